What follows belongs to an exercise in optimizing a design on an open flow for small area, a short achievable clock period and few clock cycles per item; a production flow would make more cautious choices. RTL that was checked went through simulation tests only; none was proved equivalent to the original. Runs are listed by start time; runs that overlapped did not see each other's results, and the first one shown may already differ from the original design. Not every run is shown, and edits may drop behaviour that the tests do not exercise. For runs 2 to 4, 7 to 18, 21, 22, 24 and 25, only the layout was checked, not whether the RTL still works. No activity file was given, so power comes from the tool's default toggle rates.

===== flow/config.mk =====
export PLATFORM = sky130hd
export DESIGN_NAME = gr_codec
export DESIGN_NICKNAME = gr_codec
export VERILOG_FILES = /design/flow/design.v
export SDC_FILE = /design/flow/constraint.sdc
export NUM_CORES = 4
export LEC_CHECK = 0
export CAP_MARGIN = 20
export CORE_MARGIN = 2
export CORE_UTILIZATION = 40
export PLACE_DENSITY = 0.6
export SLEW_MARGIN = 20

===== flow/constraint.sdc =====
create_clock -name core_clock -period 10.0 [get_ports {clk}]
set_input_delay 2.0000 -clock core_clock [delete_from_list [all_inputs] [get_ports {clk}]]
set_output_delay 2.0000 -clock core_clock [all_outputs]
set_load 0.01 [all_outputs]

===== flow/design.v =====
module gr_pe (
    input  wire       clk,
    input  wire       rst,
    input  wire       init,        
    input  wire       obs_valid,   
    input  wire [7:0] obs_rank,
    output reg  [2:0] k
);
    reg  [15:0] sum;
    reg  [7:0]  count;
    wire [15:0] sum_next = sum + {8'd0, obs_rank};
    function [2:0] retune;
        input [15:0] s;
        begin
            if      (s[15]) retune = 3'd7;
            else if (s[14]) retune = 3'd6;
            else if (s[13]) retune = 3'd5;
            else if (s[12]) retune = 3'd4;
            else if (s[11]) retune = 3'd3;
            else if (s[10]) retune = 3'd2;
            else if (s[9])  retune = 3'd1;
            else            retune = 3'd0;
        end
    endfunction
    always @(posedge clk) begin
        if (rst || init) begin
            k     <= 3'd3;
            sum   <= 16'd0;
            count <= 8'd0;
        end else if (obs_valid) begin
            if (count == 8'd255) begin
                k     <= retune(sum_next);
                sum   <= 16'd0;
                count <= 8'd0;
            end else begin
                sum   <= sum_next;
                count <= count + 8'd1;
            end
        end
    end
endmodule
module gr_encoder (
    input  wire        clk,
    input  wire        rst,
    input  wire        in_valid,
    output wire        in_ready,
    input  wire        in_eos,
    input  wire [7:0]  in_rank,
    output reg         out_valid,
    input  wire        out_ready,
    output reg  [31:0] out_word,
    output reg         out_last
);
    localparam S_IDLE  = 2'd0,    
               S_ZRUN  = 2'd1,    
               S_TAIL  = 2'd2,    
               S_FINAL = 2'd3;    
    reg  [1:0]  state;
    reg  [31:0] acc;      
    reg  [5:0]  cnt;      
    reg  [8:0]  zleft;    
    reg  [7:0]  tail;     
    reg  [3:0]  tlen;     
    reg         eos;      
    wire [2:0]  k;
    wire [8:0]  n_val  = in_eos ? 9'd256 : {1'b0, in_rank};
    wire        accept = in_valid && in_ready;
    wire        free   = !out_valid || out_ready;
    wire [6:0]  room   = 7'd32 - {1'b0, cnt};
    wire        z_fill = ({7'd0, zleft} >= {9'd0, room});
    wire [8:0]  z_m    = z_fill ? {2'd0, room} : zleft;
    wire        t_fill = ({3'd0, tlen} >= room);
    wire [3:0]  t_m    = t_fill ? room[3:0] : tlen;
    wire [7:0]  t_bits = tail & ((8'd1 << t_m) - 8'd1);
    wire [31:0] t_acc  = acc | ({24'd0, t_bits} << cnt);
    wire        t_done = (t_m == tlen);
    reg         pe_init;
    assign in_ready = (state == S_IDLE);
    gr_pe u_pe (
        .clk       (clk),
        .rst       (rst),
        .init      (pe_init),
        .obs_valid (accept && !in_eos),
        .obs_rank  (in_rank),
        .k         (k)
    );
    always @(*) begin
        pe_init = 1'b0;
        if (state == S_TAIL && t_done && eos && t_fill && free)
            pe_init = 1'b1;
        if (state == S_FINAL && free)
            pe_init = 1'b1;
    end
    always @(posedge clk) begin
        if (rst) begin
            state     <= S_IDLE;
            acc       <= 32'd0;
            cnt       <= 6'd0;
            zleft     <= 9'd0;
            tail      <= 8'd0;
            tlen      <= 4'd0;
            eos       <= 1'b0;
            out_valid <= 1'b0;
            out_word  <= 32'd0;
            out_last  <= 1'b0;
        end else begin
            if (out_valid && out_ready)
                out_valid <= 1'b0;
            case (state)
            S_IDLE: begin
                if (accept) begin
                    zleft <= n_val >> k;
                    tail  <= {(n_val[6:0] & ((7'd1 << k) - 7'd1)), 1'b1};
                    tlen  <= {1'b0, k} + 4'd1;
                    eos   <= in_eos;
                    state <= ((n_val >> k) != 9'd0) ? S_ZRUN : S_TAIL;
                end
            end
            S_ZRUN: begin
                if (!z_fill || free) begin
                    if (z_fill) begin
                        out_valid <= 1'b1;
                        out_word  <= acc;
                        out_last  <= 1'b0;
                        acc       <= 32'd0;
                        cnt       <= 6'd0;
                    end else begin
                        cnt <= cnt + z_m[5:0];
                    end
                    zleft <= zleft - z_m;
                    if (zleft == z_m)
                        state <= S_TAIL;
                end
            end
            S_TAIL: begin
                if (!t_fill || free) begin
                    if (t_fill) begin
                        out_valid <= 1'b1;
                        out_word  <= t_acc;
                        out_last  <= eos && t_done;
                        acc       <= 32'd0;
                        cnt       <= 6'd0;
                    end else begin
                        acc <= t_acc;
                        cnt <= cnt + {2'd0, t_m};
                    end
                    tail <= tail >> t_m;
                    tlen <= tlen - t_m;
                    if (t_done)
                        state <= (eos && !t_fill) ? S_FINAL : S_IDLE;
                end
            end
            S_FINAL: begin
                if (free) begin
                    out_valid <= 1'b1;
                    out_word  <= acc;
                    out_last  <= 1'b1;
                    acc       <= 32'd0;
                    cnt       <= 6'd0;
                    state     <= S_IDLE;
                end
            end
            endcase
        end
    end
endmodule
module gr_decoder (
    input  wire        clk,
    input  wire        rst,
    input  wire        in_valid,
    output wire        in_ready,
    input  wire [31:0] in_word,
    output reg         out_valid,
    input  wire        out_ready,
    output reg  [7:0]  out_rank,
    output reg         out_eos
);
    localparam S_UNARY = 2'd0,    
               S_REM   = 2'd1,    
               S_EMIT  = 2'd2;    
    reg  [1:0]  state;
    reg  [31:0] acc;      
    reg  [5:0]  cnt;      
    reg  [8:0]  q;        
    reg  [6:0]  r;        
    reg  [2:0]  got;      
    wire [2:0]  k;
    wire        free  = !out_valid || out_ready;
    wire [31:0] bits  = acc >> cnt;
    wire [6:0]  avail = 7'd32 - {1'b0, cnt};
    function [5:0] ctz;
        input [31:0] v;
        integer i;
        begin
            ctz = 6'd32;
            for (i = 31; i >= 0; i = i - 1)
                if (v[i]) ctz = i[5:0];
        end
    endfunction
    wire [5:0]  tz     = ctz(bits);
    wire [9:0]  q_zero = {1'b0, q} + {3'd0, avail};           
    wire [9:0]  q_one  = {1'b0, q} + {4'd0, tz};              
    wire [2:0]  need   = k - got;
    wire        r_all  = ({4'd0, need} <= avail);
    wire [2:0]  r_m    = r_all ? need : avail[2:0];
    wire [6:0]  r_bits = bits[6:0] & ((7'd1 << r_m) - 7'd1);
    wire        is_eos = (q >= (9'd256 >> k));
    wire [8:0]  d_val  = (q << k) | {2'd0, r};
    reg         pe_init;
    reg         pe_obs;
    assign in_ready = (cnt == 6'd32) && (state != S_EMIT);
    gr_pe u_pe (
        .clk       (clk),
        .rst       (rst),
        .init      (pe_init),
        .obs_valid (pe_obs),
        .obs_rank  (d_val[7:0]),
        .k         (k)
    );
    always @(*) begin
        pe_init = (state == S_EMIT) && free && is_eos;
        pe_obs  = (state == S_EMIT) && free && !is_eos;
    end
    always @(posedge clk) begin
        if (rst) begin
            state     <= S_UNARY;
            acc       <= 32'd0;
            cnt       <= 6'd32;
            q         <= 9'd0;
            r         <= 7'd0;
            got       <= 3'd0;
            out_valid <= 1'b0;
            out_rank  <= 8'd0;
            out_eos   <= 1'b0;
        end else begin
            if (out_valid && out_ready)
                out_valid <= 1'b0;
            case (state)
            S_UNARY: begin
                if (cnt == 6'd32) begin
                    if (in_valid) begin
                        acc <= in_word;
                        cnt <= 6'd0;
                    end
                end else if (bits == 32'd0) begin
                    q   <= q_zero[9] ? 9'd511 : q_zero[8:0];
                    cnt <= 6'd32;
                end else begin
                    q     <= q_one[9] ? 9'd511 : q_one[8:0];
                    cnt   <= cnt + tz + 6'd1;
                    r     <= 7'd0;
                    got   <= 3'd0;
                    state <= (k == 3'd0) ? S_EMIT : S_REM;
                end
            end
            S_REM: begin
                if (cnt == 6'd32) begin
                    if (in_valid) begin
                        acc <= in_word;
                        cnt <= 6'd0;
                    end
                end else begin
                    r   <= r | (r_bits << got);
                    got <= got + r_m;
                    cnt <= cnt + {3'd0, r_m};
                    if (r_all)
                        state <= S_EMIT;
                end
            end
            S_EMIT: begin
                if (free) begin
                    out_valid <= 1'b1;
                    if (is_eos) begin
                        out_rank <= 8'd0;
                        out_eos  <= 1'b1;
                        cnt      <= 6'd32;
                    end else begin
                        out_rank <= d_val[7:0];
                        out_eos  <= 1'b0;
                    end
                    q     <= 9'd0;
                    state <= S_UNARY;
                end
            end
            default: state <= S_UNARY;
            endcase
        end
    end
endmodule
module gr_codec (
    input  wire        clk,
    input  wire        rst,
    input  wire        enc_in_valid,
    output wire        enc_in_ready,
    input  wire        enc_in_eos,
    input  wire [7:0]  enc_in_rank,
    output wire        enc_out_valid,
    input  wire        enc_out_ready,
    output wire [31:0] enc_out_word,
    output wire        enc_out_last,
    input  wire        dec_in_valid,
    output wire        dec_in_ready,
    input  wire [31:0] dec_in_word,
    output wire        dec_out_valid,
    input  wire        dec_out_ready,
    output wire [7:0]  dec_out_rank,
    output wire        dec_out_eos
);
    gr_encoder u_enc (
        .clk       (clk),
        .rst       (rst),
        .in_valid  (enc_in_valid),
        .in_ready  (enc_in_ready),
        .in_eos    (enc_in_eos),
        .in_rank   (enc_in_rank),
        .out_valid (enc_out_valid),
        .out_ready (enc_out_ready),
        .out_word  (enc_out_word),
        .out_last  (enc_out_last)
    );
    gr_decoder u_dec (
        .clk       (clk),
        .rst       (rst),
        .in_valid  (dec_in_valid),
        .in_ready  (dec_in_ready),
        .in_word   (dec_in_word),
        .out_valid (dec_out_valid),
        .out_ready (dec_out_ready),
        .out_rank  (dec_out_rank),
        .out_eos   (dec_out_eos)
    );
endmodule

===== flow/run.sh =====
#!/bin/bash
# synth_recipe.tcl (not shown) runs the flow's synth.tcl, then flattens the netlist and writes it again
# the make line also repeats each setting of config.mk as NAME=value (left out here)
make -C /OpenROAD-flow-scripts/flow DESIGN_CONFIG=/design/flow/config.mk WORK_HOME=/design/flow/orfs CLKGATE_MAP_FILE= SYNTH_SCRIPT=/design/flow/synth_recipe.tcl finish

==> results of run 1 <==
[critical path: stages (launching register included)]
cell	delay [ns]
dfxtp_1	0.31
buf_4	0.31
inv_1	0.40
ha_1	0.42
xnor2_1	0.32
inv_1	0.19
ha_1	0.32
o21ai_0	0.07
nand2b_1	0.09
and3_1	0.49
nand2_1	0.35
a21o_1	0.38
nor2_1	0.18
nand2_1	0.08
ha_1	0.35
nand2b_1	0.22
nor4b_1	0.27
o211ai_1	0.17
a21oi_1	0.18
a21oi_1	0.10
a21oi_1	0.59
mux2i_1	0.35
o41ai_1	0.40
[layout make-up]
cell class / count / area (um^2) / share of cell area
Sequential cell: 219 / 4390 / 0.218
Multi-Input combinational cell: 1847 / 12500 / 0.623
Clock inverter: 16 / 203 / 0.0101
Inverter: 103 / 387 / 0.0192
Timing Repair Buffer: 117 / 1110 / 0.0550
Clock buffer: 34 / 753 / 0.0374
Tap cell: 592 / 741 / 0.0368
[worst max path at each step]
stage	from	to	slack [ns]	cells after the start
6_report	u_enc.cnt[0]	u_enc.out_word[23]	3.33	22
5_1_grt	u_enc.cnt[0]	u_enc.out_word[23]	2.75	22
4_1_cts	u_enc.cnt[0]	u_enc.out_word[23]	3.50	22
3_5_place_dp	u_enc.cnt[0]	u_enc.out_word[23]	3.53	22
3_3_place_gp	u_enc.cnt[0]	u_enc.out_word[23]	3.73	22
2_1_floorplan	u_enc.cnt[1]	u_enc.out_word[17]	4.41	24
[metal layers]
| metal | GRT usage | wire (um) | vias to the layer above |
|---|---|---|---|
| met5 | 0 | 0 | - |
| met4 | 0.0740 | 1430 | 0 |
| met3 | 0.0285 | 3340 | 109 |
| met2 | 0.400 | 26800 | 581 |
| met1 | 0.327 | 25700 | 8621 |
| li1 | - | - | 8588 |
[flip-flops by register name, indices dropped and copies added (netlist names), 2 cells and up]
signal            count
u_dec.acc            32
u_dec.cnt             6
u_dec.got             3
u_dec.out_rank        8
u_dec.q               9
u_dec.r               7
u_dec.state           2
u_dec.u_pe.count      8
u_dec.u_pe.k          3
u_dec.u_pe.sum       16
u_enc.acc            32
u_enc.cnt             6
u_enc.out_word       32
u_enc.state           2
u_enc.tail            8
u_enc.tlen            4
u_enc.u_pe.count      8
u_enc.u_pe.k          3
u_enc.u_pe.sum       16
u_enc.zleft           9
[power by group through the flow]
stage / clock network [W] / registers [W] / logic, W
2_1_floorplan: 0 / 0.00113 / 0.00264
3_3_place_gp: 0 / 0.00121 / 0.00345
3_5_place_dp: 0 / 0.00121 / 0.00348
4_1_cts: 0.00107 / 0.00119 / 0.00350
5_1_grt: 0.00112 / 0.00122 / 0.00391
6_report: 0.00105 / 0.00120 / 0.00354
[per-stage QoR]
step | instance area [um^2] | hold slack (ns) | total power, W
2_1_floorplan | 18000 | 0.417 | 0.00377
3_3_place_gp | 19200 | 0.425 | 0.00465
3_5_place_dp | 19200 | 0.438 | 0.00469
4_1_cts | 20100 | 0.451 | 0.00577
5_1_grt | 20100 | 0.470 | 0.00624
6_report | 20100 | 0.448 | 0.00579
[cell usage in the layout (no fill, tap or decap), types with 10 or more instances in the layout]
cell | Yosys | routed
nand2_1 | 248 | 248
nor2_1 | 219 | 218
dfxtp_1 | 219 | 216
a21oi_1 | 196 | 196
o21ai_0 | 153 | 152
inv_1 | 99 | 99
ha_1 | 94 | 94
clkdlybuf4s50_1 | 0 | 91
nand3_1 | 69 | 69
nor3_1 | 68 | 68
mux2i_1 | 55 | 55
mux4_2 | 45 | 45
a31oi_1 | 43 | 43
xnor2_1 | 42 | 42
a21o_1 | 35 | 35
nand2b_1 | 32 | 32
xor2_1 | 31 | 31
and3_1 | 28 | 28
clkbuf_16 | 0 | 28
nor2b_1 | 27 | 27
or3_1 | 26 | 26
a22oi_1 | 26 | 26
buf_4 | 2 | 26
o211ai_1 | 24 | 24
a211oi_1 | 25 | 24
o31ai_1 | 23 | 23
o22ai_1 | 19 | 19
a32oi_1 | 17 | 17
and2_1 | 16 | 16
a311oi_1 | 16 | 15
o21a_1 | 15 | 15
nor4_1 | 15 | 15
mux2_2 | 14 | 14
or2_2 | 14 | 14
fa_1 | 12 | 12
o311ai_0 | 10 | 10
nand4_1 | 10 | 10
[cell families after synthesis]
| logic type | after synthesis | share of synthesized area |
|---|---|---|
| AOI/OAI and AO/OA | 730 | 0.266 |
| and+or+nand+nor | 819 | 0.217 |
| buffers and inverters | 262 | 0.0600 |
| adders and majority gates | 106 | 0.0788 |
| DFF | 219 | 0.244 |
| muxes | 119 | 0.0991 |
| xor gates and xnor gates | 73 | 0.0356 |
==> metrics.md, run 1 <==
| Metric | Value |
|---|---|
| CP endpoint kind | `flop` |
| PortBufs | `92` |
| Total GRT Usage | `0.241` |
| Post-Syn Area | `0.0180 mm^2` |
| Min-delay src | `u_enc.acc[10]` |
| CTS Hold Bufs | `0` |
| CTS tree | `done` |
| Slew Limit Fails | `0` |
| Slew headroom | `0.265` |
| CTS Buf Count | `28` |
| P_sw | `0.00283 W` |
| Num Clock Sinks | `219` |
| CP max FO | `31` |
| Htree depth | `1` |
| Root buffer cell | `clkbuf_16` |
| Worst slew pin tran | `1.09 ns` |
| Worst setup margin | `3.33 ns` |
| Synth Flop Type | `dfxtp_1` |
| First-pass GRT wire length | `93400 um` |
| Sw frac | `0.489` |
| Filler cells | `4431` |
| Final GP Congestion | `0.921` |
| Setup TNS | `0 ns` |
| Residual DRC count | `0` |
| Leak | `7.45 nW` |
| Yosys top cell area share | `0.244` |
| Worst r2r path cells | `22` |
| Asr flop ratio synth | `0` |
| Clock Path Buffers | `3` |
| Cell Count, Final, Fillers Out | `2928` |
| Share of layout cells above drive strength 1 | `0.0745` |
| Post-CTS setup buffer count | `0` |
| Syn_area_per_cell | `7.72 um^2` |
| Core Footprint | `0.0443 mm^2` |
| Req. time, crit path | `10.49 ns` |
| Post-synth top cells | `248 x nand2_1, 219 x dfxtp_1, 219 x nor2_1` |
| DP HPWL | `40700 um` |
| WHS Endpoint | `u_enc.acc[10]` |
| Cells after synthesis | `2328` |
| Clock network power share | `0.181` |
| DIE HEIGHT | `216 um` |
| Avg WL per Cell | `19.5 um` |
| Top cells by area, synth | `dfxtp_1 24%, ha_1 6.5%, mux4_2 5.6%` |
| Total Wirelength | `57200 um` |
| Die area | `0.0466 mm^2` |
| Worst min path class | `flop to flop` |
| RSZ-0062 raised after global routing | `no` |
| Clk slew on worst S/H paths | `0.07 ns` |
| Post-synth EDFFs | `0` |
| Worst r2r dst | `u_enc.out_word[23]` |
| Hold Path Depth | `2` |
| Final Util | `0.454` |
| R2r setup slk | `3.33 ns` |
| Post-CTS Resized | `0` |
| Cells after DPL | `2878` |
| Layout Nets | `2469` |
| Row count | `77` |
| Yosys reg bits | `219` |
| Area delta synth->final | `11.9%` |
| Power Density | `288 mW/mm^2` |
| I/O pins | `93` |
| Initial DRC Count | `1504` |
| N_diodes | `0` |
| Crit path DAT | `7.16 ns` |
| Place WS | `3.53 ns` |
| CP Launch Type | `flop` |
| Global route overflow | `0` |
| Peak supply drop | `0.200 mV` |
| TritonRoute pass-1 iters | `6` |
| Gate power share | `0.612` |
| Worst R2R Start | `u_enc.cnt[0]` |
| Chip Width | `216 um` |
| Count leader, synth | `nand2_1` |
| Critical Setup Path Class | `flop to flop` |
| Via Count | `17900` |
| Sequential share of the synthesized area | `0.244` |
| Vias in the first global route | `17300` |
| Final Cycle Share | `0.667` |
| Setup Viol. Count Final | `0` |
| Clock skew | `0.0363 ns` |
| Vias per inst | `6.11` |
| Max Cap Viol | `0` |
| Clock latency (worst-skew pair) | `0.59 ns` |
| Largest area contributor in the synthesized netlist | `dfxtp_1` |
| Final Hold Fails | `0` |
| Initial Utilization | `0.405` |
| Cell-internal power | `0.00296 W` |
| Post-DRT Antenna Nets | `0` |
| Largest net degree at the start of global routing | `66` |
| Minimum clock period | `6.67 ns` |
| Yosys warns | `3` |
| Status | `no timing/DRC/antenna violations` |
| Distinct cells, synth | `92` |
| Flop pwr share | `0.207` |
| Initial antenna violation count | `0` |
| F_max | `150 MHz` |
Testbench counts, summed over its fixed seeds: cycles 184,443, items 62,376.
==> run 2, diff against run 1 <==
==> flow/design.v (replaced) <==
module gr_pe (
    input  wire       clk,
    input  wire       rst,
    input  wire       init,        
    input  wire       obs_valid,   
    input  wire [7:0] obs_rank,
    output reg  [2:0] k
);
    reg  [15:0] sum;
    reg  [7:0]  count;
    wire [15:0] sum_next = sum + {8'd0, obs_rank};
    function [2:0] retune;
        input [15:0] s;
        begin
            if      (s[15]) retune = 3'd7;
            else if (s[14]) retune = 3'd6;
            else if (s[13]) retune = 3'd5;
            else if (s[12]) retune = 3'd4;
            else if (s[11]) retune = 3'd3;
            else if (s[10]) retune = 3'd2;
            else if (s[9])  retune = 3'd1;
            else            retune = 3'd0;
        end
    endfunction
    always @(posedge clk) begin
        if (rst || init) begin
            k     <= 3'd3;
            sum   <= 16'd0;
            count <= 8'd0;
        end else if (obs_valid) begin
            if (count == 8'd255) begin
                k     <= retune(sum_next);
                sum   <= 16'd0;
                count <= 8'd0;
            end else begin
                sum   <= sum_next;
                count <= count + 8'd1;
            end
        end
    end
endmodule
module gr_encoder (
    input  wire        clk,
    input  wire        rst,
    input  wire        in_valid,
    output wire        in_ready,
    input  wire        in_eos,
    input  wire [7:0]  in_rank,
    output reg         out_valid,
    input  wire        out_ready,
    output reg  [31:0] out_word,
    output reg         out_last
);
    reg         f0v, f1v;
    reg  [8:0]  f0, f1;       
    assign in_ready = !f1v;
    wire        push   = in_valid && !f1v;
    wire [8:0]  in_sym = in_eos ? 9'd256 : {1'b0, in_rank};
    reg  [30:0] acc;          
    reg  [4:0]  cnt;          
    reg  [7:0]  zl;           
    reg         lng;          
    reg         flush;        
    wire [2:0]  k;
    wire        eos    = f0[8];
    wire [8:0]  qs     = f0 >> k;
    wire [8:0]  qu     = lng ? {1'b0, zl} : qs;
    wire [9:0]  pos    = {5'd0, cnt} + {1'b0, qu};      
    wire        zstep  = (pos[9:5] != 5'd0);
    wire [6:0]  rbits  = f0[6:0] & ((7'd1 << k) - 7'd1);
    wire [38:0] comb   = {8'd0, acc} | ({31'd0, rbits, 1'b1} << pos[4:0]);
    wire [5:0]  tot    = {1'b0, pos[4:0]} + {3'd0, k} + 6'd1;
    wire        wfull  = tot[5];
    wire        free   = !out_valid || out_ready;
    wire        busy   = flush || f0v;
    wire        emit   = flush || zstep || wfull || eos;
    wire        step   = busy && (!emit || free);
    wire        pop    = step && !flush && !zstep;
    gr_pe u_pe (
        .clk       (clk),
        .rst       (rst),
        .init      (pop && eos),
        .obs_valid (pop && !eos),
        .obs_rank  (f0[7:0]),
        .k         (k)
    );
    always @(posedge clk) begin
        if (rst) begin
            f0v <= 1'b0;
            f1v <= 1'b0;
        end else if (!f0v || pop) begin
            f0v <= f1v || push;
            f1v <= 1'b0;
        end else if (push) begin
            f1v <= 1'b1;
        end
    end
    always @(posedge clk) begin
        if (!f0v || pop)
            f0 <= f1v ? f1 : in_sym;
        if (f0v && !pop && push)
            f1 <= in_sym;
    end
    always @(posedge clk) begin
        if (rst) begin
            acc       <= 31'd0;
            cnt       <= 5'd0;
            zl        <= 8'd0;
            lng       <= 1'b0;
            flush     <= 1'b0;
            out_valid <= 1'b0;
            out_word  <= 32'd0;
            out_last  <= 1'b0;
        end else begin
            if (out_ready)
                out_valid <= 1'b0;
            if (step) begin
                if (flush) begin
                    out_valid <= 1'b1;
                    out_word  <= {1'b0, acc};
                    out_last  <= 1'b1;
                    acc       <= 31'd0;
                    cnt       <= 5'd0;
                    flush     <= 1'b0;
                end else if (zstep) begin
                    out_valid <= 1'b1;
                    out_word  <= {1'b0, acc};
                    out_last  <= 1'b0;
                    acc       <= 31'd0;
                    cnt       <= 5'd0;
                    zl        <= pos[7:0] - 8'd32;
                    lng       <= 1'b1;
                end else begin
                    lng <= 1'b0;
                    if (wfull) begin
                        out_valid <= 1'b1;
                        out_word  <= comb[31:0];
                        out_last  <= eos && (tot[4:0] == 5'd0);
                        acc       <= {24'd0, comb[38:32]};
                        cnt       <= tot[4:0];
                        flush     <= eos && (tot[4:0] != 5'd0);
                    end else if (eos) begin
                        out_valid <= 1'b1;
                        out_word  <= comb[31:0];
                        out_last  <= 1'b1;
                        acc       <= 31'd0;
                        cnt       <= 5'd0;
                    end else begin
                        acc <= comb[30:0];
                        cnt <= tot[4:0];
                    end
                end
            end
        end
    end
endmodule
module gr_decoder (
    input  wire        clk,
    input  wire        rst,
    input  wire        in_valid,
    output wire        in_ready,
    input  wire [31:0] in_word,
    output reg         out_valid,
    input  wire        out_ready,
    output reg  [7:0]  out_rank,
    output reg         out_eos
);
    localparam W = 16;
    reg  [31:0] a, b;         
    reg         av, bv;       
    reg  [4:0]  p;            
    reg  [8:0]  qacc;         
    reg         rem;          
    reg  [2:0]  k;
    reg  [7:0]  count;
    reg  [15:0] sum;
    reg         obs;          
    reg         retune;       
    assign in_ready = !bv;
    wire        push  = in_valid && !bv;
    wire        free  = !out_valid || out_ready;
    wire [63:0] src   = {b & {32{bv}}, a};
    wire [W-1:0] win  = src[p +: W];
    function [3:0] ctz;
        input [W-1:0] v;
        integer i;
        begin
            ctz = 4'd0;
            for (i = W - 1; i >= 0; i = i - 1)
                if (v[i]) ctz = i[3:0];
        end
    endfunction
    wire        found = (win != {W{1'b0}});
    wire [3:0]  tz    = ctz(win);
    wire [6:0]  mask  = (7'd1 << k) - 7'd1;
    wire [4:0]  clen  = {1'b0, tz} + {2'd0, k} + 5'd1;
    wire [6:0]  cend  = {2'd0, p} + {2'd0, clen};
    wire        fits  = (clen <= W) && (bv || cend <= 7'd32);
    wire [W-1:0] wsh  = win >> tz;
    wire [6:0]  r_one = wsh[7:1] & mask;
    wire [6:0]  rend  = {2'd0, p} + {4'd0, k};
    wire        rfits = bv || rend <= 7'd32;
    wire [6:0]  r_rem = win[6:0] & mask;
    wire [6:0]  zend  = (bv || p < 5'd16) ? {2'd0, p} + W : 7'd32;
    wire [9:0]  qsum  = {1'b0, qacc} + {6'd0, tz};
    wire [9:0]  qtot  = rem ? {1'b0, qacc} : qsum;
    wire [6:0]  r     = rem ? r_rem : r_one;
    wire        d_eos = (qtot >= (10'd256 >> k));
    wire [7:0]  d     = qtot[7:0] << k | {1'b0, r};
    wire        go    = av && !retune;
    wire        done  = go && (rem ? rfits : (found && fits));
    wire        emit  = done && free;
    wire        part  = go && !rem && found && !fits;
    wire        zrun  = go && !rem && !found;
    reg  [6:0]  pend;         
    always @(*) begin
        if (rem)
            pend = rend;
        else if (!found)
            pend = zend;
        else if (fits)
            pend = cend;
        else
            pend = {2'd0, p} + {2'd0, tz} + 7'd1;
    end
    wire        adv   = emit || part || zrun;
    wire        drop1 = emit && d_eos;                  
    wire        drop2 = drop1 && (pend > 7'd32);        
    wire        nexta = adv && (pend[5] || drop1);      
    always @(posedge clk) begin
        if (rst) begin
            av <= 1'b0;
            bv <= 1'b0;
            p  <= 5'd0;
        end else begin
            if (adv)
                p <= drop1 ? 5'd0 : pend[4:0];
            if (drop2) begin
                av <= 1'b0;
                bv <= 1'b0;
            end else if (!av || nexta) begin
                av <= bv || push;
                bv <= 1'b0;
            end else if (push) begin
                bv <= 1'b1;
            end
        end
    end
    always @(posedge clk) begin
        if (!av || nexta)
            a <= bv ? b : in_word;
        if (av && !nexta && push)
            b <= in_word;
    end
    always @(posedge clk) begin
        if (rst) begin
            qacc      <= 9'd0;
            rem       <= 1'b0;
            out_valid <= 1'b0;
            out_rank  <= 8'd0;
            out_eos   <= 1'b0;
        end else begin
            if (out_ready)
                out_valid <= 1'b0;
            if (emit) begin
                out_valid <= 1'b1;
                out_rank  <= d_eos ? 8'd0 : d;
                out_eos   <= d_eos;
                qacc      <= 9'd0;
                rem       <= 1'b0;
            end else if (part) begin
                qacc      <= qsum[8] ? 9'd256 : qsum[8:0];
                rem       <= 1'b1;
            end else if (zrun) begin
                qacc      <= (qsum[8] || ({1'b0, qacc} + (zend - {2'd0, p})) >= 10'd256) ? 9'd256
                           : qacc + {2'd0, zend - {2'd0, p}};
            end
        end
    end
    wire [15:0] sum_next = sum + {8'd0, out_rank};
    function [2:0] retune_k;
        input [15:0] s;
        begin
            if      (s[15]) retune_k = 3'd7;
            else if (s[14]) retune_k = 3'd6;
            else if (s[13]) retune_k = 3'd5;
            else if (s[12]) retune_k = 3'd4;
            else if (s[11]) retune_k = 3'd3;
            else if (s[10]) retune_k = 3'd2;
            else if (s[9])  retune_k = 3'd1;
            else            retune_k = 3'd0;
        end
    endfunction
    always @(posedge clk) begin
        if (rst || drop1) begin
            k      <= 3'd3;
            count  <= 8'd0;
            sum    <= 16'd0;
            obs    <= 1'b0;
            retune <= 1'b0;
        end else begin
            obs    <= emit;
            retune <= emit && (count == 8'd255);
            if (emit)
                count <= count + 8'd1;
            if (obs) begin
                if (retune) begin
                    k   <= retune_k(sum_next);
                    sum <= 16'd0;
                end else begin
                    sum <= sum_next;
                end
            end
        end
    end
endmodule
module gr_codec (
    input  wire        clk,
    input  wire        rst,
    input  wire        enc_in_valid,
    output wire        enc_in_ready,
    input  wire        enc_in_eos,
    input  wire [7:0]  enc_in_rank,
    output wire        enc_out_valid,
    input  wire        enc_out_ready,
    output wire [31:0] enc_out_word,
    output wire        enc_out_last,
    input  wire        dec_in_valid,
    output wire        dec_in_ready,
    input  wire [31:0] dec_in_word,
    output wire        dec_out_valid,
    input  wire        dec_out_ready,
    output wire [7:0]  dec_out_rank,
    output wire        dec_out_eos
);
    gr_encoder u_enc (
        .clk       (clk),
        .rst       (rst),
        .in_valid  (enc_in_valid),
        .in_ready  (enc_in_ready),
        .in_eos    (enc_in_eos),
        .in_rank   (enc_in_rank),
        .out_valid (enc_out_valid),
        .out_ready (enc_out_ready),
        .out_word  (enc_out_word),
        .out_last  (enc_out_last)
    );
    gr_decoder u_dec (
        .clk       (clk),
        .rst       (rst),
        .in_valid  (dec_in_valid),
        .in_ready  (dec_in_ready),
        .in_word   (dec_in_word),
        .out_valid (dec_out_valid),
        .out_ready (dec_out_ready),
        .out_rank  (dec_out_rank),
        .out_eos   (dec_out_eos)
    );
endmodule
==> run 2 against run 1 <==
  * Global-route usage fell by 2.2 points
  * Register-to-register slack got worse by 1.9 ns
  * Critical endpoint is now u_dec.b[2]
  * Largest power group unchanged
  * Still clean
  * Worst hold slack improved by 0.0083 ns
  * Critical path depth rose by 3
  * Clock power barely moved
  * Synthesized area fell by 3.5%
  * Count of clock-buffer cells in the layout rose by 4
  * Power fell by 18%
  * Highest routed layer unchanged
  * Die area fell by 3.5%
==> metrics.md, run 2 <==
| Metric | Value |
|---|---|
| Largest registers | `u_dec.a x32, u_dec.b x32, u_enc.out_word x32` |
| First-pass GRT wire length | `79900 um (-14%)` |
| Row count | `76 (-1.3%)` |
| Synth Flop Type | `dfxtp_1` |
| Asr flop ratio synth | `0 (unchanged)` |
| Layout Nets | `2122 (-14%)` |
| Place WS | `1.50 ns (-2.03 ns)` |
| CTS Buf Count | `28 (unchanged)` |
| Post-CTS Resized | `0 (unchanged)` |
| Clock latency (worst-skew pair) | `0.58 ns (about the same)` |
| Critical Setup Path Class | `flop to flop` |
| Final Hold Fails | `0 (unchanged)` |
| I/O pins | `93 (unchanged)` |
| F_max | `116 MHz (-23%)` |
| Yosys warns | `3 (unchanged)` |
| Initial DRC Count | `1282 (-15%)` |
| Chip Width | `212 um (-1.8%)` |
| Total Wirelength | `49900 um (-13%)` |
| Clock skew | `0.0425 ns (+0.00623 ns)` |
| Worst slew pin tran | `1.02 ns (-0.0741 ns)` |
| Commonest non-fill, non-tap cell in the layout | `nor2_1` |
| Final Cycle Share | `0.861 (+0.194)` |
| Worst setup margin | `1.39 ns (-1.94 ns)` |
| Via Count | `15300 (-14%)` |
| Post-DRT Antenna Nets | `0 (unchanged)` |
| Largest net degree at the start of global routing | `65 (-1.5%)` |
| Overall power | `0.00474 W (-18%)` |
| Minimum clock period | `8.61 ns (+1.94 ns)` |
| Post-synth EDFFs | `82 (+82)` |
| Vias in the first global route | `14800 (-15%)` |
| Distinct cells, synth | `96 (+4.3%)` |
| Post-synth top cells | `215 x nor2_1, 165 x dfxtp_1, 153 x nand2_1` |
| CTS tree | `done` |
| Req. time, crit path | `10.19 ns (-0.30 ns)` |
| Initial antenna violation count | `0 (unchanged)` |
| Yosys reg bits | `247 (+13%)` |
| Power Density | `242 mW/mm^2 (-16%)` |
| TritonRoute pass-1 iters | `6 (unchanged)` |
| Final GP Congestion | `0.907 (-1.5%)` |
| Simple-gate share of the synthesized area | `0.184 (-0.0323)` |
| Xor and xnor area share after synthesis | `0.0354 (-0.000211)` |
| Filler cells | `4151 (-6.3%)` |
| Num Clock Sinks | `247 (+13%)` |
| Post-Syn Area | `0.0173 mm^2 (-3.5%)` |
| Vias per inst | `5.88 (-3.8%)` |
| Largest area contributor in the synthesized netlist | `dfxtp_1` |
| Status | `no timing/DRC/antenna violations` |
| Avg WL per Cell | `19.1 um (-2.0%)` |
| Post-CTS setup buffer count | `0 (unchanged)` |
| Global route overflow | `0 (unchanged)` |
| Sequential share of the synthesized area | `0.333 (+0.0886)` |
| Post-synthesis adder-cell area fraction | `0.0592 (-0.0196)` |
| Residual DRC count | `0 (unchanged)` |
| CP max FO | `35 (+13%)` |
| Syn_area_per_cell | `8.82 um^2 (+14%)` |
| Root buffer cell | `clkbuf_16` |
| Cells after synthesis | `1965 (-16%)` |
| CP endpoint kind | `flop` |
| N_diodes | `0 (unchanged)` |
| Cells after DPL | `2554 (-11%)` |
| DIE HEIGHT | `212 um (-1.8%)` |
| Clock Path Buffers | `3 (unchanged)` |
| Area delta synth->final | `13.2%` |
| Most frequent cells in the layout | `215 x nor2_1, 161 x dfxtp_1, 153 x nand2_1, 148 x a21oi_1, 91 x clkdlybuf4s50_1` |
| Slew headroom | `0.315 (+0.0494)` |
| Cell Count, Final, Fillers Out | `2604 (-11%)` |
| Max Cap Viol | `0 (unchanged)` |
| Initial Utilization | `0.404 (-0.00129)` |
| Die area | `0.0450 mm^2 (-3.5%)` |
| PortBufs | `92 (unchanged)` |
| DP HPWL | `36500 um (-10%)` |
| Crit path DAT | `8.80 ns (+1.64 ns)` |
| R2r setup slk | `1.39 ns (-1.94 ns)` |
| Slew Limit Fails | `0 (unchanged)` |
| Largest family of logic cells by synthesized area | `compound AO/OA/AOI/OAI gates` |
| Post-synthesis mux area share | `0.126 (+0.0270)` |
| Setup Viol. Count Final | `0 (unchanged)` |
| Top cells by area, synth | `dfxtp_1 19%, edfxtp_1 14%, mux4_2 4.8%` |
| Multi-input logic area | `0.0108 mm^2 (-14%)` |
| Yosys top cell area share | `0.191 (-0.0534)` |
| Htree depth | `1 (unchanged)` |
| Peak supply drop | `0.154 mV (-23%)` |
| Core Footprint | `0.0429 mm^2 (-3.2%)` |
| Clk slew on worst S/H paths | `0.06 ns (about the same)` |
| Share of layout cells above drive strength 1 | `0.107 (+0.0325)` |
| CP Launch Type | `flop` |
| Count leader, synth | `nor2_1` |
| Compound-Gate Fraction of Synth Area | `0.212 (-0.0538)` |
| CTS Hold Bufs | `0 (unchanged)` |
| Leak | `7.36 nW (-1.3%)` |
| Area taken by flip-flops and latches | `0.00577 mm^2 (+31%)` |
| Worst min path class | `flop to flop` |
| RSZ-0062 raised after global routing | `no` |
| Total GRT Usage | `0.219 (-0.0218)` |
| Worst hold margin | `0.457 ns (+0.00828 ns)` |
| Setup TNS | `0 ns (unchanged)` |
## run 2: cell families (layout without fill, tap and decap cells)
kind of cell,count (synthesis),count (layout)
compound gates,547,547
xor+xnor,70,70
fa+ha+maj,76,76
buf+inv,192,243
flops,247,247
mux,164,164
other cells,1,4
simple gates,668,668
## run 2: final cells by class
type | count | area share
timing repair buffer | 126 | 0.0597
multi-input combinational | 1529 | 0.549
clock inverter | 12 | 0.00772
clock buffer | 38 | 0.0395
sequential | 247 | 0.294
tap | 585 | 0.0373
inverter | 67 | 0.0128
## run 2: metrics by stage
step	utilization	area [um^2]
floorplan	-	17300
finish	0.457	19600
detailed placement	0.436	18700
CTS	0.457	19600
global route	0.457	19600
global placement	0.436	18700
## run 2: routing by layer
layer / global-route usage / up-vias / wire length (um)
li1: - / 7379 / -
met1: 0.297 / 7370 / 22400
met2: 0.365 / 472 / 23400
met3: 0.0276 / 92 / 2740
met4: 0.0636 / 0 / 1320
met5: 0 / - / 0
## run 2: worst max-delay path: stages (launching register included)
cell and delay, ns:
dfxtp_2 0.84, buf_4 0.43, mux4_2 0.41, nand3_1 0.11, nand2_1 0.07, or4_1 0.68
nor4_4 0.69, nand2_1 0.37, and2_1 0.35, inv_1 0.26, ha_1 0.34, xnor2_1 0.16
ha_1 0.34, a21o_1 0.17, a21oi_1 0.16, xor2_1 0.11, a311oi_1 0.67, a2111oi_1 0.19
o31ai_2 0.28, buf_4 0.23, o21a_2 0.23, and2_1 0.19, a31oi_4 0.04, buf_4 0.28
nor3b_2 0.21, buf_4 0.40
## run 2: path summary, 6_finish.rpt
path                      start                 end  depth (start not counted)
min          u_enc.out_word[31]  u_enc.out_word[31]                          2
min reg2reg  u_enc.out_word[31]  u_enc.out_word[31]                          2
max reg2reg          u_dec.p[2]          u_dec.b[2]                         25
max                  u_dec.p[2]          u_dec.b[2]                         25
## run 2: where the power goes
group	switching [W]	internal, W
sequential	0.000143	0.00115
clock	0.000418	0.000619
combinational	0.00146	0.000948
total	0.00203	0.00272
==> run 3, diff against run 2 <==
--- a/flow/design.v
+++ b/flow/design.v
@@ -70,3 +70,9 @@
     wire [6:0]  rbits  = f0[6:0] & ((7'd1 << k) - 7'd1);
-    wire [38:0] comb   = {8'd0, acc} | ({31'd0, rbits, 1'b1} << pos[4:0]);
+    wire [7:0]  t0     = {rbits, 1'b1};
+    wire [8:0]  t1     = pos[0] ? {t0, 1'b0}  : {1'b0, t0};
+    wire [10:0] t2     = pos[1] ? {t1, 2'd0}  : {2'd0, t1};
+    wire [14:0] t3     = pos[2] ? {t2, 4'd0}  : {4'd0, t2};
+    wire [22:0] t4     = pos[3] ? {t3, 8'd0}  : {8'd0, t3};
+    wire [38:0] t5     = pos[4] ? {t4, 16'd0} : {16'd0, t4};
+    wire [38:0] comb   = {8'd0, acc} | t5;
     wire [5:0]  tot    = {1'b0, pos[4:0]} + {3'd0, k} + 6'd1;
@@ -168,7 +174,7 @@
     localparam W = 16;
-    reg  [31:0] a, b;         
-    reg         av, bv;       
-    reg  [4:0]  p;            
+    reg  [31:0] w0, w1;       
+    reg         v0, v1;       
+    reg         wp;           
+    reg  [5:0]  p;            
     reg  [8:0]  qacc;         
-    reg         rem;          
     reg  [2:0]  k;
@@ -178,14 +184,46 @@
     reg         retune;       
-    assign in_ready = !bv;
-    wire        push  = in_valid && !bv;
+    wire        full  = v0 && v1;
+    assign in_ready = !full;
+    wire        push  = in_valid && !full;
     wire        free  = !out_valid || out_ready;
-    wire [63:0] src   = {b & {32{bv}}, a};
-    wire [W-1:0] win  = src[p +: W];
+    wire        cur   = p[5];
+    wire        cv    = cur ? v1 : v0;           
+    wire        nv    = cur ? v0 : v1;           
+    wire [4:0]  po    = p[4:0];
+    wire [63:0] ring  = {w1, w0};
+    wire [46:0] l5;
+    wire [30:0] l4;
+    wire [22:0] l3;
+    wire [18:0] l2;
+    wire [16:0] l1;
+    wire [W-1:0] raw, win;
+    genvar gi;
+    generate
+        for (gi = 0; gi < 47; gi = gi + 1) begin : g_l5
+            assign l5[gi] = p[5] ? ring[(gi + 32) % 64] : ring[gi];
+        end
+        for (gi = 0; gi < 31; gi = gi + 1) begin : g_l4
+            assign l4[gi] = p[4] ? l5[gi + 16] : l5[gi];
+        end
+        for (gi = 0; gi < 23; gi = gi + 1) begin : g_l3
+            assign l3[gi] = p[3] ? l4[gi + 8] : l4[gi];
+        end
+        for (gi = 0; gi < 19; gi = gi + 1) begin : g_l2
+            assign l2[gi] = p[2] ? l3[gi + 4] : l3[gi];
+        end
+        for (gi = 0; gi < 17; gi = gi + 1) begin : g_l1
+            assign l1[gi] = p[1] ? l2[gi + 2] : l2[gi];
+        end
+        for (gi = 0; gi < W; gi = gi + 1) begin : g_l0
+            assign raw[gi] = p[0] ? l1[gi + 1] : l1[gi];
+            assign win[gi] = raw[gi] && (nv || (po <= 5'd31 - gi));
+        end
+    endgenerate
     function [3:0] ctz;
         input [W-1:0] v;
-        integer i;
+        integer j;
         begin
             ctz = 4'd0;
-            for (i = W - 1; i >= 0; i = i - 1)
-                if (v[i]) ctz = i[3:0];
+            for (j = W - 1; j >= 0; j = j - 1)
+                if (v[j]) ctz = j[3:0];
         end
@@ -194,53 +232,51 @@
     wire [3:0]  tz    = ctz(win);
-    wire [6:0]  mask  = (7'd1 << k) - 7'd1;
     wire [4:0]  clen  = {1'b0, tz} + {2'd0, k} + 5'd1;
-    wire [6:0]  cend  = {2'd0, p} + {2'd0, clen};
-    wire        fits  = (clen <= W) && (bv || cend <= 7'd32);
+    wire [5:0]  cend  = {1'b0, po} + {1'b0, clen};
+    wire        fit   = found && (clen <= W) && (nv || cend <= 6'd32);
+    wire [5:0]  zmax  = (nv || po <= 5'd16) ? W : 6'd32 - {1'b0, po};
+    wire [5:0]  z     = found ? {2'd0, tz} : zmax;
     wire [W-1:0] wsh  = win >> tz;
-    wire [6:0]  r_one = wsh[7:1] & mask;
-    wire [6:0]  rend  = {2'd0, p} + {4'd0, k};
-    wire        rfits = bv || rend <= 7'd32;
-    wire [6:0]  r_rem = win[6:0] & mask;
-    wire [6:0]  zend  = (bv || p < 5'd16) ? {2'd0, p} + W : 7'd32;
-    wire [9:0]  qsum  = {1'b0, qacc} + {6'd0, tz};
-    wire [9:0]  qtot  = rem ? {1'b0, qacc} : qsum;
-    wire [6:0]  r     = rem ? r_rem : r_one;
+    wire [6:0]  r     = wsh[7:1] & ((7'd1 << k) - 7'd1);
+    wire [9:0]  qz    = {1'b0, qacc} + {4'd0, z};
+    wire [9:0]  qtot  = qz;                       
     wire        d_eos = (qtot >= (10'd256 >> k));
-    wire [7:0]  d     = qtot[7:0] << k | {1'b0, r};
-    wire        go    = av && !retune;
-    wire        done  = go && (rem ? rfits : (found && fits));
-    wire        emit  = done && free;
-    wire        part  = go && !rem && found && !fits;
-    wire        zrun  = go && !rem && !found;
-    reg  [6:0]  pend;         
-    always @(*) begin
-        if (rem)
-            pend = rend;
-        else if (!found)
-            pend = zend;
-        else if (fits)
-            pend = cend;
-        else
-            pend = {2'd0, p} + {2'd0, tz} + 7'd1;
-    end
-    wire        adv   = emit || part || zrun;
-    wire        drop1 = emit && d_eos;                  
-    wire        drop2 = drop1 && (pend > 7'd32);        
-    wire        nexta = adv && (pend[5] || drop1);      
+    wire [7:0]  d     = (qtot[7:0] << k) | {1'b0, r};
+    wire        go    = cv && !retune;
+    wire        emit  = go && fit && free;
+    wire        zrun  = go && !fit;
+    wire [5:0]  amt   = fit ? {1'b0, clen} : z;
+    wire [6:0]  pend  = {1'b0, p} + {1'b0, amt};
+    wire        xslot = ({1'b0, po} + amt) >= 6'd32;   
+    wire        drop2 = emit && d_eos && (cend > 6'd32);
     always @(posedge clk) begin
         if (rst) begin
-            av <= 1'b0;
-            bv <= 1'b0;
-            p  <= 5'd0;
+            v0 <= 1'b0;
+            v1 <= 1'b0;
+            wp <= 1'b0;
+            p  <= 6'd0;
         end else begin
-            if (adv)
-                p <= drop1 ? 5'd0 : pend[4:0];
-            if (drop2) begin
-                av <= 1'b0;
-                bv <= 1'b0;
-            end else if (!av || nexta) begin
-                av <= bv || push;
-                bv <= 1'b0;
-            end else if (push) begin
-                bv <= 1'b1;
+            if (emit && d_eos) begin
+                p <= drop2 ? {cur, 5'd0} : {!cur, 5'd0};
+                if (drop2) begin
+                    v0 <= 1'b0;
+                    v1 <= 1'b0;
+                end else if (cur)
+                    v1 <= 1'b0;
+                else
+                    v0 <= 1'b0;
+            end else if (emit || zrun) begin
+                p <= pend[5:0];
+                if (xslot) begin
+                    if (cur)
+                        v1 <= 1'b0;
+                    else
+                        v0 <= 1'b0;
+                end
+            end
+            if (push) begin
+                wp <= !wp;
+                if (wp)
+                    v1 <= 1'b1;
+                else
+                    v0 <= 1'b1;
             end
@@ -249,6 +285,6 @@
     always @(posedge clk) begin
-        if (!av || nexta)
-            a <= bv ? b : in_word;
-        if (av && !nexta && push)
-            b <= in_word;
+        if (push && !wp)
+            w0 <= in_word;
+        if (push && wp)
+            w1 <= in_word;
     end
@@ -257,3 +293,2 @@
             qacc      <= 9'd0;
-            rem       <= 1'b0;
             out_valid <= 1'b0;
@@ -269,9 +304,4 @@
                 qacc      <= 9'd0;
-                rem       <= 1'b0;
-            end else if (part) begin
-                qacc      <= qsum[8] ? 9'd256 : qsum[8:0];
-                rem       <= 1'b1;
             end else if (zrun) begin
-                qacc      <= (qsum[8] || ({1'b0, qacc} + (zend - {2'd0, p})) >= 10'd256) ? 9'd256
-                           : qacc + {2'd0, zend - {2'd0, p}};
+                qacc      <= qz[8] ? 9'd256 : qz[8:0];
             end
@@ -294,3 +324,3 @@
     always @(posedge clk) begin
-        if (rst || drop1) begin
+        if (rst || (emit && d_eos)) begin
             k      <= 3'd3;
--- a/flow/config.mk
+++ b/flow/config.mk
@@ -11,2 +11,3 @@
 export PLACE_DENSITY = 0.6
+export SETUP_SLACK_MARGIN = 3
 export SLEW_MARGIN = 20
==> run 3 against run 2 <==
  * Maximum frequency up 25%
  * Synthesized cell count down 2.4%
  * Flip-flop and latch count up 1
  * Critical endpoint is now u_dec.p[5]
  * Register-to-register slack better by 1.7 ns
  * Count of clock-buffer cells in the layout down 9
  * Synthesized area down 4.5%
  * Global-route usage down 0.71 points
  * Sequential share of layout area down 0.29 points
  * First-iteration DRC count down 5.9%
  * Power down 14%
==> metrics.md, run 3 <==
| Metric | Value |
|---|---|
| Status | `no timing/DRC/antenna violations` |
| Final GP Congestion | `0.941 (+3.7%)` |
| Layout Nets | `2109 (-0.61%)` |
| Avg WL per Cell | `18.6 um (-2.9%)` |
| Share of layout cells above drive strength 1 | `0.154 (+0.0473)` |
| Largest registers | `u_dec.w0 x32, u_dec.w1 x32, u_enc.out_word x32` |
| Slew headroom | `0.299 (-0.0160)` |
| Cells after synthesis | `1917 (-2.4%)` |
| Initial Utilization | `0.405 (+0.00118)` |
| Worst setup margin | `3.10 ns (+1.71 ns)` |
| Top cells by area, synth | `dfxtp_1 20%, edfxtp_1 15%, a21oi_1 5.6%` |
| First-pass GRT wire length | `75800 um (-5.1%)` |
| Post-route cell area | `0.0199 mm^2 (+1.6%)` |
| Largest net degree at the start of global routing | `69 (+6.2%)` |
| Distinct cells, synth | `96 (unchanged)` |
| I/O pins | `93 (unchanged)` |
| Leak | `7.26 nW (-1.4%)` |
| Clock skew | `0.0221 ns (-0.0204 ns)` |
| Setup TNS | `0 ns (unchanged)` |
| RSZ-0062 raised after global routing | `yes` |
| Initial DRC Count | `1207 (-5.9%)` |
| Total Wirelength | `47400 um (-5.0%)` |
| Yosys warns | `3 (unchanged)` |
| DP HPWL | `33400 um (-8.5%)` |
| Htree depth | `1 (unchanged)` |
| Post-DRT Antenna Nets | `0 (unchanged)` |
| P_sw | `0.00159 W (-21%)` |
| Final Hold Fails | `0 (unchanged)` |
| CTS Hold Bufs | `0 (unchanged)` |
| Crit path DAT | `7.36 ns (-1.44 ns)` |
| Cell Count, Final, Fillers Out | `2549 (-2.1%)` |
| Clock Path Buffers | `3 (unchanged)` |
| Minimum clock period | `6.90 ns (-1.71 ns)` |
| Vias per inst | `5.84 (-0.66%)` |
| Initial antenna violation count | `1 (+1)` |
| Chip Width | `207 um (-2.2%)` |
| CP Launch Type | `flop` |
| Peak supply drop | `0.150 mV (-2.5%)` |
| Number of buffer and inverter stages on the critical path | `5 (unchanged)` |
| Cells after DPL | `2443 (-4.3%)` |
| Yosys top cell area share | `0.201 (+0.0102)` |
| Commonest non-fill, non-tap cell in the layout | `nor2_1` |
| Count leader, synth | `nor2_1` |
| Worst slew pin tran | `1.05 ns (+0.0313 ns)` |
| Largest delay share family, worst path | `compound AO/OA/AOI/OAI gates` |
| Cell-internal power | `0.00249 W (-8.3%)` |
| Post-Syn Area | `0.0165 mm^2 (-4.5%)` |
| Clock latency (worst-skew pair) | `0.59 ns (about the same)` |
| Req. time, crit path | `10.46 ns (+0.27 ns)` |
| Setup Viol. Count Final | `0 (unchanged)` |
| CP max stage cell | `or4_4` |
| Asr flop ratio synth | `0 (unchanged)` |
| Row count | `74 (-2.6%)` |
| Post-synth top cells | `226 x nor2_1, 185 x a21oi_1, 166 x dfxtp_1` |
| Via Count | `14900 (-2.8%)` |
| Sequential share of the synthesized area | `0.350 (+0.0169)` |
| Area delta synth->final | `20.5%` |
| PortBufs | `92 (unchanged)` |
| F_max | `145 MHz (+25%)` |
| Root buffer cell | `clkbuf_16` |
| R2r setup slk | `3.10 ns (+1.71 ns)` |
| Residual DRC count | `0 (unchanged)` |
| Die area | `0.0430 mm^2 (-4.4%)` |
| Vias in the first global route | `14100 (-4.2%)` |
| Sw frac | `0.390 (-0.0374)` |
| Synth Flop Type | `dfxtp_1` |
| Power Density | `205 mW/mm^2 (-15%)` |
| Final Cycle Share | `0.690 (-0.171)` |
| Clk slew on worst S/H paths | `0.06 ns (about the same)` |
| Post-synth EDFFs | `82 (unchanged)` |
| CTS Buf Count | `28 (unchanged)` |
| Global route overflow | `0 (unchanged)` |
| Most frequent cells in the layout | `219 x nor2_1, 178 x a21oi_1, 160 x dfxtp_1, 132 x nand2_1, 91 x clkdlybuf4s50_1` |
| Slew Limit Fails | `0 (unchanged)` |
| Num Clock Sinks | `248 (+0.40%)` |
| Yosys reg bits | `248 (+0.40%)` |
| CP max FO | `8 (-77%)` |
| Max Cap Viol | `0 (unchanged)` |
| Crit. path cell count | `30 (+20%)` |
| CTS tree | `done` |
| Place WS | `1.24 ns (-0.258 ns)` |
| Core Footprint | `0.0408 mm^2 (-4.8%)` |
| Worst r2r path cells | `30 (+20%)` |
| Syn_area_per_cell | `8.63 um^2 (-2.1%)` |
| Worst min path class | `flop to flop` |
| Critical Setup Path Class | `flop to flop` |
| Flop pwr share | `0.290 (+0.017)` |
| Hold Path Depth | `2 (unchanged)` |
| Worst path max stage delay | `0.53 ns (-0.31 ns)` |
| CP endpoint kind | `flop` |
| Largest area contributor in the synthesized netlist | `dfxtp_1` |
| Gate power share | `0.452 (-0.057)` |
| TritonRoute pass-1 iters | `5 (-1)` |
| Total GRT Usage | `0.212 (-0.00705)` |
| Cell Area, Placed | `0.0178 mm^2 (-4.9%)` |
| DIE HEIGHT | `207 um (-2.2%)` |
| Clock network power share | `0.258 (+0.039)` |
## run 3: cell count changes in the layout (fill, tap and decap cells not counted), sizes merged, moves of 21 or more
cell   previous run  this run
nand2           153       132
mux2             65        29
buf              35        73
a21oi           150       186
mux2i            62        88
mux4             37        15
nor3             69        42
## run 3: what timing repair did
action                                  4_1_cts  5_1_grt
setup buffers                                17       33
resized for setup                            83       80
endpoints found under the setup margin       55       70
gates cloned                                  1        2
pin swaps                                    10       34
## run 3: metrics by stage
| stage | total power (W) | hold WS [ns] | util |
|---|---|---|---|
| detailed placement | 0.00276 | 0.451 | 0.436 |
| CTS | 0.00394 | 0.464 | 0.471 |
| global route | 0.00434 | 0.484 | 0.488 |
| finish | 0.00408 | 0.461 | 0.488 |
| global placement | 0.00275 | 0.442 | 0.435 |
| floorplan | 0.00234 | 0.436 | - |
## run 3: power groups by stage
stage	clock, W	sequential [W]	combinational (W)
detailed placement	0	0.00120	0.00155
global placement	0	0.00120	0.00155
floorplan	0	0.00118	0.00116
global route	0.00113	0.00119	0.00202
finish	0.00105	0.00118	0.00184
CTS	0.00109	0.00118	0.00166
## run 3: logic make-up after synthesis
logic type | after synthesis | synth area share
simple gates | 627 | 0.180
compound gates | 591 | 0.238
flops | 248 | 0.350
buf+inv | 185 | 0.0485
mux | 132 | 0.0941
fa+ha+maj | 68 | 0.0550
xor+xnor | 66 | 0.0349
## run 3: final cells by class
class | instances | area (um^2)
Antenna cell | 1 | 2.50
Clock buffer | 29 | 704
Clock inverter | 23 | 245
Fill cell | 3856 | 20900
Inverter | 65 | 251
Multi-Input combinational cell | 1484 | 10600
Sequential cell | 248 | 5810
Tap cell | 532 | 666
Timing Repair Buffer | 167 | 1610
## run 3: metal layers
layer	share of wire	track usage	wire [um]
met4	0.023	0.0498	1090
met3	0.056	0.0315	2630
met1	0.44	0.287	21100
met2	0.48	0.357	22600
met5	0	0	0
## run 3: path summary, 6_finish.rpt
check / from / end
max: u_dec.p[4] / u_dec.p[5]
min: u_enc.u_pe.sum[7] / u_enc.u_pe.sum[7]
max reg2reg: u_dec.p[4] / u_dec.p[5]
min reg2reg: u_enc.u_pe.sum[7] / u_enc.u_pe.sum[7]
## run 3: tightest hold or removal path, delay by kind of cell, from the launching register on
kind | cells | cell delay, ns
flip-flops | 1 | 0.32
AND/OR/NAND/NOR | 1 | 0.05
AO/OA/AOI/OAI | 1 | 0.05
==> run 4, diff against run 3 <==
--- a/flow/config.mk
+++ b/flow/config.mk
@@ -7,2 +7,3 @@
 export LEC_CHECK = 0
+export ABC_CLOCK_PERIOD_IN_PS = 5000
 export CAP_MARGIN = 20
@@ -11,3 +12,3 @@
 export PLACE_DENSITY = 0.6
-export SETUP_SLACK_MARGIN = 3
+export SETUP_SLACK_MARGIN = 5
 export SLEW_MARGIN = 20
==> run 4 against run 3 <==
  * Still clean on timing, DRC and antenna
  * Worst setup slack lost 0.012 ns
  * Global-route usage grew 1.1 points
  * Critical path depth grew 1
  * Non-clock buffer count grew 66
  * Via count grew 4.2%
  * Clock power is essentially flat
  * Flip-flop and latch count is the same
  * Routed wire length grew 6.0%
  * Count of clock-buffer cells in the layout grew 8
  * Core utilization grew 3.0 points
  * Final cell count grew 2.9%
  * Register-to-register slack is essentially flat
==> metrics.md, run 4 <==
| Metric | Value |
|---|---|
| Status | `no timing/DRC/antenna violations` |
| Chip Width | `207 um (unchanged)` |
| Final Hold Fails | `0 (unchanged)` |
| Worst R2R Start | `u_dec.p[4]` |
| Layout Nets | `2184 (+3.6%)` |
| Share of layout cells above drive strength 1 | `0.218 (+0.0633)` |
| Syn_area_per_cell | `8.63 um^2 (unchanged)` |
| Peak supply drop | `0.147 mV (-2.2%)` |
| TritonRoute pass-1 iters | `6 (+1)` |
| Worst r2r dst | `u_dec.p[5]` |
| Most frequent cells in the layout | `211 x nor2_1, 166 x a21oi_1, 160 x dfxtp_1, 127 x nand2_1, 109 x buf_4` |
| Worst slew pin tran | `1.05 ns (+0.000194 ns)` |
| Initial antenna violation count | `1 (unchanged)` |
| Residual DRC count | `0 (unchanged)` |
| WHS Endpoint | `u_enc.u_pe.sum[7]` |
| Number of buffer and inverter stages on the critical path | `4 (-1)` |
| Initial DRC Count | `1321 (+9.4%)` |
| Top cells by area, synth | `dfxtp_1 20%, edfxtp_1 15%, a21oi_1 5.6%` |
| Post-synth top cells | `226 x nor2_1, 185 x a21oi_1, 166 x dfxtp_1` |
| Total GRT Usage | `0.224 (+0.0115)` |
| CP max FO | `16 (+8)` |
| CP endpoint kind | `flop` |
| Vias in the first global route | `15000 (+6.1%)` |
| Slew Limit Fails | `0 (unchanged)` |
| First-pass GRT wire length | `80500 um (+6.1%)` |
| Largest area contributor in the synthesized netlist | `dfxtp_1` |
| Cells after synthesis | `1917 (unchanged)` |
| Via Count | `15500 (+4.2%)` |
| Row count | `74 (unchanged)` |
| Final Cycle Share | `0.691 (+0.00123)` |
| Post-synth EDFFs | `82 (unchanged)` |
| R2r setup slk | `3.09 ns (about the same)` |
| Largest delay share family, worst path | `compound AO/OA/AOI/OAI gates` |
| Largest net degree at the start of global routing | `78 (+13%)` |
| Critical Setup Path Class | `flop to flop` |
| Leak | `7.75 nW (+6.8%)` |
| Worst r2r path cells | `31 (+3.3%)` |
| Area delta synth->final | `27.8%` |
| Worst min path class | `flop to flop` |
| Minimum clock period | `6.91 ns (+0.0122 ns)` |
| Post-Syn Area | `0.0165 mm^2 (unchanged)` |
| Clock latency (worst-skew pair) | `0.56 ns (-0.03 ns)` |
| Crit path DAT | `7.34 ns (-0.02 ns)` |
| Crit path launch | `u_dec.p[4]` |
| Max Cap Viol | `0 (unchanged)` |
| Slew headroom | `0.294 (-0.00517)` |
| Global route overflow | `0 (unchanged)` |
| Htree depth | `1 (unchanged)` |
| CP max stage cell | `a2111o_1` |
| Setup Viol. Count Final | `0 (unchanged)` |
| Asr flop ratio synth | `0 (unchanged)` |
| Final Util | `0.518 (+0.0298)` |
| Yosys reg bits | `248 (unchanged)` |
| Post-DRT Antenna Nets | `0 (unchanged)` |
| CTS tree | `done` |
| DIE HEIGHT | `207 um (unchanged)` |
| Clock Path Buffers | `3 (unchanged)` |
| Vias per inst | `5.91 (+1.2%)` |
| F_max | `145 MHz (-0.18%)` |
| Num Clock Sinks | `248 (unchanged)` |
| RSZ-0062 raised after global routing | `yes` |
| Core Footprint | `0.0408 mm^2 (unchanged)` |
| Sequential share of the synthesized area | `0.350 (unchanged)` |
| PortBufs | `92 (unchanged)` |
| CTS Buf Count | `28 (unchanged)` |
| Total Wirelength | `50200 um (+6.0%)` |
| Root buffer cell | `clkbuf_16` |
| I/O pins | `93 (unchanged)` |
| CTS Hold Bufs | `0 (unchanged)` |
| DP HPWL | `33400 um (-0.22%)` |
| Commonest non-fill, non-tap cell in the layout | `nor2_1` |
| Yosys warns | `3 (unchanged)` |
| Hold Path Depth | `2 (unchanged)` |
| Setup TNS | `0 ns (unchanged)` |
| Yosys top cell area share | `0.201 (unchanged)` |
| Req. time, crit path | `10.43 ns (-0.03 ns)` |
| Final GP Congestion | `0.929 (-1.3%)` |
| Power Density | `200 mW/mm^2 (-2.4%)` |
| Synth Flop Type | `dfxtp_1` |
| Count leader, synth | `nor2_1` |
| Worst path max stage delay | `0.41 ns (-0.12 ns)` |
| Die area | `0.0430 mm^2 (unchanged)` |
| Initial Utilization | `0.405 (unchanged)` |
| Clock skew | `0.0156 ns (-0.00642 ns)` |
| Avg WL per Cell | `19.1 um (+2.9%)` |
| Min-delay src | `u_enc.u_pe.sum[7]` |
| CP Launch Type | `flop` |
| Largest registers | `u_dec.w0 x32, u_dec.w1 x32, u_enc.out_word x32` |
| Clk slew on worst S/H paths | `0.06 ns (about the same)` |
| Distinct cells, synth | `96 (unchanged)` |
## run 4: worst min-delay path: cells and delay by family (launching register included)
kind / cells / cell delay, ns
AND/OR/NAND/NOR: 1 / 0.05
AO/OA/AOI/OAI: 1 / 0.05
flip-flops: 1 / 0.32
## run 4: power breakdown
group | total (W) | switching, W | internal, W
clock | 0.00103 | 0.000416 | 0.000616
combinational | 0.00202 | 0.00114 | 0.000882
sequential | 0.00118 | 0.0000697 | 0.00111
## run 4: per-stage QoR
stage	power [W]	hold WS, ns	setup slack [ns]	std cells	area (um^2)
2_1_floorplan	0.00237	0.436	3.24	1917	16800
3_3_place_gp	0.00277	0.443	1.78	2441	17900
3_5_place_dp	0.00278	0.448	1.67	2441	17900
4_1_cts	0.00411	0.463	3.21	2577	20500
5_1_grt	0.00447	0.483	2.81	2623	21200
6_report	0.00423	0.458	3.09	2624	21200
## run 4: timing repair
| action | CTS | global route |
|---|---|---|
| pin swaps | 48 | 46 |
| gates resized for setup | 197 | 74 |
| setup buffers | 73 | 43 |
| endpoints found under the setup margin | 183 | 166 |
| cloned | 11 | 3 |
## run 4: cell type report
type | count | area, um^2
repair inverters | 1 | 5.00
clock inverters | 15 | 169
clock buffers | 37 | 764
multi-input cells | 1492 | 11200
diodes | 1 | 2.50
repair buffers | 233 | 2280
well taps | 532 | 666
fillers | 3675 | 19700
flip-flops and latches | 248 | 5800
inverters | 65 | 267
## run 4: routing by layer
layer / GRT usage / wire length (um) / share of wire / up-vias
met1: 0.298 / 21700 / 0.43 / 7478
met4: 0.0527 / 1090 / 0.022 / 0
met3: 0.0327 / 3180 / 0.063 / 104
met5: 0 / 0 / 0 / -
li1: - / - / - / 7394
met2: 0.381 / 24300 / 0.48 / 540
## run 4: how the worst max path moves through the flow
stage,cells past startpoint,endpoint,slack (ns)
2_1_floorplan,32,u_dec.p[5],3.24
3_3_place_gp,31,u_dec.p[5],1.78
3_5_place_dp,30,u_dec.p[5],1.67
4_1_cts,30,u_dec.p[5],3.21
5_1_grt,32,u_dec.p[5],2.81
6_report,31,u_dec.p[5],3.09
## run 4: cells by family (layout without fill, tap and decap cells)
logic type	after synthesis	count (layout)	synth area share
simple gates	627	635	0.180
compound gates	591	591	0.238
flops	248	248	0.350
buf+inv	185	351	0.0485
mux	132	132	0.0941
fa+ha+maj	68	68	0.0550
xor+xnor	66	66	0.0349
other cells	0	1	0
==> run 5, diff against run 4 <==
--- a/flow/design.v
+++ b/flow/design.v
@@ -58,28 +58,36 @@
     wire [8:0]  in_sym = in_eos ? 9'd256 : {1'b0, in_rank};
+    reg         bv;
+    reg  [8:0]  bq;           
+    reg  [7:0]  btail;        
+    reg  [5:0]  bqk;          
+    reg         beos;
     reg  [30:0] acc;          
     reg  [4:0]  cnt;          
-    reg  [7:0]  zl;           
-    reg         lng;          
+    reg  [2:0]  zc;           
     reg         flush;        
     wire [2:0]  k;
-    wire        eos    = f0[8];
-    wire [8:0]  qs     = f0 >> k;
-    wire [8:0]  qu     = lng ? {1'b0, zl} : qs;
-    wire [9:0]  pos    = {5'd0, cnt} + {1'b0, qu};      
-    wire        zstep  = (pos[9:5] != 5'd0);
-    wire [6:0]  rbits  = f0[6:0] & ((7'd1 << k) - 7'd1);
-    wire [7:0]  t0     = {rbits, 1'b1};
-    wire [8:0]  t1     = pos[0] ? {t0, 1'b0}  : {1'b0, t0};
-    wire [10:0] t2     = pos[1] ? {t1, 2'd0}  : {2'd0, t1};
-    wire [14:0] t3     = pos[2] ? {t2, 4'd0}  : {4'd0, t2};
-    wire [22:0] t4     = pos[3] ? {t3, 8'd0}  : {8'd0, t3};
-    wire [38:0] t5     = pos[4] ? {t4, 16'd0} : {16'd0, t4};
-    wire [38:0] comb   = {8'd0, acc} | t5;
-    wire [5:0]  tot    = {1'b0, pos[4:0]} + {3'd0, k} + 6'd1;
+    wire        a_eos  = f0[8];
+    wire [8:0]  a_q    = f0 >> k;
+    wire [6:0]  a_r    = f0[6:0] & ((7'd1 << k) - 7'd1);
+    wire [5:0]  a_qk   = a_q[5:0] + {3'd0, k} + 6'd1;
+    wire [5:0]  pos5   = {1'b0, cnt} + {1'b0, bq[4:0]};
+    wire        zstep  = (bq[8:5] != 4'd0) || pos5[5];
+    wire [3:0]  zw     = bq[8:5] + {3'd0, pos5[5]};         
+    wire [5:0]  tot    = {1'b0, cnt} + bqk;
     wire        wfull  = tot[5];
+    wire [7:0]  t0     = btail;
+    wire [8:0]  t1     = pos5[0] ? {t0, 1'b0}  : {1'b0, t0};
+    wire [10:0] t2     = pos5[1] ? {t1, 2'd0}  : {2'd0, t1};
+    wire [14:0] t3     = pos5[2] ? {t2, 4'd0}  : {4'd0, t2};
+    wire [22:0] t4     = pos5[3] ? {t3, 8'd0}  : {8'd0, t3};
+    wire [38:0] t5     = pos5[4] ? {t4, 16'd0} : {16'd0, t4};
+    wire [38:0] comb   = {8'd0, acc & {31{!zstep}}} | t5;
+    wire        zfit   = (tot[4:0] > pos5[4:0]) && !beos;
     wire        free   = !out_valid || out_ready;
-    wire        busy   = flush || f0v;
-    wire        emit   = flush || zstep || wfull || eos;
-    wire        step   = busy && (!emit || free);
-    wire        pop    = step && !flush && !zstep;
+    wire        zbusy  = (zc != 3'd0);
+    wire        oslot  = free && !zbusy;                    
+    wire        pk_out = flush || zstep || wfull || beos;   
+    wire        pk_go  = (flush || bv) && (!pk_out || oslot);
+    wire        bdone  = pk_go && !flush && (!zstep || zfit);
+    wire        bload  = f0v && (!bv || bdone);
     gr_pe u_pe (
@@ -87,4 +95,4 @@
         .rst       (rst),
-        .init      (pop && eos),
-        .obs_valid (pop && !eos),
+        .init      (bload && a_eos),
+        .obs_valid (bload && !a_eos),
         .obs_rank  (f0[7:0]),
@@ -96,3 +104,3 @@
             f1v <= 1'b0;
-        end else if (!f0v || pop) begin
+        end else if (!f0v || bload) begin
             f0v <= f1v || push;
@@ -104,5 +112,5 @@
     always @(posedge clk) begin
-        if (!f0v || pop)
+        if (!f0v || bload)
             f0 <= f1v ? f1 : in_sym;
-        if (f0v && !pop && push)
+        if (f0v && !bload && push)
             f1 <= in_sym;
@@ -110,2 +118,21 @@
     always @(posedge clk) begin
+        if (rst)
+            bv <= 1'b0;
+        else if (bload)
+            bv <= 1'b1;
+        else if (bdone)
+            bv <= 1'b0;
+    end
+    always @(posedge clk) begin
+        if (bload) begin
+            bq    <= a_q;
+            btail <= {a_r, 1'b1};
+            bqk   <= a_qk;
+            beos  <= a_eos;
+        end else if (pk_go && !flush && zstep && !zfit) begin
+            bq    <= 9'd0;
+            bqk   <= bqk - bq[5:0];
+        end
+    end
+    always @(posedge clk) begin
         if (rst) begin
@@ -113,8 +140,5 @@
             cnt       <= 5'd0;
-            zl        <= 8'd0;
-            lng       <= 1'b0;
+            zc        <= 3'd0;
             flush     <= 1'b0;
             out_valid <= 1'b0;
-            out_word  <= 32'd0;
-            out_last  <= 1'b0;
         end else begin
@@ -122,3 +146,9 @@
                 out_valid <= 1'b0;
-            if (step) begin
+            if (zbusy && free) begin
+                out_valid <= 1'b1;
+                out_word  <= 32'd0;
+                out_last  <= 1'b0;
+                zc        <= zc - 3'd1;
+            end
+            if (pk_go) begin
                 if (flush) begin
@@ -134,25 +164,21 @@
                     out_last  <= 1'b0;
+                    acc       <= zfit ? comb[30:0] : 31'd0;
+                    cnt       <= zfit ? tot[4:0] : pos5[4:0];
+                    zc        <= zw[2:0] - 3'd1;
+                end else if (wfull) begin
+                    out_valid <= 1'b1;
+                    out_word  <= comb[31:0];
+                    out_last  <= beos && (tot[4:0] == 5'd0);
+                    acc       <= {24'd0, comb[38:32]};
+                    cnt       <= tot[4:0];
+                    flush     <= beos && (tot[4:0] != 5'd0);
+                end else if (beos) begin
+                    out_valid <= 1'b1;
+                    out_word  <= comb[31:0];
+                    out_last  <= 1'b1;
                     acc       <= 31'd0;
                     cnt       <= 5'd0;
-                    zl        <= pos[7:0] - 8'd32;
-                    lng       <= 1'b1;
                 end else begin
-                    lng <= 1'b0;
-                    if (wfull) begin
-                        out_valid <= 1'b1;
-                        out_word  <= comb[31:0];
-                        out_last  <= eos && (tot[4:0] == 5'd0);
-                        acc       <= {24'd0, comb[38:32]};
-                        cnt       <= tot[4:0];
-                        flush     <= eos && (tot[4:0] != 5'd0);
-                    end else if (eos) begin
-                        out_valid <= 1'b1;
-                        out_word  <= comb[31:0];
-                        out_last  <= 1'b1;
-                        acc       <= 31'd0;
-                        cnt       <= 5'd0;
-                    end else begin
-                        acc <= comb[30:0];
-                        cnt <= tot[4:0];
-                    end
+                    acc <= comb[30:0];
+                    cnt <= tot[4:0];
                 end
@@ -232,12 +258,21 @@
     wire [3:0]  tz    = ctz(win);
-    wire [4:0]  clen  = {1'b0, tz} + {2'd0, k} + 5'd1;
-    wire [5:0]  cend  = {1'b0, po} + {1'b0, clen};
-    wire        fit   = found && (clen <= W) && (nv || cend <= 6'd32);
-    wire [5:0]  zmax  = (nv || po <= 5'd16) ? W : 6'd32 - {1'b0, po};
-    wire [5:0]  z     = found ? {2'd0, tz} : zmax;
-    wire [W-1:0] wsh  = win >> tz;
-    wire [6:0]  r     = wsh[7:1] & ((7'd1 << k) - 7'd1);
-    wire [9:0]  qz    = {1'b0, qacc} + {4'd0, z};
-    wire [9:0]  qtot  = qz;                       
-    wire        d_eos = (qtot >= (10'd256 >> k));
+    wire [6:0]  lim_s = 7'd31 - {2'd0, po} - {4'd0, k};    
+    wire        s_neg = lim_s[6];
+    wire        s_big = !s_neg && (lim_s[5:4] != 2'd0);
+    wire [3:0]  lim_w = 4'd15 - {1'b0, k};                    
+    wire        in_s  = !s_neg && (s_big || tz <= lim_s[3:0]);
+    wire        fit   = found && (tz <= lim_w) && (nv || in_s);
+    wire [9:0]  thr   = (10'd256 >> k) - {1'b0, qacc};       
+    wire        t_le0 = thr[9] || (thr == 10'd0);
+    wire        t_big = !t_le0 && (thr[8:4] != 5'd0);
+    wire        d_eos = t_le0 || (!t_big && tz >= thr[3:0]);
+    wire [5:0]  p_k   = p + {3'd0, k} + 6'd1;
+    wire [5:0]  p_fit = p_k + {2'd0, tz};
+    wire [5:0]  p_tz  = p + {2'd0, tz};
+    wire        zfull = nv || (po <= 5'd16);
+    wire [5:0]  p_z   = zfull ? p + 6'd16 : {!cur, 5'd0};
+    wire [5:0]  z     = zfull ? 6'd16 : 6'd32 - {1'b0, po};
+    wire [W-1:0] u    = win >> tz;
+    wire [6:0]  r     = u[7:1] & ((7'd1 << k) - 7'd1);
+    wire [9:0]  qtot  = {1'b0, qacc} + {6'd0, tz};
     wire [7:0]  d     = (qtot[7:0] << k) | {1'b0, r};
@@ -246,6 +281,6 @@
     wire        zrun  = go && !fit;
-    wire [5:0]  amt   = fit ? {1'b0, clen} : z;
-    wire [6:0]  pend  = {1'b0, p} + {1'b0, amt};
-    wire        xslot = ({1'b0, po} + amt) >= 6'd32;   
-    wire        drop2 = emit && d_eos && (cend > 6'd32);
+    wire        dropx = emit && d_eos;
+    wire        drop2 = dropx && !in_s;                  
+    wire [5:0]  p_nx  = fit ? p_fit : (found ? p_tz : p_z);
+    wire [9:0]  qz    = {1'b0, qacc} + (found ? {6'd0, tz} : {4'd0, z});
     always @(posedge clk) begin
@@ -257,3 +292,3 @@
         end else begin
-            if (emit && d_eos) begin
+            if (dropx) begin
                 p <= drop2 ? {cur, 5'd0} : {!cur, 5'd0};
@@ -267,4 +302,4 @@
             end else if (emit || zrun) begin
-                p <= pend[5:0];
-                if (xslot) begin
+                p <= p_nx;
+                if (p_nx[5] != cur) begin
                     if (cur)
@@ -294,4 +329,2 @@
             out_valid <= 1'b0;
-            out_rank  <= 8'd0;
-            out_eos   <= 1'b0;
         end else begin
@@ -301,4 +334,2 @@
                 out_valid <= 1'b1;
-                out_rank  <= d_eos ? 8'd0 : d;
-                out_eos   <= d_eos;
                 qacc      <= 9'd0;
@@ -309,2 +340,8 @@
     end
+    always @(posedge clk) begin
+        if (emit) begin
+            out_rank <= d_eos ? 8'd0 : d;
+            out_eos  <= d_eos;
+        end
+    end
     wire [15:0] sum_next = sum + {8'd0, out_rank};
@@ -324,3 +361,3 @@
     always @(posedge clk) begin
-        if (rst || (emit && d_eos)) begin
+        if (rst || dropx) begin
             k      <= 3'd3;
--- a/flow/config.mk
+++ b/flow/config.mk
@@ -7,3 +7,2 @@
 export LEC_CHECK = 0
-export ABC_CLOCK_PERIOD_IN_PS = 5000
 export CAP_MARGIN = 20
==> run 5 against run 4 <==
  * Highest routed layer is now met5
  * Clock skew shrank 0.0014 ns
  * Worst setup slack better by 1.3 ns
  * Flip-flop and latch count rose by 18
  * Global-route usage increased by 0.69 points
  * Sequential share of layout area up 0.79 points
  * Critical endpoint is now u_dec.p[0]
  * Sequential power rose by 23%
  * Final area increased by 14%
==> metrics.md, run 5 <==
| Metric | Value |
|---|---|
| Clk slew on worst S/H paths | `0.06 ns (about the same)` |
| Num Clock Sinks | `266 (+7.3%)` |
| Vias in the first global route | `16900 (+12%)` |
| Sequential share of the synthesized area | `0.353 (+0.00305)` |
| Slew headroom | `0.337 (+0.0439)` |
| Cell Area, Placed | `0.0206 mm^2 (+15%)` |
| Total Wirelength | `60000 um (+20%)` |
| Post-synth EDFFs | `147 (+79%)` |
| Initial antenna violation count | `4 (+3)` |
| Peak supply drop | `0.188 mV (+28%)` |
| Setup TNS | `0 ns (unchanged)` |
| Avg WL per Cell | `20.5 um (+7.1%)` |
| Cells after synthesis | `2140 (+12%)` |
| Setup Viol. Count Final | `0 (unchanged)` |
| Most frequent cells in the layout | `194 x nor2_1, 163 x nand2_1, 157 x a21oi_1, 147 x edfxtp_1, 115 x dfxtp_1` |
| First-pass GRT wire length | `93400 um (+16%)` |
| CP max FO | `7 (-9)` |
| Share of layout cells above drive strength 1 | `0.206 (-0.0114)` |
| Critical Setup Path Class | `flop to flop` |
| CP Launch Type | `flop` |
| Yosys top cell area share | `0.229 (+0.0282)` |
| Worst hold margin | `0.466 ns (+0.00801 ns)` |
| Residual DRC count | `0 (unchanged)` |
| Area delta synth->final | `25.2%` |
| Asr flop ratio synth | `0 (unchanged)` |
| Max Cap Viol | `0 (unchanged)` |
| Layout Nets | `2441 (+12%)` |
| Global route overflow | `0 (unchanged)` |
| Status | `no timing/DRC/antenna violations` |
| Synth Flop Type | `edfxtp_1` |
| Post-synth top cells | `225 x nor2_1, 176 x a21oi_1, 170 x nand2_1` |
| Commonest non-fill, non-tap cell in the layout | `nor2_1` |
| Root buffer cell | `clkbuf_16` |
| Largest net degree at the start of global routing | `60 (-23%)` |
| Clock Path Buffers | `3 (unchanged)` |
| RSZ-0062 raised after global routing | `yes` |
| Leak | `8.90 nW (+15%)` |
| Final Cycle Share | `0.562 (-0.129)` |
| TritonRoute pass-1 iters | `5 (-1)` |
| Largest area contributor in the synthesized netlist | `edfxtp_1` |
| Crit path DAT | `6.08 ns (-1.26 ns)` |
| Total GRT Usage | `0.230 (+0.00689)` |
| F_max | `178 MHz (+23%)` |
| Row count | `80 (+8.1%)` |
| Htree depth | `1 (unchanged)` |
| DP HPWL | `40200 um (+20%)` |
| Final Hold Fails | `0 (unchanged)` |
| CTS Hold Bufs | `0 (unchanged)` |
| Clock latency (worst-skew pair) | `0.59 ns (+0.03 ns)` |
| Overall power | `0.00664 W (+57%)` |
| CTS Buf Count | `31 (+11%)` |
| Vias per inst | `5.97 (+0.94%)` |
| PortBufs | `92 (unchanged)` |
| CTS tree | `done` |
| R2r setup slk | `4.38 ns (+1.29 ns)` |
| Slew Limit Fails | `0 (unchanged)` |
| Clock skew | `0.0142 ns (-0.00141 ns)` |
| Top cells by area, synth | `edfxtp_1 23%, dfxtp_1 12%, ha_1 6.0%` |
| Minimum clock period | `5.62 ns (-1.29 ns)` |
| Worst min path class | `flop to flop` |
| Initial Utilization | `0.405 (-0.000797)` |
| Via Count | `17500 (+13%)` |
| Final GP Congestion | `0.970 (+4.3%)` |
| Post-route cell area | `0.0241 mm^2 (+14%)` |
| Syn_area_per_cell | `9.01 um^2 (+4.3%)` |
| Distinct cells, synth | `101 (+5.2%)` |
| Chip Width | `224 um (+7.8%)` |
| Post-Syn Area | `0.0193 mm^2 (+16%)` |
| I/O pins | `93 (unchanged)` |
| Largest registers | `u_dec.w0 x32, u_dec.w1 x32, u_enc.out_word x32` |
| DIE HEIGHT | `224 um (+7.8%)` |
| Initial DRC Count | `1638 (+24%)` |
| Req. time, crit path | `10.46 ns (+0.03 ns)` |
| Worst slew pin tran | `0.992 ns (-0.0606 ns)` |
| Core Footprint | `0.0476 mm^2 (+17%)` |
| Yosys warns | `3 (unchanged)` |
| Count leader, synth | `nor2_1` |
| Die area | `0.0500 mm^2 (+16%)` |
| Post-DRT Antenna Nets | `0 (unchanged)` |
| Yosys reg bits | `266 (+7.3%)` |
| Power Density | `275 mW/mm^2 (+38%)` |
| CP endpoint kind | `flop` |
==> run 5: cell types whose count changed after synthesis, sizes merged, moves of 14 or more <==
cell	previous run	this run
nor3	42	83
edfxtp	82	147
nand2	132	171
a22oi	43	28
a211oi	52	38
o21ai	95	111
ha	60	92
inv	61	95
dfxtp	166	119
mux2i	88	69
mux4	15	31
==> run 5: metal layers <==
| layer | track usage | part of all wire | routed length, um |
|---|---|---|---|
| met5 | 0 | 0.00050 | 30 |
| met4 | 0.0658 | 0.025 | 1470 |
| met3 | 0.0353 | 0.063 | 3780 |
| met2 | 0.372 | 0.47 | 28000 |
| met1 | 0.321 | 0.45 | 26700 |
==> run 5: logic make-up (layout without fill, tap and decap cells) <==
| family | count (synthesis) | in the layout | synth area share |
|---|---|---|---|
| other | 0 | 2 | 0 |
| AND/OR/NAND/NOR | 721 | 725 | 0.178 |
| multiplexers | 140 | 140 | 0.0980 |
| buffers and inverters | 229 | 398 | 0.0565 |
| XOR/XNOR | 72 | 72 | 0.0327 |
| AO/OA/AOI/OAI | 606 | 606 | 0.208 |
| adder cells (fa/ha/maj) | 106 | 106 | 0.0743 |
| flip-flops | 266 | 266 | 0.353 |
==> run 5: final cells by class <==
type	instances	area, um^2
timing repair buffer	241	2560
sequential	266	6810
inverter	99	409
multi-input combinational	1649	12500
fill	4325	23500
clock buffer	37	818
tap	615	769
antenna	2	5.00
clock inverter	21	231
==> run 5: final timing paths <==
check | cells after the start | from | to
max | 27 | u_dec.p[4] | u_dec.p[0]
min | 2 | u_enc.u_pe.sum[2] | u_enc.u_pe.sum[2]
max reg2reg | 27 | u_dec.p[4] | u_dec.p[0]
min reg2reg | 2 | u_enc.u_pe.sum[2] | u_enc.u_pe.sum[2]
==> run 5: power by group <==
group | internal [W] | switching (W)
Combinational | 0.00171 | 0.00231
Clock | 0.000689 | 0.000474
Sequential | 0.00134 | 0.000107
==> run 5: stage by stage <==
step	worst slack [ns]	std cells	util
final	4.38	2930	0.506
after global routing	4.22	2928	0.506
after CTS	4.59	2878	0.489
after detailed placement	2.46	2744	0.433
after global placement	2.66	2744	0.433
after floorplan	4.58	2140	-
==> run 5: critical path, cell delays in order (launching register included) <==
cell	delay (ns)
dfxtp_4	0.41
buf_12	0.15
buf_16	0.14
mux2_4	0.33
mux4_2	0.49
a32oi_4	0.29
o21ai_2	0.12
a32o_2	0.29
or2_4	0.25
buf_4	0.14
a221oi_4	0.29
o21ai_4	0.09
buf_8	0.16
ha_4	0.26
nor2b_4	0.13
o21ai_2	0.05
nand2b_1	0.08
a21oi_2	0.05
a41o_1	0.22
nor2b_4	0.14
o32ai_4	0.30
a22oi_2	0.09
buf_6	0.17
buf_8	0.13
nand2b_4	0.16
o2bb2ai_4	0.23
a211oi_2	0.21
a211oi_2	0.08
==> run 5: timing repair <==
| item | 4_1_cts | 5_1_grt |
|---|---|---|
| resized for setup | 180 | 91 |
| cloned | 11 | 5 |
| setup buffers | 65 | 45 |
| setup endpoints to repair | 143 | 138 |
| pin swaps | 37 | 45 |
Testbench counts for the RTL of run 5, summed over its fixed seeds: cycles 66,723, items 62,376.
==> run 6, diff against run 5 <==
--- a/flow/config.mk
+++ b/flow/config.mk
@@ -11,3 +11,3 @@
 export PLACE_DENSITY = 0.6
-export SETUP_SLACK_MARGIN = 5
+export SETUP_SLACK_MARGIN = 4
 export SLEW_MARGIN = 20
==> run 6 against run 5 <==
  * Clock skew increased by 0.0029 ns
  * Still clean
  * Final area decreased by 7.7%
  * Worst hold slack got worse by 0.0099 ns
  * Critical endpoint is now u_dec.p[1]
  * Synthesized area unchanged
  * Critical path depth decreased by 3
==> metrics.md, run 6 <==
| Metric | Value |
|---|---|
| Leak | `8.19 nW (-7.9%)` |
| Clock latency (worst-skew pair) | `0.60 ns (about the same)` |
| Post-synth top cells | `225 x nor2_1, 176 x a21oi_1, 170 x nand2_1` |
| Top cells by area, synth | `edfxtp_1 23%, dfxtp_1 12%, ha_1 6.0%` |
| Final Util | `0.467 (-0.0391)` |
| Final Cycle Share | `0.586 (+0.0238)` |
| Distinct cells, synth | `101 (unchanged)` |
| Setup TNS | `0 ns (unchanged)` |
| Cells after synthesis | `2140 (unchanged)` |
| Layout Nets | `2357 (-3.4%)` |
| Yosys top cell area share | `0.229 (unchanged)` |
| Residual DRC count | `0 (unchanged)` |
| CP max stage cell | `dfxtp_4` |
| Die area | `0.0500 mm^2 (unchanged)` |
| Worst path max stage delay | `0.48 ns (about the same)` |
| CP Launch Type | `flop` |
| Overall power | `0.00610 W (-8.2%)` |
| Chip Width | `224 um (unchanged)` |
| CTS tree | `done` |
| DP HPWL | `40400 um (+0.50%)` |
| Status | `no timing/DRC/antenna violations` |
| Worst min path class | `flop to flop` |
| R2r setup slk | `4.14 ns (-0.24 ns)` |
| Initial DRC Count | `1656 (+1.1%)` |
| Worst slew pin tran | `1.05 ns (+0.0584 ns)` |
| Final Hold Fails | `0 (unchanged)` |
| Final GP Congestion | `0.963 (-0.68%)` |
| Cells after DPL | `2747 (+0.11%)` |
| CP endpoint kind | `flop` |
| Slew Limit Fails | `0 (unchanged)` |
| Max Cap Viol | `0 (unchanged)` |
| Cell Area, Placed | `0.0205 mm^2 (-0.63%)` |
| Crit path top cell by count | `nor2b_1` |
| Crit path DAT | `6.34 ns (+0.26 ns)` |
| PortBufs | `92 (unchanged)` |
| Setup Viol. Count Final | `0 (unchanged)` |
| Vias in the first global route | `15800 (-6.4%)` |
| DIE HEIGHT | `224 um (unchanged)` |
| Total GRT Usage | `0.220 (-0.0109)` |
| Post-DRT Antenna Nets | `0 (unchanged)` |
| Clock skew | `0.0172 ns (+0.00293 ns)` |
| Share of layout cells above drive strength 1 | `0.120 (-0.0860)` |
| Syn_area_per_cell | `9.01 um^2 (unchanged)` |
| Initial antenna violation count | `0 (-4)` |
| Post-Syn Area | `0.0193 mm^2 (unchanged)` |
| Largest net degree at the start of global routing | `60 (unchanged)` |
| Req. time, crit path | `10.48 ns (+0.02 ns)` |
| Area delta synth->final | `15.5%` |
| Global route overflow | `0 (unchanged)` |
| Post-route cell area | `0.0223 mm^2 (-7.7%)` |
| Core Footprint | `0.0476 mm^2 (unchanged)` |
| Largest registers | `u_dec.w0 x32, u_dec.w1 x32, u_enc.out_word x32` |
| Total Wirelength | `57300 um (-4.5%)` |
| CP max FO | `36 (+29)` |
| Peak supply drop | `0.173 mV (-7.9%)` |
| Slew headroom | `0.295 (-0.0427)` |
| Via Count | `17000 (-2.6%)` |
| Count leader, synth | `nor2_1` |
| Vias per inst | `5.99 (+0.37%)` |
| Post-synth EDFFs | `147 (unchanged)` |
| First-pass GRT wire length | `88500 um (-5.3%)` |
| Commonest non-fill, non-tap cell in the layout | `nor2_1` |
| RSZ-0062 raised after global routing | `yes` |
| Htree depth | `1 (unchanged)` |
| CTS Buf Count | `31 (unchanged)` |
| CP Cell Sequence | `buf_16, mux2_4, mux4_2, a32oi_2, o21ai_1, a32o_1, or2_4, a221oi_2, o21ai_2, buf_6, ha_1, nor2b_1, o21ai_0, nand2b_1, a21oi_1, a41o_1, nor2b_1, o32ai_2, a22oi_2, buf_4, nand2b_4, o2bb2ai_4, a211oi_2, a211oi_1` |
| Root buffer cell | `clkbuf_16` |
| Synth Flop Type | `edfxtp_1` |
| Yosys warns | `3 (unchanged)` |
| Num Clock Sinks | `266 (unchanged)` |
| Clk slew on worst S/H paths | `0.07 ns (about the same)` |
| Sequential share of the synthesized area | `0.353 (unchanged)` |
| Avg WL per Cell | `20.2 um (-1.6%)` |
| Minimum clock period | `5.86 ns (+0.238 ns)` |
| Cell Count, Final, Fillers Out | `2844 (-2.9%)` |
| Initial Utilization | `0.405 (unchanged)` |
| Most frequent cells in the layout | `223 x nor2_1, 172 x a21oi_1, 166 x nand2_1, 147 x edfxtp_1, 115 x dfxtp_1` |
| N_diodes | `0 (-2)` |
| Critical Setup Path Class | `flop to flop` |
| I/O pins | `93 (unchanged)` |
| Largest area contributor in the synthesized netlist | `edfxtp_1` |
| TritonRoute pass-1 iters | `6 (+1)` |
| Yosys reg bits | `266 (unchanged)` |
| Row count | `80 (unchanged)` |
| Filler cells | `4551 (+5.2%)` |
| Asr flop ratio synth | `0 (unchanged)` |
| Clock Path Buffers | `3 (unchanged)` |
| F_max | `171 MHz (-4.1%)` |
| Power Density | `274 mW/mm^2 (-0.52%)` |
[run 6: repair_timing]
action / 4_1_cts / 5_1_grt
hold buffers: 0 / 0
setup buffers: 8 / 25
pin swaps: 3 / 7
cloned: 2 / 4
gates resized for setup: 33 / 51
endpoints found under the setup margin: 67 / 63
[run 6: cell families after synthesis]
kind of cell | after synthesis | synth area share
and+or+nand+nor | 721 | 0.178
adders and majority gates | 106 | 0.0743
muxes | 140 | 0.0980
DFF | 266 | 0.353
buffers and inverters | 229 | 0.0565
AOI/OAI and AO/OA | 606 | 0.208
xor gates and xnor gates | 72 | 0.0327
[run 6: final timing paths]
check,from,endpoint,depth (start not counted)
worst min-delay path,u_dec.count[7],u_dec.retune,2
worst max-delay path,u_dec.p[4],u_dec.p[1],24
worst min register to register,u_dec.count[7],u_dec.retune,2
worst max register to register,u_dec.p[4],u_dec.p[1],24
[run 6: report_power, final]
group | switching (W) | total (W) | leakage (nW) | internal [W]
combinational | 0.00210 | 0.00351 | 5.33 | 0.00142
clock | 0.000488 | 0.00111 | 0.469 | 0.000624
sequential | 0.000127 | 0.00147 | 2.39 | 0.00134
total | 0.00271 | 0.00610 | 8.19 | 0.00338
[run 6: critical path: cells and delay by family, from the launching register on]
kind	cells	cell delay [ns]
AO/OA/AOI/OAI	13	2.42
AND/OR/NAND/NOR	5	0.93
multiplexers	2	0.81
buffers and inverters	3	0.72
flip-flops	1	0.48
adder cells (fa/ha/maj)	1	0.32
[run 6: area by class of cell]
class,count,area [um^2],area share
timing repair buffer,158,1580,0.0711
sequential,266,6810,0.306
tap,615,769,0.0346
clock inverter,22,190,0.00854
inverter,99,380,0.0171
clock buffer,36,795,0.0357
multi-input combinational,1648,11700,0.527
[run 6: per-stage QoR]
step / worst slack (ns) / hold slack [ns]
after floorplan: 4.23 / 0.426
after global placement: 2.81 / 0.439
after detailed placement: 2.62 / 0.441
after CTS: 4.00 / 0.446
after global routing: 3.90 / 0.487
final: 4.14 / 0.456
[run 6: metal layers]
metal  track usage  share of wire  up-vias
met5             0              0        -
met4        0.0649          0.025        0
met3        0.0369          0.072       94
met2         0.348           0.46      662
met1         0.308           0.45     8208
li1              -              -     8074
==> run 7, diff against run 6 <==
--- a/flow/design.v
+++ b/flow/design.v
@@ -196,3 +196,3 @@
     input  wire        out_ready,
-    output reg  [7:0]  out_rank,
+    output wire [7:0]  out_rank,
     output reg         out_eos
@@ -205,2 +205,6 @@
     reg  [8:0]  qacc;         
+    reg  [W-2:0] o_win;
+    reg  [3:0]  o_tz;
+    reg  [7:0]  o_q;
+    reg  [2:0]  o_k;
     reg  [2:0]  k;
@@ -210,2 +214,3 @@
     reg         retune;       
+    reg         clr;          
     wire        full  = v0 && v1;
@@ -259,14 +264,19 @@
     wire [6:0]  lim_s = 7'd31 - {2'd0, po} - {4'd0, k};    
-    wire        s_neg = lim_s[6];
-    wire        s_big = !s_neg && (lim_s[5:4] != 2'd0);
-    wire [3:0]  lim_w = 4'd15 - {1'b0, k};                    
-    wire        in_s  = !s_neg && (s_big || tz <= lim_s[3:0]);
-    wire        fit   = found && (tz <= lim_w) && (nv || in_s);
+    wire [3:0]  lim_w = 4'd15 - {1'b0, k};
     wire [9:0]  thr   = (10'd256 >> k) - {1'b0, qacc};       
-    wire        t_le0 = thr[9] || (thr == 10'd0);
-    wire        t_big = !t_le0 && (thr[8:4] != 5'd0);
-    wire        d_eos = t_le0 || (!t_big && tz >= thr[3:0]);
+    reg  [W-1:0] m_s, m_fit, m_lo;
+    integer mi;
+    always @(*)
+        for (mi = 0; mi < W; mi = mi + 1) begin
+            m_s[mi]   = !lim_s[6] && (lim_s[5:0] >= mi);
+            m_fit[mi] = (mi <= lim_w) && (nv || m_s[mi]);
+            m_lo[mi]  = !thr[9] && (thr > mi);
+        end
+    wire        fit   = (win & m_fit) != {W{1'b0}};
+    wire        in_s  = (win & m_s) != {W{1'b0}};
+    wire        d_eos = (win & m_lo) == {W{1'b0}};
+    wire        lo0   = (win[7:0] == 8'd0);
     wire [5:0]  p_k   = p + {3'd0, k} + 6'd1;
     wire [5:0]  p_fit = p_k + {2'd0, tz};
-    wire [5:0]  p_tz  = p + {2'd0, tz};
+    wire [5:0]  p_8   = p + 6'd8;
     wire        zfull = nv || (po <= 5'd16);
@@ -274,13 +284,11 @@
     wire [5:0]  z     = zfull ? 6'd16 : 6'd32 - {1'b0, po};
-    wire [W-1:0] u    = win >> tz;
-    wire [6:0]  r     = u[7:1] & ((7'd1 << k) - 7'd1);
-    wire [9:0]  qtot  = {1'b0, qacc} + {6'd0, tz};
-    wire [7:0]  d     = (qtot[7:0] << k) | {1'b0, r};
+    wire [9:0]  q_8   = {1'b0, qacc} + 10'd8;
+    wire [9:0]  q_z   = {1'b0, qacc} + {4'd0, z};
     wire        go    = cv && !retune;
     wire        emit  = go && fit && free;
-    wire        zrun  = go && !fit;
+    wire        zrun  = go && !fit && (!found || lo0);
     wire        dropx = emit && d_eos;
     wire        drop2 = dropx && !in_s;                  
-    wire [5:0]  p_nx  = fit ? p_fit : (found ? p_tz : p_z);
-    wire [9:0]  qz    = {1'b0, qacc} + (found ? {6'd0, tz} : {4'd0, z});
+    wire [5:0]  p_nx  = fit ? p_fit : (found ? p_8 : p_z);
+    wire [9:0]  qz    = found ? q_8 : q_z;
     always @(posedge clk) begin
@@ -342,7 +350,15 @@
         if (emit) begin
-            out_rank <= d_eos ? 8'd0 : d;
-            out_eos  <= d_eos;
+            o_win   <= win[W-1:1];
+            o_tz    <= tz;
+            o_q     <= qacc[7:0];
+            o_k     <= k;
+            out_eos <= d_eos;
         end
     end
+    wire [W-2:0] o_u   = o_win >> o_tz;
+    wire [6:0]  o_r    = o_u[6:0] & ((7'd1 << o_k) - 7'd1);
+    wire [7:0]  o_qt   = o_q + {4'd0, o_tz};
+    assign out_rank = out_eos ? 8'd0 : ((o_qt << o_k) | {1'b0, o_r});
     wire [15:0] sum_next = sum + {8'd0, out_rank};
+    wire [7:0]  count_c  = clr ? 8'd0 : count;
     function [2:0] retune_k;
@@ -361,3 +377,3 @@
     always @(posedge clk) begin
-        if (rst || dropx) begin
+        if (rst) begin
             k      <= 3'd3;
@@ -367,15 +383,16 @@
             retune <= 1'b0;
+            clr    <= 1'b0;
         end else begin
-            obs    <= emit;
-            retune <= emit && (count == 8'd255);
-            if (emit)
-                count <= count + 8'd1;
-            if (obs) begin
-                if (retune) begin
-                    k   <= retune_k(sum_next);
-                    sum <= 16'd0;
-                end else begin
-                    sum <= sum_next;
-                end
-            end
+            clr    <= dropx;
+            obs    <= emit && !d_eos;
+            retune <= emit && !d_eos && (count_c == 8'd255);
+            count  <= count_c + {7'd0, emit && !d_eos};
+            if (dropx)
+                k <= 3'd3;
+            else if (obs && retune)
+                k <= retune_k(sum_next);
+            if (clr || (obs && retune))
+                sum <= 16'd0;
+            else if (obs)
+                sum <= sum_next;
         end
==> run 7 against run 6 <==
  * Highest routed layer unchanged
  * Sequential power rose by 9%
  * Final area rose by 1.4%
  * Core utilization fell by 0.70 points
  * Worst setup slack gained 0.13 ns
  * Largest cell class unchanged
  * Register-to-register slack improved by 0.13 ns
  * Flip-flop and latch count grew 23
==> metrics.md, run 7 <==
| Metric | Value |
|---|---|
| Asr flop ratio synth | `0 (unchanged)` |
| TritonRoute pass-1 iters | `6 (unchanged)` |
| Root buffer cell | `clkbuf_16` |
| Core Footprint | `0.0491 mm^2 (+3.0%)` |
| Final Cycle Share | `0.573 (-0.0130)` |
| Commonest non-fill, non-tap cell in the layout | `nor2_1` |
| CP Launch Type | `flop` |
| Total GRT Usage | `0.215 (-0.00408)` |
| Global route overflow | `0 (unchanged)` |
| Final GP Congestion | `0.981 (+1.9%)` |
| GRT Max-Usage Layer | `met2` |
| Row count | `81 (+1.3%)` |
| Post-route cell area | `0.0226 mm^2 (+1.4%)` |
| Yosys reg bits | `289 (+8.6%)` |
| Clock skew | `0.0189 ns (+0.00175 ns)` |
| CTS Hold Bufs | `0 (unchanged)` |
| Cells after synthesis | `2189 (+2.3%)` |
| Post-DRT Antenna Nets | `0 (unchanged)` |
| Slew headroom | `0.340 (+0.0455)` |
| CTS tree | `done` |
| Power Density | `234 mW/mm^2 (-14%)` |
| Max Cap Viol | `0 (unchanged)` |
| Leak | `8.20 nW (about the same)` |
| First-pass GRT wire length | `89400 um (+1.0%)` |
| Sequential share of the synthesized area | `0.375 (+0.0226)` |
| Peak supply drop | `0.107 mV (-38%)` |
| Htree depth | `2 (+1)` |
| Syn_area_per_cell | `9.10 um^2 (+1.1%)` |
| Crit path DAT | `6.20 ns (-0.14 ns)` |
| Req. time, crit path | `10.47 ns (about the same)` |
| Setup TNS | `0 ns (unchanged)` |
| Top cells by area, synth | `edfxtp_1 25%, dfxtp_1 12%, ha_1 5.6%` |
| GRT met3 Usage | `0.0327 (-0.00422)` |
| Clock Path Buffers | `3 (unchanged)` |
| Met2 Usage GRT | `0.336 (-0.0118)` |
| Worst hold margin | `0.457 ns (+0.000813 ns)` |
| Post-synth EDFFs | `169 (+15%)` |
| Post-Syn Area | `0.0199 mm^2 (+3.4%)` |
| Initial DRC Count | `1444 (-13%)` |
| Residual DRC count | `0 (unchanged)` |
| Distinct cells, synth | `97 (-4.0%)` |
| Synth Flop Type | `edfxtp_1` |
| Critical Setup Path Class | `flop to flop` |
| Largest net degree at the start of global routing | `78 (+30%)` |
| Worst min path class | `flop to flop` |
| PortBufs | `92 (unchanged)` |
| CTS Buf Count | `35 (+13%)` |
| CP max FO | `77 (+110%)` |
| Overall power | `0.00529 W (-13%)` |
| Chip Width | `227 um (+1.7%)` |
| Share of layout cells above drive strength 1 | `0.0866 (-0.0336)` |
| CP endpoint kind | `flop` |
| Vias per inst | `5.92 (-1.2%)` |
| Vias in the first global route | `16500 (+4.3%)` |
| Cell Area, Placed | `0.0214 mm^2 (+4.2%)` |
| Slew Limit Fails | `0 (unchanged)` |
| DP HPWL | `40800 um (+0.99%)` |
| Worst slew pin tran | `0.987 ns (-0.0625 ns)` |
| Status | `no timing/DRC/antenna violations` |
| Minimum clock period | `5.73 ns (-0.130 ns)` |
| Largest area contributor in the synthesized netlist | `edfxtp_1` |
| Most frequent cells in the layout | `228 x nor2_1, 212 x a21oi_1, 169 x edfxtp_1, 167 x nand2_1, 117 x dfxtp_1` |
| Post-synth top cells | `232 x nor2_1, 212 x a21oi_1, 169 x edfxtp_1` |
| Via Count | `17300 (+1.3%)` |
| Yosys warns | `3 (unchanged)` |
| Clock latency (worst-skew pair) | `0.55 ns (-0.05 ns)` |
| Area delta synth->final | `13.3%` |
| Clk slew on worst S/H paths | `0.07 ns (about the same)` |
| F_max | `175 MHz (+2.3%)` |
| GR Layer Usage met1 | `0.303 (-0.00447)` |
| N_diodes | `0 (unchanged)` |
| Die area | `0.0516 mm^2 (+3.3%)` |
| I/O pins | `93 (unchanged)` |
| Initial Utilization | `0.406 (+0.00172)` |
| DIE HEIGHT | `227 um (+1.7%)` |
| Yosys top cell area share | `0.255 (+0.0256)` |
| Setup Viol. Count Final | `0 (unchanged)` |
| Layout Nets | `2375 (+0.76%)` |
| Count leader, synth | `nor2_1` |
| Avg WL per Cell | `19.3 um (-4.2%)` |
| Final Hold Fails | `0 (unchanged)` |
| Initial antenna violation count | `0 (unchanged)` |
| RSZ-0062 raised after global routing | `no` |
| Num Clock Sinks | `289 (+8.6%)` |
| Largest registers | `u_dec.w0 x32, u_dec.w1 x32, u_enc.out_word x32` |
| Total Wirelength | `56300 um (-1.8%)` |
[run 7: cell count changes after synthesis, sizes merged, moves of 8 or more]
cell | before | now
a21oi | 176 | 214
a22oi | 28 | 44
nor3 | 83 | 54
mux4 | 31 | 23
a211oi | 38 | 24
edfxtp | 147 | 169
nand4 | 10 | 21
mux2i | 69 | 97
buf | 43 | 33
o21ai | 111 | 102
[run 7: path summary, 6_finish.rpt]
check / start / to / slack (ns) / cells after the start
worst max-delay path: u_dec.p[4] / u_dec.p[5] / 4.27 / 21
worst min-delay path: u_enc.u_pe.sum[7] / u_enc.u_pe.sum[7] / 0.46 / 2
worst max register to register: u_dec.p[4] / u_dec.p[5] / 4.27 / 21
worst min register to register: u_enc.u_pe.sum[7] / u_enc.u_pe.sum[7] / 0.46 / 2
[run 7: worst max-delay path, cell delays in order (launching register included)]
cell and delay, ns:
dfxtp_4 0.35, clkbuf_8 0.52, mux4_2 0.58, mux2_2 0.31, a22oi_1 0.21, o211ai_1 0.18
a32oi_2 0.42, nand2_1 0.12, a31oi_1 0.18, o31ai_1 0.10, a31oi_1 0.26, nor2b_1 0.13
fa_1 0.54, ha_1 0.30, a21o_1 0.10, a21oi_1 0.09, o21bai_1 0.15, a21oi_1 0.08
mux2i_1 0.23, a21oi_2 0.08, or4_1 0.50, a21oi_1 0.16
[run 7: area by class of cell]
cell class / count / area [um^2]
clock buffers: 43 / 916
clock inverters: 19 / 169
fillers: 4701 / 26500
inverters: 94 / 364
multi-input cells: 1680 / 11600
flip-flops and latches: 289 / 7480
well taps: 664 / 831
repair buffers: 126 / 1180
[run 7: power breakdown]
| part | switching, W | leakage, nW | total (W) | internal [W] |
|---|---|---|---|---|
| Combinational | 0.00151 | 5.07 | 0.00245 | 0.000940 |
| Sequential | 0.000125 | 2.60 | 0.00160 | 0.00148 |
| Clock | 0.000527 | 0.523 | 0.00124 | 0.000709 |
[run 7: what timing repair did]
item                                    4_1_cts  5_1_grt
setup buffers                                 2        8
resized for setup                             3       10
endpoints found under the setup margin        5       16
hold endpoints to repair                      0        0
pin swaps                                     0        1
[run 7: layer usage]
metal,vias to the layer above,part of all wire
li1,8215,-
met1,8351,0.46
met2,571,0.45
met3,115,0.060
met4,0,0.029
met5,-,0
[run 7: logic make-up (layout without fill, tap and decap cells)]
group,count (synthesis),in the layout,synth area share
DFF,289,289,0.375
muxes,162,162,0.0988
buffers and inverters,220,282,0.0446
and+or+nand+nor,697,697,0.165
adders and majority gates,102,102,0.0689
xor gates and xnor gates,82,82,0.0364
AOI/OAI and AO/OA,637,637,0.211
[run 7: through the flow]
step | util | setup slack, ns | instances
final | 0.460 | 4.27 | 2915
after global routing | 0.460 | 4.02 | 2915
after CTS | 0.458 | 3.89 | 2907
after detailed placement | 0.435 | 3.87 | 2843
after global placement | 0.435 | 3.92 | 2843
after floorplan | - | 5.03 | 2189
==> run 8, diff against run 7 <==
--- a/flow/design.v
+++ b/flow/design.v
@@ -84,3 +84,3 @@
     wire [38:0] comb   = {8'd0, acc & {31{!zstep}}} | t5;
-    wire        zfit   = (tot[4:0] > pos5[4:0]) && !beos;
+    wire        zfit   = !(pos5[4] && pos5[3]) && !beos;
     wire        free   = !out_valid || out_ready;
==> run 8 against run 7 <==
  * Worst hold slack improved by 0.00087 ns
  * Critical path depth did not move
  * Sequential share of layout area fell by 0.54 points
  * Clock skew rose by 0.024 ns
  * Critical endpoint unchanged
  * Via count barely moved
  * Non-clock buffer count fell by 1
  * Synthesized cell count barely moved
  * Routed wire length rose by 2.9%
  * Worst setup slack got worse by 0.069 ns
  * Largest cell class unchanged
  * Largest power group unchanged
  * Clock power barely moved
==> metrics.md, run 8 <==
| Metric | Value |
|---|---|
| Status | `no timing/DRC/antenna violations` |
| Yosys reg bits | `289 (unchanged)` |
| Post-DRT Antenna Nets | `0 (unchanged)` |
| Worst slew pin tran | `1.07 ns (+0.0873 ns)` |
| Core Footprint | `0.0501 mm^2 (+2.1%)` |
| Die area | `0.0524 mm^2 (+1.5%)` |
| DP HPWL | `41700 um (+2.4%)` |
| First-pass GRT wire length | `92000 um (+2.9%)` |
| Residual DRC count | `0 (unchanged)` |
| F_max | `172 MHz (-1.2%)` |
| Largest registers | `u_dec.w0 x32, u_dec.w1 x32, u_enc.out_word x32` |
| Global route overflow | `0 (unchanged)` |
| Area delta synth->final | `13.4%` |
| Cells after synthesis | `2191 (+0.091%)` |
| Chip Width | `229 um (+0.74%)` |
| Largest delay share family, worst path | `compound AO/OA/AOI/OAI gates` |
| Slew Limit Fails | `0 (unchanged)` |
| GRT Max-Usage Layer | `met2` |
| Yosys warns | `3 (unchanged)` |
| Worst path max stage delay | `0.66 ns (+0.08 ns)` |
| CTS tree | `done` |
| Total GRT Usage | `0.216 (about the same)` |
| Crit path DAT | `6.21 ns (about the same)` |
| Max Cap Viol | `0 (unchanged)` |
| GR Layer Usage met1 | `0.303 (about the same)` |
| Root buffer cell | `clkbuf_16` |
| Worst min path class | `flop to flop` |
| I/O pins | `93 (unchanged)` |
| Final Hold Fails | `0 (unchanged)` |
| Minimum clock period | `5.80 ns (+0.0688 ns)` |
| Commonest non-fill, non-tap cell in the layout | `nor2_1` |
| Initial DRC Count | `1453 (+0.62%)` |
| CP max stage cell | `fa_1` |
| Slew headroom | `0.282 (-0.0584)` |
| CTS Hold Bufs | `0 (unchanged)` |
| Initial Utilization | `0.404 (-0.00220)` |
| Crit path top cell by count | `a21oi_1` |
| Syn_area_per_cell | `9.23 um^2 (+1.4%)` |
| Total Wirelength | `58000 um (+2.9%)` |
| Number of buffer and inverter stages on the critical path | `2 (+1)` |
| Htree depth | `2 (unchanged)` |
| PortBufs | `92 (unchanged)` |
| Layout Nets | `2369 (-0.25%)` |
| RSZ-0062 raised after global routing | `yes` |
| Vias in the first global route | `16500 (+0.35%)` |
| Clock latency (worst-skew pair) | `0.57 ns (+0.02 ns)` |
| Most frequent cells in the layout | `224 x nor2_1, 189 x a21oi_1, 169 x edfxtp_1, 150 x nand2_1, 128 x o21ai_0` |
| Yosys top cell area share | `0.251 (-0.00381)` |
| Post-synth top cells | `227 x nor2_1, 189 x a21oi_1, 169 x edfxtp_1` |
| Power Density | `217 mW/mm^2 (-7.4%)` |
| Share of layout cells above drive strength 1 | `0.0995 (+0.0129)` |
| Distinct cells, synth | `99 (+2.1%)` |
| Via Count | `17300 (+0.058%)` |
| TritonRoute pass-1 iters | `5 (-1)` |
| Clk slew on worst S/H paths | `0.06 ns (about the same)` |
| Post-synth EDFFs | `169 (unchanged)` |
| Met2 Usage GRT | `0.345 (+0.00970)` |
| Critical Setup Path Class | `flop to flop` |
| GRT met3 Usage | `0.0291 (-0.00359)` |
| Largest area contributor in the synthesized netlist | `edfxtp_1` |
| Row count | `82 (+1.2%)` |
| Req. time, crit path | `10.41 ns (-0.06 ns)` |
| Largest net degree at the start of global routing | `68 (-13%)` |
| Num Clock Sinks | `289 (unchanged)` |
| Final GP Congestion | `0.941 (-4.1%)` |
| Post-Syn Area | `0.0202 mm^2 (+1.5%)` |
| Leak | `8.26 nW (+0.73%)` |
| Initial antenna violation count | `0 (unchanged)` |
| DIE HEIGHT | `229 um (+0.74%)` |
| Peak supply drop | `0.0984 mV (-7.9%)` |
| CP endpoint kind | `flop` |
| Setup TNS | `0 ns (unchanged)` |
| Synth Flop Type | `edfxtp_1` |
| Overall power | `0.00498 W (-5.9%)` |
| Setup Viol. Count Final | `0 (unchanged)` |
| Asr flop ratio synth | `0 (unchanged)` |
| Avg WL per Cell | `19.8 um (+2.6%)` |
| N_diodes | `0 (unchanged)` |
| Top cells by area, synth | `edfxtp_1 25%, dfxtp_1 12%, ha_1 5.2%` |
| CP Cell Sequence | `buf_4, ha_1, inv_1, nor2_1, o21ai_0, a211oi_1, o2bb2ai_1, nor2_1, o31ai_1, nand2_1, a21boi_1, fa_1, ha_1, a21o_1, a21oi_1, o21bai_1, a21oi_1, mux2i_1, a21oi_1, a211oi_2, mux2_1` |
| Clock skew | `0.0428 ns (+0.0239 ns)` |
| CP max FO | `52 (-32%)` |
| Vias per inst | `5.91 (-0.22%)` |
| Sequential share of the synthesized area | `0.370 (-0.00562)` |
| Final Cycle Share | `0.580 (+0.00688)` |
| Count leader, synth | `nor2_1` |
| CP Launch Type | `flop` |
| Clock Path Buffers | `3 (unchanged)` |
| CTS Buf Count | `34 (-2.9%)` |
[run 8: cell count changes after synthesis, sizes merged, moves of 7 or more]
cell    previous run  this run
nand4             21        10
o21a              18         9
a22oi             44        30
o21ai            102       134
a21oi            214       190
o211ai             8        15
or3                7        22
a31oi             21        30
mux4              23        36
nand2            167       150
xor2              35        43
[run 8: worst min-delay path, stage by stage (launching register included)]
cell	delay, ns
dfxtp_1	0.31
nand2_1	0.05
a21oi_1	0.05
[run 8: timing repair]
| action | in CTS | in global routing |
|---|---|---|
| pin swaps | 0 | 1 |
| gates resized for setup | 5 | 22 |
| cloned | 0 | 0 |
| setup endpoints to repair | 8 | 14 |
| setup buffers | 2 | 8 |
[run 8: path summary, 6_finish.rpt]
kind | slack [ns] | to | startpoint | depth (start not counted)
worst min register to register | 0.46 | u_enc.u_pe.sum[7] | u_enc.u_pe.sum[7] | 2
worst max-delay path | 4.20 | u_dec.p[5] | u_dec.p[3] | 21
worst max register to register | 4.20 | u_dec.p[5] | u_dec.p[3] | 21
worst min-delay path | 0.46 | u_enc.u_pe.sum[7] | u_enc.u_pe.sum[7] | 2
[run 8: stage by stage]
| step | setup slack [ns] | utilization | hold WS [ns] | area [um^2] | std cells |
|---|---|---|---|---|---|
| finish | 4.20 | 0.458 | 0.458 | 22900 | 2923 |
| global route | 3.76 | 0.458 | 0.485 | 22900 | 2923 |
| CTS | 3.90 | 0.454 | 0.459 | 22800 | 2915 |
| detailed placement | 3.67 | 0.432 | 0.452 | 21600 | 2851 |
| global placement | 3.74 | 0.432 | 0.442 | 21600 | 2851 |
| floorplan | 5.00 | - | 0.424 | 20200 | 2191 |
[run 8: where the power goes]
group / internal (W) / total [W] / switching [W]
clock network: 0.000697 / 0.00121 / 0.000517
logic: 0.000851 / 0.00221 / 0.00136
registers: 0.00145 / 0.00155 / 0.000105
[run 8: logic make-up (layout without fill, tap and decap cells)]
group	after synthesis	in the layout	share of synthesized area
fa+ha+maj	97	97	0.0648
flops	289	289	0.370
simple gates	676	676	0.164
compound gates	637	637	0.205
xor+xnor	95	95	0.0411
buf+inv	223	283	0.0451
mux	174	174	0.111
[run 8: layout make-up]
| type | instances | area, um^2 |
|---|---|---|
| Tap cell | 672 | 841 |
| Clock inverter | 16 | 129 |
| Timing Repair Buffer | 125 | 1210 |
| Sequential cell | 289 | 7480 |
| Multi-Input combinational cell | 1679 | 12000 |
| Fill cell | 4853 | 27100 |
| Inverter | 96 | 373 |
| Clock buffer | 46 | 947 |
[run 8: metal layers]
layer / vias to the layer above / part of all wire
li1: 8246 / -
met1: 8360 / 0.46
met2: 561 / 0.46
met3: 95 / 0.056
met4: 0 / 0.026
met5: - / 0
==> run 9, diff against run 8 <==
--- a/flow/design.v
+++ b/flow/design.v
@@ -252,13 +252,16 @@
     endgenerate
-    function [3:0] ctz;
-        input [W-1:0] v;
-        integer j;
-        begin
-            ctz = 4'd0;
-            for (j = W - 1; j >= 0; j = j - 1)
-                if (v[j]) ctz = j[3:0];
+    reg  [W-1:0] first;
+    reg  [3:0]  tz;
+    integer fi, fb;
+    always @(*) begin
+        for (fi = 0; fi < W; fi = fi + 1)
+            first[fi] = win[fi] && ((win & ((16'd1 << fi) - 16'd1)) == 16'd0);
+        for (fb = 0; fb < 4; fb = fb + 1) begin
+            tz[fb] = 1'b0;
+            for (fi = 0; fi < W; fi = fi + 1)
+                if ((fi >> fb) & 1)
+                    tz[fb] = tz[fb] | first[fi];
         end
-    endfunction
+    end
     wire        found = (win != {W{1'b0}});
-    wire [3:0]  tz    = ctz(win);
     wire [6:0]  lim_s = 7'd31 - {2'd0, po} - {4'd0, k};    
@@ -291,4 +294,12 @@
     wire        drop2 = dropx && !in_s;                  
-    wire [5:0]  p_nx  = fit ? p_fit : (found ? p_8 : p_z);
+    wire        sel_fit = emit && !d_eos;
     wire [9:0]  qz    = found ? q_8 : q_z;
+    wire [5:0]  p_zr  = found ? p_8 : p_z;
+    wire [5:0]  p_drp = drop2 ? {cur, 5'd0} : {!cur, 5'd0};
+    wire [5:0]  p_erl = dropx ? p_drp : (zrun ? p_zr : p);
+    wire [5:0]  p_d   = sel_fit ? p_fit : p_erl;
+    wire        clr_c = dropx || (sel_fit && (p_fit[5] != cur))
+                        || (zrun && (p_zr[5] != cur));
+    wire        clr0  = cur ? drop2 : clr_c;
+    wire        clr1  = cur ? clr_c : drop2;
     always @(posedge clk) begin
@@ -300,27 +311,7 @@
         end else begin
-            if (dropx) begin
-                p <= drop2 ? {cur, 5'd0} : {!cur, 5'd0};
-                if (drop2) begin
-                    v0 <= 1'b0;
-                    v1 <= 1'b0;
-                end else if (cur)
-                    v1 <= 1'b0;
-                else
-                    v0 <= 1'b0;
-            end else if (emit || zrun) begin
-                p <= p_nx;
-                if (p_nx[5] != cur) begin
-                    if (cur)
-                        v1 <= 1'b0;
-                    else
-                        v0 <= 1'b0;
-                end
-            end
-            if (push) begin
+            p  <= p_d;
+            v0 <= (v0 && !clr0) || (push && !wp);
+            v1 <= (v1 && !clr1) || (push && wp);
+            if (push)
                 wp <= !wp;
-                if (wp)
-                    v1 <= 1'b1;
-                else
-                    v0 <= 1'b1;
-            end
         end
@@ -352,3 +343,3 @@
             o_tz    <= tz;
-            o_q     <= qacc[7:0];
+            o_q     <= qacc[7:0] + {4'd0, tz};
             o_k     <= k;
@@ -359,4 +350,3 @@
     wire [6:0]  o_r    = o_u[6:0] & ((7'd1 << o_k) - 7'd1);
-    wire [7:0]  o_qt   = o_q + {4'd0, o_tz};
-    assign out_rank = out_eos ? 8'd0 : ((o_qt << o_k) | {1'b0, o_r});
+    assign out_rank = out_eos ? 8'd0 : ((o_q << o_k) | {1'b0, o_r});
     wire [15:0] sum_next = sum + {8'd0, out_rank};
==> run 9 against run 8 <==
  * Still clean
  * Sequential power is essentially flat
  * Maximum frequency up 0.47%
  * Non-clock buffer count decreased by 5
  * Synthesized area down 4.9%
  * Sequential share of layout area is 1.5 points higher
  * Clock skew fell by 0.019 ns
  * Die area is 4.8% lower
==> metrics.md, run 9 <==
| Metric | Value |
|---|---|
| Status | `no timing/DRC/antenna violations` |
| Core Footprint | `0.0476 mm^2 (-4.8%)` |
| Top cells by area, synth | `edfxtp_1 26%, dfxtp_1 12%, a21oi_1 5.4%` |
| First-pass GRT wire length | `84000 um (-8.7%)` |
| Post-DRT Antenna Nets | `0 (unchanged)` |
| Max Cap Viol | `0 (unchanged)` |
| Final Hold Fails | `0 (unchanged)` |
| Row count | `80 (-2.4%)` |
| Power Density | `225 mW/mm^2 (+3.6%)` |
| Cell Count, Final, Fillers Out | `2794 (-4.4%)` |
| TritonRoute pass-1 iters | `6 (+1)` |
| GRT Max-Usage Layer | `met2` |
| CP endpoint kind | `flop` |
| Worst hold margin | `0.470 ns (+0.0123 ns)` |
| Asr flop ratio synth | `0 (unchanged)` |
| Distinct cells, synth | `94 (-5.1%)` |
| Crit path DAT | `6.19 ns (-0.02 ns)` |
| Cells after synthesis | `2104 (-4.0%)` |
| Worst path max stage delay | `0.53 ns (-0.13 ns)` |
| Global route overflow | `0 (unchanged)` |
| RSZ-0062 raised after global routing | `yes` |
| Root buffer cell | `clkbuf_16` |
| Slew headroom | `0.288 (+0.00635)` |
| CP Launch Type | `flop` |
| Largest registers | `u_dec.w0 x32, u_dec.w1 x32, u_enc.out_word x32` |
| Final Util | `0.461 (+0.00237)` |
| Clk slew on worst S/H paths | `0.06 ns (about the same)` |
| Largest delay share family, worst path | `compound AO/OA/AOI/OAI gates` |
| Final Cycle Share | `0.577 (-0.00274)` |
| Critical Setup Path Class | `flop to flop` |
| Area delta synth->final | `14.1%` |
| Commonest non-fill, non-tap cell in the layout | `nor2_1` |
| Setup TNS | `0 ns (unchanged)` |
| F_max | `173 MHz (+0.47%)` |
| Synth Flop Type | `edfxtp_1` |
| DIE HEIGHT | `223 um (-2.4%)` |
| Largest net degree at the start of global routing | `69 (+1.5%)` |
| DP HPWL | `37800 um (-9.4%)` |
| Cells after DPL | `2722 (-4.5%)` |
| CP max stage cell | `fa_1` |
| Slew Limit Fails | `0 (unchanged)` |
| Vias in the first global route | `15800 (-4.8%)` |
| Total GRT Usage | `0.207 (-0.00847)` |
| Htree depth | `2 (unchanged)` |
| Clock skew | `0.0233 ns (-0.0195 ns)` |
| Clock Path Buffers | `3 (unchanged)` |
| Met2 Usage GRT | `0.333 (-0.0121)` |
| Vias per inst | `5.85 (-1.0%)` |
| Worst slew pin tran | `1.07 ns (-0.00951 ns)` |
| Number of buffer and inverter stages on the critical path | `4 (+2)` |
| Share of layout cells above drive strength 1 | `0.0886 (-0.0109)` |
| CTS Buf Count | `36 (+5.9%)` |
| Place WS | `3.86 ns (+0.186 ns)` |
| Most frequent cells in the layout | `238 x nor2_1, 208 x a21oi_1, 169 x edfxtp_1, 126 x nand2_1, 123 x o21ai_0` |
| Die area | `0.0499 mm^2 (-4.8%)` |
| CP max FO | `68 (+31%)` |
| CTS Hold Bufs | `0 (unchanged)` |
| Minimum clock period | `5.77 ns (-0.0274 ns)` |
| Post-Syn Area | `0.0192 mm^2 (-4.9%)` |
| Initial antenna violation count | `1 (+1)` |
| PortBufs | `92 (unchanged)` |
| Initial Utilization | `0.404 (about the same)` |
| Largest area contributor in the synthesized netlist | `edfxtp_1` |
| Avg WL per Cell | `18.7 um (-5.8%)` |
| Worst min path class | `flop to flop` |
| GR Layer Usage met1 | `0.285 (-0.0182)` |
| Worst setup margin | `4.23 ns (+0.0274 ns)` |
| Num Clock Sinks | `289 (unchanged)` |
| Peak supply drop | `0.0935 mV (-4.9%)` |
| Final GP Congestion | `0.897 (-4.6%)` |
| Yosys warns | `3 (unchanged)` |
| Leak | `8.13 nW (-1.6%)` |
| Via Count | `16300 (-5.4%)` |
| Post-synth top cells | `243 x nor2_1, 208 x a21oi_1, 169 x edfxtp_1` |
| Residual DRC count | `0 (unchanged)` |
| Clock latency (worst-skew pair) | `0.55 ns (-0.02 ns)` |
| CTS tree | `done` |
| Setup Viol. Count Final | `0 (unchanged)` |
| Total Wirelength | `52200 um (-9.9%)` |
| Yosys reg bits | `289 (unchanged)` |
| Initial DRC Count | `1321 (-9.1%)` |
| Syn_area_per_cell | `9.14 um^2 (-0.97%)` |
| Sequential share of the synthesized area | `0.389 (+0.0190)` |
| Count leader, synth | `nor2_1` |
| CP Cell Sequence | `buf_12, mux2_2, a221oi_1, nand2_1, a221oi_2, inv_2, nor4b_2, nand3_1, nor2_1, a21o_1, inv_1, fa_1, inv_1, ha_1, a21o_1, a21oi_1, nor2b_1, o21ai_0, a31o_2, a21oi_1, mux2_1` |
| I/O pins | `93 (unchanged)` |
| Layout Nets | `2294 (-3.2%)` |
| Req. time, crit path | `10.42 ns (about the same)` |
| Post-synth EDFFs | `169 (unchanged)` |
| Yosys top cell area share | `0.264 (+0.0129)` |
| GRT met3 Usage | `0.0311 (+0.00201)` |
| Chip Width | `223 um (-2.4%)` |
## run 9: cell count changes after synthesis, moves of 13 or more
cell and change:
a21oi_1 +19, inv_1 +14, nor3_1 +13, mux2i_1 -18
nor2_1 +16, nand2_1 -24, mux4_2 -15, o22ai_1 -14
## run 9: report_power, final
group	internal, W	switching, W	total (W)
registers	0.00146	0.000113	0.00157
logic	0.000783	0.00127	0.00205
clock network	0.000802	0.000506	0.00131
## run 9: cell type report
class                      instances  area [um^2]
antenna                            1         2.50
fill                            4556        25700
tap                              615          769
multi-input combinational       1589        10900
inverter                         115          435
clock buffer                      52         1040
timing repair buffer             120         1140
clock inverter                    13          165
sequential                       289         7480
## run 9: stage by stage
step / instance area (um^2) / total power [W]
2_1_floorplan: 19200 / 0.00295
6_report: 21900 / 0.00493
4_1_cts: 21800 / 0.00490
3_3_place_gp: 20600 / 0.00354
3_5_place_dp: 20600 / 0.00357
5_1_grt: 21900 / 0.00523
## run 9: repair_timing
item                       CTS  global route
setup buffers                0             5
setup endpoints to repair    4            53
pin swaps                    1             1
resized for setup            5            16
## run 9: per-layer routing
layer  share of wire  vias to the layer above  wire length [um]
li1                -                     7885                 -
met4           0.030                        0              1580
met1            0.46                     7813             23800
met5               0                        -                 0
met2            0.45                      522             23700
met3           0.060                      115              3120
## run 9: worst register-to-register path, cell delays in order, from the launching register on
cell	delay (ns)
dfxtp_2	0.34
buf_12	0.32
mux2_2	0.45
a221oi_1	0.46
nand2_1	0.21
a221oi_2	0.49
inv_2	0.15
nor4b_2	0.37
nand3_1	0.20
nor2_1	0.19
a21o_1	0.28
inv_1	0.11
fa_1	0.53
inv_1	0.07
ha_1	0.29
a21o_1	0.16
a21oi_1	0.19
nor2b_1	0.09
o21ai_0	0.16
a31o_2	0.20
a21oi_1	0.08
mux2_1	0.32
## run 9: cell families after synthesis
| logic type | Yosys count | share of synthesized area |
|---|---|---|
| flip-flops | 289 | 0.389 |
| AO/OA/AOI/OAI | 606 | 0.200 |
| multiplexers | 137 | 0.0884 |
| XOR/XNOR | 85 | 0.0387 |
| AND/OR/NAND/NOR | 665 | 0.167 |
| adder cells (fa/ha/maj) | 96 | 0.0675 |
| buffers and inverters | 226 | 0.0493 |
## run 9: final timing paths
check / slack (ns) / startpoint / to / cells past startpoint
max: 4.23 / u_dec.p[4] / u_dec.p[5] / 21
min: 0.47 / u_enc.acc[3] / u_enc.acc[3] / 2
max reg2reg: 4.23 / u_dec.p[4] / u_dec.p[5] / 21
min reg2reg: 0.47 / u_enc.acc[3] / u_enc.acc[3] / 2
==> run 10, diff against run 9 <==
--- a/flow/config.mk
+++ b/flow/config.mk
@@ -11,3 +11,3 @@
 export PLACE_DENSITY = 0.6
-export SETUP_SLACK_MARGIN = 4
+export SETUP_SLACK_MARGIN = 5
 export SLEW_MARGIN = 20
==> run 10 against run 9 <==
  * First-iteration DRC count up 21%
  * Critical endpoint unchanged
  * Highest routed layer unchanged
  * Final area increased by 6.4%
  * Largest power group unchanged
  * Routed wire length is 7.3% higher
  * Critical path depth is 1 higher
==> metrics.md, run 10 <==
| Metric | Value |
|---|---|
| Global route overflow | `0 (unchanged)` |
| Worst min path class | `flop to flop` |
| Met2 Usage GRT | `0.356 (+0.0227)` |
| Layout Nets | `2380 (+3.7%)` |
| Via Count | `16800 (+3.1%)` |
| Top cells by area, synth | `edfxtp_1 26%, dfxtp_1 12%, a21oi_1 5.4%` |
| Clock latency (worst-skew pair) | `0.57 ns (+0.02 ns)` |
| Status | `no timing/DRC/antenna violations` |
| Power Density | `229 mW/mm^2 (+2.0%)` |
| Post-Syn Area | `0.0192 mm^2 (unchanged)` |
| Yosys top cell area share | `0.264 (unchanged)` |
| TritonRoute pass-1 iters | `8 (+2)` |
| Syn_area_per_cell | `9.14 um^2 (unchanged)` |
| Chip Width | `223 um (unchanged)` |
| CP max FO | `8 (-88%)` |
| Avg WL per Cell | `19.4 um (+4.1%)` |
| CP Launch Type | `flop` |
| Die area | `0.0499 mm^2 (unchanged)` |
| Post-DRT Antenna Nets | `0 (unchanged)` |
| Cell Count, Final, Fillers Out | `2881 (+3.1%)` |
| Clk slew on worst S/H paths | `0.06 ns (about the same)` |
| Total GRT Usage | `0.215 (+0.00824)` |
| Final GP Congestion | `0.926 (+3.2%)` |
| Slew headroom | `0.245 (-0.0432)` |
| Vias per inst | `5.85 (about the same)` |
| GRT Max-Usage Layer | `met2` |
| CP endpoint kind | `flop` |
| Minimum clock period | `5.00 ns (-0.771 ns)` |
| Clock Path Buffers | `3 (unchanged)` |
| DP HPWL | `38200 um (+1.1%)` |
| Vias in the first global route | `16100 (+2.1%)` |
| Post-synth top cells | `243 x nor2_1, 208 x a21oi_1, 169 x edfxtp_1` |
| Crit path DAT | `5.44 ns (-0.75 ns)` |
| CTS tree | `done` |
| Root buffer cell | `clkbuf_16` |
| Num Clock Sinks | `289 (unchanged)` |
| Most frequent cells in the layout | `233 x nor2_1, 199 x a21oi_1, 169 x edfxtp_1, 122 x nand2_1, 117 x o21ai_0` |
| Asr flop ratio synth | `0 (unchanged)` |
| Critical Setup Path Class | `flop to flop` |
| CTS Hold Bufs | `0 (unchanged)` |
| Worst slew pin tran | `1.13 ns (+0.0646 ns)` |
| CTS Buf Count | `36 (unchanged)` |
| RSZ-0062 raised after global routing | `yes` |
| Total Wirelength | `56000 um (+7.3%)` |
| Share of layout cells above drive strength 1 | `0.163 (+0.0743)` |
| F_max | `200 MHz (+15%)` |
| Clock skew | `0.0243 ns (+0.000910 ns)` |
| Worst setup margin | `5.00 ns (+0.771 ns)` |
| Setup Viol. Count Final | `0 (unchanged)` |
| Row count | `80 (unchanged)` |
| Yosys reg bits | `289 (unchanged)` |
| Distinct cells, synth | `94 (unchanged)` |
| Commonest non-fill, non-tap cell in the layout | `nor2_1` |
| Yosys warns | `3 (unchanged)` |
| Place WS | `3.45 ns (-0.406 ns)` |
| PortBufs | `92 (unchanged)` |
| Htree depth | `2 (unchanged)` |
| Final Util | `0.490 (+0.0293)` |
| Filler cells | `4430 (-2.8%)` |
| Slew Limit Fails | `0 (unchanged)` |
| Final Cycle Share | `0.500 (-0.0771)` |
| Core Footprint | `0.0476 mm^2 (unchanged)` |
| Final Hold Fails | `0 (unchanged)` |
| Leak | `8.69 nW (+7.0%)` |
| Post-synth EDFFs | `169 (unchanged)` |
| Cells after synthesis | `2104 (unchanged)` |
| Largest area contributor in the synthesized netlist | `edfxtp_1` |
| First-pass GRT wire length | `87300 um (+4.0%)` |
| Residual DRC count | `0 (unchanged)` |
| Sequential share of the synthesized area | `0.389 (unchanged)` |
| GR Layer Usage met1 | `0.289 (+0.00403)` |
| Peak supply drop | `0.148 mV (+58%)` |
| Largest registers | `u_dec.w0 x32, u_dec.w1 x32, u_enc.out_word x32` |
| Area delta synth->final | `21.3%` |
| DIE HEIGHT | `223 um (unchanged)` |
| Initial DRC Count | `1597 (+21%)` |
| I/O pins | `93 (unchanged)` |
| Largest net degree at the start of global routing | `68 (-1.4%)` |
| Count leader, synth | `nor2_1` |
| Synth Flop Type | `edfxtp_1` |
| Initial Utilization | `0.404 (unchanged)` |
| Setup TNS | `0 ns (unchanged)` |
| Req. time, crit path | `10.44 ns (+0.02 ns)` |
| GRT met3 Usage | `0.0281 (-0.00303)` |
| Cells after DPL | `2723 (+0.037%)` |
| Max Cap Viol | `0 (unchanged)` |
| Initial antenna violation count | `1 (unchanged)` |
-- run 10: cell counts after synthesis --
Identical to the previous run, type by type.
-- run 10: cells by family after synthesis --
group / count (synthesis) / synth area share
buffers and inverters: 226 / 0.0493
and+or+nand+nor: 665 / 0.167
xor gates and xnor gates: 85 / 0.0387
AOI/OAI and AO/OA: 606 / 0.200
adders and majority gates: 96 / 0.0675
DFF: 289 / 0.389
muxes: 137 / 0.0884
-- run 10: repair_timing --
item | in CTS | in global routing
setup endpoints to repair | 100 | 74
gates cloned | 1 | 4
pin swaps | 8 | 32
gates resized for setup | 66 | 98
hold endpoints to repair | 0 | 0
setup buffers | 37 | 49
-- run 10: per-stage QoR --
stage	cell area (um^2)	hold WS (ns)	power, W
after global placement	20600	0.452	0.00354
final	23300	0.464	0.00535
after global routing	23300	0.505	0.00565
after CTS	22400	0.464	0.00505
after floorplan	19200	0.406	0.00295
after detailed placement	20600	0.455	0.00357
-- run 10: metal layers --
metal  part of all wire  routed length (um)
met1               0.44               24800
met2               0.47               26200
met4              0.033                1850
met5                  0                   0
met3              0.055                3090
-- run 10: critical path, stage by stage (launching register included) --
cell	delay, ns
dfxtp_4	0.43
buf_12	0.15
mux2_4	0.30
mux4_2	0.54
a2bb2oi_2	0.20
nand3_4	0.13
a32oi_4	0.33
inv_1	0.16
nor3_1	0.29
nor3_1	0.09
nor2_1	0.10
a21o_1	0.13
inv_2	0.04
fa_1	0.52
inv_2	0.05
ha_1	0.29
a21o_1	0.17
a21oi_2	0.15
nor2b_2	0.06
o21ai_1	0.13
a31o_2	0.21
a21oi_2	0.07
mux2_4	0.31
-- run 10: final timing paths --
path,startpoint,endpoint,slack [ns],depth (start not counted)
worst max-delay path,u_dec.p[4],u_dec.p[5],5.00,22
worst max register to register,u_dec.p[4],u_dec.p[5],5.00,22
worst min-delay path,u_enc.acc[3],u_enc.acc[3],0.46,2
worst min register to register,u_enc.acc[3],u_enc.acc[3],0.46,2
-- run 10: power breakdown --
| part | total, W | switching, W | internal, W |
|---|---|---|---|
| combinational | 0.00247 | 0.00143 | 0.00104 |
| sequential | 0.00157 | 0.000107 | 0.00146 |
| clock | 0.00131 | 0.000523 | 0.000786 |
| total | 0.00535 | 0.00206 | 0.00329 |
-- run 10: area by class of cell --
class	count	area, um^2	area share
Clock buffer	44	951	0.0407
Multi-Input combinational cell	1589	11500	0.491
Sequential cell	289	7490	0.321
Inverter	115	458	0.0196
Timing Repair Buffer	206	1980	0.0846
Clock inverter	22	239	0.0102
Antenna cell	1	2.50	0.000107
Tap cell	615	769	0.0330
==> run 11, diff against run 10 <==
--- a/flow/design.v
+++ b/flow/design.v
@@ -53,6 +53,2 @@
 );
-    reg         f0v, f1v;
-    reg  [8:0]  f0, f1;       
-    assign in_ready = !f1v;
-    wire        push   = in_valid && !f1v;
     wire [8:0]  in_sym = in_eos ? 9'd256 : {1'b0, in_rank};
@@ -67,6 +63,12 @@
     reg         flush;        
-    wire [2:0]  k;
-    wire        a_eos  = f0[8];
-    wire [8:0]  a_q    = f0 >> k;
-    wire [6:0]  a_r    = f0[6:0] & ((7'd1 << k) - 7'd1);
+    reg  [2:0]  k;
+    reg  [7:0]  count;
+    reg  [15:0] sum;
+    reg  [7:0]  lr;           
+    reg         lrv;          
+    reg         retune;       
+    reg         clr;          
+    wire        a_eos  = in_eos;
+    wire [8:0]  a_q    = in_sym >> k;
+    wire [6:0]  a_r    = in_sym[6:0] & ((7'd1 << k) - 7'd1);
     wire [5:0]  a_qk   = a_q[5:0] + {3'd0, k} + 6'd1;
@@ -91,28 +93,45 @@
     wire        bdone  = pk_go && !flush && (!zstep || zfit);
-    wire        bload  = f0v && (!bv || bdone);
-    gr_pe u_pe (
-        .clk       (clk),
-        .rst       (rst),
-        .init      (bload && a_eos),
-        .obs_valid (bload && !a_eos),
-        .obs_rank  (f0[7:0]),
-        .k         (k)
-    );
+    assign in_ready = (!bv || bdone) && !retune;
+    wire        bload  = in_valid && in_ready;
+    wire [15:0] sum_next = sum + {8'd0, lr};
+    wire [7:0]  count_c  = clr ? 8'd0 : count;
+    function [2:0] retune_k;
+        input [15:0] s;
+        begin
+            if      (s[15]) retune_k = 3'd7;
+            else if (s[14]) retune_k = 3'd6;
+            else if (s[13]) retune_k = 3'd5;
+            else if (s[12]) retune_k = 3'd4;
+            else if (s[11]) retune_k = 3'd3;
+            else if (s[10]) retune_k = 3'd2;
+            else if (s[9])  retune_k = 3'd1;
+            else            retune_k = 3'd0;
+        end
+    endfunction
     always @(posedge clk) begin
         if (rst) begin
-            f0v <= 1'b0;
-            f1v <= 1'b0;
-        end else if (!f0v || bload) begin
-            f0v <= f1v || push;
-            f1v <= 1'b0;
-        end else if (push) begin
-            f1v <= 1'b1;
+            k      <= 3'd3;
+            count  <= 8'd0;
+            sum    <= 16'd0;
+            lrv    <= 1'b0;
+            retune <= 1'b0;
+            clr    <= 1'b0;
+        end else begin
+            clr    <= bload && a_eos;
+            lrv    <= bload && !a_eos;
+            retune <= bload && !a_eos && (count_c == 8'd255);
+            count  <= count_c + {7'd0, bload && !a_eos};
+            if (bload && a_eos)
+                k <= 3'd3;
+            else if (lrv && retune)
+                k <= retune_k(sum_next);
+            if (clr || (lrv && retune))
+                sum <= 16'd0;
+            else if (lrv)
+                sum <= sum_next;
         end
     end
-    always @(posedge clk) begin
-        if (!f0v || bload)
-            f0 <= f1v ? f1 : in_sym;
-        if (f0v && !bload && push)
-            f1 <= in_sym;
-    end
+    always @(posedge clk)
+        if (bload)
+            lr <= in_rank;
     always @(posedge clk) begin
--- a/flow/config.mk
+++ b/flow/config.mk
@@ -7,2 +7,3 @@
 export LEC_CHECK = 0
+export ABC_AREA = 1
 export CAP_MARGIN = 20
@@ -11,3 +12,3 @@
 export PLACE_DENSITY = 0.6
-export SETUP_SLACK_MARGIN = 5
+export SETUP_SLACK_MARGIN = 4
 export SLEW_MARGIN = 20
==> run 11 against run 10 <==
  * Combinational power is 5% lower
  * Final cell count increased by 22%
  * Count of clock-buffer cells in the layout fell by 1
  * Routed wire length fell by 1.2%
  * Sequential share of layout area rose by 0.066 points
  * Final area shrank 4.1%
  * Maximum frequency fell by 14%
  * Power shrank 4.4%
  * Die area increased by 2.6%
==> metrics.md, run 11 <==
| Metric | Value |
|---|---|
| Initial DRC Count | `1347 (-16%)` |
| DIE HEIGHT | `226 um (+1.3%)` |
| Sequential share of the synthesized area | `0.364 (-0.0243)` |
| Clk slew on worst S/H paths | `0.06 ns (about the same)` |
| Sw frac | `0.423 (+0.0372)` |
| Worst hold margin | `0.480 ns (+0.0159 ns)` |
| Global route overflow | `0 (unchanged)` |
| Total GRT Usage | `0.216 (+0.000419)` |
| Count leader, synth | `nand2_1` |
| Row count | `81 (+1.3%)` |
| Initial Utilization | `0.404 (+0.000527)` |
| Total Wirelength | `55300 um (-1.2%)` |
| Min-delay src | `u_enc.sum[0]` |
| Yosys warns | `2 (-1)` |
| Post-synth top cells | `723 x nand2_1, 323 x inv_1, 319 x nand3_1` |
| Worst slew pin tran | `1.07 ns (-0.0565 ns)` |
| DP HPWL | `40600 um (+6.2%)` |
| Area delta synth->final | `13.4%` |
| Post-DRT Antenna Nets | `0 (unchanged)` |
| CP endpoint kind | `output pin` |
| Critical Setup Path Class | `input port to output pin` |
| Synth Flop Type | `edfxtp_1` |
| Cell-internal power | `0.00295 W (-10%)` |
| Slew Limit Fails | `0 (unchanged)` |
| Crit path launch | `enc_out_ready` |
| Vias per inst | `5.27 (-9.9%)` |
| Clock latency (worst-skew pair) | `0.55 ns (-0.02 ns)` |
| Share of layout cells above drive strength 1 | `0.0536 (-0.109)` |
| Multi-input logic area | `0.0108 mm^2 (-6.0%)` |
| Chip Width | `226 um (+1.3%)` |
| Setup TNS | `0 ns (unchanged)` |
| Via Count | `18500 (+10%)` |
| Root buffer cell | `clkbuf_16` |
| Area taken by flip-flops and latches | `0.00720 mm^2 (-3.9%)` |
| Yosys reg bits | `280 (-3.1%)` |
| Layout Nets | `2972 (+25%)` |
| Worst path max stage delay | `0.46 ns (-0.08 ns)` |
| RSZ-0062 raised after global routing | `yes` |
| Cells after synthesis | `2775 (+32%)` |
| Status | `no timing/DRC/antenna violations` |
| F_max | `173 MHz (-14%)` |
| P_sw | `0.00216 W (+4.9%)` |
| N_diodes | `0 (-1)` |
| Largest area contributor in the synthesized netlist | `edfxtp_1` |
| Residual DRC count | `0 (unchanged)` |
| Asr flop ratio synth | `0 (unchanged)` |
| Slew headroom | `0.282 (+0.0372)` |
| CP Launch Type | `input port` |
| Post-Syn Area | `0.0198 mm^2 (+2.7%)` |
| Most frequent cells in the layout | `721 x nand2_1, 320 x inv_1, 319 x nand3_1, 248 x nor2_1, 182 x o21ai_0` |
| Core Footprint | `0.0488 mm^2 (+2.5%)` |
| Worst R2R Start | `u_dec.p[4]` |
| Minimum clock period | `5.79 ns (+0.789 ns)` |
| Largest delay share family, worst path | `buffers and inverters` |
| Syn_area_per_cell | `7.12 um^2 (-22%)` |
| Top cells by area, synth | `edfxtp_1 24%, nand2_1 14%, dfxtp_1 12%` |
| Num Clock Sinks | `280 (-3.1%)` |
| Peak supply drop | `0.138 mV (-6.2%)` |
| CTS Buf Count | `35 (-2.8%)` |
| Crit path DAT | `3.79 ns (-1.65 ns)` |
| Avg WL per Cell | `15.7 um (-19%)` |
| Req. time, crit path | `8.00 ns (-2.44 ns)` |
| Die area | `0.0512 mm^2 (+2.6%)` |
| Max Cap Viol | `0 (unchanged)` |
| Filler cells | `4946 (+12%)` |
| Post-synth EDFFs | `159 (-5.9%)` |
| Final GP Congestion | `0.950 (+2.6%)` |
| CTS tree | `done` |
| Leak | `9.95 nW (+14%)` |
| Distinct cells, synth | `69 (-27%)` |
| Final Cycle Share | `0.579 (+0.0789)` |
| Htree depth | `2 (unchanged)` |
| Commonest non-fill, non-tap cell in the layout | `nand2_1` |
| PortBufs | `92 (unchanged)` |
| First-pass GRT wire length | `89100 um (+2.1%)` |
| TritonRoute pass-1 iters | `5 (-3)` |
| Power Density | `229 mW/mm^2 (-0.27%)` |
| Setup Viol. Count Final | `0 (unchanged)` |
| Gate power share | `0.457 (-0.005)` |
| Final Util | `0.458 (-0.0316)` |
| Clock Path Buffers | `3 (unchanged)` |
| Initial antenna violation count | `1 (unchanged)` |
| Clock network power share | `0.244 (about the same)` |
| Worst min path class | `flop to flop` |
| Flop pwr share | `0.299 (+0.006)` |
| Yosys top cell area share | `0.242 (-0.0220)` |
| CP max stage cell | `clkdlybuf4s50_1` |
| Largest registers | `u_dec.w0 x32, u_dec.w1 x32, u_enc.out_word x32` |
| Vias in the first global route | `17200 (+7.1%)` |
| Clock skew | `0.0149 ns (-0.00936 ns)` |
| CP max FO | `39 (+31)` |
| Largest net degree at the start of global routing | `58 (-15%)` |
| I/O pins | `93 (unchanged)` |
| Final Hold Fails | `0 (unchanged)` |
| CP Cell Sequence | `clkdlybuf4s50_1, inv_1, a21oi_1, inv_1, nand2_1, o21ai_2, buf_12, nor2_4, nand2_1, nand2_1, inv_1, nor2_2, clkbuf_2` |
| Number of buffer and inverter stages on the critical path | `6 (+2)` |
[run 11: cell types whose count changed after synthesis, sizes merged, moves of 21 or more]
cell   delta
nand2   +607
nand3   +265
inv     +230
a21oi    -82
mux2i    -69
o21ai    +62
xnor2    -44
mux2     -39
nor2b    -36
nor3     -35
a21o     -23
nor2     +23
mux4     -21
[run 11: final timing paths]
check | endpoint | slack, ns | depth (start not counted)
max | enc_in_ready | 4.21 | 13
min | u_enc.sum[0] | 0.48 | 2
max reg2reg | u_dec.p[5] | 4.48 | 28
min reg2reg | u_enc.sum[0] | 0.48 | 2
[run 11: timing repair]
| item | CTS | global route |
|---|---|---|
| cloned | 2 | 0 |
| resized for setup | 7 | 11 |
| setup buffers | 3 | 4 |
| hold buffers | 0 | 0 |
| setup endpoints to repair | 1 | 4 |
| pin swaps | 2 | 0 |
[run 11: through the flow]
stage / area (um^2) / cells / setup WS (ns) / total power, W
after CTS: 22300 / 3514 / 4.02 / 0.00510
after global placement: 21100 / 3445 / 3.51 / 0.00377
after floorplan: 19800 / 2775 / 5.07 / 0.00312
final: 22400 / 3518 / 4.21 / 0.00512
after global routing: 22400 / 3518 / 4.00 / 0.00549
after detailed placement: 21100 / 3445 / 3.51 / 0.00381
[run 11: cell families (layout without fill, tap and decap cells)]
logic type                 Yosys count  count (layout)  synth area share
xor gates and xnor gates            61              61            0.0274
adders and majority gates           98              98            0.0670
DFF                                280             280             0.364
muxes                                8               8           0.00405
buffers and inverters              452             530            0.0920
AOI/OAI and AO/OA                  481             481             0.142
and+or+nand+nor                   1395            1396             0.303
[run 11: power by group through the flow]
stage          registers [W]  logic [W]  clock network [W]
2_1_floorplan        0.00155    0.00158                  0
3_3_place_gp         0.00155    0.00222                  0
3_5_place_dp         0.00156    0.00225                  0
4_1_cts              0.00153    0.00228            0.00129
5_1_grt              0.00155    0.00261            0.00133
6_report             0.00153    0.00234            0.00125
[run 11: per-layer routing]
metal,vias up,part of all wire,track usage
met2,496,0.43,0.334
met5,-,0.00031,0
li1,9400,-,-
met4,2,0.025,0.0639
met3,90,0.052,0.0329
met1,8555,0.49,0.310
[run 11: area by class of cell]
type | instances | area share
Sequential cell | 280 | 0.322
Tap cell | 664 | 0.0371
Timing Repair Buffer | 118 | 0.0503
Timing Repair inverter | 1 | 0.000224
Multi-Input combinational cell | 2044 | 0.481
Clock buffer | 43 | 0.0424
Clock inverter | 21 | 0.00861
Inverter | 347 | 0.0588
[run 11: worst min-delay path: stages (launching register included)]
cell and delay [ns]:
dfxtp_1 0.31, nand2_1 0.06, a21oi_1 0.05
==> run 12, diff against run 11 <==
--- a/flow/design.v
+++ b/flow/design.v
@@ -301,3 +301,13 @@
     wire [5:0]  p_k   = p + {3'd0, k} + 6'd1;
-    wire [5:0]  p_fit = p_k + {2'd0, tz};
+    reg  [5:0]  p_fit;
+    reg  [5:0]  p_ki;
+    integer pi, pb;
+    always @(*) begin
+        p_fit = 6'd0;
+        for (pi = 0; pi < W; pi = pi + 1) begin
+            p_ki  = p_k + pi;
+            for (pb = 0; pb < 6; pb = pb + 1)
+                p_fit[pb] = p_fit[pb] | (first[pi] & p_ki[pb]);
+        end
+    end
     wire [5:0]  p_8   = p + 6'd8;
--- a/flow/config.mk
+++ b/flow/config.mk
@@ -7,3 +7,2 @@
 export LEC_CHECK = 0
-export ABC_AREA = 1
 export CAP_MARGIN = 20
@@ -12,3 +11,3 @@
 export PLACE_DENSITY = 0.6
-export SETUP_SLACK_MARGIN = 4
+export SETUP_SLACK_MARGIN = 5
 export SLEW_MARGIN = 20
==> run 12 against run 11 <==
  * Clock power hardly changed
  * Critical path depth down 1
  * Register-to-register slack better by 0.56 ns
  * Clock skew up 0.0031 ns
  * Flip-flop and latch count unchanged
  * Routed wire length is 14% higher
  * Synthesized area grew 2.8%
  * Non-clock buffer count rose by 81
==> metrics.md, run 12 <==
| Metric | Value |
|---|---|
| Status | `no timing/DRC/antenna violations` |
| Simple-gate share of the synthesized area | `0.177 (-0.126)` |
| Crit path DAT | `3.19 ns (-0.60 ns)` |
| Initial DRC Count | `1862 (+38%)` |
| TritonRoute pass-1 iters | `8 (+3)` |
| Largest net degree at the start of global routing | `52 (-10%)` |
| Root buffer cell | `clkbuf_16` |
| Most frequent cells in the layout | `235 x nor2_1, 186 x a21oi_1, 159 x nand2_1, 159 x edfxtp_1, 139 x o21ai_0` |
| Post-synth top cells | `247 x nor2_1, 194 x a21oi_1, 162 x nand2_1` |
| RSZ-0062 raised after global routing | `yes` |
| Overall power | `0.00725 W (+42%)` |
| Largest family of logic cells by synthesized area | `compound AO/OA/AOI/OAI gates` |
| Chip Width | `229 um (+1.4%)` |
| Gate power share | `0.602 (+0.145)` |
| Yosys warns | `2 (unchanged)` |
| Largest registers | `u_dec.w0 x32, u_dec.w1 x32, u_enc.out_word x32` |
| Slew headroom | `0.329 (+0.0468)` |
| Asr flop ratio synth | `0 (unchanged)` |
| Post-synth EDFFs | `159 (unchanged)` |
| Htree depth | `2 (unchanged)` |
| Core Footprint | `0.0502 mm^2 (+2.7%)` |
| CP max FO | `3 (-92%)` |
| Clock skew | `0.0180 ns (+0.00312 ns)` |
| Cells after synthesis | `2333 (-16%)` |
| Share of layout cells above drive strength 1 | `0.127 (+0.0734)` |
| Final GP Congestion | `0.956 (+0.67%)` |
| Syn_area_per_cell | `8.71 um^2 (+22%)` |
| Minimum clock period | `5.19 ns (-0.604 ns)` |
| F_max | `193 MHz (+12%)` |
| Compound-Gate Fraction of Synth Area | `0.227 (+0.0849)` |
| Vias in the first global route | `17800 (+3.1%)` |
| Place WS | `3.58 ns (+0.0697 ns)` |
| Layout Nets | `2585 (-13%)` |
| Max Cap Viol | `0 (unchanged)` |
| Largest area contributor in the synthesized netlist | `edfxtp_1` |
| Yosys reg bits | `280 (unchanged)` |
| Clock latency (worst-skew pair) | `0.56 ns (about the same)` |
| CTS Hold Bufs | `0 (unchanged)` |
| Xor and xnor area share after synthesis | `0.0452 (+0.0178)` |
| Slew Limit Fails | `0 (unchanged)` |
| N_diodes | `0 (unchanged)` |
| Post-synthesis adder-cell area fraction | `0.0694 (+0.00234)` |
| Total GRT Usage | `0.231 (+0.0150)` |
| Leak | `9.02 nW (-9.4%)` |
| CP Launch Type | `flop` |
| P_sw | `0.00345 W (+59%)` |
| Final Hold Fails | `0 (unchanged)` |
| Row count | `82 (+1.2%)` |
| Post-synthesis mux area share | `0.0774 (+0.0733)` |
| Synth Flop Type | `edfxtp_1` |
| Sequential share of the synthesized area | `0.354 (-0.0100)` |
| Post-Syn Area | `0.0203 mm^2 (+2.8%)` |
| Sw frac | `0.475 (+0.0523)` |
| DIE HEIGHT | `229 um (+1.4%)` |
| Initial Utilization | `0.405 (+0.000500)` |
| CTS Buf Count | `35 (unchanged)` |
| CTS tree | `done` |
| Distinct cells, synth | `108 (+57%)` |
| Initial antenna violation count | `0 (-1)` |
| DP HPWL | `44400 um (+9.4%)` |
| Worst slew pin tran | `1.01 ns (-0.0681 ns)` |
| Avg WL per Cell | `20.1 um (+28%)` |
| Yosys top cell area share | `0.235 (-0.00666)` |
| Req. time, crit path | `8.00 ns (about the same)` |
| Critical Setup Path Class | `flop to output pin` |
| Count leader, synth | `nor2_1` |
| Clock network power share | `0.173 (-0.071)` |
| Global route overflow | `0 (unchanged)` |
| Setup TNS | `0 ns (unchanged)` |
| Cell-internal power | `0.00380 W (+29%)` |
| Top cells by area, synth | `edfxtp_1 24%, dfxtp_1 12%, ha_1 5.9%` |
| Area delta synth->final | `18.6%` |
| Via Count | `18800 (+1.5%)` |
| Setup Viol. Count Final | `0 (unchanged)` |
| Num Clock Sinks | `280 (unchanged)` |
| Residual DRC count | `0 (unchanged)` |
| Worst min path class | `flop to flop` |
| CP endpoint kind | `output pin` |
| PortBufs | `92 (unchanged)` |
| Clk slew on worst S/H paths | `0.06 ns (about the same)` |
| Total Wirelength | `63000 um (+14%)` |
| Die area | `0.0526 mm^2 (+2.8%)` |
| Commonest non-fill, non-tap cell in the layout | `nor2_1` |
| Worst setup margin | `4.81 ns (+0.604 ns)` |
| Flop pwr share | `0.225 (-0.074)` |
| Vias per inst | `6.01 (+14%)` |
| Final Cycle Share | `0.519 (-0.0604)` |
| Clock Path Buffers | `3 (unchanged)` |
| I/O pins | `93 (unchanged)` |
| Post-DRT Antenna Nets | `0 (unchanged)` |
| Peak supply drop | `0.240 mV (+73%)` |
| Power Density | `301 mW/mm^2 (+32%)` |
| First-pass GRT wire length | `98200 um (+10%)` |
==> run 12: per-layer routing <==
layer,part of all wire,vias to the layer above,track usage
met2,0.45,725,0.366
li1,-,8881,-
met1,0.45,9066,0.321
met4,0.036,0,0.0785
met3,0.066,141,0.0345
met5,0,-,0
==> run 12: cell type report <==
class / instances / area [um^2]
Tap cell: 672 / 841
Multi-Input combinational cell: 1802 / 12600
Fill cell: 4753 / 26100
Inverter: 114 / 455
Sequential cell: 280 / 7220
Timing Repair Buffer: 199 / 1850
Clock buffer: 44 / 950
Clock inverter: 18 / 201
==> run 12: per-stage QoR <==
step | hold WS [ns] | area (um^2) | utilization | cells
2_1_floorplan | 0.435 | 20300 | - | 2333
3_3_place_gp | 0.455 | 21800 | 0.434 | 2995
3_5_place_dp | 0.461 | 21800 | 0.434 | 2995
4_1_cts | 0.472 | 23700 | 0.472 | 3102
5_1_grt | 0.496 | 24100 | 0.480 | 3129
6_report | 0.466 | 24100 | 0.480 | 3129
==> run 12: power by group through the flow <==
stage | registers, W | clock network [W] | logic (W)
final | 0.00163 | 0.00125 | 0.00436
after global placement | 0.00169 | 0 | 0.00373
after floorplan | 0.00161 | 0 | 0.00259
after CTS | 0.00163 | 0.00129 | 0.00409
after detailed placement | 0.00169 | 0 | 0.00376
after global routing | 0.00165 | 0.00134 | 0.00467
==> run 12: cells by family (layout without fill, tap and decap cells) <==
family,count (synthesis),in the layout
AO/OA/AOI/OAI,705,705
XOR/XNOR,104,104
adder cells (fa/ha/maj),106,106
buffers and inverters,251,375
flip-flops,280,280
multiplexers,142,142
AND/OR/NAND/NOR,745,745
==> run 12: worst max-delay path, cell delays in order, from the launching register on <==
cell,delay (ns)
edfxtp_1,0.40
ha_1,0.29
a21o_1,0.19
a21oi_2,0.16
o21bai_1,0.10
a21oi_2,0.25
xnor2_4,0.13
nor3_4,0.20
o22ai_2,0.12
buf_6,0.14
or3_4,0.35
a21oi_4,0.17
buf_6,0.12
==> run 12: repair_timing <==
item / in CTS / in global routing
resized for setup: 90 / 46
pin swaps: 20 / 16
setup buffers: 43 / 27
setup endpoints to repair: 108 / 31
cloned: 2 / 0
==> run 12: worst paths after layout <==
check	start	endpoint	slack, ns	depth (start not counted)
worst max-delay path	u_enc.bqk[1]	enc_in_ready	4.81	12
worst min-delay path	u_enc.sum[6]	u_enc.sum[6]	0.47	2
worst max register to register	u_dec.k[2]	u_dec.count[4]	5.04	18
worst min register to register	u_enc.sum[6]	u_enc.sum[6]	0.47	2
==> run 13, diff against run 12 <==
--- a/flow/design.v
+++ b/flow/design.v
@@ -63,9 +63,3 @@
     reg         flush;        
-    reg  [2:0]  k;
-    reg  [7:0]  count;
-    reg  [15:0] sum;
-    reg  [7:0]  lr;           
-    reg         lrv;          
-    reg         retune;       
-    reg         clr;          
+    wire [2:0]  k;
     wire        a_eos  = in_eos;
@@ -93,45 +87,12 @@
     wire        bdone  = pk_go && !flush && (!zstep || zfit);
-    assign in_ready = (!bv || bdone) && !retune;
+    assign in_ready = !bv || bdone;
     wire        bload  = in_valid && in_ready;
-    wire [15:0] sum_next = sum + {8'd0, lr};
-    wire [7:0]  count_c  = clr ? 8'd0 : count;
-    function [2:0] retune_k;
-        input [15:0] s;
-        begin
-            if      (s[15]) retune_k = 3'd7;
-            else if (s[14]) retune_k = 3'd6;
-            else if (s[13]) retune_k = 3'd5;
-            else if (s[12]) retune_k = 3'd4;
-            else if (s[11]) retune_k = 3'd3;
-            else if (s[10]) retune_k = 3'd2;
-            else if (s[9])  retune_k = 3'd1;
-            else            retune_k = 3'd0;
-        end
-    endfunction
-    always @(posedge clk) begin
-        if (rst) begin
-            k      <= 3'd3;
-            count  <= 8'd0;
-            sum    <= 16'd0;
-            lrv    <= 1'b0;
-            retune <= 1'b0;
-            clr    <= 1'b0;
-        end else begin
-            clr    <= bload && a_eos;
-            lrv    <= bload && !a_eos;
-            retune <= bload && !a_eos && (count_c == 8'd255);
-            count  <= count_c + {7'd0, bload && !a_eos};
-            if (bload && a_eos)
-                k <= 3'd3;
-            else if (lrv && retune)
-                k <= retune_k(sum_next);
-            if (clr || (lrv && retune))
-                sum <= 16'd0;
-            else if (lrv)
-                sum <= sum_next;
-        end
-    end
-    always @(posedge clk)
-        if (bload)
-            lr <= in_rank;
+    gr_pe u_pe (
+        .clk       (clk),
+        .rst       (rst),
+        .init      (bload && a_eos),
+        .obs_valid (bload && !a_eos),
+        .obs_rank  (in_rank),
+        .k         (k)
+    );
     always @(posedge clk) begin
--- a/flow/config.mk
+++ b/flow/config.mk
@@ -7,2 +7,3 @@
 export LEC_CHECK = 0
+export ABC_AREA = 1
 export CAP_MARGIN = 20
==> run 13 against run 12 <==
  * Largest cell class unchanged
  * Critical path type unchanged
  * Sequential share of layout area fell by 0.44 points
  * Final area shrank 3.0%
  * Highest routed layer unchanged
  * Synthesized area is 1.1% lower
==> metrics.md, run 13 <==
| Metric | Value |
|---|---|
| Die area | `0.0520 mm^2 (-1.0%)` |
| Largest area contributor in the synthesized netlist | `edfxtp_1` |
| Final GP Congestion | `0.943 (-1.4%)` |
| Commonest non-fill, non-tap cell in the layout | `nand2_1` |
| Htree depth | `1 (-1)` |
| Count leader, synth | `nand2_1` |
| Slew headroom | `0.337 (+0.00842)` |
| Total Wirelength | `59800 um (-5.1%)` |
| Clock skew | `0.0163 ns (-0.00176 ns)` |
| Layout Nets | `3023 (+17%)` |
| Area delta synth->final | `16.3%` |
| RSZ-0062 raised after global routing | `yes` |
| I/O pins | `93 (unchanged)` |
| Post-Syn Area | `0.0201 mm^2 (-1.1%)` |
| Peak supply drop | `0.172 mV (-28%)` |
| Avg WL per Cell | `16.8 um (-17%)` |
| Top cells by area, synth | `edfxtp_1 23%, nand2_1 12%, dfxtp_1 12%` |
| Global route overflow | `0 (unchanged)` |
| Worst hold margin | `0.473 ns (+0.00721 ns)` |
| Slew Limit Fails | `0 (unchanged)` |
| Minimum clock period | `5.02 ns (-0.165 ns)` |
| Worst min path class | `flop to flop` |
| Clk slew on worst S/H paths | `0.06 ns (about the same)` |
| N_diodes | `0 (unchanged)` |
| CTS Buf Count | `31 (-11%)` |
| Initial Utilization | `0.403 (-0.00184)` |
| CTS tree | `done` |
| Synth Flop Type | `edfxtp_1` |
| Worst setup margin | `4.98 ns (+0.165 ns)` |
| Crit path DAT | `3.02 ns (-0.17 ns)` |
| Setup TNS | `0 ns (unchanged)` |
| Final Hold Fails | `0 (unchanged)` |
| Initial antenna violation count | `0 (unchanged)` |
| Post-synth EDFFs | `151 (-5.0%)` |
| Post-DRT Antenna Nets | `0 (unchanged)` |
| Max Cap Viol | `0 (unchanged)` |
| Final Util | `0.469 (-0.0115)` |
| CP endpoint kind | `output pin` |
| Core Footprint | `0.0499 mm^2 (-0.61%)` |
| Worst slew pin tran | `0.992 ns (-0.0136 ns)` |
| DP HPWL | `42200 um (-5.1%)` |
| Leak | `9.94 nW (+10%)` |
| Vias per inst | `5.44 (-9.5%)` |
| Place WS | `4.10 ns (+0.527 ns)` |
| Syn_area_per_cell | `7.25 um^2 (-17%)` |
| Yosys top cell area share | `0.226 (-0.00942)` |
| Req. time, crit path | `8.00 ns (about the same)` |
| Chip Width | `228 um (-0.53%)` |
| Critical Setup Path Class | `flop to output pin` |
| CTS Hold Bufs | `0 (unchanged)` |
| Sequential share of the synthesized area | `0.343 (-0.0111)` |
| CP Launch Type | `flop` |
| Most frequent cells in the layout | `639 x nand2_1, 283 x nand3_1, 264 x inv_1, 240 x nor2_1, 160 x o21ai_0` |
| Row count | `82 (unchanged)` |
| Post-synth top cells | `648 x nand2_1, 284 x nand3_1, 276 x inv_1` |
| Total GRT Usage | `0.219 (-0.0114)` |
| PortBufs | `92 (unchanged)` |
| TritonRoute pass-1 iters | `6 (-2)` |
| Via Count | `19400 (+3.2%)` |
| Share of layout cells above drive strength 1 | `0.104 (-0.0234)` |
| DIE HEIGHT | `228 um (-0.53%)` |
| Vias in the first global route | `18200 (+2.5%)` |
| CP max FO | `4 (+1)` |
| First-pass GRT wire length | `94500 um (-3.8%)` |
| Cells after synthesis | `2773 (+19%)` |
| Final Cycle Share | `0.502 (-0.0165)` |
| Initial DRC Count | `1537 (-17%)` |
| Largest registers | `u_dec.w0 x32, u_dec.w1 x32, u_enc.out_word x32` |
| Status | `no timing/DRC/antenna violations` |
| Yosys warns | `3 (+1)` |
| Clock latency (worst-skew pair) | `0.61 ns (+0.05 ns)` |
| Setup Viol. Count Final | `0 (unchanged)` |
| Distinct cells, synth | `70 (-35%)` |
| Clock Path Buffers | `3 (unchanged)` |
| Residual DRC count | `0 (unchanged)` |
| Num Clock Sinks | `269 (-3.9%)` |
| Power Density | `262 mW/mm^2 (-13%)` |
| Largest net degree at the start of global routing | `57 (+9.6%)` |
| F_max | `199 MHz (+3.3%)` |
| Asr flop ratio synth | `0 (unchanged)` |
| Root buffer cell | `clkbuf_16` |
| Yosys reg bits | `269 (-3.9%)` |
## run 13: cell count changes in the layout (fill, tap and decap cells not counted), sizes merged, moves of 31 or more
cell	previous run	this run
mux2i	115	11
xor2	39	70
nand2	163	664
nand3	76	297
o21ai	152	184
a21o	31	0
inv	110	295
nor2b	39	0
xnor2	65	23
## run 13: final timing paths
check | start | end | slack, ns | cells after the start
setup / recovery | u_enc.bqk[2] | enc_in_ready | 4.98 | 16
hold / removal | u_enc.u_pe.sum[0] | u_enc.u_pe.sum[0] | 0.47 | 2
setup reg to reg | u_enc.bqk[2] | u_enc.acc[10] | 5.08 | 37
hold reg to reg | u_enc.u_pe.sum[0] | u_enc.u_pe.sum[0] | 0.47 | 2
## run 13: cell type report
cell class | instances | area (um^2)
Clock buffer | 35 | 791
Timing Repair inverter | 3 | 17.5
Fill cell | 4980 | 26500
Tap cell | 672 | 841
Clock inverter | 23 | 211
Sequential cell | 269 | 6900
Multi-Input combinational cell | 2082 | 11700
Inverter | 305 | 1200
Timing Repair Buffer | 179 | 1680
## run 13: power by group
part	total, W	internal, W	switching [W]	leakage, nW
Combinational	0.00347	0.00115	0.00232	7.05
Clock	0.00113	0.000647	0.000488	0.476
Sequential	0.00151	0.00141	0.000102	2.41
## run 13: what timing repair did
item	in CTS	in global routing
setup endpoints to repair	17	64
pin swaps	10	25
resized for setup	35	80
cloned	4	3
setup buffers	34	35
## run 13: kinds of logic after synthesis
logic type,share of synthesized area
flip-flops,0.343
AO/OA/AOI/OAI,0.161
buffers and inverters,0.0890
multiplexers,0.00548
adder cells (fa/ha/maj),0.0695
XOR/XNOR,0.0409
AND/OR/NAND/NOR,0.291
## run 13: layer usage
metal / vias up / wire (um) / GRT usage
li1: 9605 / - / -
met1: 9113 / 27100 / 0.305
met2: 601 / 27300 / 0.357
met3: 104 / 3990 / 0.0309
met4: 0 / 1440 / 0.0580
met5: - / 0 / 0
## run 13: critical path, cell delays in order (launching register included)
cell and delay, ns:
edfxtp_1 0.45, ha_4 0.29, nand2_2 0.07, nand2_2 0.08, a31oi_4 0.19, nor2_1 0.07, nor2_1 0.13, o21bai_2 0.11
xnor2_2 0.22, nand3_2 0.14, nand2_2 0.10, o21ai_4 0.08, nor2_4 0.12, buf_6 0.11, nand2_4 0.05, nand2_4 0.09
buf_6 0.11
## run 13: through the flow
stage          instance area [um^2]  total power (W)  cells
2_1_floorplan                 20100          0.00374   2773
6_report                      23400          0.00611   3568
3_3_place_gp                  21400          0.00466   3434
5_1_grt                       23400          0.00656   3568
3_5_place_dp                  21400          0.00470   3434
4_1_cts                       22700          0.00596   3530
==> run 14, diff against run 13 <==
--- a/flow/design.v
+++ b/flow/design.v
@@ -87,3 +87,4 @@
     wire        bdone  = pk_go && !flush && (!zstep || zfit);
-    assign in_ready = !bv || bdone;
+    wire        pk_goc = (flush || bv) && (!pk_out || (!out_valid && !zbusy));
+    assign in_ready = !bv || (pk_goc && !flush && (!zstep || zfit));
     wire        bload  = in_valid && in_ready;
@@ -262,13 +263,3 @@
     wire [5:0]  p_k   = p + {3'd0, k} + 6'd1;
-    reg  [5:0]  p_fit;
-    reg  [5:0]  p_ki;
-    integer pi, pb;
-    always @(*) begin
-        p_fit = 6'd0;
-        for (pi = 0; pi < W; pi = pi + 1) begin
-            p_ki  = p_k + pi;
-            for (pb = 0; pb < 6; pb = pb + 1)
-                p_fit[pb] = p_fit[pb] | (first[pi] & p_ki[pb]);
-        end
-    end
+    wire [5:0]  p_fit = p_k + {2'd0, tz};
     wire [5:0]  p_8   = p + 6'd8;
--- a/flow/config.mk
+++ b/flow/config.mk
@@ -7,3 +7,2 @@
 export LEC_CHECK = 0
-export ABC_AREA = 1
 export CAP_MARGIN = 20
==> run 14 against run 13 <==
  * Synthesized cell count down 23%
  * Routed wire length down 6.3%
  * Synthesized area down 6.4%
  * Critical path depth up 8
  * Die area down 6.3%
  * Largest power group unchanged
  * Worst hold slack worse by 0.012 ns
==> metrics.md, run 14 <==
| Metric | Value |
|---|---|
| Status | `no timing/DRC/antenna violations` |
| CTS Hold Bufs | `0 (unchanged)` |
| CP Cell Sequence | `buf_6, buf_16, mux2i_4, mux4_2, a22oi_2, o21ai_2, buf_4, a2111oi_4, nand3b_1, a31oi_1, o21a_1, o21ai_2, a21oi_2, o21ai_1, ha_1, inv_2, ha_4, a21o_1, a21oi_4, nor2b_1, o21a_1, o31ai_4, a21boi_2, mux2_4` |
| CTS Buf Count | `31 (unchanged)` |
| Initial Utilization | `0.405 (+0.00191)` |
| Post-DRT Antenna Nets | `0 (unchanged)` |
| Total GRT Usage | `0.221 (+0.00194)` |
| CTS tree | `done` |
| CP max stage cell | `mux4_2` |
| Largest delay share family, worst path | `compound AO/OA/AOI/OAI gates` |
| Yosys reg bits | `269 (unchanged)` |
| Most frequent cells in the layout | `212 x a21oi_1, 202 x nor2_1, 158 x nand2_1, 151 x edfxtp_1, 121 x o21ai_0` |
| F_max | `199 MHz (about the same)` |
| Post-synth EDFFs | `151 (unchanged)` |
| Vias in the first global route | `16100 (-11%)` |
| Commonest non-fill, non-tap cell in the layout | `a21oi_1` |
| CP Launch Type | `flop` |
| Layout Nets | `2393 (-21%)` |
| Setup TNS | `0 ns (unchanged)` |
| Clk slew on worst S/H paths | `0.06 ns (about the same)` |
| Share of layout cells above drive strength 1 | `0.154 (+0.0503)` |
| Post-Syn Area | `0.0188 mm^2 (-6.4%)` |
| Htree depth | `1 (unchanged)` |
| Place WS | `3.57 ns (-0.530 ns)` |
| Top cells by area, synth | `edfxtp_1 24%, dfxtp_1 13%, a21oi_1 5.9%` |
| Initial antenna violation count | `2 (+2)` |
| Global route overflow | `0 (unchanged)` |
| Cell Count, Final, Fillers Out | `2881 (-19%)` |
| Area delta synth->final | `20.6%` |
| Cells after synthesis | `2137 (-23%)` |
| Clock Path Buffers | `3 (unchanged)` |
| First-pass GRT wire length | `89400 um (-5.4%)` |
| RSZ-0062 raised after global routing | `yes` |
| Crit path DAT | `5.50 ns (+2.48 ns)` |
| Largest registers | `u_dec.w0 x32, u_dec.w1 x32, u_enc.out_word x32` |
| Critical Setup Path Class | `flop to flop` |
| Initial DRC Count | `1433 (-6.8%)` |
| Distinct cells, synth | `101 (+44%)` |
| Cells after DPL | `2738 (-20%)` |
| Setup Viol. Count Final | `0 (unchanged)` |
| Clock latency (worst-skew pair) | `0.60 ns (about the same)` |
| Synth Flop Type | `edfxtp_1` |
| Asr flop ratio synth | `0 (unchanged)` |
| Final GP Congestion | `0.922 (-2.2%)` |
| Req. time, crit path | `10.48 ns (+2.48 ns)` |
| Vias per inst | `5.88 (+8.0%)` |
| CP endpoint kind | `flop` |
| Slew headroom | `0.359 (+0.0213)` |
| Root buffer cell | `clkbuf_16` |
| Total Wirelength | `56100 um (-6.3%)` |
| Die area | `0.0488 mm^2 (-6.3%)` |
| Num Clock Sinks | `269 (unchanged)` |
| Row count | `79 (-3.7%)` |
| Chip Width | `221 um (-3.2%)` |
| Largest area contributor in the synthesized netlist | `edfxtp_1` |
| Syn_area_per_cell | `8.80 um^2 (+21%)` |
| Final Cycle Share | `0.502 (about the same)` |
| Via Count | `16900 (-13%)` |
| Core Footprint | `0.0465 mm^2 (-6.8%)` |
| Slew Limit Fails | `0 (unchanged)` |
| Minimum clock period | `5.02 ns (+0.00255 ns)` |
| Residual DRC count | `0 (unchanged)` |
| Largest net degree at the start of global routing | `64 (+12%)` |
| Filler cells | `4389 (-12%)` |
| Power Density | `238 mW/mm^2 (-9.1%)` |
| DP HPWL | `38900 um (-7.7%)` |
| Worst setup margin | `4.98 ns (-0.00255 ns)` |
| Number of buffer and inverter stages on the critical path | `4 (+2)` |
| I/O pins | `93 (unchanged)` |
| TritonRoute pass-1 iters | `6 (unchanged)` |
| Peak supply drop | `0.195 mV (+13%)` |
| N_diodes | `0 (unchanged)` |
| Worst slew pin tran | `0.960 ns (-0.0318 ns)` |
| Yosys top cell area share | `0.241 (+0.0154)` |
| PortBufs | `92 (unchanged)` |
| Post-synth top cells | `223 x a21oi_1, 221 x nor2_1, 159 x nand2_1` |
| Yosys warns | `3 (unchanged)` |
| DIE HEIGHT | `221 um (-3.2%)` |
| Worst min path class | `flop to flop` |
| Worst path max stage delay | `0.53 ns (+0.08 ns)` |
| Leak | `8.41 nW (-15%)` |
| CP max FO | `7 (+3)` |
| Count leader, synth | `a21oi_1` |
| Clock skew | `0.0109 ns (-0.00534 ns)` |
| Sequential share of the synthesized area | `0.367 (+0.0234)` |
| Final Hold Fails | `0 (unchanged)` |
| Avg WL per Cell | `19.5 um (+16%)` |
| Max Cap Viol | `0 (unchanged)` |
[run 14: cell count changes after synthesis, moves of 26 or more]
cell      previous run  this run
inv_1              276        90
xor2_1              70        29
mux2i_1             11        79
xnor2_1             22        55
nand3_1            284        50
a21o_1               0        28
nand2b_1             0        29
a21oi_1            164       223
o21ai_0            162       128
o22ai_1             47        21
nand2_1            648       159
nor2b_1              0        31
nor2_1             250       221
[run 14: worst register-to-register path: cells and delay by family (launching register included)]
kind	cells	cell delay, ns
buf+inv	4	0.48
flops	1	0.38
mux	3	1.02
simple gates	2	0.21
fa+ha+maj	2	0.47
compound gates	13	2.37
[run 14: what timing repair did]
action / CTS / global route
pin swaps: 29 / 32
gates cloned: 5 / 2
setup buffers: 58 / 20
gates resized for setup: 127 / 73
endpoints found under the setup margin: 101 / 35
[run 14: layout make-up]
type | count | area, um^2 | area share
repair inverters | 1 | 5.00 | 0.000221
clock buffers | 49 | 940 | 0.0414
flip-flops and latches | 269 | 6920 | 0.305
well taps | 607 | 759 | 0.0335
clock inverters | 9 | 87.6 | 0.00386
repair buffers | 195 | 1840 | 0.0810
multi-input cells | 1656 | 11800 | 0.519
inverters | 95 | 368 | 0.0162
[run 14: per-layer routing]
metal | routed length [um] | share of wire | track usage | vias to the layer above
li1 | - | - | - | 8134
met1 | 25800 | 0.46 | 0.318 | 8134
met2 | 25500 | 0.46 | 0.351 | 566
met3 | 3420 | 0.061 | 0.0288 | 93
met4 | 1230 | 0.022 | 0.0578 | 4
met5 | 27 | 0.00048 | 0 | -
[run 14: path summary, 6_finish.rpt]
check        slack (ns)               from                 to  depth (start not counted)
min reg2reg        0.46  u_enc.u_pe.sum[7]  u_enc.u_pe.sum[7]                          2
min                0.46  u_enc.u_pe.sum[7]  u_enc.u_pe.sum[7]                          2
max                4.98         u_dec.p[5]         u_dec.p[5]                         24
max reg2reg        4.98         u_dec.p[5]         u_dec.p[5]                         24
[run 14: cell families after synthesis]
logic type	share of synthesized area
AOI/OAI and AO/OA	0.229
xor gates and xnor gates	0.0400
adders and majority gates	0.0702
buffers and inverters	0.0477
DFF	0.367
muxes	0.0678
and+or+nand+nor	0.179
[run 14: power breakdown]
| group | switching [W] | internal (W) |
|---|---|---|
| registers | 0.000124 | 0.00140 |
| logic | 0.00161 | 0.00112 |
| clock network | 0.000470 | 0.000670 |
| total | 0.00220 | 0.00319 |
[run 14: through the flow]
stage	utilization	total power [W]	hold slack (ns)	cell area, um^2
floorplan	-	0.00308	0.429	18800
global placement	0.433	0.00381	0.444	20100
detailed placement	0.433	0.00383	0.455	20100
CTS	0.478	0.00524	0.464	22200
global route	0.488	0.00572	0.483	22700
finish	0.488	0.00539	0.461	22700
==> run 15, diff against run 14 <==
--- a/flow/design.v
+++ b/flow/design.v
@@ -263,3 +263,13 @@
     wire [5:0]  p_k   = p + {3'd0, k} + 6'd1;
-    wire [5:0]  p_fit = p_k + {2'd0, tz};
+    reg  [5:0]  p_fit;
+    reg  [5:0]  p_ki;
+    integer pi, pb;
+    always @(*) begin
+        p_fit = 6'd0;
+        for (pi = 0; pi < W; pi = pi + 1) begin
+            p_ki  = p_k + pi;
+            for (pb = 0; pb < 6; pb = pb + 1)
+                p_fit[pb] = p_fit[pb] | (first[pi] & p_ki[pb]);
+        end
+    end
     wire [5:0]  p_8   = p + 6'd8;
--- a/flow/config.mk
+++ b/flow/config.mk
@@ -7,2 +7,3 @@
 export LEC_CHECK = 0
+export ABC_AREA = 1
 export CAP_MARGIN = 20
==> run 15 against run 14 <==
  * Maximum frequency is 0.96% lower
  * Power rose by 18%
  * Die area is 4.7% higher
  * Clock power hardly changed
  * Critical path depth down 11
  * Combinational power grew 33%
  * Routed wire length up 5.5%
  * Synthesized area rose by 4.8%
  * Flip-flop and latch count unchanged
  * Critical endpoint is now enc_in_ready
  * Count of clock-buffer cells in the layout down 12
==> metrics.md, run 15 <==
| Metric | Value |
|---|---|
| Top cells by area, synth | `edfxtp_1 23%, nand2_1 13%, dfxtp_1 12%` |
| Most frequent cells in the layout | `684 x nand2_1, 298 x nand3_1, 250 x inv_1, 218 x nor2_1, 169 x o21ai_0` |
| Simple-gate share of the synthesized area | `0.297 (+0.118)` |
| N_diodes | `0 (unchanged)` |
| CTS Hold Bufs | `0 (unchanged)` |
| Residual DRC count | `0 (unchanged)` |
| Max Cap Viol | `0 (unchanged)` |
| Final Util | `0.466 (-0.0222)` |
| Largest area contributor in the synthesized netlist | `edfxtp_1` |
| CP Launch Type | `flop` |
| Final Cycle Share | `0.507 (+0.00488)` |
| Post-DRT Antenna Nets | `0 (unchanged)` |
| Root buffer cell | `clkbuf_16` |
| Chip Width | `226 um (+2.3%)` |
| Final GP Congestion | `0.928 (+0.68%)` |
| Clock latency (worst-skew pair) | `0.61 ns (about the same)` |
| Post-synth top cells | `690 x nand2_1, 298 x nand3_1, 257 x inv_1` |
| I/O pins | `93 (unchanged)` |
| Yosys top cell area share | `0.230 (-0.0111)` |
| Req. time, crit path | `8.00 ns (-2.48 ns)` |
| Row count | `81 (+2.5%)` |
| Largest family of logic cells by synthesized area | `simple AND/OR/NAND/NOR gates` |
| CTS Buf Count | `31 (unchanged)` |
| Worst setup margin | `4.93 ns (-0.0488 ns)` |
| F_max | `197 MHz (-0.96%)` |
| Distinct cells, synth | `64 (-37%)` |
| Htree depth | `1 (unchanged)` |
| Post-synthesis adder-cell area fraction | `0.0708 (+0.000576)` |
| DP HPWL | `43100 um (+11%)` |
| CP endpoint kind | `output pin` |
| First-pass GRT wire length | `95200 um (+6.4%)` |
| Core Footprint | `0.0487 mm^2 (+4.9%)` |
| Synth Flop Type | `edfxtp_1` |
| Sw frac | `0.481 (+0.0726)` |
| Critical Setup Path Class | `flop to output pin` |
| Setup TNS | `0 ns (unchanged)` |
| Sequential share of the synthesized area | `0.350 (-0.0169)` |
| Global route overflow | `0 (unchanged)` |
| Cell-internal power | `0.00331 W (+3.6%)` |
| Post-synth EDFFs | `151 (unchanged)` |
| Vias in the first global route | `18100 (+12%)` |
| CP max FO | `4 (-3)` |
| Final Hold Fails | `0 (unchanged)` |
| Clock Path Buffers | `3 (unchanged)` |
| Initial DRC Count | `1537 (+7.3%)` |
| PortBufs | `92 (unchanged)` |
| Area delta synth->final | `15.3%` |
| Largest net degree at the start of global routing | `59 (-7.8%)` |
| Commonest non-fill, non-tap cell in the layout | `nand2_1` |
| RSZ-0062 raised after global routing | `yes` |
| Leak | `9.71 nW (+15%)` |
| Post-synthesis mux area share | `0.00457 (-0.0632)` |
| Count leader, synth | `nand2_1` |
| Asr flop ratio synth | `0 (unchanged)` |
| Flop pwr share | `0.246 (-0.037)` |
| Die area | `0.0511 mm^2 (+4.7%)` |
| Post-Syn Area | `0.0197 mm^2 (+4.8%)` |
| Largest registers | `u_dec.w0 x32, u_dec.w1 x32, u_enc.out_word x32` |
| Share of layout cells above drive strength 1 | `0.0814 (-0.0725)` |
| Slew headroom | `0.344 (-0.0145)` |
| Clock skew | `0.0143 ns (+0.00338 ns)` |
| Total Wirelength | `59100 um (+5.5%)` |
| Crit path DAT | `3.07 ns (-2.43 ns)` |
| TritonRoute pass-1 iters | `5 (-1)` |
| Cells after synthesis | `2750 (+29%)` |
| Num Clock Sinks | `269 (unchanged)` |
| CTS tree | `done` |
| Avg WL per Cell | `16.8 um (-14%)` |
| Initial Utilization | `0.404 (-0.000419)` |
| Syn_area_per_cell | `7.17 um^2 (-19%)` |
| P_sw | `0.00306 W (+39%)` |
| Setup Viol. Count Final | `0 (unchanged)` |
| Yosys reg bits | `269 (unchanged)` |
| Clk slew on worst S/H paths | `0.06 ns (about the same)` |
| Place WS | `4.29 ns (+0.713 ns)` |
| Vias per inst | `5.46 (-7.1%)` |
| Power Density | `280 mW/mm^2 (+18%)` |
| DIE HEIGHT | `226 um (+2.3%)` |
| Worst slew pin tran | `0.982 ns (+0.0217 ns)` |
| Minimum clock period | `5.07 ns (+0.0488 ns)` |
| Via Count | `19200 (+13%)` |
| Xor and xnor area share after synthesis | `0.0378 (-0.00222)` |
| Total GRT Usage | `0.229 (+0.00811)` |
| Peak supply drop | `0.151 mV (-23%)` |
| Worst min path class | `flop to flop` |
| Initial antenna violation count | `0 (-2)` |
| Yosys warns | `3 (unchanged)` |
| Gate power share | `0.569 (+0.063)` |
| Status | `no timing/DRC/antenna violations` |
| Clock network power share | `0.185 (-0.026)` |
| Layout Nets | `2977 (+24%)` |
| Compound-Gate Fraction of Synth Area | `0.159 (-0.0700)` |
| Slew Limit Fails | `0 (unchanged)` |
## run 15: cell count changes in the layout (fill, tap and decap cells not counted), sizes merged, moves of 24 or more
cell and delta:
nand2b -29, mux2i -71, nor2b -30, nand2 +540
a21o -26, nand3 +255, and3 -24, xnor2 -36
inv +188, xor2 +36, o21ai +60, buf -42
a21oi -56
## run 15: routing by layer
metal  GRT usage  part of all wire  vias up
met1       0.317              0.45     8956
met2       0.379              0.46      614
met4      0.0645             0.024        0
met3      0.0267             0.061      110
li1            -                 -     9499
met5           0                 0        -
## run 15: what timing repair did
action,in CTS,in global routing
setup buffers,20,19
pin swaps,8,10
resized for setup,37,41
endpoints found under the hold margin,0,0
endpoints found under the setup margin,26,28
cloned,2,2
## run 15: final cells by class
cell class                      count  area [um^2]
Fill cell                        4909        26000
Multi-Input combinational cell   2084        11400
Sequential cell                   269         6900
Timing Repair Buffer              151         1390
Inverter                          286         1100
Tap cell                          664          831
Clock buffer                       37          828
Clock inverter                     21          228
Timing Repair inverter              2         12.5
## run 15: kinds of logic (layout without fill, tap and decap cells)
| group | count (synthesis) | after routing |
|---|---|---|
| and+or+nand+nor | 1346 | 1347 |
| AOI/OAI and AO/OA | 538 | 538 |
| buffers and inverters | 398 | 497 |
| DFF | 269 | 269 |
| adders and majority gates | 105 | 105 |
| xor gates and xnor gates | 85 | 85 |
| muxes | 9 | 9 |
## run 15: power groups by stage
stage / Clock, W / Combinational (W) / Sequential (W)
floorplan: 0 / 0.00233 / 0.00157
global placement: 0 / 0.00336 / 0.00159
detailed placement: 0 / 0.00337 / 0.00160
CTS: 0.00121 / 0.00349 / 0.00156
global route: 0.00125 / 0.00402 / 0.00159
finish: 0.00117 / 0.00363 / 0.00157
## run 15: stage by stage
step / instances / instance area (um^2) / hold WS (ns) / power, W
after floorplan: 2750 / 19700 / 0.422 / 0.00391
after global placement: 3413 / 21100 / 0.434 / 0.00495
after detailed placement: 3413 / 21100 / 0.455 / 0.00496
after CTS: 3493 / 22400 / 0.464 / 0.00627
after global routing: 3514 / 22700 / 0.488 / 0.00685
final: 3514 / 22700 / 0.471 / 0.00637
## run 15: worst paths after layout
kind	startpoint	to	slack [ns]	depth (start not counted)
setup / recovery	u_enc.bq[0]	enc_in_ready	4.93	13
hold / removal	u_dec.count[3]	u_dec.count[3]	0.47	1
setup reg to reg	u_dec.p[3]	u_dec.o_q[4]	5.36	23
hold reg to reg	u_dec.count[3]	u_dec.count[3]	0.47	1
## run 15: critical path: stages, from the launching register on
cell and delay (ns):
edfxtp_1 0.43, ha_4 0.19, fa_2 0.35, a21oi_2 0.13
o21ai_1 0.08, xnor2_1 0.23, buf_6 0.16, clkinvlp_4 0.13
a21oi_4 0.20, inv_2 0.08, a21oi_4 0.16, nand2_4 0.09
nand2_1 0.08, buf_2 0.13
==> run 16, diff against run 15 <==
--- a/flow/design.v
+++ b/flow/design.v
@@ -79,3 +79,2 @@
     wire [38:0] t5     = pos5[4] ? {t4, 16'd0} : {16'd0, t4};
-    wire [38:0] comb   = {8'd0, acc & {31{!zstep}}} | t5;
     wire        zfit   = !(pos5[4] && pos5[3]) && !beos;
@@ -87,4 +86,3 @@
     wire        bdone  = pk_go && !flush && (!zstep || zfit);
-    wire        pk_goc = (flush || bv) && (!pk_out || (!out_valid && !zbusy));
-    assign in_ready = !bv || (pk_goc && !flush && (!zstep || zfit));
+    assign in_ready = !bv || bdone;
     wire        bload  = in_valid && in_ready;
@@ -117,2 +115,12 @@
     end
+    wire        tsend  = !(flush || zstep);
+    wire [31:0] ow     = {1'b0, acc} | (t5[31:0] & {32{tsend}});
+    wire        olast  = flush || (!zstep && beos && (!wfull || tot[4:0] == 5'd0));
+    wire        ka     = !flush && !zstep && !wfull && !beos;
+    wire        kt     = !flush && (zstep ? zfit : (!wfull && !beos));
+    wire        kh     = !flush && !zstep && wfull;
+    wire [30:0] acc_n  = (acc & {31{ka}}) | (t5[30:0] & {31{kt}})
+                         | ({24'd0, t5[38:32]} & {31{kh}});
+    wire [4:0]  cnt_n  = flush ? 5'd0 : zstep ? (zfit ? tot[4:0] : pos5[4:0])
+                         : (beos && !wfull) ? 5'd0 : tot[4:0];
     always @(posedge clk) begin
@@ -129,4 +137,2 @@
                 out_valid <= 1'b1;
-                out_word  <= 32'd0;
-                out_last  <= 1'b0;
                 zc        <= zc - 3'd1;
@@ -134,33 +140,9 @@
             if (pk_go) begin
-                if (flush) begin
+                acc   <= acc_n;
+                cnt   <= cnt_n;
+                flush <= !flush && !zstep && wfull && beos && (tot[4:0] != 5'd0);
+                if (pk_out)
                     out_valid <= 1'b1;
-                    out_word  <= {1'b0, acc};
-                    out_last  <= 1'b1;
-                    acc       <= 31'd0;
-                    cnt       <= 5'd0;
-                    flush     <= 1'b0;
-                end else if (zstep) begin
-                    out_valid <= 1'b1;
-                    out_word  <= {1'b0, acc};
-                    out_last  <= 1'b0;
-                    acc       <= zfit ? comb[30:0] : 31'd0;
-                    cnt       <= zfit ? tot[4:0] : pos5[4:0];
-                    zc        <= zw[2:0] - 3'd1;
-                end else if (wfull) begin
-                    out_valid <= 1'b1;
-                    out_word  <= comb[31:0];
-                    out_last  <= beos && (tot[4:0] == 5'd0);
-                    acc       <= {24'd0, comb[38:32]};
-                    cnt       <= tot[4:0];
-                    flush     <= beos && (tot[4:0] != 5'd0);
-                end else if (beos) begin
-                    out_valid <= 1'b1;
-                    out_word  <= comb[31:0];
-                    out_last  <= 1'b1;
-                    acc       <= 31'd0;
-                    cnt       <= 5'd0;
-                end else begin
-                    acc <= comb[30:0];
-                    cnt <= tot[4:0];
-                end
+                if (!flush && zstep)
+                    zc    <= zw[2:0] - 3'd1;
             end
@@ -168,2 +150,11 @@
     end
+    always @(posedge clk) begin
+        if (zbusy && free) begin
+            out_word <= 32'd0;
+            out_last <= 1'b0;
+        end else if (pk_go && pk_out) begin
+            out_word <= ow;
+            out_last <= olast;
+        end
+    end
 endmodule
@@ -184,2 +175,3 @@
     reg         wp;           
+    reg         h0, h1;       
     reg  [5:0]  p;            
@@ -275,3 +267,4 @@
     wire [5:0]  p_8   = p + 6'd8;
-    wire        zfull = nv || (po <= 5'd16);
+    wire        lowp  = (po <= 5'd16);
+    wire        zfull = lowp ? !(cur ? h1 : h0) : nv;
     wire [5:0]  p_z   = zfull ? p + 6'd16 : {!cur, 5'd0};
@@ -310,6 +303,10 @@
     always @(posedge clk) begin
-        if (push && !wp)
+        if (push && !wp) begin
             w0 <= in_word;
-        if (push && wp)
+            h0 <= (in_word[31:16] == 16'd0);
+        end
+        if (push && wp) begin
             w1 <= in_word;
+            h1 <= (in_word[31:16] == 16'd0);
+        end
     end
--- a/flow/config.mk
+++ b/flow/config.mk
@@ -7,3 +7,2 @@
 export LEC_CHECK = 0
-export ABC_AREA = 1
 export CAP_MARGIN = 20
==> run 16 against run 15 <==
  * Still clean on timing, DRC and antenna
  * Non-clock buffer count rose by 46
  * Power fell by 4.6%
  * Synthesized area is 1.4% lower
  * Routed wire length grew 3.2%
  * Clock skew increased by 0.0020 ns
  * Worst setup slack better by 0.20 ns
  * Synthesized cell count decreased by 17%
  * Core utilization up 1.2 points
  * Sequential power hardly changed
  * Clock power is 9% lower
  * Worst hold slack lost 0.014 ns
  * Register-to-register slack worse by 0.23 ns
==> metrics.md, run 16 <==
| Metric | Value |
|---|---|
| CP max FO | `5 (+1)` |
| Initial Utilization | `0.406 (+0.00187)` |
| Asr flop ratio synth | `0 (unchanged)` |
| Clock Path Buffers | `3 (unchanged)` |
| CP endpoint kind | `output pin` |
| Root buffer cell | `clkbuf_16` |
| Post-synth EDFFs | `120 (-21%)` |
| Cells after synthesis | `2277 (-17%)` |
| Total GRT Usage | `0.235 (+0.00517)` |
| Commonest non-fill, non-tap cell in the layout | `nor2_1` |
| Global route overflow | `0 (unchanged)` |
| TritonRoute pass-1 iters | `8 (+3)` |
| Most frequent cells in the layout | `239 x nor2_1, 171 x nand2_1, 151 x a21oi_1, 147 x dfxtp_1, 120 x edfxtp_1` |
| Distinct cells, synth | `102 (+59%)` |
| Yosys reg bits | `271 (+0.74%)` |
| GRT met3 Usage | `0.0297 (+0.00298)` |
| Setup TNS | `0 ns (unchanged)` |
| Worst min path class | `flop to flop` |
| Initial DRC Count | `1617 (+5.2%)` |
| Post-DRT Antenna Nets | `0 (unchanged)` |
| Final GP Congestion | `0.930 (+0.20%)` |
| Initial antenna violation count | `0 (unchanged)` |
| Htree depth | `1 (unchanged)` |
| Clock latency (worst-skew pair) | `0.59 ns (-0.02 ns)` |
| DP HPWL | `44000 um (+2.1%)` |
| Met2 Usage GRT | `0.377 (-0.00145)` |
| Final Cycle Share | `0.488 (-0.0196)` |
| Core Footprint | `0.0478 mm^2 (-1.9%)` |
| Filler cells | `4621 (-5.9%)` |
| Via Count | `18200 (-5.2%)` |
| Status | `no timing/DRC/antenna violations` |
| CP Launch Type | `flop` |
| Row count | `80 (-1.2%)` |
| Vias per inst | `6.05 (+11%)` |
| Setup Viol. Count Final | `0 (unchanged)` |
| Total Wirelength | `61000 um (+3.2%)` |
| Sequential share of the synthesized area | `0.341 (-0.00895)` |
| CTS tree | `done` |
| Count leader, synth | `nor2_1` |
| Clk slew on worst S/H paths | `0.07 ns (about the same)` |
| Die area | `0.0504 mm^2 (-1.4%)` |
| Slew headroom | `0.288 (-0.0556)` |
| DIE HEIGHT | `224 um (-0.69%)` |
| Worst slew pin tran | `1.06 ns (+0.0821 ns)` |
| Final Hold Fails | `0 (unchanged)` |
| Critical Setup Path Class | `flop to output pin` |
| F_max | `205 MHz (+4.0%)` |
| Num Clock Sinks | `271 (+0.74%)` |
| Chip Width | `224 um (-0.69%)` |
| Cell Count, Final, Fillers Out | `3007 (-14%)` |
| Crit path DAT | `2.88 ns (-0.19 ns)` |
| Slew Limit Fails | `0 (unchanged)` |
| Leak | `8.53 nW (-12%)` |
| Layout Nets | `2523 (-15%)` |
| Power Density | `265 mW/mm^2 (-5.3%)` |
| Avg WL per Cell | `20.3 um (+21%)` |
| Top cells by area, synth | `edfxtp_1 19%, dfxtp_1 16%, ha_1 6.0%` |
| Share of layout cells above drive strength 1 | `0.140 (+0.0582)` |
| CTS Hold Bufs | `0 (unchanged)` |
| I/O pins | `93 (unchanged)` |
| RSZ-0062 raised after global routing | `yes` |
| Largest net degree at the start of global routing | `65 (+10%)` |
| Req. time, crit path | `8.00 ns (about the same)` |
| Minimum clock period | `4.88 ns (-0.196 ns)` |
| GR Layer Usage met1 | `0.324 (+0.00776)` |
| CTS Buf Count | `31 (unchanged)` |
| Area delta synth->final | `17.7%` |
| PortBufs | `92 (unchanged)` |
| Vias in the first global route | `17300 (-4.2%)` |
| Largest registers | `u_dec.w0 x32, u_dec.w1 x32, u_enc.out_word x32` |
| Clock skew | `0.0163 ns (+0.00202 ns)` |
| N_diodes | `0 (unchanged)` |
| Post-synth top cells | `248 x nor2_1, 174 x nand2_1, 160 x a21oi_1` |
| Post-Syn Area | `0.0194 mm^2 (-1.4%)` |
| GRT Max-Usage Layer | `met2` |
| Synth Flop Type | `dfxtp_1` |
| Cells after DPL | `2875 (-16%)` |
| Yosys top cell area share | `0.185 (-0.0446)` |
| First-pass GRT wire length | `95700 um (+0.61%)` |
| Peak supply drop | `0.151 mV (about the same)` |
| Max Cap Viol | `0 (unchanged)` |
| Syn_area_per_cell | `8.54 um^2 (+19%)` |
| Residual DRC count | `0 (unchanged)` |
| Largest area contributor in the synthesized netlist | `edfxtp_1` |
| Yosys warns | `3 (unchanged)` |
run 16: changes by cell type after synthesis, sizes merged, moves of 64 or more:
cell / previous run / this run
inv: 278 / 106
mux2i: 9 / 73
nand2: 698 / 174
nand3: 305 / 77
o21ai: 191 / 105
run 16: worst max-delay path, stage by stage (launching register included):
cell             delay (ns)
edfxtp_1               0.47
buf_4                  0.18
buf_4                  0.13
mux2i_1                0.13
mux2_2                 0.30
o221ai_1               0.18
o211ai_1               0.14
a21oi_2                0.19
clkdlybuf4s50_1        0.56
run 16: per-layer routing:
layer | vias up | wire [um]
met2 | 696 | 27600
met4 | 0 | 2290
li1 | 8620 | -
met1 | 8723 | 27200
met5 | - | 0
met3 | 143 | 3910
run 16: kinds of logic after synthesis:
| group | Yosys count | share of synthesized area |
|---|---|---|
| flip-flops | 271 | 0.341 |
| adder cells (fa/ha/maj) | 106 | 0.0723 |
| XOR/XNOR | 100 | 0.0454 |
| AO/OA/AOI/OAI | 637 | 0.221 |
| multiplexers | 117 | 0.0720 |
| AND/OR/NAND/NOR | 801 | 0.199 |
| buffers and inverters | 245 | 0.0497 |
run 16: where the power goes:
group	leakage (nW)	internal, W	switching [W]
Sequential	2.37	0.00142	0.000158
Combinational	5.70	0.00137	0.00206
Clock	0.459	0.000600	0.000465
run 16: repair_timing:
item / 4_1_cts / 5_1_grt
pin swaps: 12 / 21
setup endpoints to repair: 81 / 38
gates resized for setup: 70 / 76
cloned: 0 / 1
setup buffers: 44 / 33
run 16: final timing paths:
| path | startpoint | endpoint | slack, ns | cells after the start |
|---|---|---|---|---|
| worst max register to register | u_dec.k[0] | u_dec.count[6] | 5.13 | 19 |
| worst min register to register | u_enc.u_pe.sum[2] | u_enc.u_pe.sum[2] | 0.46 | 2 |
| worst max-delay path | u_dec.o_tz[1] | dec_out_rank[5] | 5.12 | 8 |
| worst min-delay path | u_enc.u_pe.sum[2] | u_enc.u_pe.sum[2] | 0.46 | 2 |
run 16: metrics by stage:
| stage | worst slack [ns] | cell area [um^2] | total power (W) | hold slack, ns | utilization |
|---|---|---|---|---|---|
| 2_1_floorplan | 5.05 | 19400 | 0.00364 | 0.435 | - |
| 3_3_place_gp | 3.95 | 20800 | 0.00458 | 0.441 | 0.435 |
| 3_5_place_dp | 3.81 | 20800 | 0.00461 | 0.452 | 0.435 |
| 4_1_cts | 4.82 | 22400 | 0.00588 | 0.461 | 0.468 |
| 5_1_grt | 4.94 | 22900 | 0.00643 | 0.478 | 0.478 |
| 6_report | 5.12 | 22900 | 0.00607 | 0.457 | 0.478 |
run 16: layout make-up:
class	count	area [um^2]	area share
Multi-Input combinational cell	1761	12300	0.538
Clock inverter	12	88.8	0.00388
Clock buffer	42	857	0.0375
Sequential cell	271	6640	0.290
Inverter	109	442	0.0193
Timing Repair Buffer	197	1790	0.0781
Tap cell	615	769	0.0336
==> run 17, diff against run 16 <==
--- a/flow/config.mk
+++ b/flow/config.mk
@@ -7,2 +7,3 @@
 export LEC_CHECK = 0
+export ABC_AREA = 1
 export CAP_MARGIN = 20
==> run 17 against run 16 <==
  * Still clean on timing, DRC and antenna
  * Final area down 2.5%
  * Die area decreased by 0.54%
  * Clock skew is 0.0069 ns lower
  * Combinational power down 9.6%
  * Highest routed layer is now met5
==> metrics.md, run 17 <==
| Metric | Value |
|---|---|
| Status | `no timing/DRC/antenna violations` |
| Final Cycle Share | `0.509 (+0.0212)` |
| Crit path launch | `enc_out_ready` |
| CP Cell Sequence | `dlygate4sd2_1, o21ai_2, nand2_2, o21ai_4, nor2_2, nand2_1, nand2_4, buf_2` |
| Peak supply drop | `0.122 mV (-19%)` |
| Vias per inst | `5.45 (-9.9%)` |
| Root buffer cell | `clkbuf_16` |
| CTS Hold Bufs | `0 (unchanged)` |
| Commonest non-fill, non-tap cell in the layout | `nand2_1` |
| CTS tree | `done` |
| Minimum clock period | `5.09 ns (+0.212 ns)` |
| Synth Flop Type | `dfxtp_1` |
| Setup Viol. Count Final | `0 (unchanged)` |
| Count leader, synth | `nand2_1` |
| Vias in the first global route | `17800 (+2.6%)` |
| Total GRT Usage | `0.234 (-0.000822)` |
| R2r setup slk | `5.26 ns (+0.13 ns)` |
| Leak | `9.59 nW (+12%)` |
| CP max FO | `3 (-2)` |
| Initial antenna violation count | `2 (+2)` |
| Worst hold margin | `0.454 ns (-0.00257 ns)` |
| Slew Limit Fails | `0 (unchanged)` |
| Post-route cell area | `0.0223 mm^2 (-2.5%)` |
| Largest registers | `u_dec.w0 x32, u_dec.w1 x32, u_enc.out_word x32` |
| Initial DRC Count | `1538 (-4.9%)` |
| Yosys reg bits | `271 (unchanged)` |
| Worst slew pin tran | `1.07 ns (+0.00505 ns)` |
| Largest area contributor in the synthesized netlist | `edfxtp_1` |
| Power Density | `258 mW/mm^2 (-2.9%)` |
| Share of layout cells above drive strength 1 | `0.0737 (-0.0659)` |
| Req. time, crit path | `8.00 ns (about the same)` |
| Crit path capture | `enc_in_ready` |
| Worst r2r dst | `u_dec.o_q[7]` |
| Cells after synthesis | `2787 (+22%)` |
| Num Clock Sinks | `271 (unchanged)` |
| Area delta synth->final | `15.4%` |
| Row count | `80 (unchanged)` |
| Cell Area, Placed | `0.0207 mm^2 (-0.44%)` |
| CTS Buf Count | `30 (-3.2%)` |
| Clk slew on worst S/H paths | `0.06 ns (about the same)` |
| Crit path DAT | `3.09 ns (+0.21 ns)` |
| Most frequent cells in the layout | `662 x nand2_1, 288 x inv_1, 285 x nand3_1, 284 x nor2_1, 199 x a21oi_1` |
| Filler cells | `4798 (+3.8%)` |
| Final GP Congestion | `0.966 (+3.9%)` |
| Distinct cells, synth | `57 (-44%)` |
| Residual DRC count | `0 (unchanged)` |
| Top cells by area, synth | `edfxtp_1 19%, dfxtp_1 16%, nand2_1 13%` |
| Slew headroom | `0.286 (-0.00265)` |
| Worst r2r path cells | `26 (+7)` |
| TritonRoute pass-1 iters | `6 (-2)` |
| Yosys warns | `3 (unchanged)` |
| N_diodes | `0 (unchanged)` |
| Post-Syn Area | `0.0193 mm^2 (-0.55%)` |
| DIE HEIGHT | `224 um (-0.27%)` |
| Total Wirelength | `59700 um (-2.1%)` |
| Avg WL per Cell | `17.0 um (-16%)` |
| Clock Path Buffers | `3 (unchanged)` |
| Post-DRT Antenna Nets | `0 (unchanged)` |
| Setup TNS | `0 ns (unchanged)` |
| DP HPWL | `44000 um (about the same)` |
| Final Hold Fails | `0 (unchanged)` |
| CP max stage cell | `dlygate4sd2_1` |
| Worst R2R Start | `u_dec.p[2]` |
| Asr flop ratio synth | `0 (unchanged)` |
| Syn_area_per_cell | `6.94 um^2 (-19%)` |
| Largest net degree at the start of global routing | `57 (-12%)` |
| PortBufs | `92 (unchanged)` |
| Worst min path class | `flop to flop` |
| Post-synth top cells | `666 x nand2_1, 294 x inv_1, 293 x nor2_1` |
| Worst path max stage delay | `0.29 ns (-0.27 ns)` |
| CP endpoint kind | `output pin` |
| Post-synth EDFFs | `120 (unchanged)` |
| Layout Nets | `3020 (+20%)` |
| Chip Width | `224 um (-0.27%)` |
| Htree depth | `1 (unchanged)` |
| Max Cap Viol | `0 (unchanged)` |
| Sequential share of the synthesized area | `0.343 (+0.00190)` |
| RSZ-0062 raised after global routing | `yes` |
| Clock skew | `0.00940 ns (-0.00693 ns)` |
| Yosys top cell area share | `0.186 (+0.00103)` |
| Global route overflow | `0 (unchanged)` |
| I/O pins | `93 (unchanged)` |
| Critical Setup Path Class | `input port to output pin` |
| First-pass GRT wire length | `95200 um (-0.61%)` |
| Via Count | `19100 (+5.1%)` |
| F_max | `197 MHz (-4.2%)` |
| Core Footprint | `0.0477 mm^2 (-0.21%)` |
| Die area | `0.0501 mm^2 (-0.54%)` |
| Clock latency (worst-skew pair) | `0.60 ns (about the same)` |
| Initial Utilization | `0.405 (-0.00140)` |
| CP Launch Type | `input port` |
-- run 17: changes by cell type after synthesis, moves of 39 or more --
cell      before  now
a21oi_1      160  206
a22oi_1       49    3
clkbuf_1     111   61
inv_1        102  294
mux2i_1       72   11
nand2_1      174  666
nand3_1       77  286
nor2_1       248  293
nor3_1        89   40
o21ai_0      101  190
xnor2_1       65   26
-- run 17: power breakdown --
group	internal, W	switching, W	total (W)
Combinational	0.00101	0.00210	0.00310
Sequential	0.00138	0.000107	0.00148
Clock	0.000692	0.000475	0.00117
-- run 17: how the worst min path moves through the flow --
stage                            from                 to  depth (start not counted)
floorplan           u_enc.u_pe.sum[8]  u_enc.u_pe.sum[8]                          1
finish              u_enc.u_pe.sum[8]  u_enc.u_pe.sum[8]                          1
detailed placement  u_enc.u_pe.sum[8]  u_enc.u_pe.sum[8]                          1
global placement    u_enc.u_pe.sum[8]  u_enc.u_pe.sum[8]                          1
global route        u_enc.u_pe.sum[8]  u_enc.u_pe.sum[8]                          1
CTS                 u_enc.u_pe.sum[8]  u_enc.u_pe.sum[8]                          1
-- run 17: cell type report --
cell class                 count  area, um^2  area share
clock buffer                  41         843      0.0378
multi-input combinational   2103       11300       0.506
timing repair buffer         145        1360      0.0611
inverter                     315        1220      0.0546
clock inverter                13         188     0.00841
timing repair inverter         2        10.0    0.000449
tap                          615         769      0.0345
sequential                   271        6630       0.297
-- run 17: through the flow --
step	utilization	power, W	cells	worst slack (ns)
floorplan	-	0.00344	2787	5.30
global placement	0.434	0.00438	3410	4.10
detailed placement	0.434	0.00439	3410	4.10
CTS	0.458	0.00561	3474	4.63
global route	0.467	0.00617	3505	4.78
finish	0.467	0.00575	3505	4.91
-- run 17: cell families after synthesis --
| kind of cell | share of synthesized area |
|---|---|
| xor gates and xnor gates | 0.0412 |
| DFF | 0.343 |
| muxes | 0.00570 |
| and+or+nand+nor | 0.305 |
| AOI/OAI and AO/OA | 0.149 |
| adders and majority gates | 0.0722 |
| buffers and inverters | 0.0844 |
-- run 17: repair_timing --
| action | CTS | global route |
|---|---|---|
| gates cloned | 3 | 1 |
| gates resized for setup | 28 | 52 |
| pin swaps | 3 | 14 |
| setup buffers | 7 | 29 |
| endpoints found under the setup margin | 52 | 22 |
-- run 17: critical path, delay by kind of cell --
kind                   cells  cell delay [ns]
buffers and inverters      2             0.43
and+or+nand+nor            4             0.36
AOI/OAI and AO/OA          2             0.29
-- run 17: per-layer routing --
metal  GRT usage  wire length, um  up-vias  part of all wire
met1       0.329            28100     9017              0.47
met3      0.0298             3120       75             0.052
met5           0               26        -           0.00044
met2       0.379            27200      543              0.46
met4      0.0600             1280        4             0.021
li1            -                -     9463                 -
==> run 18, diff against run 17 <==
--- a/flow/design.v
+++ b/flow/design.v
@@ -86,3 +86,4 @@
     wire        bdone  = pk_go && !flush && (!zstep || zfit);
-    assign in_ready = !bv || bdone;
+    wire        pk_goc = (flush || bv) && (!pk_out || (!out_valid && !zbusy));
+    assign in_ready = !bv || (pk_goc && !flush && (!zstep || zfit));
     wire        bload  = in_valid && in_ready;
@@ -178,4 +179,3 @@
     reg  [8:0]  qacc;         
-    reg  [W-2:0] o_win;
-    reg  [3:0]  o_tz;
+    reg  [6:0]  o_r;
     reg  [7:0]  o_q;
@@ -239,2 +239,10 @@
     wire        found = (win != {W{1'b0}});
+    reg  [6:0]  rb;
+    integer ri, rj;
+    always @(*)
+        for (rj = 0; rj < 7; rj = rj + 1) begin
+            rb[rj] = 1'b0;
+            for (ri = 0; ri + rj + 1 < W; ri = ri + 1)
+                rb[rj] = rb[rj] | (first[ri] & win[ri + rj + 1]);
+        end
     wire [6:0]  lim_s = 7'd31 - {2'd0, po} - {4'd0, k};    
@@ -329,4 +337,3 @@
         if (emit) begin
-            o_win   <= win[W-1:1];
-            o_tz    <= tz;
+            o_r     <= rb & ((7'd1 << k) - 7'd1);
             o_q     <= qacc[7:0] + {4'd0, tz};
@@ -336,4 +343,2 @@
     end
-    wire [W-2:0] o_u   = o_win >> o_tz;
-    wire [6:0]  o_r    = o_u[6:0] & ((7'd1 << o_k) - 7'd1);
     assign out_rank = out_eos ? 8'd0 : ((o_q << o_k) | {1'b0, o_r});
==> flow/flow/run.sh (new file) <==
#!/bin/bash
# Standard layout, with timing repair aiming at a setup slack of 6 ns
# (the clock period and constraints are the design's).
set -euo pipefail
bash standard.sh SETUP_SLACK_MARGIN=6 finish > standard_flow.log 2>&1
==> flow/standard.sh (new file) <==
#!/bin/bash
# synth_recipe.tcl (not shown) runs the flow's synth.tcl, then flattens the netlist and writes it again
# the make line also repeats each setting of config.mk as NAME=value (left out here)
make -C /OpenROAD-flow-scripts/flow DESIGN_CONFIG=/design/flow/config.mk WORK_HOME=/design/flow/orfs CLKGATE_MAP_FILE= SYNTH_SCRIPT=/design/flow/synth_recipe.tcl "${@:-finish}"
--- a/flow/config.mk
+++ b/flow/config.mk
@@ -12,3 +12,2 @@
 export PLACE_DENSITY = 0.6
-export SETUP_SLACK_MARGIN = 5
 export SLEW_MARGIN = 20
removed: flow/run.sh
==> run 18 against run 17 <==
  * Sequential share of layout area down 4.5 points
  * Sequential power fell by 5%
  * Count of clock-buffer cells in the layout stayed put
  * Clock skew grew 0.024 ns
  * Still clean
  * Synthesized cell count decreased by 3.6%
  * Combinational power rose by 57%
  * Critical path depth is 5 higher
  * Synthesized area down 1.9%
  * Power increased by 31%
  * Maximum frequency is 5.5% higher
  * Register-to-register slack better by 0.72 ns
  * Critical endpoint unchanged
==> metrics.md, run 18 <==
| Metric | Value |
|---|---|
| Largest registers | `u_dec.w0 x32, u_dec.w1 x32, u_enc.out_word x32` |
| Final Hold Fails | `0 (unchanged)` |
| Setup Viol. Count Final | `0 (unchanged)` |
| Top cells by area, synth | `edfxtp_1 17%, dfxtp_1 16%, nand2_1 12%` |
| Syn_area_per_cell | `7.06 um^2 (+1.8%)` |
| CTS Buf Count | `30 (unchanged)` |
| Clock skew | `0.0330 ns (+0.0236 ns)` |
| Minimum clock period | `4.82 ns (-0.264 ns)` |
| Via Count | `19600 (+2.8%)` |
| Core Footprint | `0.0467 mm^2 (-2.3%)` |
| Worst R2R Start | `u_dec.p[5]` |
| Cell Area, Placed | `0.0203 mm^2 (-2.1%)` |
| Global route overflow | `0 (unchanged)` |
| Worst slew pin tran | `1.02 ns (-0.0485 ns)` |
| Peak supply drop | `0.152 mV (+24%)` |
| Slew headroom | `0.318 (+0.0324)` |
| Residual DRC count | `0 (unchanged)` |
| Vias per inst | `5.53 (+1.5%)` |
| Worst path max stage delay | `0.43 ns (+0.14 ns)` |
| TritonRoute pass-1 iters | `19 (+13)` |
| Die area | `0.0492 mm^2 (-1.9%)` |
| Max Cap Viol | `0 (unchanged)` |
| Final Util | `0.536 (+0.0686)` |
| Avg WL per Cell | `18.2 um (+7.1%)` |
| Post-DRT Antenna Nets | `0 (unchanged)` |
| Post-Syn Area | `0.0190 mm^2 (-1.9%)` |
| Cells after synthesis | `2687 (-3.6%)` |
| Root buffer cell | `clkbuf_16` |
| I/O pins | `93 (unchanged)` |
| Slew Limit Fails | `0 (unchanged)` |
| Final Cycle Share | `0.482 (-0.0264)` |
| Yosys reg bits | `259 (-4.4%)` |
| Crit path launch | `u_enc.bq[0]` |
| Crit path top cell by count | `buf_6` |
| Filler cells | `4380 (-8.7%)` |
| Htree depth | `1 (unchanged)` |
| Yosys warns | `3 (unchanged)` |
| CP Cell Sequence | `ha_4, fa_2, a21oi_2, o21ai_2, xor2_2, buf_6, clkinvlp_4, a21oi_4, nor2_4, inv_2, nand3_2, nand2_4, buf_6` |
| DP HPWL | `43500 um (-1.1%)` |
| RSZ-0062 raised after global routing | `yes` |
| CTS Hold Bufs | `0 (unchanged)` |
| Yosys top cell area share | `0.171 (-0.0154)` |
| Initial Utilization | `0.407 (+0.00164)` |
| Initial antenna violation count | `1 (-1)` |
| Largest net degree at the start of global routing | `57 (unchanged)` |
| Commonest non-fill, non-tap cell in the layout | `nand2_1` |
| CP max stage cell | `edfxtp_1` |
| Crit path DAT | `2.82 ns (-0.27 ns)` |
| Setup TNS | `0 ns (unchanged)` |
| Synth Flop Type | `dfxtp_1` |
| CP Launch Type | `flop` |
| Vias in the first global route | `17900 (+0.94%)` |
| Share of layout cells above drive strength 1 | `0.234 (+0.160)` |
| Area taken by flip-flops and latches | `0.00630 mm^2 (-5.0%)` |
| Multi-input logic area | `0.0126 mm^2 (+12%)` |
| PortBufs | `92 (unchanged)` |
| CP max FO | `2 (-1)` |
| Status | `no timing/DRC/antenna violations` |
| CP endpoint kind | `output pin` |
| Total GRT Usage | `0.243 (+0.00964)` |
| CTS tree | `done` |
| Clk slew on worst S/H paths | `0.06 ns (about the same)` |
| First-pass GRT wire length | `97500 um (+2.5%)` |
| Largest delay share family, worst path | `adder cells` |
| DIE HEIGHT | `222 um (-0.93%)` |
| Post-synth EDFFs | `108 (-10%)` |
| Clock Path Buffers | `3 (unchanged)` |
| Critical Setup Path Class | `flop to output pin` |
| Sequential share of the synthesized area | `0.330 (-0.0124)` |
| Area delta synth->final | `31.8%` |
| Num Clock Sinks | `259 (-4.4%)` |
| Clock latency (worst-skew pair) | `0.60 ns (about the same)` |
| F_max | `207 MHz (+5.5%)` |
| Post-route cell area | `0.0250 mm^2 (+12%)` |
| Number of buffer and inverter stages on the critical path | `4 (+2)` |
| Leak | `10.5 nW (+9.8%)` |
| Layout Nets | `3068 (+1.6%)` |
| Most frequent cells in the layout | `576 x nand2_1, 231 x inv_1, 204 x nand3_1, 202 x a21oi_1, 193 x nor2_1` |
| Count leader, synth | `nand2_1` |
| Min-delay src | `u_enc.acc[23]` |
| Asr flop ratio synth | `0 (unchanged)` |
| Row count | `79 (-1.3%)` |
| Worst min path class | `flop to flop` |
| Largest area contributor in the synthesized netlist | `edfxtp_1` |
| Total Wirelength | `64700 um (+8.4%)` |
| Post-synth top cells | `625 x nand2_1, 267 x inv_1, 264 x nand3_1` |
| Worst hold margin | `0.460 ns (+0.00574 ns)` |
| Distinct cells, synth | `67 (+18%)` |
| Power Density | `300 mW/mm^2 (+17%)` |
| Final GP Congestion | `0.963 (-0.31%)` |
| Chip Width | `222 um (-0.93%)` |
| Initial DRC Count | `1887 (+23%)` |
| Req. time, crit path | `8.00 ns (about the same)` |
==> run 18: cell types whose count changed in the layout (fill, tap and decap cells not counted), moves of 37 or more <==
cell,change
nand3_1,-81
nor2_1,-91
nand2_2,+38
nand2_1,-86
buf_4,+118
inv_1,-57
o21ai_0,-37
nand3_2,+73
==> run 18: report_power, final <==
| part | internal [W] | leakage (nW) | switching [W] |
|---|---|---|---|
| clock | 0.000769 | 0.558 | 0.000468 |
| sequential | 0.00129 | 2.26 | 0.000110 |
| combinational | 0.00177 | 7.72 | 0.00310 |
==> run 18: cell families after synthesis <==
logic type | share of synthesized area
muxes | 0.00528
DFF | 0.330
AOI/OAI and AO/OA | 0.161
and+or+nand+nor | 0.305
xor gates and xnor gates | 0.0388
buffers and inverters | 0.0863
adders and majority gates | 0.0730
==> run 18: path summary, 6_finish.rpt <==
path	depth (start not counted)	end	slack, ns
min	2	u_enc.acc[23]	0.46
max	13	enc_in_ready	5.18
min reg2reg	2	u_enc.acc[23]	0.46
max reg2reg	28	u_dec.o_q[7]	5.98
==> run 18: timing repair <==
item                                    4_1_cts  5_1_grt
gates cloned                                 10        6
endpoints found under the setup margin      154      133
endpoints found under the hold margin         0        0
setup buffers                                67      112
resized for setup                           248      283
pin swaps                                    56      115
==> run 18: layout make-up <==
class,count,area share
diodes,1,0.000100
clock buffers,41,0.0349
clock inverters,15,0.0104
inverters,298,0.0518
multi-input cells,2028,0.506
flip-flops and latches,259,0.252
well taps,607,0.0304
repair buffers,295,0.113
repair inverters,5,0.00155
==> run 18: per-layer routing <==
layer	wire, um	GRT usage	share of wire
met3	4020	0.0285	0.062
met5	16	0	0.00025
met4	2070	0.0728	0.032
met2	31100	0.417	0.48
met1	27500	0.321	0.42
==> run 18: worst register-to-register path, delay by kind of cell (launching register included) <==
family | cells | cell delay, ns
compound gates | 5 | 0.84
xor+xnor | 1 | 0.14
fa+ha+maj | 1 | 0.29
buf+inv | 10 | 1.00
flops | 1 | 0.38
simple gates | 11 | 1.16
==> run 18: stage by stage <==
| stage | setup slack, ns | power, W | cells |
|---|---|---|---|
| global route | 5.01 | 0.00797 | 3548 |
| finish | 5.18 | 0.00751 | 3549 |
| global placement | 4.33 | 0.00505 | 3297 |
| floorplan | 6.00 | 0.00395 | 2687 |
| CTS | 5.08 | 0.00676 | 3430 |
| detailed placement | 4.27 | 0.00504 | 3297 |
==> run 19, diff against run 18 <==
--- a/flow/design.v
+++ b/flow/design.v
@@ -86,4 +86,3 @@
     wire        bdone  = pk_go && !flush && (!zstep || zfit);
-    wire        pk_goc = (flush || bv) && (!pk_out || (!out_valid && !zbusy));
-    assign in_ready = !bv || (pk_goc && !flush && (!zstep || zfit));
+    assign in_ready = !bv || bdone;
     wire        bload  = in_valid && in_ready;
==> flow/run.sh (new file) <==
#!/bin/bash
# synth_recipe.tcl (not shown) runs the flow's synth.tcl, then flattens the netlist and writes it again
# the make line also repeats each setting of config.mk as NAME=value (left out here)
make -C /OpenROAD-flow-scripts/flow DESIGN_CONFIG=/design/flow/config.mk WORK_HOME=/design/flow/orfs CLKGATE_MAP_FILE= SYNTH_SCRIPT=/design/flow/synth_recipe.tcl finish
--- a/flow/config.mk
+++ b/flow/config.mk
@@ -11,3 +11,6 @@
 export CORE_UTILIZATION = 40
+export CTS_BUF_LIST = sky130_fd_sc_hd__clkbuf_8
+export CTS_CLUSTER_SIZE = 24
 export PLACE_DENSITY = 0.6
+export SETUP_SLACK_MARGIN = 5
 export SLEW_MARGIN = 20
removed: flow/flow/run.sh
removed: flow/standard.sh
==> run 19 against run 18 <==
  * Count of clock-buffer cells in the layout increased by 14
  * Critical endpoint unchanged
  * Largest power group unchanged
  * Combinational power decreased by 38%
  * Core utilization down 7.3 points
==> metrics.md, run 19 <==
| Metric | Value |
|---|---|
| Status | `no timing/DRC/antenna violations` |
| Share of layout cells above drive strength 1 | `0.0894 (-0.145)` |
| Avg WL per Cell | `17.2 um (-5.9%)` |
| Final GP Congestion | `0.941 (-2.3%)` |
| Area delta synth->final | `14.3%` |
| Initial Utilization | `0.405 (-0.00134)` |
| Total Wirelength | `58600 um (-9.4%)` |
| Clock latency (worst-skew pair) | `0.62 ns (+0.02 ns)` |
| CP Launch Type | `flop` |
| Filler cells | `4673 (+6.7%)` |
| Global route overflow | `0 (unchanged)` |
| I/O pins | `93 (unchanged)` |
| Sequential share of the synthesized area | `0.333 (+0.00250)` |
| Clock skew | `0.0339 ns (+0.000926 ns)` |
| Setup TNS | `0 ns (unchanged)` |
| Post-DRT Antenna Nets | `0 (unchanged)` |
| CP max stage cell | `edfxtp_1` |
| Crit path DAT | `2.88 ns (+0.06 ns)` |
| Worst hold margin | `0.462 ns (+0.00230 ns)` |
| Distinct cells, synth | `61 (-9.0%)` |
| Slew headroom | `0.274 (-0.0442)` |
| CP endpoint kind | `output pin` |
| CP max FO | `4 (+2)` |
| Top cells by area, synth | `edfxtp_1 17%, dfxtp_1 16%, nand2_1 12%` |
| First-pass GRT wire length | `94000 um (-3.7%)` |
| Final Hold Fails | `0 (unchanged)` |
| Cells after synthesis | `2697 (+0.37%)` |
| Total GRT Usage | `0.234 (-0.00948)` |
| Layout Nets | `2924 (-4.7%)` |
| Max Cap Viol | `0 (unchanged)` |
| Post-synth EDFFs | `108 (unchanged)` |
| RSZ-0062 raised after global routing | `yes` |
| Cell-internal power | `0.00278 W (-27%)` |
| Worst min path class | `flop to flop` |
| Largest net degree at the start of global routing | `56 (-1.8%)` |
| CP Cell Sequence | `ha_4, nand2_2, nand2_2, a31oi_4, inv_2, a21oi_2, o21bai_1, xnor2_2, nand3_2, nand2_2, o21ai_4, nor2_4, nand2_2, nand2_4, buf_6` |
| Final Cycle Share | `0.488 (+0.00567)` |
| Clock network power share | `0.183 (+0.018)` |
| Yosys warns | `3 (unchanged)` |
| Die area | `0.0488 mm^2 (-0.74%)` |
| Root buffer cell | `clkbuf_8` |
| Critical Setup Path Class | `flop to output pin` |
| Leak | `9.19 nW (-13%)` |
| Initial antenna violation count | `0 (-1)` |
| Via Count | `18700 (-4.8%)` |
| CTS Buf Count | `46 (+53%)` |
| Largest area contributor in the synthesized netlist | `edfxtp_1` |
| Number of buffer and inverter stages on the critical path | `2 (-2)` |
| Flop pwr share | `0.259 (+0.073)` |
| Chip Width | `221 um (-0.37%)` |
| Minimum clock period | `4.88 ns (+0.0567 ns)` |
| CTS tree | `done` |
| Largest delay share family, worst path | `simple AND/OR/NAND/NOR gates` |
| Gate power share | `0.559 (-0.090)` |
| Initial DRC Count | `1404 (-26%)` |
| Row count | `79 (unchanged)` |
| Slew Limit Fails | `0 (unchanged)` |
| Vias per inst | `5.47 (-1.1%)` |
| Yosys top cell area share | `0.172 (+0.00130)` |
| PortBufs | `92 (unchanged)` |
| Clock Path Buffers | `3 (unchanged)` |
| Core Footprint | `0.0465 mm^2 (-0.42%)` |
| Largest registers | `u_dec.w0 x32, u_dec.w1 x32, u_enc.out_word x32` |
| Clk slew on worst S/H paths | `0.06 ns (about the same)` |
| Post-Syn Area | `0.0188 mm^2 (-0.75%)` |
| Req. time, crit path | `8.00 ns (about the same)` |
| Sw frac | `0.487 (-0.00347)` |
| Worst path max stage delay | `0.46 ns (+0.03 ns)` |
| Asr flop ratio synth | `0 (unchanged)` |
| DP HPWL | `42800 um (-1.6%)` |
| Crit path top cell by count | `nand2_2` |
| Place WS | `4.06 ns (-0.211 ns)` |
| DIE HEIGHT | `221 um (-0.37%)` |
| Syn_area_per_cell | `6.98 um^2 (-1.1%)` |
| Setup Viol. Count Final | `0 (unchanged)` |
| F_max | `205 MHz (-1.2%)` |
| Num Clock Sinks | `259 (unchanged)` |
| Htree depth | `2 (+1)` |
| Residual DRC count | `0 (unchanged)` |
| N_diodes | `0 (-1)` |
| Count leader, synth | `nand2_1` |
| Most frequent cells in the layout | `595 x nand2_1, 281 x nand3_1, 260 x inv_1, 255 x nor2_1, 205 x a21oi_1` |
| P_sw | `0.00264 W (-28%)` |
| Worst setup margin | `5.12 ns (-0.0567 ns)` |
| Peak supply drop | `0.167 mV (+9.8%)` |
| CTS Hold Bufs | `0 (unchanged)` |
| Vias in the first global route | `17900 (+0.061%)` |
| Post-synth top cells | `605 x nand2_1, 283 x nand3_1, 263 x nor2_1` |
| Worst slew pin tran | `1.09 ns (+0.0661 ns)` |
| Power Density | `252 mW/mm^2 (-16%)` |
| Yosys reg bits | `259 (unchanged)` |
| Commonest non-fill, non-tap cell in the layout | `nand2_1` |
| Synth Flop Type | `dfxtp_1` |
| TritonRoute pass-1 iters | `6 (-13)` |
-- run 19: kinds of logic (layout without fill, tap and decap cells) --
kind of cell             count (synthesis)  after routing  synth area share
AND/OR/NAND/NOR                       1318           1319             0.309
XOR/XNOR                                86             86            0.0400
multiplexers                             9              9           0.00479
adder cells (fa/ha/maj)                104            104            0.0735
buffers and inverters                  395            506            0.0835
flip-flops                             259            259             0.333
AO/OA/AOI/OAI                          526            526             0.157
-- run 19: worst min-delay path, cell delays in order, from the launching register on --
cell and delay, ns:
dfxtp_1 0.31, nand2_1 0.06, a21oi_1 0.05
-- run 19: worst paths after layout --
path	end	slack [ns]	from	cells after the start
worst max-delay path	enc_in_ready	5.12	u_enc.bqk[2]	15
worst min-delay path	u_enc.acc[18]	0.46	u_enc.acc[18]	2
worst max register to register	u_dec.o_q[7]	5.32	u_dec.p[4]	24
worst min register to register	u_enc.acc[18]	0.46	u_enc.acc[18]	2
-- run 19: layout make-up --
class,count,area (um^2),area share
Timing Repair inverter,1,3.75,0.000174
Sequential cell,259,6280,0.292
Timing Repair Buffer,122,1160,0.0541
Clock inverter,29,161,0.00750
Tap cell,607,759,0.0353
Inverter,299,1160,0.0539
Clock buffer,55,757,0.0352
Multi-Input combinational cell,2044,11200,0.522
-- run 19: timing repair --
item,in CTS,in global routing
resized for setup,34,49
setup buffers,10,10
setup endpoints to repair,22,17
hold endpoints to repair,0,0
gates cloned,2,0
pin swaps,7,16
-- run 19: power groups by stage --
stage	registers [W]	clock network (W)	logic, W
2_1_floorplan	0.00141	0	0.00191
3_3_place_gp	0.00141	0	0.00284
3_5_place_dp	0.00141	0	0.00284
4_1_cts	0.00140	0.00102	0.00292
5_1_grt	0.00142	0.00107	0.00333
6_report	0.00140	0.000989	0.00303
-- run 19: per-stage QoR --
step	utilization	total power, W	area [um^2]	instances
2_1_floorplan	-	0.00332	18800	2697
3_3_place_gp	0.434	0.00425	20100	3309
3_5_place_dp	0.434	0.00425	20200	3310
4_1_cts	0.458	0.00533	21300	3406
5_1_grt	0.463	0.00581	21500	3416
6_report	0.463	0.00542	21500	3416
-- run 19: layer usage --
metal / global-route usage / routed length (um) / vias to the layer above
met1: 0.303 / 26000 / 8753
li1: - / - / 9297
met4: 0.0823 / 1980 / 0
met5: 0 / 0 / -
met3: 0.0417 / 3300 / 126
met2: 0.392 / 27300 / 519
Testbench counts for the RTL of run 19, summed over its fixed seeds: cycles 66,370, items 62,376.
==> run 20, diff against run 19 <==
--- a/flow/config.mk
+++ b/flow/config.mk
@@ -11,3 +11,3 @@
 export CORE_UTILIZATION = 40
-export CTS_BUF_LIST = sky130_fd_sc_hd__clkbuf_8
+export CTS_BUF_LIST = sky130_fd_sc_hd__clkbuf_4
 export CTS_CLUSTER_SIZE = 24
==> run 20 against run 19 <==
  * Still clean
  * Critical path depth stayed put
  * Combinational power hardly changed
  * Sequential share of layout area is 0.19 points lower
  * Routed wire length is 0.67% higher
  * Final cell count is 1.8% higher
  * Final area is 0.70% higher
  * Count of clock-buffer cells in the layout is 53 higher
  * Synthesized area stayed put
  * Global-route usage is 0.31 points higher
  * Worst setup slack worse by 0.11 ns
  * Critical endpoint unchanged
==> metrics.md, run 20 <==
| Metric | Value |
|---|---|
| Status | `no timing/DRC/antenna violations` |
| First-pass GRT wire length | `94700 um (+0.80%)` |
| Commonest non-fill, non-tap cell in the layout | `nand2_1` |
| Most frequent cells in the layout | `598 x nand2_1, 282 x nand3_1, 255 x nor2_1, 251 x inv_1, 203 x a21oi_1` |
| Top cells by area, synth | `edfxtp_1 17%, dfxtp_1 16%, nand2_1 12%` |
| Layout Nets | `2957 (+1.1%)` |
| Post-synth top cells | `605 x nand2_1, 283 x nand3_1, 263 x nor2_1` |
| Largest area contributor in the synthesized netlist | `edfxtp_1` |
| Largest net degree at the start of global routing | `56 (unchanged)` |
| Worst min path class | `flop to flop` |
| Residual DRC count | `0 (unchanged)` |
| Req. time, crit path | `8.00 ns (about the same)` |
| Count leader, synth | `nand2_1` |
| Via Count | `19000 (+1.6%)` |
| Slew headroom | `0.280 (+0.00623)` |
| Core Footprint | `0.0465 mm^2 (unchanged)` |
| CP Launch Type | `flop` |
| Final Cycle Share | `0.499 (+0.0111)` |
| Leak | `9.28 nW (+0.98%)` |
| Critical Setup Path Class | `flop to output pin` |
| Vias per inst | `5.46 (-0.19%)` |
| Setup TNS | `0 ns (unchanged)` |
| Total GRT Usage | `0.237 (+0.00308)` |
| Largest registers | `u_dec.w0 x32, u_dec.w1 x32, u_enc.out_word x32` |
| Row count | `79 (unchanged)` |
| CTS Buf Count | `74 (+61%)` |
| Post-Syn Area | `0.0188 mm^2 (unchanged)` |
| CP endpoint kind | `output pin` |
| Area delta synth->final | `15.1%` |
| Initial DRC Count | `1592 (+13%)` |
| DP HPWL | `42800 um (unchanged)` |
| CTS Hold Bufs | `0 (unchanged)` |
| Initial antenna violation count | `2 (+2)` |
| Htree depth | `3 (+1)` |
| Final Util | `0.466 (+0.00323)` |
| Root buffer cell | `clkbuf_4` |
| Power Density | `254 mW/mm^2 (+0.90%)` |
| Clock Path Buffers | `3 (unchanged)` |
| Synth Flop Type | `dfxtp_1` |
| Syn_area_per_cell | `6.98 um^2 (unchanged)` |
| Num Clock Sinks | `259 (unchanged)` |
| Minimum clock period | `4.99 ns (+0.111 ns)` |
| Vias in the first global route | `18100 (+1.2%)` |
| Cells after synthesis | `2697 (unchanged)` |
| Total Wirelength | `59000 um (+0.67%)` |
| Post-synth EDFFs | `108 (unchanged)` |
| RSZ-0062 raised after global routing | `yes` |
| Slew Limit Fails | `0 (unchanged)` |
| Die area | `0.0488 mm^2 (unchanged)` |
| CP max FO | `4 (unchanged)` |
| PortBufs | `92 (unchanged)` |
| Setup Viol. Count Final | `0 (unchanged)` |
| Final GP Congestion | `0.941 (unchanged)` |
| Global route overflow | `0 (unchanged)` |
| CTS tree | `done` |
| F_max | `200 MHz (-2.2%)` |
| Asr flop ratio synth | `0 (unchanged)` |
| Max Cap Viol | `0 (unchanged)` |
| Sequential share of the synthesized area | `0.333 (unchanged)` |
| TritonRoute pass-1 iters | `6 (unchanged)` |
| Yosys top cell area share | `0.172 (unchanged)` |
| Initial Utilization | `0.405 (unchanged)` |
| Clk slew on worst S/H paths | `0.06 ns (about the same)` |
| Crit path DAT | `2.99 ns (+0.11 ns)` |
| Peak supply drop | `0.194 mV (+17%)` |
| Post-DRT Antenna Nets | `0 (unchanged)` |
| Yosys reg bits | `259 (unchanged)` |
| Yosys warns | `3 (unchanged)` |
| Clock skew | `0.0708 ns (+0.0370 ns)` |
| Distinct cells, synth | `61 (unchanged)` |
| Chip Width | `221 um (unchanged)` |
| I/O pins | `93 (unchanged)` |
| Final Hold Fails | `0 (unchanged)` |
| Clock latency (worst-skew pair) | `0.81 ns (+0.19 ns)` |
| Worst slew pin tran | `1.08 ns (-0.00933 ns)` |
| DIE HEIGHT | `221 um (unchanged)` |
| Avg WL per Cell | `17.0 um (-1.1%)` |
| Share of layout cells above drive strength 1 | `0.106 (+0.0171)` |
run 20: cell counts after synthesis:
No cell type changed its count.
run 20: timing repair:
| action | 4_1_cts | 5_1_grt |
|---|---|---|
| resized for setup | 46 | 39 |
| setup buffers | 13 | 12 |
| gates cloned | 2 | 0 |
| setup endpoints to repair | 25 | 19 |
| pin swaps | 15 | 14 |
run 20: critical path: stages, from the launching register on:
cell	delay [ns]
edfxtp_1	0.44
ha_4	0.27
nand2_1	0.06
nand2_1	0.06
a31oi_2	0.17
inv_1	0.08
a21oi_2	0.13
o21bai_1	0.12
xnor2_2	0.22
nand3_2	0.12
nand2_2	0.09
o21ai_4	0.07
nor2_4	0.12
nand2_2	0.10
nand2_4	0.08
buf_6	0.10
run 20: power breakdown:
group / leakage [nW] / total (W) / switching, W / internal, W
sequential: 2.25 / 0.00140 / 0.000113 / 0.00129
clock: 0.591 / 0.00106 / 0.000479 / 0.000577
combinational: 6.44 / 0.00305 / 0.00207 / 0.000976
run 20: kinds of logic (layout without fill, tap and decap cells):
group                      Yosys count  after routing  synth area share
other                                0              4                 0
and+or+nand+nor                   1318           1319             0.309
adders and majority gates          104            104            0.0735
AOI/OAI and AO/OA                  526            526             0.157
xor gates and xnor gates            86             86            0.0400
DFF                                259            259             0.333
muxes                                9              9           0.00479
buffers and inverters              395            562            0.0835
run 20: final cells by class:
cell class,instances,area (um^2)
fillers,4694,24800
multi-input cells,2044,11200
flip-flops and latches,259,6280
repair buffers,127,1200
inverters,299,1160
clock buffers,108,811
well taps,607,759
clock inverters,27,198
diodes,4,10.0
repair inverters,1,3.75
run 20: worst paths after layout:
kind / startpoint / endpoint / slack, ns / cells past startpoint
max reg2reg: u_dec.p[5] / u_dec.o_q[7] / 5.27 / 22
min: u_enc.acc[21] / u_enc.acc[21] / 0.46 / 2
max: u_enc.bqk[2] / enc_in_ready / 5.01 / 15
min reg2reg: u_enc.acc[21] / u_enc.acc[21] / 0.46 / 2
run 20: through the flow:
step	cells	setup slack [ns]	power [W]	hold slack [ns]	cell area, um^2
floorplan	2697	5.32	0.00332	0.435	18800
detailed placement	3310	4.06	0.00425	0.453	20200
global route	3476	4.82	0.00592	0.477	21700
finish	3476	5.01	0.00550	0.461	21700
CTS	3460	4.83	0.00542	0.462	21400
global placement	3309	3.93	0.00425	0.449	20100
run 20: layer usage:
| layer | wire length (um) | vias up | GRT usage |
|---|---|---|---|
| met3 | 3590 | 137 | 0.0495 |
| met5 | 0 | - | 0 |
| met1 | 25900 | 8847 | 0.303 |
| li1 | - | 9397 | - |
| met2 | 27400 | 607 | 0.391 |
| met4 | 2060 | 0 | 0.0942 |
==> run 21, diff against run 20 <==
--- a/flow/design.v
+++ b/flow/design.v
@@ -57,3 +57,3 @@
     reg  [7:0]  btail;        
-    reg  [5:0]  bqk;          
+    reg  [2:0]  bk;           
     reg         beos;
@@ -63,3 +63,9 @@
     reg         flush;        
-    wire [2:0]  k;
+    reg  [2:0]  k;
+    reg  [7:0]  count;
+    reg  [15:0] sum;
+    reg  [7:0]  lr;           
+    reg         lrv;          
+    reg         retune;       
+    reg         clr;          
     wire        a_eos  = in_eos;
@@ -67,3 +73,2 @@
     wire [6:0]  a_r    = in_sym[6:0] & ((7'd1 << k) - 7'd1);
-    wire [5:0]  a_qk   = a_q[5:0] + {3'd0, k} + 6'd1;
     wire [5:0]  pos5   = {1'b0, cnt} + {1'b0, bq[4:0]};
@@ -71,3 +76,3 @@
     wire [3:0]  zw     = bq[8:5] + {3'd0, pos5[5]};         
-    wire [5:0]  tot    = {1'b0, cnt} + bqk;
+    wire [5:0]  tot    = {1'b0, cnt} + {3'd0, bk} + 6'd1 + bq[5:0];
     wire        wfull  = tot[5];
@@ -86,12 +91,46 @@
     wire        bdone  = pk_go && !flush && (!zstep || zfit);
-    assign in_ready = !bv || bdone;
+    wire        pk_goc = (flush || bv) && (!pk_out || (!out_valid && !zbusy));
+    assign in_ready = (!bv || (pk_goc && !flush && (!zstep || zfit))) && !retune;
     wire        bload  = in_valid && in_ready;
-    gr_pe u_pe (
-        .clk       (clk),
-        .rst       (rst),
-        .init      (bload && a_eos),
-        .obs_valid (bload && !a_eos),
-        .obs_rank  (in_rank),
-        .k         (k)
-    );
+    wire [15:0] sum_next = sum + {8'd0, lr};
+    wire [7:0]  count_c  = clr ? 8'd0 : count;
+    function [2:0] retune_k;
+        input [15:0] s;
+        begin
+            if      (s[15]) retune_k = 3'd7;
+            else if (s[14]) retune_k = 3'd6;
+            else if (s[13]) retune_k = 3'd5;
+            else if (s[12]) retune_k = 3'd4;
+            else if (s[11]) retune_k = 3'd3;
+            else if (s[10]) retune_k = 3'd2;
+            else if (s[9])  retune_k = 3'd1;
+            else            retune_k = 3'd0;
+        end
+    endfunction
+    always @(posedge clk) begin
+        if (rst) begin
+            k      <= 3'd3;
+            count  <= 8'd0;
+            sum    <= 16'd0;
+            lrv    <= 1'b0;
+            retune <= 1'b0;
+            clr    <= 1'b0;
+        end else begin
+            clr    <= bload && a_eos;
+            lrv    <= bload && !a_eos;
+            retune <= bload && !a_eos && (count_c == 8'd255);
+            count  <= count_c + {7'd0, bload && !a_eos};
+            if (bload && a_eos)
+                k <= 3'd3;
+            else if (lrv && retune)
+                k <= retune_k(sum_next);
+            if (clr || (lrv && retune))
+                sum <= 16'd0;
+            else if (lrv)
+                sum <= sum_next;
+        end
+    end
+    always @(posedge clk)
+        if (bload)
+            lr <= in_rank;
     always @(posedge clk) begin
@@ -108,3 +147,3 @@
             btail <= {a_r, 1'b1};
-            bqk   <= a_qk;
+            bk    <= k;
             beos  <= a_eos;
@@ -112,3 +151,2 @@
             bq    <= 9'd0;
-            bqk   <= bqk - bq[5:0];
         end
@@ -262,13 +300,3 @@
     wire [5:0]  p_k   = p + {3'd0, k} + 6'd1;
-    reg  [5:0]  p_fit;
-    reg  [5:0]  p_ki;
-    integer pi, pb;
-    always @(*) begin
-        p_fit = 6'd0;
-        for (pi = 0; pi < W; pi = pi + 1) begin
-            p_ki  = p_k + pi;
-            for (pb = 0; pb < 6; pb = pb + 1)
-                p_fit[pb] = p_fit[pb] | (first[pi] & p_ki[pb]);
-        end
-    end
+    wire [5:0]  p_fit = p_k + {2'd0, tz};
     wire [5:0]  p_8   = p + 6'd8;
--- a/flow/config.mk
+++ b/flow/config.mk
@@ -11,3 +11,3 @@
 export CORE_UTILIZATION = 40
-export CTS_BUF_LIST = sky130_fd_sc_hd__clkbuf_4
+export CTS_BUF_LIST = sky130_fd_sc_hd__clkbuf_8
 export CTS_CLUSTER_SIZE = 24
==> run 21 against run 20 <==
  * Flip-flop and latch count increased by 8
  * Register-to-register slack got worse by 0.10 ns
  * Core utilization increased by 0.10 points
  * Count of clock-buffer cells in the layout decreased by 57
  * Synthesized cell count increased by 0.48%
  * Maximum frequency decreased by 3.7%
  * Critical path depth decreased by 1
  * Critical endpoint unchanged
  * Largest cell class unchanged
  * Largest power group unchanged
  * Worst setup slack got worse by 0.19 ns
  * Synthesized area decreased by 1.2%
  * Highest routed layer unchanged
==> metrics.md, run 21 <==
| Metric | Value |
|---|---|
| Status | `no timing/DRC/antenna violations` |
| Setup TNS | `0 ns (unchanged)` |
| Post-synth top cells | `697 x nand2_1, 322 x inv_1, 314 x nand3_1` |
| Clock Path Buffers | `3 (unchanged)` |
| Worst min path class | `flop to flop` |
| Leak | `9.51 nW (+2.5%)` |
| Cells after synthesis | `2710 (+0.48%)` |
| Total Wirelength | `55000 um (-6.8%)` |
| CP endpoint kind | `output pin` |
| Yosys warns | `2 (-1)` |
| CP max FO | `3 (-1)` |
| Slew Limit Fails | `0 (unchanged)` |
| Share of layout cells above drive strength 1 | `0.0893 (-0.0172)` |
| RSZ-0062 raised after global routing | `yes` |
| Core Footprint | `0.0463 mm^2 (-0.43%)` |
| Die area | `0.0482 mm^2 (-1.2%)` |
| PortBufs | `92 (unchanged)` |
| Final Cycle Share | `0.518 (+0.0190)` |
| Largest area contributor in the synthesized netlist | `edfxtp_1` |
| First-pass GRT wire length | `86700 um (-8.5%)` |
| Initial Utilization | `0.402 (-0.00319)` |
| Min-delay src | `u_enc.acc[18]` |
| Yosys reg bits | `267 (+3.1%)` |
| TritonRoute pass-1 iters | `7 (+1)` |
| Via Count | `18200 (-3.9%)` |
| Final Hold Fails | `0 (unchanged)` |
| Chip Width | `220 um (-0.60%)` |
| Clk slew on worst S/H paths | `0.06 ns (about the same)` |
| Filler cells | `4699 (+0.11%)` |
| Distinct cells, synth | `60 (-1.6%)` |
| Power Density | `230 mW/mm^2 (-9.6%)` |
| Post-synth EDFFs | `113 (+4.6%)` |
| Residual DRC count | `0 (unchanged)` |
| Clock skew | `0.0377 ns (-0.0332 ns)` |
| Worst hold margin | `0.462 ns (+0.000379 ns)` |
| CTS tree | `done` |
| Worst slew pin tran | `0.960 ns (-0.117 ns)` |
| CTS Buf Count | `46 (-38%)` |
| DP HPWL | `40200 um (-6.1%)` |
| Final Util | `0.467 (+0.00105)` |
| Htree depth | `2 (-1)` |
| Synth Flop Type | `dfxtp_1` |
| F_max | `193 MHz (-3.7%)` |
| Num Clock Sinks | `267 (+3.1%)` |
| Clock latency (worst-skew pair) | `0.62 ns (-0.19 ns)` |
| Worst R2R Start | `u_enc.bq[2]` |
| Setup Viol. Count Final | `0 (unchanged)` |
| Initial antenna violation count | `1 (-1)` |
| Initial DRC Count | `1449 (-9.0%)` |
| Asr flop ratio synth | `0 (unchanged)` |
| Count leader, synth | `nand2_1` |
| Yosys top cell area share | `0.182 (+0.0102)` |
| Sequential share of the synthesized area | `0.348 (+0.0154)` |
| Post-Syn Area | `0.0186 mm^2 (-1.2%)` |
| Cells after DPL | `3322 (+0.36%)` |
| Row count | `79 (unchanged)` |
| Area delta synth->final | `16.3%` |
| Req. time, crit path | `8.00 ns (about the same)` |
| R2r setup slk | `5.17 ns (-0.10 ns)` |
| I/O pins | `93 (unchanged)` |
| Syn_area_per_cell | `6.86 um^2 (-1.7%)` |
| Largest registers | `u_dec.w0 x32, u_dec.w1 x32, u_enc.out_word x32` |
| Cell Count, Final, Fillers Out | `3442 (-0.98%)` |
| Commonest non-fill, non-tap cell in the layout | `nand2_1` |
| Total GRT Usage | `0.222 (-0.0152)` |
| Vias per inst | `5.30 (-2.9%)` |
| Top cells by area, synth | `edfxtp_1 18%, dfxtp_1 17%, nand2_1 14%` |
| Max Cap Viol | `0 (unchanged)` |
| Global route overflow | `0 (unchanged)` |
| CP Launch Type | `flop` |
| Critical Setup Path Class | `flop to output pin` |
| Vias in the first global route | `16500 (-9.2%)` |
| Most frequent cells in the layout | `689 x nand2_1, 327 x inv_1, 297 x nand3_1, 263 x nor2_1, 193 x a21oi_1` |
| Post-DRT Antenna Nets | `0 (unchanged)` |
| DIE HEIGHT | `220 um (-0.60%)` |
| Slew headroom | `0.359 (+0.0785)` |
| Layout Nets | `2939 (-0.61%)` |
| Crit path launch | `u_enc.bq[2]` |
| Minimum clock period | `5.18 ns (+0.190 ns)` |
| Peak supply drop | `0.108 mV (-44%)` |
| Crit path DAT | `3.18 ns (+0.19 ns)` |
| Avg WL per Cell | `16.0 um (-5.9%)` |
| Final GP Congestion | `0.927 (-1.6%)` |
| Largest net degree at the start of global routing | `92 (+64%)` |
| Root buffer cell | `clkbuf_8` |
run 21: area by class of cell:
type / count / area (um^2) / area share
clock inverters: 30 / 204 / 0.00943
well taps: 607 / 759 / 0.0351
repair inverters: 2 / 10.0 / 0.000463
clock buffers: 51 / 702 / 0.0325
flip-flops and latches: 267 / 6490 / 0.300
diodes: 1 / 2.50 / 0.000116
inverters: 339 / 1340 / 0.0620
multi-input cells: 2004 / 10700 / 0.495
repair buffers: 141 / 1400 / 0.0648
run 21: per-layer routing:
metal,vias up,track usage,share of wire
met5,-,0,0
li1,9145,-,-
met1,8440,0.315,0.47
met3,100,0.0317,0.054
met2,563,0.350,0.45
met4,0,0.0640,0.023
run 21: final timing paths:
kind | to | cells after the start
min reg2reg | u_enc.acc[18] | 2
max reg2reg | u_enc.bq[3] | 26
max | enc_in_ready | 14
min | u_enc.acc[18] | 2
run 21: cell families (layout without fill, tap and decap cells):
kind of cell / Yosys count / in the layout / share of synthesized area
buf+inv: 439 / 563 / 0.0962
xor+xnor: 55 / 55 / 0.0259
simple gates: 1419 / 1419 / 0.329
compound gates: 431 / 431 / 0.129
mux: 8 / 8 / 0.00431
fa+ha+maj: 91 / 91 / 0.0669
other cells: 0 / 1 / 0
flops: 267 / 267 / 0.348
run 21: stage by stage:
| stage | power [W] | setup WS (ns) | area [um^2] |
|---|---|---|---|
| after global routing | 0.00534 | 4.68 | 21600 |
| after detailed placement | 0.00367 | 4.00 | 19900 |
| after floorplan | 0.00303 | 5.43 | 18600 |
| final | 0.00497 | 4.82 | 21600 |
| after global placement | 0.00366 | 4.05 | 19900 |
| after CTS | 0.00478 | 4.73 | 21100 |
run 21: critical path, cell delays in order (launching register included):
cell and delay [ns]:
edfxtp_1 0.41, fa_1 0.56, ha_4 0.24, nand2_2 0.07, nand2_2 0.06, a31oi_4 0.17
inv_2 0.05, a21oi_2 0.11, o21bai_1 0.08, xor2_1 0.27, nand3_2 0.17, nand3_4 0.12
inv_2 0.05, nor2_2 0.06, buf_2 0.13
run 21: where the power goes:
part	total, W	switching (W)	internal [W]	leakage (nW)
Sequential	0.00131	0.0000633	0.00125	2.32
Clock	0.000989	0.000464	0.000526	0.511
Combinational	0.00266	0.00180	0.000865	6.68
Total	0.00497	0.00232	0.00264	9.51
run 21: repair_timing:
action / 4_1_cts / 5_1_grt
endpoints found under the hold margin: 0 / 0
hold buffers: 0 / 0
endpoints found under the setup margin: 21 / 90
pin swaps: 5 / 8
resized for setup: 50 / 80
cloned: 1 / 3
setup buffers: 19 / 15
==> run 22, diff against run 21 <==
--- a/flow/design.v
+++ b/flow/design.v
@@ -57,3 +57,3 @@
     reg  [7:0]  btail;        
-    reg  [2:0]  bk;           
+    reg  [5:0]  bqk;          
     reg         beos;
@@ -63,9 +63,3 @@
     reg         flush;        
-    reg  [2:0]  k;
-    reg  [7:0]  count;
-    reg  [15:0] sum;
-    reg  [7:0]  lr;           
-    reg         lrv;          
-    reg         retune;       
-    reg         clr;          
+    wire [2:0]  k;
     wire        a_eos  = in_eos;
@@ -73,2 +67,3 @@
     wire [6:0]  a_r    = in_sym[6:0] & ((7'd1 << k) - 7'd1);
+    wire [5:0]  a_qk   = a_q[5:0] + {3'd0, k} + 6'd1;
     wire [5:0]  pos5   = {1'b0, cnt} + {1'b0, bq[4:0]};
@@ -76,3 +71,3 @@
     wire [3:0]  zw     = bq[8:5] + {3'd0, pos5[5]};         
-    wire [5:0]  tot    = {1'b0, cnt} + {3'd0, bk} + 6'd1 + bq[5:0];
+    wire [5:0]  tot    = {1'b0, cnt} + bqk;
     wire        wfull  = tot[5];
@@ -91,46 +86,12 @@
     wire        bdone  = pk_go && !flush && (!zstep || zfit);
-    wire        pk_goc = (flush || bv) && (!pk_out || (!out_valid && !zbusy));
-    assign in_ready = (!bv || (pk_goc && !flush && (!zstep || zfit))) && !retune;
+    assign in_ready = !bv || bdone;
     wire        bload  = in_valid && in_ready;
-    wire [15:0] sum_next = sum + {8'd0, lr};
-    wire [7:0]  count_c  = clr ? 8'd0 : count;
-    function [2:0] retune_k;
-        input [15:0] s;
-        begin
-            if      (s[15]) retune_k = 3'd7;
-            else if (s[14]) retune_k = 3'd6;
-            else if (s[13]) retune_k = 3'd5;
-            else if (s[12]) retune_k = 3'd4;
-            else if (s[11]) retune_k = 3'd3;
-            else if (s[10]) retune_k = 3'd2;
-            else if (s[9])  retune_k = 3'd1;
-            else            retune_k = 3'd0;
-        end
-    endfunction
-    always @(posedge clk) begin
-        if (rst) begin
-            k      <= 3'd3;
-            count  <= 8'd0;
-            sum    <= 16'd0;
-            lrv    <= 1'b0;
-            retune <= 1'b0;
-            clr    <= 1'b0;
-        end else begin
-            clr    <= bload && a_eos;
-            lrv    <= bload && !a_eos;
-            retune <= bload && !a_eos && (count_c == 8'd255);
-            count  <= count_c + {7'd0, bload && !a_eos};
-            if (bload && a_eos)
-                k <= 3'd3;
-            else if (lrv && retune)
-                k <= retune_k(sum_next);
-            if (clr || (lrv && retune))
-                sum <= 16'd0;
-            else if (lrv)
-                sum <= sum_next;
-        end
-    end
-    always @(posedge clk)
-        if (bload)
-            lr <= in_rank;
+    gr_pe u_pe (
+        .clk       (clk),
+        .rst       (rst),
+        .init      (bload && a_eos),
+        .obs_valid (bload && !a_eos),
+        .obs_rank  (in_rank),
+        .k         (k)
+    );
     always @(posedge clk) begin
@@ -147,3 +108,3 @@
             btail <= {a_r, 1'b1};
-            bk    <= k;
+            bqk   <= a_qk;
             beos  <= a_eos;
@@ -151,2 +112,3 @@
             bq    <= 9'd0;
+            bqk   <= bqk - bq[5:0];
         end
==> run 22 against run 21 <==
  * Die area fell by 2.0%
  * Power about the same
  * Clock power up 8%
  * First-iteration DRC count down 8.7%
  * Combinational power is 5% lower
  * Worst hold slack worse by 0.0029 ns
  * Critical endpoint unchanged
  * Highest routed layer is now met5
==> metrics.md, run 22 <==
| Metric | Value |
|---|---|
| Clock latency (worst-skew pair) | `0.63 ns (about the same)` |
| Cells after synthesis | `2639 (-2.6%)` |
| Vias per inst | `5.33 (+0.58%)` |
| Share of layout cells above drive strength 1 | `0.0998 (+0.0105)` |
| Row count | `78 (-1.3%)` |
| Multi-input logic area | `0.0107 mm^2 (+0.14%)` |
| Worst min path class | `flop to flop` |
| Largest area contributor in the synthesized netlist | `edfxtp_1` |
| Distinct cells, synth | `56 (-6.7%)` |
| Critical Setup Path Class | `flop to output pin` |
| DIE HEIGHT | `217 um (-1.0%)` |
| Setup TNS | `0 ns (unchanged)` |
| Crit path DAT | `2.96 ns (-0.22 ns)` |
| Area taken by flip-flops and latches | `0.00628 mm^2 (-3.3%)` |
| Initial DRC Count | `1323 (-8.7%)` |
| Initial Utilization | `0.403 (+0.00122)` |
| Status | `no timing/DRC/antenna violations` |
| TritonRoute pass-1 iters | `5 (-2)` |
| Worst hold margin | `0.459 ns (-0.00294 ns)` |
| CTS tree | `done` |
| Die area | `0.0473 mm^2 (-2.0%)` |
| Post-synth EDFFs | `108 (-4.4%)` |
| Yosys reg bits | `259 (-3.0%)` |
| Final Hold Fails | `0 (unchanged)` |
| Area delta synth->final | `18.5%` |
| Clk slew on worst S/H paths | `0.06 ns (about the same)` |
| Slew Limit Fails | `0 (unchanged)` |
| Overall power | `0.00496 W (about the same)` |
| Synth Flop Type | `dfxtp_1` |
| Largest registers | `u_dec.w0 x32, u_dec.w1 x32, u_enc.out_word x32` |
| Total GRT Usage | `0.226 (+0.00445)` |
| Avg WL per Cell | `16.1 um (+0.86%)` |
| F_max | `202 MHz (+4.6%)` |
| Total Wirelength | `54900 um (-0.14%)` |
| Filler cells | `4541 (-3.4%)` |
| CTS Buf Count | `48 (+4.3%)` |
| First-pass GRT wire length | `87100 um (+0.49%)` |
| Slew headroom | `0.334 (-0.0247)` |
| Asr flop ratio synth | `0 (unchanged)` |
| PortBufs | `92 (unchanged)` |
| Htree depth | `2 (unchanged)` |
| CP endpoint kind | `output pin` |
| Post-Syn Area | `0.0182 mm^2 (-2.0%)` |
| Chip Width | `217 um (-1.0%)` |
| Final Cycle Share | `0.496 (-0.0227)` |
| Cell Area, Placed | `0.0196 mm^2 (-1.7%)` |
| Root buffer cell | `clkbuf_8` |
| Count leader, synth | `nand2_1` |
| Yosys warns | `3 (+1)` |
| Req. time, crit path | `8.00 ns (about the same)` |
| Max Cap Viol | `0 (unchanged)` |
| Peak supply drop | `0.171 mV (+58%)` |
| Largest net degree at the start of global routing | `54 (-41%)` |
| Power Density | `230 mW/mm^2 (about the same)` |
| Worst slew pin tran | `0.997 ns (+0.0370 ns)` |
| Core Footprint | `0.0452 mm^2 (-2.3%)` |
| Initial antenna violation count | `4 (+3)` |
| Global route overflow | `0 (unchanged)` |
| Setup Viol. Count Final | `0 (unchanged)` |
| CP Launch Type | `flop` |
| Via Count | `18200 (-0.41%)` |
| Num Clock Sinks | `259 (-3.0%)` |
| Clock skew | `0.0469 ns (+0.00921 ns)` |
| Top cells by area, synth | `edfxtp_1 18%, dfxtp_1 17%, nand2_1 14%` |
| Leak | `9.45 nW (-0.63%)` |
| Final GP Congestion | `0.930 (+0.37%)` |
| Minimum clock period | `4.96 ns (-0.227 ns)` |
| Yosys top cell area share | `0.178 (-0.00447)` |
| Clock Path Buffers | `3 (unchanged)` |
| Commonest non-fill, non-tap cell in the layout | `nand2_1` |
| Residual DRC count | `0 (unchanged)` |
| RSZ-0062 raised after global routing | `yes` |
| Post-DRT Antenna Nets | `0 (unchanged)` |
| Sequential share of the synthesized area | `0.344 (-0.00434)` |
| CP max FO | `2 (-1)` |
| Post-synth top cells | `661 x nand2_1, 323 x nand3_1, 272 x inv_1` |
| Layout Nets | `2911 (-0.95%)` |
| Vias in the first global route | `17000 (+3.3%)` |
| I/O pins | `93 (unchanged)` |
| DP HPWL | `38500 um (-4.2%)` |
| Most frequent cells in the layout | `655 x nand2_1, 307 x nand3_1, 277 x inv_1, 252 x nor2_1, 192 x a21oi_1` |
| Syn_area_per_cell | `6.90 um^2 (+0.61%)` |
| Post-route cell area | `0.0216 mm^2 (-0.12%)` |
[run 22: cell types whose count changed in the layout (fill, tap and decap cells not counted), sizes merged, moves of 6 or more]
cell,delta
nand3,+8
buf,+26
a211oi,+15
inv,-47
o21ai,+24
nor2,-15
ha,+6
o211ai,-8
nand2,-40
a31o,-6
nor3,+8
xor2,+9
[run 22: report_power, final]
part           switching, W  leakage, nW  total [W]  internal (W)
sequential        0.0000917         2.25    0.00136       0.00127
combinational       0.00162         6.62    0.00253      0.000910
clock              0.000471        0.577    0.00107      0.000601
[run 22: final timing paths]
check / start / endpoint / slack [ns] / cells past startpoint
min reg2reg: u_enc.acc[22] / u_enc.acc[22] / 0.46 / 2
max: u_enc.bq[1] / enc_in_ready / 5.05 / 14
max reg2reg: u_dec.p[2] / u_dec.p[5] / 5.23 / 29
min: u_enc.acc[22] / u_enc.acc[22] / 0.46 / 2
[run 22: cell type report]
type | count | share of cell area
Clock inverter | 32 | 0.0110
Timing Repair inverter | 3 | 0.000811
Tap cell | 600 | 0.0348
Clock buffer | 57 | 0.0363
Sequential cell | 259 | 0.291
Timing Repair Buffer | 168 | 0.0757
Antenna cell | 1 | 0.000116
Inverter | 295 | 0.0539
Multi-Input combinational cell | 1993 | 0.497
[run 22: logic make-up after synthesis]
logic type / after synthesis / synth area share
simple gates: 1367 / 0.323
compound gates: 454 / 0.138
buf+inv: 388 / 0.0867
flops: 259 / 0.344
fa+ha+maj: 96 / 0.0713
xor+xnor: 66 / 0.0317
mux: 9 / 0.00494
[run 22: metrics by stage]
step | std cells | setup slack [ns] | utilization
after global routing | 3407 | 4.86 | 0.478
after CTS | 3375 | 4.96 | 0.466
after global placement | 3253 | 4.11 | 0.433
after floorplan | 2639 | 5.27 | -
after detailed placement | 3253 | 4.02 | 0.433
final | 3408 | 5.05 | 0.478
[run 22: critical path: stages (launching register included)]
cell	delay, ns
edfxtp_1	0.41
buf_4	0.16
buf_6	0.11
fa_2	0.40
a21oi_2	0.14
o21ai_1	0.10
xor2_1	0.23
buf_6	0.16
clkinvlp_4	0.11
a21oi_4	0.17
nor2_4	0.05
inv_2	0.06
nand2_2	0.05
nand2_2	0.07
buf_6	0.11
[run 22: repair_timing]
action                     4_1_cts  5_1_grt
gates cloned                     6        3
setup endpoints to repair       19       18
pin swaps                       12       30
setup buffers                   27       29
gates resized for setup         63       61
hold buffers                     0        0
[run 22: per-layer routing]
layer,GRT usage,part of all wire,up-vias
li1,-,-,9106
met1,0.296,0.45,8382
met2,0.377,0.47,570
met3,0.0388,0.059,109
met4,0.0765,0.025,6
met5,0,0.00067,-
==> run 23, diff against run 22 <==
--- a/flow/design.v
+++ b/flow/design.v
@@ -262,3 +262,13 @@
     wire [5:0]  p_k   = p + {3'd0, k} + 6'd1;
-    wire [5:0]  p_fit = p_k + {2'd0, tz};
+    reg  [5:0]  p_fit;
+    reg  [5:0]  p_ki;
+    integer pi, pb;
+    always @(*) begin
+        p_fit = 6'd0;
+        for (pi = 0; pi < W; pi = pi + 1) begin
+            p_ki  = p_k + pi;
+            for (pb = 0; pb < 6; pb = pb + 1)
+                p_fit[pb] = p_fit[pb] | (first[pi] & p_ki[pb]);
+        end
+    end
     wire [5:0]  p_8   = p + 6'd8;
--- a/flow/config.mk
+++ b/flow/config.mk
@@ -10,6 +10,6 @@
 export CORE_MARGIN = 2
-export CORE_UTILIZATION = 40
+export CORE_UTILIZATION = 55
 export CTS_BUF_LIST = sky130_fd_sc_hd__clkbuf_8
 export CTS_CLUSTER_SIZE = 24
-export PLACE_DENSITY = 0.6
+export PLACE_DENSITY = 0.7
 export SETUP_SLACK_MARGIN = 5
==> run 23 against run 22 <==
  * Final area shrank 1.6%
  * Sequential power about the same
  * Critical path depth stayed put
  * Maximum frequency is 1.0% lower
  * Power up 8.0%
  * Die area decreased by 24%
==> metrics.md, run 23 <==
| Metric | Value |
|---|---|
| Cells after synthesis | `2697 (+2.2%)` |
| Clk slew on worst S/H paths | `0.06 ns (about the same)` |
| CTS Buf Count | `46 (-4.2%)` |
| Final GP Congestion | `0.973 (+4.6%)` |
| Final Hold Fails | `0 (unchanged)` |
| Cells after DPL | `3154 (-3.0%)` |
| Initial antenna violation count | `1 (-3)` |
| Avg WL per Cell | `17.1 um (+6.2%)` |
| Sequential share of the synthesized area | `0.333 (-0.0110)` |
| Most frequent cells in the layout | `601 x nand2_1, 283 x nand3_1, 266 x inv_1, 256 x nor2_1, 205 x a21oi_1` |
| Minimum clock period | `5.00 ns (+0.0499 ns)` |
| Via Count | `18900 (+3.8%)` |
| Post-Syn Area | `0.0188 mm^2 (+3.3%)` |
| Overall power | `0.00536 W (+8.0%)` |
| DIE HEIGHT | `189 um (-13%)` |
| Max Cap Viol | `0 (unchanged)` |
| CP Launch Type | `flop` |
| CP max FO | `25 (+23)` |
| Post-synth EDFFs | `108 (unchanged)` |
| F_max | `200 MHz (-1.0%)` |
| Clock skew | `0.0211 ns (-0.0257 ns)` |
| Slew Limit Fails | `0 (unchanged)` |
| DP HPWL | `40700 um (+5.8%)` |
| Yosys warns | `3 (unchanged)` |
| Yosys top cell area share | `0.172 (-0.00571)` |
| Initial Utilization | `0.560 (+0.157)` |
| TritonRoute pass-1 iters | `7 (+2)` |
| Clock latency (worst-skew pair) | `0.61 ns (-0.02 ns)` |
| Share of layout cells above drive strength 1 | `0.0812 (-0.0186)` |
| Initial DRC Count | `1774 (+34%)` |
| Residual DRC count | `0 (unchanged)` |
| Layout Nets | `2923 (+0.41%)` |
| Area delta synth->final | `12.9%` |
| Critical Setup Path Class | `flop to output pin` |
| Vias per inst | `5.79 (+8.6%)` |
| Core Footprint | `0.0336 mm^2 (-26%)` |
| I/O pins | `93 (unchanged)` |
| Crit path DAT | `3.00 ns (+0.04 ns)` |
| First-pass GRT wire length | `89900 um (+3.2%)` |
| Worst slew pin tran | `1.04 ns (+0.0394 ns)` |
| Status | `no timing/DRC/antenna violations` |
| Num Clock Sinks | `259 (unchanged)` |
| Peak supply drop | `0.173 mV (+0.94%)` |
| Clock Path Buffers | `3 (unchanged)` |
| Setup TNS | `0 ns (unchanged)` |
| Asr flop ratio synth | `0 (unchanged)` |
| Filler cells | `3043 (-33%)` |
| PortBufs | `92 (unchanged)` |
| Total GRT Usage | `0.309 (+0.0823)` |
| Syn_area_per_cell | `6.98 um^2 (+1.1%)` |
| Row count | `67 (-14%)` |
| Synth Flop Type | `dfxtp_1` |
| Commonest non-fill, non-tap cell in the layout | `nand2_1` |
| Final Cycle Share | `0.500 (+0.00499)` |
| Global route overflow | `0 (unchanged)` |
| CTS tree | `done` |
| RSZ-0062 raised after global routing | `yes` |
| Post-DRT Antenna Nets | `0 (unchanged)` |
| Largest area contributor in the synthesized netlist | `edfxtp_1` |
| Distinct cells, synth | `61 (+8.9%)` |
| Die area | `0.0357 mm^2 (-24%)` |
| Post-synth top cells | `605 x nand2_1, 283 x nand3_1, 263 x nor2_1` |
| CTS Hold Bufs | `0 (unchanged)` |
| Largest net degree at the start of global routing | `57 (+5.6%)` |
| Count leader, synth | `nand2_1` |
| Cell Count, Final, Fillers Out | `3258 (-4.4%)` |
| Yosys reg bits | `259 (unchanged)` |
| Cell Area, Placed | `0.0200 mm^2 (+2.2%)` |
| Post-route cell area | `0.0212 mm^2 (-1.6%)` |
| Top cells by area, synth | `edfxtp_1 17%, dfxtp_1 16%, nand2_1 12%` |
| Power Density | `252 mW/mm^2 (+9.8%)` |
| Final Util | `0.632 (+0.154)` |
| Total Wirelength | `55700 um (+1.5%)` |
| Largest registers | `u_dec.w0 x32, u_dec.w1 x32, u_enc.out_word x32` |
| Slew headroom | `0.308 (-0.0263)` |
| Setup Viol. Count Final | `0 (unchanged)` |
| Leak | `9.19 nW (-2.7%)` |
| Vias in the first global route | `17800 (+4.4%)` |
| CP endpoint kind | `output pin` |
| Worst min path class | `flop to flop` |
| Root buffer cell | `clkbuf_8` |
| Htree depth | `2 (unchanged)` |
| Chip Width | `189 um (-13%)` |
| Req. time, crit path | `8.00 ns (about the same)` |
[run 23: metal layers]
layer	global-route usage	wire (um)	vias up
met5	0	0	-
met3	0.0536	3770	132
met1	0.389	23300	8732
met2	0.521	26400	717
met4	0.132	2250	0
li1	-	-	9279
[run 23: per-stage QoR]
step | hold slack, ns | setup slack [ns]
6_report | 0.460 | 5.00
2_1_floorplan | 0.435 | 5.32
3_5_place_dp | 0.452 | 4.07
3_3_place_gp | 0.448 | 4.09
5_1_grt | 0.473 | 4.87
4_1_cts | 0.461 | 4.71
[run 23: path summary, 6_finish.rpt]
kind | start | end | slack (ns) | depth (start not counted)
setup / recovery | u_enc.bq[1] | enc_in_ready | 5.00 | 14
hold / removal | u_enc.acc[10] | u_enc.acc[10] | 0.46 | 2
setup reg to reg | u_dec.p[1] | u_dec.o_q[7] | 5.21 | 23
hold reg to reg | u_enc.acc[10] | u_enc.acc[10] | 0.46 | 2
[run 23: cell families (layout without fill, tap and decap cells)]
family | count (synthesis) | in the layout | share of synthesized area
and+or+nand+nor | 1318 | 1319 | 0.309
AOI/OAI and AO/OA | 526 | 526 | 0.157
buffers and inverters | 395 | 506 | 0.0835
DFF | 259 | 259 | 0.333
adders and majority gates | 104 | 104 | 0.0735
xor gates and xnor gates | 86 | 86 | 0.0400
muxes | 9 | 9 | 0.00479
other | 0 | 1 | 0
[run 23: cell type report]
class / count / area (um^2) / share of cell area
multi-input cells: 2044 / 11100 / 0.525
flip-flops and latches: 259 / 6270 / 0.295
repair buffers: 122 / 1170 / 0.0549
inverters: 299 / 1150 / 0.0544
clock buffers: 54 / 743 / 0.0350
well taps: 448 / 561 / 0.0264
clock inverters: 31 / 199 / 0.00936
diodes: 1 / 2.50 / 0.000118
[run 23: what timing repair did]
item / 4_1_cts / 5_1_grt
gates resized for setup: 24 / 35
pin swaps: 4 / 9
endpoints found under the setup margin: 18 / 18
setup buffers: 7 / 9
cloned: 1 / 0
endpoints found under the hold margin: 0 / 0
[run 23: power breakdown]
group	internal, W	total, W	switching [W]
Sequential	0.00129	0.00138	0.0000969
Combinational	0.000947	0.00297	0.00202
Clock	0.000547	0.00101	0.000459
Total	0.00278	0.00536	0.00258
[run 23: worst max-delay path: stages, from the launching register on]
cell and delay, ns:
edfxtp_1 0.39, buf_4 0.14, buf_4 0.14, fa_2 0.36, a21oi_2 0.13, o21ai_1 0.08
xor2_1 0.27, buf_6 0.18, inv_8 0.07, a21oi_4 0.20, nor2_4 0.08, inv_2 0.07
nand2_2 0.07, nand2_2 0.08, clkbuf_2 0.13
Testbench counts for the RTL of run 23, summed over its fixed seeds: cycles 66,370, items 62,376.
==> run 24, diff against run 23 <==
--- a/flow/design.v
+++ b/flow/design.v
@@ -171,3 +171,3 @@
 );
-    localparam W = 16;
+    localparam W = 12;
     reg  [31:0] w0, w1;       
@@ -196,7 +196,7 @@
     wire [63:0] ring  = {w1, w0};
-    wire [46:0] l5;
-    wire [30:0] l4;
-    wire [22:0] l3;
-    wire [18:0] l2;
-    wire [16:0] l1;
+    wire [W+30:0] l5;
+    wire [W+14:0] l4;
+    wire [W+6:0] l3;
+    wire [W+2:0] l2;
+    wire [W:0]  l1;
     wire [W-1:0] raw, win;
@@ -204,15 +204,15 @@
     generate
-        for (gi = 0; gi < 47; gi = gi + 1) begin : g_l5
+        for (gi = 0; gi < W + 31; gi = gi + 1) begin : g_l5
             assign l5[gi] = p[5] ? ring[(gi + 32) % 64] : ring[gi];
         end
-        for (gi = 0; gi < 31; gi = gi + 1) begin : g_l4
+        for (gi = 0; gi < W + 15; gi = gi + 1) begin : g_l4
             assign l4[gi] = p[4] ? l5[gi + 16] : l5[gi];
         end
-        for (gi = 0; gi < 23; gi = gi + 1) begin : g_l3
+        for (gi = 0; gi < W + 7; gi = gi + 1) begin : g_l3
             assign l3[gi] = p[3] ? l4[gi + 8] : l4[gi];
         end
-        for (gi = 0; gi < 19; gi = gi + 1) begin : g_l2
+        for (gi = 0; gi < W + 3; gi = gi + 1) begin : g_l2
             assign l2[gi] = p[2] ? l3[gi + 4] : l3[gi];
         end
-        for (gi = 0; gi < 17; gi = gi + 1) begin : g_l1
+        for (gi = 0; gi < W + 1; gi = gi + 1) begin : g_l1
             assign l1[gi] = p[1] ? l2[gi + 2] : l2[gi];
@@ -229,3 +229,3 @@
         for (fi = 0; fi < W; fi = fi + 1)
-            first[fi] = win[fi] && ((win & ((16'd1 << fi) - 16'd1)) == 16'd0);
+            first[fi] = win[fi] && ((win & ((12'd1 << fi) - 12'd1)) == 12'd0);
         for (fb = 0; fb < 4; fb = fb + 1) begin
@@ -247,3 +247,3 @@
     wire [6:0]  lim_s = 7'd31 - {2'd0, po} - {4'd0, k};    
-    wire [3:0]  lim_w = 4'd15 - {1'b0, k};
+    wire [3:0]  lim_w = 4'd11 - {1'b0, k};
     wire [9:0]  thr   = (10'd256 >> k) - {1'b0, qacc};       
@@ -260,3 +260,3 @@
     wire        d_eos = (win & m_lo) == {W{1'b0}};
-    wire        lo0   = (win[7:0] == 8'd0);
+    wire        lo0   = (win[3:0] == 4'd0);
     wire [5:0]  p_k   = p + {3'd0, k} + 6'd1;
@@ -273,8 +273,8 @@
     end
-    wire [5:0]  p_8   = p + 6'd8;
-    wire        lowp  = (po <= 5'd16);
-    wire        zfull = lowp ? !(cur ? h1 : h0) : nv;
-    wire [5:0]  p_z   = zfull ? p + 6'd16 : {!cur, 5'd0};
-    wire [5:0]  z     = zfull ? 6'd16 : 6'd32 - {1'b0, po};
-    wire [9:0]  q_8   = {1'b0, qacc} + 10'd8;
+    wire [5:0]  p_8   = p + 6'd4;
+    wire        lowp  = (po <= 5'd20);
+    wire        zfull = lowp ? !((po >= 5'd4) && (cur ? h1 : h0)) : nv;
+    wire [5:0]  p_z   = zfull ? p + 6'd12 : {!cur, 5'd0};
+    wire [5:0]  z     = zfull ? 6'd12 : 6'd32 - {1'b0, po};
+    wire [9:0]  q_8   = {1'b0, qacc} + 10'd4;
     wire [9:0]  q_z   = {1'b0, qacc} + {4'd0, z};
--- a/flow/config.mk
+++ b/flow/config.mk
@@ -10,6 +10,6 @@
 export CORE_MARGIN = 2
-export CORE_UTILIZATION = 55
+export CORE_UTILIZATION = 40
 export CTS_BUF_LIST = sky130_fd_sc_hd__clkbuf_8
 export CTS_CLUSTER_SIZE = 24
-export PLACE_DENSITY = 0.7
+export PLACE_DENSITY = 0.6
 export SETUP_SLACK_MARGIN = 5
==> run 24 against run 23 <==
  * Still clean on timing, DRC and antenna
  * Register-to-register slack barely moved
  * Sequential share of layout area rose by 0.080 points
  * Final area fell by 0.17%
  * Critical path depth fell by 5
  * Combinational power fell by 9.4%
  * Non-clock buffer count rose by 18
==> metrics.md, run 24 <==
| Metric | Value |
|---|---|
| Row count | `78 (+16%)` |
| DP HPWL | `39900 um (-2.0%)` |
| Yosys warns | `3 (unchanged)` |
| Total Wirelength | `54700 um (-1.9%)` |
| First-pass GRT wire length | `87100 um (-3.1%)` |
| Core Footprint | `0.0452 mm^2 (+34%)` |
| Share of layout cells above drive strength 1 | `0.0750 (-0.00612)` |
| Clock skew | `0.0240 ns (+0.00286 ns)` |
| Synth Flop Type | `dfxtp_1` |
| CTS Hold Bufs | `0 (unchanged)` |
| Avg WL per Cell | `16.2 um (-5.6%)` |
| Final GP Congestion | `0.927 (-4.7%)` |
| Worst r2r path cells | `26 (+13%)` |
| Post-Syn Area | `0.0182 mm^2 (-3.2%)` |
| Num Clock Sinks | `259 (unchanged)` |
| Setup Viol. Count Final | `0 (unchanged)` |
| Yosys reg bits | `259 (unchanged)` |
| Area delta synth->final | `16.4%` |
| Largest area contributor in the synthesized netlist | `edfxtp_1` |
| PortBufs | `92 (unchanged)` |
| Worst slew pin tran | `1.05 ns (+0.00952 ns)` |
| F_max | `196 MHz (-1.7%)` |
| WHS Endpoint | `u_enc.acc[15]` |
| Hold Path Depth | `2 (unchanged)` |
| TritonRoute pass-1 iters | `6 (-1)` |
| Worst R2R Start | `u_dec.p[4]` |
| Sequential share of the synthesized area | `0.344 (+0.0112)` |
| Total GRT Usage | `0.228 (-0.0808)` |
| Top cells by area, synth | `edfxtp_1 18%, dfxtp_1 17%, nand2_1 13%` |
| Crit path DAT | `3.09 ns (+0.09 ns)` |
| Root buffer cell | `clkbuf_8` |
| Die area | `0.0473 mm^2 (+32%)` |
| Critical Setup Path Class | `input port to output pin` |
| Initial DRC Count | `1509 (-15%)` |
| Min-delay src | `u_enc.acc[15]` |
| Final Cycle Share | `0.509 (+0.00852)` |
| Most frequent cells in the layout | `643 x nand2_1, 312 x inv_1, 268 x nand3_1, 245 x nor2_1, 201 x a21oi_1` |
| Count leader, synth | `nand2_1` |
| Max Cap Viol | `0 (unchanged)` |
| CTS tree | `done` |
| Largest registers | `u_dec.w0 x32, u_dec.w1 x32, u_enc.out_word x32` |
| CTS Buf Count | `48 (+4.3%)` |
| Clock Path Buffers | `3 (unchanged)` |
| Clk slew on worst S/H paths | `0.06 ns (about the same)` |
| Post-DRT Antenna Nets | `0 (unchanged)` |
| Worst min path class | `flop to flop` |
| RSZ-0062 raised after global routing | `yes` |
| Asr flop ratio synth | `0 (unchanged)` |
| Syn_area_per_cell | `6.88 um^2 (-1.4%)` |
| Distinct cells, synth | `56 (-8.2%)` |
| Slew headroom | `0.301 (-0.00636)` |
| Minimum clock period | `5.09 ns (+0.0852 ns)` |
| R2r setup slk | `5.22 ns (about the same)` |
| Initial Utilization | `0.403 (-0.157)` |
| Clock latency (worst-skew pair) | `0.62 ns (about the same)` |
| Slew Limit Fails | `0 (unchanged)` |
| N_diodes | `0 (-1)` |
| Peak supply drop | `0.127 mV (-27%)` |
| CP max FO | `3 (-88%)` |
| I/O pins | `93 (unchanged)` |
| CP Launch Type | `input port` |
| DIE HEIGHT | `217 um (+15%)` |
| Final Util | `0.469 (-0.163)` |
| Status | `no timing/DRC/antenna violations` |
| Yosys top cell area share | `0.178 (+0.00577)` |
| Power Density | `246 mW/mm^2 (-2.4%)` |
| Cells after synthesis | `2647 (-1.9%)` |
| Vias per inst | `5.35 (-7.5%)` |
| Setup TNS | `0 ns (unchanged)` |
| Global route overflow | `0 (unchanged)` |
| Final Hold Fails | `0 (unchanged)` |
| Vias in the first global route | `17000 (-4.1%)` |
| Layout Nets | `2893 (-1.0%)` |
| Req. time, crit path | `8.00 ns (about the same)` |
| Htree depth | `2 (unchanged)` |
| Post-synth EDFFs | `108 (unchanged)` |
| Worst r2r dst | `u_dec.o_q[7]` |
| Post-synth top cells | `649 x nand2_1, 306 x inv_1, 272 x nand3_1` |
| Via Count | `18100 (-3.9%)` |
| Largest net degree at the start of global routing | `58 (+1.8%)` |
| Filler cells | `4565 (+50%)` |
| Chip Width | `217 um (+15%)` |
| Leak | `9.31 nW (+1.2%)` |
| Initial antenna violation count | `0 (-1)` |
| Commonest non-fill, non-tap cell in the layout | `nand2_1` |
| Residual DRC count | `0 (unchanged)` |
| CP endpoint kind | `output pin` |
run 24: changes by cell type after synthesis, moves of 8 or more:
cell,before,now
nor2_1,263,251
a211oi_1,25,17
inv_1,251,306
nand2_1,605,649
o21ai_0,161,172
o21ai_1,22,9
o22ai_1,22,12
inv_2,40,12
nand3_1,283,272
run 24: kinds of logic after synthesis:
kind of cell | share of synthesized area
buffers and inverters | 0.0902
multiplexers | 0.00440
flip-flops | 0.344
AO/OA/AOI/OAI | 0.145
AND/OR/NAND/NOR | 0.307
XOR/XNOR | 0.0361
adder cells (fa/ha/maj) | 0.0732
run 24: worst max path at each step:
stage              endpoint  slack, ns     startpoint
2_1_floorplan  enc_in_ready       5.29  enc_out_ready
3_3_place_gp   enc_in_ready       3.96  enc_out_ready
3_5_place_dp   enc_in_ready       3.98  enc_out_ready
4_1_cts        enc_in_ready       4.70    u_enc.bq[0]
5_1_grt        enc_in_ready       4.76    u_enc.bq[1]
6_report       enc_in_ready       4.91  enc_out_ready
run 24: power breakdown:
group          internal [W]  switching [W]
Combinational      0.000887        0.00180
Sequential          0.00128       0.000110
Clock              0.000674       0.000473
Total               0.00284        0.00239
run 24: area by class of cell:
type / count / area [um^2] / area share
Multi-Input combinational cell: 1969 / 10500 / 0.495
Clock buffer: 57 / 785 / 0.0370
Inverter: 327 / 1250 / 0.0590
Timing Repair Buffer: 140 / 1360 / 0.0639
Timing Repair inverter: 1 / 5.00 / 0.000236
Sequential cell: 259 / 6280 / 0.296
Clock inverter: 32 / 294 / 0.0139
Tap cell: 600 / 751 / 0.0354
run 24: critical path: stages:
cell	delay, ns
dlygate4sd2_1	0.27
o211ai_1	0.18
buf_4	0.17
nand2_4	0.05
o21ai_4	0.07
nor2_4	0.06
nand2_2	0.10
nand2_4	0.07
buf_6	0.13
run 24: through the flow:
stage | setup slack (ns) | cells | area [um^2] | power [W] | hold WS [ns]
floorplan | 5.29 | 2647 | 18200 | 0.00307 | 0.431
global placement | 3.96 | 3259 | 19600 | 0.00389 | 0.448
detailed placement | 3.98 | 3260 | 19600 | 0.00391 | 0.455
CTS | 4.70 | 3357 | 20800 | 0.00511 | 0.463
global route | 4.76 | 3385 | 21200 | 0.00558 | 0.473
finish | 4.91 | 3385 | 21200 | 0.00522 | 0.461
run 24: per-layer routing:
metal  routed length (um)  part of all wire  vias to the layer above  track usage
met3                 3430             0.063                      118       0.0362
li1                     -                 -                     9013            -
met4                 1620             0.030                        0       0.0790
met2                24700              0.45                      594        0.370
met1                24900              0.46                     8392        0.307
met5                    0                 0                        -            0
run 24: repair_timing:
| action | 4_1_cts | 5_1_grt |
|---|---|---|
| setup buffers | 6 | 26 |
| pin swaps | 3 | 12 |
| setup endpoints to repair | 23 | 20 |
| gates cloned | 2 | 1 |
| gates resized for setup | 28 | 39 |
==> run 25, diff against run 24 <==
--- a/flow/design.v
+++ b/flow/design.v
@@ -86,3 +86,3 @@
     wire        bdone  = pk_go && !flush && (!zstep || zfit);
-    assign in_ready = !bv || bdone;
+    assign in_ready = !bv || (!flush && (!zstep || zfit) && oslot);
     wire        bload  = in_valid && in_ready;
@@ -171,3 +171,3 @@
 );
-    localparam W = 12;
+    localparam W = 16;
     reg  [31:0] w0, w1;       
@@ -196,7 +196,7 @@
     wire [63:0] ring  = {w1, w0};
-    wire [W+30:0] l5;
-    wire [W+14:0] l4;
-    wire [W+6:0] l3;
-    wire [W+2:0] l2;
-    wire [W:0]  l1;
+    wire [46:0] l5;
+    wire [30:0] l4;
+    wire [22:0] l3;
+    wire [18:0] l2;
+    wire [16:0] l1;
     wire [W-1:0] raw, win;
@@ -204,15 +204,15 @@
     generate
-        for (gi = 0; gi < W + 31; gi = gi + 1) begin : g_l5
+        for (gi = 0; gi < 47; gi = gi + 1) begin : g_l5
             assign l5[gi] = p[5] ? ring[(gi + 32) % 64] : ring[gi];
         end
-        for (gi = 0; gi < W + 15; gi = gi + 1) begin : g_l4
+        for (gi = 0; gi < 31; gi = gi + 1) begin : g_l4
             assign l4[gi] = p[4] ? l5[gi + 16] : l5[gi];
         end
-        for (gi = 0; gi < W + 7; gi = gi + 1) begin : g_l3
+        for (gi = 0; gi < 23; gi = gi + 1) begin : g_l3
             assign l3[gi] = p[3] ? l4[gi + 8] : l4[gi];
         end
-        for (gi = 0; gi < W + 3; gi = gi + 1) begin : g_l2
+        for (gi = 0; gi < 19; gi = gi + 1) begin : g_l2
             assign l2[gi] = p[2] ? l3[gi + 4] : l3[gi];
         end
-        for (gi = 0; gi < W + 1; gi = gi + 1) begin : g_l1
+        for (gi = 0; gi < 17; gi = gi + 1) begin : g_l1
             assign l1[gi] = p[1] ? l2[gi + 2] : l2[gi];
@@ -229,3 +229,3 @@
         for (fi = 0; fi < W; fi = fi + 1)
-            first[fi] = win[fi] && ((win & ((12'd1 << fi) - 12'd1)) == 12'd0);
+            first[fi] = win[fi] && ((win & ((16'd1 << fi) - 16'd1)) == 16'd0);
         for (fb = 0; fb < 4; fb = fb + 1) begin
@@ -247,3 +247,3 @@
     wire [6:0]  lim_s = 7'd31 - {2'd0, po} - {4'd0, k};    
-    wire [3:0]  lim_w = 4'd11 - {1'b0, k};
+    wire [3:0]  lim_w = 4'd15 - {1'b0, k};
     wire [9:0]  thr   = (10'd256 >> k) - {1'b0, qacc};       
@@ -260,3 +260,3 @@
     wire        d_eos = (win & m_lo) == {W{1'b0}};
-    wire        lo0   = (win[3:0] == 4'd0);
+    wire        lo0   = (win[7:0] == 8'd0);
     wire [5:0]  p_k   = p + {3'd0, k} + 6'd1;
@@ -273,8 +273,8 @@
     end
-    wire [5:0]  p_8   = p + 6'd4;
-    wire        lowp  = (po <= 5'd20);
-    wire        zfull = lowp ? !((po >= 5'd4) && (cur ? h1 : h0)) : nv;
-    wire [5:0]  p_z   = zfull ? p + 6'd12 : {!cur, 5'd0};
-    wire [5:0]  z     = zfull ? 6'd12 : 6'd32 - {1'b0, po};
-    wire [9:0]  q_8   = {1'b0, qacc} + 10'd4;
+    wire [5:0]  p_8   = p + 6'd8;
+    wire        lowp  = (po <= 5'd16);
+    wire        zfull = lowp ? !(cur ? h1 : h0) : nv;
+    wire [5:0]  p_z   = zfull ? p + 6'd16 : {!cur, 5'd0};
+    wire [5:0]  z     = zfull ? 6'd16 : 6'd32 - {1'b0, po};
+    wire [9:0]  q_8   = {1'b0, qacc} + 10'd8;
     wire [9:0]  q_z   = {1'b0, qacc} + {4'd0, z};
==> run 25 against run 24 <==
  * Largest power group unchanged
  * Via count is 1.7% higher
  * Core utilization fell by 0.51 points
  * Non-clock buffer count decreased by 23
  * Worst hold slack got worse by 0.0024 ns
  * Final cell count up 0.47%
  * First-iteration DRC count rose by 10%
  * Still clean
  * Count of clock-buffer cells in the layout unchanged
  * Highest routed layer is now met5
  * Sequential share of layout area down 0.57 points
  * Flip-flop and latch count unchanged
  * Clock power about the same
==> metrics.md, run 25 <==
| Metric | Value |
|---|---|
| Status | `no timing/DRC/antenna violations` |
| R2r setup slk | `5.31 ns (+0.09 ns)` |
| Worst path max stage delay | `0.56 ns (+0.29 ns)` |
| CP max FO | `3 (unchanged)` |
| Clock skew | `0.0357 ns (+0.0117 ns)` |
| Cell-internal power | `0.00322 W (+13%)` |
| Clock network power share | `0.181 (-0.039)` |
| Htree depth | `2 (unchanged)` |
| CP endpoint kind | `output pin` |
| Post-DRT Antenna Nets | `0 (unchanged)` |
| Xor and xnor area share after synthesis | `0.0426 (+0.00657)` |
| Post-synth EDFFs | `108 (unchanged)` |
| Most frequent cells in the layout | `581 x nand2_1, 283 x inv_1, 248 x nand3_1, 244 x nor2_1, 221 x a21oi_1` |
| Sw frac | `0.508 (+0.0507)` |
| Count leader, synth | `nand2_1` |
| DP HPWL | `42300 um (+6.2%)` |
| Gate power share | `0.601 (+0.086)` |
| Compound-Gate Fraction of Synth Area | `0.167 (+0.0225)` |
| Avg WL per Cell | `17.1 um (+5.8%)` |
| Largest area contributor in the synthesized netlist | `edfxtp_1` |
| Initial Utilization | `0.405 (+0.00225)` |
| Synth Flop Type | `dfxtp_1` |
| Via Count | `18400 (+1.7%)` |
| Sequential share of the synthesized area | `0.332 (-0.0120)` |
| Yosys reg bits | `259 (unchanged)` |
| Worst r2r dst | `u_dec.o_q[7]` |
| Slew Limit Fails | `0 (unchanged)` |
| Worst min path class | `flop to flop` |
| Final GP Congestion | `0.942 (+1.6%)` |
| CTS Buf Count | `47 (-2.1%)` |
| CP Cell Sequence | `clkdlybuf4s50_1, o21ai_2, o31ai_4, buf_2` |
| Row count | `79 (+1.3%)` |
| Largest net degree at the start of global routing | `59 (+1.7%)` |
| Post-synthesis adder-cell area fraction | `0.0740 (+0.000766)` |
| Share of layout cells above drive strength 1 | `0.0870 (+0.0119)` |
| Layout Nets | `2907 (+0.48%)` |
| Asr flop ratio synth | `0 (unchanged)` |
| Setup Viol. Count Final | `0 (unchanged)` |
| Vias per inst | `5.42 (+1.3%)` |
| Core Footprint | `0.0466 mm^2 (+3.0%)` |
| First-pass GRT wire length | `93300 um (+7.1%)` |
| Worst slew pin tran | `0.866 ns (-0.180 ns)` |
| Total GRT Usage | `0.232 (+0.00457)` |
| WHS Endpoint | `u_enc.acc[15]` |
| Place WS | `4.20 ns (+0.217 ns)` |
| DIE HEIGHT | `221 um (+1.8%)` |
| Initial antenna violation count | `1 (+1)` |
| CP Launch Type | `input port` |
| Top cells by area, synth | `edfxtp_1 17%, dfxtp_1 16%, nand2_1 12%` |
| Min-delay src | `u_enc.acc[15]` |
| Residual DRC count | `0 (unchanged)` |
| Cell Count, Final, Fillers Out | `3401 (+0.47%)` |
| Multi-input logic area | `0.0111 mm^2 (+5.7%)` |
| N_diodes | `0 (unchanged)` |
| Critical Setup Path Class | `input port to output pin` |
| Worst R2R Start | `u_dec.p[1]` |
| Largest registers | `u_dec.w0 x32, u_dec.w1 x32, u_enc.out_word x32` |
| Hold Path Depth | `2 (unchanged)` |
| F_max | `196 MHz (-0.10%)` |
| Simple-gate share of the synthesized area | `0.292 (-0.0155)` |
| PortBufs | `92 (unchanged)` |
| Minimum clock period | `5.10 ns (+0.00523 ns)` |
| Setup TNS | `0 ns (unchanged)` |
| Die area | `0.0489 mm^2 (+3.5%)` |
| I/O pins | `93 (unchanged)` |
| Crit path DAT | `3.10 ns (about the same)` |
| Clock Path Buffers | `3 (unchanged)` |
| Vias in the first global route | `17500 (+2.7%)` |
| Slew headroom | `0.423 (+0.121)` |
| Flop pwr share | `0.218 (-0.047)` |
| Yosys top cell area share | `0.172 (-0.00620)` |
| TritonRoute pass-1 iters | `8 (+2)` |
| Filler cells | `4666 (+2.2%)` |
| Initial DRC Count | `1666 (+10%)` |
| Area delta synth->final | `14.5%` |
| Max Cap Viol | `0 (unchanged)` |
| Root buffer cell | `clkbuf_8` |
| Worst r2r path cells | `21 (-19%)` |
| Clk slew on worst S/H paths | `0.06 ns (about the same)` |
| Yosys warns | `3 (unchanged)` |
| Clock latency (worst-skew pair) | `0.64 ns (+0.02 ns)` |
| Cells after synthesis | `2685 (+1.4%)` |
| Total Wirelength | `58100 um (+6.3%)` |
| Syn_area_per_cell | `7.03 um^2 (+2.1%)` |
| Post-synth top cells | `588 x nand2_1, 275 x inv_1, 251 x nor2_1` |
| Post-Syn Area | `0.0189 mm^2 (+3.6%)` |
| RSZ-0062 raised after global routing | `yes` |
| Peak supply drop | `0.174 mV (+37%)` |
| Worst setup margin | `4.90 ns (-0.00523 ns)` |
| Distinct cells, synth | `66 (+18%)` |
| Req. time, crit path | `8.00 ns (about the same)` |
| Largest family of logic cells by synthesized area | `simple AND/OR/NAND/NOR gates` |
| CP max stage cell | `clkdlybuf4s50_1` |
| Num Clock Sinks | `259 (unchanged)` |
| Area taken by flip-flops and latches | `0.00627 mm^2 (about the same)` |
| P_sw | `0.00332 W (+39%)` |
| Final Hold Fails | `0 (unchanged)` |
| Final Cycle Share | `0.510 (+0.000523)` |
| Commonest non-fill, non-tap cell in the layout | `nand2_1` |
| Cells after DPL | `3302 (+1.3%)` |
| Post-synthesis mux area share | `0.00477 (+0.000377)` |
| Global route overflow | `0 (unchanged)` |
| Chip Width | `221 um (+1.8%)` |
| CTS tree | `done` |
| Power Density | `302 mW/mm^2 (+23%)` |
| Leak | `9.30 nW (about the same)` |
==> run 25: kinds of logic after synthesis <==
| logic type | count (synthesis) |
|---|---|
| fa+ha+maj | 105 |
| xor+xnor | 91 |
| mux | 9 |
| buf+inv | 408 |
| flops | 259 |
| simple gates | 1250 |
| compound gates | 563 |
==> run 25: metal layers <==
layer	wire, um	share of wire	vias up	global-route usage
met5	13	0.00022	-	0
met4	1550	0.027	2	0.0779
met3	3620	0.062	113	0.0374
met2	26800	0.46	596	0.376
met1	26100	0.45	8526	0.315
li1	-	-	9197	-
==> run 25: layout make-up <==
cell class / instances / area share
inverter: 312 / 0.0563
clock inverter: 31 / 0.0159
clock buffer: 57 / 0.0363
tap: 607 / 0.0351
sequential: 259 / 0.290
multi-input combinational: 2018 / 0.513
timing repair buffer: 117 / 0.0532
==> run 25: worst max-delay path, delay by kind of cell <==
kind / cells / cell delay (ns)
AOI/OAI and AO/OA: 2 / 0.36
buffers and inverters: 2 / 0.74
==> run 25: metrics by stage <==
stage          total power (W)  hold slack [ns]   util  instance area (um^2)
5_1_grt                0.00700            0.482  0.464                 21600
6_report               0.00653            0.459  0.464                 21600
3_5_place_dp           0.00518            0.453  0.434                 20200
2_1_floorplan          0.00397            0.441      -                 18900
3_3_place_gp           0.00518            0.448  0.434                 20200
4_1_cts                0.00642            0.463  0.460                 21400
==> run 25: power by group through the flow <==
stage | logic [W] | clock network [W] | registers [W]
6_report | 0.00393 | 0.00118 | 0.00142
5_1_grt | 0.00429 | 0.00126 | 0.00144
3_5_place_dp | 0.00374 | 0 | 0.00144
3_3_place_gp | 0.00374 | 0 | 0.00144
4_1_cts | 0.00378 | 0.00122 | 0.00142
2_1_floorplan | 0.00253 | 0 | 0.00143
==> run 25: how the worst max path moves through the flow <==
stage	from	endpoint	slack, ns	depth (start not counted)
2_1_floorplan	enc_out_ready	enc_in_ready	5.52	2
3_5_place_dp	u_dec.p[0]	u_dec.v1	4.20	25
4_1_cts	enc_out_ready	enc_in_ready	4.58	4
5_1_grt	u_enc.bq[1]	enc_in_ready	4.84	12
3_3_place_gp	enc_out_ready	enc_in_ready	4.36	4
6_report	enc_out_ready	enc_in_ready	4.90	4
==> run 25: timing repair <==
item	CTS	global route
hold buffers	0	0
gates resized for setup	23	47
endpoints found under the setup margin	18	20
pin swaps	1	5
setup buffers	3	6
==> run 26, diff against run 25 <==
--- a/flow/design.v
+++ b/flow/design.v
@@ -86,3 +86,3 @@
     wire        bdone  = pk_go && !flush && (!zstep || zfit);
-    assign in_ready = !bv || (!flush && (!zstep || zfit) && oslot);
+    assign in_ready = !bv || bdone;
     wire        bload  = in_valid && in_ready;
--- a/flow/config.mk
+++ b/flow/config.mk
@@ -7,3 +7,2 @@
 export LEC_CHECK = 0
-export ABC_AREA = 1
 export CAP_MARGIN = 20
==> run 26 against run 25 <==
  * Clock power down 13%
  * Critical path depth increased by 2
  * Non-clock buffer count rose by 64
  * Combinational power increased by 31%
  * Routed wire length increased by 15%
  * Sequential power is essentially flat
  * Maximum frequency up 3.6%
  * Still clean on timing, DRC and antenna
  * Final cell count down 10%
  * Power up 17%
  * Final area is 6.6% higher
  * Register-to-register slack worse by 0.19 ns
==> metrics.md, run 26 <==
| Metric | Value |
|---|---|
| Leak | `8.51 nW (-8.5%)` |
| Top cells by area, synth | `edfxtp_1 17%, dfxtp_1 15%, ha_1 6.0%` |
| Final Cycle Share | `0.492 (-0.0176)` |
| Largest net degree at the start of global routing | `66 (+12%)` |
| Commonest non-fill, non-tap cell in the layout | `nor2_1` |
| Syn_area_per_cell | `8.46 um^2 (+20%)` |
| Largest registers | `u_dec.w0 x32, u_dec.w1 x32, u_enc.out_word x32` |
| Clock latency (worst-skew pair) | `0.64 ns (about the same)` |
| CTS Buf Count | `48 (+2.1%)` |
| Setup Viol. Count Final | `0 (unchanged)` |
| Root buffer cell | `clkbuf_8` |
| Most frequent cells in the layout | `250 x nor2_1, 167 x nand2_1, 167 x a21oi_1, 144 x dfxtp_1, 108 x edfxtp_1` |
| Slew Limit Fails | `0 (unchanged)` |
| Critical Setup Path Class | `input port to output pin` |
| Global route overflow | `0 (unchanged)` |
| Worst slew pin tran | `1.05 ns (+0.180 ns)` |
| PortBufs | `92 (unchanged)` |
| Layout Nets | `2557 (-12%)` |
| Distinct cells, synth | `108 (+64%)` |
| Avg WL per Cell | `21.8 um (+28%)` |
| Share of layout cells above drive strength 1 | `0.142 (+0.0545)` |
| Final GP Congestion | `1.02 (+7.8%)` |
| Filler cells | `4602 (-1.4%)` |
| Sequential share of the synthesized area | `0.321 (-0.0112)` |
| DP HPWL | `48300 um (+14%)` |
| Core Footprint | `0.0479 mm^2 (+3.0%)` |
| Total Wirelength | `66800 um (+15%)` |
| Minimum clock period | `4.92 ns (-0.176 ns)` |
| Post-DRT Antenna Nets | `0 (unchanged)` |
| Die area | `0.0506 mm^2 (+3.4%)` |
| CP Launch Type | `input port` |
| Initial Utilization | `0.407 (+0.00197)` |
| CTS tree | `done` |
| CP endpoint kind | `output pin` |
| Clock skew | `0.0449 ns (+0.00925 ns)` |
| Clock Path Buffers | `3 (unchanged)` |
| Worst setup margin | `5.08 ns (+0.176 ns)` |
| Count leader, synth | `nor2_1` |
| Crit path DAT | `2.92 ns (-0.18 ns)` |
| Yosys top cell area share | `0.166 (-0.00579)` |
| Peak supply drop | `0.178 mV (+2.7%)` |
| Post-synth EDFFs | `108 (unchanged)` |
| Vias per inst | `6.22 (+15%)` |
| Initial DRC Count | `2032 (+22%)` |
| Final Hold Fails | `0 (unchanged)` |
| First-pass GRT wire length | `103000 um (+11%)` |
| I/O pins | `93 (unchanged)` |
| Worst min path class | `flop to flop` |
| RSZ-0062 raised after global routing | `yes` |
| Multi-input logic area | `0.0129 mm^2 (+16%)` |
| Residual DRC count | `0 (unchanged)` |
| Vias in the first global route | `18300 (+4.4%)` |
| Total GRT Usage | `0.257 (+0.0250)` |
| Row count | `80 (+1.3%)` |
| Chip Width | `225 um (+1.7%)` |
| Area taken by flip-flops and latches | `0.00629 mm^2 (+0.22%)` |
| Max Cap Viol | `0 (unchanged)` |
| CP max FO | `2 (-1)` |
| Synth Flop Type | `dfxtp_1` |
| Slew headroom | `0.285 (-0.138)` |
| Place WS | `3.64 ns (-0.555 ns)` |
| Clk slew on worst S/H paths | `0.05 ns (about the same)` |
| Num Clock Sinks | `259 (unchanged)` |
| Htree depth | `2 (unchanged)` |
| DIE HEIGHT | `225 um (+1.7%)` |
| Status | `no timing/DRC/antenna violations` |
| Largest area contributor in the synthesized netlist | `edfxtp_1` |
| Yosys warns | `3 (unchanged)` |
| Power Density | `331 mW/mm^2 (+9.5%)` |
| Req. time, crit path | `8.00 ns (about the same)` |
| Setup TNS | `0 ns (unchanged)` |
| Asr flop ratio synth | `0 (unchanged)` |
| TritonRoute pass-1 iters | `10 (+2)` |
| Via Count | `19000 (+3.3%)` |
| Area delta synth->final | `18.0%` |
| Yosys reg bits | `259 (unchanged)` |
| Cells after synthesis | `2308 (-14%)` |
| Post-synth top cells | `257 x nor2_1, 178 x a21oi_1, 169 x nand2_1` |
| F_max | `203 MHz (+3.6%)` |
| Initial antenna violation count | `2 (+1)` |
| Post-Syn Area | `0.0195 mm^2 (+3.5%)` |
-- run 26: cell types whose count changed in the layout (fill, tap and decap cells not counted), moves of 45 or more --
cell / previous run / this run
o21ai_0: 182 / 95
buf_4: 20 / 74
a22oi_1: 8 / 57
nand3_1: 248 / 61
mux2i_1: 9 / 80
a21oi_1: 221 / 167
nor3_1: 39 / 84
inv_1: 283 / 90
nand2_1: 581 / 167
-- run 26: final timing paths --
check / startpoint / end / slack (ns) / depth (start not counted)
worst max-delay path: enc_out_ready / enc_in_ready / 5.08 / 6
worst min-delay path: u_enc.u_pe.sum[0] / u_enc.u_pe.sum[0] / 0.46 / 2
worst max register to register: u_dec.p[3] / u_dec.o_q[6] / 5.12 / 19
worst min register to register: u_enc.u_pe.sum[0] / u_enc.u_pe.sum[0] / 0.46 / 2
-- run 26: logic make-up after synthesis --
group,share of synthesized area
AO/OA/AOI/OAI,0.244
flip-flops,0.321
multiplexers,0.0719
AND/OR/NAND/NOR,0.201
XOR/XNOR,0.0426
adder cells (fa/ha/maj),0.0714
buffers and inverters,0.0488
-- run 26: layout make-up --
type	count	share of cell area
clock buffer	61	0.0364
sequential	259	0.273
timing repair buffer	181	0.0742
inverter	96	0.0175
tap	615	0.0334
clock inverter	28	0.00581
antenna	2	0.000217
multi-input combinational	1820	0.559
-- run 26: timing repair --
item	in CTS	in global routing
pin swaps	13	26
cloned	1	1
hold buffers	0	0
endpoints found under the setup margin	66	35
gates resized for setup	74	89
setup buffers	30	20
hold endpoints to repair	0	0
-- run 26: power breakdown --
group	internal, W	switching, W	total [W]	leakage [nW]
Sequential	0.00131	0.000132	0.00144	2.25
Combinational	0.00183	0.00332	0.00515	5.72
Clock	0.000551	0.000483	0.00103	0.538
-- run 26: stage by stage --
stage	instances	total power, W	utilization	area, um^2	hold slack, ns
2_1_floorplan	2308	0.00449	-	19500	0.436
3_3_place_gp	2919	0.00598	0.436	20900	0.443
3_5_place_dp	2919	0.00598	0.437	20900	0.452
4_1_cts	3039	0.00725	0.468	22500	0.461
5_1_grt	3062	0.00803	0.481	23000	0.486
6_report	3062	0.00763	0.481	23000	0.457
-- run 26: worst max-delay path, stage by stage --
cell,delay (ns)
buf_2,0.10
nor2b_4,0.04
nor3b_2,0.28
a31oi_4,0.06
o31ai_4,0.24
buf_2,0.18
-- run 26: metal layers --
layer	GRT usage	wire length, um	vias to the layer above	share of wire
met1	0.347	29200	9136	0.44
met2	0.410	30300	841	0.45
met4	0.109	2760	0	0.041
met5	0	0	-	0
met3	0.0408	4550	177	0.068
li1	-	-	8882	-
Testbench counts for the RTL of run 26, summed over its fixed seeds: cycles 66,370, items 62,376.
==> run 27, diff against run 26 <==
--- a/flow/config.mk
+++ b/flow/config.mk
@@ -7,2 +7,3 @@
 export LEC_CHECK = 0
+export ABC_AREA = 1
 export CAP_MARGIN = 20
@@ -10,4 +11,4 @@
 export CORE_UTILIZATION = 40
-export CTS_BUF_LIST = sky130_fd_sc_hd__clkbuf_8
-export CTS_CLUSTER_SIZE = 24
+export CTS_BUF_LIST = sky130_fd_sc_hd__clkbuf_8 sky130_fd_sc_hd__clkbuf_16
+export CTS_CLUSTER_SIZE = 16
 export PLACE_DENSITY = 0.6
==> run 27 against run 26 <==
  * Final cell count increased by 10%
  * Worst hold slack improved by 0.0033 ns
  * Critical path depth increased by 9
  * Via count decreased by 2.1%
  * First-iteration DRC count decreased by 23%
==> metrics.md, run 27 <==
| Metric | Value |
|---|---|
| Status | `no timing/DRC/antenna violations` |
| Yosys reg bits | `259 (unchanged)` |
| Distinct cells, synth | `61 (-44%)` |
| Setup TNS | `0 ns (unchanged)` |
| CP Launch Type | `flop` |
| CTS Buf Count | `30 (-38%)` |
| Share of layout cells above drive strength 1 | `0.0778 (-0.0637)` |
| Global route overflow | `0 (unchanged)` |
| Count leader, synth | `nand2_1` |
| N_diodes | `0 (-2)` |
| Yosys top cell area share | `0.172 (+0.00621)` |
| Num Clock Sinks | `259 (unchanged)` |
| CP endpoint kind | `output pin` |
| Worst R2R Start | `u_dec.p[5]` |
| DP HPWL | `42800 um (-11%)` |
| Synth Flop Type | `dfxtp_1` |
| Filler cells | `4659 (+1.2%)` |
| R2r setup slk | `5.38 ns (+0.26 ns)` |
| CTS Hold Bufs | `0 (unchanged)` |
| Critical Setup Path Class | `flop to output pin` |
| Largest registers | `u_dec.w0 x32, u_dec.w1 x32, u_enc.out_word x32` |
| Chip Width | `221 um (-1.8%)` |
| Via Count | `18600 (-2.1%)` |
| Htree depth | `1 (-1)` |
| PortBufs | `92 (unchanged)` |
| CP max FO | `4 (+2)` |
| Power Density | `253 mW/mm^2 (-24%)` |
| First-pass GRT wire length | `93000 um (-10%)` |
| DIE HEIGHT | `221 um (-1.8%)` |
| I/O pins | `93 (unchanged)` |
| Root buffer cell | `clkbuf_16` |
| Post-synth top cells | `605 x nand2_1, 283 x nand3_1, 263 x nor2_1` |
| Slew headroom | `0.262 (-0.0224)` |
| Row count | `79 (-1.3%)` |
| Die area | `0.0488 mm^2 (-3.5%)` |
| Core Footprint | `0.0465 mm^2 (-3.1%)` |
| Worst r2r path cells | `22 (+3)` |
| Avg WL per Cell | `17.2 um (-21%)` |
| F_max | `205 MHz (+1.0%)` |
| Largest net degree at the start of global routing | `56 (-15%)` |
| Most frequent cells in the layout | `599 x nand2_1, 282 x nand3_1, 259 x inv_1, 255 x nor2_1, 205 x a21oi_1` |
| Yosys warns | `3 (unchanged)` |
| Max Cap Viol | `0 (unchanged)` |
| Slew Limit Fails | `0 (unchanged)` |
| Syn_area_per_cell | `6.98 um^2 (-18%)` |
| TritonRoute pass-1 iters | `8 (-2)` |
| Total Wirelength | `58000 um (-13%)` |
| Layout Nets | `2903 (+14%)` |
| Asr flop ratio synth | `0 (unchanged)` |
| Final Hold Fails | `0 (unchanged)` |
| Leak | `9.15 nW (+7.5%)` |
| Req. time, crit path | `8.00 ns (about the same)` |
| Residual DRC count | `0 (unchanged)` |
| Post-Syn Area | `0.0188 mm^2 (-3.6%)` |
| Commonest non-fill, non-tap cell in the layout | `nand2_1` |
| Largest area contributor in the synthesized netlist | `edfxtp_1` |
| RSZ-0062 raised after global routing | `yes` |
| Peak supply drop | `0.161 mV (-9.8%)` |
| Clock latency (worst-skew pair) | `0.58 ns (-0.06 ns)` |
| Initial DRC Count | `1557 (-23%)` |
| Total GRT Usage | `0.230 (-0.0272)` |
| Top cells by area, synth | `edfxtp_1 17%, dfxtp_1 16%, nand2_1 12%` |
| Cell Count, Final, Fillers Out | `3382 (+10%)` |
| Final GP Congestion | `0.941 (-7.3%)` |
| Minimum clock period | `4.87 ns (-0.0500 ns)` |
| Cells after synthesis | `2697 (+17%)` |
| Final Cycle Share | `0.487 (-0.00500)` |
| Clk slew on worst S/H paths | `0.06 ns (about the same)` |
| Initial antenna violation count | `0 (-2)` |
| Worst r2r dst | `u_dec.o_q[7]` |
| Cells after DPL | `3310 (+13%)` |
| Crit path capture | `enc_in_ready` |
| Area delta synth->final | `14.0%` |
| Post-DRT Antenna Nets | `0 (unchanged)` |
| Vias per inst | `5.51 (-11%)` |
| Clock skew | `0.0308 ns (-0.0142 ns)` |
| Initial Utilization | `0.405 (-0.00211)` |
| Sequential share of the synthesized area | `0.333 (+0.0120)` |
| Post-synth EDFFs | `108 (unchanged)` |
| Crit path DAT | `2.87 ns (-0.05 ns)` |
| Place WS | `4.06 ns (+0.419 ns)` |
| Vias in the first global route | `17700 (-3.3%)` |
| Worst setup margin | `5.13 ns (+0.0500 ns)` |
| CTS tree | `done` |
| Crit path launch | `u_enc.bqk[2]` |
| Clock Path Buffers | `3 (unchanged)` |
| Worst min path class | `flop to flop` |
| Worst slew pin tran | `1.10 ns (+0.0580 ns)` |
| Overall power | `0.00544 W (-29%)` |
| Setup Viol. Count Final | `0 (unchanged)` |
==> run 27: kinds of logic (layout without fill, tap and decap cells) <==
family,count (synthesis),count (layout),synth area share
mux,9,9,0.00479
simple gates,1318,1319,0.309
compound gates,526,526,0.157
buf+inv,395,472,0.0835
xor+xnor,86,86,0.0400
flops,259,259,0.333
fa+ha+maj,104,104,0.0735
==> run 27: worst min-delay path by stage <==
stage	from	endpoint	slack, ns	depth (start not counted)
after global routing	u_enc.acc[13]	u_enc.acc[13]	0.48	2
after global placement	u_enc.acc[15]	u_enc.acc[15]	0.45	2
after detailed placement	u_enc.acc[18]	u_enc.acc[18]	0.45	2
after floorplan	u_dec.k[2]	u_dec.o_k[2]	0.43	0
final	u_enc.acc[21]	u_enc.acc[21]	0.46	2
after CTS	u_enc.acc[18]	u_enc.acc[18]	0.46	2
==> run 27: timing repair <==
item,4_1_cts,5_1_grt
cloned,1,0
setup buffers,8,8
setup endpoints to repair,23,17
pin swaps,6,12
resized for setup,29,46
==> run 27: area by class of cell <==
type / instances / area [um^2] / area share
Tap cell: 607 / 759 / 0.0354
Inverter: 299 / 1160 / 0.0542
Multi-Input combinational cell: 2044 / 11200 / 0.521
Clock buffer: 33 / 792 / 0.0369
Clock inverter: 22 / 146 / 0.00682
Timing Repair Buffer: 118 / 1140 / 0.0530
Sequential cell: 259 / 6280 / 0.292
==> run 27: where the power goes <==
group          switching [W]  internal (W)
Sequential          0.000111       0.00129
Combinational        0.00205      0.000947
Clock               0.000447      0.000594
Total                0.00261       0.00283
==> run 27: per-stage QoR <==
stage / cell area (um^2) / hold slack, ns / utilization
finish: 21500 / 0.460 / 0.462
global route: 21500 / 0.477 / 0.462
CTS: 21300 / 0.462 / 0.458
detailed placement: 20200 / 0.453 / 0.434
global placement: 20100 / 0.449 / 0.434
floorplan: 18800 / 0.435 / -
==> run 27: worst max-delay path, stage by stage, from the launching register on <==
cell      delay (ns)
edfxtp_1        0.46
ha_4            0.29
nand2_1         0.06
nand2_1         0.05
a31oi_2         0.17
inv_1           0.09
a21oi_2         0.13
o21bai_1        0.10
xnor2_2         0.22
nand3_2         0.14
nand2_2         0.11
o21ai_4         0.07
nor2_4          0.12
nand2_2         0.10
nand2_4         0.08
buf_6           0.10
==> run 27: routing by layer <==
metal / vias up / wire length (um) / global-route usage
met5: - / 0 / 0
met4: 0 / 1940 / 0.0758
met3: 118 / 3620 / 0.0340
met2: 586 / 27000 / 0.388
met1: 8689 / 25500 / 0.302
li1: 9244 / - / -
==> run 28, diff against run 27 <==
--- a/flow/config.mk
+++ b/flow/config.mk
@@ -11,4 +11,4 @@
 export CORE_UTILIZATION = 40
-export CTS_BUF_LIST = sky130_fd_sc_hd__clkbuf_8 sky130_fd_sc_hd__clkbuf_16
-export CTS_CLUSTER_SIZE = 16
+export CTS_BUF_LIST = sky130_fd_sc_hd__clkbuf_8
+export CTS_CLUSTER_SIZE = 32
 export PLACE_DENSITY = 0.6
==> run 28 against run 27 <==
  * Final area is 0.22% higher
  * Synthesized cell count did not move
  * Maximum frequency shrank 0.23%
  * Routed wire length is 1.0% higher
  * Still clean
==> metrics.md, run 28 <==
| Metric | Value |
|---|---|
| Clock network power share | `0.183 (-0.008)` |
| CP max FO | `4 (unchanged)` |
| Setup TNS | `0 ns (unchanged)` |
| CTS tree | `done` |
| Final Util | `0.463 (+0.00102)` |
| Share of layout cells above drive strength 1 | `0.0894 (+0.0115)` |
| Req. time, crit path | `8.00 ns (about the same)` |
| Synth Flop Type | `dfxtp_1` |
| Clk slew on worst S/H paths | `0.06 ns (about the same)` |
| DIE HEIGHT | `221 um (unchanged)` |
| Yosys reg bits | `259 (unchanged)` |
| Initial DRC Count | `1404 (-9.8%)` |
| Core Footprint | `0.0465 mm^2 (unchanged)` |
| Commonest non-fill, non-tap cell in the layout | `nand2_1` |
| Syn_area_per_cell | `6.98 um^2 (unchanged)` |
| Area taken by flip-flops and latches | `0.00628 mm^2 (unchanged)` |
| Num Clock Sinks | `259 (unchanged)` |
| TritonRoute pass-1 iters | `6 (-2)` |
| Cell-internal power | `0.00278 W (-1.8%)` |
| Clock skew | `0.0339 ns (+0.00313 ns)` |
| Slew headroom | `0.274 (+0.0118)` |
| Critical Setup Path Class | `flop to output pin` |
| Root buffer cell | `clkbuf_8` |
| Crit path DAT | `2.88 ns (about the same)` |
| Die area | `0.0488 mm^2 (unchanged)` |
| PortBufs | `92 (unchanged)` |
| First-pass GRT wire length | `94000 um (+1.1%)` |
| Clock latency (worst-skew pair) | `0.62 ns (+0.04 ns)` |
| Initial Utilization | `0.405 (unchanged)` |
| DP HPWL | `42800 um (unchanged)` |
| RSZ-0062 raised after global routing | `yes` |
| Place WS | `4.06 ns (unchanged)` |
| CTS Buf Count | `46 (+53%)` |
| Count leader, synth | `nand2_1` |
| Post-route cell area | `0.0215 mm^2 (+0.22%)` |
| Vias in the first global route | `17900 (+1.6%)` |
| Setup Viol. Count Final | `0 (unchanged)` |
| Layout Nets | `2924 (+0.72%)` |
| P_sw | `0.00264 W (+1.1%)` |
| Initial antenna violation count | `0 (unchanged)` |
| Final GP Congestion | `0.941 (unchanged)` |
| Max Cap Viol | `0 (unchanged)` |
| Peak supply drop | `0.167 mV (+3.5%)` |
| Asr flop ratio synth | `0 (unchanged)` |
| Avg WL per Cell | `17.2 um (about the same)` |
| F_max | `205 MHz (-0.23%)` |
| Largest registers | `u_dec.w0 x32, u_dec.w1 x32, u_enc.out_word x32` |
| Htree depth | `2 (+1)` |
| Cell Area, Placed | `0.0202 mm^2 (unchanged)` |
| Sw frac | `0.487 (+0.00724)` |
| Leak | `9.19 nW (+0.46%)` |
| CP Launch Type | `flop` |
| Total GRT Usage | `0.234 (+0.00381)` |
| Final Cycle Share | `0.488 (+0.00114)` |
| Via Count | `18700 (+0.31%)` |
| Minimum clock period | `4.88 ns (+0.0114 ns)` |
| Largest area contributor in the synthesized netlist | `edfxtp_1` |
| CTS Hold Bufs | `0 (unchanged)` |
| Area delta synth->final | `14.3%` |
| Multi-input logic area | `0.0112 mm^2 (+0.37%)` |
| Clock Path Buffers | `3 (unchanged)` |
| Filler cells | `4673 (+0.30%)` |
| Final Hold Fails | `0 (unchanged)` |
| Total Wirelength | `58600 um (+1.0%)` |
| Residual DRC count | `0 (unchanged)` |
| Worst setup margin | `5.12 ns (-0.0114 ns)` |
| Global route overflow | `0 (unchanged)` |
| Largest net degree at the start of global routing | `56 (unchanged)` |
| N_diodes | `0 (unchanged)` |
| Gate power share | `0.559 (+0.008)` |
| Sequential share of the synthesized area | `0.333 (unchanged)` |
| Most frequent cells in the layout | `595 x nand2_1, 281 x nand3_1, 260 x inv_1, 255 x nor2_1, 205 x a21oi_1` |
| Distinct cells, synth | `61 (unchanged)` |
| Post-synth top cells | `605 x nand2_1, 283 x nand3_1, 263 x nor2_1` |
| Worst min path class | `flop to flop` |
| Yosys warns | `3 (unchanged)` |
| Flop pwr share | `0.259 (about the same)` |
| Chip Width | `221 um (unchanged)` |
| Yosys top cell area share | `0.172 (unchanged)` |
| Worst slew pin tran | `1.09 ns (-0.0177 ns)` |
| CP endpoint kind | `output pin` |
| Cells after synthesis | `2697 (unchanged)` |
| Slew Limit Fails | `0 (unchanged)` |
| Worst hold margin | `0.462 ns (+0.00195 ns)` |
| Power Density | `252 mW/mm^2 (-0.60%)` |
| Top cells by area, synth | `edfxtp_1 17%, dfxtp_1 16%, nand2_1 12%` |
| Post-DRT Antenna Nets | `0 (unchanged)` |
| Post-Syn Area | `0.0188 mm^2 (unchanged)` |
| Row count | `79 (unchanged)` |
| Vias per inst | `5.47 (-0.69%)` |
| I/O pins | `93 (unchanged)` |
| Status | `no timing/DRC/antenna violations` |
| Post-synth EDFFs | `108 (unchanged)` |
==> run 28: final timing paths <==
| kind | start | end | slack [ns] | cells after the start |
|---|---|---|---|---|
| worst max-delay path | u_enc.bqk[2] | enc_in_ready | 5.12 | 15 |
| worst min-delay path | u_enc.acc[18] | u_enc.acc[18] | 0.46 | 2 |
| worst max register to register | u_dec.p[4] | u_dec.o_q[7] | 5.32 | 24 |
| worst min register to register | u_enc.acc[18] | u_enc.acc[18] | 0.46 | 2 |
==> run 28: kinds of logic (layout without fill, tap and decap cells) <==
kind of cell / count (synthesis) / count (layout) / synth area share
xor+xnor: 86 / 86 / 0.0400
compound gates: 526 / 526 / 0.157
buf+inv: 395 / 506 / 0.0835
fa+ha+maj: 104 / 104 / 0.0735
simple gates: 1318 / 1319 / 0.309
mux: 9 / 9 / 0.00479
flops: 259 / 259 / 0.333
==> run 28: cell type report <==
cell class                 instances  share of cell area
clock buffer                      55              0.0352
tap                              607              0.0353
timing repair inverter             1            0.000174
inverter                         299              0.0539
clock inverter                    29             0.00750
timing repair buffer             122              0.0541
sequential                       259               0.292
multi-input combinational       2044               0.522
==> run 28: power by group through the flow <==
stage	Sequential (W)	Clock (W)	Combinational (W)
after floorplan	0.00141	0	0.00191
after global placement	0.00141	0	0.00284
after detailed placement	0.00141	0	0.00284
after CTS	0.00140	0.00102	0.00292
after global routing	0.00142	0.00107	0.00333
final	0.00140	0.000989	0.00303
==> run 28: repair_timing <==
item	in CTS	in global routing
pin swaps	7	16
setup buffers	10	10
resized for setup	34	49
cloned	2	0
endpoints found under the setup margin	22	17
==> run 28: routing by layer <==
metal / global-route usage / wire [um] / part of all wire / up-vias
li1: - / - / - / 9297
met1: 0.303 / 26000 / 0.44 / 8753
met2: 0.392 / 27300 / 0.47 / 519
met3: 0.0417 / 3300 / 0.056 / 126
met4: 0.0823 / 1980 / 0.034 / 0
met5: 0 / 0 / 0 / -
==> run 28: stage by stage <==
step,total power (W),std cells
2_1_floorplan,0.00332,2697
3_3_place_gp,0.00425,3309
3_5_place_dp,0.00425,3310
4_1_cts,0.00533,3406
5_1_grt,0.00581,3416
6_report,0.00542,3416
==> run 28: worst max-delay path, cell delays in order, from the launching register on <==
cell and delay [ns]:
edfxtp_1 0.46, ha_4 0.31, nand2_2 0.06, nand2_2 0.05, a31oi_4 0.16, inv_2 0.06, a21oi_2 0.11, o21bai_1 0.11
xnor2_2 0.22, nand3_2 0.13, nand2_2 0.10, o21ai_4 0.07, nor2_4 0.12, nand2_2 0.10, nand2_4 0.08, buf_6 0.10

-- separate check: timing with driven ports --
In the flow no input, the clock included, has a driving cell. The finished layouts below were timed again as built, in two steps. Step 1 sets driving cells, clkbuf_16 on the clock port and buf_2 on the other inputs (assumed; they add their load-dependent delay and slew). Step 2 adds t to the input delays and takes it off the output delays; t is the mean of the earliest and latest rising clock arrival at the registers after step 1. Input paths then give back, and output paths get back, about the clock's delay inside the block. Three values: no drivers, after step 1, after step 2; two values: the first two.
| run | shift t [ns] | setup slack, ns | worst register clock-pin slew, ns | worst slew at a driven data input, ns |
|---|---|---|---|---|
| run 1 | 0.632 | 3.326 / 3.326 / 3.326 | 0.07 / 0.07 | 0.05 |
| run 2 | 0.609 | 1.388 / 1.388 / 1.388 | 0.06 / 0.06 | 0.05 |
| run 3 | 0.636 | 3.099 / 3.099 / 3.099 | 0.07 / 0.07 | 0.09 |
| run 4 | 0.604 | 3.087 / 3.087 / 3.087 | 0.06 / 0.06 | 0.05 |
| run 5 | 0.647 | 4.377 / 4.377 / 4.377 | 0.07 / 0.07 | 0.10 |
| run 6 | 0.647 | 4.139 / 4.139 / 4.139 | 0.07 / 0.07 | 0.06 |
| run 7 | 0.603 | 4.270 / 4.270 / 4.270 | 0.07 / 0.07 | 0.07 |
| run 8 | 0.607 | 4.201 / 4.201 / 4.201 | 0.07 / 0.07 | 0.04 |
| run 9 | 0.590 | 4.228 / 4.228 / 4.228 | 0.06 / 0.06 | 0.09 |
| run 10 | 0.613 | 4.999 / 4.999 / 4.734 | 0.06 / 0.06 | 0.08 |
| run 11 | 0.605 | 4.210 / 4.181 / 4.181 | 0.06 / 0.06 | 0.08 |
| run 12 | 0.604 | 4.814 / 4.760 / 4.843 | 0.06 / 0.06 | 0.05 |
| run 13 | 0.657 | 4.979 / 4.920 / 4.446 | 0.07 / 0.07 | 0.04 |
| run 14 | 0.653 | 4.976 / 4.972 / 4.649 | 0.06 / 0.06 | 0.07 |
| run 15 | 0.657 | 4.927 / 4.871 / 4.872 | 0.07 / 0.07 | 0.05 |
| run 16 | 0.642 | 5.123 / 5.065 / 4.603 | 0.07 / 0.07 | 0.04 |
| run 17 | 0.649 | 4.912 / 4.884 / 4.711 | 0.06 / 0.06 | 0.09 |
| run 18 | 0.636 | 5.176 / 5.120 / 5.518 | 0.07 / 0.07 | 0.07 |
| run 19 | 0.660 | 5.119 / 5.066 / 4.629 | 0.07 / 0.07 | 0.06 |
| run 20 | 0.831 | 5.008 / 4.953 / 4.602 | 0.08 / 0.08 | 0.06 |
| run 21 | 0.659 | 4.818 / 4.766 / 5.167 | 0.07 / 0.07 | 0.04 |
| run 22 | 0.658 | 5.045 / 4.990 / 4.901 | 0.07 / 0.07 | 0.09 |
| run 23 | 0.648 | 4.995 / 4.947 / 4.794 | 0.07 / 0.07 | 0.08 |
| run 24 | 0.661 | 4.910 / 4.890 / 4.759 | 0.06 / 0.06 | 0.04 |
| run 25 | 0.672 | 4.905 / 4.850 / 4.850 | 0.06 / 0.06 | 0.06 |
| run 26 | 0.672 | 5.081 / 5.060 / 4.663 | 0.08 / 0.08 | 0.04 |
| run 27 | 0.621 | 5.131 / 5.071 / 4.756 | 0.07 / 0.07 | 0.06 |
| run 28 | 0.660 | 5.119 / 5.066 / 4.629 | 0.07 / 0.07 | 0.06 |
After both steps setup and hold are still met in every run listed. The setup slack of run 13, which loses most, moves by -0.059 ns with the drivers and by -0.533 ns with both steps.
